This design comes from an exercise in tuning for small area, a short achievable clock period and few clock cycles on the open sky130 flow, not from production work. Where RTL was checked, it was by simulation tests only, not by an equivalence proof against the original. Runs are listed by start time; runs that overlapped did not see each other's results, and the first one shown may already differ from the original design. Some runs may be left out. An edit can pass the tests and still lose a function that they never use. For runs 2 to 8, 11 to 13, 20, 23 and 24, only the layout was checked, not whether the RTL still works. Power and IR drop assume default switching activity.

--- design/flow/config.mk ---
export PLATFORM = sky130hd
export DESIGN_NAME = gvi_codec
export DESIGN_NICKNAME = gvi_codec
export VERILOG_FILES = /design/flow/design.v
export SDC_FILE = /design/flow/constraint.sdc
export NUM_CORES = 4
export LEC_CHECK = 0
export CAP_MARGIN = 20
export CORE_MARGIN = 2
export CORE_UTILIZATION = 40
export SLEW_MARGIN = 20
--- design/flow/constraint.sdc ---
create_clock -name core_clock -period 7.0 [get_ports {clk}]
set_input_delay 1.4000 -clock core_clock [delete_from_list [all_inputs] [get_ports {clk}]]
set_output_delay 1.4000 -clock core_clock [all_outputs]
set_load 0.01 [all_outputs]
--- design/flow/design.v ---
module gvi_safe_enc (
    input  wire [6:0] idx,
    output reg  [7:0] chr
);
    always @(*) begin
        case (idx)
            7'd0: chr = 8'h41;
            7'd1: chr = 8'h42;
            7'd2: chr = 8'h43;
            7'd3: chr = 8'h44;
            7'd4: chr = 8'h45;
            7'd5: chr = 8'h46;
            7'd6: chr = 8'h47;
            7'd7: chr = 8'h48;
            7'd8: chr = 8'h49;
            7'd9: chr = 8'h4a;
            7'd10: chr = 8'h4b;
            7'd11: chr = 8'h4c;
            7'd12: chr = 8'h4d;
            7'd13: chr = 8'h4e;
            7'd14: chr = 8'h4f;
            7'd15: chr = 8'h50;
            7'd16: chr = 8'h51;
            7'd17: chr = 8'h52;
            7'd18: chr = 8'h53;
            7'd19: chr = 8'h54;
            7'd20: chr = 8'h55;
            7'd21: chr = 8'h56;
            7'd22: chr = 8'h57;
            7'd23: chr = 8'h58;
            7'd24: chr = 8'h59;
            7'd25: chr = 8'h5a;
            7'd26: chr = 8'h61;
            7'd27: chr = 8'h62;
            7'd28: chr = 8'h63;
            7'd29: chr = 8'h64;
            7'd30: chr = 8'h65;
            7'd31: chr = 8'h66;
            7'd32: chr = 8'h67;
            7'd33: chr = 8'h68;
            7'd34: chr = 8'h69;
            7'd35: chr = 8'h6a;
            7'd36: chr = 8'h6b;
            7'd37: chr = 8'h6c;
            7'd38: chr = 8'h6d;
            7'd39: chr = 8'h6e;
            7'd40: chr = 8'h6f;
            7'd41: chr = 8'h70;
            7'd42: chr = 8'h71;
            7'd43: chr = 8'h72;
            7'd44: chr = 8'h73;
            7'd45: chr = 8'h74;
            7'd46: chr = 8'h75;
            7'd47: chr = 8'h76;
            7'd48: chr = 8'h77;
            7'd49: chr = 8'h78;
            7'd50: chr = 8'h79;
            7'd51: chr = 8'h7a;
            7'd52: chr = 8'h30;
            7'd53: chr = 8'h31;
            7'd54: chr = 8'h32;
            7'd55: chr = 8'h33;
            7'd56: chr = 8'h34;
            7'd57: chr = 8'h35;
            7'd58: chr = 8'h36;
            7'd59: chr = 8'h37;
            7'd60: chr = 8'h38;
            7'd61: chr = 8'h39;
            7'd62: chr = 8'h21;
            7'd63: chr = 8'h23;
            7'd64: chr = 8'h24;
            7'd65: chr = 8'h25;
            7'd66: chr = 8'h26;
            7'd67: chr = 8'h28;
            7'd68: chr = 8'h29;
            7'd69: chr = 8'h2a;
            7'd70: chr = 8'h2b;
            7'd71: chr = 8'h2c;
            7'd72: chr = 8'h2d;
            7'd73: chr = 8'h2e;
            7'd74: chr = 8'h2f;
            7'd75: chr = 8'h3a;
            7'd76: chr = 8'h3b;
            7'd77: chr = 8'h3c;
            7'd78: chr = 8'h3d;
            7'd79: chr = 8'h3e;
            7'd80: chr = 8'h3f;
            7'd81: chr = 8'h5b;
            7'd82: chr = 8'h5d;
            7'd83: chr = 8'h5e;
            7'd84: chr = 8'h5f;
            7'd85: chr = 8'h7b;
            7'd86: chr = 8'h7c;
            7'd87: chr = 8'h7d;
            7'd88: chr = 8'h7e;
            7'd89: chr = 8'hc0;
            7'd90: chr = 8'hc1;
            7'd91: chr = 8'hc2;
            7'd92: chr = 8'hc3;
            7'd93: chr = 8'hc4;
            7'd94: chr = 8'hc5;
            7'd95: chr = 8'hc6;
            7'd96: chr = 8'hc7;
            7'd97: chr = 8'hc8;
            7'd98: chr = 8'hc9;
            7'd99: chr = 8'hca;
            7'd100: chr = 8'hcb;
            7'd101: chr = 8'hcc;
            7'd102: chr = 8'hcd;
            7'd103: chr = 8'hce;
            7'd104: chr = 8'hcf;
            7'd105: chr = 8'hd0;
            7'd106: chr = 8'hd1;
            7'd107: chr = 8'hd2;
            7'd108: chr = 8'hd3;
            7'd109: chr = 8'hd4;
            7'd110: chr = 8'hd5;
            7'd111: chr = 8'hd6;
            7'd112: chr = 8'hd8;
            7'd113: chr = 8'hd9;
            7'd114: chr = 8'hda;
            7'd115: chr = 8'hdb;
            7'd116: chr = 8'hdc;
            7'd117: chr = 8'hdd;
            7'd118: chr = 8'hde;
            7'd119: chr = 8'hdf;
            7'd120: chr = 8'he0;
            7'd121: chr = 8'he1;
            default: chr = 8'h00;
        endcase
    end
endmodule
module gvi_safe_dec (
    input  wire [7:0] chr,
    output reg        hit,
    output reg  [6:0] idx
);
    always @(*) begin
        hit = 1'b1;
        case (chr)
            8'h41: idx = 7'd0;
            8'h42: idx = 7'd1;
            8'h43: idx = 7'd2;
            8'h44: idx = 7'd3;
            8'h45: idx = 7'd4;
            8'h46: idx = 7'd5;
            8'h47: idx = 7'd6;
            8'h48: idx = 7'd7;
            8'h49: idx = 7'd8;
            8'h4a: idx = 7'd9;
            8'h4b: idx = 7'd10;
            8'h4c: idx = 7'd11;
            8'h4d: idx = 7'd12;
            8'h4e: idx = 7'd13;
            8'h4f: idx = 7'd14;
            8'h50: idx = 7'd15;
            8'h51: idx = 7'd16;
            8'h52: idx = 7'd17;
            8'h53: idx = 7'd18;
            8'h54: idx = 7'd19;
            8'h55: idx = 7'd20;
            8'h56: idx = 7'd21;
            8'h57: idx = 7'd22;
            8'h58: idx = 7'd23;
            8'h59: idx = 7'd24;
            8'h5a: idx = 7'd25;
            8'h61: idx = 7'd26;
            8'h62: idx = 7'd27;
            8'h63: idx = 7'd28;
            8'h64: idx = 7'd29;
            8'h65: idx = 7'd30;
            8'h66: idx = 7'd31;
            8'h67: idx = 7'd32;
            8'h68: idx = 7'd33;
            8'h69: idx = 7'd34;
            8'h6a: idx = 7'd35;
            8'h6b: idx = 7'd36;
            8'h6c: idx = 7'd37;
            8'h6d: idx = 7'd38;
            8'h6e: idx = 7'd39;
            8'h6f: idx = 7'd40;
            8'h70: idx = 7'd41;
            8'h71: idx = 7'd42;
            8'h72: idx = 7'd43;
            8'h73: idx = 7'd44;
            8'h74: idx = 7'd45;
            8'h75: idx = 7'd46;
            8'h76: idx = 7'd47;
            8'h77: idx = 7'd48;
            8'h78: idx = 7'd49;
            8'h79: idx = 7'd50;
            8'h7a: idx = 7'd51;
            8'h30: idx = 7'd52;
            8'h31: idx = 7'd53;
            8'h32: idx = 7'd54;
            8'h33: idx = 7'd55;
            8'h34: idx = 7'd56;
            8'h35: idx = 7'd57;
            8'h36: idx = 7'd58;
            8'h37: idx = 7'd59;
            8'h38: idx = 7'd60;
            8'h39: idx = 7'd61;
            8'h21: idx = 7'd62;
            8'h23: idx = 7'd63;
            8'h24: idx = 7'd64;
            8'h25: idx = 7'd65;
            8'h26: idx = 7'd66;
            8'h28: idx = 7'd67;
            8'h29: idx = 7'd68;
            8'h2a: idx = 7'd69;
            8'h2b: idx = 7'd70;
            8'h2c: idx = 7'd71;
            8'h2d: idx = 7'd72;
            8'h2e: idx = 7'd73;
            8'h2f: idx = 7'd74;
            8'h3a: idx = 7'd75;
            8'h3b: idx = 7'd76;
            8'h3c: idx = 7'd77;
            8'h3d: idx = 7'd78;
            8'h3e: idx = 7'd79;
            8'h3f: idx = 7'd80;
            8'h5b: idx = 7'd81;
            8'h5d: idx = 7'd82;
            8'h5e: idx = 7'd83;
            8'h5f: idx = 7'd84;
            8'h7b: idx = 7'd85;
            8'h7c: idx = 7'd86;
            8'h7d: idx = 7'd87;
            8'h7e: idx = 7'd88;
            8'hc0: idx = 7'd89;
            8'hc1: idx = 7'd90;
            8'hc2: idx = 7'd91;
            8'hc3: idx = 7'd92;
            8'hc4: idx = 7'd93;
            8'hc5: idx = 7'd94;
            8'hc6: idx = 7'd95;
            8'hc7: idx = 7'd96;
            8'hc8: idx = 7'd97;
            8'hc9: idx = 7'd98;
            8'hca: idx = 7'd99;
            8'hcb: idx = 7'd100;
            8'hcc: idx = 7'd101;
            8'hcd: idx = 7'd102;
            8'hce: idx = 7'd103;
            8'hcf: idx = 7'd104;
            8'hd0: idx = 7'd105;
            8'hd1: idx = 7'd106;
            8'hd2: idx = 7'd107;
            8'hd3: idx = 7'd108;
            8'hd4: idx = 7'd109;
            8'hd5: idx = 7'd110;
            8'hd6: idx = 7'd111;
            8'hd8: idx = 7'd112;
            8'hd9: idx = 7'd113;
            8'hda: idx = 7'd114;
            8'hdb: idx = 7'd115;
            8'hdc: idx = 7'd116;
            8'hdd: idx = 7'd117;
            8'hde: idx = 7'd118;
            8'hdf: idx = 7'd119;
            8'he0: idx = 7'd120;
            8'he1: idx = 7'd121;
            default: begin hit = 1'b0; idx = 7'd0; end
        endcase
    end
endmodule
module gvi_encoder (
    input  wire       clk,
    input  wire       rst,
    input  wire       in_valid,
    output wire       in_ready,
    input  wire [3:0] in_nib,
    input  wire       in_last,
    input  wire [3:0] in_shift,
    output wire       out_valid,
    input  wire       out_ready,
    output wire [7:0] out_char,
    output wire       out_last
);
    reg  [5:0] pbuf;       
    reg  [3:0] pcnt;       
    reg        in_msg;     
    reg  [3:0] mshift;     
    reg  [6:0] f_sym   [0:3];
    reg  [3:0] f_shift [0:3];
    reg        f_last  [0:3];
    reg  [1:0] wp, rp;
    reg  [2:0] count;
    assign in_ready = (count <= 3'd2);
    wire in_fire = in_valid & in_ready;
    wire [3:0] cur_shift = in_msg ? mshift : in_shift;
    wire [9:0] nbuf = {pbuf, in_nib};
    wire [3:0] ncnt = pcnt + 4'd4;
    wire       full = (ncnt >= 4'd7);
    wire [6:0] sym_full = nbuf >> (ncnt - 4'd7);
    wire [3:0] rem = full ? (ncnt - 4'd7) : ncnt;
    wire [6:0] sym_pad = nbuf[6:0] << (4'd7 - rem);
    wire       push_full = in_fire & full;
    wire       push_pad  = in_fire & in_last & (rem != 4'd0);
    reg        phase;      
    wire [6:0] head       = f_sym[rp];
    wire [3:0] head_shift = f_shift[rp];
    wire       head_esc   = (head >= 7'd122);
    wire [7:0] rot        = {1'b0, head} + {4'd0, head_shift};
    wire [6:0] ridx       = (rot >= 8'd122) ? (rot[6:0] - 7'd122) : rot[6:0];
    wire [7:0] safe_chr;
    gvi_safe_enc u_enc (.idx(ridx), .chr(safe_chr));
    wire [2:0] esc_i = head[2:0] - 3'd2;    
    assign out_valid = (count != 3'd0);
    assign out_char  = !head_esc ? safe_chr :
                       (phase ? (8'h30 + {5'd0, esc_i}) : 8'h40);
    assign out_last  = f_last[rp] & (!head_esc | phase);
    wire out_fire = out_valid & out_ready;
    wire pop      = out_fire & (!head_esc | phase);
    wire [1:0] npush = {1'b0, push_full} + {1'b0, push_pad};
    always @(posedge clk) begin
        if (rst) begin
            pcnt   <= 4'd0;
            in_msg <= 1'b0;
            wp     <= 2'd0;
            rp     <= 2'd0;
            count  <= 3'd0;
            phase  <= 1'b0;
        end else begin
            if (in_fire) begin
                if (!in_msg) mshift <= in_shift;
                in_msg <= !in_last;
                pbuf   <= nbuf[5:0];
                pcnt   <= in_last ? 4'd0 : rem;
            end
            if (push_full) begin
                f_sym[wp]   <= sym_full;
                f_shift[wp] <= cur_shift;
                f_last[wp]  <= in_last & (rem == 4'd0);
            end
            if (push_pad) begin
                f_sym[push_full ? wp + 2'd1 : wp]   <= sym_pad;
                f_shift[push_full ? wp + 2'd1 : wp] <= cur_shift;
                f_last[push_full ? wp + 2'd1 : wp]  <= 1'b1;
            end
            wp <= wp + npush;
            if (out_fire && head_esc) phase <= !phase;
            if (pop) rp <= rp + 2'd1;
            count <= count + {1'b0, npush} - {2'b0, pop};
        end
    end
endmodule
module gvi_decoder (
    input  wire       clk,
    input  wire       rst,
    input  wire       in_valid,
    output wire       in_ready,
    input  wire [7:0] in_char,
    input  wire       in_last,
    input  wire [3:0] in_shift,
    output wire       out_valid,
    input  wire       out_ready,
    output wire [3:0] out_nib,
    output wire [1:0] out_err,
    output wire       out_last
);
    localparam [1:0] E_NONE = 2'd0, E_CHAR = 2'd1, E_TRUNC = 2'd2, E_ESC = 2'd3;
    reg  [9:0] dbuf;       
    reg  [3:0] dcnt;       
    reg        dlast;      
    reg  [1:0] derr;       
    reg        esc_pend;   
    reg        skipping;   
    reg        in_msg;
    reg  [3:0] mshift;
    assign in_ready = (dcnt < 4'd4) && !dlast && (derr == E_NONE);
    wire in_fire = in_valid & in_ready;
    wire [3:0] cur_shift = in_msg ? mshift : in_shift;
    wire       hit;
    wire [6:0] idx;
    gvi_safe_dec u_dec (.chr(in_char), .hit(hit), .idx(idx));
    wire [7:0] sub = {1'b0, idx} - {4'd0, cur_shift};
    wire [6:0] rsym = sub[7] ? (sub[6:0] + 7'd122) : sub[6:0];
    wire       esc_hit = (in_char >= 8'h30) && (in_char <= 8'h35);
    wire [6:0] esym = 7'd122 + {4'd0, in_char[2:0]};
    reg        do_push;
    reg  [6:0] psym;
    reg  [1:0] perr;
    always @(*) begin
        do_push = 1'b0;
        psym    = 7'd0;
        perr    = E_NONE;
        if (skipping) begin
        end else if (esc_pend) begin
            if (esc_hit) begin do_push = 1'b1; psym = esym; end
            else perr = E_ESC;
        end else if (in_char == 8'h40) begin
            if (in_last) perr = E_TRUNC;
        end else if (hit) begin
            do_push = 1'b1; psym = rsym;
        end else begin
            perr = E_CHAR;
        end
    end
    wire [3:0] ocnt = dcnt - 4'd4;
    wire       have_nib = (dcnt >= 4'd4);
    assign out_valid = have_nib | (derr != E_NONE);
    assign out_nib   = have_nib ? dbuf[ocnt +: 4] : 4'd0;
    assign out_err   = have_nib ? E_NONE : derr;
    assign out_last  = have_nib ? (dlast & (ocnt < 4'd4)) : 1'b1;
    wire out_fire = out_valid & out_ready;
    always @(posedge clk) begin
        if (rst) begin
            dcnt     <= 4'd0;
            dlast    <= 1'b0;
            derr     <= E_NONE;
            esc_pend <= 1'b0;
            skipping <= 1'b0;
            in_msg   <= 1'b0;
        end else begin
            if (in_fire) begin
                if (!in_msg) mshift <= in_shift;
                in_msg <= !in_last;
                if (skipping) begin
                    if (in_last) skipping <= 1'b0;
                end else begin
                    esc_pend <= !esc_pend && (in_char == 8'h40) && !in_last;
                    if (perr != E_NONE) begin
                        derr     <= perr;
                        skipping <= !in_last;
                    end
                end
                if (do_push) begin
                    dbuf  <= {dbuf[2:0], psym};
                    dcnt  <= dcnt + 4'd7;
                    dlast <= in_last;
                end
            end else if (out_fire) begin
                if (have_nib) begin
                    if (out_last) begin
                        dcnt  <= 4'd0;
                        dlast <= 1'b0;
                    end else begin
                        dcnt <= ocnt;
                    end
                end else begin
                    derr <= E_NONE;
                    dcnt <= 4'd0;
                end
            end
        end
    end
endmodule
module gvi_codec (
    input  wire       clk,
    input  wire       rst,
    input  wire       enc_in_valid,
    output wire       enc_in_ready,
    input  wire [3:0] enc_in_nib,
    input  wire       enc_in_last,
    input  wire [3:0] enc_in_shift,
    output wire       enc_out_valid,
    input  wire       enc_out_ready,
    output wire [7:0] enc_out_char,
    output wire       enc_out_last,
    input  wire       dec_in_valid,
    output wire       dec_in_ready,
    input  wire [7:0] dec_in_char,
    input  wire       dec_in_last,
    input  wire [3:0] dec_in_shift,
    output wire       dec_out_valid,
    input  wire       dec_out_ready,
    output wire [3:0] dec_out_nib,
    output wire [1:0] dec_out_err,
    output wire       dec_out_last
);
    gvi_encoder u_encoder (
        .clk(clk), .rst(rst),
        .in_valid(enc_in_valid), .in_ready(enc_in_ready),
        .in_nib(enc_in_nib), .in_last(enc_in_last), .in_shift(enc_in_shift),
        .out_valid(enc_out_valid), .out_ready(enc_out_ready),
        .out_char(enc_out_char), .out_last(enc_out_last)
    );
    gvi_decoder u_decoder (
        .clk(clk), .rst(rst),
        .in_valid(dec_in_valid), .in_ready(dec_in_ready),
        .in_char(dec_in_char), .in_last(dec_in_last), .in_shift(dec_in_shift),
        .out_valid(dec_out_valid), .out_ready(dec_out_ready),
        .out_nib(dec_out_nib), .out_err(dec_out_err), .out_last(dec_out_last)
    );
endmodule
--- design/flow/run.sh ---
#!/bin/bash
# synth_recipe.tcl (not shown) runs the flow's synth.tcl, then flattens the netlist and writes it again
# the make line also repeats each setting of config.mk as NAME=value (left out here)
make -C /OpenROAD-flow-scripts/flow DESIGN_CONFIG=/design/flow/config.mk WORK_HOME=/design/flow/orfs CLKGATE_MAP_FILE= SYNTH_SCRIPT=/design/flow/synth_recipe.tcl finish
==> metrics.csv, run 1 <==
stage;metric;value;unit
status;outcome;timing/DRC/antenna clean;
yosys;top-area cell type share of the netlist area;0.253;
global_route;grt ovf;0;
yosys;syn nets;974;
placed_design;IO buf count;47;
yosys;post-synthesis adder-cell area fraction;0.0738;
yosys;commonest cells in the netlist;nor2_1 (102), nand2_1 (83), a21oi_1 (72), edfxtp_1 (68), o21ai_0 (49);
routing;Post-route DRC;0;
timing;fin crit share;0.949;
placed_design;GPL Wtd Cong;0.876;
worst_hold_path;worst hold path endpoint;u_decoder.dbuf[7];
timing;Tmin final;6640;ps
global_route;total global-route track usage;0.187;
worst_hold_path;HP Start;u_decoder.dbuf[0];
clock_tree;CTS tree;done;
yosys;Post-Synthesis Cells;901;
routing;Detail Route Antenna Nets;0;
yosys;simple logic cell fraction of the synthesized area;0.173;
finish;Post-Layout Cell Count;1199;
timing;slew at the pin closest to its max-slew limit;926;ps
timing;Worst Skew;11.5;ps
yosys;number of flops mapped to enable cells by yosys;68;
worst_setup_path;crit path DAT;5240;ps
routing;Pre-antenna DRT Iters;5;
global_route;vias in the first global route;6594;
worst_setup_path;CP endpoint kind;output port;
pwr;VDD IR max;287;uV
routing;drt first-iter violations;593;
timing;FMAX;150;MHz
yosys;Main synth FF type;edfxtp_1;
yosys;Cell Area, Synth;8080;um^2
worst_setup_path;top fanout value on the critical path;13;
finish;Final #Nets;1002;
die;Die W;146;um
finish;area growth from synthesis to layout;13.9;%
worst_setup_path;R2R setup slack;2660;ps
worst_setup_path;Worst Path Buf+Inv;4;
die;DIE AREA;21300;um^2
worst_setup_path;RR Startpoint;u_encoder.pcnt[0];
pwr;power share of the combinational group;0.713;
clock_tree;CTS Sinks;97;
die;Core Box Area;19700;um^2
global_route;largest net degree at the start of global routing;37;
placed_design;placed cell count;1182;
timing;Final Setup Violations;0;
routing;Vias/cell;5.72;
worst_setup_path;max incr delay on CP;590;ps
clock_tree;clock transition at the registers of the reported paths;70;ps
clock_tree;root buffer cell;clkbuf_16;
die;Placement Rows;51;
die;Die Ht;146;um
clock_tree;cts bufs inserted;9;
die;IO Count;48;
worst_setup_path;crit path cell chain;buf_6 > mux4_2 > ha_1 > o21ai_0 > o21ba_2 > or3_4 > a2111oi_4 > buf_4 > nor2_4 > xnor2_4 > nor2_1 > inv_1 > ha_1 > o21ai_1 > a21o_1 > o311ai_1 > o32ai_2 > clkdlybuf4s50_1;
yosys;ys async rst share;0;
routing;via count;6864;
pwr;clock share of power;0.120;
routing;final wirelength;19.8;mm
timing;Worst slew margin;0.378;
yosys;XOR/XNOR share of the synthesized area;0.0304;
yosys;post-synthesis compound-gate area fraction;0.207;
yosys;Synth area leader;edfxtp_1;
pwr;sw frac;0.469;
clock_tree;Clock Path Buffers;2;
worst_setup_path;CP required;5600;ps
finish;ANT cells;0;
pwr;Leakage;0.00337;uW
yosys;YS warnings;4;
worst_setup_path;Startpoint Class;flip-flop;
pwr;Sequential Power Share;0.167;
worst_setup_path;slowest stage cell, crit path;clkdlybuf4s50_1;
timing;RSZ-0062 raised after global routing;no;
timing;fin. max-slew vios;0;
yosys;ranking of synthesized cells by area;edfxtp_1 (25%), dfxtp_1 (7.2%), ha_1 (6.5%);
pwr;P per Cell Area;499;nW/um^2
worst_setup_path;delay-heaviest family, CP;compound AO/OA/AOI/OAI gates;
timing;Final Hold Fails;0;
worst_setup_path;worst r2r path cells;8;
clock_tree;latest clock arrival within the worst-skew pair;350;ps
yosys;Seq/Total Area, Yosys;0.325;
placed_design;dpl ws;283;ps
worst_setup_path;most used cell along the critical path;ha_1;
yosys;post-synthesis cell type count;86;
yosys;largest family of logic cells by synthesized area;compound AO/OA/AOI/OAI gates;
yosys;most numerous cell in the Yosys netlist;nor2_1;
pwr;NetSw;2150;uW
finish;share of cells above drive strength 1;0.116;
timing;setup ws final;355;ps
global_route;first-pass GRT wire length;33.0;mm
placed_design;hpwl dp;14.6;mm
global_route;initial antenna violation count;0;
routing;Routed WL per cell;16.5;um
worst_setup_path;WS Path Type;reg2out;
die;initial core utilization;0.411;
timing;TNS Setup;0;ps
yosys;Seq cells post-synth;97;
worst_hold_path;worst hold path class;reg2reg;
yosys;mux cell area share after synthesis;0.143;
timing;worst hold slack;461;ps
clock_tree;htree depth;3;
finish;layout filler cell count;1938;
yosys;Avg Cell Area, Syn;8.96;um^2
flow_run;max_cap viols;0;
pwr;Pint;2440;uW
worst_setup_path;reg2reg end;u_encoder.f_shift[3][3];
worst_hold_path;Worst Hold Depth;0;
==> repair_timing <==
item | CTS | global route
resized for setup | 2 | 7
setup buffers | 0 | 1
endpoints found under the setup margin | 2 | 3
hold buffers | 0 | 0
pin swaps | 0 | 1
==> cells in the final DEF, fill, tap and decap left out, types with 19 or more instances in the layout <==
| cell type | count |
|---|---|
| buf_4 | 23 |
| ha_1 | 41 |
| edfxtp_1 | 68 |
| clkdlybuf4s50_1 | 47 |
| mux2i_1 | 48 |
| nand2_1 | 83 |
| a21oi_1 | 72 |
| inv_1 | 37 |
| o21ai_0 | 47 |
| nand2b_1 | 21 |
| xnor2_1 | 19 |
| nor2_1 | 101 |
| mux2_2 | 28 |
| dfxtp_1 | 29 |
==> how the worst max path moves through the flow <==
stage               from              end  slack [ps]  cells after the start
3_3_place_gp   flip-flop  enc_out_char[4]         390                     18
4_1_cts        flip-flop  enc_out_char[2]          60                     18
2_1_floorplan  flip-flop  enc_out_char[3]         580                     19
5_1_grt        flip-flop  enc_out_char[4]           3                     19
6_report       flip-flop  enc_out_char[2]         360                     18
3_5_place_dp   flip-flop  enc_out_char[2]         280                     16
==> cell type report <==
cell class,count,area (um^2),share of cell area
clock buffers,9,225,0.0245
clock inverters,7,111,0.0121
inverters,40,153,0.0166
multi-input cells,710,5100,0.554
flip-flops and latches,97,2620,0.285
well taps,265,332,0.0361
repair buffers,71,654,0.0712
==> per-layer routing <==
metal	vias to the layer above	global-route usage	wire, um
li1	3393	-	-
met4	0	0.0544	282
met3	29	0.0303	870
met2	180	0.310	9480
met5	-	0	0
met1	3262	0.254	9180
==> per-stage QoR <==
| step | total power, uW | area (um^2) | utilization |
|---|---|---|---|
| 3_3_place_gp | 3960 | 8820 | 0.449 |
| 4_1_cts | 4550 | 9170 | 0.467 |
| 3_5_place_dp | 3960 | 8820 | 0.449 |
| 2_1_floorplan | 3110 | 8080 | - |
| 6_report | 4590 | 9190 | 0.468 |
| 5_1_grt | 4960 | 9190 | 0.468 |
==> worst register-to-register path: cells and delay by family, from the launching register on <==
family / cells / cell delay, ps
simple gates: 4 / 1670
xor+xnor: 1 / 790
compound gates: 2 / 350
flops: 1 / 770
fa+ha+maj: 1 / 400
==> kinds of logic (layout without fill, tap and decap cells) <==
group	count (synthesis)	count (layout)
xor+xnor	25	25
compound gates	249	249
buf+inv	94	127
fa+ha+maj	46	46
simple gates	298	298
mux	92	92
flops	97	97
==> sequential cells by signal (all words and copies together), names as in the netlist, 3 cells and up, named ones only <==
register	flops
u_encoder.f_sym	28
u_encoder.f_shift	16
u_decoder.dbuf	10
u_encoder.pbuf	6
u_decoder.dcnt	4
u_decoder.mshift	4
u_encoder.f_last	4
u_encoder.mshift	4
u_encoder.pcnt	4
u_encoder.count	3
==> power by group through the flow <==
stage          logic (uW)  clock network (uW)  registers [uW]
4_1_cts              3220                 564             767
5_1_grt              3590                 588             779
3_5_place_dp         3180                   0             780
2_1_floorplan        2360                   0             747
3_3_place_gp         3180                   0             780
6_report             3270                 548             768
Testbench counts, summed over its fixed seeds: cycles 47,329.
==> run 2: changes to the inputs <==
==> design/flow/design.v (replaced) <==
module gvi_safe_enc (
    input  wire [7:0] r,
    output reg  [7:0] chr
);
    always @(*) begin
        case (r)
            8'd0: chr = 8'h41;
            8'd1: chr = 8'h42;
            8'd2: chr = 8'h43;
            8'd3: chr = 8'h44;
            8'd4: chr = 8'h45;
            8'd5: chr = 8'h46;
            8'd6: chr = 8'h47;
            8'd7: chr = 8'h48;
            8'd8: chr = 8'h49;
            8'd9: chr = 8'h4a;
            8'd10: chr = 8'h4b;
            8'd11: chr = 8'h4c;
            8'd12: chr = 8'h4d;
            8'd13: chr = 8'h4e;
            8'd14: chr = 8'h4f;
            8'd15: chr = 8'h50;
            8'd16: chr = 8'h51;
            8'd17: chr = 8'h52;
            8'd18: chr = 8'h53;
            8'd19: chr = 8'h54;
            8'd20: chr = 8'h55;
            8'd21: chr = 8'h56;
            8'd22: chr = 8'h57;
            8'd23: chr = 8'h58;
            8'd24: chr = 8'h59;
            8'd25: chr = 8'h5a;
            8'd26: chr = 8'h61;
            8'd27: chr = 8'h62;
            8'd28: chr = 8'h63;
            8'd29: chr = 8'h64;
            8'd30: chr = 8'h65;
            8'd31: chr = 8'h66;
            8'd32: chr = 8'h67;
            8'd33: chr = 8'h68;
            8'd34: chr = 8'h69;
            8'd35: chr = 8'h6a;
            8'd36: chr = 8'h6b;
            8'd37: chr = 8'h6c;
            8'd38: chr = 8'h6d;
            8'd39: chr = 8'h6e;
            8'd40: chr = 8'h6f;
            8'd41: chr = 8'h70;
            8'd42: chr = 8'h71;
            8'd43: chr = 8'h72;
            8'd44: chr = 8'h73;
            8'd45: chr = 8'h74;
            8'd46: chr = 8'h75;
            8'd47: chr = 8'h76;
            8'd48: chr = 8'h77;
            8'd49: chr = 8'h78;
            8'd50: chr = 8'h79;
            8'd51: chr = 8'h7a;
            8'd52: chr = 8'h30;
            8'd53: chr = 8'h31;
            8'd54: chr = 8'h32;
            8'd55: chr = 8'h33;
            8'd56: chr = 8'h34;
            8'd57: chr = 8'h35;
            8'd58: chr = 8'h36;
            8'd59: chr = 8'h37;
            8'd60: chr = 8'h38;
            8'd61: chr = 8'h39;
            8'd62: chr = 8'h21;
            8'd63: chr = 8'h23;
            8'd64: chr = 8'h24;
            8'd65: chr = 8'h25;
            8'd66: chr = 8'h26;
            8'd67: chr = 8'h28;
            8'd68: chr = 8'h29;
            8'd69: chr = 8'h2a;
            8'd70: chr = 8'h2b;
            8'd71: chr = 8'h2c;
            8'd72: chr = 8'h2d;
            8'd73: chr = 8'h2e;
            8'd74: chr = 8'h2f;
            8'd75: chr = 8'h3a;
            8'd76: chr = 8'h3b;
            8'd77: chr = 8'h3c;
            8'd78: chr = 8'h3d;
            8'd79: chr = 8'h3e;
            8'd80: chr = 8'h3f;
            8'd81: chr = 8'h5b;
            8'd82: chr = 8'h5d;
            8'd83: chr = 8'h5e;
            8'd84: chr = 8'h5f;
            8'd85: chr = 8'h7b;
            8'd86: chr = 8'h7c;
            8'd87: chr = 8'h7d;
            8'd88: chr = 8'h7e;
            8'd89: chr = 8'hc0;
            8'd90: chr = 8'hc1;
            8'd91: chr = 8'hc2;
            8'd92: chr = 8'hc3;
            8'd93: chr = 8'hc4;
            8'd94: chr = 8'hc5;
            8'd95: chr = 8'hc6;
            8'd96: chr = 8'hc7;
            8'd97: chr = 8'hc8;
            8'd98: chr = 8'hc9;
            8'd99: chr = 8'hca;
            8'd100: chr = 8'hcb;
            8'd101: chr = 8'hcc;
            8'd102: chr = 8'hcd;
            8'd103: chr = 8'hce;
            8'd104: chr = 8'hcf;
            8'd105: chr = 8'hd0;
            8'd106: chr = 8'hd1;
            8'd107: chr = 8'hd2;
            8'd108: chr = 8'hd3;
            8'd109: chr = 8'hd4;
            8'd110: chr = 8'hd5;
            8'd111: chr = 8'hd6;
            8'd112: chr = 8'hd8;
            8'd113: chr = 8'hd9;
            8'd114: chr = 8'hda;
            8'd115: chr = 8'hdb;
            8'd116: chr = 8'hdc;
            8'd117: chr = 8'hdd;
            8'd118: chr = 8'hde;
            8'd119: chr = 8'hdf;
            8'd120: chr = 8'he0;
            8'd121: chr = 8'he1;
            8'd122: chr = 8'h41;
            8'd123: chr = 8'h42;
            8'd124: chr = 8'h43;
            8'd125: chr = 8'h44;
            8'd126: chr = 8'h45;
            8'd127: chr = 8'h46;
            8'd128: chr = 8'h47;
            8'd129: chr = 8'h48;
            8'd130: chr = 8'h49;
            default: chr = 8'hxx;
        endcase
    end
endmodule
module gvi_safe_dec (
    input  wire [7:0] chr,
    output reg        hit,
    output reg  [6:0] idx
);
    always @(*) begin
        hit = 1'b1;
        case (chr)
            8'h41: idx = 7'd0;
            8'h42: idx = 7'd1;
            8'h43: idx = 7'd2;
            8'h44: idx = 7'd3;
            8'h45: idx = 7'd4;
            8'h46: idx = 7'd5;
            8'h47: idx = 7'd6;
            8'h48: idx = 7'd7;
            8'h49: idx = 7'd8;
            8'h4a: idx = 7'd9;
            8'h4b: idx = 7'd10;
            8'h4c: idx = 7'd11;
            8'h4d: idx = 7'd12;
            8'h4e: idx = 7'd13;
            8'h4f: idx = 7'd14;
            8'h50: idx = 7'd15;
            8'h51: idx = 7'd16;
            8'h52: idx = 7'd17;
            8'h53: idx = 7'd18;
            8'h54: idx = 7'd19;
            8'h55: idx = 7'd20;
            8'h56: idx = 7'd21;
            8'h57: idx = 7'd22;
            8'h58: idx = 7'd23;
            8'h59: idx = 7'd24;
            8'h5a: idx = 7'd25;
            8'h61: idx = 7'd26;
            8'h62: idx = 7'd27;
            8'h63: idx = 7'd28;
            8'h64: idx = 7'd29;
            8'h65: idx = 7'd30;
            8'h66: idx = 7'd31;
            8'h67: idx = 7'd32;
            8'h68: idx = 7'd33;
            8'h69: idx = 7'd34;
            8'h6a: idx = 7'd35;
            8'h6b: idx = 7'd36;
            8'h6c: idx = 7'd37;
            8'h6d: idx = 7'd38;
            8'h6e: idx = 7'd39;
            8'h6f: idx = 7'd40;
            8'h70: idx = 7'd41;
            8'h71: idx = 7'd42;
            8'h72: idx = 7'd43;
            8'h73: idx = 7'd44;
            8'h74: idx = 7'd45;
            8'h75: idx = 7'd46;
            8'h76: idx = 7'd47;
            8'h77: idx = 7'd48;
            8'h78: idx = 7'd49;
            8'h79: idx = 7'd50;
            8'h7a: idx = 7'd51;
            8'h30: idx = 7'd52;
            8'h31: idx = 7'd53;
            8'h32: idx = 7'd54;
            8'h33: idx = 7'd55;
            8'h34: idx = 7'd56;
            8'h35: idx = 7'd57;
            8'h36: idx = 7'd58;
            8'h37: idx = 7'd59;
            8'h38: idx = 7'd60;
            8'h39: idx = 7'd61;
            8'h21: idx = 7'd62;
            8'h23: idx = 7'd63;
            8'h24: idx = 7'd64;
            8'h25: idx = 7'd65;
            8'h26: idx = 7'd66;
            8'h28: idx = 7'd67;
            8'h29: idx = 7'd68;
            8'h2a: idx = 7'd69;
            8'h2b: idx = 7'd70;
            8'h2c: idx = 7'd71;
            8'h2d: idx = 7'd72;
            8'h2e: idx = 7'd73;
            8'h2f: idx = 7'd74;
            8'h3a: idx = 7'd75;
            8'h3b: idx = 7'd76;
            8'h3c: idx = 7'd77;
            8'h3d: idx = 7'd78;
            8'h3e: idx = 7'd79;
            8'h3f: idx = 7'd80;
            8'h5b: idx = 7'd81;
            8'h5d: idx = 7'd82;
            8'h5e: idx = 7'd83;
            8'h5f: idx = 7'd84;
            8'h7b: idx = 7'd85;
            8'h7c: idx = 7'd86;
            8'h7d: idx = 7'd87;
            8'h7e: idx = 7'd88;
            8'hc0: idx = 7'd89;
            8'hc1: idx = 7'd90;
            8'hc2: idx = 7'd91;
            8'hc3: idx = 7'd92;
            8'hc4: idx = 7'd93;
            8'hc5: idx = 7'd94;
            8'hc6: idx = 7'd95;
            8'hc7: idx = 7'd96;
            8'hc8: idx = 7'd97;
            8'hc9: idx = 7'd98;
            8'hca: idx = 7'd99;
            8'hcb: idx = 7'd100;
            8'hcc: idx = 7'd101;
            8'hcd: idx = 7'd102;
            8'hce: idx = 7'd103;
            8'hcf: idx = 7'd104;
            8'hd0: idx = 7'd105;
            8'hd1: idx = 7'd106;
            8'hd2: idx = 7'd107;
            8'hd3: idx = 7'd108;
            8'hd4: idx = 7'd109;
            8'hd5: idx = 7'd110;
            8'hd6: idx = 7'd111;
            8'hd8: idx = 7'd112;
            8'hd9: idx = 7'd113;
            8'hda: idx = 7'd114;
            8'hdb: idx = 7'd115;
            8'hdc: idx = 7'd116;
            8'hdd: idx = 7'd117;
            8'hde: idx = 7'd118;
            8'hdf: idx = 7'd119;
            8'he0: idx = 7'd120;
            8'he1: idx = 7'd121;
            default: begin hit = 1'b0; idx = 7'bxxxxxxx; end
        endcase
    end
endmodule
module gvi_encoder (
    input  wire       clk,
    input  wire       rst,
    input  wire       in_valid,
    output wire       in_ready,
    input  wire [3:0] in_nib,
    input  wire       in_last,
    input  wire [3:0] in_shift,
    output wire       out_valid,
    input  wire       out_ready,
    output wire [7:0] out_char,
    output wire       out_last
);
    reg [13:0] buf_r;      
    reg  [2:0] wn;         
    reg        rh;         
    reg  [3:0] k;          
    reg        drain;      
    reg        first;      
    reg        ph;         
    reg  [3:0] mshift;
    reg  [7:0] ochar;
    reg        ovalid, olast;
    assign in_ready  = !drain && (k <= 4'd10);
    assign out_valid = ovalid;
    assign out_char  = ochar;
    assign out_last  = olast;
    wire in_fire = in_valid & in_ready;
    wire [6:0] win = rh ? {buf_r[7], buf_r[8], buf_r[9], buf_r[10], buf_r[11], buf_r[12], buf_r[13]}
                        : {buf_r[0], buf_r[1], buf_r[2], buf_r[3], buf_r[4], buf_r[5], buf_r[6]};
    wire [6:0] mask = {1'b1, k > 4'd1, k > 4'd2, k > 4'd3, k > 4'd4, k > 4'd5, k > 4'd6};
    wire [6:0] sym  = win & mask;
    wire have  = (k >= 4'd7) | (drain & (k != 4'd0));
    wire ofree = !ovalid | out_ready;
    wire esc   = (sym[6:3] == 4'b1111) & (sym[2] | sym[1]);
    wire load  = ofree & have;
    wire pop   = load & (!esc | ph);
    wire fin   = drain & (k <= 4'd7);        
    wire [7:0] safe_chr;
    gvi_safe_enc u_enc (.r({1'b0, sym} + {4'd0, mshift}), .chr(safe_chr));
    wire [2:0] esc_d = sym[2:0] - 3'd2;
    integer i;
    always @(posedge clk) begin
        if (rst) begin
            wn     <= 3'd0;
            rh     <= 1'b0;
            k      <= 4'd0;
            drain  <= 1'b0;
            first  <= 1'b1;
            ph     <= 1'b0;
            ovalid <= 1'b0;
        end else begin
            if (in_fire) begin
                for (i = 0; i < 4; i = i + 1)
                    buf_r[(4 * wn + i) % 14] <= in_nib[3 - i];
                wn    <= (wn == 3'd6) ? 3'd0 : wn + 3'd1;
                first <= in_last;
                if (first) mshift <= in_shift;
                if (in_last) drain <= 1'b1;
            end
            if (ofree) ovalid <= have;
            if (load) begin
                if (esc & !ph) begin
                    ochar <= 8'h40;
                    olast <= 1'b0;
                    ph    <= 1'b1;
                end else begin
                    ochar <= esc ? {5'b00110, esc_d} : safe_chr;
                    olast <= fin;
                    ph    <= 1'b0;
                end
            end
            if (pop & fin) begin
                k     <= 4'd0;
                rh    <= 1'b0;
                wn    <= 3'd0;
                drain <= 1'b0;
            end else begin
                k <= k + (in_fire ? 4'd4 : 4'd0) - (pop ? 4'd7 : 4'd0);
                if (pop) rh <= !rh;
            end
        end
    end
endmodule
module gvi_decoder (
    input  wire       clk,
    input  wire       rst,
    input  wire       in_valid,
    output wire       in_ready,
    input  wire [7:0] in_char,
    input  wire       in_last,
    input  wire [3:0] in_shift,
    output wire       out_valid,
    input  wire       out_ready,
    output wire [3:0] out_nib,
    output wire [1:0] out_err,
    output wire       out_last
);
    localparam [1:0] E_NONE = 2'd0, E_CHAR = 2'd1, E_TRUNC = 2'd2, E_ESC = 2'd3;
    reg  [7:0] cch;
    reg        clast, cv;
    reg        c_at;       
    reg        first;      
    reg  [3:0] mshift;
    reg        esc_pend;   
    reg        skipping;   
    reg [13:0] buf_r;
    reg        wh;         
    reg  [2:0] rn;         
    reg  [3:0] k;          
    reg        drain;      
    reg  [1:0] derr;       
    reg  [3:0] onib;
    reg  [1:0] oerr;
    reg        ovalid, olast;
    assign in_ready  = !cv | skipping | (!drain & ((k <= 4'd7) | c_at));
    assign out_valid = ovalid;
    assign out_nib   = onib;
    assign out_err   = oerr;
    assign out_last  = olast;
    wire in_fire = in_valid & in_ready;
    wire ofree = !ovalid | out_ready;
    wire rd    = ofree & (k >= 4'd4);
    wire erd   = ofree & !(k >= 4'd4) & drain & (derr != E_NONE);
    wire rfin  = rd & drain & (derr == E_NONE) & (k < 4'd8);
    reg  [3:0] rnib;
    always @(*) begin
        case (rn)
            3'd0: rnib = {buf_r[0],  buf_r[1],  buf_r[2],  buf_r[3]};
            3'd1: rnib = {buf_r[4],  buf_r[5],  buf_r[6],  buf_r[7]};
            3'd2: rnib = {buf_r[8],  buf_r[9],  buf_r[10], buf_r[11]};
            3'd3: rnib = {buf_r[12], buf_r[13], buf_r[0],  buf_r[1]};
            3'd4: rnib = {buf_r[2],  buf_r[3],  buf_r[4],  buf_r[5]};
            3'd5: rnib = {buf_r[6],  buf_r[7],  buf_r[8],  buf_r[9]};
            default: rnib = {buf_r[10], buf_r[11], buf_r[12], buf_r[13]};
        endcase
    end
    wire done = rfin | erd;    
    wire       hit;
    wire [6:0] idx;
    gvi_safe_dec u_dec (.chr(cch), .hit(hit), .idx(idx));
    wire [7:0] sub  = {1'b0, idx} - {4'd0, mshift};
    wire [6:0] rsym = sub[7] ? (sub[6:0] + 7'd122) : sub[6:0];
    wire       is_at  = (cch == 8'h40);
    wire       is_d05 = (cch[7:3] == 5'b00110) & !(cch[2] & cch[1]);
    reg        want_wr;    
    reg  [6:0] psym;
    reg  [1:0] perr;
    always @(*) begin
        want_wr = 1'b0;
        psym    = rsym;
        perr    = E_NONE;
        if (esc_pend) begin
            psym = {4'b1111, cch[2:0] + 3'd2};
            if (is_d05) want_wr = 1'b1;
            else perr = E_ESC;
        end else if (is_at) begin
            if (clast) perr = E_TRUNC;
        end else if (hit) begin
            want_wr = 1'b1;
        end else begin
            perr = E_CHAR;
        end
    end
    wire [3:0] k_rd  = k - (rd ? 4'd4 : 4'd0);
    wire       proc  = cv & (skipping | (!drain & (!want_wr | (k_rd <= 4'd7))));
    wire       wr    = proc & !skipping & want_wr;
    wire       perr_go = proc & !skipping & (perr != E_NONE);
    wire       fin_in  = (wr & clast) | perr_go;    
    wire [3:0] k_new = k_rd + (wr ? 4'd7 : 4'd0);
    integer i;
    always @(posedge clk) begin
        if (rst) begin
            cv       <= 1'b0;
            first    <= 1'b1;
            esc_pend <= 1'b0;
            skipping <= 1'b0;
            wh       <= 1'b0;
            rn       <= 3'd0;
            k        <= 4'd0;
            drain    <= 1'b0;
            derr     <= E_NONE;
            ovalid   <= 1'b0;
        end else begin
            if (in_fire) begin
                cch   <= in_char;
                clast <= in_last;
                c_at  <= (in_char == 8'h40);
                first <= in_last;
                if (first) mshift <= in_shift;
            end
            if (in_fire) cv <= 1'b1;
            else if (proc) cv <= 1'b0;
            if (proc) begin
                if (skipping) begin
                    if (clast) skipping <= 1'b0;
                end else begin
                    esc_pend <= !esc_pend & is_at & !clast;
                    if (perr != E_NONE) begin
                        derr     <= perr;
                        skipping <= !clast;
                    end
                end
            end
            if (wr) begin
                for (i = 0; i < 7; i = i + 1)
                    if (wh) buf_r[7 + i] <= psym[6 - i];
                    else    buf_r[i]     <= psym[6 - i];
                wh <= !wh;
            end
            if (ofree) begin
                ovalid <= rd | erd;
                onib   <= rnib;
                oerr   <= rd ? E_NONE : derr;
                olast  <= rfin | erd;
            end
            if (rd) rn <= (rn == 3'd6) ? 3'd0 : rn + 3'd1;
            if (done) begin
                drain <= 1'b0;
                derr  <= E_NONE;
                k     <= 4'd0;
                wh    <= 1'b0;
                rn    <= 3'd0;
            end else begin
                if (fin_in) drain <= 1'b1;
                k <= fin_in ? {k_new[3:2], 2'b00} : k_new;
            end
        end
    end
endmodule
module gvi_codec (
    input  wire       clk,
    input  wire       rst,
    input  wire       enc_in_valid,
    output wire       enc_in_ready,
    input  wire [3:0] enc_in_nib,
    input  wire       enc_in_last,
    input  wire [3:0] enc_in_shift,
    output wire       enc_out_valid,
    input  wire       enc_out_ready,
    output wire [7:0] enc_out_char,
    output wire       enc_out_last,
    input  wire       dec_in_valid,
    output wire       dec_in_ready,
    input  wire [7:0] dec_in_char,
    input  wire       dec_in_last,
    input  wire [3:0] dec_in_shift,
    output wire       dec_out_valid,
    input  wire       dec_out_ready,
    output wire [3:0] dec_out_nib,
    output wire [1:0] dec_out_err,
    output wire       dec_out_last
);
    gvi_encoder u_encoder (
        .clk(clk), .rst(rst),
        .in_valid(enc_in_valid), .in_ready(enc_in_ready),
        .in_nib(enc_in_nib), .in_last(enc_in_last), .in_shift(enc_in_shift),
        .out_valid(enc_out_valid), .out_ready(enc_out_ready),
        .out_char(enc_out_char), .out_last(enc_out_last)
    );
    gvi_decoder u_decoder (
        .clk(clk), .rst(rst),
        .in_valid(dec_in_valid), .in_ready(dec_in_ready),
        .in_char(dec_in_char), .in_last(dec_in_last), .in_shift(dec_in_shift),
        .out_valid(dec_out_valid), .out_ready(dec_out_ready),
        .out_nib(dec_out_nib), .out_err(dec_out_err), .out_last(dec_out_last)
    );
endmodule
==> metrics.csv, run 2 <==
stage;metric;value;unit;change
yosys;Post-Synthesis Cells;861;;was 901
routing;Detail Route Antenna Nets;0;;unchanged
die;DIE AREA;20200;um^2;was 21300 um^2
routing;Post-route DRC;0;;unchanged
timing;fin crit share;0.656;;was 0.949
pwr;P per Cell Area;372;nW/um^2;was 499 nW/um^2
worst_setup_path;Startpoint Class;input port;;was flip-flop
clock_tree;post-CTS setup buffers;0;;unchanged
worst_hold_path;worst hold path class;reg2reg;;unchanged
finish;most frequent cells in the layout;nor2_1 (83), nand2_1 (71), a21oi_1 (64);;was nor2_1 (101), nand2_1 (83), a21oi_1 (72)
yosys;post-synthesis compound-gate area fraction;0.216;;was 0.207
yosys;Main synth FF type;edfxtp_1;;unchanged
placed_design;IO buf count;47;;unchanged
clock_tree;clock transition at the registers of the reported paths;70;ps;about the same
yosys;post-synthesis cell type count;96;;was 86
flow_run;max_cap viols;0;;unchanged
finish;Multi-input gate area;4650;um^2;was 5100 um^2
pwr;Design Power;3180;uW;was 4590 uW
finish;share of cells above drive strength 1;0.0785;;was 0.116
finish;ANT cells;0;;unchanged
clock_tree;CTS tree;done;;unchanged
finish;Largest regs;u_decoder.buf_r: 14 flops, u_encoder.buf_r: 14 flops;;was u_encoder.f_sym: 28 flops, u_encoder.f_shift: 16 flops, u_decoder.dbuf: 10 flops
yosys;most numerous cell in the Yosys netlist;nor2_1;;unchanged
clock_tree;post-CTS resize count;0;;was 2
worst_setup_path;RR Startpoint;u_encoder.rh;;was u_encoder.pcnt[0]
yosys;ys async rst share;0;;unchanged
global_route;initial antenna violation count;0;;unchanged
timing;TNS Setup;0;ps;unchanged
routing;via count;6494;;was 6864
clock_tree;Clock Path Buffers;2;;unchanged
worst_setup_path;top fanout value on the critical path;20;;was 13
worst_setup_path;WS Path Type;in2reg;;was reg2out
placed_design;hpwl dp;13.8;mm;was 14.6 mm
finish;Final #Nets;970;;was 1002
timing;Worst slew margin;0.326;;was 0.378
routing;Routed WL per cell;16.5;um;about the same
global_route;vias in the first global route;5970;;was 6594
placed_design;placed cell count;1110;;was 1182
yosys;YS warnings;4;;unchanged
yosys;XOR/XNOR share of the synthesized area;0.0456;;was 0.0304
yosys;ranking of synthesized cells by area;edfxtp_1 (24%), dfxtp_1 (9.5%), ha_1 (8.2%);;was edfxtp_1 (25%), dfxtp_1 (7.2%), ha_1 (6.5%)
global_route;total global-route track usage;0.187;;about the same
yosys;Seq/Total Area, Yosys;0.339;;was 0.325
finish;register area;2580;um^2;was 2620 um^2
timing;Final Setup Violations;0;;unchanged
timing;Worst Skew;7.17;ps;was 11.5 ps
pwr;Leakage;0.00318;uW;was 0.00337 uW
worst_setup_path;crit path DAT;4880;ps;was 5240 ps
yosys;largest family of logic cells by synthesized area;compound AO/OA/AOI/OAI gates;;unchanged
die;initial core utilization;0.407;;was 0.411
timing;FMAX;218;MHz;was 150 MHz
clock_tree;latest clock arrival within the worst-skew pair;340;ps;was 350 ps
global_route;grt ovf;0;;unchanged
timing;fin. max-slew vios;0;;unchanged
routing;Pre-antenna DRT Iters;5;;unchanged
clock_tree;htree depth;3;;unchanged
worst_setup_path;CP endpoint kind;flip-flop;;was output port
timing;Tmin final;4590;ps;was 6640 ps
yosys;top-area cell type share of the netlist area;0.244;;was 0.253
routing;final wirelength;18.6;mm;was 19.8 mm
yosys;Avg Cell Area, Syn;8.85;um^2;was 8.96 um^2
worst_setup_path;CP required;7290;ps;was 5600 ps
timing;RSZ-0062 raised after global routing;no;;unchanged
yosys;Seq cells post-synth;98;;was 97
yosys;number of flops mapped to enable cells by yosys;62;;was 68
finish;commonest non-fill, non-tap cell in the layout;nor2_1;;unchanged
yosys;Synth area leader;edfxtp_1;;unchanged
yosys;simple logic cell fraction of the synthesized area;0.198;;was 0.173
routing;Vias/cell;5.77;;was 5.72
placed_design;GPL Wtd Cong;0.921;;was 0.876
yosys;Cell Area, Synth;7620;um^2;was 8080 um^2
routing;drt first-iter violations;843;;was 593
clock_tree;root buffer cell;clkbuf_16;;unchanged
timing;slew at the pin closest to its max-slew limit;1010;ps;was 926 ps
yosys;syn nets;944;;was 974
worst_setup_path;Worst Setup SP;dec_in_valid;;
die;IO Count;48;;unchanged
pwr;VDD IR max;146;uV;was 287 uV
die;Die W;142;um;was 146 um
finish;area growth from synthesis to layout;12.1;%;was 13.9%
global_route;first-pass GRT wire length;30.7;mm;was 33.0 mm
status;outcome;timing/DRC/antenna clean;;unchanged
finish;Post-Layout Cell Count;1126;;was 1199
worst_hold_path;HP Start;u_decoder.first;;was u_decoder.dbuf[0]
clock_tree;# hold bufs at CTS;0;;unchanged
yosys;post-synthesis adder-cell area fraction;0.0952;;was 0.0738
die;Placement Rows;50;;was 51
yosys;commonest cells in the netlist;nor2_1 (83), nand2_1 (71), a21oi_1 (64), edfxtp_1 (62), ha_1 (50);;was nor2_1 (102), nand2_1 (83), a21oi_1 (72), edfxtp_1 (68), o21ai_0 (49)
clock_tree;CTS Sinks;98;;was 97
clock_tree;cts bufs inserted;9;;unchanged
yosys;mux cell area share after synthesis;0.0563;;was 0.143
timing;Final Hold Fails;0;;unchanged
die;Core Box Area;18700;um^2;was 19700 um^2
finish;layout filler cell count;1774;;was 1938
die;Die Ht;142;um;was 146 um
global_route;largest net degree at the start of global routing;23;;was 37
-- run 2: cell count changes in the layout (fill, tap and decap cells not counted), moves of 9 or more --
cell / before / now
mux2_2: 28 / 3
nor2_1: 101 / 83
mux2i_1: 48 / 32
mux4_2: 16 / 1
buf_4: 23 / 9
xor2_1: 3 / 16
nand2_1: 83 / 71
ha_1: 41 / 50
nand2b_1: 21 / 12
-- run 2: layer usage --
layer / global-route usage / part of all wire / wire [um] / vias up
met1: 0.280 / 0.50 / 9310 / 3060
met4: 0.0489 / 0.014 / 252 / 0
li1: - / - / - / 3212
met2: 0.276 / 0.43 / 8050 / 201
met3: 0.0336 / 0.052 / 969 / 21
met5: 0 / 0 / 0 / -
-- run 2: final timing paths --
kind	to	slack, ps	cells past startpoint
hold reg to reg	u_decoder.first	460	1
setup / recovery	u_decoder.idx[4]	2410	13
setup reg to reg	u_encoder.ochar[1]	2990	11
hold / removal	u_decoder.first	460	1
-- run 2: layout make-up --
class	instances	share of cell area
Inverter	48	0.0214
Sequential cell	98	0.302
Multi-Input combinational cell	674	0.544
Clock inverter	7	0.00835
Clock buffer	9	0.0264
Tap cell	234	0.0343
Timing Repair Buffer	56	0.0630
-- run 2: cell families after synthesis --
kind of cell / after synthesis
buf+inv: 89
mux: 39
xor+xnor: 38
flops: 98
fa+ha+maj: 55
compound gates: 243
simple gates: 299
-- run 2: power by group --
group | internal [uW] | switching (uW)
Sequential | 798 | 114
Combinational | 726 | 1050
Clock | 252 | 240
-- run 2: stage by stage --
stage          setup WS [ps]  hold slack (ps)  instance area (um^2)   util
2_1_floorplan           2960              427                  7620      -
3_3_place_gp            2210              442                  8250  0.441
3_5_place_dp            2090              446                  8250  0.441
4_1_cts                 2430              463                  8540  0.457
5_1_grt                 2130              504                  8540  0.457
6_report                2410              460                  8540  0.457
-- run 2: critical path, cell delays in order --
cell and delay [ps]:
clkdlybuf4s50_1 530, nor2b_2 220, a22o_4 170, nand2b_2 210, inv_4 310, mux2i_4 390, inv_1 150, ha_1 280
ha_1 370, xnor2_1 200, o221a_2 280, o31ai_1 210, a22o_1 150
==> run 3: changes to the inputs <==
==> design/flow/design.v (replaced) <==
module gvi_safe_enc (
    input  wire [7:0] r,
    output wire [7:0] chr
);
    reg [7:0] off;
    always @(*) begin
        if      (r <= 8'd25)  off = 8'd65;      
        else if (r <= 8'd51)  off = 8'd71;      
        else if (r <= 8'd61)  off = -8'd4;      
        else if (r == 8'd62)  off = -8'd29;     
        else if (r <= 8'd66)  off = -8'd28;     
        else if (r <= 8'd74)  off = -8'd27;     
        else if (r <= 8'd80)  off = -8'd17;     
        else if (r == 8'd81)  off = 8'd10;      
        else if (r <= 8'd84)  off = 8'd11;      
        else if (r <= 8'd88)  off = 8'd38;      
        else if (r <= 8'd111) off = 8'd103;     
        else if (r <= 8'd121) off = 8'd104;     
        else                  off = 8'd65 - 8'd122;   
    end
    assign chr = r + off;
endmodule
module gvi_safe_dec (
    input  wire [7:0] chr,
    output reg        hit,
    output wire [6:0] idx
);
    reg [7:0] off;
    always @(*) begin
        hit = 1'b1;
        off = 8'd0;
        if      (chr >= 8'h41 && chr <= 8'h5a) off = -8'd65;    
        else if (chr >= 8'h61 && chr <= 8'h7a) off = -8'd71;    
        else if (chr >= 8'h30 && chr <= 8'h39) off = 8'd4;      
        else if (chr == 8'h21)                 off = 8'd29;     
        else if (chr >= 8'h23 && chr <= 8'h26) off = 8'd28;     
        else if (chr >= 8'h28 && chr <= 8'h2f) off = 8'd27;     
        else if (chr >= 8'h3a && chr <= 8'h3f) off = 8'd17;     
        else if (chr == 8'h5b)                 off = -8'd10;    
        else if (chr >= 8'h5d && chr <= 8'h5f) off = -8'd11;    
        else if (chr >= 8'h7b && chr <= 8'h7e) off = -8'd38;    
        else if (chr >= 8'hc0 && chr <= 8'hd6) off = -8'd103;   
        else if (chr >= 8'hd8 && chr <= 8'he1) off = -8'd104;   
        else hit = 1'b0;
    end
    wire [7:0] sum = chr + off;
    assign idx = sum[6:0];
endmodule
module gvi_encoder (
    input  wire       clk,
    input  wire       rst,
    input  wire       in_valid,
    output wire       in_ready,
    input  wire [3:0] in_nib,
    input  wire       in_last,
    input  wire [3:0] in_shift,
    output wire       out_valid,
    input  wire       out_ready,
    output wire [7:0] out_char,
    output wire       out_last
);
    reg [13:0] buf_r;      
    reg  [2:0] wn;         
    reg        rh;         
    reg        full;       
    reg        drain;      
    reg        first;      
    reg        ph;         
    reg  [3:0] mshift;
    reg  [7:0] ochar;
    reg        ovalid, olast;
    wire [3:0] k0 = {wn[1:0], wn[2], 1'b0};                   
    wire [3:0] k1 = k0[3] ? k0 - 4'd7 : k0 + 4'd7;            
    wire [3:0] k  = full ? 4'd14 : (rh ? k1 : k0);
    assign in_ready  = !drain && (k <= 4'd10);
    assign out_valid = ovalid;
    assign out_char  = ochar;
    assign out_last  = olast;
    wire in_fire = in_valid & in_ready;
    wire [6:0] win = rh ? {buf_r[7], buf_r[8], buf_r[9], buf_r[10], buf_r[11], buf_r[12], buf_r[13]}
                        : {buf_r[0], buf_r[1], buf_r[2], buf_r[3], buf_r[4], buf_r[5], buf_r[6]};
    wire [6:0] mask = {1'b1, k > 4'd1, k > 4'd2, k > 4'd3, k > 4'd4, k > 4'd5, k > 4'd6};
    wire [6:0] sym  = win & mask;
    wire have  = (k >= 4'd7) | (drain & (k != 4'd0));
    wire ofree = !ovalid | out_ready;
    wire esc   = (sym[6:3] == 4'b1111) & (sym[2] | sym[1]);
    wire load  = ofree & have;
    wire pop   = load & (!esc | ph);
    wire fin   = drain & (k <= 4'd7);        
    wire [7:0] safe_chr;
    gvi_safe_enc u_enc (.r({1'b0, sym} + {4'd0, mshift}), .chr(safe_chr));
    wire [2:0] esc_d = sym[2:0] - 3'd2;
    always @(posedge clk) begin
        if (rst) begin
            wn     <= 3'd0;
            rh     <= 1'b0;
            full   <= 1'b0;
            drain  <= 1'b0;
            first  <= 1'b1;
            ph     <= 1'b0;
            ovalid <= 1'b0;
        end else begin
            if (in_fire) begin
                if (wn == 3'd0) buf_r[0] <= in_nib[3];
                if (wn == 3'd3) buf_r[0] <= in_nib[1];
                if (wn == 3'd0) buf_r[1] <= in_nib[2];
                if (wn == 3'd3) buf_r[1] <= in_nib[0];
                if (wn == 3'd0) buf_r[2] <= in_nib[1];
                if (wn == 3'd4) buf_r[2] <= in_nib[3];
                if (wn == 3'd0) buf_r[3] <= in_nib[0];
                if (wn == 3'd4) buf_r[3] <= in_nib[2];
                if (wn == 3'd1) buf_r[4] <= in_nib[3];
                if (wn == 3'd4) buf_r[4] <= in_nib[1];
                if (wn == 3'd1) buf_r[5] <= in_nib[2];
                if (wn == 3'd4) buf_r[5] <= in_nib[0];
                if (wn == 3'd1) buf_r[6] <= in_nib[1];
                if (wn == 3'd5) buf_r[6] <= in_nib[3];
                if (wn == 3'd1) buf_r[7] <= in_nib[0];
                if (wn == 3'd5) buf_r[7] <= in_nib[2];
                if (wn == 3'd2) buf_r[8] <= in_nib[3];
                if (wn == 3'd5) buf_r[8] <= in_nib[1];
                if (wn == 3'd2) buf_r[9] <= in_nib[2];
                if (wn == 3'd5) buf_r[9] <= in_nib[0];
                if (wn == 3'd2) buf_r[10] <= in_nib[1];
                if (wn == 3'd6) buf_r[10] <= in_nib[3];
                if (wn == 3'd2) buf_r[11] <= in_nib[0];
                if (wn == 3'd6) buf_r[11] <= in_nib[2];
                if (wn == 3'd3) buf_r[12] <= in_nib[3];
                if (wn == 3'd6) buf_r[12] <= in_nib[1];
                if (wn == 3'd3) buf_r[13] <= in_nib[2];
                if (wn == 3'd6) buf_r[13] <= in_nib[0];
                wn    <= (wn == 3'd6) ? 3'd0 : wn + 3'd1;
                first <= in_last;
                if (first) mshift <= in_shift;
                if (in_last) drain <= 1'b1;
            end
            if (ofree) ovalid <= have;
            if (load) begin
                if (esc & !ph) begin
                    ochar <= 8'h40;
                    olast <= 1'b0;
                    ph    <= 1'b1;
                end else begin
                    ochar <= esc ? {5'b00110, esc_d} : safe_chr;
                    olast <= fin;
                    ph    <= 1'b0;
                end
            end
            if (pop & fin) begin
                rh    <= 1'b0;
                wn    <= 3'd0;
                full  <= 1'b0;
                drain <= 1'b0;
            end else begin
                full <= pop ? 1'b0 : (full | (in_fire & !rh & (wn == 3'd6)));
                if (pop) rh <= !rh;
            end
        end
    end
endmodule
module gvi_decoder (
    input  wire       clk,
    input  wire       rst,
    input  wire       in_valid,
    output wire       in_ready,
    input  wire [7:0] in_char,
    input  wire       in_last,
    input  wire [3:0] in_shift,
    output wire       out_valid,
    input  wire       out_ready,
    output wire [3:0] out_nib,
    output wire [1:0] out_err,
    output wire       out_last
);
    localparam [1:0] E_NONE = 2'd0, E_CHAR = 2'd1, E_TRUNC = 2'd2, E_ESC = 2'd3;
    reg  [7:0] cch;
    reg        clast, cv;
    reg        c_at;       
    reg        first;      
    reg  [3:0] mshift;
    reg        esc_pend;   
    reg        skipping;   
    reg [13:0] buf_r;
    reg        wh;         
    reg  [2:0] rn;         
    reg        full;       
    reg        drain;      
    reg  [1:0] derr;       
    reg  [3:0] onib;
    reg  [1:0] oerr;
    reg        ovalid, olast;
    wire [3:0] kk0;
    assign kk0 = (rn == 3'd0) ? 4'd0 : (rn == 3'd1) ? 4'd10 : (rn == 3'd2) ? 4'd6 : (rn == 3'd3) ? 4'd2 :
                 (rn == 3'd4) ? 4'd12 : (rn == 3'd5) ? 4'd8 : 4'd4;    
    wire [3:0] k1 = kk0[3] ? kk0 - 4'd7 : kk0 + 4'd7;         
    wire [3:0] k  = full ? 4'd14 : (wh ? k1 : kk0);
    assign in_ready  = !cv | skipping | (!drain & ((k <= 4'd7) | c_at));
    assign out_valid = ovalid;
    assign out_nib   = onib;
    assign out_err   = oerr;
    assign out_last  = olast;
    wire in_fire = in_valid & in_ready;
    wire ofree = !ovalid | out_ready;
    wire rd    = ofree & (k >= 4'd4);
    wire erd   = ofree & !(k >= 4'd4) & drain & (derr != E_NONE);
    wire rfin  = rd & drain & (derr == E_NONE) & (k < 4'd8);    
    reg  [3:0] rnib;
    always @(*) begin
        case (rn)
            3'd0: rnib = {buf_r[0],  buf_r[1],  buf_r[2],  buf_r[3]};
            3'd1: rnib = {buf_r[4],  buf_r[5],  buf_r[6],  buf_r[7]};
            3'd2: rnib = {buf_r[8],  buf_r[9],  buf_r[10], buf_r[11]};
            3'd3: rnib = {buf_r[12], buf_r[13], buf_r[0],  buf_r[1]};
            3'd4: rnib = {buf_r[2],  buf_r[3],  buf_r[4],  buf_r[5]};
            3'd5: rnib = {buf_r[6],  buf_r[7],  buf_r[8],  buf_r[9]};
            default: rnib = {buf_r[10], buf_r[11], buf_r[12], buf_r[13]};
        endcase
    end
    wire done = rfin | erd;    
    wire       hit;
    wire [6:0] idx;
    gvi_safe_dec u_dec (.chr(cch), .hit(hit), .idx(idx));
    wire [7:0] sub  = {1'b0, idx} - {4'd0, mshift};
    wire [6:0] rsym = sub[7] ? (sub[6:0] + 7'd122) : sub[6:0];
    wire       is_at  = (cch == 8'h40);
    wire       is_d05 = (cch[7:3] == 5'b00110) & !(cch[2] & cch[1]);
    reg        want_wr;    
    reg  [6:0] psym;
    reg  [1:0] perr;
    always @(*) begin
        want_wr = 1'b0;
        psym    = rsym;
        perr    = E_NONE;
        if (esc_pend) begin
            psym = {4'b1111, cch[2:0] + 3'd2};
            if (is_d05) want_wr = 1'b1;
            else perr = E_ESC;
        end else if (is_at) begin
            if (clast) perr = E_TRUNC;
        end else if (hit) begin
            want_wr = 1'b1;
        end else begin
            perr = E_CHAR;
        end
    end
    wire       room  = (k <= 4'd7) | (rd & (k <= 4'd11));    
    wire       proc  = cv & (skipping | (!drain & (!want_wr | room)));
    wire       wr    = proc & !skipping & want_wr;
    wire       perr_go = proc & !skipping & (perr != E_NONE);
    wire       fin_in  = (wr & clast) | perr_go;    
    integer i;
    always @(posedge clk) begin
        if (rst) begin
            cv       <= 1'b0;
            first    <= 1'b1;
            esc_pend <= 1'b0;
            skipping <= 1'b0;
            wh       <= 1'b0;
            rn       <= 3'd0;
            full     <= 1'b0;
            drain    <= 1'b0;
            derr     <= E_NONE;
            ovalid   <= 1'b0;
        end else begin
            if (in_fire) begin
                cch   <= in_char;
                clast <= in_last;
                c_at  <= (in_char == 8'h40);
                first <= in_last;
                if (first) mshift <= in_shift;
            end
            if (in_fire) cv <= 1'b1;
            else if (proc) cv <= 1'b0;
            if (proc) begin
                if (skipping) begin
                    if (clast) skipping <= 1'b0;
                end else begin
                    esc_pend <= !esc_pend & is_at & !clast;
                    if (perr != E_NONE) begin
                        derr     <= perr;
                        skipping <= !clast;
                    end
                end
            end
            if (wr) begin
                for (i = 0; i < 7; i = i + 1)
                    if (wh) buf_r[7 + i] <= psym[6 - i];
                    else    buf_r[i]     <= psym[6 - i];
                wh <= !wh;
            end
            if (ofree) begin
                ovalid <= rd | erd;
                onib   <= rnib;
                oerr   <= rd ? E_NONE : derr;
                olast  <= rfin | erd;
            end
            if (rd) rn <= (rn == 3'd6) ? 3'd0 : rn + 3'd1;
            if (done) begin
                drain <= 1'b0;
                derr  <= E_NONE;
                full  <= 1'b0;
                wh    <= 1'b0;
                rn    <= 3'd0;
            end else begin
                if (fin_in) drain <= 1'b1;
                full <= wr ? (wh & (rd ? rn == 3'd6 : rn == 3'd0)) : (full & !rd);
            end
        end
    end
endmodule
module gvi_codec (
    input  wire       clk,
    input  wire       rst,
    input  wire       enc_in_valid,
    output wire       enc_in_ready,
    input  wire [3:0] enc_in_nib,
    input  wire       enc_in_last,
    input  wire [3:0] enc_in_shift,
    output wire       enc_out_valid,
    input  wire       enc_out_ready,
    output wire [7:0] enc_out_char,
    output wire       enc_out_last,
    input  wire       dec_in_valid,
    output wire       dec_in_ready,
    input  wire [7:0] dec_in_char,
    input  wire       dec_in_last,
    input  wire [3:0] dec_in_shift,
    output wire       dec_out_valid,
    input  wire       dec_out_ready,
    output wire [3:0] dec_out_nib,
    output wire [1:0] dec_out_err,
    output wire       dec_out_last
);
    gvi_encoder u_encoder (
        .clk(clk), .rst(rst),
        .in_valid(enc_in_valid), .in_ready(enc_in_ready),
        .in_nib(enc_in_nib), .in_last(enc_in_last), .in_shift(enc_in_shift),
        .out_valid(enc_out_valid), .out_ready(enc_out_ready),
        .out_char(enc_out_char), .out_last(enc_out_last)
    );
    gvi_decoder u_decoder (
        .clk(clk), .rst(rst),
        .in_valid(dec_in_valid), .in_ready(dec_in_ready),
        .in_char(dec_in_char), .in_last(dec_in_last), .in_shift(dec_in_shift),
        .out_valid(dec_out_valid), .out_ready(dec_out_ready),
        .out_nib(dec_out_nib), .out_err(dec_out_err), .out_last(dec_out_last)
    );
endmodule
--- a/design/flow/config.mk
+++ b/design/flow/config.mk
@@ -8,4 +8,5 @@
 export CAP_MARGIN = 20
 export CORE_MARGIN = 2
 export CORE_UTILIZATION = 40
+export SETUP_SLACK_MARGIN = 3.5
 export SLEW_MARGIN = 20
==> metrics.csv, run 3 <==
stage;metric;value;unit;change
clock_tree;CTS tree;done;;unchanged
global_route;vias in the first global route;5133;;was 5970
global_route;total global-route track usage;0.197;;was 0.187
timing;Final Hold Fails;0;;unchanged
timing;Final Setup Violations;0;;unchanged
die;initial core utilization;0.408;;was 0.407
timing;fin crit share;0.721;;was 0.656
routing;Routed WL per cell;16.9;um;was 16.5 um
routing;Pre-antenna DRT Iters;5;;unchanged
worst_setup_path;RR Startpoint;u_encoder.wn[1];;was u_encoder.rh
clock_tree;root buffer cell;clkbuf_16;;unchanged
routing;via count;5280;;was 6494
worst_setup_path;top fanout value on the critical path;11;;was 20
die;Placement Rows;44;;was 50
yosys;XOR/XNOR share of the synthesized area;0.0394;;was 0.0456
die;IO Count;48;;unchanged
finish;layout filler cell count;1276;;was 1774
die;Die Ht;125;um;was 142 um
finish;Multi-input gate area;3860;um^2;was 4650 um^2
pwr;P per Cell Area;271;nW/um^2;was 372 nW/um^2
finish;share of cells above drive strength 1;0.301;;was 0.0785
flow_run;max_cap viols;0;;unchanged
routing;Post-route DRC;0;;unchanged
clock_tree;CTS Sinks;84;;was 98
worst_setup_path;slowest stage cell, crit path;dfxtp_4;;was clkdlybuf4s50_1
finish;Core Util, Final;0.542;;was 0.457
worst_setup_path;CP required;7100;ps;was 7290 ps
yosys;YS warnings;4;;unchanged
worst_setup_path;reg2reg end;u_encoder.ochar[6];;was u_encoder.ochar[1]
yosys;ranking of synthesized cells by area;edfxtp_1 (32%), dfxtp_1 (7.5%), ha_1 (5.9%);;was edfxtp_1 (24%), dfxtp_1 (9.5%), ha_1 (8.2%)
yosys;post-synthesis cell type count;79;;was 96
placed_design;hpwl dp;10.4;mm;was 13.8 mm
worst_setup_path;worst r2r path cells;27;;was 11
worst_hold_path;worst hold path class;reg2reg;;unchanged
clock_tree;htree depth;3;;unchanged
yosys;Cell Area, Synth;5900;um^2;was 7620 um^2
finish;register area;2330;um^2;was 2580 um^2
yosys;number of flops mapped to enable cells by yosys;62;;unchanged
yosys;ys async rst share;0;;unchanged
worst_setup_path;Startpoint Class;flip-flop;;was input port
clock_tree;latest clock arrival within the worst-skew pair;350;ps;was 340 ps
global_route;first-pass GRT wire length;25.3;mm;was 30.7 mm
clock_tree;# hold bufs at CTS;0;;unchanged
yosys;commonest cells in the netlist;edfxtp_1 (62), nor2_1 (58), a21oi_1 (51), nand2_1 (51), inv_1 (37);;was nor2_1 (83), nand2_1 (71), a21oi_1 (64), edfxtp_1 (62), ha_1 (50)
timing;RSZ-0062 raised after global routing;yes;;was no
routing;final wirelength;15.6;mm;was 18.6 mm
worst_setup_path;max incr delay on CP;390;ps;was 530 ps
placed_design;GPL Wtd Cong;0.869;;was 0.921
clock_tree;cts bufs inserted;9;;unchanged
yosys;mux cell area share after synthesis;0.0498;;was 0.0563
yosys;simple logic cell fraction of the synthesized area;0.185;;was 0.198
finish;Final #Nets;794;;was 970
finish;area growth from synthesis to layout;33.0;%;was 12.1%
status;outcome;timing/DRC/antenna clean;;unchanged
timing;Worst slew margin;0.516;;was 0.326
routing;Detail Route Antenna Nets;0;;unchanged
timing;Tmin final;5050;ps;was 4590 ps
yosys;Avg Cell Area, Syn;9.19;um^2;was 8.85 um^2
worst_setup_path;delay-heaviest family, CP;compound AO/OA/AOI/OAI gates;;was buffers and inverters
yosys;syn nets;703;;was 944
clock_tree;Clock Path Buffers;2;;unchanged
worst_setup_path;R2R setup slack;1950;ps;was 2990 ps
yosys;Post-Synthesis Cells;642;;was 861
worst_hold_path;HP Start;u_decoder.first;;unchanged
yosys;Seq cells post-synth;84;;was 98
global_route;initial antenna violation count;0;;unchanged
yosys;most numerous cell in the Yosys netlist;edfxtp_1;;was nor2_1
pwr;Leakage;0.00298;uW;was 0.00318 uW
worst_hold_path;worst hold path endpoint;u_decoder.first;;unchanged
timing;TNS Setup;0;ps;unchanged
worst_setup_path;critical path depth;27;;was 13
yosys;largest family of logic cells by synthesized area;compound AO/OA/AOI/OAI gates;;unchanged
routing;drt first-iter violations;540;;was 843
die;Die W;125;um;was 142 um
global_route;largest net degree at the start of global routing;18;;was 23
yosys;Seq/Total Area, Yosys;0.390;;was 0.339
clock_tree;clock transition at the registers of the reported paths;70;ps;about the same
worst_setup_path;CP endpoint kind;flip-flop;;unchanged
timing;Worst Skew;10.7;ps;was 7.17 ps
pwr;VDD IR max;136;uV;was 146 uV
timing;slew at the pin closest to its max-slew limit;706;ps;was 1010 ps
routing;Vias/cell;5.73;;was 5.77
finish;ANT cells;0;;unchanged
yosys;post-synthesis adder-cell area fraction;0.0763;;was 0.0952
worst_hold_path;Worst Hold Depth;1;;unchanged
finish;most frequent cells in the layout;buf_4 (62), edfxtp_1 (62), nor2_1 (52);;was nor2_1 (83), nand2_1 (71), a21oi_1 (64)
finish;Largest regs;u_decoder.buf_r: 14 flops, u_encoder.buf_r: 14 flops;;unchanged
worst_setup_path;crit path DAT;5150;ps;was 4880 ps
yosys;Synth area leader;edfxtp_1;;unchanged
yosys;post-synthesis compound-gate area fraction;0.210;;was 0.216
placed_design;IO buf count;47;;unchanged
worst_setup_path;Worst Path Buf+Inv;2;;was 3
die;Core Box Area;14500;um^2;was 18700 um^2
global_route;grt ovf;0;;unchanged
worst_setup_path;WS Path Type;reg2reg;;was in2reg
die;DIE AREA;15700;um^2;was 20200 um^2
timing;FMAX;198;MHz;was 218 MHz
yosys;Main synth FF type;edfxtp_1;;unchanged
timing;fin. max-slew vios;0;;unchanged
yosys;top-area cell type share of the netlist area;0.315;;was 0.244
[run 3: worst max path at each step]
stage,start,end
finish,u_encoder.wn[1],u_encoder.ochar[6]
global placement,u_encoder.rh,u_encoder.ochar[6]
floorplan,u_encoder.wn[0],u_encoder.ochar[7]
CTS,u_encoder.wn[2],u_encoder.ochar[6]
global route,u_encoder.wn[1],u_encoder.ochar[7]
detailed placement,u_encoder.rh,u_encoder.ochar[7]
[run 3: routing by layer]
layer / up-vias / track usage / share of wire
li1: 2547 / - / -
met1: 2519 / 0.265 / 0.46
met2: 172 / 0.317 / 0.47
met3: 42 / 0.0355 / 0.046
met4: 0 / 0.0758 / 0.027
met5: - / 0 / 0
[run 3: logic make-up (layout without fill, tap and decap cells)]
| logic type | count (synthesis) | count (layout) |
|---|---|---|
| multiplexers | 27 | 27 |
| flip-flops | 84 | 84 |
| AO/OA/AOI/OAI | 183 | 183 |
| buffers and inverters | 72 | 168 |
| adder cells (fa/ha/maj) | 33 | 33 |
| XOR/XNOR | 25 | 25 |
| AND/OR/NAND/NOR | 218 | 218 |
[run 3: worst reg2reg max path, stage by stage, from the launching register on]
cell and delay [ps]:
dfxtp_4 390, nand2b_4 180, nor3_4 200, a311oi_2 70
nand2_1 140, nand3_2 90, o21ai_2 80, ha_2 210
inv_2 40, fa_2 370, nor2b_2 140, o22a_1 200
o2111ai_4 170, xnor2_4 300, nor2_2 110, a211oi_2 260
o21ai_1 90, a31o_1 270, ha_4 170, fa_2 360
a21oi_2 120, nor2_1 40, nor2_1 150, inv_1 70
a21oi_2 130, a211o_1 150, a21oi_1 70, o31a_1 230
[run 3: area by class of cell]
| type | count | share of cell area |
|---|---|---|
| Multi-Input combinational cell | 486 | 0.492 |
| Sequential cell | 84 | 0.297 |
| Tap cell | 184 | 0.0293 |
| Inverter | 39 | 0.0225 |
| Clock buffer | 9 | 0.0287 |
| Timing Repair Buffer | 113 | 0.123 |
| Clock inverter | 7 | 0.00733 |
[run 3: repair_timing]
| item | CTS | global route |
|---|---|---|
| gates cloned | 1 | 0 |
| pin swaps | 46 | 45 |
| resized for setup | 67 | 42 |
| setup endpoints to repair | 58 | 41 |
| setup buffers | 49 | 14 |
[run 3: power breakdown]
group / internal [uW] / leakage (uW) / total [uW] / switching, uW
clock: 246 / 0.000136 / 460 / 214
combinational: 473 / 0.00209 / 1020 / 545
sequential: 616 / 0.000757 / 650 / 33.6
[run 3: through the flow]
step                hold WS, ps  worst slack [ps]  instances  total power, uW  area [um^2]
CTS                         463              1970        908             2030         7560
global route                495              1640        922             2260         7850
global placement            440              1450        842             1430         6640
finish                      465              1950        922             2130         7850
floorplan                   427              2030        642             1260         6130
detailed placement          448              1250        842             1440         6640
==> run 4: changes to the inputs <==
--- a/design/flow/config.mk
+++ b/design/flow/config.mk
@@ -8,5 +8,4 @@
 export CAP_MARGIN = 20
 export CORE_MARGIN = 2
 export CORE_UTILIZATION = 40
-export SETUP_SLACK_MARGIN = 3.5
 export SLEW_MARGIN = 20
==> metrics.csv, run 4 <==
stage;metric;value;unit;change
worst_setup_path;slowest stage cell, crit path;dfxtp_1;;was dfxtp_4
pwr;NetSw;653;uW;was 793 uW
timing;Worst Skew;4.54;ps;was 10.7 ps
timing;FMAX;157;MHz;was 198 MHz
die;Core Box Area;14500;um^2;unchanged
pwr;Sequential Power Share;0.354;;was 0.305
die;Placement Rows;44;;unchanged
worst_setup_path;most used cell along the critical path;inv_1;;
yosys;mux cell area share after synthesis;0.0498;;unchanged
clock_tree;cts bufs inserted;9;;unchanged
finish;Core Util, Final;0.469;;was 0.542
finish;fin area;6790;um^2;was 7850 um^2
clock_tree;# hold bufs at CTS;0;;unchanged
status;outcome;timing/DRC/antenna clean;;unchanged
global_route;total global-route track usage;0.175;;was 0.197
die;DIE AREA;15700;um^2;unchanged
worst_hold_path;worst hold path class;reg2reg;;unchanged
clock_tree;CTS Sinks;84;;unchanged
global_route;grt ovf;0;;unchanged
placed_design;IO buf count;47;;unchanged
worst_setup_path;crit path DAT;6470;ps;was 5150 ps
clock_tree;Clock Path Buffers;2;;unchanged
placed_design;GPL Wtd Cong;0.845;;was 0.869
timing;fin crit share;0.912;;was 0.721
yosys;ranking of synthesized cells by area;edfxtp_1 (32%), dfxtp_1 (7.5%), ha_1 (5.9%);;unchanged
finish;area growth from synthesis to layout;15.1;%;was 33.0%
pwr;power share of the combinational group;0.384;;was 0.478
worst_setup_path;Worst Path Buf+Inv;4;;was 2
routing;Post-route DRC;0;;unchanged
yosys;most numerous cell in the Yosys netlist;edfxtp_1;;unchanged
pwr;Leakage;0.00256;uW;was 0.00298 uW
yosys;Post-Synthesis Cells;642;;unchanged
pwr;VDD IR max;159;uV;was 136 uV
clock_tree;latest clock arrival within the worst-skew pair;340;ps;was 350 ps
placed_design;dpl ws;589;ps;was 1250 ps
yosys;post-synthesis compound-gate area fraction;0.210;;unchanged
clock_tree;htree depth;3;;unchanged
worst_setup_path;R2R setup slack;620;ps;was 1950 ps
timing;setup ws final;616;ps;was 1950 ps
timing;Final Setup Violations;0;;unchanged
timing;TNS Setup;0;ps;unchanged
routing;drt first-iter violations;383;;was 540
die;Die W;125;um;unchanged
timing;slew at the pin closest to its max-slew limit;966;ps;was 706 ps
finish;layout filler cell count;1367;;was 1276
finish;ANT cells;0;;unchanged
die;initial core utilization;0.408;;unchanged
worst_setup_path;top fanout value on the critical path;13;;was 11
clock_tree;root buffer cell;clkbuf_16;;unchanged
clock_tree;post-CTS resize count;0;;was 67
routing;Detail Route Antenna Nets;0;;unchanged
yosys;Seq cells post-synth;84;;unchanged
die;IO Count;48;;unchanged
routing;Routed WL per cell;15.7;um;was 16.9 um
timing;Final Hold Fails;0;;unchanged
global_route;first-pass GRT wire length;22.6;mm;was 25.3 mm
worst_setup_path;CP required;7090;ps;was 7100 ps
yosys;post-synthesis cell type count;79;;unchanged
worst_setup_path;delay-heaviest family, CP;compound AO/OA/AOI/OAI gates;;unchanged
pwr;sw frac;0.347;;was 0.372
timing;Worst slew margin;0.355;;was 0.516
yosys;largest family of logic cells by synthesized area;compound AO/OA/AOI/OAI gates;;unchanged
yosys;Synth area leader;edfxtp_1;;unchanged
yosys;YS warnings;4;;unchanged
yosys;Avg Cell Area, Syn;9.19;um^2;unchanged
placed_design;hpwl dp;10.3;mm;was 10.4 mm
yosys;number of flops mapped to enable cells by yosys;62;;unchanged
yosys;Cell Area, Synth;5900;um^2;unchanged
timing;RSZ-0062 raised after global routing;no;;was yes
routing;Pre-antenna DRT Iters;6;;was 5
finish;share of cells above drive strength 1;0.0816;;was 0.301
finish;commonest non-fill, non-tap cell in the layout;edfxtp_1;;
routing;final wirelength;13.5;mm;was 15.6 mm
finish;Largest regs;u_decoder.buf_r: 14 flops, u_encoder.buf_r: 14 flops;;unchanged
yosys;post-synthesis adder-cell area fraction;0.0763;;unchanged
routing;Vias/cell;5.66;;was 5.73
global_route;initial antenna violation count;0;;unchanged
global_route;vias in the first global route;4674;;was 5133
pwr;P per Cell Area;277;nW/um^2;was 271 nW/um^2
yosys;ys async rst share;0;;unchanged
timing;worst hold slack;475;ps;was 465 ps
global_route;largest net degree at the start of global routing;21;;was 18
clock_tree;post-CTS setup buffers;0;;was 49
placed_design;Post-DP Area;6470;um^2;was 6640 um^2
pwr;Pint;1230;uW;was 1340 uW
yosys;top-area cell type share of the netlist area;0.315;;unchanged
die;Die Ht;125;um;unchanged
timing;fin. max-slew vios;0;;unchanged
finish;most frequent cells in the layout;edfxtp_1 (62), nor2_1 (58), a21oi_1 (51), nand2_1 (51), clkdlybuf4s50_1 (47);;was buf_4 (62), edfxtp_1 (62), nor2_1 (52)
pwr;clock share of power;0.262;;was 0.216
flow_run;max_cap viols;0;;unchanged
worst_setup_path;Startpoint Class;flip-flop;;unchanged
yosys;Main synth FF type;edfxtp_1;;unchanged
yosys;XOR/XNOR share of the synthesized area;0.0394;;unchanged
clock_tree;clock transition at the registers of the reported paths;60;ps;was 70 ps
yosys;commonest cells in the netlist;edfxtp_1 (62), nor2_1 (58), a21oi_1 (51), nand2_1 (51), inv_1 (37);;unchanged
clock_tree;CTS tree;done;;unchanged
routing;via count;4854;;was 5280
worst_setup_path;max incr delay on CP;590;ps;was 390 ps
worst_setup_path;WS Path Type;reg2reg;;unchanged
yosys;simple logic cell fraction of the synthesized area;0.185;;unchanged
finish;Final #Nets;730;;was 794
yosys;syn nets;703;;unchanged
worst_setup_path;CP endpoint kind;flip-flop;;unchanged
timing;Tmin final;6380;ps;was 5050 ps
yosys;Seq/Total Area, Yosys;0.390;;unchanged
## run 4: logic make-up (layout without fill, tap and decap cells)
kind of cell	count (synthesis)	after routing
adder cells (fa/ha/maj)	33	33
buffers and inverters	72	104
XOR/XNOR	25	25
flip-flops	84	84
AO/OA/AOI/OAI	183	183
AND/OR/NAND/NOR	218	218
multiplexers	27	27
## run 4: through the flow
| stage | power [uW] | cells |
|---|---|---|
| global placement | 1380 | 842 |
| global route | 2020 | 858 |
| CTS | 1890 | 858 |
| floorplan | 1200 | 642 |
| finish | 1880 | 858 |
| detailed placement | 1390 | 842 |
## run 4: area by class of cell
type | count | area, um^2 | share of cell area
sequential | 84 | 2300 | 0.339
clock buffer | 11 | 254 | 0.0374
clock inverter | 5 | 58.8 | 0.00866
inverter | 39 | 146 | 0.0216
timing repair buffer | 49 | 485 | 0.0715
tap | 184 | 230 | 0.0339
multi-input combinational | 486 | 3310 | 0.488
## run 4: tightest hold or removal path: stages, from the launching register on
cell	delay [ps]
dfxtp_1	320
nand2_1	60
a21oi_1	50
## run 4: layer usage
layer / share of wire / track usage
met5: 0 / 0
met4: 0.011 / 0.0523
met3: 0.053 / 0.0368
met2: 0.45 / 0.277
met1: 0.48 / 0.242
## run 4: worst paths after layout
check             cells after the start                 end       startpoint
setup / recovery                     28  u_encoder.ochar[6]  u_encoder.wn[0]
hold / removal                        2      u_decoder.full   u_decoder.full
setup reg to reg                     28  u_encoder.ochar[6]  u_encoder.wn[0]
hold reg to reg                       2      u_decoder.full   u_decoder.full
## run 4: power by group through the flow
stage	logic, uW	clock network (uW)	registers, uW
after CTS	723	503	666
after global routing	815	526	674
after global placement	709	0	675
after floorplan	548	0	652
after detailed placement	718	0	677
final	722	493	667
==> run 5: changes to the inputs <==
==> design/flow/flow/run.sh (new file) <==
#!/bin/bash
# The standard layout, with synthesis left to ABC for the adders: yosys's
# full/half-adder extraction (ADDER_MAP_FILE) is skipped, nothing else changes.
set -euo pipefail
bash standard.sh ADDER_MAP_FILE= finish > orfs_make.log 2>&1
==> design/flow/standard.sh (new file) <==
#!/bin/bash
# synth_recipe.tcl (not shown) runs the flow's synth.tcl, then flattens the netlist and writes it again
# the make line also repeats each setting of config.mk as NAME=value (left out here)
make -C /OpenROAD-flow-scripts/flow DESIGN_CONFIG=/design/flow/config.mk WORK_HOME=/design/flow/orfs CLKGATE_MAP_FILE= SYNTH_SCRIPT=/design/flow/synth_recipe.tcl "${@:-finish}"
removed: design/flow/run.sh
==> metrics.csv, run 5 <==
stage;metric;value;unit;change
global_route;vias in the first global route;4836;;was 4674
timing;worst hold slack;458;ps;was 475 ps
worst_hold_path;worst hold path class;reg2reg;;unchanged
finish;share of cells above drive strength 1;0.116;;was 0.0816
clock_tree;clock transition at the registers of the reported paths;60;ps;about the same
die;initial core utilization;0.411;;was 0.408
die;Placement Rows;45;;was 44
worst_setup_path;WS Path Type;reg2reg;;unchanged
timing;Worst Skew;9.37;ps;was 4.54 ps
global_route;met2 usage;0.279;;was 0.277
worst_setup_path;slowest stage cell, crit path;nor3b_1;;was dfxtp_1
finish;most frequent cells in the layout;nor2_1 (78), nand2_1 (67), edfxtp_1 (62);;was edfxtp_1 (62), nor2_1 (58), a21oi_1 (51), nand2_1 (51), clkdlybuf4s50_1 (47)
die;Core Box Area;15200;um^2;was 14500 um^2
yosys;Cell Area, Synth;6240;um^2;was 5900 um^2
yosys;commonest cells in the netlist;nor2_1 (78), nand2_1 (67), edfxtp_1 (62), a21oi_1 (52), o21ai_0 (30);;was edfxtp_1 (62), nor2_1 (58), a21oi_1 (51), nand2_1 (51), inv_1 (37)
placed_design;GPL Wtd Cong;0.948;;was 0.845
yosys;most numerous cell in the Yosys netlist;nor2_1;;was edfxtp_1
timing;RSZ-0062 raised after global routing;no;;unchanged
finish;Largest regs;u_decoder.buf_r: 14 flops, u_encoder.buf_r: 14 flops;;unchanged
timing;slew at the pin closest to its max-slew limit;979;ps;was 966 ps
worst_setup_path;crit path cell chain;or3_4 > or3_4 > o21a_1 > o21ai_2 > nand2_1 > or2_1 > nor3b_1 > a21oi_1 > a21oi_1 > and2_1 > nand2_1 > nor3b_1;;
routing;via count;5349;;was 4854
worst_setup_path;CP required;6960;ps;was 7090 ps
routing;Routed WL per cell;17.0;um;was 15.7 um
placed_design;hpwl dp;11.4;mm;was 10.3 mm
clock_tree;root buffer cell;clkbuf_16;;unchanged
global_route;total global-route track usage;0.191;;was 0.175
yosys;YS warnings;4;;unchanged
routing;drt first-iter violations;521;;was 383
yosys;Seq cells post-synth;84;;unchanged
worst_setup_path;top fanout value on the critical path;16;;was 13
global_route;met1 Use GR;0.285;;was 0.242
pwr;Leakage;0.00242;uW;was 0.00256 uW
placed_design;IO buf count;47;;unchanged
worst_setup_path;CP endpoint kind;flip-flop;;unchanged
yosys;post-synthesis cell type count;92;;was 79
clock_tree;CTS tree;done;;unchanged
yosys;Synth area leader;edfxtp_1;;unchanged
finish;ANT cells;0;;unchanged
timing;setup ws final;2290;ps;was 616 ps
routing;final wirelength;15.4;mm;was 13.5 mm
clock_tree;# hold bufs at CTS;0;;unchanged
clock_tree;CTS Sinks;84;;unchanged
die;Die W;129;um;was 125 um
pwr;P per Cell Area;240;nW/um^2;was 277 nW/um^2
yosys;Avg Cell Area, Syn;8.95;um^2;was 9.19 um^2
finish;commonest non-fill, non-tap cell in the layout;nor2_1;;was edfxtp_1
routing;Post-route DRC;0;;unchanged
timing;Worst slew margin;0.346;;was 0.355
yosys;Post-Synthesis Cells;697;;was 642
clock_tree;cts bufs inserted;9;;unchanged
worst_setup_path;max incr delay on CP;820;ps;was 590 ps
die;DIE AREA;16600;um^2;was 15700 um^2
timing;Tmin final;4710;ps;was 6380 ps
clock_tree;htree depth;3;;unchanged
clock_tree;latest clock arrival within the worst-skew pair;350;ps;was 340 ps
die;Die Ht;129;um;was 125 um
timing;fin. max-slew vios;0;;unchanged
yosys;syn nets;725;;was 703
routing;Detail Route Antenna Nets;0;;unchanged
global_route;first-pass GRT wire length;25.3;mm;was 22.6 mm
yosys;number of flops mapped to enable cells by yosys;62;;unchanged
timing;Final Setup Violations;0;;unchanged
worst_setup_path;crit path DAT;4680;ps;was 6470 ps
clock_tree;post-CTS resize count;0;;unchanged
global_route;initial antenna violation count;0;;unchanged
routing;Vias/cell;5.88;;was 5.66
global_route;grt ovf;0;;unchanged
timing;TNS Setup;0;ps;unchanged
yosys;ys async rst share;0;;unchanged
timing;FMAX;212;MHz;was 157 MHz
timing;fin crit share;0.673;;was 0.912
pwr;Design Power;1690;uW;was 1880 uW
finish;area growth from synthesis to layout;12.7;%;was 15.1%
global_route;GR Util met3;0.0374;;was 0.0368
timing;Final Hold Fails;0;;unchanged
clock_tree;Clock Path Buffers;2;;unchanged
global_route;largest net degree at the start of global routing;25;;was 21
flow_run;max_cap viols;0;;unchanged
placed_design;dpl ws;2330;ps;was 589 ps
yosys;top-area cell type share of the netlist area;0.298;;was 0.315
worst_setup_path;Startpoint Class;flip-flop;;unchanged
clock_tree;post-CTS setup buffers;0;;unchanged
global_route;GRT busiest layer;met1;;was met2
pwr;VDD IR max;114;uV;was 159 uV
routing;Pre-antenna DRT Iters;6;;unchanged
status;outcome;timing/DRC/antenna clean;;unchanged
yosys;ranking of synthesized cells by area;edfxtp_1 (30%), dfxtp_1 (7.1%), nor2_1 (4.7%);;was edfxtp_1 (32%), dfxtp_1 (7.5%), ha_1 (5.9%)
die;IO Count;48;;unchanged
yosys;Main synth FF type;edfxtp_1;;unchanged
yosys;Seq/Total Area, Yosys;0.369;;was 0.390
finish;Final #Nets;745;;was 730
==> run 5: cell types whose count changed after synthesis, moves of 11 or more <==
cell | before | now
xnor2_1 | 16 | 28
nor3_1 | 15 | 26
nor2_1 | 58 | 78
inv_1 | 37 | 13
nand2_1 | 51 | 67
ha_1 | 28 | 0
==> run 5: cell type report <==
type                    instances  area [um^2]
fillers                      1448         8170
well taps                     188          235
repair buffers                 48          478
clock buffers                  12          236
inverters                      14         52.6
flip-flops and latches         84         2300
multi-input cells             560         3700
clock inverters                 4         25.0
==> run 5: cells by family (layout without fill, tap and decap cells) <==
| kind of cell | Yosys count | after routing | share of synthesized area |
|---|---|---|---|
| XOR/XNOR | 42 | 42 | 0.0668 |
| buffers and inverters | 53 | 78 | 0.0379 |
| AND/OR/NAND/NOR | 279 | 279 | 0.229 |
| adder cells (fa/ha/maj) | 8 | 8 | 0.0138 |
| AO/OA/AOI/OAI | 198 | 198 | 0.226 |
| flip-flops | 84 | 84 | 0.369 |
| multiplexers | 33 | 33 | 0.0575 |
==> run 5: critical path, delay by kind of cell, from the launching register on <==
kind | cells | cell delay (ps)
AO/OA/AOI/OAI | 4 | 790
flip-flops | 1 | 620
AND/OR/NAND/NOR | 8 | 2930
==> run 5: where the power goes <==
part / internal, uW / total [uW] / switching, uW
registers: 595 / 651 / 56.7
logic: 258 / 594 / 337
clock network: 241 / 440 / 199
==> run 5: metrics by stage <==
step | instances | cell area (um^2) | utilization
finish | 910 | 7030 | 0.463
global route | 910 | 7030 | 0.463
CTS | 910 | 7030 | 0.463
detailed placement | 894 | 6770 | 0.445
global placement | 894 | 6770 | 0.445
floorplan | 697 | 6240 | -
==> run 5: worst paths after layout <==
check | startpoint | to | slack (ps) | depth (start not counted)
max | u_decoder.cch[4] | u_decoder.buf_r[11] | 2290 | 12
min | u_decoder.cv | u_decoder.skipping | 460 | 1
max reg2reg | u_decoder.cch[4] | u_decoder.buf_r[11] | 2290 | 12
min reg2reg | u_decoder.cv | u_decoder.skipping | 460 | 1
==> run 5: metal layers <==
metal	vias up	wire [um]	share of wire
met2	209	6570	0.43
met5	-	0	0
met1	2489	7660	0.50
li1	2632	-	-
met3	19	990	0.064
met4	0	213	0.014
==> run 6: changes to the inputs <==
--- a/design/flow/config.mk
+++ b/design/flow/config.mk
@@ -8,4 +8,5 @@
 export CAP_MARGIN = 20
 export CORE_MARGIN = 2
 export CORE_UTILIZATION = 40
+export SETUP_SLACK_MARGIN = 3.0
 export SLEW_MARGIN = 20
==> metrics.csv, run 6 <==
stage;metric;value;unit;change
finish;Final #Nets;794;;was 745
yosys;syn nets;725;;unchanged
yosys;YS warnings;4;;unchanged
worst_setup_path;delay-heaviest family, CP;simple AND/OR/NAND/NOR gates;;unchanged
pwr;Sequential Power Share;0.365;;was 0.386
worst_setup_path;R2R setup slack;3000;ps;was 2290 ps
routing;Detail Route Antenna Nets;0;;unchanged
yosys;post-synthesis adder-cell area fraction;0.0138;;unchanged
worst_setup_path;max incr delay on CP;450;ps;was 820 ps
finish;layout filler cell count;1404;;was 1448
placed_design;IO buf count;47;;unchanged
routing;drt first-iter violations;578;;was 521
timing;TNS Setup;0;ps;unchanged
finish;ANT cells;0;;unchanged
global_route;largest net degree at the start of global routing;25;;unchanged
pwr;power share of the combinational group;0.382;;was 0.353
pwr;VDD IR max;114;uV;about the same
finish;commonest non-fill, non-tap cell in the layout;nor2_1;;unchanged
placed_design;hpwl dp;11.4;mm;unchanged
pwr;NetSw;623;uW;was 593 uW
finish;register area;2320;um^2;was 2300 um^2
status;outcome;timing/DRC/antenna clean;;unchanged
worst_setup_path;CP endpoint kind;flip-flop;;unchanged
die;IO Count;48;;unchanged
finish;most frequent cells in the layout;nor2_1 (76), nand2_1 (65), edfxtp_1 (62);;was nor2_1 (78), nand2_1 (67), edfxtp_1 (62)
worst_hold_path;worst hold path class;reg2reg;;unchanged
die;DIE AREA;16600;um^2;unchanged
yosys;post-synthesis compound-gate area fraction;0.226;;unchanged
worst_setup_path;slowest stage cell, crit path;dfxtp_4;;was nor3b_1
yosys;ranking of synthesized cells by area;edfxtp_1 (30%), dfxtp_1 (7.1%), nor2_1 (4.7%);;unchanged
worst_setup_path;Worst Path Buf+Inv;0;;unchanged
global_route;total global-route track usage;0.196;;was 0.191
clock_tree;CTS Sinks;84;;unchanged
worst_setup_path;WS Path Type;reg2reg;;unchanged
yosys;Seq cells post-synth;84;;unchanged
timing;fin crit share;0.572;;was 0.673
timing;Final Hold Fails;0;;unchanged
routing;Routed WL per cell;17.0;um;about the same
die;initial core utilization;0.411;;unchanged
routing;Pre-antenna DRT Iters;6;;unchanged
clock_tree;root buffer cell;clkbuf_16;;unchanged
yosys;Main synth FF type;edfxtp_1;;unchanged
timing;fin. max-slew vios;0;;unchanged
yosys;Seq/Total Area, Yosys;0.369;;unchanged
global_route;initial antenna violation count;0;;unchanged
timing;Final Setup Violations;0;;unchanged
timing;Tmin final;4000;ps;was 4710 ps
die;Core Box Area;15200;um^2;unchanged
die;Die Ht;129;um;unchanged
placed_design;placed cell count;894;;unchanged
placed_design;GPL Wtd Cong;0.948;;unchanged
yosys;Post-Synthesis Cells;697;;unchanged
pwr;clock share of power;0.253;;was 0.261
die;Die W;129;um;unchanged
worst_setup_path;Startpoint Class;flip-flop;;unchanged
yosys;post-synthesis cell type count;92;;unchanged
global_route;vias in the first global route;4976;;was 4836
flow_run;max_cap viols;0;;unchanged
yosys;largest family of logic cells by synthesized area;simple AND/OR/NAND/NOR gates;;unchanged
finish;Post-Layout Cell Count;959;;was 910
clock_tree;Clock Path Buffers;2;;unchanged
clock_tree;cts bufs inserted;9;;unchanged
clock_tree;clock transition at the registers of the reported paths;70;ps;was 60 ps
timing;Worst Skew;9.05;ps;was 9.37 ps
yosys;Avg Cell Area, Syn;8.95;um^2;unchanged
finish;area growth from synthesis to layout;23.6;%;was 12.7%
clock_tree;CTS tree;done;;unchanged
timing;RSZ-0062 raised after global routing;yes;;was no
routing;via count;5597;;was 5349
yosys;commonest cells in the netlist;nor2_1 (78), nand2_1 (67), edfxtp_1 (62), a21oi_1 (52), o21ai_0 (30);;unchanged
yosys;Cell Area, Synth;6240;um^2;unchanged
routing;Vias/cell;5.84;;was 5.88
finish;Largest regs;u_decoder.buf_r: 14 flops, u_encoder.buf_r: 14 flops;;unchanged
routing;Post-route DRC;0;;unchanged
yosys;top-area cell type share of the netlist area;0.298;;unchanged
timing;slew at the pin closest to its max-slew limit;943;ps;was 979 ps
yosys;Synth area leader;edfxtp_1;;unchanged
yosys;number of flops mapped to enable cells by yosys;62;;unchanged
yosys;simple logic cell fraction of the synthesized area;0.229;;unchanged
finish;Core Util, Final;0.507;;was 0.463
global_route;first-pass GRT wire length;25.9;mm;was 25.3 mm
yosys;mux cell area share after synthesis;0.0575;;unchanged
pwr;Pint;1130;uW;was 1090 uW
clock_tree;htree depth;3;;unchanged
clock_tree;# hold bufs at CTS;0;;unchanged
yosys;XOR/XNOR share of the synthesized area;0.0668;;unchanged
worst_setup_path;CP required;7100;ps;was 6960 ps
routing;final wirelength;16.3;mm;was 15.4 mm
global_route;grt ovf;0;;unchanged
timing;Worst slew margin;0.364;;was 0.346
finish;Multi-input gate area;3970;um^2;was 3700 um^2
finish;share of cells above drive strength 1;0.223;;was 0.116
timing;worst hold slack;456;ps;was 458 ps
worst_setup_path;top fanout value on the critical path;11;;was 16
worst_setup_path;crit path DAT;4100;ps;was 4680 ps
worst_setup_path;crit path cell chain;nor2b_4 > a21oi_4 > or2_1 > maj3_2 > o211ai_4 > nand3b_4 > nor4_4 > a311oi_1 > o221ai_2 > nand2b_1 > a21oi_1 > or3_1 > a311o_1;;was or3_4 > or3_4 > o21a_1 > o21ai_2 > nand2_1 > or2_1 > nor3b_1 > a21oi_1 > a21oi_1 > and2_1 > nand2_1 > nor3b_1
yosys;most numerous cell in the Yosys netlist;nor2_1;;unchanged
yosys;ys async rst share;0;;unchanged
pwr;P per Cell Area;228;nW/um^2;was 240 nW/um^2
pwr;Leakage;0.00272;uW;was 0.00242 uW
timing;FMAX;250;MHz;was 212 MHz
clock_tree;latest clock arrival within the worst-skew pair;350;ps;about the same
die;Placement Rows;45;;unchanged
pwr;sw frac;0.355;;was 0.352
[run 6: power by group through the flow]
stage / clock network, uW / registers [uW] / logic [uW]
after floorplan: 0 / 628 / 474
after global placement: 0 / 660 / 579
after detailed placement: 0 / 661 / 585
after CTS: 450 / 645 / 610
after global routing: 467 / 649 / 736
final: 445 / 642 / 671
[run 6: worst reg2reg max path, stage by stage, from the launching register on]
cell      delay (ps)
dfxtp_4          450
nor2b_4          240
a21oi_4          100
or2_1            280
maj3_2           420
o211ai_4         260
nand3b_4         150
nor4_4           410
a311oi_1         140
o221ai_2         270
nand2b_1         220
a21oi_1          100
or3_1            400
a311o_1          320
[run 6: path summary, 6_finish.rpt]
kind | endpoint | cells after the start | from
hold reg to reg | u_decoder.first | 1 | u_decoder.first
hold / removal | u_decoder.first | 1 | u_decoder.first
setup reg to reg | u_encoder.ochar[5] | 13 | u_encoder.wn[1]
setup / recovery | u_encoder.ochar[5] | 13 | u_encoder.wn[1]
[run 6: cell type report]
cell class,instances,share of cell area
tap,188,0.0305
clock inverter,4,0.00324
inverter,14,0.00681
sequential,84,0.301
timing repair buffer,97,0.113
clock buffer,12,0.0307
multi-input combinational,560,0.515
[run 6: logic make-up (layout without fill, tap and decap cells)]
family | after synthesis | after routing
xor+xnor | 42 | 42
simple gates | 279 | 279
fa+ha+maj | 8 | 8
compound gates | 198 | 198
buf+inv | 53 | 127
flops | 84 | 84
mux | 33 | 33
[run 6: what timing repair did]
item,in CTS,in global routing
endpoints found under the setup margin,34,31
gates resized for setup,32,31
setup buffers,15,34
pin swaps,3,18
[run 6: routing by layer]
metal,vias up,track usage,wire length [um]
met2,175,0.293,7270
li1,2736,-,-
met4,0,0.0633,223
met5,-,0,0
met3,20,0.0387,882
met1,2666,0.286,7950
[run 6: through the flow]
| step | total power [uW] | instance area (um^2) | setup slack, ps |
|---|---|---|---|
| floorplan | 1100 | 6240 | 3080 |
| global placement | 1240 | 6770 | 2300 |
| detailed placement | 1250 | 6770 | 2330 |
| CTS | 1710 | 7290 | 3010 |
| global route | 1850 | 7710 | 2870 |
| finish | 1760 | 7710 | 3000 |
==> run 7: changes to the inputs <==
--- a/design/flow/design.v
+++ b/design/flow/design.v
@@ -23,28 +23,136 @@
 module gvi_safe_dec (
     input  wire [7:0] chr,
     output reg        hit,
-    output wire [6:0] idx
+    output reg  [6:0] idx
 );
-    reg [7:0] off;
     always @(*) begin
         hit = 1'b1;
-        off = 8'd0;
-        if      (chr >= 8'h41 && chr <= 8'h5a) off = -8'd65;    
-        else if (chr >= 8'h61 && chr <= 8'h7a) off = -8'd71;    
-        else if (chr >= 8'h30 && chr <= 8'h39) off = 8'd4;      
-        else if (chr == 8'h21)                 off = 8'd29;     
-        else if (chr >= 8'h23 && chr <= 8'h26) off = 8'd28;     
-        else if (chr >= 8'h28 && chr <= 8'h2f) off = 8'd27;     
-        else if (chr >= 8'h3a && chr <= 8'h3f) off = 8'd17;     
-        else if (chr == 8'h5b)                 off = -8'd10;    
-        else if (chr >= 8'h5d && chr <= 8'h5f) off = -8'd11;    
-        else if (chr >= 8'h7b && chr <= 8'h7e) off = -8'd38;    
-        else if (chr >= 8'hc0 && chr <= 8'hd6) off = -8'd103;   
-        else if (chr >= 8'hd8 && chr <= 8'he1) off = -8'd104;   
-        else hit = 1'b0;
+        case (chr)
+            8'h41: idx = 7'd0;
+            8'h42: idx = 7'd1;
+            8'h43: idx = 7'd2;
+            8'h44: idx = 7'd3;
+            8'h45: idx = 7'd4;
+            8'h46: idx = 7'd5;
+            8'h47: idx = 7'd6;
+            8'h48: idx = 7'd7;
+            8'h49: idx = 7'd8;
+            8'h4a: idx = 7'd9;
+            8'h4b: idx = 7'd10;
+            8'h4c: idx = 7'd11;
+            8'h4d: idx = 7'd12;
+            8'h4e: idx = 7'd13;
+            8'h4f: idx = 7'd14;
+            8'h50: idx = 7'd15;
+            8'h51: idx = 7'd16;
+            8'h52: idx = 7'd17;
+            8'h53: idx = 7'd18;
+            8'h54: idx = 7'd19;
+            8'h55: idx = 7'd20;
+            8'h56: idx = 7'd21;
+            8'h57: idx = 7'd22;
+            8'h58: idx = 7'd23;
+            8'h59: idx = 7'd24;
+            8'h5a: idx = 7'd25;
+            8'h61: idx = 7'd26;
+            8'h62: idx = 7'd27;
+            8'h63: idx = 7'd28;
+            8'h64: idx = 7'd29;
+            8'h65: idx = 7'd30;
+            8'h66: idx = 7'd31;
+            8'h67: idx = 7'd32;
+            8'h68: idx = 7'd33;
+            8'h69: idx = 7'd34;
+            8'h6a: idx = 7'd35;
+            8'h6b: idx = 7'd36;
+            8'h6c: idx = 7'd37;
+            8'h6d: idx = 7'd38;
+            8'h6e: idx = 7'd39;
+            8'h6f: idx = 7'd40;
+            8'h70: idx = 7'd41;
+            8'h71: idx = 7'd42;
+            8'h72: idx = 7'd43;
+            8'h73: idx = 7'd44;
+            8'h74: idx = 7'd45;
+            8'h75: idx = 7'd46;
+            8'h76: idx = 7'd47;
+            8'h77: idx = 7'd48;
+            8'h78: idx = 7'd49;
+            8'h79: idx = 7'd50;
+            8'h7a: idx = 7'd51;
+            8'h30: idx = 7'd52;
+            8'h31: idx = 7'd53;
+            8'h32: idx = 7'd54;
+            8'h33: idx = 7'd55;
+            8'h34: idx = 7'd56;
+            8'h35: idx = 7'd57;
+            8'h36: idx = 7'd58;
+            8'h37: idx = 7'd59;
+            8'h38: idx = 7'd60;
+            8'h39: idx = 7'd61;
+            8'h21: idx = 7'd62;
+            8'h23: idx = 7'd63;
+            8'h24: idx = 7'd64;
+            8'h25: idx = 7'd65;
+            8'h26: idx = 7'd66;
+            8'h28: idx = 7'd67;
+            8'h29: idx = 7'd68;
+            8'h2a: idx = 7'd69;
+            8'h2b: idx = 7'd70;
+            8'h2c: idx = 7'd71;
+            8'h2d: idx = 7'd72;
+            8'h2e: idx = 7'd73;
+            8'h2f: idx = 7'd74;
+            8'h3a: idx = 7'd75;
+            8'h3b: idx = 7'd76;
+            8'h3c: idx = 7'd77;
+            8'h3d: idx = 7'd78;
+            8'h3e: idx = 7'd79;
+            8'h3f: idx = 7'd80;
+            8'h5b: idx = 7'd81;
+            8'h5d: idx = 7'd82;
+            8'h5e: idx = 7'd83;
+            8'h5f: idx = 7'd84;
+            8'h7b: idx = 7'd85;
+            8'h7c: idx = 7'd86;
+            8'h7d: idx = 7'd87;
+            8'h7e: idx = 7'd88;
+            8'hc0: idx = 7'd89;
+            8'hc1: idx = 7'd90;
+            8'hc2: idx = 7'd91;
+            8'hc3: idx = 7'd92;
+            8'hc4: idx = 7'd93;
+            8'hc5: idx = 7'd94;
+            8'hc6: idx = 7'd95;
+            8'hc7: idx = 7'd96;
+            8'hc8: idx = 7'd97;
+            8'hc9: idx = 7'd98;
+            8'hca: idx = 7'd99;
+            8'hcb: idx = 7'd100;
+            8'hcc: idx = 7'd101;
+            8'hcd: idx = 7'd102;
+            8'hce: idx = 7'd103;
+            8'hcf: idx = 7'd104;
+            8'hd0: idx = 7'd105;
+            8'hd1: idx = 7'd106;
+            8'hd2: idx = 7'd107;
+            8'hd3: idx = 7'd108;
+            8'hd4: idx = 7'd109;
+            8'hd5: idx = 7'd110;
+            8'hd6: idx = 7'd111;
+            8'hd8: idx = 7'd112;
+            8'hd9: idx = 7'd113;
+            8'hda: idx = 7'd114;
+            8'hdb: idx = 7'd115;
+            8'hdc: idx = 7'd116;
+            8'hdd: idx = 7'd117;
+            8'hde: idx = 7'd118;
+            8'hdf: idx = 7'd119;
+            8'he0: idx = 7'd120;
+            8'he1: idx = 7'd121;
+            default: begin hit = 1'b0; idx = 7'd0; end
+        endcase
     end
-    wire [7:0] sum = chr + off;
-    assign idx = sum[6:0];
 endmodule
 module gvi_encoder (
     input  wire       clk,
@@ -65,10 +173,12 @@
     reg        full;       
     reg        drain;      
     reg        first;      
-    reg        ph;         
     reg  [3:0] mshift;
+    reg  [7:0] pr;
+    reg        pv, pesc, plast;
     reg  [7:0] ochar;
     reg        ovalid, olast;
+    reg        ph;         
     wire [3:0] k0 = {wn[1:0], wn[2], 1'b0};                   
     wire [3:0] k1 = k0[3] ? k0 - 4'd7 : k0 + 4'd7;            
     wire [3:0] k  = full ? 4'd14 : (rh ? k1 : k0);
@@ -81,15 +191,15 @@
                         : {buf_r[0], buf_r[1], buf_r[2], buf_r[3], buf_r[4], buf_r[5], buf_r[6]};
     wire [6:0] mask = {1'b1, k > 4'd1, k > 4'd2, k > 4'd3, k > 4'd4, k > 4'd5, k > 4'd6};
     wire [6:0] sym  = win & mask;
-    wire have  = (k >= 4'd7) | (drain & (k != 4'd0));
+    wire       esc  = (sym[6:3] == 4'b1111) & (sym[2] | sym[1]);
+    wire       have = (k >= 4'd7) | (drain & (k != 4'd0));
+    wire       fin  = drain & (k <= 4'd7);        
     wire ofree = !ovalid | out_ready;
-    wire esc   = (sym[6:3] == 4'b1111) & (sym[2] | sym[1]);
-    wire load  = ofree & have;
-    wire pop   = load & (!esc | ph);
-    wire fin   = drain & (k <= 4'd7);        
+    wire pmove = ofree & pv & (!pesc | ph);
+    wire pfree = !pv | pmove;
+    wire pop   = pfree & have;
     wire [7:0] safe_chr;
-    gvi_safe_enc u_enc (.r({1'b0, sym} + {4'd0, mshift}), .chr(safe_chr));
-    wire [2:0] esc_d = sym[2:0] - 3'd2;
+    gvi_safe_enc u_enc (.r(pr), .chr(safe_chr));
     always @(posedge clk) begin
         if (rst) begin
             wn     <= 3'd0;
@@ -97,30 +207,31 @@
             full   <= 1'b0;
             drain  <= 1'b0;
             first  <= 1'b1;
+            pv     <= 1'b0;
             ph     <= 1'b0;
             ovalid <= 1'b0;
         end else begin
             if (in_fire) begin
-                if (wn == 3'd0) buf_r[0] <= in_nib[3];
-                if (wn == 3'd3) buf_r[0] <= in_nib[1];
-                if (wn == 3'd0) buf_r[1] <= in_nib[2];
-                if (wn == 3'd3) buf_r[1] <= in_nib[0];
-                if (wn == 3'd0) buf_r[2] <= in_nib[1];
-                if (wn == 3'd4) buf_r[2] <= in_nib[3];
-                if (wn == 3'd0) buf_r[3] <= in_nib[0];
-                if (wn == 3'd4) buf_r[3] <= in_nib[2];
-                if (wn == 3'd1) buf_r[4] <= in_nib[3];
-                if (wn == 3'd4) buf_r[4] <= in_nib[1];
-                if (wn == 3'd1) buf_r[5] <= in_nib[2];
-                if (wn == 3'd4) buf_r[5] <= in_nib[0];
-                if (wn == 3'd1) buf_r[6] <= in_nib[1];
-                if (wn == 3'd5) buf_r[6] <= in_nib[3];
-                if (wn == 3'd1) buf_r[7] <= in_nib[0];
-                if (wn == 3'd5) buf_r[7] <= in_nib[2];
-                if (wn == 3'd2) buf_r[8] <= in_nib[3];
-                if (wn == 3'd5) buf_r[8] <= in_nib[1];
-                if (wn == 3'd2) buf_r[9] <= in_nib[2];
-                if (wn == 3'd5) buf_r[9] <= in_nib[0];
+                if (wn == 3'd0) buf_r[0]  <= in_nib[3];
+                if (wn == 3'd3) buf_r[0]  <= in_nib[1];
+                if (wn == 3'd0) buf_r[1]  <= in_nib[2];
+                if (wn == 3'd3) buf_r[1]  <= in_nib[0];
+                if (wn == 3'd0) buf_r[2]  <= in_nib[1];
+                if (wn == 3'd4) buf_r[2]  <= in_nib[3];
+                if (wn == 3'd0) buf_r[3]  <= in_nib[0];
+                if (wn == 3'd4) buf_r[3]  <= in_nib[2];
+                if (wn == 3'd1) buf_r[4]  <= in_nib[3];
+                if (wn == 3'd4) buf_r[4]  <= in_nib[1];
+                if (wn == 3'd1) buf_r[5]  <= in_nib[2];
+                if (wn == 3'd4) buf_r[5]  <= in_nib[0];
+                if (wn == 3'd1) buf_r[6]  <= in_nib[1];
+                if (wn == 3'd5) buf_r[6]  <= in_nib[3];
+                if (wn == 3'd1) buf_r[7]  <= in_nib[0];
+                if (wn == 3'd5) buf_r[7]  <= in_nib[2];
+                if (wn == 3'd2) buf_r[8]  <= in_nib[3];
+                if (wn == 3'd5) buf_r[8]  <= in_nib[1];
+                if (wn == 3'd2) buf_r[9]  <= in_nib[2];
+                if (wn == 3'd5) buf_r[9]  <= in_nib[0];
                 if (wn == 3'd2) buf_r[10] <= in_nib[1];
                 if (wn == 3'd6) buf_r[10] <= in_nib[3];
                 if (wn == 3'd2) buf_r[11] <= in_nib[0];
@@ -134,17 +245,11 @@
                 if (first) mshift <= in_shift;
                 if (in_last) drain <= 1'b1;
             end
-            if (ofree) ovalid <= have;
-            if (load) begin
-                if (esc & !ph) begin
-                    ochar <= 8'h40;
-                    olast <= 1'b0;
-                    ph    <= 1'b1;
-                end else begin
-                    ochar <= esc ? {5'b00110, esc_d} : safe_chr;
-                    olast <= fin;
-                    ph    <= 1'b0;
-                end
+            if (pfree) pv <= have;
+            if (pop) begin
+                pr    <= esc ? {5'd0, sym[2:0] - 3'd2} : {1'b0, sym} + {4'd0, mshift};
+                pesc  <= esc;
+                plast <= fin;
             end
             if (pop & fin) begin
                 rh    <= 1'b0;
@@ -155,6 +260,18 @@
                 full <= pop ? 1'b0 : (full | (in_fire & !rh & (wn == 3'd6)));
                 if (pop) rh <= !rh;
             end
+            if (ofree) ovalid <= pv;
+            if (ofree & pv) begin
+                if (pesc & !ph) begin
+                    ochar <= 8'h40;
+                    olast <= 1'b0;
+                    ph    <= 1'b1;
+                end else begin
+                    ochar <= pesc ? {5'b00110, pr[2:0]} : safe_chr;
+                    olast <= plast;
+                    ph    <= 1'b0;
+                end
+            end
         end
     end
 endmodule
@@ -173,9 +290,11 @@
     output wire       out_last
 );
     localparam [1:0] E_NONE = 2'd0, E_CHAR = 2'd1, E_TRUNC = 2'd2, E_ESC = 2'd3;
-    reg  [7:0] cch;
-    reg        clast, cv;
+    reg  [6:0] cidx;
+    reg        chit;       
     reg        c_at;       
+    reg        cd05;       
+    reg        clast, cv;
     reg        first;      
     reg  [3:0] mshift;
     reg        esc_pend;   
@@ -217,13 +336,11 @@
         endcase
     end
     wire done = rfin | erd;    
-    wire       hit;
-    wire [6:0] idx;
-    gvi_safe_dec u_dec (.chr(cch), .hit(hit), .idx(idx));
-    wire [7:0] sub  = {1'b0, idx} - {4'd0, mshift};
+    wire       in_hit;
+    wire [6:0] in_idx;
+    gvi_safe_dec u_dec (.chr(in_char), .hit(in_hit), .idx(in_idx));
+    wire [7:0] sub  = {1'b0, cidx} - {4'd0, mshift};
     wire [6:0] rsym = sub[7] ? (sub[6:0] + 7'd122) : sub[6:0];
-    wire       is_at  = (cch == 8'h40);
-    wire       is_d05 = (cch[7:3] == 5'b00110) & !(cch[2] & cch[1]);
     reg        want_wr;    
     reg  [6:0] psym;
     reg  [1:0] perr;
@@ -232,12 +349,12 @@
         psym    = rsym;
         perr    = E_NONE;
         if (esc_pend) begin
-            psym = {4'b1111, cch[2:0] + 3'd2};
-            if (is_d05) want_wr = 1'b1;
+            psym = {4'b1111, cidx[2:0] - 3'd2};    
+            if (cd05) want_wr = 1'b1;
             else perr = E_ESC;
-        end else if (is_at) begin
+        end else if (c_at) begin
             if (clast) perr = E_TRUNC;
-        end else if (hit) begin
+        end else if (chit) begin
             want_wr = 1'b1;
         end else begin
             perr = E_CHAR;
@@ -246,6 +363,7 @@
     wire       room  = (k <= 4'd7) | (rd & (k <= 4'd11));    
     wire       proc  = cv & (skipping | (!drain & (!want_wr | room)));
     wire       wr    = proc & !skipping & want_wr;
+    wire       bw    = cv & !drain & room;
     wire       perr_go = proc & !skipping & (perr != E_NONE);
     wire       fin_in  = (wr & clast) | perr_go;    
     integer i;
@@ -263,9 +381,11 @@
             ovalid   <= 1'b0;
         end else begin
             if (in_fire) begin
-                cch   <= in_char;
-                clast <= in_last;
+                cidx  <= in_idx;
+                chit  <= in_hit;
                 c_at  <= (in_char == 8'h40);
+                cd05  <= (in_char[7:3] == 5'b00110) & !(in_char[2] & in_char[1]);
+                clast <= in_last;
                 first <= in_last;
                 if (first) mshift <= in_shift;
             end
@@ -275,19 +395,19 @@
                 if (skipping) begin
                     if (clast) skipping <= 1'b0;
                 end else begin
-                    esc_pend <= !esc_pend & is_at & !clast;
+                    esc_pend <= !esc_pend & c_at & !clast;
                     if (perr != E_NONE) begin
                         derr     <= perr;
                         skipping <= !clast;
                     end
                 end
             end
-            if (wr) begin
+            if (bw) begin
                 for (i = 0; i < 7; i = i + 1)
                     if (wh) buf_r[7 + i] <= psym[6 - i];
                     else    buf_r[i]     <= psym[6 - i];
-                wh <= !wh;
             end
+            if (wr) wh <= !wh;
             if (ofree) begin
                 ovalid <= rd | erd;
                 onib   <= rnib;
--- a/design/flow/config.mk
+++ b/design/flow/config.mk
@@ -8,5 +8,5 @@
 export CAP_MARGIN = 20
 export CORE_MARGIN = 2
 export CORE_UTILIZATION = 40
-export SETUP_SLACK_MARGIN = 3.0
+export SETUP_SLACK_MARGIN = 3.5
 export SLEW_MARGIN = 20
==> metrics.csv, run 7 <==
stage;metric;value;unit;change
timing;TNS Setup;0;ps;unchanged
pwr;Leakage;0.00245;uW;was 0.00272 uW
finish;most frequent cells in the layout;nor2_1 (76), edfxtp_1 (73), nand2_1 (61);;was nor2_1 (76), nand2_1 (65), edfxtp_1 (62)
worst_setup_path;CP endpoint kind;output port;;was flip-flop
routing;Routed WL per cell;15.0;um;was 17.0 um
finish;Post-Layout Cell Count;936;;was 959
routing;Detail Route Antenna Nets;0;;unchanged
global_route;initial antenna violation count;0;;unchanged
finish;Final #Nets;743;;was 794
finish;register area;2670;um^2;was 2320 um^2
placed_design;hpwl dp;10.1;mm;was 11.4 mm
pwr;P per Cell Area;233;nW/um^2;was 228 nW/um^2
yosys;top-area cell type share of the netlist area;0.346;;was 0.298
placed_design;placed cell count;918;;was 894
finish;area growth from synthesis to layout;12.9;%;was 23.6%
clock_tree;htree depth;3;;unchanged
timing;Tmin final;3390;ps;was 4000 ps
timing;RSZ-0062 raised after global routing;no;;was yes
timing;Worst Skew;6.30;ps;was 9.05 ps
yosys;commonest cells in the netlist;nor2_1 (77), edfxtp_1 (73), nand2_1 (61), o21ai_0 (51), a21oi_1 (43);;was nor2_1 (78), nand2_1 (67), edfxtp_1 (62), a21oi_1 (52), o21ai_0 (30)
die;initial core utilization;0.404;;was 0.411
yosys;Avg Cell Area, Syn;8.99;um^2;was 8.95 um^2
yosys;syn nets;733;;was 725
worst_setup_path;WS Path Type;reg2out;;was reg2reg
yosys;Cell Area, Synth;6340;um^2;was 6240 um^2
die;Core Box Area;15700;um^2;was 15200 um^2
yosys;simple logic cell fraction of the synthesized area;0.220;;was 0.229
yosys;largest family of logic cells by synthesized area;simple AND/OR/NAND/NOR gates;;unchanged
yosys;YS warnings;4;;unchanged
clock_tree;CTS tree;done;;unchanged
yosys;Main synth FF type;edfxtp_1;;unchanged
routing;final wirelength;14.1;mm;was 16.3 mm
yosys;Seq/Total Area, Yosys;0.418;;was 0.369
yosys;post-synthesis compound-gate area fraction;0.196;;was 0.226
global_route;grt ovf;0;;unchanged
yosys;XOR/XNOR share of the synthesized area;0.0414;;was 0.0668
yosys;ys async rst share;0;;unchanged
finish;commonest non-fill, non-tap cell in the layout;nor2_1;;unchanged
yosys;Post-Synthesis Cells;705;;was 697
timing;Final Hold Fails;0;;unchanged
worst_setup_path;CP required;5600;ps;was 7100 ps
placed_design;GPL Wtd Cong;0.863;;was 0.948
timing;Worst slew margin;0.333;;was 0.364
global_route;vias in the first global route;4852;;was 4976
die;IO Count;48;;unchanged
clock_tree;Clock Path Buffers;2;;unchanged
status;outcome;timing/DRC/antenna clean;;unchanged
timing;FMAX;295;MHz;was 250 MHz
timing;Final Setup Violations;0;;unchanged
pwr;Design Power;1670;uW;was 1760 uW
placed_design;IO buf count;47;;unchanged
global_route;largest net degree at the start of global routing;32;;was 25
routing;drt first-iter violations;511;;was 578
clock_tree;cts bufs inserted;9;;unchanged
yosys;Synth area leader;edfxtp_1;;unchanged
yosys;most numerous cell in the Yosys netlist;nor2_1;;unchanged
routing;Pre-antenna DRT Iters;5;;was 6
die;Placement Rows;46;;was 45
yosys;ranking of synthesized cells by area;edfxtp_1 (35%), dfxtp_1 (7.3%), nor2_1 (4.6%);;was edfxtp_1 (30%), dfxtp_1 (7.1%), nor2_1 (4.7%)
die;Die Ht;130;um;was 129 um
finish;ANT cells;0;;unchanged
flow_run;max_cap viols;0;;unchanged
timing;slew at the pin closest to its max-slew limit;1000;ps;was 943 ps
yosys;Seq cells post-synth;96;;was 84
yosys;mux cell area share after synthesis;0.0568;;was 0.0575
clock_tree;root buffer cell;clkbuf_16;;unchanged
clock_tree;# hold bufs at CTS;0;;unchanged
worst_setup_path;Startpoint Class;flip-flop;;unchanged
global_route;first-pass GRT wire length;23.5;mm;was 25.9 mm
finish;Multi-input gate area;3380;um^2;was 3970 um^2
finish;share of cells above drive strength 1;0.104;;was 0.223
pwr;VDD IR max;123;uV;was 114 uV
routing;via count;5209;;was 5597
timing;fin. max-slew vios;0;;unchanged
finish;Largest regs;u_decoder.buf_r: 14 flops, u_encoder.buf_r: 14 flops;;unchanged
die;DIE AREA;16900;um^2;was 16600 um^2
routing;Post-route DRC;0;;unchanged
clock_tree;CTS Sinks;96;;was 84
yosys;post-synthesis cell type count;75;;was 92
worst_setup_path;top fanout value on the critical path;15;;was 11
worst_setup_path;crit path DAT;1990;ps;was 4100 ps
die;Die W;130;um;was 129 um
clock_tree;latest clock arrival within the worst-skew pair;340;ps;was 350 ps
timing;fin crit share;0.484;;was 0.572
global_route;total global-route track usage;0.171;;was 0.196
yosys;post-synthesis adder-cell area fraction;0.0154;;was 0.0138
clock_tree;clock transition at the registers of the reported paths;60;ps;was 70 ps
finish;layout filler cell count;1512;;was 1404
worst_hold_path;worst hold path class;reg2reg;;unchanged
yosys;number of flops mapped to enable cells by yosys;73;;was 62
routing;Vias/cell;5.57;;was 5.84
run 7: per-layer routing:
layer / up-vias / share of wire / track usage
li1: 2610 / - / -
met2: 147 / 0.47 / 0.278
met3: 18 / 0.042 / 0.0267
met5: - / 0 / 0
met4: 0 / 0.014 / 0.0468
met1: 2434 / 0.48 / 0.239
run 7: what timing repair did:
item / CTS / global route
resized for setup: 13 / 16
setup buffers: 0 / 2
endpoints found under the hold margin: 0 / 0
endpoints found under the setup margin: 11 / 9
pin swaps: 0 / 2
run 7: through the flow:
step	hold WS (ps)	cell area [um^2]	setup WS (ps)	util
floorplan	427	6340	3880	-
global placement	438	6830	3060	0.435
detailed placement	454	6830	2990	0.435
CTS	470	7120	3500	0.453
global route	505	7160	3490	0.456
finish	465	7160	3610	0.456
run 7: worst paths after layout:
kind	slack, ps	end	cells after the start	startpoint
max reg2reg	3930	u_encoder.ochar[5]	7	u_encoder.pr[5]
min	460	u_decoder.first	1	u_decoder.first
max	3610	dec_in_ready	6	u_decoder.rn[2]
min reg2reg	460	u_decoder.first	1	u_decoder.first
run 7: layout make-up:
class | count | share of cell area
tap | 216 | 0.0377
inverter | 20 | 0.0105
clock buffer | 14 | 0.0370
timing repair buffer | 50 | 0.0678
clock inverter | 2 | 0.00175
multi-input combinational | 538 | 0.472
sequential | 96 | 0.373
run 7: power breakdown:
| part | internal (uW) | leakage [uW] | switching, uW |
|---|---|---|---|
| sequential | 681 | 0.000871 | 69.5 |
| clock | 264 | 0.000137 | 201 |
| combinational | 206 | 0.00144 | 244 |
run 7: kinds of logic (layout without fill, tap and decap cells):
kind of cell / count (synthesis) / in the layout
adder cells (fa/ha/maj): 9 / 9
flip-flops: 96 / 96
XOR/XNOR: 30 / 30
buffers and inverters: 71 / 86
AND/OR/NAND/NOR: 277 / 277
AO/OA/AOI/OAI: 191 / 191
multiplexers: 31 / 31
run 7: critical path, stage by stage (launching register included):
cell and delay [ps]:
dfxtp_4 390, nor2_2 170, nor3_1 70, a211oi_2 210
o21ai_0 110, nand2_1 130, clkdlybuf4s50_1 560
==> run 8: changes to the inputs <==
--- a/design/flow/config.mk
+++ b/design/flow/config.mk
@@ -8,5 +8,5 @@
 export CAP_MARGIN = 20
 export CORE_MARGIN = 2
 export CORE_UTILIZATION = 40
-export SETUP_SLACK_MARGIN = 3.5
+export SETUP_SLACK_MARGIN = 4.2
 export SLEW_MARGIN = 20
==> metrics.csv, run 8 <==
stage;metric;value;unit;change
status;outcome;timing/DRC/antenna clean;;unchanged
worst_hold_path;worst hold path class;reg2reg;;unchanged
finish;share of cells above drive strength 1;0.219;;was 0.104
yosys;most numerous cell in the Yosys netlist;nor2_1;;unchanged
yosys;post-synthesis cell type count;75;;unchanged
global_route;grt ovf;0;;unchanged
yosys;Synth area leader;edfxtp_1;;unchanged
yosys;Seq/Total Area, Yosys;0.418;;unchanged
yosys;simple logic cell fraction of the synthesized area;0.220;;unchanged
routing;Vias/cell;5.60;;was 5.57
timing;FMAX;342;MHz;was 295 MHz
yosys;Main synth FF type;edfxtp_1;;unchanged
placed_design;GPL Wtd Cong;0.875;;was 0.863
die;initial core utilization;0.404;;unchanged
pwr;P per Cell Area;232;nW/um^2;was 233 nW/um^2
yosys;Seq cells post-synth;96;;unchanged
yosys;post-synthesis adder-cell area fraction;0.0154;;unchanged
routing;via count;5501;;was 5209
flow_run;max_cap viols;0;;unchanged
finish;area growth from synthesis to layout;23.4;%;was 12.9%
yosys;post-synthesis compound-gate area fraction;0.196;;unchanged
finish;Final #Nets;790;;was 743
yosys;number of flops mapped to enable cells by yosys;73;;unchanged
clock_tree;htree depth;3;;unchanged
die;IO Count;48;;unchanged
routing;Detail Route Antenna Nets;0;;unchanged
worst_setup_path;CP endpoint kind;flip-flop;;was output port
worst_setup_path;WS Path Type;reg2reg;;was reg2out
timing;Tmin final;2930;ps;was 3390 ps
routing;drt first-iter violations;578;;was 511
finish;most frequent cells in the layout;edfxtp_1 (73), nor2_1 (67), nand2_1 (60);;was nor2_1 (76), edfxtp_1 (73), nand2_1 (61)
yosys;ranking of synthesized cells by area;edfxtp_1 (35%), dfxtp_1 (7.3%), nor2_1 (4.6%);;unchanged
die;DIE AREA;16900;um^2;unchanged
timing;Final Hold Fails;0;;unchanged
yosys;largest family of logic cells by synthesized area;simple AND/OR/NAND/NOR gates;;unchanged
global_route;first-pass GRT wire length;24.6;mm;was 23.5 mm
yosys;ys async rst share;0;;unchanged
finish;ANT cells;0;;unchanged
timing;fin crit share;0.418;;was 0.484
timing;TNS Setup;0;ps;unchanged
die;Core Box Area;15700;um^2;unchanged
die;Placement Rows;46;;unchanged
global_route;vias in the first global route;5093;;was 4852
worst_setup_path;crit path DAT;3020;ps;was 1990 ps
clock_tree;CTS tree;done;;unchanged
timing;fin. max-slew vios;0;;unchanged
timing;worst hold slack;457;ps;was 465 ps
clock_tree;CTS Sinks;96;;unchanged
placed_design;hpwl dp;9.98;mm;was 10.1 mm
yosys;XOR/XNOR share of the synthesized area;0.0414;;unchanged
placed_design;Post-DP Area;6870;um^2;was 6830 um^2
timing;Final Setup Violations;0;;unchanged
clock_tree;cts bufs inserted;9;;unchanged
yosys;mux cell area share after synthesis;0.0568;;unchanged
yosys;syn nets;733;;unchanged
yosys;YS warnings;4;;unchanged
worst_setup_path;CP required;7090;ps;was 5600 ps
routing;final wirelength;15.3;mm;was 14.1 mm
finish;commonest non-fill, non-tap cell in the layout;edfxtp_1;;was nor2_1
finish;Largest regs;u_decoder.buf_r: 14 flops, u_encoder.buf_r: 14 flops;;unchanged
die;Die Ht;130;um;unchanged
clock_tree;Clock Path Buffers;2;;unchanged
clock_tree;root buffer cell;clkbuf_16;;unchanged
global_route;total global-route track usage;0.180;;was 0.171
yosys;Post-Synthesis Cells;705;;unchanged
timing;slew at the pin closest to its max-slew limit;701;ps;was 1000 ps
timing;Worst slew margin;0.531;;was 0.333
global_route;largest net degree at the start of global routing;32;;unchanged
finish;fin area;7830;um^2;was 7160 um^2
yosys;Avg Cell Area, Syn;8.99;um^2;unchanged
yosys;commonest cells in the netlist;nor2_1 (77), edfxtp_1 (73), nand2_1 (61), o21ai_0 (51), a21oi_1 (43);;unchanged
pwr;Leakage;0.00275;uW;was 0.00245 uW
routing;Pre-antenna DRT Iters;5;;unchanged
timing;Worst Skew;6.42;ps;was 6.30 ps
die;Die W;130;um;unchanged
routing;Routed WL per cell;15.6;um;was 15.0 um
placed_design;placed cell count;919;;was 918
clock_tree;clock transition at the registers of the reported paths;70;ps;was 60 ps
timing;RSZ-0062 raised after global routing;yes;;was no
worst_setup_path;Startpoint Class;flip-flop;;unchanged
placed_design;IO buf count;47;;unchanged
yosys;top-area cell type share of the netlist area;0.346;;unchanged
global_route;initial antenna violation count;0;;unchanged
pwr;VDD IR max;129;uV;was 123 uV
clock_tree;latest clock arrival within the worst-skew pair;350;ps;was 340 ps
routing;Post-route DRC;0;;unchanged
finish;Post-Layout Cell Count;983;;was 936
worst_setup_path;top fanout value on the critical path;5;;was 15
yosys;Cell Area, Synth;6340;um^2;unchanged
run 8: final cells by class:
cell class,count,area [um^2]
multi-input combinational,539,3640
sequential,96,2680
clock inverter,7,80.1
clock buffer,9,225
inverter,20,78.8
fill,1419,7890
tap,216,270
timing repair buffer,96,852
run 8: worst max-delay path, stage by stage, from the launching register on:
cell	delay, ps
edfxtp_1	460
buf_4	190
o211ai_1	210
nand3_1	140
a21oi_1	220
a21oi_1	110
maj3_2	350
maj3_2	380
maj3_2	310
a221o_1	300
run 8: stage by stage:
stage / power (uW) / util / setup WS, ps
2_1_floorplan: 1090 / - / 4190
3_3_place_gp: 1200 / 0.437 / 2990
3_5_place_dp: 1210 / 0.437 / 2980
4_1_cts: 1770 / 0.481 / 3970
5_1_grt: 1920 / 0.498 / 4020
6_report: 1820 / 0.498 / 4070
run 8: timing repair:
item | in CTS | in global routing
gates resized for setup | 77 | 46
endpoints found under the setup margin | 70 | 53
setup buffers | 31 | 15
pin swaps | 13 | 18
hold buffers | 0 | 0
gates cloned | 2 | 0
run 8: where the power goes:
part	leakage (uW)	internal [uW]	switching, uW	total, uW
sequential	0.000872	680	49.7	730
combinational	0.00173	273	308	581
clock	0.000148	281	226	507
total	0.00275	1230	584	1820
run 8: final timing paths:
kind / from / to / slack, ps / depth (start not counted)
worst max-delay path: u_encoder.pr[2] / u_encoder.ochar[5] / 4070 / 9
worst min-delay path: u_decoder.first / u_decoder.first / 460 / 1
worst max register to register: u_encoder.pr[2] / u_encoder.ochar[5] / 4070 / 9
worst min register to register: u_decoder.first / u_decoder.first / 460 / 1
run 8: routing by layer:
layer / wire length (um) / up-vias / global-route usage
li1: - / 2711 / -
met1: 6820 / 2572 / 0.237
met2: 7350 / 181 / 0.294
met3: 785 / 37 / 0.0353
met4: 363 / 0 / 0.0721
met5: 0 / - / 0
run 8: cell families after synthesis:
logic type	count (synthesis)
fa+ha+maj	9
buf+inv	71
simple gates	277
compound gates	191
flops	96
mux	31
xor+xnor	30
==> run 9: changes to the inputs <==
--- a/design/flow/design.v
+++ b/design/flow/design.v
@@ -1,24 +1,268 @@
 module gvi_safe_enc (
     input  wire [7:0] r,
-    output wire [7:0] chr
+    output reg  [7:0] chr
 );
-    reg [7:0] off;
     always @(*) begin
-        if      (r <= 8'd25)  off = 8'd65;      
-        else if (r <= 8'd51)  off = 8'd71;      
-        else if (r <= 8'd61)  off = -8'd4;      
-        else if (r == 8'd62)  off = -8'd29;     
-        else if (r <= 8'd66)  off = -8'd28;     
-        else if (r <= 8'd74)  off = -8'd27;     
-        else if (r <= 8'd80)  off = -8'd17;     
-        else if (r == 8'd81)  off = 8'd10;      
-        else if (r <= 8'd84)  off = 8'd11;      
-        else if (r <= 8'd88)  off = 8'd38;      
-        else if (r <= 8'd111) off = 8'd103;     
-        else if (r <= 8'd121) off = 8'd104;     
-        else                  off = 8'd65 - 8'd122;   
+        case (r)
+            8'd0: chr = 8'h41;
+            8'd1: chr = 8'h42;
+            8'd2: chr = 8'h43;
+            8'd3: chr = 8'h44;
+            8'd4: chr = 8'h45;
+            8'd5: chr = 8'h46;
+            8'd6: chr = 8'h47;
+            8'd7: chr = 8'h48;
+            8'd8: chr = 8'h49;
+            8'd9: chr = 8'h4a;
+            8'd10: chr = 8'h4b;
+            8'd11: chr = 8'h4c;
+            8'd12: chr = 8'h4d;
+            8'd13: chr = 8'h4e;
+            8'd14: chr = 8'h4f;
+            8'd15: chr = 8'h50;
+            8'd16: chr = 8'h51;
+            8'd17: chr = 8'h52;
+            8'd18: chr = 8'h53;
+            8'd19: chr = 8'h54;
+            8'd20: chr = 8'h55;
+            8'd21: chr = 8'h56;
+            8'd22: chr = 8'h57;
+            8'd23: chr = 8'h58;
+            8'd24: chr = 8'h59;
+            8'd25: chr = 8'h5a;
+            8'd26: chr = 8'h61;
+            8'd27: chr = 8'h62;
+            8'd28: chr = 8'h63;
+            8'd29: chr = 8'h64;
+            8'd30: chr = 8'h65;
+            8'd31: chr = 8'h66;
+            8'd32: chr = 8'h67;
+            8'd33: chr = 8'h68;
+            8'd34: chr = 8'h69;
+            8'd35: chr = 8'h6a;
+            8'd36: chr = 8'h6b;
+            8'd37: chr = 8'h6c;
+            8'd38: chr = 8'h6d;
+            8'd39: chr = 8'h6e;
+            8'd40: chr = 8'h6f;
+            8'd41: chr = 8'h70;
+            8'd42: chr = 8'h71;
+            8'd43: chr = 8'h72;
+            8'd44: chr = 8'h73;
+            8'd45: chr = 8'h74;
+            8'd46: chr = 8'h75;
+            8'd47: chr = 8'h76;
+            8'd48: chr = 8'h77;
+            8'd49: chr = 8'h78;
+            8'd50: chr = 8'h79;
+            8'd51: chr = 8'h7a;
+            8'd52: chr = 8'h30;
+            8'd53: chr = 8'h31;
+            8'd54: chr = 8'h32;
+            8'd55: chr = 8'h33;
+            8'd56: chr = 8'h34;
+            8'd57: chr = 8'h35;
+            8'd58: chr = 8'h36;
+            8'd59: chr = 8'h37;
+            8'd60: chr = 8'h38;
+            8'd61: chr = 8'h39;
+            8'd62: chr = 8'h21;
+            8'd63: chr = 8'h23;
+            8'd64: chr = 8'h24;
+            8'd65: chr = 8'h25;
+            8'd66: chr = 8'h26;
+            8'd67: chr = 8'h28;
+            8'd68: chr = 8'h29;
+            8'd69: chr = 8'h2a;
+            8'd70: chr = 8'h2b;
+            8'd71: chr = 8'h2c;
+            8'd72: chr = 8'h2d;
+            8'd73: chr = 8'h2e;
+            8'd74: chr = 8'h2f;
+            8'd75: chr = 8'h3a;
+            8'd76: chr = 8'h3b;
+            8'd77: chr = 8'h3c;
+            8'd78: chr = 8'h3d;
+            8'd79: chr = 8'h3e;
+            8'd80: chr = 8'h3f;
+            8'd81: chr = 8'h5b;
+            8'd82: chr = 8'h5d;
+            8'd83: chr = 8'h5e;
+            8'd84: chr = 8'h5f;
+            8'd85: chr = 8'h7b;
+            8'd86: chr = 8'h7c;
+            8'd87: chr = 8'h7d;
+            8'd88: chr = 8'h7e;
+            8'd89: chr = 8'hc0;
+            8'd90: chr = 8'hc1;
+            8'd91: chr = 8'hc2;
+            8'd92: chr = 8'hc3;
+            8'd93: chr = 8'hc4;
+            8'd94: chr = 8'hc5;
+            8'd95: chr = 8'hc6;
+            8'd96: chr = 8'hc7;
+            8'd97: chr = 8'hc8;
+            8'd98: chr = 8'hc9;
+            8'd99: chr = 8'hca;
+            8'd100: chr = 8'hcb;
+            8'd101: chr = 8'hcc;
+            8'd102: chr = 8'hcd;
+            8'd103: chr = 8'hce;
+            8'd104: chr = 8'hcf;
+            8'd105: chr = 8'hd0;
+            8'd106: chr = 8'hd1;
+            8'd107: chr = 8'hd2;
+            8'd108: chr = 8'hd3;
+            8'd109: chr = 8'hd4;
+            8'd110: chr = 8'hd5;
+            8'd111: chr = 8'hd6;
+            8'd112: chr = 8'hd8;
+            8'd113: chr = 8'hd9;
+            8'd114: chr = 8'hda;
+            8'd115: chr = 8'hdb;
+            8'd116: chr = 8'hdc;
+            8'd117: chr = 8'hdd;
+            8'd118: chr = 8'hde;
+            8'd119: chr = 8'hdf;
+            8'd120: chr = 8'he0;
+            8'd121: chr = 8'he1;
+            8'd122: chr = 8'h41;
+            8'd123: chr = 8'h42;
+            8'd124: chr = 8'h43;
+            8'd125: chr = 8'h44;
+            8'd126: chr = 8'h45;
+            8'd127: chr = 8'h46;
+            8'd128: chr = 8'h47;
+            8'd129: chr = 8'h48;
+            8'd130: chr = 8'h49;
+            8'd131: chr = 8'h4a;
+            8'd132: chr = 8'h4b;
+            8'd133: chr = 8'h4c;
+            8'd134: chr = 8'h4d;
+            8'd135: chr = 8'h4e;
+            8'd136: chr = 8'h4f;
+            8'd137: chr = 8'h50;
+            8'd138: chr = 8'h51;
+            8'd139: chr = 8'h52;
+            8'd140: chr = 8'h53;
+            8'd141: chr = 8'h54;
+            8'd142: chr = 8'h55;
+            8'd143: chr = 8'h56;
+            8'd144: chr = 8'h57;
+            8'd145: chr = 8'h58;
+            8'd146: chr = 8'h59;
+            8'd147: chr = 8'h5a;
+            8'd148: chr = 8'h5b;
+            8'd149: chr = 8'h5c;
+            8'd150: chr = 8'h5d;
+            8'd151: chr = 8'h5e;
+            8'd152: chr = 8'h5f;
+            8'd153: chr = 8'h60;
+            8'd154: chr = 8'h61;
+            8'd155: chr = 8'h62;
+            8'd156: chr = 8'h63;
+            8'd157: chr = 8'h64;
+            8'd158: chr = 8'h65;
+            8'd159: chr = 8'h66;
+            8'd160: chr = 8'h67;
+            8'd161: chr = 8'h68;
+            8'd162: chr = 8'h69;
+            8'd163: chr = 8'h6a;
+            8'd164: chr = 8'h6b;
+            8'd165: chr = 8'h6c;
+            8'd166: chr = 8'h6d;
+            8'd167: chr = 8'h6e;
+            8'd168: chr = 8'h6f;
+            8'd169: chr = 8'h70;
+            8'd170: chr = 8'h71;
+            8'd171: chr = 8'h72;
+            8'd172: chr = 8'h73;
+            8'd173: chr = 8'h74;
+            8'd174: chr = 8'h75;
+            8'd175: chr = 8'h76;
+            8'd176: chr = 8'h77;
+            8'd177: chr = 8'h78;
+            8'd178: chr = 8'h79;
+            8'd179: chr = 8'h7a;
+            8'd180: chr = 8'h7b;
+            8'd181: chr = 8'h7c;
+            8'd182: chr = 8'h7d;
+            8'd183: chr = 8'h7e;
+            8'd184: chr = 8'h7f;
+            8'd185: chr = 8'h80;
+            8'd186: chr = 8'h81;
+            8'd187: chr = 8'h82;
+            8'd188: chr = 8'h83;
+            8'd189: chr = 8'h84;
+            8'd190: chr = 8'h85;
+            8'd191: chr = 8'h86;
+            8'd192: chr = 8'h87;
+            8'd193: chr = 8'h88;
+            8'd194: chr = 8'h89;
+            8'd195: chr = 8'h8a;
+            8'd196: chr = 8'h8b;
+            8'd197: chr = 8'h8c;
+            8'd198: chr = 8'h8d;
+            8'd199: chr = 8'h8e;
+            8'd200: chr = 8'h8f;
+            8'd201: chr = 8'h90;
+            8'd202: chr = 8'h91;
+            8'd203: chr = 8'h92;
+            8'd204: chr = 8'h93;
+            8'd205: chr = 8'h94;
+            8'd206: chr = 8'h95;
+            8'd207: chr = 8'h96;
+            8'd208: chr = 8'h97;
+            8'd209: chr = 8'h98;
+            8'd210: chr = 8'h99;
+            8'd211: chr = 8'h9a;
+            8'd212: chr = 8'h9b;
+            8'd213: chr = 8'h9c;
+            8'd214: chr = 8'h9d;
+            8'd215: chr = 8'h9e;
+            8'd216: chr = 8'h9f;
+            8'd217: chr = 8'ha0;
+            8'd218: chr = 8'ha1;
+            8'd219: chr = 8'ha2;
+            8'd220: chr = 8'ha3;
+            8'd221: chr = 8'ha4;
+            8'd222: chr = 8'ha5;
+            8'd223: chr = 8'ha6;
+            8'd224: chr = 8'ha7;
+            8'd225: chr = 8'ha8;
+            8'd226: chr = 8'ha9;
+            8'd227: chr = 8'haa;
+            8'd228: chr = 8'hab;
+            8'd229: chr = 8'hac;
+            8'd230: chr = 8'had;
+            8'd231: chr = 8'hae;
+            8'd232: chr = 8'haf;
+            8'd233: chr = 8'hb0;
+            8'd234: chr = 8'hb1;
+            8'd235: chr = 8'hb2;
+            8'd236: chr = 8'hb3;
+            8'd237: chr = 8'hb4;
+            8'd238: chr = 8'hb5;
+            8'd239: chr = 8'hb6;
+            8'd240: chr = 8'hb7;
+            8'd241: chr = 8'hb8;
+            8'd242: chr = 8'hb9;
+            8'd243: chr = 8'hba;
+            8'd244: chr = 8'hbb;
+            8'd245: chr = 8'hbc;
+            8'd246: chr = 8'hbd;
+            8'd247: chr = 8'hbe;
+            8'd248: chr = 8'hbf;
+            8'd249: chr = 8'hc0;
+            8'd250: chr = 8'hc1;
+            8'd251: chr = 8'hc2;
+            8'd252: chr = 8'hc3;
+            8'd253: chr = 8'hc4;
+            8'd254: chr = 8'hc5;
+            8'd255: chr = 8'hc6;
+            default: chr = 8'h00;
+        endcase
     end
-    assign chr = r + off;
 endmodule
 module gvi_safe_dec (
     input  wire [7:0] chr,
@@ -26,130 +270,263 @@
     output reg  [6:0] idx
 );
     always @(*) begin
-        hit = 1'b1;
         case (chr)
-            8'h41: idx = 7'd0;
-            8'h42: idx = 7'd1;
-            8'h43: idx = 7'd2;
-            8'h44: idx = 7'd3;
-            8'h45: idx = 7'd4;
-            8'h46: idx = 7'd5;
-            8'h47: idx = 7'd6;
-            8'h48: idx = 7'd7;
-            8'h49: idx = 7'd8;
-            8'h4a: idx = 7'd9;
-            8'h4b: idx = 7'd10;
-            8'h4c: idx = 7'd11;
-            8'h4d: idx = 7'd12;
-            8'h4e: idx = 7'd13;
-            8'h4f: idx = 7'd14;
-            8'h50: idx = 7'd15;
-            8'h51: idx = 7'd16;
-            8'h52: idx = 7'd17;
-            8'h53: idx = 7'd18;
-            8'h54: idx = 7'd19;
-            8'h55: idx = 7'd20;
-            8'h56: idx = 7'd21;
-            8'h57: idx = 7'd22;
-            8'h58: idx = 7'd23;
-            8'h59: idx = 7'd24;
-            8'h5a: idx = 7'd25;
-            8'h61: idx = 7'd26;
-            8'h62: idx = 7'd27;
-            8'h63: idx = 7'd28;
-            8'h64: idx = 7'd29;
-            8'h65: idx = 7'd30;
-            8'h66: idx = 7'd31;
-            8'h67: idx = 7'd32;
-            8'h68: idx = 7'd33;
-            8'h69: idx = 7'd34;
-            8'h6a: idx = 7'd35;
-            8'h6b: idx = 7'd36;
-            8'h6c: idx = 7'd37;
-            8'h6d: idx = 7'd38;
-            8'h6e: idx = 7'd39;
-            8'h6f: idx = 7'd40;
-            8'h70: idx = 7'd41;
-            8'h71: idx = 7'd42;
-            8'h72: idx = 7'd43;
-            8'h73: idx = 7'd44;
-            8'h74: idx = 7'd45;
-            8'h75: idx = 7'd46;
-            8'h76: idx = 7'd47;
-            8'h77: idx = 7'd48;
-            8'h78: idx = 7'd49;
-            8'h79: idx = 7'd50;
-            8'h7a: idx = 7'd51;
-            8'h30: idx = 7'd52;
-            8'h31: idx = 7'd53;
-            8'h32: idx = 7'd54;
-            8'h33: idx = 7'd55;
-            8'h34: idx = 7'd56;
-            8'h35: idx = 7'd57;
-            8'h36: idx = 7'd58;
-            8'h37: idx = 7'd59;
-            8'h38: idx = 7'd60;
-            8'h39: idx = 7'd61;
-            8'h21: idx = 7'd62;
-            8'h23: idx = 7'd63;
-            8'h24: idx = 7'd64;
-            8'h25: idx = 7'd65;
-            8'h26: idx = 7'd66;
-            8'h28: idx = 7'd67;
-            8'h29: idx = 7'd68;
-            8'h2a: idx = 7'd69;
-            8'h2b: idx = 7'd70;
-            8'h2c: idx = 7'd71;
-            8'h2d: idx = 7'd72;
-            8'h2e: idx = 7'd73;
-            8'h2f: idx = 7'd74;
-            8'h3a: idx = 7'd75;
-            8'h3b: idx = 7'd76;
-            8'h3c: idx = 7'd77;
-            8'h3d: idx = 7'd78;
-            8'h3e: idx = 7'd79;
-            8'h3f: idx = 7'd80;
-            8'h5b: idx = 7'd81;
-            8'h5d: idx = 7'd82;
-            8'h5e: idx = 7'd83;
-            8'h5f: idx = 7'd84;
-            8'h7b: idx = 7'd85;
-            8'h7c: idx = 7'd86;
-            8'h7d: idx = 7'd87;
-            8'h7e: idx = 7'd88;
-            8'hc0: idx = 7'd89;
-            8'hc1: idx = 7'd90;
-            8'hc2: idx = 7'd91;
-            8'hc3: idx = 7'd92;
-            8'hc4: idx = 7'd93;
-            8'hc5: idx = 7'd94;
-            8'hc6: idx = 7'd95;
-            8'hc7: idx = 7'd96;
-            8'hc8: idx = 7'd97;
-            8'hc9: idx = 7'd98;
-            8'hca: idx = 7'd99;
-            8'hcb: idx = 7'd100;
-            8'hcc: idx = 7'd101;
-            8'hcd: idx = 7'd102;
-            8'hce: idx = 7'd103;
-            8'hcf: idx = 7'd104;
-            8'hd0: idx = 7'd105;
-            8'hd1: idx = 7'd106;
-            8'hd2: idx = 7'd107;
-            8'hd3: idx = 7'd108;
-            8'hd4: idx = 7'd109;
-            8'hd5: idx = 7'd110;
-            8'hd6: idx = 7'd111;
-            8'hd8: idx = 7'd112;
-            8'hd9: idx = 7'd113;
-            8'hda: idx = 7'd114;
-            8'hdb: idx = 7'd115;
-            8'hdc: idx = 7'd116;
-            8'hdd: idx = 7'd117;
-            8'hde: idx = 7'd118;
-            8'hdf: idx = 7'd119;
-            8'he0: idx = 7'd120;
-            8'he1: idx = 7'd121;
+            8'h00: begin hit = 1'b0; idx = 7'd4; end
+            8'h01: begin hit = 1'b0; idx = 7'd5; end
+            8'h02: begin hit = 1'b0; idx = 7'd6; end
+            8'h03: begin hit = 1'b0; idx = 7'd7; end
+            8'h04: begin hit = 1'b0; idx = 7'd8; end
+            8'h05: begin hit = 1'b0; idx = 7'd9; end
+            8'h06: begin hit = 1'b0; idx = 7'd10; end
+            8'h07: begin hit = 1'b0; idx = 7'd11; end
+            8'h08: begin hit = 1'b0; idx = 7'd12; end
+            8'h09: begin hit = 1'b0; idx = 7'd13; end
+            8'h0a: begin hit = 1'b0; idx = 7'd14; end
+            8'h0b: begin hit = 1'b0; idx = 7'd15; end
+            8'h0c: begin hit = 1'b0; idx = 7'd16; end
+            8'h0d: begin hit = 1'b0; idx = 7'd17; end
+            8'h0e: begin hit = 1'b0; idx = 7'd18; end
+            8'h0f: begin hit = 1'b0; idx = 7'd19; end
+            8'h10: begin hit = 1'b0; idx = 7'd20; end
+            8'h11: begin hit = 1'b0; idx = 7'd21; end
+            8'h12: begin hit = 1'b0; idx = 7'd22; end
+            8'h13: begin hit = 1'b0; idx = 7'd23; end
+            8'h14: begin hit = 1'b0; idx = 7'd24; end
+            8'h15: begin hit = 1'b0; idx = 7'd25; end
+            8'h16: begin hit = 1'b0; idx = 7'd26; end
+            8'h17: begin hit = 1'b0; idx = 7'd27; end
+            8'h18: begin hit = 1'b0; idx = 7'd28; end
+            8'h19: begin hit = 1'b0; idx = 7'd29; end
+            8'h1a: begin hit = 1'b0; idx = 7'd30; end
+            8'h1b: begin hit = 1'b0; idx = 7'd31; end
+            8'h1c: begin hit = 1'b0; idx = 7'd32; end
+            8'h1d: begin hit = 1'b0; idx = 7'd33; end
+            8'h1e: begin hit = 1'b0; idx = 7'd34; end
+            8'h1f: begin hit = 1'b0; idx = 7'd35; end
+            8'h20: begin hit = 1'b0; idx = 7'd36; end
+            8'h21: begin hit = 1'b1; idx = 7'd62; end
+            8'h22: begin hit = 1'b0; idx = 7'd38; end
+            8'h23: begin hit = 1'b1; idx = 7'd63; end
+            8'h24: begin hit = 1'b1; idx = 7'd64; end
+            8'h25: begin hit = 1'b1; idx = 7'd65; end
+            8'h26: begin hit = 1'b1; idx = 7'd66; end
+            8'h27: begin hit = 1'b0; idx = 7'd43; end
+            8'h28: begin hit = 1'b1; idx = 7'd67; end
+            8'h29: begin hit = 1'b1; idx = 7'd68; end
+            8'h2a: begin hit = 1'b1; idx = 7'd69; end
+            8'h2b: begin hit = 1'b1; idx = 7'd70; end
+            8'h2c: begin hit = 1'b1; idx = 7'd71; end
+            8'h2d: begin hit = 1'b1; idx = 7'd72; end
+            8'h2e: begin hit = 1'b1; idx = 7'd73; end
+            8'h2f: begin hit = 1'b1; idx = 7'd74; end
+            8'h30: begin hit = 1'b1; idx = 7'd52; end
+            8'h31: begin hit = 1'b1; idx = 7'd53; end
+            8'h32: begin hit = 1'b1; idx = 7'd54; end
+            8'h33: begin hit = 1'b1; idx = 7'd55; end
+            8'h34: begin hit = 1'b1; idx = 7'd56; end
+            8'h35: begin hit = 1'b1; idx = 7'd57; end
+            8'h36: begin hit = 1'b1; idx = 7'd58; end
+            8'h37: begin hit = 1'b1; idx = 7'd59; end
+            8'h38: begin hit = 1'b1; idx = 7'd60; end
+            8'h39: begin hit = 1'b1; idx = 7'd61; end
+            8'h3a: begin hit = 1'b1; idx = 7'd75; end
+            8'h3b: begin hit = 1'b1; idx = 7'd76; end
+            8'h3c: begin hit = 1'b1; idx = 7'd77; end
+            8'h3d: begin hit = 1'b1; idx = 7'd78; end
+            8'h3e: begin hit = 1'b1; idx = 7'd79; end
+            8'h3f: begin hit = 1'b1; idx = 7'd80; end
+            8'h40: begin hit = 1'b0; idx = 7'd127; end
+            8'h41: begin hit = 1'b1; idx = 7'd0; end
+            8'h42: begin hit = 1'b1; idx = 7'd1; end
+            8'h43: begin hit = 1'b1; idx = 7'd2; end
+            8'h44: begin hit = 1'b1; idx = 7'd3; end
+            8'h45: begin hit = 1'b1; idx = 7'd4; end
+            8'h46: begin hit = 1'b1; idx = 7'd5; end
+            8'h47: begin hit = 1'b1; idx = 7'd6; end
+            8'h48: begin hit = 1'b1; idx = 7'd7; end
+            8'h49: begin hit = 1'b1; idx = 7'd8; end
+            8'h4a: begin hit = 1'b1; idx = 7'd9; end
+            8'h4b: begin hit = 1'b1; idx = 7'd10; end
+            8'h4c: begin hit = 1'b1; idx = 7'd11; end
+            8'h4d: begin hit = 1'b1; idx = 7'd12; end
+            8'h4e: begin hit = 1'b1; idx = 7'd13; end
+            8'h4f: begin hit = 1'b1; idx = 7'd14; end
+            8'h50: begin hit = 1'b1; idx = 7'd15; end
+            8'h51: begin hit = 1'b1; idx = 7'd16; end
+            8'h52: begin hit = 1'b1; idx = 7'd17; end
+            8'h53: begin hit = 1'b1; idx = 7'd18; end
+            8'h54: begin hit = 1'b1; idx = 7'd19; end
+            8'h55: begin hit = 1'b1; idx = 7'd20; end
+            8'h56: begin hit = 1'b1; idx = 7'd21; end
+            8'h57: begin hit = 1'b1; idx = 7'd22; end
+            8'h58: begin hit = 1'b1; idx = 7'd23; end
+            8'h59: begin hit = 1'b1; idx = 7'd24; end
+            8'h5a: begin hit = 1'b1; idx = 7'd25; end
+            8'h5b: begin hit = 1'b1; idx = 7'd81; end
+            8'h5c: begin hit = 1'b0; idx = 7'd27; end
+            8'h5d: begin hit = 1'b1; idx = 7'd82; end
+            8'h5e: begin hit = 1'b1; idx = 7'd83; end
+            8'h5f: begin hit = 1'b1; idx = 7'd84; end
+            8'h60: begin hit = 1'b0; idx = 7'd25; end
+            8'h61: begin hit = 1'b1; idx = 7'd26; end
+            8'h62: begin hit = 1'b1; idx = 7'd27; end
+            8'h63: begin hit = 1'b1; idx = 7'd28; end
+            8'h64: begin hit = 1'b1; idx = 7'd29; end
+            8'h65: begin hit = 1'b1; idx = 7'd30; end
+            8'h66: begin hit = 1'b1; idx = 7'd31; end
+            8'h67: begin hit = 1'b1; idx = 7'd32; end
+            8'h68: begin hit = 1'b1; idx = 7'd33; end
+            8'h69: begin hit = 1'b1; idx = 7'd34; end
+            8'h6a: begin hit = 1'b1; idx = 7'd35; end
+            8'h6b: begin hit = 1'b1; idx = 7'd36; end
+            8'h6c: begin hit = 1'b1; idx = 7'd37; end
+            8'h6d: begin hit = 1'b1; idx = 7'd38; end
+            8'h6e: begin hit = 1'b1; idx = 7'd39; end
+            8'h6f: begin hit = 1'b1; idx = 7'd40; end
+            8'h70: begin hit = 1'b1; idx = 7'd41; end
+            8'h71: begin hit = 1'b1; idx = 7'd42; end
+            8'h72: begin hit = 1'b1; idx = 7'd43; end
+            8'h73: begin hit = 1'b1; idx = 7'd44; end
+            8'h74: begin hit = 1'b1; idx = 7'd45; end
+            8'h75: begin hit = 1'b1; idx = 7'd46; end
+            8'h76: begin hit = 1'b1; idx = 7'd47; end
+            8'h77: begin hit = 1'b1; idx = 7'd48; end
+            8'h78: begin hit = 1'b1; idx = 7'd49; end
+            8'h79: begin hit = 1'b1; idx = 7'd50; end
+            8'h7a: begin hit = 1'b1; idx = 7'd51; end
+            8'h7b: begin hit = 1'b1; idx = 7'd85; end
+            8'h7c: begin hit = 1'b1; idx = 7'd86; end
+            8'h7d: begin hit = 1'b1; idx = 7'd87; end
+            8'h7e: begin hit = 1'b1; idx = 7'd88; end
+            8'h7f: begin hit = 1'b0; idx = 7'd56; end
+            8'h80: begin hit = 1'b0; idx = 7'd57; end
+            8'h81: begin hit = 1'b0; idx = 7'd58; end
+            8'h82: begin hit = 1'b0; idx = 7'd59; end
+            8'h83: begin hit = 1'b0; idx = 7'd60; end
+            8'h84: begin hit = 1'b0; idx = 7'd61; end
+            8'h85: begin hit = 1'b0; idx = 7'd62; end
+            8'h86: begin hit = 1'b0; idx = 7'd63; end
+            8'h87: begin hit = 1'b0; idx = 7'd64; end
+            8'h88: begin hit = 1'b0; idx = 7'd65; end
+            8'h89: begin hit = 1'b0; idx = 7'd66; end
+            8'h8a: begin hit = 1'b0; idx = 7'd67; end
+            8'h8b: begin hit = 1'b0; idx = 7'd68; end
+            8'h8c: begin hit = 1'b0; idx = 7'd69; end
+            8'h8d: begin hit = 1'b0; idx = 7'd70; end
+            8'h8e: begin hit = 1'b0; idx = 7'd71; end
+            8'h8f: begin hit = 1'b0; idx = 7'd72; end
+            8'h90: begin hit = 1'b0; idx = 7'd73; end
+            8'h91: begin hit = 1'b0; idx = 7'd74; end
+            8'h92: begin hit = 1'b0; idx = 7'd75; end
+            8'h93: begin hit = 1'b0; idx = 7'd76; end
+            8'h94: begin hit = 1'b0; idx = 7'd77; end
+            8'h95: begin hit = 1'b0; idx = 7'd78; end
+            8'h96: begin hit = 1'b0; idx = 7'd79; end
+            8'h97: begin hit = 1'b0; idx = 7'd80; end
+            8'h98: begin hit = 1'b0; idx = 7'd81; end
+            8'h99: begin hit = 1'b0; idx = 7'd82; end
+            8'h9a: begin hit = 1'b0; idx = 7'd83; end
+            8'h9b: begin hit = 1'b0; idx = 7'd84; end
+            8'h9c: begin hit = 1'b0; idx = 7'd85; end
+            8'h9d: begin hit = 1'b0; idx = 7'd86; end
+            8'h9e: begin hit = 1'b0; idx = 7'd55; end
+            8'h9f: begin hit = 1'b0; idx = 7'd56; end
+            8'ha0: begin hit = 1'b0; idx = 7'd57; end
+            8'ha1: begin hit = 1'b0; idx = 7'd58; end
+            8'ha2: begin hit = 1'b0; idx = 7'd59; end
+            8'ha3: begin hit = 1'b0; idx = 7'd60; end
+            8'ha4: begin hit = 1'b0; idx = 7'd61; end
+            8'ha5: begin hit = 1'b0; idx = 7'd62; end
+            8'ha6: begin hit = 1'b0; idx = 7'd63; end
+            8'ha7: begin hit = 1'b0; idx = 7'd64; end
+            8'ha8: begin hit = 1'b0; idx = 7'd65; end
+            8'ha9: begin hit = 1'b0; idx = 7'd66; end
+            8'haa: begin hit = 1'b0; idx = 7'd67; end
+            8'hab: begin hit = 1'b0; idx = 7'd68; end
+            8'hac: begin hit = 1'b0; idx = 7'd69; end
+            8'had: begin hit = 1'b0; idx = 7'd70; end
+            8'hae: begin hit = 1'b0; idx = 7'd71; end
+            8'haf: begin hit = 1'b0; idx = 7'd72; end
+            8'hb0: begin hit = 1'b0; idx = 7'd73; end
+            8'hb1: begin hit = 1'b0; idx = 7'd74; end
+            8'hb2: begin hit = 1'b0; idx = 7'd75; end
+            8'hb3: begin hit = 1'b0; idx = 7'd76; end
+            8'hb4: begin hit = 1'b0; idx = 7'd77; end
+            8'hb5: begin hit = 1'b0; idx = 7'd78; end
+            8'hb6: begin hit = 1'b0; idx = 7'd79; end
+            8'hb7: begin hit = 1'b0; idx = 7'd80; end
+            8'hb8: begin hit = 1'b0; idx = 7'd81; end
+            8'hb9: begin hit = 1'b0; idx = 7'd82; end
+            8'hba: begin hit = 1'b0; idx = 7'd83; end
+            8'hbb: begin hit = 1'b0; idx = 7'd84; end
+            8'hbc: begin hit = 1'b0; idx = 7'd85; end
+            8'hbd: begin hit = 1'b0; idx = 7'd86; end
+            8'hbe: begin hit = 1'b0; idx = 7'd87; end
+            8'hbf: begin hit = 1'b0; idx = 7'd88; end
+            8'hc0: begin hit = 1'b1; idx = 7'd89; end
+            8'hc1: begin hit = 1'b1; idx = 7'd90; end
+            8'hc2: begin hit = 1'b1; idx = 7'd91; end
+            8'hc3: begin hit = 1'b1; idx = 7'd92; end
+            8'hc4: begin hit = 1'b1; idx = 7'd93; end
+            8'hc5: begin hit = 1'b1; idx = 7'd94; end
+            8'hc6: begin hit = 1'b1; idx = 7'd95; end
+            8'hc7: begin hit = 1'b1; idx = 7'd96; end
+            8'hc8: begin hit = 1'b1; idx = 7'd97; end
+            8'hc9: begin hit = 1'b1; idx = 7'd98; end
+            8'hca: begin hit = 1'b1; idx = 7'd99; end
+            8'hcb: begin hit = 1'b1; idx = 7'd100; end
+            8'hcc: begin hit = 1'b1; idx = 7'd101; end
+            8'hcd: begin hit = 1'b1; idx = 7'd102; end
+            8'hce: begin hit = 1'b1; idx = 7'd103; end
+            8'hcf: begin hit = 1'b1; idx = 7'd104; end
+            8'hd0: begin hit = 1'b1; idx = 7'd105; end
+            8'hd1: begin hit = 1'b1; idx = 7'd106; end
+            8'hd2: begin hit = 1'b1; idx = 7'd107; end
+            8'hd3: begin hit = 1'b1; idx = 7'd108; end
+            8'hd4: begin hit = 1'b1; idx = 7'd109; end
+            8'hd5: begin hit = 1'b1; idx = 7'd110; end
+            8'hd6: begin hit = 1'b1; idx = 7'd111; end
+            8'hd7: begin hit = 1'b0; idx = 7'd112; end
+            8'hd8: begin hit = 1'b1; idx = 7'd112; end
+            8'hd9: begin hit = 1'b1; idx = 7'd113; end
+            8'hda: begin hit = 1'b1; idx = 7'd114; end
+            8'hdb: begin hit = 1'b1; idx = 7'd115; end
+            8'hdc: begin hit = 1'b1; idx = 7'd116; end
+            8'hdd: begin hit = 1'b1; idx = 7'd117; end
+            8'hde: begin hit = 1'b1; idx = 7'd118; end
+            8'hdf: begin hit = 1'b1; idx = 7'd119; end
+            8'he0: begin hit = 1'b1; idx = 7'd120; end
+            8'he1: begin hit = 1'b1; idx = 7'd121; end
+            8'he2: begin hit = 1'b0; idx = 7'd122; end
+            8'he3: begin hit = 1'b0; idx = 7'd123; end
+            8'he4: begin hit = 1'b0; idx = 7'd124; end
+            8'he5: begin hit = 1'b0; idx = 7'd125; end
+            8'he6: begin hit = 1'b0; idx = 7'd126; end
+            8'he7: begin hit = 1'b0; idx = 7'd127; end
+            8'he8: begin hit = 1'b0; idx = 7'd0; end
+            8'he9: begin hit = 1'b0; idx = 7'd1; end
+            8'hea: begin hit = 1'b0; idx = 7'd2; end
+            8'heb: begin hit = 1'b0; idx = 7'd3; end
+            8'hec: begin hit = 1'b0; idx = 7'd4; end
+            8'hed: begin hit = 1'b0; idx = 7'd5; end
+            8'hee: begin hit = 1'b0; idx = 7'd6; end
+            8'hef: begin hit = 1'b0; idx = 7'd7; end
+            8'hf0: begin hit = 1'b0; idx = 7'd8; end
+            8'hf1: begin hit = 1'b0; idx = 7'd9; end
+            8'hf2: begin hit = 1'b0; idx = 7'd10; end
+            8'hf3: begin hit = 1'b0; idx = 7'd11; end
+            8'hf4: begin hit = 1'b0; idx = 7'd12; end
+            8'hf5: begin hit = 1'b0; idx = 7'd13; end
+            8'hf6: begin hit = 1'b0; idx = 7'd14; end
+            8'hf7: begin hit = 1'b0; idx = 7'd15; end
+            8'hf8: begin hit = 1'b0; idx = 7'd16; end
+            8'hf9: begin hit = 1'b0; idx = 7'd17; end
+            8'hfa: begin hit = 1'b0; idx = 7'd18; end
+            8'hfb: begin hit = 1'b0; idx = 7'd19; end
+            8'hfc: begin hit = 1'b0; idx = 7'd20; end
+            8'hfd: begin hit = 1'b0; idx = 7'd21; end
+            8'hfe: begin hit = 1'b0; idx = 7'd22; end
+            8'hff: begin hit = 1'b0; idx = 7'd23; end
             default: begin hit = 1'b0; idx = 7'd0; end
         endcase
     end
--- a/design/flow/config.mk
+++ b/design/flow/config.mk
@@ -8,5 +8,5 @@
 export CAP_MARGIN = 20
 export CORE_MARGIN = 2
 export CORE_UTILIZATION = 40
-export SETUP_SLACK_MARGIN = 4.2
+export SETUP_SLACK_MARGIN = 4.6
 export SLEW_MARGIN = 20
==> metrics.csv, run 9 <==
stage;metric;value;unit;change
finish;layout filler cell count;1416;;was 1419
routing;Detail Route Antenna Nets;0;;unchanged
yosys;XOR/XNOR share of the synthesized area;0.0343;;was 0.0414
routing;final wirelength;17.7;mm;was 15.3 mm
clock_tree;root buffer cell;clkbuf_16;;unchanged
worst_setup_path;Worst Setup SP;u_encoder.wn[1];;was u_encoder.pr[2]
finish;share of cells above drive strength 1;0.285;;was 0.219
yosys;ys async rst share;0;;unchanged
timing;Worst Skew;7.70;ps;was 6.42 ps
placed_design;GPL Wtd Cong;0.871;;was 0.875
timing;fin crit share;0.390;;was 0.418
routing;Pre-antenna DRT Iters;5;;unchanged
yosys;YS warnings;4;;unchanged
placed_design;Post-DP Area;7320;um^2;was 6870 um^2
global_route;vias in the first global route;5665;;was 5093
finish;ANT cells;0;;unchanged
global_route;initial antenna violation count;0;;unchanged
pwr;sw frac;0.302;;was 0.321
routing;Routed WL per cell;16.5;um;was 15.6 um
yosys;number of flops mapped to enable cells by yosys;73;;unchanged
status;outcome;timing/DRC/antenna clean;;unchanged
finish;commonest non-fill, non-tap cell in the layout;edfxtp_1;;unchanged
flow_run;max_cap viols;0;;unchanged
yosys;post-synthesis cell type count;79;;was 75
worst_setup_path;crit path DAT;1330;ps;was 3020 ps
worst_setup_path;Setup crit end;enc_in_ready;;was u_encoder.ochar[5]
yosys;Avg Cell Area, Syn;8.60;um^2;was 8.99 um^2
pwr;Leakage;0.00314;uW;was 0.00275 uW
timing;fin. max-slew vios;0;;unchanged
clock_tree;# hold bufs at CTS;0;;unchanged
timing;Worst slew margin;0.503;;was 0.531
worst_setup_path;slowest stage cell, crit path;dfxtp_4;;was edfxtp_1
clock_tree;CTS Sinks;96;;unchanged
placed_design;dpl ws;2820;ps;was 2980 ps
worst_setup_path;R2R setup slack;4710;ps;was 4070 ps
timing;RSZ-0062 raised after global routing;yes;;unchanged
pwr;power share of the combinational group;0.294;;was 0.320
clock_tree;cts bufs inserted;9;;unchanged
global_route;largest net degree at the start of global routing;32;;unchanged
routing;Vias/cell;5.80;;was 5.60
yosys;Seq cells post-synth;96;;unchanged
routing;via count;6211;;was 5501
global_route;first-pass GRT wire length;28.2;mm;was 24.6 mm
yosys;simple logic cell fraction of the synthesized area;0.201;;was 0.220
timing;FMAX;366;MHz;was 342 MHz
pwr;NetSw;503;uW;was 584 uW
global_route;total global-route track usage;0.191;;was 0.180
finish;most frequent cells in the layout;edfxtp_1 (73), nor2_1 (71), nand2_1 (63);;was edfxtp_1 (73), nor2_1 (67), nand2_1 (60)
pwr;clock share of power;0.282;;was 0.279
yosys;largest family of logic cells by synthesized area;compound AO/OA/AOI/OAI gates;;was simple AND/OR/NAND/NOR gates
yosys;Main synth FF type;edfxtp_1;;unchanged
yosys;Cell Area, Synth;6630;um^2;was 6340 um^2
yosys;most numerous cell in the Yosys netlist;nor2_1;;unchanged
clock_tree;clock transition at the registers of the reported paths;60;ps;was 70 ps
placed_design;hpwl dp;10.5;mm;was 9.98 mm
worst_setup_path;Startpoint Class;flip-flop;;unchanged
placed_design;IO buf count;47;;unchanged
timing;Final Hold Fails;0;;unchanged
timing;worst hold slack;455;ps;was 457 ps
die;Die Ht;133;um;was 130 um
worst_setup_path;top fanout value on the critical path;3;;was 5
worst_hold_path;worst hold path class;reg2reg;;unchanged
die;IO Count;48;;unchanged
yosys;syn nets;799;;was 733
die;initial core utilization;0.404;;about the same
yosys;Seq/Total Area, Yosys;0.400;;was 0.418
clock_tree;CTS tree;done;;unchanged
routing;Post-route DRC;0;;unchanged
pwr;Sequential Power Share;0.424;;was 0.401
worst_setup_path;RR Startpoint;u_decoder.cidx[1];;was u_encoder.pr[2]
yosys;Post-Synthesis Cells;771;;was 705
clock_tree;latest clock arrival within the worst-skew pair;340;ps;was 350 ps
pwr;P per Cell Area;188;nW/um^2;was 232 nW/um^2
yosys;top-area cell type share of the netlist area;0.331;;was 0.346
worst_setup_path;reg2reg end;u_decoder.buf_r[4];;was u_encoder.ochar[5]
worst_setup_path;WS Path Type;reg2out;;was reg2reg
timing;setup ws final;4270;ps;was 4070 ps
finish;Final #Nets;873;;was 790
finish;Largest regs;u_decoder.buf_r: 14 flops, u_encoder.buf_r: 14 flops;;unchanged
yosys;post-synthesis adder-cell area fraction;0.00642;;was 0.0154
pwr;Pint;1160;uW;was 1230 uW
global_route;grt ovf;0;;unchanged
yosys;mux cell area share after synthesis;0.0493;;was 0.0568
yosys;Synth area leader;edfxtp_1;;unchanged
worst_setup_path;CP endpoint kind;output port;;was flip-flop
routing;drt first-iter violations;581;;was 578
finish;Core Util, Final;0.539;;was 0.498
timing;Final Setup Violations;0;;unchanged
clock_tree;Clock Path Buffers;2;;unchanged
timing;TNS Setup;0;ps;unchanged
die;Placement Rows;47;;was 46
yosys;post-synthesis compound-gate area fraction;0.259;;was 0.196
timing;Tmin final;2730;ps;was 2930 ps
timing;slew at the pin closest to its max-slew limit;745;ps;was 701 ps
finish;area growth from synthesis to layout;33.5;%;was 23.4%
finish;fin area;8850;um^2;was 7830 um^2
pwr;VDD IR max;136;uV;was 129 uV
die;Die W;133;um;was 130 um
worst_setup_path;max incr delay on CP;360;ps;was 460 ps
die;DIE AREA;17600;um^2;was 16900 um^2
clock_tree;htree depth;3;;unchanged
yosys;commonest cells in the netlist;nor2_1 (87), edfxtp_1 (73), nand2_1 (73), a21oi_1 (70), o21ai_0 (58);;was nor2_1 (77), edfxtp_1 (73), nand2_1 (61), o21ai_0 (51), a21oi_1 (43)
worst_setup_path;CP required;5600;ps;was 7090 ps
die;Core Box Area;16400;um^2;was 15700 um^2
worst_setup_path;worst r2r path cells;7;;was 9
worst_setup_path;crit path cell chain;xor2_4 > a211oi_4 > buf_2;;was buf_4 > o211ai_1 > nand3_1 > a21oi_1 > a21oi_1 > maj3_2 > maj3_2 > maj3_2 > a221o_1
yosys;ranking of synthesized cells by area;edfxtp_1 (33%), dfxtp_1 (6.9%), a21oi_1 (5.3%);;was edfxtp_1 (35%), dfxtp_1 (7.3%), nor2_1 (4.6%)
run 9: power by group through the flow:
| stage | clock network, uW | logic, uW | registers, uW |
|---|---|---|---|
| 4_1_cts | 485 | 435 | 707 |
| 3_5_place_dp | 0 | 358 | 740 |
| 2_1_floorplan | 0 | 309 | 701 |
| 3_3_place_gp | 0 | 353 | 739 |
| 6_report | 470 | 490 | 707 |
| 5_1_grt | 504 | 535 | 713 |
run 9: cell families after synthesis:
logic type / Yosys count
adder cells (fa/ha/maj): 4
XOR/XNOR: 26
AND/OR/NAND/NOR: 276
flip-flops: 96
AO/OA/AOI/OAI: 260
buffers and inverters: 80
multiplexers: 29
run 9: area by class of cell:
type / instances / area, um^2 / share of cell area
multi-input combinational: 596 / 4180 / 0.472
sequential: 96 / 2680 / 0.303
inverter: 20 / 82.6 / 0.00933
clock buffer: 14 / 275 / 0.0311
tap: 220 / 275 / 0.0311
clock inverter: 2 / 13.8 / 0.00155
timing repair buffer: 122 / 1350 / 0.152
run 9: stage by stage:
stage | std cells | power, uW
after floorplan | 771 | 1010
after global placement | 981 | 1090
after detailed placement | 981 | 1100
after CTS | 1034 | 1630
after global routing | 1070 | 1750
final | 1070 | 1670
run 9: how the worst min path moves through the flow:
stage	start	end	slack, ps	cells after the start
finish	u_decoder.first	u_decoder.first	460	1
global route	u_encoder.first	u_encoder.first	500	2
CTS	u_decoder.first	u_decoder.first	460	1
detailed placement	u_decoder.first	u_decoder.first	440	1
global placement	u_decoder.first	u_decoder.first	450	1
floorplan	u_decoder.first	u_decoder.first	430	1
run 9: critical path, delay by kind of cell, from the launching register on:
family	cells	cell delay [ps]
flip-flops	1	360
buffers and inverters	1	180
AO/OA/AOI/OAI	1	250
XOR/XNOR	1	190
run 9: layer usage:
metal,global-route usage,routed length (um)
met5,0,0
met4,0.0502,246
met3,0.0307,1000
met2,0.309,8460
met1,0.267,7990
run 9: what timing repair did:
item / 4_1_cts / 5_1_grt
resized for setup: 160 / 77
endpoints found under the setup margin: 110 / 82
setup buffers: 31 / 32
pin swaps: 32 / 33
endpoints found under the hold margin: 0 / 0
cloned: 6 / 4
Testbench counts for the RTL of run 9, summed over its fixed seeds: cycles 36,153.
==> run 10: changes to the inputs <==
--- a/design/flow/config.mk
+++ b/design/flow/config.mk
@@ -8,5 +8,5 @@
 export CAP_MARGIN = 20
 export CORE_MARGIN = 2
 export CORE_UTILIZATION = 40
-export SETUP_SLACK_MARGIN = 4.6
+export SETUP_SLACK_MARGIN = 4.2
 export SLEW_MARGIN = 20
==> metrics.csv, run 10 <==
stage;metric;value;unit;change
timing;slew at the pin closest to its max-slew limit;970;ps;was 745 ps
timing;fin crit share;0.404;;was 0.390
yosys;Cell Area, Synth;6630;um^2;unchanged
finish;most frequent cells in the layout;nor2_1 (82), edfxtp_1 (73), nand2_1 (71);;was edfxtp_1 (73), nor2_1 (71), nand2_1 (63)
status;outcome;timing/DRC/antenna clean;;unchanged
finish;commonest non-fill, non-tap cell in the layout;nor2_1;;was edfxtp_1
global_route;grt ovf;0;;unchanged
finish;share of cells above drive strength 1;0.156;;was 0.285
timing;TNS Setup;0;ps;unchanged
pwr;sw frac;0.296;;was 0.302
yosys;ranking of synthesized cells by area;edfxtp_1 (33%), dfxtp_1 (6.9%), a21oi_1 (5.3%);;unchanged
timing;Tmin final;2830;ps;was 2730 ps
timing;Final Setup Violations;0;;unchanged
die;Die Ht;133;um;unchanged
yosys;top-area cell type share of the netlist area;0.331;;unchanged
yosys;commonest cells in the netlist;nor2_1 (87), edfxtp_1 (73), nand2_1 (73), a21oi_1 (70), o21ai_0 (58);;unchanged
global_route;total global-route track usage;0.179;;was 0.191
timing;FMAX;353;MHz;was 366 MHz
yosys;syn nets;799;;unchanged
clock_tree;Clock Path Buffers;2;;unchanged
worst_setup_path;delay-heaviest family, CP;flip-flops;;unchanged
finish;Final #Nets;826;;was 873
yosys;most numerous cell in the Yosys netlist;nor2_1;;unchanged
worst_setup_path;slowest stage cell, crit path;dfxtp_4;;unchanged
routing;Routed WL per cell;15.5;um;was 16.5 um
timing;Worst Skew;10.2;ps;was 7.70 ps
global_route;largest net degree at the start of global routing;33;;was 32
worst_setup_path;crit path DAT;1430;ps;was 1330 ps
worst_setup_path;CP required;5600;ps;about the same
worst_setup_path;crit path cell chain;xor2_4 > a211oi_2 > buf_2;;was xor2_4 > a211oi_4 > buf_2
timing;Final Hold Fails;0;;unchanged
pwr;NetSw;480;uW;was 503 uW
pwr;clock share of power;0.305;;was 0.282
worst_setup_path;WS Path Type;reg2out;;unchanged
die;Core Box Area;16400;um^2;unchanged
timing;fin. max-slew vios;0;;unchanged
pwr;Sequential Power Share;0.440;;was 0.424
routing;Detail Route Antenna Nets;0;;unchanged
routing;Vias/cell;5.71;;was 5.80
finish;ANT cells;0;;unchanged
yosys;Avg Cell Area, Syn;8.60;um^2;unchanged
flow_run;max_cap viols;0;;unchanged
yosys;YS warnings;4;;unchanged
die;IO Count;48;;unchanged
timing;Worst slew margin;0.353;;was 0.503
pwr;Design Power;1620;uW;was 1670 uW
pwr;Pint;1140;uW;was 1160 uW
worst_setup_path;critical path depth;3;;unchanged
worst_setup_path;CP endpoint kind;output port;;unchanged
worst_setup_path;R2R setup slack;4420;ps;was 4710 ps
clock_tree;# hold bufs at CTS;0;;unchanged
worst_setup_path;Startpoint Class;flip-flop;;unchanged
finish;area growth from synthesis to layout;17.7;%;was 33.5%
clock_tree;CTS tree;done;;unchanged
pwr;Leakage;0.00268;uW;was 0.00314 uW
yosys;number of flops mapped to enable cells by yosys;73;;unchanged
worst_hold_path;worst hold path class;reg2reg;;unchanged
routing;drt first-iter violations;582;;was 581
worst_setup_path;max incr delay on CP;380;ps;was 360 ps
clock_tree;clock transition at the registers of the reported paths;60;ps;about the same
yosys;Synth area leader;edfxtp_1;;unchanged
die;Placement Rows;47;;unchanged
yosys;Main synth FF type;edfxtp_1;;unchanged
yosys;Seq cells post-synth;96;;unchanged
pwr;VDD IR max;137;uV;was 136 uV
global_route;first-pass GRT wire length;26.2;mm;was 28.2 mm
pwr;power share of the combinational group;0.255;;was 0.294
yosys;Seq/Total Area, Yosys;0.400;;unchanged
worst_setup_path;Worst Path Buf+Inv;1;;unchanged
pwr;P per Cell Area;207;nW/um^2;was 188 nW/um^2
placed_design;hpwl dp;10.7;mm;was 10.5 mm
finish;Largest regs;u_decoder.buf_r: 14 flops, u_encoder.buf_r: 14 flops;;unchanged
timing;worst hold slack;468;ps;was 455 ps
clock_tree;htree depth;3;;unchanged
die;DIE AREA;17600;um^2;unchanged
routing;via count;5844;;was 6211
yosys;post-synthesis cell type count;79;;unchanged
placed_design;GPL Wtd Cong;0.903;;was 0.871
placed_design;placed cell count;979;;was 981
timing;setup ws final;4170;ps;was 4270 ps
die;Die W;133;um;unchanged
timing;RSZ-0062 raised after global routing;yes;;unchanged
global_route;vias in the first global route;5308;;was 5665
routing;final wirelength;15.8;mm;was 17.7 mm
worst_setup_path;worst r2r path cells;7;;unchanged
clock_tree;latest clock arrival within the worst-skew pair;350;ps;was 340 ps
clock_tree;cts bufs inserted;9;;unchanged
clock_tree;CTS Sinks;96;;unchanged
global_route;initial antenna violation count;0;;unchanged
routing;Pre-antenna DRT Iters;5;;unchanged
die;initial core utilization;0.404;;unchanged
yosys;ys async rst share;0;;unchanged
worst_setup_path;top fanout value on the critical path;6;;was 3
routing;Post-route DRC;0;;unchanged
worst_hold_path;Worst Hold Depth;1;;unchanged
placed_design;IO buf count;47;;unchanged
clock_tree;root buffer cell;clkbuf_16;;unchanged
placed_design;dpl ws;2950;ps;was 2820 ps
finish;Post-Layout Cell Count;1023;;was 1070
yosys;Post-Synthesis Cells;771;;unchanged
[run 10: layer usage]
| layer | vias to the layer above | global-route usage | wire (um) | share of wire |
|---|---|---|---|---|
| met5 | - | 0 | 0 | 0 |
| met4 | 0 | 0.0454 | 169 | 0.011 |
| met3 | 16 | 0.0330 | 702 | 0.044 |
| met2 | 161 | 0.291 | 7510 | 0.47 |
| met1 | 2752 | 0.246 | 7440 | 0.47 |
| li1 | 2915 | - | - | - |
[run 10: cell type report]
type	instances	area, um^2
fillers	1526	8600
well taps	220	275
inverters	20	75.1
multi-input cells	595	3820
clock inverters	4	52.6
flip-flops and latches	96	2680
repair buffers	76	662
clock buffers	12	246
[run 10: kinds of logic (layout without fill, tap and decap cells)]
kind of cell,after synthesis,in the layout,synth area share
simple gates,276,276,0.201
compound gates,260,260,0.259
flops,96,96,0.400
buf+inv,80,112,0.0498
mux,29,29,0.0493
xor+xnor,26,26,0.0343
fa+ha+maj,4,4,0.00642
[run 10: what timing repair did]
item,in CTS,in global routing
pin swaps,10,8
endpoints found under the hold margin,0,0
resized for setup,76,19
endpoints found under the setup margin,59,41
setup buffers,16,12
[run 10: power by group through the flow]
stage	Combinational [uW]	Sequential, uW	Clock, uW
after floorplan	286	700	0
after global placement	338	738	0
after detailed placement	346	740	0
after CTS	386	716	509
after global routing	457	719	530
final	413	713	493
[run 10: worst paths after layout]
check,startpoint,end
setup / recovery,u_encoder.wn[1],enc_in_ready
setup reg to reg,u_encoder.pr[0],u_encoder.ochar[1]
hold reg to reg,u_decoder.first,u_decoder.first
hold / removal,u_decoder.first,u_decoder.first
[run 10: metrics by stage]
stage	instance area, um^2	utilization
after floorplan	6640	-
after global placement	7140	0.435
after detailed placement	7140	0.435
after CTS	7680	0.468
after global routing	7800	0.476
final	7800	0.476
==> run 11: changes to the inputs <==
--- a/design/flow/design.v
+++ b/design/flow/design.v
@@ -550,12 +550,10 @@
     reg        full;       
     reg        drain;      
     reg        first;      
+    reg        ph;         
     reg  [3:0] mshift;
-    reg  [7:0] pr;
-    reg        pv, pesc, plast;
     reg  [7:0] ochar;
     reg        ovalid, olast;
-    reg        ph;         
     wire [3:0] k0 = {wn[1:0], wn[2], 1'b0};                   
     wire [3:0] k1 = k0[3] ? k0 - 4'd7 : k0 + 4'd7;            
     wire [3:0] k  = full ? 4'd14 : (rh ? k1 : k0);
@@ -568,15 +566,15 @@
                         : {buf_r[0], buf_r[1], buf_r[2], buf_r[3], buf_r[4], buf_r[5], buf_r[6]};
     wire [6:0] mask = {1'b1, k > 4'd1, k > 4'd2, k > 4'd3, k > 4'd4, k > 4'd5, k > 4'd6};
     wire [6:0] sym  = win & mask;
-    wire       esc  = (sym[6:3] == 4'b1111) & (sym[2] | sym[1]);
-    wire       have = (k >= 4'd7) | (drain & (k != 4'd0));
-    wire       fin  = drain & (k <= 4'd7);        
+    wire have  = (k >= 4'd7) | (drain & (k != 4'd0));
     wire ofree = !ovalid | out_ready;
-    wire pmove = ofree & pv & (!pesc | ph);
-    wire pfree = !pv | pmove;
-    wire pop   = pfree & have;
+    wire esc   = (sym[6:3] == 4'b1111) & (sym[2] | sym[1]);
+    wire load  = ofree & have;
+    wire pop   = load & (!esc | ph);
+    wire fin   = drain & (k <= 4'd7);        
     wire [7:0] safe_chr;
-    gvi_safe_enc u_enc (.r(pr), .chr(safe_chr));
+    gvi_safe_enc u_enc (.r({1'b0, sym} + {4'd0, mshift}), .chr(safe_chr));
+    wire [2:0] esc_d = sym[2:0] - 3'd2;
     always @(posedge clk) begin
         if (rst) begin
             wn     <= 3'd0;
@@ -584,31 +582,30 @@
             full   <= 1'b0;
             drain  <= 1'b0;
             first  <= 1'b1;
-            pv     <= 1'b0;
             ph     <= 1'b0;
             ovalid <= 1'b0;
         end else begin
             if (in_fire) begin
-                if (wn == 3'd0) buf_r[0]  <= in_nib[3];
-                if (wn == 3'd3) buf_r[0]  <= in_nib[1];
-                if (wn == 3'd0) buf_r[1]  <= in_nib[2];
-                if (wn == 3'd3) buf_r[1]  <= in_nib[0];
-                if (wn == 3'd0) buf_r[2]  <= in_nib[1];
-                if (wn == 3'd4) buf_r[2]  <= in_nib[3];
-                if (wn == 3'd0) buf_r[3]  <= in_nib[0];
-                if (wn == 3'd4) buf_r[3]  <= in_nib[2];
-                if (wn == 3'd1) buf_r[4]  <= in_nib[3];
-                if (wn == 3'd4) buf_r[4]  <= in_nib[1];
-                if (wn == 3'd1) buf_r[5]  <= in_nib[2];
-                if (wn == 3'd4) buf_r[5]  <= in_nib[0];
-                if (wn == 3'd1) buf_r[6]  <= in_nib[1];
-                if (wn == 3'd5) buf_r[6]  <= in_nib[3];
-                if (wn == 3'd1) buf_r[7]  <= in_nib[0];
-                if (wn == 3'd5) buf_r[7]  <= in_nib[2];
-                if (wn == 3'd2) buf_r[8]  <= in_nib[3];
-                if (wn == 3'd5) buf_r[8]  <= in_nib[1];
-                if (wn == 3'd2) buf_r[9]  <= in_nib[2];
-                if (wn == 3'd5) buf_r[9]  <= in_nib[0];
+                if (wn == 3'd0) buf_r[0] <= in_nib[3];
+                if (wn == 3'd3) buf_r[0] <= in_nib[1];
+                if (wn == 3'd0) buf_r[1] <= in_nib[2];
+                if (wn == 3'd3) buf_r[1] <= in_nib[0];
+                if (wn == 3'd0) buf_r[2] <= in_nib[1];
+                if (wn == 3'd4) buf_r[2] <= in_nib[3];
+                if (wn == 3'd0) buf_r[3] <= in_nib[0];
+                if (wn == 3'd4) buf_r[3] <= in_nib[2];
+                if (wn == 3'd1) buf_r[4] <= in_nib[3];
+                if (wn == 3'd4) buf_r[4] <= in_nib[1];
+                if (wn == 3'd1) buf_r[5] <= in_nib[2];
+                if (wn == 3'd4) buf_r[5] <= in_nib[0];
+                if (wn == 3'd1) buf_r[6] <= in_nib[1];
+                if (wn == 3'd5) buf_r[6] <= in_nib[3];
+                if (wn == 3'd1) buf_r[7] <= in_nib[0];
+                if (wn == 3'd5) buf_r[7] <= in_nib[2];
+                if (wn == 3'd2) buf_r[8] <= in_nib[3];
+                if (wn == 3'd5) buf_r[8] <= in_nib[1];
+                if (wn == 3'd2) buf_r[9] <= in_nib[2];
+                if (wn == 3'd5) buf_r[9] <= in_nib[0];
                 if (wn == 3'd2) buf_r[10] <= in_nib[1];
                 if (wn == 3'd6) buf_r[10] <= in_nib[3];
                 if (wn == 3'd2) buf_r[11] <= in_nib[0];
@@ -622,11 +619,17 @@
                 if (first) mshift <= in_shift;
                 if (in_last) drain <= 1'b1;
             end
-            if (pfree) pv <= have;
-            if (pop) begin
-                pr    <= esc ? {5'd0, sym[2:0] - 3'd2} : {1'b0, sym} + {4'd0, mshift};
-                pesc  <= esc;
-                plast <= fin;
+            if (ofree) ovalid <= have;
+            if (load) begin
+                if (esc & !ph) begin
+                    ochar <= 8'h40;
+                    olast <= 1'b0;
+                    ph    <= 1'b1;
+                end else begin
+                    ochar <= esc ? {5'b00110, esc_d} : safe_chr;
+                    olast <= fin;
+                    ph    <= 1'b0;
+                end
             end
             if (pop & fin) begin
                 rh    <= 1'b0;
@@ -637,18 +640,6 @@
                 full <= pop ? 1'b0 : (full | (in_fire & !rh & (wn == 3'd6)));
                 if (pop) rh <= !rh;
             end
-            if (ofree) ovalid <= pv;
-            if (ofree & pv) begin
-                if (pesc & !ph) begin
-                    ochar <= 8'h40;
-                    olast <= 1'b0;
-                    ph    <= 1'b1;
-                end else begin
-                    ochar <= pesc ? {5'b00110, pr[2:0]} : safe_chr;
-                    olast <= plast;
-                    ph    <= 1'b0;
-                end
-            end
         end
     end
 endmodule
@@ -737,7 +728,7 @@
             perr = E_CHAR;
         end
     end
-    wire       room  = (k <= 4'd7) | (rd & (k <= 4'd11));    
+    wire       room  = (k <= 4'd7);
     wire       proc  = cv & (skipping | (!drain & (!want_wr | room)));
     wire       wr    = proc & !skipping & want_wr;
     wire       bw    = cv & !drain & room;
==> metrics.csv, run 11 <==
stage;metric;value;unit;change
status;outcome;timing/DRC/antenna clean;;unchanged
global_route;vias in the first global route;5951;;was 5308
die;Die Ht;131;um;was 133 um
placed_design;GPL Wtd Cong;0.905;;was 0.903
routing;via count;6416;;was 5844
yosys;Post-Synthesis Cells;762;;was 771
timing;RSZ-0062 raised after global routing;yes;;unchanged
timing;Final Setup Violations;0;;unchanged
placed_design;IO buf count;47;;unchanged
routing;Pre-antenna DRT Iters;5;;unchanged
routing;Routed WL per cell;17.4;um;was 15.5 um
yosys;post-synthesis adder-cell area fraction;0.00465;;was 0.00642
worst_hold_path;worst hold path class;reg2reg;;unchanged
die;Die W;131;um;was 133 um
yosys;simple logic cell fraction of the synthesized area;0.216;;was 0.201
global_route;grt ovf;0;;unchanged
yosys;post-synthesis cell type count;90;;was 79
routing;Detail Route Antenna Nets;0;;unchanged
yosys;ys async rst share;0;;unchanged
yosys;most numerous cell in the Yosys netlist;nand2_1;;was nor2_1
pwr;Sequential Power Share;0.312;;was 0.440
timing;fin. max-slew vios;0;;unchanged
pwr;VDD IR max;158;uV;was 137 uV
routing;met2 WL;9.00;mm;was 7.51 mm
timing;TNS Setup;0;ps;unchanged
yosys;number of flops mapped to enable cells by yosys;63;;was 73
worst_setup_path;Startpoint Class;flip-flop;;unchanged
routing;Post-route DRC;0;;unchanged
clock_tree;latest clock arrival within the worst-skew pair;340;ps;was 350 ps
finish;Largest regs;u_decoder.buf_r: 14 flops, u_encoder.buf_r: 14 flops, u_encoder.ochar: 8 flops;;was u_decoder.buf_r: 14 flops, u_encoder.buf_r: 14 flops
yosys;XOR/XNOR share of the synthesized area;0.0510;;was 0.0343
worst_setup_path;CP required;7220;ps;was 5600 ps
pwr;Design Power;2020;uW;was 1620 uW
yosys;Seq/Total Area, Yosys;0.361;;was 0.400
yosys;Cell Area, Synth;6460;um^2;was 6630 um^2
finish;share of cells above drive strength 1;0.273;;was 0.156
finish;area growth from synthesis to layout;32.4;%;was 17.7%
die;initial core utilization;0.408;;was 0.404
finish;commonest non-fill, non-tap cell in the layout;nand2_1;;was nor2_1
die;DIE AREA;17200;um^2;was 17600 um^2
routing;M1 WL;7.94;mm;was 7.44 mm
yosys;syn nets;790;;was 799
die;Core Box Area;15800;um^2;was 16400 um^2
pwr;sw frac;0.340;;was 0.296
yosys;ranking of synthesized cells by area;edfxtp_1 (29%), dfxtp_1 (6.8%), a21oi_1 (5.0%);;was edfxtp_1 (33%), dfxtp_1 (6.9%), a21oi_1 (5.3%)
clock_tree;# hold bufs at CTS;0;;unchanged
timing;FMAX;322;MHz;was 353 MHz
finish;layout filler cell count;1355;;was 1526
pwr;NetSw;685;uW;was 480 uW
timing;Worst Skew;5.34;ps;was 10.2 ps
yosys;Main synth FF type;edfxtp_1;;unchanged
global_route;largest net degree at the start of global routing;29;;was 33
clock_tree;CTS Sinks;85;;was 96
clock_tree;Clock Path Buffers;2;;unchanged
finish;Final #Nets;877;;was 826
routing;top sig layer;met4;;unchanged
routing;final wirelength;18.6;mm;was 15.8 mm
yosys;Seq cells post-synth;85;;was 96
clock_tree;htree depth;3;;unchanged
pwr;clock share of power;0.278;;was 0.305
yosys;mux cell area share after synthesis;0.0469;;was 0.0493
timing;Worst slew margin;0.561;;was 0.353
pwr;P per Cell Area;236;nW/um^2;was 207 nW/um^2
clock_tree;cts bufs inserted;9;;unchanged
clock_tree;root buffer cell;clkbuf_16;;unchanged
global_route;total global-route track usage;0.215;;was 0.179
flow_run;max_cap viols;0;;unchanged
timing;Tmin final;3110;ps;was 2830 ps
finish;ANT cells;0;;unchanged
timing;Final Hold Fails;0;;unchanged
clock_tree;CTS tree;done;;unchanged
finish;most frequent cells in the layout;nand2_1 (79), buf_4 (73), a21oi_1 (63), edfxtp_1 (63), o21ai_0 (55);;was nor2_1 (82), edfxtp_1 (73), nand2_1 (71)
routing;drt first-iter violations;447;;was 582
timing;slew at the pin closest to its max-slew limit;658;ps;was 970 ps
global_route;initial antenna violation count;0;;unchanged
pwr;Leakage;0.00303;uW;was 0.00268 uW
worst_setup_path;top fanout value on the critical path;7;;was 6
worst_setup_path;crit path DAT;3330;ps;was 1430 ps
yosys;largest family of logic cells by synthesized area;compound AO/OA/AOI/OAI gates;;unchanged
worst_setup_path;CP endpoint kind;flip-flop;;was output port
clock_tree;clock transition at the registers of the reported paths;70;ps;was 60 ps
placed_design;hpwl dp;11.8;mm;was 10.7 mm
yosys;Avg Cell Area, Syn;8.47;um^2;was 8.60 um^2
yosys;YS warnings;4;;unchanged
die;IO Count;48;;unchanged
yosys;top-area cell type share of the netlist area;0.293;;was 0.331
global_route;first-pass GRT wire length;29.4;mm;was 26.2 mm
yosys;commonest cells in the netlist;nand2_1 (85), nor2_1 (66), a21oi_1 (65), edfxtp_1 (63), o21ai_0 (59);;was nor2_1 (87), edfxtp_1 (73), nand2_1 (73), a21oi_1 (70), o21ai_0 (58)
pwr;power share of the combinational group;0.410;;was 0.255
pwr;Pint;1330;uW;was 1140 uW
worst_setup_path;WS Path Type;reg2reg;;was reg2out
yosys;post-synthesis compound-gate area fraction;0.270;;was 0.259
routing;DR WL met3;1.09;mm;was 702 um
yosys;Synth area leader;edfxtp_1;;unchanged
routing;Vias/cell;6.00;;was 5.71
timing;fin crit share;0.444;;was 0.404
die;Placement Rows;46;;was 47
## run 11: changes by cell type after synthesis, moves of 5 or more
cell,before,now
a21o_1,7,1
a21oi_1,70,65
clkbuf_1,37,32
edfxtp_1,73,63
nand2_1,73,85
nand3_1,9,17
nor2_1,87,66
o31ai_1,9,3
## run 11: kinds of logic after synthesis
| kind of cell | count (synthesis) |
|---|---|
| and+or+nand+nor | 281 |
| AOI/OAI and AO/OA | 258 |
| DFF | 85 |
| buffers and inverters | 76 |
| xor gates and xnor gates | 32 |
| muxes | 27 |
| adders and majority gates | 3 |
## run 11: worst paths after layout
| path | to | depth (start not counted) | startpoint | slack (ps) |
|---|---|---|---|---|
| max | u_encoder.ochar[2] | 13 | u_encoder.wn[1] | 3890 |
| min | u_decoder.first | 1 | u_decoder.first | 470 |
| min reg2reg | u_decoder.first | 1 | u_decoder.first | 470 |
| max reg2reg | u_encoder.ochar[2] | 13 | u_encoder.wn[1] | 3890 |
## run 11: stage by stage
stage	util	hold slack (ps)	setup WS [ps]	cell area [um^2]	std cells
final	0.540	466	3890	8550	1070
after global routing	0.540	498	3780	8550	1070
after CTS	0.519	474	3930	8210	1052
after detailed placement	0.443	457	2650	7010	970
after global placement	0.443	446	2740	7010	970
after floorplan	-	427	4130	6530	762
## run 11: power groups by stage
stage | Clock, uW | Sequential [uW] | Combinational [uW]
2_1_floorplan | 0 | 631 | 469
3_3_place_gp | 0 | 655 | 576
3_5_place_dp | 0 | 658 | 586
4_1_cts | 569 | 630 | 755
5_1_grt | 592 | 634 | 895
6_report | 560 | 630 | 827
## run 11: cell type report
type | count | area [um^2] | area share
timing repair buffer | 132 | 1170 | 0.136
clock buffer | 9 | 225 | 0.0263
tap | 216 | 270 | 0.0316
sequential | 85 | 2370 | 0.277
clock inverter | 7 | 126 | 0.0148
multi-input combinational | 602 | 4320 | 0.505
inverter | 19 | 77.6 | 0.00907
## run 11: repair_timing
action                                  CTS  global route
pin swaps                                34            23
cloned                                    1             0
endpoints found under the setup margin   62            45
setup buffers                            65            18
hold endpoints to repair                  0             0
gates resized for setup                 129            44
## run 11: metal layers
layer | vias up | track usage
li1 | 3030 | -
met1 | 3072 | 0.279
met2 | 267 | 0.359
met3 | 47 | 0.0394
met4 | 0 | 0.0826
met5 | - | 0
## run 11: critical path, cell delays in order (launching register included)
cell and delay [ps]:
dfxtp_4 420, buf_6 150, nor4_4 50, a211oi_4 400, buf_12 170, xnor2_4 70
a211oi_2 280, or2_4 240, xnor2_4 140, buf_12 150, a31oi_1 70, or4_1 470
o211ai_1 170, a31o_1 190
==> run 12: changes to the inputs <==
--- a/design/flow/design.v
+++ b/design/flow/design.v
@@ -550,10 +550,12 @@
     reg        full;       
     reg        drain;      
     reg        first;      
-    reg        ph;         
     reg  [3:0] mshift;
+    reg  [7:0] pr;
+    reg        pv, pesc, plast;
     reg  [7:0] ochar;
     reg        ovalid, olast;
+    reg        ph;         
     wire [3:0] k0 = {wn[1:0], wn[2], 1'b0};                   
     wire [3:0] k1 = k0[3] ? k0 - 4'd7 : k0 + 4'd7;            
     wire [3:0] k  = full ? 4'd14 : (rh ? k1 : k0);
@@ -566,15 +568,15 @@
                         : {buf_r[0], buf_r[1], buf_r[2], buf_r[3], buf_r[4], buf_r[5], buf_r[6]};
     wire [6:0] mask = {1'b1, k > 4'd1, k > 4'd2, k > 4'd3, k > 4'd4, k > 4'd5, k > 4'd6};
     wire [6:0] sym  = win & mask;
-    wire have  = (k >= 4'd7) | (drain & (k != 4'd0));
+    wire       esc  = (sym[6:3] == 4'b1111) & (sym[2] | sym[1]);
+    wire       have = (k >= 4'd7) | (drain & (k != 4'd0));
+    wire       fin  = drain & (k <= 4'd7);        
     wire ofree = !ovalid | out_ready;
-    wire esc   = (sym[6:3] == 4'b1111) & (sym[2] | sym[1]);
-    wire load  = ofree & have;
-    wire pop   = load & (!esc | ph);
-    wire fin   = drain & (k <= 4'd7);        
+    wire pmove = ofree & pv & (!pesc | ph);
+    wire pfree = !pv | pmove;
+    wire pop   = pfree & have;
     wire [7:0] safe_chr;
-    gvi_safe_enc u_enc (.r({1'b0, sym} + {4'd0, mshift}), .chr(safe_chr));
-    wire [2:0] esc_d = sym[2:0] - 3'd2;
+    gvi_safe_enc u_enc (.r(pr), .chr(safe_chr));
     always @(posedge clk) begin
         if (rst) begin
             wn     <= 3'd0;
@@ -582,30 +584,31 @@
             full   <= 1'b0;
             drain  <= 1'b0;
             first  <= 1'b1;
+            pv     <= 1'b0;
             ph     <= 1'b0;
             ovalid <= 1'b0;
         end else begin
             if (in_fire) begin
-                if (wn == 3'd0) buf_r[0] <= in_nib[3];
-                if (wn == 3'd3) buf_r[0] <= in_nib[1];
-                if (wn == 3'd0) buf_r[1] <= in_nib[2];
-                if (wn == 3'd3) buf_r[1] <= in_nib[0];
-                if (wn == 3'd0) buf_r[2] <= in_nib[1];
-                if (wn == 3'd4) buf_r[2] <= in_nib[3];
-                if (wn == 3'd0) buf_r[3] <= in_nib[0];
-                if (wn == 3'd4) buf_r[3] <= in_nib[2];
-                if (wn == 3'd1) buf_r[4] <= in_nib[3];
-                if (wn == 3'd4) buf_r[4] <= in_nib[1];
-                if (wn == 3'd1) buf_r[5] <= in_nib[2];
-                if (wn == 3'd4) buf_r[5] <= in_nib[0];
-                if (wn == 3'd1) buf_r[6] <= in_nib[1];
-                if (wn == 3'd5) buf_r[6] <= in_nib[3];
-                if (wn == 3'd1) buf_r[7] <= in_nib[0];
-                if (wn == 3'd5) buf_r[7] <= in_nib[2];
-                if (wn == 3'd2) buf_r[8] <= in_nib[3];
-                if (wn == 3'd5) buf_r[8] <= in_nib[1];
-                if (wn == 3'd2) buf_r[9] <= in_nib[2];
-                if (wn == 3'd5) buf_r[9] <= in_nib[0];
+                if (wn == 3'd0) buf_r[0]  <= in_nib[3];
+                if (wn == 3'd3) buf_r[0]  <= in_nib[1];
+                if (wn == 3'd0) buf_r[1]  <= in_nib[2];
+                if (wn == 3'd3) buf_r[1]  <= in_nib[0];
+                if (wn == 3'd0) buf_r[2]  <= in_nib[1];
+                if (wn == 3'd4) buf_r[2]  <= in_nib[3];
+                if (wn == 3'd0) buf_r[3]  <= in_nib[0];
+                if (wn == 3'd4) buf_r[3]  <= in_nib[2];
+                if (wn == 3'd1) buf_r[4]  <= in_nib[3];
+                if (wn == 3'd4) buf_r[4]  <= in_nib[1];
+                if (wn == 3'd1) buf_r[5]  <= in_nib[2];
+                if (wn == 3'd4) buf_r[5]  <= in_nib[0];
+                if (wn == 3'd1) buf_r[6]  <= in_nib[1];
+                if (wn == 3'd5) buf_r[6]  <= in_nib[3];
+                if (wn == 3'd1) buf_r[7]  <= in_nib[0];
+                if (wn == 3'd5) buf_r[7]  <= in_nib[2];
+                if (wn == 3'd2) buf_r[8]  <= in_nib[3];
+                if (wn == 3'd5) buf_r[8]  <= in_nib[1];
+                if (wn == 3'd2) buf_r[9]  <= in_nib[2];
+                if (wn == 3'd5) buf_r[9]  <= in_nib[0];
                 if (wn == 3'd2) buf_r[10] <= in_nib[1];
                 if (wn == 3'd6) buf_r[10] <= in_nib[3];
                 if (wn == 3'd2) buf_r[11] <= in_nib[0];
@@ -619,17 +622,11 @@
                 if (first) mshift <= in_shift;
                 if (in_last) drain <= 1'b1;
             end
-            if (ofree) ovalid <= have;
-            if (load) begin
-                if (esc & !ph) begin
-                    ochar <= 8'h40;
-                    olast <= 1'b0;
-                    ph    <= 1'b1;
-                end else begin
-                    ochar <= esc ? {5'b00110, esc_d} : safe_chr;
-                    olast <= fin;
-                    ph    <= 1'b0;
-                end
+            if (pfree) pv <= have;
+            if (pop) begin
+                pr    <= esc ? {5'd0, sym[2:0] - 3'd2} : {1'b0, sym} + {4'd0, mshift};
+                pesc  <= esc;
+                plast <= fin;
             end
             if (pop & fin) begin
                 rh    <= 1'b0;
@@ -640,6 +637,18 @@
                 full <= pop ? 1'b0 : (full | (in_fire & !rh & (wn == 3'd6)));
                 if (pop) rh <= !rh;
             end
+            if (ofree) ovalid <= pv;
+            if (ofree & pv) begin
+                if (pesc & !ph) begin
+                    ochar <= 8'h40;
+                    olast <= 1'b0;
+                    ph    <= 1'b1;
+                end else begin
+                    ochar <= pesc ? {5'b00110, pr[2:0]} : safe_chr;
+                    olast <= plast;
+                    ph    <= 1'b0;
+                end
+            end
         end
     end
 endmodule
==> design/flow/flow/run.sh (replaced) <==
#!/bin/bash
# The standard layout with two synthesis/placement choices changed:
# - yosys's full/half-adder extraction (ADDER_MAP_FILE) is skipped, so ABC
#   maps the adders and comparators with the rest of the logic;
# - the port buffers that placement inserts are buf_2 cells.
set -euo pipefail
bash standard.sh ADDER_MAP_FILE= "BUFFER_PORTS_ARGS=-buffer_cell sky130_fd_sc_hd__buf_2" finish > orfs_make.log 2>&1
==> metrics.csv, run 12 <==
stage;metric;value;unit;change
worst_setup_path;WS Path Type;reg2out;;was reg2reg
yosys;post-synthesis cell type count;77;;was 90
worst_setup_path;CP required;5600;ps;was 7220 ps
timing;Worst Skew;7.56;ps;was 5.34 ps
finish;Core Util, Final;0.452;;was 0.540
timing;slew at the pin closest to its max-slew limit;922;ps;was 658 ps
routing;Post-route DRC;0;;unchanged
yosys;Avg Cell Area, Syn;8.54;um^2;was 8.47 um^2
status;outcome;timing/DRC/antenna clean;;unchanged
worst_setup_path;crit path DAT;1420;ps;was 3330 ps
routing;Routed WL per cell;15.7;um;was 17.4 um
yosys;Seq cells post-synth;96;;was 85
global_route;first-pass GRT wire length;26.2;mm;was 29.4 mm
worst_hold_path;worst hold path class;reg2reg;;unchanged
finish;Largest regs;u_decoder.buf_r: 14 flops, u_encoder.buf_r: 14 flops;;was u_decoder.buf_r: 14 flops, u_encoder.buf_r: 14 flops, u_encoder.ochar: 8 flops
flow_run;max_cap viols;0;;unchanged
die;DIE AREA;17800;um^2;was 17200 um^2
placed_design;placed cell count;986;;was 970
finish;Post-Layout Cell Count;1015;;was 1070
worst_setup_path;delay-heaviest family, CP;compound AO/OA/AOI/OAI gates;;unchanged
die;Die W;133;um;was 131 um
finish;area growth from synthesis to layout;11.3;%;was 32.4%
clock_tree;htree depth;3;;unchanged
placed_design;IO buf count;47;;unchanged
worst_setup_path;slowest stage cell, crit path;dfxtp_4;;was or4_1
timing;RSZ-0062 raised after global routing;yes;;unchanged
finish;ANT cells;0;;unchanged
routing;drt first-iter violations;489;;was 447
yosys;Synth area leader;edfxtp_1;;unchanged
timing;Final Setup Violations;0;;unchanged
die;Die Ht;133;um;was 131 um
yosys;number of flops mapped to enable cells by yosys;73;;was 63
yosys;YS warnings;4;;unchanged
routing;via count;5888;;was 6416
timing;FMAX;354;MHz;was 322 MHz
yosys;ranking of synthesized cells by area;edfxtp_1 (33%), dfxtp_1 (6.9%), a21oi_1 (5.1%);;was edfxtp_1 (29%), dfxtp_1 (6.8%), a21oi_1 (5.0%)
placed_design;hpwl dp;11.2;mm;was 11.8 mm
finish;most frequent cells in the layout;nand2_1 (76), edfxtp_1 (73), nor2_1 (71);;was nand2_1 (79), buf_4 (73), a21oi_1 (63), edfxtp_1 (63), o21ai_0 (55)
finish;Final #Nets;818;;was 877
routing;Detail Route Antenna Nets;0;;unchanged
global_route;grt ovf;0;;unchanged
yosys;ys async rst share;0;;unchanged
worst_setup_path;R2R setup slack;4410;ps;was 3890 ps
clock_tree;latest clock arrival within the worst-skew pair;350;ps;was 340 ps
worst_setup_path;Startpoint Class;flip-flop;;unchanged
die;Core Box Area;16500;um^2;was 15800 um^2
routing;Pre-antenna DRT Iters;6;;was 5
finish;share of cells above drive strength 1;0.167;;was 0.273
yosys;Main synth FF type;edfxtp_1;;unchanged
clock_tree;Clock Path Buffers;2;;unchanged
global_route;largest net degree at the start of global routing;32;;was 29
global_route;total global-route track usage;0.180;;was 0.215
worst_setup_path;top fanout value on the critical path;4;;was 7
worst_setup_path;CP endpoint kind;output port;;was flip-flop
pwr;VDD IR max;155;uV;was 158 uV
pwr;Leakage;0.00255;uW;was 0.00303 uW
clock_tree;root buffer cell;clkbuf_16;;unchanged
clock_tree;clock transition at the registers of the reported paths;70;ps;about the same
worst_setup_path;max incr delay on CP;360;ps;was 470 ps
yosys;commonest cells in the netlist;nand2_1 (76), edfxtp_1 (73), nor2_1 (73), a21oi_1 (68), o21ai_0 (59);;was nand2_1 (85), nor2_1 (66), a21oi_1 (65), edfxtp_1 (63), o21ai_0 (59)
yosys;most numerous cell in the Yosys netlist;nand2_1;;unchanged
routing;Vias/cell;5.80;;was 6.00
global_route;vias in the first global route;5371;;was 5951
die;IO Count;48;;unchanged
yosys;Seq/Total Area, Yosys;0.397;;was 0.361
clock_tree;cts bufs inserted;9;;unchanged
clock_tree;CTS Sinks;96;;was 85
timing;TNS Setup;0;ps;unchanged
yosys;syn nets;811;;was 790
timing;fin. max-slew vios;0;;unchanged
worst_setup_path;crit path cell chain;o31a_1 > o21ai_1 > nand2_1 > buf_2;;was buf_6 > nor4_4 > a211oi_4 > buf_12 > xnor2_4 > a211oi_2 > or2_4 > xnor2_4 > buf_12 > a31oi_1 > or4_1 > o211ai_1 > a31o_1
die;Placement Rows;47;;was 46
finish;commonest non-fill, non-tap cell in the layout;nand2_1;;unchanged
yosys;Cell Area, Synth;6690;um^2;was 6460 um^2
timing;fin crit share;0.403;;was 0.444
clock_tree;CTS tree;done;;unchanged
placed_design;GPL Wtd Cong;0.882;;was 0.905
global_route;initial antenna violation count;0;;unchanged
yosys;Post-Synthesis Cells;783;;was 762
routing;final wirelength;15.9;mm;was 18.6 mm
worst_setup_path;Worst Path Buf+Inv;1;;was 3
timing;Worst slew margin;0.385;;was 0.561
die;initial core utilization;0.406;;was 0.408
timing;Final Hold Fails;0;;unchanged
timing;Tmin final;2820;ps;was 3110 ps
pwr;P per Cell Area;223;nW/um^2;was 236 nW/um^2
yosys;top-area cell type share of the netlist area;0.328;;was 0.293
run 12: cell count changes in the layout (fill, tap and decap cells not counted), sizes merged, moves of 8 or more:
cell           before  now
clkdlybuf4s50      37    0
edfxtp             63   73
nor2b              15   23
buf                91   56
nand2              87   76
run 12: final timing paths:
kind | end | from | cells after the start
worst max-delay path | dec_in_ready | u_decoder.wh | 4
worst min-delay path | u_encoder.first | u_encoder.first | 2
worst max register to register | u_encoder.pr[5] | u_encoder.rh | 8
worst min register to register | u_encoder.first | u_encoder.first | 2
run 12: cell type report:
class                      instances  area, um^2
multi-input combinational        602        3750
sequential                        96        2680
tap                              220         275
clock buffer                       9         225
inverter                          20        75.1
clock inverter                     7        85.1
fill                            1621        9030
timing repair buffer              61         355
run 12: cell families (layout without fill, tap and decap cells):
| group | count (synthesis) | in the layout | synth area share |
|---|---|---|---|
| XOR/XNOR | 27 | 27 | 0.0354 |
| adder cells (fa/ha/maj) | 3 | 3 | 0.00449 |
| AO/OA/AOI/OAI | 254 | 254 | 0.245 |
| flip-flops | 96 | 96 | 0.397 |
| AND/OR/NAND/NOR | 286 | 286 | 0.211 |
| multiplexers | 32 | 32 | 0.0569 |
| buffers and inverters | 85 | 97 | 0.0507 |
run 12: timing repair:
item,CTS,global route
setup endpoints to repair,4,20
setup buffers,8,5
hold buffers,0,0
cloned,0,0
gates resized for setup,17,12
pin swaps,1,1
run 12: worst register-to-register path, stage by stage, from the launching register on:
cell     delay, ps
dfxtp_4        360
buf_4          130
buf_4          170
o32ai_2        540
a21oi_1        180
a31oi_1        260
nand2_1        110
nor3b_1        220
mux2_1         360
run 12: per-layer routing:
metal / track usage / share of wire
met1: 0.229 / 0.44
met5: 0 / 0
met2: 0.310 / 0.50
met4: 0.0567 / 0.018
met3: 0.0369 / 0.043
run 12: power by group:
part           internal [uW]  leakage, uW  switching, uW
Clock                    286     0.000155            236
Combinational            172      0.00153            246
Sequential               671     0.000871           46.7
Total                   1130      0.00255            528
run 12: metrics by stage:
stage / total power, uW / cell area, um^2 / setup WS [ps] / hold WS, ps
global placement: 1110 / 6950 / 3880 / 449
global route: 1750 / 7440 / 4090 / 518
CTS: 1660 / 7370 / 4170 / 476
detailed placement: 1120 / 6960 / 3830 / 458
finish: 1660 / 7440 / 4180 / 474
floorplan: 1030 / 6710 / 4190 / 427
==> run 13: changes to the inputs <==
==> design/flow/flow/run.sh (replaced) <==
#!/bin/bash
# The standard layout with two synthesis/placement choices changed:
# - yosys's full/half-adder extraction (ADDER_MAP_FILE) is skipped, so ABC
#   maps the adders and comparators with the rest of the logic;
# - the port buffers that placement inserts are buf_1 cells.
set -euo pipefail
bash standard.sh ADDER_MAP_FILE= "BUFFER_PORTS_ARGS=-buffer_cell sky130_fd_sc_hd__buf_1" finish > orfs_make.log 2>&1
==> metrics.csv, run 13 <==
stage;metric;value;unit;change
finish;Post-Layout Cell Count;1020;;was 1015
yosys;Synth area leader;edfxtp_1;;unchanged
pwr;Leakage;0.00245;uW;was 0.00255 uW
die;Placement Rows;47;;unchanged
worst_setup_path;delay-heaviest family, CP;compound AO/OA/AOI/OAI gates;;unchanged
worst_hold_path;HP Start;u_decoder.first;;was u_encoder.first
routing;Detail Route Antenna Nets;0;;unchanged
pwr;P per Cell Area;220;nW/um^2;was 223 nW/um^2
yosys;Seq/Total Area, Yosys;0.397;;unchanged
pwr;VDD IR max;138;uV;was 155 uV
timing;setup ws final;4160;ps;was 4180 ps
clock_tree;cts bufs inserted;9;;unchanged
yosys;Post-Synthesis Cells;783;;unchanged
finish;share of cells above drive strength 1;0.125;;was 0.167
yosys;Cell Area, Synth;6690;um^2;unchanged
clock_tree;htree depth;3;;unchanged
yosys;YS warnings;4;;unchanged
worst_setup_path;Worst Setup SP;u_decoder.rn[1];;was u_decoder.wh
yosys;top-area cell type share of the netlist area;0.328;;unchanged
worst_setup_path;top fanout value on the critical path;4;;unchanged
worst_setup_path;RR Startpoint;u_encoder.pr[1];;was u_encoder.rh
finish;commonest non-fill, non-tap cell in the layout;nand2_1;;unchanged
yosys;Main synth FF type;edfxtp_1;;unchanged
timing;worst hold slack;459;ps;was 474 ps
worst_setup_path;crit path cell chain;o31a_1 > o21ai_1 > nand2_1 > buf_2;;unchanged
clock_tree;CTS Sinks;96;;unchanged
global_route;total global-route track usage;0.180;;about the same
yosys;Seq cells post-synth;96;;unchanged
routing;Pre-antenna DRT Iters;5;;was 6
global_route;largest net degree at the start of global routing;32;;unchanged
die;initial core utilization;0.406;;unchanged
yosys;ys async rst share;0;;unchanged
routing;Vias/cell;5.74;;was 5.80
worst_setup_path;Startpoint Class;flip-flop;;unchanged
clock_tree;root buffer cell;clkbuf_16;;unchanged
placed_design;dpl ws;3410;ps;was 3830 ps
finish;Largest regs;u_decoder.buf_r: 14 flops, u_encoder.buf_r: 14 flops;;unchanged
timing;Worst slew margin;0.379;;was 0.385
timing;fin crit share;0.406;;was 0.403
global_route;first-pass GRT wire length;26.3;mm;was 26.2 mm
worst_setup_path;slowest stage cell, crit path;dfxtp_4;;unchanged
worst_setup_path;Worst Path Buf+Inv;1;;unchanged
die;Die W;133;um;unchanged
worst_setup_path;crit path DAT;1440;ps;was 1420 ps
timing;FMAX;352;MHz;was 354 MHz
die;Core Box Area;16500;um^2;unchanged
finish;area growth from synthesis to layout;11.1;%;was 11.3%
finish;ANT cells;0;;unchanged
yosys;post-synthesis cell type count;77;;unchanged
worst_setup_path;max incr delay on CP;360;ps;about the same
finish;most frequent cells in the layout;nand2_1 (76), edfxtp_1 (73), nor2_1 (70);;was nand2_1 (76), edfxtp_1 (73), nor2_1 (71)
yosys;commonest cells in the netlist;nand2_1 (76), edfxtp_1 (73), nor2_1 (73), a21oi_1 (68), o21ai_0 (59);;unchanged
timing;RSZ-0062 raised after global routing;yes;;unchanged
placed_design;IO buf count;47;;unchanged
worst_hold_path;worst hold path class;reg2reg;;unchanged
clock_tree;latest clock arrival within the worst-skew pair;350;ps;about the same
worst_setup_path;CP required;5600;ps;about the same
finish;layout filler cell count;1661;;was 1621
worst_setup_path;WS Path Type;reg2out;;unchanged
global_route;vias in the first global route;5450;;was 5371
timing;slew at the pin closest to its max-slew limit;932;ps;was 922 ps
die;Die Ht;133;um;unchanged
routing;final wirelength;15.9;mm;about the same
die;IO Count;48;;unchanged
clock_tree;CTS tree;done;;unchanged
routing;via count;5851;;was 5888
flow_run;max_cap viols;0;;unchanged
status;outcome;timing/DRC/antenna clean;;unchanged
routing;Post-route DRC;0;;unchanged
global_route;initial antenna violation count;0;;unchanged
clock_tree;clock transition at the registers of the reported paths;70;ps;about the same
yosys;most numerous cell in the Yosys netlist;nand2_1;;unchanged
yosys;number of flops mapped to enable cells by yosys;73;;unchanged
timing;Tmin final;2840;ps;was 2820 ps
yosys;ranking of synthesized cells by area;edfxtp_1 (33%), dfxtp_1 (6.9%), a21oi_1 (5.1%);;unchanged
worst_setup_path;CP endpoint kind;output port;;unchanged
placed_design;GPL Wtd Cong;0.867;;was 0.882
placed_design;placed cell count;989;;was 986
die;DIE AREA;17800;um^2;unchanged
timing;Worst Skew;10.8;ps;was 7.56 ps
yosys;syn nets;811;;unchanged
global_route;grt ovf;0;;unchanged
routing;drt first-iter violations;367;;was 489
clock_tree;Clock Path Buffers;2;;unchanged
timing;fin. max-slew vios;0;;unchanged
routing;Routed WL per cell;15.6;um;was 15.7 um
timing;Final Setup Violations;0;;unchanged
placed_design;hpwl dp;11.1;mm;was 11.2 mm
yosys;Avg Cell Area, Syn;8.54;um^2;unchanged
finish;Final #Nets;823;;was 818
timing;TNS Setup;0;ps;unchanged
timing;Final Hold Fails;0;;unchanged
==> run 13: per-stage QoR <==
stage          area [um^2]  total power (uW)  utilization
3_3_place_gp          6920              1100        0.420
2_1_floorplan         6710              1030            -
6_report              7430              1640        0.451
5_1_grt               7430              1730        0.451
4_1_cts               7340              1640        0.446
3_5_place_dp          6920              1120        0.420
==> run 13: final timing paths <==
kind                                            to  slack, ps  cells after the start
worst min-delay path               u_decoder.first        460                      1
worst max register to register  u_encoder.ochar[6]       4410                      6
worst max-delay path                  dec_in_ready       4160                      4
worst min register to register     u_decoder.first        460                      1
==> run 13: per-layer routing <==
metal  track usage  up-vias  part of all wire
li1              -     2913                 -
met1         0.228     2787              0.44
met5             0        -                 0
met2         0.315      136              0.51
met4        0.0638        0             0.018
met3        0.0259       15             0.033
==> run 13: layout make-up <==
| type | count | area (um^2) | share of cell area |
|---|---|---|---|
| Multi-Input combinational cell | 602 | 3740 | 0.504 |
| Sequential cell | 96 | 2680 | 0.361 |
| Timing Repair Buffer | 66 | 344 | 0.0463 |
| Clock buffer | 12 | 279 | 0.0376 |
| Tap cell | 220 | 275 | 0.0371 |
| Inverter | 20 | 78.8 | 0.0106 |
| Clock inverter | 4 | 31.3 | 0.00421 |
==> run 13: what timing repair did <==
action	in CTS	in global routing
setup buffers	9	6
resized for setup	34	18
hold buffers	0	0
pin swaps	1	1
setup endpoints to repair	24	21
gates cloned	0	0
==> run 13: cell families after synthesis <==
logic type	count (synthesis)	synth area share
adders and majority gates	3	0.00449
xor gates and xnor gates	27	0.0354
AOI/OAI and AO/OA	254	0.245
buffers and inverters	85	0.0507
DFF	96	0.397
muxes	32	0.0569
and+or+nand+nor	286	0.211
==> run 13: report_power, final <==
| part | switching (uW) | internal [uW] |
|---|---|---|
| Clock | 220 | 287 |
| Combinational | 243 | 170 |
| Sequential | 47.0 | 671 |
==> run 13: worst register-to-register path: cells and delay by family (launching register included) <==
kind            cells  cell delay [ps]
flops               1              760
compound gates      2              360
xor+xnor            1              150
simple gates        3             1050
==> run 14: changes to the inputs <==
--- a/design/flow/design.v
+++ b/design/flow/design.v
@@ -556,10 +556,18 @@
     reg  [7:0] ochar;
     reg        ovalid, olast;
     reg        ph;         
-    wire [3:0] k0 = {wn[1:0], wn[2], 1'b0};                   
-    wire [3:0] k1 = k0[3] ? k0 - 4'd7 : k0 + 4'd7;            
-    wire [3:0] k  = full ? 4'd14 : (rh ? k1 : k0);
-    assign in_ready  = !drain && (k <= 4'd10);
+    reg        in_ready_r;
+    function [3:0] kbits(input [2:0] n, input h, input f);
+        reg [3:0] k0;
+        begin
+            k0 = {n[1:0], n[2], 1'b0};                            
+            if (f) kbits = 4'd14;
+            else if (h) kbits = k0[3] ? k0 - 4'd7 : k0 + 4'd7;   
+            else kbits = k0;
+        end
+    endfunction
+    wire [3:0] k = kbits(wn, rh, full);
+    assign in_ready  = in_ready_r;
     assign out_valid = ovalid;
     assign out_char  = ochar;
     assign out_last  = olast;
@@ -577,8 +585,15 @@
     wire pop   = pfree & have;
     wire [7:0] safe_chr;
     gvi_safe_enc u_enc (.r(pr), .chr(safe_chr));
+    wire       refin   = pop & fin;               
+    wire       drain_n = !refin & (drain | (in_fire & in_last));
+    wire [2:0] wn_n    = refin ? 3'd0 : !in_fire ? wn : (wn == 3'd6) ? 3'd0 : wn + 3'd1;
+    wire       rh_n    = !refin & (rh ^ pop);
+    wire       full_n  = !refin & !pop & (full | (in_fire & !rh & (wn == 3'd6)));
+    wire [3:0] k_n     = kbits(wn_n, rh_n, full_n);
     always @(posedge clk) begin
         if (rst) begin
+            in_ready_r <= 1'b1;
             wn     <= 3'd0;
             rh     <= 1'b0;
             full   <= 1'b0;
@@ -588,6 +603,11 @@
             ph     <= 1'b0;
             ovalid <= 1'b0;
         end else begin
+            in_ready_r <= !drain_n & (k_n <= 4'd10);
+            drain <= drain_n;
+            wn    <= wn_n;
+            rh    <= rh_n;
+            full  <= full_n;
             if (in_fire) begin
                 if (wn == 3'd0) buf_r[0]  <= in_nib[3];
                 if (wn == 3'd3) buf_r[0]  <= in_nib[1];
@@ -617,10 +637,8 @@
                 if (wn == 3'd6) buf_r[12] <= in_nib[1];
                 if (wn == 3'd3) buf_r[13] <= in_nib[2];
                 if (wn == 3'd6) buf_r[13] <= in_nib[0];
-                wn    <= (wn == 3'd6) ? 3'd0 : wn + 3'd1;
                 first <= in_last;
                 if (first) mshift <= in_shift;
-                if (in_last) drain <= 1'b1;
             end
             if (pfree) pv <= have;
             if (pop) begin
@@ -628,15 +646,6 @@
                 pesc  <= esc;
                 plast <= fin;
             end
-            if (pop & fin) begin
-                rh    <= 1'b0;
-                wn    <= 3'd0;
-                full  <= 1'b0;
-                drain <= 1'b0;
-            end else begin
-                full <= pop ? 1'b0 : (full | (in_fire & !rh & (wn == 3'd6)));
-                if (pop) rh <= !rh;
-            end
             if (ofree) ovalid <= pv;
             if (ofree & pv) begin
                 if (pesc & !ph) begin
@@ -685,12 +694,19 @@
     reg  [3:0] onib;
     reg  [1:0] oerr;
     reg        ovalid, olast;
-    wire [3:0] kk0;
-    assign kk0 = (rn == 3'd0) ? 4'd0 : (rn == 3'd1) ? 4'd10 : (rn == 3'd2) ? 4'd6 : (rn == 3'd3) ? 4'd2 :
-                 (rn == 3'd4) ? 4'd12 : (rn == 3'd5) ? 4'd8 : 4'd4;    
-    wire [3:0] k1 = kk0[3] ? kk0 - 4'd7 : kk0 + 4'd7;         
-    wire [3:0] k  = full ? 4'd14 : (wh ? k1 : kk0);
-    assign in_ready  = !cv | skipping | (!drain & ((k <= 4'd7) | c_at));
+    reg        in_ready_r;
+    function [3:0] kbits(input [2:0] n, input h, input f);
+        reg [3:0] k0;
+        begin
+            k0 = (n == 3'd0) ? 4'd0 : (n == 3'd1) ? 4'd10 : (n == 3'd2) ? 4'd6 : (n == 3'd3) ? 4'd2 :
+                 (n == 3'd4) ? 4'd12 : (n == 3'd5) ? 4'd8 : 4'd4;       
+            if (f) kbits = 4'd14;
+            else if (h) kbits = k0[3] ? k0 - 4'd7 : k0 + 4'd7;     
+            else kbits = k0;
+        end
+    endfunction
+    wire [3:0] k = kbits(rn, wh, full);
+    assign in_ready  = in_ready_r;
     assign out_valid = ovalid;
     assign out_nib   = onib;
     assign out_err   = oerr;
@@ -743,6 +759,24 @@
     wire       bw    = cv & !drain & room;
     wire       perr_go = proc & !skipping & (perr != E_NONE);
     wire       fin_in  = (wr & clast) | perr_go;    
+    wire       cv_n   = in_fire | (cv & !proc);
+    wire       c_at_n = in_fire ? (in_char == 8'h40) : c_at;
+    reg        skipping_n;
+    always @(*) begin
+        skipping_n = skipping;
+        if (proc) begin
+            if (skipping) begin
+                if (clast) skipping_n = 1'b0;
+            end else if (perr != E_NONE) begin
+                skipping_n = !clast;
+            end
+        end
+    end
+    wire       drain_n = !done & (drain | fin_in);
+    wire       wh_n    = !done & (wh ^ wr);
+    wire [2:0] rn_n    = done ? 3'd0 : !rd ? rn : (rn == 3'd6) ? 3'd0 : rn + 3'd1;
+    wire       full_n  = !done & (wr ? (wh & (rd ? rn == 3'd6 : rn == 3'd0)) : (full & !rd));
+    wire [3:0] k_n     = kbits(rn_n, wh_n, full_n);
     integer i;
     always @(posedge clk) begin
         if (rst) begin
@@ -756,7 +790,15 @@
             drain    <= 1'b0;
             derr     <= E_NONE;
             ovalid   <= 1'b0;
+            in_ready_r <= 1'b1;
         end else begin
+            in_ready_r <= !cv_n | skipping_n | (!drain_n & ((k_n <= 4'd7) | c_at_n));
+            cv       <= cv_n;
+            skipping <= skipping_n;
+            drain    <= drain_n;
+            wh       <= wh_n;
+            rn       <= rn_n;
+            full     <= full_n;
             if (in_fire) begin
                 cidx  <= in_idx;
                 chit  <= in_hit;
@@ -766,42 +808,22 @@
                 first <= in_last;
                 if (first) mshift <= in_shift;
             end
-            if (in_fire) cv <= 1'b1;
-            else if (proc) cv <= 1'b0;
-            if (proc) begin
-                if (skipping) begin
-                    if (clast) skipping <= 1'b0;
-                end else begin
-                    esc_pend <= !esc_pend & c_at & !clast;
-                    if (perr != E_NONE) begin
-                        derr     <= perr;
-                        skipping <= !clast;
-                    end
-                end
+            if (proc & !skipping) begin
+                esc_pend <= !esc_pend & c_at & !clast;
+                if (perr != E_NONE) derr <= perr;
             end
             if (bw) begin
                 for (i = 0; i < 7; i = i + 1)
                     if (wh) buf_r[7 + i] <= psym[6 - i];
                     else    buf_r[i]     <= psym[6 - i];
             end
-            if (wr) wh <= !wh;
             if (ofree) begin
                 ovalid <= rd | erd;
                 onib   <= rnib;
                 oerr   <= rd ? E_NONE : derr;
                 olast  <= rfin | erd;
             end
-            if (rd) rn <= (rn == 3'd6) ? 3'd0 : rn + 3'd1;
-            if (done) begin
-                drain <= 1'b0;
-                derr  <= E_NONE;
-                full  <= 1'b0;
-                wh    <= 1'b0;
-                rn    <= 3'd0;
-            end else begin
-                if (fin_in) drain <= 1'b1;
-                full <= wr ? (wh & (rd ? rn == 3'd6 : rn == 3'd0)) : (full & !rd);
-            end
+            if (done) derr <= E_NONE;
         end
     end
 endmodule
--- a/design/flow/config.mk
+++ b/design/flow/config.mk
@@ -8,5 +8,7 @@
 export CAP_MARGIN = 20
 export CORE_MARGIN = 2
 export CORE_UTILIZATION = 40
-export SETUP_SLACK_MARGIN = 4.2
+export CTS_BUF_LIST = sky130_fd_sc_hd__clkbuf_4 sky130_fd_sc_hd__clkbuf_8
+export CTS_CLUSTER_SIZE = 30
+export SETUP_SLACK_MARGIN = 4.4
 export SLEW_MARGIN = 20
==> metrics.csv, run 14 <==
stage;metric;value;unit;change
status;outcome;timing/DRC/antenna clean;;unchanged
die;Placement Rows;47;;unchanged
worst_setup_path;CP endpoint kind;flip-flop;;was output port
global_route;vias in the first global route;5376;;was 5450
worst_setup_path;Worst Setup SP;dec_in_char[3];;was u_decoder.rn[1]
worst_setup_path;delay-heaviest family, CP;compound AO/OA/AOI/OAI gates;;unchanged
clock_tree;clock transition at the registers of the reported paths;100;ps;was 70 ps
flow_run;max_cap viols;0;;unchanged
clock_tree;# hold bufs at CTS;0;;unchanged
pwr;VDD IR max;137;uV;was 138 uV
timing;Final Setup Violations;0;;unchanged
finish;layout filler cell count;1613;;was 1661
finish;share of cells above drive strength 1;0.130;;was 0.125
finish;commonest non-fill, non-tap cell in the layout;nand2_1;;unchanged
worst_hold_path;worst hold path class;reg2reg;;unchanged
clock_tree;root buffer cell;clkbuf_8;;was clkbuf_16
timing;fin. max-slew vios;0;;unchanged
placed_design;hpwl dp;11.1;mm;about the same
clock_tree;CTS tree;done;;unchanged
yosys;Seq cells post-synth;98;;was 96
timing;Worst slew margin;0.458;;was 0.379
routing;Detail Route Antenna Nets;0;;unchanged
yosys;number of flops mapped to enable cells by yosys;73;;unchanged
die;DIE AREA;17800;um^2;about the same
global_route;GR Util met3;0.0331;;was 0.0259
global_route;met2 usage;0.274;;was 0.315
routing;Routed WL per cell;15.8;um;was 15.6 um
yosys;commonest cells in the netlist;nand2_1 (84), edfxtp_1 (73), nor2_1 (72), a21oi_1 (63), o21ai_0 (53);;was nand2_1 (76), edfxtp_1 (73), nor2_1 (73), a21oi_1 (68), o21ai_0 (59)
worst_setup_path;CP required;7250;ps;was 5600 ps
yosys;ranking of synthesized cells by area;edfxtp_1 (33%), dfxtp_1 (7.5%), a21oi_1 (4.7%);;was edfxtp_1 (33%), dfxtp_1 (6.9%), a21oi_1 (5.1%)
yosys;Avg Cell Area, Syn;8.70;um^2;was 8.54 um^2
finish;register area;2700;um^2;was 2680 um^2
timing;fin crit share;0.362;;was 0.406
global_route;first-pass GRT wire length;26.4;mm;was 26.3 mm
yosys;top-area cell type share of the netlist area;0.327;;was 0.328
placed_design;IO buf count;47;;unchanged
yosys;Main synth FF type;edfxtp_1;;unchanged
worst_setup_path;slowest stage cell, crit path;a2111oi_2;;was dfxtp_4
finish;Final #Nets;808;;was 823
pwr;P per Cell Area;219;nW/um^2;was 220 nW/um^2
pwr;Leakage;0.00244;uW;was 0.00245 uW
routing;Post-route DRC;0;;unchanged
worst_setup_path;Startpoint Class;input port;;was flip-flop
yosys;most numerous cell in the Yosys netlist;nand2_1;;unchanged
clock_tree;htree depth;3;;unchanged
routing;drt first-iter violations;679;;was 367
die;initial core utilization;0.407;;was 0.406
global_route;met1 Use GR;0.255;;was 0.228
die;Core Box Area;16500;um^2;unchanged
timing;Final Hold Fails;0;;unchanged
global_route;GRT busiest layer;met2;;unchanged
global_route;largest net degree at the start of global routing;33;;was 32
timing;Tmin final;2530;ps;was 2840 ps
worst_setup_path;reg2reg end;u_decoder.buf_r[11];;was u_encoder.ochar[6]
routing;Vias/cell;5.77;;was 5.74
clock_tree;CTS Sinks;98;;was 96
yosys;YS warnings;4;;unchanged
worst_setup_path;Setup crit end;u_decoder.cidx[3];;was dec_in_ready
clock_tree;latest clock arrival within the worst-skew pair;390;ps;was 350 ps
worst_setup_path;top fanout value on the critical path;16;;was 4
yosys;Post-Synthesis Cells;769;;was 783
clock_tree;cts bufs inserted;9;;unchanged
finish;ANT cells;0;;unchanged
timing;FMAX;395;MHz;was 352 MHz
yosys;post-synthesis cell type count;85;;was 77
timing;Worst Skew;10.4;ps;was 10.8 ps
global_route;total global-route track usage;0.180;;about the same
finish;area growth from synthesis to layout;9.33;%;was 11.1%
worst_setup_path;worst r2r path cells;7;;was 6
yosys;Cell Area, Synth;6690;um^2;about the same
routing;Pre-antenna DRT Iters;5;;unchanged
worst_setup_path;max incr delay on CP;300;ps;was 360 ps
timing;TNS Setup;0;ps;unchanged
die;Die Ht;133;um;about the same
yosys;syn nets;797;;was 811
worst_setup_path;crit path DAT;2780;ps;was 1440 ps
worst_setup_path;WS Path Type;in2reg;;was reg2out
finish;most frequent cells in the layout;nand2_1 (83), edfxtp_1 (73), nor2_1 (66);;was nand2_1 (76), edfxtp_1 (73), nor2_1 (70)
yosys;Synth area leader;edfxtp_1;;unchanged
worst_setup_path;R2R setup slack;4560;ps;was 4410 ps
worst_setup_path;crit path cell chain;buf_6 > clkinvlp_4 > buf_4 > a221oi_1 > nor2_1 > a2111oi_2 > nor3_1 > a21oi_1;;was o31a_1 > o21ai_1 > nand2_1 > buf_2
global_route;grt ovf;0;;unchanged
yosys;Seq/Total Area, Yosys;0.402;;was 0.397
timing;setup ws final;4470;ps;was 4160 ps
die;IO Count;48;;unchanged
routing;via count;5798;;was 5851
timing;RSZ-0062 raised after global routing;yes;;unchanged
worst_setup_path;critical path depth;8;;was 4
placed_design;GPL Wtd Cong;0.881;;was 0.867
die;Die W;133;um;about the same
yosys;ys async rst share;0;;unchanged
clock_tree;Clock Path Buffers;2;;unchanged
worst_setup_path;Worst Path Buf+Inv;3;;was 1
global_route;initial antenna violation count;0;;unchanged
finish;Largest regs;u_decoder.buf_r: 14 flops, u_encoder.buf_r: 14 flops;;unchanged
worst_setup_path;RR Startpoint;u_decoder.cidx[2];;was u_encoder.pr[1]
placed_design;dpl ws;3450;ps;was 3410 ps
routing;final wirelength;15.9;mm;about the same
finish;Multi-input gate area;3770;um^2;was 3740 um^2
timing;slew at the pin closest to its max-slew limit;807;ps;was 932 ps
==> run 14: cell types whose count changed after synthesis, moves of 6 or more <==
cell / before / now
mux2_2: 16 / 22
o211ai_1: 12 / 2
a211oi_1: 18 / 11
o21ai_0: 59 / 53
nand2b_1: 17 / 11
nand2_1: 76 / 84
clkbuf_1: 43 / 37
nand3_1: 10 / 20
==> run 14: final cells by class <==
class	count	area share
clock inverters	7	0.00838
multi-input cells	593	0.515
well taps	220	0.0376
flip-flops and latches	98	0.369
repair buffers	56	0.0405
clock buffers	9	0.0169
inverters	22	0.0132
==> run 14: cell families (layout without fill, tap and decap cells) <==
group / count (synthesis) / count (layout) / synth area share
AOI/OAI and AO/OA: 236 / 236 / 0.234
DFF: 98 / 98 / 0.402
xor gates and xnor gates: 27 / 27 / 0.0353
and+or+nand+nor: 293 / 293 / 0.216
buffers and inverters: 78 / 94 / 0.0473
muxes: 36 / 36 / 0.0636
adders and majority gates: 1 / 1 / 0.00150
==> run 14: repair_timing <==
action	4_1_cts	5_1_grt
pin swaps	0	1
resized for setup	26	23
setup buffers	0	7
cloned	0	0
endpoints found under the setup margin	14	26
==> run 14: routing by layer <==
| metal | wire length, um | vias up |
|---|---|---|
| met5 | 0 | - |
| met4 | 329 | 0 |
| met3 | 858 | 32 |
| met2 | 7140 | 211 |
| met1 | 7600 | 2685 |
| li1 | - | 2870 |
==> run 14: report_power, final <==
group | total [uW] | internal, uW | switching [uW]
registers | 785 | 696 | 89.6
clock network | 356 | 136 | 220
logic | 461 | 202 | 259
total | 1600 | 1030 | 568
==> run 14: worst min path at each step <==
| stage | to | startpoint | slack [ps] | depth (start not counted) |
|---|---|---|---|---|
| after floorplan | u_encoder.first | u_encoder.first | 430 | 2 |
| after global placement | u_encoder.first | u_encoder.first | 450 | 2 |
| after detailed placement | u_encoder.first | u_encoder.first | 470 | 2 |
| after CTS | u_encoder.first | u_encoder.first | 500 | 2 |
| after global routing | u_encoder.first | u_encoder.first | 520 | 2 |
| final | u_encoder.first | u_encoder.first | 490 | 2 |
==> run 14: worst min-delay path: cells and delay by family (launching register included) <==
kind	cells	cell delay (ps)
AO/OA/AOI/OAI	1	70
flip-flops	1	340
AND/OR/NAND/NOR	1	60
==> run 14: per-stage QoR <==
step / total power (uW) / hold slack, ps / instances / util / instance area [um^2]
after floorplan: 1140 / 429 / 769 / - / 6740
after global placement: 1220 / 451 / 982 / 0.423 / 6960
after detailed placement: 1240 / 470 / 982 / 0.423 / 6960
after CTS: 1600 / 496 / 998 / 0.436 / 7180
after global routing: 1700 / 522 / 1005 / 0.444 / 7320
final: 1600 / 485 / 1005 / 0.444 / 7320
Testbench counts for the RTL of run 14, summed over its fixed seeds: cycles 36,153.
==> run 15: changes to the inputs <==
--- a/design/flow/config.mk
+++ b/design/flow/config.mk
@@ -8,7 +8,5 @@
 export CAP_MARGIN = 20
 export CORE_MARGIN = 2
 export CORE_UTILIZATION = 40
-export CTS_BUF_LIST = sky130_fd_sc_hd__clkbuf_4 sky130_fd_sc_hd__clkbuf_8
-export CTS_CLUSTER_SIZE = 30
 export SETUP_SLACK_MARGIN = 4.4
 export SLEW_MARGIN = 20
==> metrics.csv, run 15 <==
stage;metric;value;unit;change
status;outcome;timing/DRC/antenna clean;;unchanged
finish;ANT cells;0;;unchanged
global_route;initial antenna violation count;0;;unchanged
finish;area growth from synthesis to layout;11.0;%;was 9.33%
worst_setup_path;Worst Setup SP;dec_in_char[3];;unchanged
finish;fin area;7430;um^2;was 7320 um^2
worst_setup_path;R2R setup slack;4560;ps;about the same
timing;fin crit share;0.359;;was 0.362
yosys;ys async rst share;0;;unchanged
placed_design;GPL Wtd Cong;0.881;;unchanged
routing;via count;5800;;was 5798
clock_tree;root buffer cell;clkbuf_16;;was clkbuf_8
placed_design;hpwl dp;11.1;mm;unchanged
finish;layout filler cell count;1605;;was 1613
yosys;Seq/Total Area, Yosys;0.402;;unchanged
pwr;Leakage;0.00250;uW;was 0.00244 uW
die;Die W;133;um;unchanged
finish;Final #Nets;806;;was 808
timing;TNS Setup;0;ps;unchanged
yosys;Post-Synthesis Cells;769;;unchanged
routing;drt first-iter violations;587;;was 679
worst_setup_path;crit path DAT;2610;ps;was 2780 ps
clock_tree;htree depth;3;;unchanged
routing;final wirelength;16.0;mm;was 15.9 mm
yosys;ranking of synthesized cells by area;edfxtp_1 (33%), dfxtp_1 (7.5%), a21oi_1 (4.7%);;unchanged
die;DIE AREA;17800;um^2;unchanged
timing;Final Hold Fails;0;;unchanged
timing;slew at the pin closest to its max-slew limit;807;ps;about the same
clock_tree;# hold bufs at CTS;0;;unchanged
worst_setup_path;WS Path Type;in2reg;;unchanged
die;Core Box Area;16500;um^2;unchanged
routing;Vias/cell;5.78;;was 5.77
global_route;first-pass GRT wire length;26.4;mm;about the same
global_route;grt ovf;0;;unchanged
finish;share of cells above drive strength 1;0.133;;was 0.130
worst_setup_path;max incr delay on CP;460;ps;was 300 ps
clock_tree;CTS tree;done;;unchanged
placed_design;dpl ws;3450;ps;unchanged
worst_setup_path;CP required;7100;ps;was 7250 ps
worst_setup_path;Startpoint Class;input port;;unchanged
worst_setup_path;crit path cell chain;buf_8 > clkinvlp_4 > nand2_4 > nor2_1 > nand3_2 > o21ai_0 > mux4_2;;was buf_6 > clkinvlp_4 > buf_4 > a221oi_1 > nor2_1 > a2111oi_2 > nor3_1 > a21oi_1
die;Placement Rows;47;;unchanged
yosys;Cell Area, Synth;6690;um^2;unchanged
finish;Core Util, Final;0.451;;was 0.444
yosys;syn nets;797;;unchanged
global_route;vias in the first global route;5353;;was 5376
timing;Worst slew margin;0.458;;about the same
worst_hold_path;worst hold path class;reg2reg;;unchanged
timing;FMAX;398;MHz;was 395 MHz
die;IO Count;48;;unchanged
timing;Worst Skew;5.82;ps;was 10.4 ps
timing;RSZ-0062 raised after global routing;no;;was yes
routing;Routed WL per cell;15.9;um;was 15.8 um
worst_setup_path;Setup crit end;u_decoder.cidx[5];;was u_decoder.cidx[3]
worst_setup_path;slowest stage cell, crit path;mux4_2;;was a2111oi_2
global_route;total global-route track usage;0.180;;unchanged
timing;setup ws final;4490;ps;was 4470 ps
pwr;VDD IR max;186;uV;was 137 uV
yosys;Seq cells post-synth;98;;unchanged
routing;Detail Route Antenna Nets;0;;unchanged
timing;Tmin final;2510;ps;was 2530 ps
yosys;Main synth FF type;edfxtp_1;;unchanged
placed_design;IO buf count;47;;unchanged
worst_setup_path;reg2reg end;u_decoder.buf_r[11];;unchanged
clock_tree;latest clock arrival within the worst-skew pair;360;ps;was 390 ps
yosys;post-synthesis cell type count;85;;unchanged
finish;most frequent cells in the layout;nand2_1 (81), edfxtp_1 (73), nor2_1 (66);;was nand2_1 (83), edfxtp_1 (73), nor2_1 (66)
clock_tree;CTS Sinks;98;;unchanged
yosys;commonest cells in the netlist;nand2_1 (84), edfxtp_1 (73), nor2_1 (72), a21oi_1 (63), o21ai_0 (53);;unchanged
worst_setup_path;RR Startpoint;u_decoder.cidx[2];;unchanged
yosys;Avg Cell Area, Syn;8.70;um^2;unchanged
routing;Post-route DRC;0;;unchanged
yosys;most numerous cell in the Yosys netlist;nand2_1;;unchanged
yosys;YS warnings;4;;unchanged
clock_tree;clock transition at the registers of the reported paths;70;ps;was 100 ps
routing;Pre-antenna DRT Iters;5;;unchanged
yosys;number of flops mapped to enable cells by yosys;73;;unchanged
worst_setup_path;top fanout value on the critical path;16;;unchanged
clock_tree;cts bufs inserted;9;;unchanged
yosys;Synth area leader;edfxtp_1;;unchanged
placed_design;Post-DP Area;6960;um^2;unchanged
die;Die Ht;133;um;unchanged
finish;Largest regs;u_decoder.buf_r: 14 flops, u_encoder.buf_r: 14 flops;;unchanged
worst_setup_path;CP endpoint kind;flip-flop;;unchanged
worst_setup_path;worst r2r path cells;7;;unchanged
flow_run;max_cap viols;0;;unchanged
clock_tree;Clock Path Buffers;2;;unchanged
pwr;P per Cell Area;233;nW/um^2;was 219 nW/um^2
timing;worst hold slack;478;ps;was 485 ps
timing;Final Setup Violations;0;;unchanged
yosys;top-area cell type share of the netlist area;0.327;;unchanged
die;initial core utilization;0.407;;unchanged
timing;fin. max-slew vios;0;;unchanged
finish;commonest non-fill, non-tap cell in the layout;nand2_1;;unchanged
global_route;largest net degree at the start of global routing;33;;unchanged
## run 15: changes by cell type in the layout (fill, tap and decap cells not counted), moves of 2 or more
cell and change:
clkbuf_8 -9, buf_4 -2, clkbuf_16 +9, nand2_1 -2
## run 15: per-layer routing
layer	vias up	GRT usage	part of all wire
li1	2873	-	-
met5	-	0	0
met4	0	0.0638	0.015
met1	2743	0.256	0.49
met3	14	0.0308	0.044
met2	170	0.275	0.46
## run 15: how the worst min path moves through the flow
stage	endpoint	start	slack, ps	cells after the start
6_report	u_encoder.first	u_encoder.first	480	2
5_1_grt	u_encoder.first	u_encoder.first	510	2
4_1_cts	u_encoder.first	u_encoder.first	490	2
3_5_place_dp	u_encoder.first	u_encoder.first	470	2
3_3_place_gp	u_encoder.first	u_encoder.first	450	2
2_1_floorplan	u_encoder.first	u_encoder.first	430	2
## run 15: timing repair
item,4_1_cts,5_1_grt
gates cloned,0,0
setup buffers,1,4
pin swaps,0,2
resized for setup,31,26
endpoints found under the setup margin,14,26
## run 15: cells by family after synthesis
kind of cell               Yosys count  share of synthesized area
DFF                                 98                      0.402
adders and majority gates            1                    0.00150
AOI/OAI and AO/OA                  236                      0.234
buffers and inverters               78                     0.0473
muxes                               36                     0.0636
and+or+nand+nor                    293                      0.216
xor gates and xnor gates            27                     0.0353
## run 15: cell type report
cell class | count | area, um^2 | share of cell area
clock buffer | 9 | 225 | 0.0303
clock inverter | 7 | 61.3 | 0.00825
inverter | 22 | 93.8 | 0.0126
multi-input combinational | 593 | 3790 | 0.510
sequential | 98 | 2700 | 0.363
tap | 220 | 275 | 0.0370
timing repair buffer | 54 | 285 | 0.0384
## run 15: where the power goes
| part | internal, uW | switching (uW) |
|---|---|---|
| clock | 248 | 234 |
| sequential | 696 | 89.9 |
| combinational | 203 | 260 |
## run 15: critical path, delay by kind of cell
family	cells	cell delay (ps)
muxes	1	460
buffers and inverters	2	300
and+or+nand+nor	3	340
AOI/OAI and AO/OA	1	110
## run 15: through the flow
step | total power [uW] | instances
after detailed placement | 1240 | 982
final | 1730 | 1003
after global routing | 1830 | 1003
after floorplan | 1140 | 769
after CTS | 1730 | 999
after global placement | 1220 | 982
==> run 16: changes to the inputs <==
==> design/flow/config.mk (replaced) <==
export PLATFORM = sky130hd
export DESIGN_NAME = gvi_codec
export DESIGN_NICKNAME = gvi_codec
export VERILOG_FILES = /design/flow/design.v
export SDC_FILE = /design/flow/constraint.sdc
export NUM_CORES = 4
export LEC_CHECK = 0
export ABC_AREA = 1
export CAP_MARGIN = 20
export CORE_MARGIN = 2
export CORE_UTILIZATION = 65
export PLACE_DENSITY = 0.8
export SETUP_SLACK_MARGIN = 4.5
export SLEW_MARGIN = 20
==> metrics.csv, run 16 <==
stage;metric;value;unit;change
yosys;Seq/Total Area, Yosys;0.415;;was 0.402
clock_tree;htree depth;3;;unchanged
global_route;GRT busiest layer;met2;;unchanged
pwr;VDD IR max;175;uV;was 186 uV
die;Die Ht;104;um;was 133 um
worst_setup_path;WS Path Type;in2reg;;unchanged
timing;Worst slew margin;0.515;;was 0.458
finish;layout filler cell count;768;;was 1605
timing;FMAX;391;MHz;was 398 MHz
die;IO Count;48;;unchanged
pwr;P per Cell Area;292;nW/um^2;was 233 nW/um^2
timing;fin. max-slew vios;0;;unchanged
finish;share of cells above drive strength 1;0.130;;was 0.133
pwr;Leakage;0.00298;uW;was 0.00250 uW
timing;Final Hold Fails;0;;unchanged
finish;commonest non-fill, non-tap cell in the layout;nand2_1;;unchanged
yosys;top-area cell type share of the netlist area;0.338;;was 0.327
clock_tree;cts bufs inserted;9;;unchanged
routing;Vias/cell;5.98;;was 5.78
worst_setup_path;Startpoint Class;input port;;unchanged
clock_tree;CTS Sinks;98;;unchanged
timing;worst hold slack;487;ps;was 478 ps
global_route;grt ovf;0;;unchanged
yosys;Main synth FF type;edfxtp_1;;unchanged
routing;final wirelength;16.0;mm;about the same
worst_hold_path;worst hold path class;reg2reg;;unchanged
yosys;ys async rst share;0;;unchanged
timing;RSZ-0062 raised after global routing;yes;;was no
die;DIE AREA;10800;um^2;was 17800 um^2
global_route;met1 Use GR;0.380;;was 0.256
die;Die W;104;um;was 133 um
status;outcome;timing/DRC/antenna clean;;unchanged
routing;Detail Route Antenna Nets;0;;unchanged
die;initial core utilization;0.667;;was 0.407
clock_tree;latest clock arrival within the worst-skew pair;370;ps;was 360 ps
yosys;Synth area leader;edfxtp_1;;unchanged
timing;slew at the pin closest to its max-slew limit;725;ps;was 807 ps
yosys;syn nets;913;;was 797
yosys;Post-Synthesis Cells;885;;was 769
global_route;GR Util met3;0.0520;;was 0.0308
placed_design;hpwl dp;12.0;mm;was 11.1 mm
yosys;YS warnings;4;;unchanged
global_route;vias in the first global route;5852;;was 5353
worst_setup_path;top fanout value on the critical path;20;;was 16
timing;Tmin final;2560;ps;was 2510 ps
worst_setup_path;slowest stage cell, crit path;nor2_1;;was mux4_2
timing;TNS Setup;0;ps;unchanged
yosys;post-synthesis cell type count;55;;was 85
die;Placement Rows;36;;was 47
finish;most frequent cells in the layout;nand2_1 (195), inv_1 (101), nor2_1 (89);;was nand2_1 (81), edfxtp_1 (73), nor2_1 (66)
timing;fin crit share;0.365;;was 0.359
global_route;largest net degree at the start of global routing;21;;was 33
worst_setup_path;max incr delay on CP;470;ps;was 460 ps
yosys;most numerous cell in the Yosys netlist;nand2_1;;unchanged
global_route;total global-route track usage;0.298;;was 0.180
clock_tree;CTS tree;done;;unchanged
worst_setup_path;crit path DAT;2560;ps;was 2610 ps
finish;Final #Nets;946;;was 806
yosys;number of flops mapped to enable cells by yosys;73;;unchanged
yosys;Seq cells post-synth;98;;unchanged
routing;Routed WL per cell;15.2;um;was 15.9 um
global_route;met2 usage;0.504;;was 0.275
global_route;initial antenna violation count;0;;unchanged
routing;drt first-iter violations;566;;was 587
clock_tree;clock transition at the registers of the reported paths;90;ps;was 70 ps
yosys;ranking of synthesized cells by area;edfxtp_1 (34%), nand2_1 (12%), dfxtp_1 (7.7%);;was edfxtp_1 (33%), dfxtp_1 (7.5%), a21oi_1 (4.7%)
routing;via count;6320;;was 5800
finish;ANT cells;0;;unchanged
clock_tree;root buffer cell;clkbuf_8;;was clkbuf_16
global_route;first-pass GRT wire length;26.6;mm;was 26.4 mm
yosys;commonest cells in the netlist;nand2_1 (204), inv_1 (105), nor2_1 (101), edfxtp_1 (73), o21ai_0 (66);;was nand2_1 (84), edfxtp_1 (73), nor2_1 (72), a21oi_1 (63), o21ai_0 (53)
clock_tree;Clock Path Buffers;2;;unchanged
placed_design;IO buf count;47;;unchanged
placed_design;GPL Wtd Cong;0.951;;was 0.881
timing;Final Setup Violations;0;;unchanged
clock_tree;# hold bufs at CTS;0;;unchanged
flow_run;max_cap viols;0;;unchanged
worst_setup_path;CP endpoint kind;flip-flop;;unchanged
finish;Largest regs;u_decoder.buf_r: 14 flops, u_encoder.buf_r: 14 flops;;unchanged
timing;Worst Skew;21.0;ps;was 5.82 ps
worst_setup_path;CP required;7000;ps;was 7100 ps
worst_setup_path;crit path cell chain;buf_1 > buf_4 > clkinvlp_4 > nand4_1 > nor2_1;;was buf_8 > clkinvlp_4 > nand2_4 > nor2_1 > nand3_2 > o21ai_0 > mux4_2
yosys;Cell Area, Synth;6490;um^2;was 6690 um^2
die;Core Box Area;9730;um^2;was 16500 um^2
routing;Pre-antenna DRT Iters;5;;unchanged
finish;area growth from synthesis to layout;8.29;%;was 11.0%
yosys;Avg Cell Area, Syn;7.33;um^2;was 8.70 um^2
routing;Post-route DRC;0;;unchanged
## run 16: worst max-delay path: cells and delay by family
kind	cells	cell delay, ps
AND/OR/NAND/NOR	2	640
buffers and inverters	3	510
## run 16: layout make-up
cell class / count / area (um^2) / area share
timing repair buffer: 48 / 205 / 0.0292
tap: 133 / 166 / 0.0237
clock buffer: 10 / 128 / 0.0182
sequential: 98 / 2690 / 0.383
inverter: 123 / 484 / 0.0689
clock inverter: 6 / 43.8 / 0.00623
multi-input combinational: 638 / 3310 / 0.470
## run 16: power breakdown
part | internal (uW) | switching [uW] | total (uW) | leakage [uW]
clock network | 130 | 195 | 325 | 0.0000862
logic | 288 | 612 | 899 | 0.00201
registers | 741 | 88.9 | 829 | 0.000882
total | 1160 | 895 | 2050 | 0.00298
## run 16: what timing repair did
item,in CTS,in global routing
gates resized for setup,14,19
setup endpoints to repair,26,39
pin swaps,0,1
setup buffers,0,0
gates cloned,0,0
## run 16: metal layers
| metal | share of wire | vias to the layer above | wire [um] |
|---|---|---|---|
| met2 | 0.49 | 354 | 7880 |
| met4 | 0.028 | 0 | 444 |
| met5 | 0 | - | 0 |
| met3 | 0.075 | 48 | 1200 |
| li1 | - | 3060 | - |
| met1 | 0.41 | 2858 | 6490 |
## run 16: per-stage QoR
| stage | worst slack (ps) | utilization | std cells | instance area, um^2 | power, uW |
|---|---|---|---|---|---|
| after detailed placement | 3690 | 0.697 | 1040 | 6780 | 1700 |
| after global placement | 3730 | 0.697 | 1040 | 6780 | 1660 |
| final | 4440 | 0.722 | 1056 | 7030 | 2050 |
| after CTS | 4450 | 0.717 | 1056 | 6980 | 2030 |
| after floorplan | 4490 | - | 885 | 6580 | 1520 |
| after global routing | 4390 | 0.722 | 1056 | 7030 | 2190 |
## run 16: cell families (layout without fill, tap and decap cells)
group / count (synthesis) / in the layout / share of synthesized area
buffers and inverters: 149 / 187 / 0.0920
AOI/OAI and AO/OA: 192 / 192 / 0.175
and+or+nand+nor: 435 / 435 / 0.303
muxes: 1 / 1 / 0.00154
DFF: 98 / 98 / 0.415
xor gates and xnor gates: 10 / 10 / 0.0135
## run 16: path summary, 6_finish.rpt
path / startpoint / end / slack (ps) / cells after the start
worst max-delay path: rst / u_decoder.buf_r[12] / 4440 / 5
worst min-delay path: u_decoder.first / u_decoder.first / 490 / 2
worst max register to register: u_encoder.wn[1] / u_encoder.pr[6] / 4620 / 13
worst min register to register: u_decoder.first / u_decoder.first / 490 / 2
==> run 17: changes to the inputs <==
--- a/design/flow/config.mk
+++ b/design/flow/config.mk
@@ -8,7 +8,6 @@
 export ABC_AREA = 1
 export CAP_MARGIN = 20
 export CORE_MARGIN = 2
-export CORE_UTILIZATION = 65
-export PLACE_DENSITY = 0.8
-export SETUP_SLACK_MARGIN = 4.5
+export CORE_UTILIZATION = 40
+export SETUP_SLACK_MARGIN = 4.8
 export SLEW_MARGIN = 20
==> metrics.csv, run 17 <==
stage;metric;value;unit;change
status;outcome;timing/DRC/antenna clean;;unchanged
routing;Routed WL per cell;13.7;um;was 15.2 um
yosys;ranking of synthesized cells by area;edfxtp_1 (34%), nand2_1 (12%), dfxtp_1 (7.7%);;unchanged
pwr;Sequential Power Share;0.356;;was 0.404
worst_setup_path;slowest stage cell, crit path;o2111ai_1;;was nor2_1
timing;Final Setup Violations;0;;unchanged
yosys;commonest cells in the netlist;nand2_1 (204), inv_1 (105), nor2_1 (101), edfxtp_1 (73), o21ai_0 (66);;unchanged
yosys;post-synthesis cell type count;55;;unchanged
finish;register area;2710;um^2;was 2690 um^2
worst_setup_path;crit path cell chain;buf_8 > clkinv_8 > nand2_2 > nor2_4 > nor2_1 > inv_1 > o2111ai_1 > o211ai_1 > nand2_1 > nand2_1;;was buf_1 > buf_4 > clkinvlp_4 > nand4_1 > nor2_1
yosys;number of flops mapped to enable cells by yosys;73;;unchanged
timing;FMAX;430;MHz;was 391 MHz
global_route;total global-route track usage;0.189;;was 0.298
pwr;VDD IR max;151;uV;was 175 uV
routing;final wirelength;16.5;mm;was 16.0 mm
flow_run;max_cap viols;0;;unchanged
yosys;Cell Area, Synth;6490;um^2;unchanged
die;IO Count;48;;unchanged
routing;drt first-iter violations;688;;was 566
finish;commonest non-fill, non-tap cell in the layout;nand2_1;;unchanged
clock_tree;root buffer cell;clkbuf_16;;was clkbuf_8
finish;share of cells above drive strength 1;0.263;;was 0.130
timing;slew at the pin closest to its max-slew limit;487;ps;was 725 ps
routing;via count;6255;;was 6320
finish;Largest regs;u_decoder.buf_r: 14 flops, u_encoder.buf_r: 14 flops;;unchanged
timing;TNS Setup;0;ps;unchanged
die;Placement Rows;46;;was 36
finish;Final #Nets;1010;;was 946
yosys;syn nets;913;;unchanged
timing;RSZ-0062 raised after global routing;yes;;unchanged
timing;Worst Skew;8.85;ps;was 21.0 ps
yosys;Synth area leader;edfxtp_1;;unchanged
routing;Vias/cell;5.20;;was 5.98
clock_tree;latest clock arrival within the worst-skew pair;350;ps;was 370 ps
routing;Post-route DRC;0;;unchanged
yosys;Main synth FF type;edfxtp_1;;unchanged
worst_setup_path;Startpoint Class;input port;;unchanged
worst_setup_path;CP endpoint kind;flip-flop;;unchanged
timing;Worst slew margin;0.674;;was 0.515
finish;layout filler cell count;1507;;was 768
global_route;grt ovf;0;;unchanged
worst_setup_path;WS Path Type;in2reg;;unchanged
worst_hold_path;HP Start;u_decoder.first;;unchanged
placed_design;IO buf count;47;;unchanged
timing;Tmin final;2330;ps;was 2560 ps
worst_setup_path;crit path DAT;2430;ps;was 2560 ps
worst_hold_path;worst hold path endpoint;u_decoder.first;;unchanged
worst_setup_path;Worst Setup SP;dec_in_char[3];;was rst
routing;Detail Route Antenna Nets;0;;unchanged
clock_tree;Clock Path Buffers;2;;unchanged
pwr;power share of the combinational group;0.452;;was 0.438
yosys;ys async rst share;0;;unchanged
worst_setup_path;reg2reg end;u_encoder.ochar[6];;was u_encoder.pr[6]
worst_setup_path;most used cell along the critical path;nand2_1;;
global_route;initial antenna violation count;1;;was 0
routing;Pre-antenna DRT Iters;6;;was 5
worst_setup_path;max incr delay on CP;190;ps;was 470 ps
finish;Core Util, Final;0.524;;was 0.722
pwr;sw frac;0.405;;was 0.436
clock_tree;cts bufs inserted;9;;unchanged
clock_tree;CTS Sinks;98;;unchanged
global_route;first-pass GRT wire length;27.2;mm;was 26.6 mm
global_route;met2 usage;0.299;;was 0.504
pwr;P per Cell Area;282;nW/um^2;was 292 nW/um^2
pwr;NetSw;953;uW;was 895 uW
finish;area growth from synthesis to layout;28.3;%;was 8.29%
die;Die Ht;131;um;was 104 um
placed_design;GPL Wtd Cong;0.918;;was 0.951
worst_setup_path;worst r2r path cells;8;;was 13
yosys;Seq cells post-synth;98;;unchanged
pwr;clock share of power;0.192;;was 0.158
global_route;met1 Use GR;0.259;;was 0.380
worst_setup_path;top fanout value on the critical path;10;;was 20
die;initial core utilization;0.408;;was 0.667
clock_tree;clock transition at the registers of the reported paths;60;ps;was 90 ps
global_route;largest net degree at the start of global routing;16;;was 21
worst_hold_path;Worst Hold Depth;2;;unchanged
timing;fin crit share;0.332;;was 0.365
global_route;GR Util met3;0.0305;;was 0.0520
worst_hold_path;worst hold path class;reg2reg;;unchanged
finish;fin area;8330;um^2;was 7030 um^2
worst_setup_path;CP required;7100;ps;was 7000 ps
timing;fin. max-slew vios;0;;unchanged
clock_tree;htree depth;3;;unchanged
yosys;YS warnings;4;;unchanged
yosys;Post-Synthesis Cells;885;;unchanged
yosys;Seq/Total Area, Yosys;0.415;;unchanged
finish;Multi-input gate area;3610;um^2;was 3310 um^2
global_route;vias in the first global route;5679;;was 5852
yosys;most numerous cell in the Yosys netlist;nand2_1;;unchanged
yosys;Avg Cell Area, Syn;7.33;um^2;unchanged
worst_setup_path;R2R setup slack;4940;ps;was 4620 ps
pwr;Leakage;0.00349;uW;was 0.00298 uW
finish;most frequent cells in the layout;nand2_1 (185), inv_1 (90), nor2_1 (81);;was nand2_1 (195), inv_1 (101), nor2_1 (89)
yosys;top-area cell type share of the netlist area;0.338;;unchanged
pwr;Pint;1400;uW;was 1160 uW
worst_setup_path;RR Startpoint;u_encoder.pr[3];;was u_encoder.wn[1]
global_route;GRT busiest layer;met2;;unchanged
clock_tree;CTS tree;done;;unchanged
placed_design;hpwl dp;11.4;mm;was 12.0 mm
die;Die W;131;um;was 104 um
die;DIE AREA;17300;um^2;was 10800 um^2
die;Core Box Area;15900;um^2;was 9730 um^2
timing;Final Hold Fails;0;;unchanged
placed_design;Post-DP Area;7050;um^2;was 6780 um^2
run 17: cell counts after synthesis:
Identical to the previous run, type by type.
run 17: cell families (layout without fill, tap and decap cells):
group,Yosys count,in the layout,synth area share
and+or+nand+nor,435,435,0.303
other,0,1,0
muxes,1,1,0.00154
buffers and inverters,149,250,0.0920
xor gates and xnor gates,10,10,0.0135
AOI/OAI and AO/OA,192,192,0.175
DFF,98,98,0.415
run 17: worst max-delay path, delay by kind of cell:
family | cells | cell delay (ps)
compound gates | 2 | 310
buf+inv | 3 | 320
simple gates | 5 | 390
run 17: worst max-delay path by stage:
stage	slack (ps)	cells after the start	end
finish	4670	10	u_decoder.cidx[3]
floorplan	4510	12	u_decoder.cidx[5]
global placement	3570	8	u_decoder.cidx[3]
detailed placement	3580	8	u_decoder.cidx[3]
CTS	4730	1	enc_out_last
global route	4640	10	u_encoder.pr[6]
run 17: power groups by stage:
stage	Combinational, uW	Clock (uW)	Sequential (uW)
final	1060	451	836
after global routing	1190	488	848
after CTS	969	462	839
after detailed placement	880	0	845
after global placement	880	0	845
after floorplan	755	0	806
run 17: final cells by class:
type                            instances  share of cell area
Multi-Input combinational cell        638               0.434
Sequential cell                        98               0.326
Timing Repair Buffer                  112               0.112
Inverter                              123              0.0646
Tap cell                              216              0.0325
Clock buffer                           11              0.0279
Clock inverter                          4             0.00361
Antenna cell                            1            0.000301
run 17: through the flow:
| stage | total power (uW) | worst slack [ps] | std cells | hold slack (ps) |
|---|---|---|---|---|
| floorplan | 1560 | 4510 | 885 | 432 |
| CTS | 2270 | 4730 | 1179 | 484 |
| global route | 2530 | 4640 | 1202 | 505 |
| finish | 2350 | 4670 | 1203 | 480 |
| detailed placement | 1720 | 3580 | 1124 | 461 |
| global placement | 1720 | 3570 | 1124 | 453 |
run 17: repair_timing:
action | 4_1_cts | 5_1_grt
setup buffers | 37 | 23
gates cloned | 3 | 0
hold buffers | 0 | 0
pin swaps | 26 | 21
setup endpoints to repair | 74 | 78
gates resized for setup | 99 | 51
run 17: per-layer routing:
metal	up-vias	wire length, um
li1	3191	-
met1	2783	7590
met2	239	7560
met3	42	923
met4	0	388
met5	-	0
==> run 18: changes to the inputs <==
--- a/design/flow/config.mk
+++ b/design/flow/config.mk
@@ -9,5 +9,5 @@
 export CAP_MARGIN = 20
 export CORE_MARGIN = 2
 export CORE_UTILIZATION = 40
-export SETUP_SLACK_MARGIN = 4.8
+export SETUP_SLACK_MARGIN = 4.7
 export SLEW_MARGIN = 20
==> metrics.csv, run 18 <==
stage;metric;value;unit;change
pwr;P per Cell Area;286;nW/um^2;was 282 nW/um^2
yosys;most numerous cell in the Yosys netlist;nand2_1;;unchanged
global_route;largest net degree at the start of global routing;22;;was 16
yosys;Seq cells post-synth;98;;unchanged
yosys;Avg Cell Area, Syn;7.33;um^2;unchanged
worst_setup_path;crit path cell chain;buf_12 > clkinv_8 > nor2_4 > inv_4 > nand2_4 > inv_2 > nand2_2 > o31ai_1 > nand2_1 > o211ai_1 > nand2_1 > nand4_1;;was buf_8 > clkinv_8 > nand2_2 > nor2_4 > nor2_1 > inv_1 > o2111ai_1 > o211ai_1 > nand2_1 > nand2_1
finish;Multi-input gate area;3490;um^2;was 3610 um^2
pwr;VDD IR max;168;uV;was 151 uV
placed_design;GPL Wtd Cong;0.912;;was 0.918
worst_setup_path;max incr delay on CP;160;ps;was 190 ps
die;Die Ht;131;um;unchanged
global_route;first-pass GRT wire length;26.0;mm;was 27.2 mm
finish;Core Util, Final;0.489;;was 0.524
yosys;top-area cell type share of the netlist area;0.338;;unchanged
placed_design;IO buf count;47;;unchanged
clock_tree;root buffer cell;clkbuf_16;;unchanged
routing;final wirelength;15.7;mm;was 16.5 mm
yosys;syn nets;913;;unchanged
worst_setup_path;CP endpoint kind;flip-flop;;unchanged
clock_tree;CTS tree;done;;unchanged
timing;Worst Skew;8.33;ps;was 8.85 ps
placed_design;Post-DP Area;7010;um^2;was 7050 um^2
yosys;ranking of synthesized cells by area;edfxtp_1 (34%), nand2_1 (12%), dfxtp_1 (7.7%);;unchanged
timing;fin crit share;0.327;;was 0.332
clock_tree;Clock Path Buffers;2;;unchanged
routing;Pre-antenna DRT Iters;7;;was 6
clock_tree;cts bufs inserted;9;;unchanged
timing;worst hold slack;467;ps;was 480 ps
clock_tree;clock transition at the registers of the reported paths;70;ps;was 60 ps
routing;Post-route DRC;0;;unchanged
finish;ANT cells;0;;was 1
worst_setup_path;Worst Path Buf+Inv;4;;was 3
timing;Final Setup Violations;0;;unchanged
timing;Tmin final;2290;ps;was 2330 ps
finish;Largest regs;u_decoder.buf_r: 14 flops, u_encoder.buf_r: 14 flops;;unchanged
yosys;Seq/Total Area, Yosys;0.415;;unchanged
yosys;ys async rst share;0;;unchanged
die;Core Box Area;15900;um^2;unchanged
yosys;YS warnings;4;;unchanged
clock_tree;htree depth;3;;unchanged
yosys;Main synth FF type;edfxtp_1;;unchanged
timing;TNS Setup;0;ps;unchanged
finish;layout filler cell count;1606;;was 1507
yosys;Synth area leader;edfxtp_1;;unchanged
clock_tree;# hold bufs at CTS;0;;unchanged
yosys;Cell Area, Synth;6490;um^2;unchanged
yosys;Post-Synthesis Cells;885;;unchanged
global_route;vias in the first global route;5325;;was 5679
timing;fin. max-slew vios;0;;unchanged
placed_design;hpwl dp;11.4;mm;about the same
finish;fin area;7770;um^2;was 8330 um^2
die;initial core utilization;0.408;;unchanged
worst_setup_path;crit path DAT;2380;ps;was 2430 ps
worst_setup_path;Startpoint Class;input port;;unchanged
global_route;grt ovf;0;;unchanged
worst_hold_path;worst hold path class;reg2reg;;unchanged
routing;Vias/cell;5.23;;was 5.20
pwr;Leakage;0.00323;uW;was 0.00349 uW
pwr;Design Power;2220;uW;was 2350 uW
worst_setup_path;most used cell along the critical path;nand2_1;;unchanged
worst_setup_path;delay-heaviest family, CP;simple AND/OR/NAND/NOR gates;;unchanged
finish;register area;2710;um^2;about the same
yosys;commonest cells in the netlist;nand2_1 (204), inv_1 (105), nor2_1 (101), edfxtp_1 (73), o21ai_0 (66);;unchanged
global_route;initial antenna violation count;0;;was 1
yosys;number of flops mapped to enable cells by yosys;73;;unchanged
worst_setup_path;slowest stage cell, crit path;nor2_4;;was o2111ai_1
timing;Worst slew margin;0.666;;was 0.674
finish;area growth from synthesis to layout;19.7;%;was 28.3%
finish;commonest non-fill, non-tap cell in the layout;nand2_1;;unchanged
worst_setup_path;top fanout value on the critical path;8;;was 10
timing;Final Hold Fails;0;;unchanged
die;DIE AREA;17300;um^2;unchanged
die;Placement Rows;46;;unchanged
timing;RSZ-0062 raised after global routing;yes;;unchanged
flow_run;max_cap viols;0;;unchanged
timing;slew at the pin closest to its max-slew limit;499;ps;was 487 ps
worst_setup_path;WS Path Type;in2reg;;unchanged
worst_setup_path;CP required;7100;ps;about the same
die;IO Count;48;;unchanged
clock_tree;CTS Sinks;98;;unchanged
routing;Detail Route Antenna Nets;0;;unchanged
status;outcome;timing/DRC/antenna clean;;unchanged
finish;share of cells above drive strength 1;0.195;;was 0.263
yosys;post-synthesis cell type count;55;;unchanged
finish;most frequent cells in the layout;nand2_1 (189), inv_1 (94), nor2_1 (84);;was nand2_1 (185), inv_1 (90), nor2_1 (81)
routing;drt first-iter violations;504;;was 688
global_route;total global-route track usage;0.181;;was 0.189
die;Die W;131;um;unchanged
routing;via count;6094;;was 6255
timing;FMAX;437;MHz;was 430 MHz
clock_tree;latest clock arrival within the worst-skew pair;350;ps;about the same
finish;Final #Nets;973;;was 1010
routing;Routed WL per cell;13.4;um;was 13.7 um
==> run 18: cell counts after synthesis <==
No cell type changed its count.
==> run 18: cell families after synthesis <==
family,share of synthesized area
AOI/OAI and AO/OA,0.175
xor gates and xnor gates,0.0135
buffers and inverters,0.0920
DFF,0.415
muxes,0.00154
and+or+nand+nor,0.303
==> run 18: timing repair <==
item / CTS / global route
setup endpoints to repair: 69 / 46
setup buffers: 3 / 22
gates cloned: 2 / 0
resized for setup: 40 / 55
pin swaps: 3 / 18
==> run 18: area by class of cell <==
cell class / instances / share of cell area
repair inverters: 1 / 0.000644
inverters: 123 / 0.0696
well taps: 216 / 0.0348
clock buffers: 10 / 0.0295
flip-flops and latches: 98 / 0.348
multi-input cells: 639 / 0.449
repair buffers: 73 / 0.0622
clock inverters: 6 / 0.00548
==> run 18: tightest hold or removal path: stages, from the launching register on <==
cell	delay, ps
dfxtp_1	320
nand2_1	50
nand3_1	70
==> run 18: path summary, 6_finish.rpt <==
kind	from	endpoint	slack, ps	depth (start not counted)
setup / recovery	dec_in_char[2]	u_decoder.cidx[5]	4710	12
hold / removal	u_decoder.first	u_decoder.first	470	2
setup reg to reg	u_encoder.pr[1]	u_encoder.ochar[4]	4840	10
hold reg to reg	u_decoder.first	u_decoder.first	470	2
==> run 18: metal layers <==
metal | share of wire | GRT usage | up-vias
li1 | - | - | 3124
met1 | 0.48 | 0.264 | 2716
met2 | 0.44 | 0.265 | 223
met3 | 0.063 | 0.0374 | 31
met4 | 0.021 | 0.0628 | 0
met5 | 0 | 0 | -
==> run 18: through the flow <==
stage	std cells	setup WS (ps)
4_1_cts	1144	4700
6_report	1166	4710
5_1_grt	1166	4650
2_1_floorplan	885	4510
3_5_place_dp	1123	3550
3_3_place_gp	1123	3530
==> run 18: power by group <==
part	total, uW	internal, uW	switching, uW
sequential	833	744	89.1
combinational	929	322	607
clock	460	242	219
==> run 19: changes to the inputs <==
--- a/design/flow/config.mk
+++ b/design/flow/config.mk
@@ -9,5 +9,5 @@
 export CAP_MARGIN = 20
 export CORE_MARGIN = 2
 export CORE_UTILIZATION = 40
-export SETUP_SLACK_MARGIN = 4.7
+export SETUP_SLACK_MARGIN = 4.6
 export SLEW_MARGIN = 20
==> metrics.csv, run 19 <==
stage;metric;value;unit;change
finish;Largest regs;u_decoder.buf_r: 14 flops, u_encoder.buf_r: 14 flops;;unchanged
worst_setup_path;Startpoint Class;input port;;unchanged
timing;Final Setup Violations;0;;unchanged
yosys;Cell Area, Synth;6490;um^2;unchanged
worst_setup_path;crit path DAT;2350;ps;was 2380 ps
clock_tree;htree depth;3;;unchanged
yosys;commonest cells in the netlist;nand2_1 (204), inv_1 (105), nor2_1 (101), edfxtp_1 (73), o21ai_0 (66);;unchanged
yosys;Seq cells post-synth;98;;unchanged
die;Die Ht;131;um;unchanged
routing;drt first-iter violations;566;;was 504
worst_setup_path;CP endpoint kind;flip-flop;;unchanged
finish;Final #Nets;952;;was 973
timing;fin crit share;0.339;;was 0.327
clock_tree;Clock Path Buffers;2;;unchanged
global_route;total global-route track usage;0.175;;was 0.181
timing;Tmin final;2370;ps;was 2290 ps
finish;area growth from synthesis to layout;15.0;%;was 19.7%
yosys;most numerous cell in the Yosys netlist;nand2_1;;unchanged
placed_design;GPL Wtd Cong;0.914;;was 0.912
clock_tree;root buffer cell;clkbuf_16;;unchanged
timing;Final Hold Fails;0;;unchanged
timing;TNS Setup;0;ps;unchanged
routing;Routed WL per cell;13.3;um;was 13.4 um
yosys;top-area cell type share of the netlist area;0.338;;unchanged
routing;via count;5939;;was 6094
worst_setup_path;top fanout value on the critical path;21;;was 8
yosys;Seq/Total Area, Yosys;0.415;;unchanged
worst_setup_path;crit path cell chain;buf_1 > buf_4 > nor3b_1;;was buf_12 > clkinv_8 > nor2_4 > inv_4 > nand2_4 > inv_2 > nand2_2 > o31ai_1 > nand2_1 > o211ai_1 > nand2_1 > nand4_1
yosys;syn nets;913;;unchanged
yosys;post-synthesis cell type count;55;;unchanged
yosys;YS warnings;4;;unchanged
timing;slew at the pin closest to its max-slew limit;719;ps;was 499 ps
die;Core Box Area;15900;um^2;unchanged
worst_setup_path;CP required;6980;ps;was 7100 ps
placed_design;IO buf count;47;;unchanged
global_route;grt ovf;0;;unchanged
clock_tree;cts bufs inserted;9;;unchanged
routing;top sig layer;met4;;unchanged
global_route;largest net degree at the start of global routing;21;;was 22
worst_setup_path;WS Path Type;in2reg;;unchanged
routing;Pre-antenna DRT Iters;5;;was 7
yosys;Main synth FF type;edfxtp_1;;unchanged
timing;Worst Skew;3.98;ps;was 8.33 ps
clock_tree;latest clock arrival within the worst-skew pair;350;ps;about the same
routing;Vias/cell;5.19;;was 5.23
clock_tree;clock transition at the registers of the reported paths;70;ps;about the same
worst_setup_path;R2R setup slack;4790;ps;was 4840 ps
die;DIE AREA;17300;um^2;unchanged
yosys;Avg Cell Area, Syn;7.33;um^2;unchanged
yosys;Post-Synthesis Cells;885;;unchanged
pwr;VDD IR max;165;uV;was 168 uV
routing;Post-route DRC;0;;unchanged
routing;met2 WL;6.71;mm;was 6.87 mm
timing;FMAX;422;MHz;was 437 MHz
worst_setup_path;max incr delay on CP;640;ps;was 160 ps
finish;most frequent cells in the layout;nand2_1 (194), inv_1 (97), nor2_1 (85);;was nand2_1 (189), inv_1 (94), nor2_1 (84)
pwr;Leakage;0.00310;uW;was 0.00323 uW
die;initial core utilization;0.408;;unchanged
global_route;initial antenna violation count;0;;unchanged
placed_design;hpwl dp;11.4;mm;about the same
die;IO Count;48;;unchanged
worst_setup_path;slowest stage cell, crit path;nor3b_1;;was nor2_4
routing;M1 WL;7.47;mm;was 7.48 mm
timing;fin. max-slew vios;0;;unchanged
placed_design;dpl ws;3660;ps;was 3550 ps
flow_run;max_cap viols;0;;unchanged
timing;worst hold slack;472;ps;was 467 ps
global_route;vias in the first global route;5416;;was 5325
timing;RSZ-0062 raised after global routing;yes;;unchanged
routing;final wirelength;15.2;mm;was 15.7 mm
yosys;ranking of synthesized cells by area;edfxtp_1 (34%), nand2_1 (12%), dfxtp_1 (7.7%);;unchanged
yosys;number of flops mapped to enable cells by yosys;73;;unchanged
die;Die W;131;um;unchanged
yosys;Synth area leader;edfxtp_1;;unchanged
finish;share of cells above drive strength 1;0.151;;was 0.195
timing;setup ws final;4630;ps;was 4710 ps
finish;commonest non-fill, non-tap cell in the layout;nand2_1;;unchanged
clock_tree;CTS Sinks;98;;unchanged
die;Placement Rows;46;;unchanged
global_route;first-pass GRT wire length;25.1;mm;was 26.0 mm
clock_tree;CTS tree;done;;unchanged
routing;DR WL met3;781;um;was 994 um
finish;ANT cells;0;;unchanged
pwr;P per Cell Area;301;nW/um^2;was 286 nW/um^2
pwr;Design Power;2250;uW;was 2220 uW
yosys;ys async rst share;0;;unchanged
worst_hold_path;worst hold path class;reg2reg;;unchanged
routing;Detail Route Antenna Nets;0;;unchanged
status;outcome;timing/DRC/antenna clean;;unchanged
timing;Worst slew margin;0.520;;was 0.666
-- run 19: worst paths after layout --
kind,startpoint,cells past startpoint,end
setup / recovery,rst,3,u_decoder.mshift[0]
hold / removal,u_decoder.first,2,u_decoder.first
setup reg to reg,u_encoder.wn[0],13,u_encoder.pr[6]
hold reg to reg,u_decoder.first,2,u_decoder.first
-- run 19: power by group --
group	switching [uW]	leakage, uW	total [uW]	internal, uW
logic	587	0.00207	884	297
registers	90.3	0.000883	832	742
clock network	219	0.000153	534	315
-- run 19: cell families (layout without fill, tap and decap cells) --
group                     count (synthesis)  in the layout  synth area share
and+or+nand+nor                         435            436             0.303
DFF                                      98             98             0.415
buffers and inverters                   149            192            0.0920
xor gates and xnor gates                 10             10            0.0135
AOI/OAI and AO/OA                       192            192             0.175
muxes                                     1              1           0.00154
-- run 19: metal layers --
metal	vias up	global-route usage
li1	3074	-
met1	2642	0.244
met5	-	0
met3	19	0.0382
met4	0	0.0574
met2	204	0.269
-- run 19: worst max-delay path: cells and delay by family --
| kind | cells | cell delay (ps) |
|---|---|---|
| buf+inv | 2 | 290 |
| simple gates | 1 | 640 |
-- run 19: timing repair --
item,CTS,global route
pin swaps,1,6
hold buffers,0,0
setup buffers,2,3
setup endpoints to repair,55,59
gates resized for setup,24,29
cloned,0,1
-- run 19: per-stage QoR --
stage               cells  utilization  cell area, um^2
detailed placement   1123        0.438             6960
finish               1145        0.470             7460
global placement     1123        0.438             6960
CTS                  1141        0.463             7350
floorplan             885            -             6670
global route         1145        0.470             7460
-- run 19: area by class of cell --
cell class	count	area, um^2
fill	1595	8420
multi-input combinational	639	3390
sequential	98	2700
inverter	123	513
timing repair buffer	53	277
tap	216	270
clock buffer	10	229
clock inverter	6	90.1
==> run 20: changes to the inputs <==
--- a/design/flow/design.v
+++ b/design/flow/design.v
@@ -552,7 +552,8 @@
     reg        first;      
     reg  [3:0] mshift;
     reg  [7:0] pr;
-    reg        pv, pesc, plast;
+    reg        pv, plast;
+    wire       pesc = &pr[7:3];    
     reg  [7:0] ochar;
     reg        ovalid, olast;
     reg        ph;         
@@ -608,7 +609,14 @@
             wn    <= wn_n;
             rh    <= rh_n;
             full  <= full_n;
-            if (in_fire) begin
+            if (in_fire) first <= in_last;
+            if (pfree) pv <= have;
+            if (ofree) ovalid <= pv;
+            if (ofree & pv) ph <= pesc & !ph;
+        end
+    end
+    always @(posedge clk) begin
+        if (in_fire) begin
                 if (wn == 3'd0) buf_r[0]  <= in_nib[3];
                 if (wn == 3'd3) buf_r[0]  <= in_nib[1];
                 if (wn == 3'd0) buf_r[1]  <= in_nib[2];
@@ -637,26 +645,19 @@
                 if (wn == 3'd6) buf_r[12] <= in_nib[1];
                 if (wn == 3'd3) buf_r[13] <= in_nib[2];
                 if (wn == 3'd6) buf_r[13] <= in_nib[0];
-                first <= in_last;
-                if (first) mshift <= in_shift;
-            end
-            if (pfree) pv <= have;
-            if (pop) begin
-                pr    <= esc ? {5'd0, sym[2:0] - 3'd2} : {1'b0, sym} + {4'd0, mshift};
-                pesc  <= esc;
-                plast <= fin;
-            end
-            if (ofree) ovalid <= pv;
-            if (ofree & pv) begin
-                if (pesc & !ph) begin
-                    ochar <= 8'h40;
-                    olast <= 1'b0;
-                    ph    <= 1'b1;
-                end else begin
-                    ochar <= pesc ? {5'b00110, pr[2:0]} : safe_chr;
-                    olast <= plast;
-                    ph    <= 1'b0;
-                end
+            if (first) mshift <= in_shift;
+        end
+        if (pop) begin
+            pr    <= esc ? {5'b11111, sym[2:0] - 3'd2} : {1'b0, sym} + {4'd0, mshift};
+            plast <= fin;
+        end
+        if (ofree & pv) begin
+            if (pesc & !ph) begin
+                ochar <= 8'h40;
+                olast <= 1'b0;
+            end else begin
+                ochar <= pesc ? {5'b00110, pr[2:0]} : safe_chr;
+                olast <= plast;
             end
         end
     end
@@ -679,7 +680,6 @@
     reg  [6:0] cidx;
     reg        chit;       
     reg        c_at;       
-    reg        cd05;       
     reg        clast, cv;
     reg        first;      
     reg  [3:0] mshift;
@@ -734,6 +734,7 @@
     gvi_safe_dec u_dec (.chr(in_char), .hit(in_hit), .idx(in_idx));
     wire [7:0] sub  = {1'b0, cidx} - {4'd0, mshift};
     wire [6:0] rsym = sub[7] ? (sub[6:0] + 7'd122) : sub[6:0];
+    wire       cd05 = chit & ((cidx[6:2] == 5'b01101) | (cidx[6:1] == 6'b011100));
     reg        want_wr;    
     reg  [6:0] psym;
     reg  [1:0] perr;
@@ -799,33 +800,34 @@
             wh       <= wh_n;
             rn       <= rn_n;
             full     <= full_n;
-            if (in_fire) begin
-                cidx  <= in_idx;
-                chit  <= in_hit;
-                c_at  <= (in_char == 8'h40);
-                cd05  <= (in_char[7:3] == 5'b00110) & !(in_char[2] & in_char[1]);
-                clast <= in_last;
-                first <= in_last;
-                if (first) mshift <= in_shift;
-            end
+            if (in_fire) first <= in_last;
             if (proc & !skipping) begin
                 esc_pend <= !esc_pend & c_at & !clast;
                 if (perr != E_NONE) derr <= perr;
             end
-            if (bw) begin
-                for (i = 0; i < 7; i = i + 1)
-                    if (wh) buf_r[7 + i] <= psym[6 - i];
-                    else    buf_r[i]     <= psym[6 - i];
-            end
-            if (ofree) begin
-                ovalid <= rd | erd;
-                onib   <= rnib;
-                oerr   <= rd ? E_NONE : derr;
-                olast  <= rfin | erd;
-            end
+            if (ofree) ovalid <= rd | erd;
             if (done) derr <= E_NONE;
         end
     end
+    always @(posedge clk) begin
+        if (in_fire) begin
+            cidx  <= in_idx;
+            chit  <= in_hit;
+            c_at  <= (in_char == 8'h40);
+            clast <= in_last;
+            if (first) mshift <= in_shift;
+        end
+        if (bw) begin
+            for (i = 0; i < 7; i = i + 1)
+                if (wh) buf_r[7 + i] <= psym[6 - i];
+                else    buf_r[i]     <= psym[6 - i];
+        end
+        if (ofree) begin
+            onib  <= rnib;
+            oerr  <= rd ? E_NONE : derr;
+            olast <= rfin | erd;
+        end
+    end
 endmodule
 module gvi_codec (
     input  wire       clk,
==> metrics.csv, run 20 <==
stage;metric;value;unit;change
pwr;P per Cell Area;281;nW/um^2;was 301 nW/um^2
timing;FMAX;411;MHz;was 422 MHz
clock_tree;htree depth;3;;unchanged
worst_setup_path;crit path DAT;2530;ps;was 2350 ps
timing;Worst Skew;8.85;ps;was 3.98 ps
placed_design;IO buf count;47;;unchanged
clock_tree;CTS Sinks;96;;was 98
yosys;Avg Cell Area, Syn;7.21;um^2;was 7.33 um^2
yosys;commonest cells in the netlist;nand2_1 (204), inv_1 (114), nor2_1 (91), o21ai_0 (76), edfxtp_1 (70);;was nand2_1 (204), inv_1 (105), nor2_1 (101), edfxtp_1 (73), o21ai_0 (66)
yosys;ys async rst share;0;;unchanged
placed_design;hpwl dp;11.1;mm;was 11.4 mm
worst_setup_path;delay-heaviest family, CP;simple AND/OR/NAND/NOR gates;;unchanged
die;Placement Rows;45;;was 46
clock_tree;root buffer cell;clkbuf_16;;unchanged
timing;Final Hold Fails;0;;unchanged
worst_setup_path;CP endpoint kind;flip-flop;;unchanged
finish;Largest regs;u_decoder.buf_r: 14 flops, u_encoder.buf_r: 14 flops;;unchanged
yosys;ranking of synthesized cells by area;edfxtp_1 (34%), nand2_1 (12%), dfxtp_1 (8.4%);;was edfxtp_1 (34%), nand2_1 (12%), dfxtp_1 (7.7%)
yosys;Seq cells post-synth;96;;was 98
die;Core Box Area;15200;um^2;was 15900 um^2
global_route;largest net degree at the start of global routing;24;;was 21
yosys;mux cell area share after synthesis;0;;was 0.00154
pwr;VDD IR max;137;uV;was 165 uV
worst_setup_path;max incr delay on CP;250;ps;was 640 ps
timing;RSZ-0062 raised after global routing;yes;;unchanged
pwr;Leakage;0.00315;uW;was 0.00310 uW
timing;Final Setup Violations;0;;unchanged
yosys;post-synthesis cell type count;47;;was 55
finish;layout filler cell count;1548;;was 1595
yosys;Main synth FF type;edfxtp_1;;unchanged
worst_setup_path;Worst Path Buf+Inv;2;;unchanged
die;IO Count;48;;unchanged
finish;area growth from synthesis to layout;18.6;%;was 15.0%
worst_setup_path;Startpoint Class;input port;;unchanged
routing;drt first-iter violations;630;;was 566
worst_setup_path;CP required;7100;ps;was 6980 ps
finish;Multi-input gate area;3240;um^2;was 3390 um^2
global_route;initial antenna violation count;0;;unchanged
clock_tree;clock transition at the registers of the reported paths;70;ps;about the same
yosys;top-area cell type share of the netlist area;0.339;;was 0.338
yosys;largest family of logic cells by synthesized area;simple AND/OR/NAND/NOR gates;;unchanged
yosys;simple logic cell fraction of the synthesized area;0.278;;was 0.303
yosys;Cell Area, Synth;6200;um^2;was 6490 um^2
finish;ANT cells;0;;unchanged
yosys;post-synthesis compound-gate area fraction;0.196;;was 0.175
finish;register area;2630;um^2;was 2700 um^2
finish;share of cells above drive strength 1;0.163;;was 0.151
worst_setup_path;slowest stage cell, crit path;or2_4;;was nor3b_1
placed_design;GPL Wtd Cong;0.927;;was 0.914
die;Die W;129;um;was 131 um
die;DIE AREA;16500;um^2;was 17300 um^2
global_route;total global-route track usage;0.189;;was 0.175
worst_setup_path;crit path cell chain;buf_12 > nor2_4 > buf_4 > nor2_2 > or2_4 > o21ai_1 > o22ai_1 > o21ai_1 > a21oi_1;;was buf_1 > buf_4 > nor3b_1
yosys;syn nets;888;;was 913
routing;Post-route DRC;0;;unchanged
die;Die Ht;129;um;was 131 um
yosys;number of flops mapped to enable cells by yosys;70;;was 73
routing;Routed WL per cell;13.6;um;was 13.3 um
yosys;XOR/XNOR share of the synthesized area;0.00847;;was 0.0135
routing;Vias/cell;5.36;;was 5.19
flow_run;max_cap viols;0;;unchanged
die;initial core utilization;0.408;;about the same
finish;Final #Nets;952;;unchanged
yosys;Post-Synthesis Cells;860;;was 885
clock_tree;CTS tree;done;;unchanged
routing;final wirelength;15.2;mm;about the same
finish;Core Util, Final;0.484;;was 0.470
worst_setup_path;most used cell along the critical path;o21ai_1;;
global_route;vias in the first global route;5308;;was 5416
worst_setup_path;top fanout value on the critical path;7;;was 21
clock_tree;latest clock arrival within the worst-skew pair;350;ps;about the same
routing;Pre-antenna DRT Iters;5;;unchanged
timing;fin. max-slew vios;0;;unchanged
worst_setup_path;WS Path Type;in2reg;;unchanged
timing;TNS Setup;0;ps;unchanged
clock_tree;Clock Path Buffers;2;;unchanged
yosys;most numerous cell in the Yosys netlist;nand2_1;;unchanged
finish;Post-Layout Cell Count;1117;;was 1145
clock_tree;cts bufs inserted;9;;unchanged
global_route;first-pass GRT wire length;25.3;mm;was 25.1 mm
status;outcome;timing/DRC/antenna clean;;unchanged
worst_hold_path;worst hold path class;reg2reg;;unchanged
yosys;post-synthesis adder-cell area fraction;0;;unchanged
yosys;YS warnings;4;;unchanged
global_route;grt ovf;0;;unchanged
finish;most frequent cells in the layout;nand2_1 (197), inv_1 (97), nor2_1 (75);;was nand2_1 (194), inv_1 (97), nor2_1 (85)
routing;via count;5990;;was 5939
timing;slew at the pin closest to its max-slew limit;464;ps;was 719 ps
placed_design;placed cell count;1071;;was 1123
timing;Tmin final;2440;ps;was 2370 ps
yosys;Synth area leader;edfxtp_1;;unchanged
timing;Worst slew margin;0.689;;was 0.520
timing;fin crit share;0.348;;was 0.339
routing;Detail Route Antenna Nets;0;;unchanged
yosys;Seq/Total Area, Yosys;0.423;;was 0.415
finish;commonest non-fill, non-tap cell in the layout;nand2_1;;unchanged
-- run 20: changes by cell type after synthesis, sizes merged, moves of 5 or more --
cell | previous run | this run
a21oi | 59 | 53
a221oi | 0 | 7
buf | 13 | 8
nand2 | 225 | 213
nor2 | 111 | 95
nor3 | 23 | 17
o21ai | 74 | 82
-- run 20: worst register-to-register path, stage by stage (launching register included) --
cell	delay, ps
edfxtp_1	460
nand2_1	250
nor3_4	330
inv_2	150
nor2_4	150
inv_2	70
nand2_2	70
nand2_2	60
clkinv_2	70
a21oi_4	40
nand2_4	90
o21ai_2	70
or2_0	220
a21oi_1	140
-- run 20: final cells by class --
cell class	instances	share of cell area
repair buffers	78	0.0643
multi-input cells	613	0.441
clock buffers	10	0.0311
well taps	188	0.0320
clock inverters	6	0.00493
inverters	126	0.0699
flip-flops and latches	96	0.357
-- run 20: routing by layer --
layer | up-vias | global-route usage | share of wire
met1 | 2654 | 0.267 | 0.47
li1 | 3065 | - | -
met2 | 236 | 0.288 | 0.44
met4 | 0 | 0.0665 | 0.024
met5 | - | 0 | 0
met3 | 35 | 0.0383 | 0.067
-- run 20: worst paths after layout --
check / start / end / slack, ps / depth (start not counted)
max reg2reg: u_encoder.pr[3] / u_encoder.in_ready_r / 4770 / 13
max: dec_in_char[0] / u_decoder.cidx[2] / 4560 / 9
min: u_decoder.derr[1] / u_decoder.derr[1] / 490 / 2
min reg2reg: u_decoder.derr[1] / u_decoder.derr[1] / 490 / 2
-- run 20: logic make-up (layout without fill, tap and decap cells) --
| kind of cell | Yosys count | count (layout) |
|---|---|---|
| AO/OA/AOI/OAI | 207 | 207 |
| buffers and inverters | 151 | 220 |
| XOR/XNOR | 6 | 6 |
| AND/OR/NAND/NOR | 400 | 400 |
| flip-flops | 96 | 96 |
-- run 20: repair_timing --
action	4_1_cts	5_1_grt
setup buffers	11	19
pin swaps	8	17
hold buffers	0	0
endpoints found under the setup margin	33	39
resized for setup	35	45
-- run 20: power breakdown --
part | switching [uW] | total (uW) | internal [uW]
Sequential | 76.4 | 831 | 754
Clock | 212 | 451 | 238
Combinational | 519 | 787 | 269
-- run 20: stage by stage --
stage	area, um^2	total power [uW]	setup slack, ps	hold WS, ps
floorplan	6360	1390	4350	452
global route	7360	2230	4490	515
detailed placement	6630	1560	3720	478
finish	7360	2070	4560	485
global placement	6630	1550	3700	475
CTS	7070	2030	4580	485
==> run 21: changes to the inputs <==
--- a/design/flow/design.v
+++ b/design/flow/design.v
@@ -552,8 +552,7 @@
     reg        first;      
     reg  [3:0] mshift;
     reg  [7:0] pr;
-    reg        pv, plast;
-    wire       pesc = &pr[7:3];    
+    reg        pv, pesc, plast;
     reg  [7:0] ochar;
     reg        ovalid, olast;
     reg        ph;         
@@ -648,7 +647,8 @@
             if (first) mshift <= in_shift;
         end
         if (pop) begin
-            pr    <= esc ? {5'b11111, sym[2:0] - 3'd2} : {1'b0, sym} + {4'd0, mshift};
+            pr    <= esc ? {5'd0, sym[2:0] - 3'd2} : {1'b0, sym} + {4'd0, mshift};
+            pesc  <= esc;
             plast <= fin;
         end
         if (ofree & pv) begin
@@ -680,6 +680,7 @@
     reg  [6:0] cidx;
     reg        chit;       
     reg        c_at;       
+    reg        cd05;       
     reg        clast, cv;
     reg        first;      
     reg  [3:0] mshift;
@@ -734,7 +735,6 @@
     gvi_safe_dec u_dec (.chr(in_char), .hit(in_hit), .idx(in_idx));
     wire [7:0] sub  = {1'b0, cidx} - {4'd0, mshift};
     wire [6:0] rsym = sub[7] ? (sub[6:0] + 7'd122) : sub[6:0];
-    wire       cd05 = chit & ((cidx[6:2] == 5'b01101) | (cidx[6:1] == 6'b011100));
     reg        want_wr;    
     reg  [6:0] psym;
     reg  [1:0] perr;
@@ -814,6 +814,7 @@
             cidx  <= in_idx;
             chit  <= in_hit;
             c_at  <= (in_char == 8'h40);
+            cd05  <= (in_char[7:3] == 5'b00110) & !(in_char[2] & in_char[1]);
             clast <= in_last;
             if (first) mshift <= in_shift;
         end
==> metrics.csv, run 21 <==
stage;metric;value;unit;change
status;outcome;timing/DRC/antenna clean;;unchanged
routing;Post-route DRC;0;;unchanged
clock_tree;htree depth;3;;unchanged
routing;final wirelength;15.1;mm;was 15.2 mm
worst_setup_path;slowest stage cell, crit path;nor2_2;;was or2_4
finish;ANT cells;0;;unchanged
yosys;ys async rst share;0;;unchanged
worst_setup_path;worst r2r path cells;11;;was 13
clock_tree;clock transition at the registers of the reported paths;70;ps;about the same
die;IO Count;48;;unchanged
global_route;grt ovf;0;;unchanged
finish;Final #Nets;972;;was 952
worst_setup_path;delay-heaviest family, CP;compound AO/OA/AOI/OAI gates;;was simple AND/OR/NAND/NOR gates
finish;share of cells above drive strength 1;0.112;;was 0.163
yosys;Post-Synthesis Cells;902;;was 860
pwr;VDD IR max;149;uV;was 137 uV
die;DIE AREA;17100;um^2;was 16500 um^2
global_route;largest net degree at the start of global routing;18;;was 24
finish;commonest non-fill, non-tap cell in the layout;nand2_1;;unchanged
timing;Worst slew margin;0.607;;was 0.689
finish;Multi-input gate area;3220;um^2;was 3240 um^2
clock_tree;cts bufs inserted;9;;unchanged
finish;area growth from synthesis to layout;14.5;%;was 18.6%
routing;via count;5949;;was 5990
clock_tree;CTS tree;done;;unchanged
routing;Routed WL per cell;13.0;um;was 13.6 um
yosys;ranking of synthesized cells by area;edfxtp_1 (34%), nand2_1 (14%), dfxtp_1 (8.1%);;was edfxtp_1 (34%), nand2_1 (12%), dfxtp_1 (8.4%)
yosys;Seq cells post-synth;98;;was 96
global_route;initial antenna violation count;0;;unchanged
worst_setup_path;Worst Path Buf+Inv;4;;was 2
yosys;Main synth FF type;edfxtp_1;;unchanged
worst_setup_path;CP required;7110;ps;was 7100 ps
yosys;YS warnings;4;;unchanged
die;Core Box Area;15800;um^2;was 15200 um^2
placed_design;GPL Wtd Cong;0.927;;about the same
yosys;post-synthesis cell type count;49;;was 47
finish;Core Util, Final;0.466;;was 0.484
worst_hold_path;Worst Hold Depth;2;;unchanged
worst_setup_path;crit path cell chain;buf_8 > inv_6 > buf_4 > nor2_2 > inv_1 > o21ai_0 > o21ai_1 > o21ai_1 > o41ai_1;;was buf_12 > nor2_4 > buf_4 > nor2_2 > or2_4 > o21ai_1 > o22ai_1 > o21ai_1 > a21oi_1
finish;most frequent cells in the layout;nand2_1 (237), inv_1 (118), nor2_1 (93);;was nand2_1 (197), inv_1 (97), nor2_1 (75)
global_route;vias in the first global route;5318;;was 5308
clock_tree;# hold bufs at CTS;0;;unchanged
worst_hold_path;HP Start;u_decoder.derr[0];;was u_decoder.derr[1]
timing;slew at the pin closest to its max-slew limit;587;ps;was 464 ps
die;initial core utilization;0.407;;was 0.408
die;Die Ht;131;um;was 129 um
yosys;top-area cell type share of the netlist area;0.336;;was 0.339
placed_design;IO buf count;47;;unchanged
timing;fin crit share;0.337;;was 0.348
worst_setup_path;top fanout value on the critical path;10;;was 7
clock_tree;Clock Path Buffers;2;;unchanged
die;Die W;131;um;was 129 um
yosys;most numerous cell in the Yosys netlist;nand2_1;;unchanged
worst_setup_path;WS Path Type;in2reg;;unchanged
routing;Detail Route Antenna Nets;0;;unchanged
flow_run;max_cap viols;0;;unchanged
finish;Largest regs;u_decoder.buf_r: 14 flops, u_encoder.buf_r: 14 flops;;unchanged
timing;Final Setup Violations;0;;unchanged
global_route;first-pass GRT wire length;25.2;mm;was 25.3 mm
worst_setup_path;max incr delay on CP;180;ps;was 250 ps
timing;FMAX;424;MHz;was 411 MHz
pwr;Leakage;0.00328;uW;was 0.00315 uW
clock_tree;root buffer cell;clkbuf_16;;unchanged
worst_setup_path;reg2reg end;u_encoder.pr[4];;was u_encoder.in_ready_r
yosys;number of flops mapped to enable cells by yosys;72;;was 70
clock_tree;latest clock arrival within the worst-skew pair;350;ps;about the same
global_route;total global-route track usage;0.185;;was 0.189
worst_hold_path;worst hold path endpoint;u_decoder.derr[0];;was u_decoder.derr[1]
yosys;Seq/Total Area, Yosys;0.417;;was 0.423
timing;RSZ-0062 raised after global routing;yes;;unchanged
clock_tree;CTS Sinks;98;;was 96
finish;layout filler cell count;1633;;was 1548
timing;TNS Setup;0;ps;unchanged
finish;register area;2680;um^2;was 2630 um^2
yosys;syn nets;930;;was 888
timing;Final Hold Fails;0;;unchanged
worst_setup_path;R2R setup slack;4850;ps;was 4770 ps
timing;Worst Skew;6.60;ps;was 8.85 ps
timing;fin. max-slew vios;0;;unchanged
routing;Vias/cell;5.11;;was 5.36
pwr;P per Cell Area;298;nW/um^2;was 281 nW/um^2
die;Placement Rows;46;;was 45
worst_setup_path;crit path DAT;2460;ps;was 2530 ps
worst_setup_path;most used cell along the critical path;o21ai_1;;unchanged
timing;Tmin final;2360;ps;was 2440 ps
worst_setup_path;CP endpoint kind;flip-flop;;unchanged
worst_hold_path;worst hold path class;reg2reg;;unchanged
placed_design;hpwl dp;11.4;mm;was 11.1 mm
routing;Pre-antenna DRT Iters;5;;unchanged
yosys;Avg Cell Area, Syn;7.12;um^2;was 7.21 um^2
yosys;Synth area leader;edfxtp_1;;unchanged
yosys;Cell Area, Synth;6430;um^2;was 6200 um^2
worst_setup_path;Startpoint Class;input port;;unchanged
yosys;commonest cells in the netlist;nand2_1 (245), inv_1 (128), nor2_1 (106), edfxtp_1 (72), o21ai_0 (65);;was nand2_1 (204), inv_1 (114), nor2_1 (91), o21ai_0 (76), edfxtp_1 (70)
worst_setup_path;RR Startpoint;u_encoder.wn[0];;was u_encoder.pr[3]
routing;drt first-iter violations;512;;was 630
-- run 21: cell types whose count changed in the layout (fill, tap and decap cells not counted), sizes merged, moves of 4 or more --
cell    change
o22ai      -14
a22oi       +4
inv        +14
buf        -20
o211ai      +4
o21ai      -14
nor2       +16
nand2      +41
nand3       -5
-- run 21: logic make-up after synthesis --
| kind of cell | Yosys count | synth area share |
|---|---|---|
| flip-flops | 98 | 0.417 |
| AO/OA/AOI/OAI | 181 | 0.170 |
| XOR/XNOR | 10 | 0.0136 |
| AND/OR/NAND/NOR | 450 | 0.299 |
| buffers and inverters | 163 | 0.100 |
-- run 21: layer usage --
layer  vias to the layer above  routed length [um]  GRT usage  part of all wire
met5                         -                   0          0                 0
met4                         0                 326     0.0701             0.022
met3                        27                 659     0.0277             0.044
met2                       159                6690      0.297              0.44
met1                      2675                7430      0.255              0.49
li1                       3088                   -          -                 -
-- run 21: final cells by class --
class                           count  share of cell area
Tap cell                          216              0.0367
Clock buffer                        9              0.0306
Inverter                          136              0.0726
Multi-Input combinational cell    641               0.438
Clock inverter                      7              0.0134
Timing Repair Buffer               58              0.0437
Sequential cell                    98               0.365
-- run 21: per-stage QoR --
step / instances / instance area, um^2 / total power, uW / hold slack (ps) / setup slack, ps
6_report: 1165 / 7360 / 2190 / 482 / 4640
5_1_grt: 1165 / 7360 / 2360 / 523 / 4580
4_1_cts: 1158 / 7200 / 2180 / 484 / 4600
3_5_place_dp: 1138 / 6800 / 1640 / 473 / 3680
3_3_place_gp: 1138 / 6800 / 1640 / 466 / 3700
2_1_floorplan: 902 / 6540 / 1460 / 451 / 4470
-- run 21: how the worst max path moves through the flow --
stage	end	cells after the start	startpoint
finish	u_decoder.chit	9	dec_in_char[2]
global route	u_decoder.cidx[1]	10	dec_in_char[1]
CTS	u_decoder.chit	11	dec_in_char[1]
detailed placement	u_decoder.chit	8	dec_in_char[4]
global placement	u_decoder.chit	8	dec_in_char[4]
floorplan	u_decoder.chit	11	dec_in_char[2]
-- run 21: what timing repair did --
action | in CTS | in global routing
setup buffers | 4 | 7
endpoints found under the setup margin | 11 | 35
resized for setup | 18 | 36
pin swaps | 0 | 5
-- run 21: report_power, final --
part           internal, uW  leakage [uW]  switching [uW]
registers               776      0.000896            85.4
logic                   258       0.00222             532
clock network           316      0.000156             222
-- run 21: worst min-delay path, cell delays in order, from the launching register on --
cell     delay [ps]
dfxtp_1         320
nand2_1          70
a21oi_1          50
Testbench counts for the RTL of run 21, summed over its fixed seeds: cycles 36,153.
==> run 22: changes to the inputs <==
--- a/design/flow/config.mk
+++ b/design/flow/config.mk
@@ -9,5 +9,6 @@
 export CAP_MARGIN = 20
 export CORE_MARGIN = 2
 export CORE_UTILIZATION = 40
-export SETUP_SLACK_MARGIN = 4.6
+export PLACE_DENSITY = 0.75
+export SETUP_SLACK_MARGIN = 4.65
 export SLEW_MARGIN = 20
==> metrics.csv, run 22 <==
stage;metric;value;unit;change
clock_tree;Clock Path Buffers;2;;unchanged
timing;Final Hold Fails;0;;unchanged
worst_hold_path;Worst Hold Depth;2;;unchanged
finish;fin area;7460;um^2;was 7360 um^2
global_route;GR Util met3;0.0358;;was 0.0277
finish;layout filler cell count;1565;;was 1633
clock_tree;latest clock arrival within the worst-skew pair;350;ps;about the same
worst_setup_path;crit path DAT;2500;ps;was 2460 ps
worst_hold_path;HP Start;u_decoder.derr[0];;unchanged
global_route;GRT busiest layer;met2;;unchanged
timing;Final Setup Violations;0;;unchanged
clock_tree;root buffer cell;clkbuf_16;;unchanged
worst_setup_path;R2R setup slack;4890;ps;was 4850 ps
routing;final wirelength;15.1;mm;about the same
worst_setup_path;reg2reg end;u_encoder.pr[4];;unchanged
timing;RSZ-0062 raised after global routing;yes;;unchanged
worst_setup_path;max incr delay on CP;200;ps;was 180 ps
clock_tree;cts bufs inserted;9;;unchanged
yosys;Synth area leader;edfxtp_1;;unchanged
die;Die Ht;131;um;unchanged
yosys;Seq cells post-synth;98;;unchanged
routing;Pre-antenna DRT Iters;5;;unchanged
finish;share of cells above drive strength 1;0.131;;was 0.112
worst_hold_path;worst hold path class;reg2reg;;unchanged
placed_design;Post-DP Area;6820;um^2;was 6800 um^2
finish;commonest non-fill, non-tap cell in the layout;nand2_1;;unchanged
yosys;YS warnings;4;;unchanged
flow_run;max_cap viols;0;;unchanged
die;DIE AREA;17100;um^2;unchanged
global_route;met1 Use GR;0.241;;was 0.255
timing;fin crit share;0.344;;was 0.337
routing;Detail Route Antenna Nets;0;;unchanged
routing;via count;6152;;was 5949
global_route;initial antenna violation count;0;;unchanged
yosys;Avg Cell Area, Syn;7.12;um^2;unchanged
worst_setup_path;worst r2r path cells;13;;was 11
worst_setup_path;WS Path Type;in2reg;;unchanged
placed_design;IO buf count;47;;unchanged
timing;TNS Setup;0;ps;unchanged
global_route;total global-route track usage;0.179;;was 0.185
yosys;Seq/Total Area, Yosys;0.417;;unchanged
finish;most frequent cells in the layout;nand2_1 (235), inv_1 (116), nor2_1 (92);;was nand2_1 (237), inv_1 (118), nor2_1 (93)
yosys;mux cell area share after synthesis;0;;unchanged
clock_tree;CTS Sinks;98;;unchanged
finish;area growth from synthesis to layout;16.0;%;was 14.5%
pwr;Leakage;0.00332;uW;was 0.00328 uW
worst_setup_path;top fanout value on the critical path;11;;was 10
yosys;most numerous cell in the Yosys netlist;nand2_1;;unchanged
routing;drt first-iter violations;465;;was 512
worst_hold_path;worst hold path endpoint;u_decoder.derr[0];;unchanged
timing;Tmin final;2410;ps;was 2360 ps
global_route;first-pass GRT wire length;24.6;mm;was 25.2 mm
yosys;post-synthesis compound-gate area fraction;0.170;;unchanged
yosys;top-area cell type share of the netlist area;0.336;;unchanged
yosys;post-synthesis adder-cell area fraction;0;;unchanged
yosys;Main synth FF type;edfxtp_1;;unchanged
timing;FMAX;415;MHz;was 424 MHz
placed_design;GPL Wtd Cong;0.965;;was 0.927
status;outcome;timing/DRC/antenna clean;;unchanged
finish;register area;2690;um^2;was 2680 um^2
worst_setup_path;Startpoint Class;input port;;unchanged
finish;Final #Nets;980;;was 972
pwr;VDD IR max;137;uV;was 149 uV
finish;Multi-input gate area;3260;um^2;was 3220 um^2
yosys;Cell Area, Synth;6430;um^2;unchanged
yosys;post-synthesis cell type count;49;;unchanged
routing;Routed WL per cell;12.9;um;was 13.0 um
die;initial core utilization;0.407;;unchanged
placed_design;hpwl dp;11.0;mm;was 11.4 mm
worst_setup_path;CP required;7090;ps;was 7110 ps
yosys;number of flops mapped to enable cells by yosys;72;;unchanged
global_route;grt ovf;0;;unchanged
yosys;XOR/XNOR share of the synthesized area;0.0136;;unchanged
yosys;simple logic cell fraction of the synthesized area;0.299;;unchanged
timing;Worst slew margin;0.623;;was 0.607
yosys;largest family of logic cells by synthesized area;simple AND/OR/NAND/NOR gates;;unchanged
pwr;P per Cell Area;287;nW/um^2;was 298 nW/um^2
routing;Vias/cell;5.24;;was 5.11
routing;Post-route DRC;0;;unchanged
clock_tree;CTS tree;done;;unchanged
worst_setup_path;crit path cell chain;buf_12 > nor2_4 > inv_4 > nor2_4 > nand2_2 > nand2_2 > inv_2 > o21ai_2 > o21ai_1 > o21ai_1 > o41ai_2;;was buf_8 > inv_6 > buf_4 > nor2_2 > inv_1 > o21ai_0 > o21ai_1 > o21ai_1 > o41ai_1
die;Placement Rows;46;;unchanged
die;Core Box Area;15800;um^2;unchanged
timing;fin. max-slew vios;0;;unchanged
die;IO Count;48;;unchanged
worst_setup_path;slowest stage cell, crit path;o21ai_1;;was nor2_2
clock_tree;htree depth;3;;unchanged
worst_setup_path;RR Startpoint;u_encoder.wn[1];;was u_encoder.wn[0]
timing;slew at the pin closest to its max-slew limit;563;ps;was 587 ps
yosys;commonest cells in the netlist;nand2_1 (245), inv_1 (128), nor2_1 (106), edfxtp_1 (72), o21ai_0 (65);;unchanged
yosys;syn nets;930;;unchanged
finish;Largest regs;u_decoder.buf_r: 14 flops, u_encoder.buf_r: 14 flops;;unchanged
die;Die W;131;um;unchanged
clock_tree;# hold bufs at CTS;0;;unchanged
finish;ANT cells;0;;unchanged
global_route;largest net degree at the start of global routing;19;;was 18
yosys;ranking of synthesized cells by area;edfxtp_1 (34%), nand2_1 (14%), dfxtp_1 (8.1%);;unchanged
yosys;ys async rst share;0;;unchanged
global_route;met2 usage;0.278;;was 0.297
global_route;vias in the first global route;5354;;was 5318
worst_setup_path;CP endpoint kind;flip-flop;;unchanged
clock_tree;clock transition at the registers of the reported paths;70;ps;about the same
yosys;Post-Synthesis Cells;902;;unchanged
timing;Worst Skew;8.89;ps;was 6.60 ps
[run 22: cell counts after synthesis]
No cell type changed its count.
[run 22: cell families after synthesis]
group                     after synthesis
xor gates and xnor gates               10
AOI/OAI and AO/OA                     181
buffers and inverters                 163
and+or+nand+nor                       450
DFF                                    98
[run 22: where the power goes]
group / total, uW / switching (uW) / internal [uW]
Combinational: 805 / 538 / 267
Sequential: 862 / 85.7 / 777
Clock: 475 / 227 / 248
Total: 2140 / 851 / 1290
[run 22: timing repair]
| item | CTS | global route |
|---|---|---|
| gates resized for setup | 19 | 55 |
| pin swaps | 0 | 9 |
| setup buffers | 4 | 13 |
| hold endpoints to repair | 0 | 0 |
| cloned | 0 | 1 |
| setup endpoints to repair | 11 | 36 |
[run 22: per-layer routing]
metal  up-vias  routed length [um]
li1       3121                   -
met1      2723                6980
met2       271                6650
met3        37                1090
met4         0                 419
met5         -                   0
[run 22: stage by stage]
stage | hold WS [ps] | worst slack (ps) | utilization | instances | total power (uW)
2_1_floorplan | 451 | 4470 | - | 902 | 1470
3_3_place_gp | 465 | 3660 | 0.432 | 1139 | 1630
3_5_place_dp | 476 | 3620 | 0.432 | 1139 | 1640
4_1_cts | 490 | 4620 | 0.455 | 1159 | 2130
5_1_grt | 516 | 4550 | 0.473 | 1173 | 2320
6_report | 489 | 4590 | 0.473 | 1173 | 2140
[run 22: worst max-delay path by stage]
stage                                   end  slack [ps]  cells after the start            from
after floorplan           u_decoder.cidx[4]        4470                     11  dec_in_char[2]
after global placement       u_decoder.chit        3660                      8  dec_in_char[4]
after detailed placement     u_decoder.chit        3620                      8  dec_in_char[4]
after CTS                    u_decoder.chit        4620                     11  dec_in_char[1]
after global routing         u_decoder.chit        4550                     11  dec_in_char[1]
final                        u_decoder.chit        4590                     11  dec_in_char[1]
[run 22: worst max-delay path, delay by kind of cell]
family,cells,cell delay (ps)
buffers and inverters,3,220
AND/OR/NAND/NOR,4,420
AO/OA/AOI/OAI,4,440
[run 22: cell type report]
type	count	share of cell area
clock buffers	9	0.0302
clock inverters	7	0.00822
inverters	136	0.0717
multi-input cells	641	0.438
flip-flops and latches	98	0.360
well taps	216	0.0362
repair buffers	66	0.0554
==> run 23: changes to the inputs <==
--- a/design/flow/design.v
+++ b/design/flow/design.v
@@ -552,7 +552,8 @@
     reg        first;      
     reg  [3:0] mshift;
     reg  [7:0] pr;
-    reg        pv, pesc, plast;
+    reg        pv, plast;
+    wire       pesc = &pr[7:3];    
     reg  [7:0] ochar;
     reg        ovalid, olast;
     reg        ph;         
@@ -647,8 +648,7 @@
             if (first) mshift <= in_shift;
         end
         if (pop) begin
-            pr    <= esc ? {5'd0, sym[2:0] - 3'd2} : {1'b0, sym} + {4'd0, mshift};
-            pesc  <= esc;
+            pr    <= esc ? {5'b11111, sym[2:0] - 3'd2} : {1'b0, sym} + {4'd0, mshift};
             plast <= fin;
         end
         if (ofree & pv) begin
@@ -680,7 +680,6 @@
     reg  [6:0] cidx;
     reg        chit;       
     reg        c_at;       
-    reg        cd05;       
     reg        clast, cv;
     reg        first;      
     reg  [3:0] mshift;
@@ -735,6 +734,7 @@
     gvi_safe_dec u_dec (.chr(in_char), .hit(in_hit), .idx(in_idx));
     wire [7:0] sub  = {1'b0, cidx} - {4'd0, mshift};
     wire [6:0] rsym = sub[7] ? (sub[6:0] + 7'd122) : sub[6:0];
+    wire       cd05 = chit & ((cidx[6:2] == 5'b01101) | (cidx[6:1] == 6'b011100));
     reg        want_wr;    
     reg  [6:0] psym;
     reg  [1:0] perr;
@@ -814,7 +814,6 @@
             cidx  <= in_idx;
             chit  <= in_hit;
             c_at  <= (in_char == 8'h40);
-            cd05  <= (in_char[7:3] == 5'b00110) & !(in_char[2] & in_char[1]);
             clast <= in_last;
             if (first) mshift <= in_shift;
         end
--- a/design/flow/config.mk
+++ b/design/flow/config.mk
@@ -9,6 +9,5 @@
 export CAP_MARGIN = 20
 export CORE_MARGIN = 2
 export CORE_UTILIZATION = 40
-export PLACE_DENSITY = 0.75
-export SETUP_SLACK_MARGIN = 4.65
+export SETUP_SLACK_MARGIN = 4.5
 export SLEW_MARGIN = 20
==> metrics.csv, run 23 <==
stage;metric;value;unit;change
finish;most frequent cells in the layout;nand2_1 (197), inv_1 (99), nor2_1 (78);;was nand2_1 (235), inv_1 (116), nor2_1 (92)
worst_setup_path;Startpoint Class;input port;;unchanged
clock_tree;CTS tree;done;;unchanged
worst_setup_path;CP required;7080;ps;was 7090 ps
finish;commonest non-fill, non-tap cell in the layout;nand2_1;;unchanged
timing;Worst slew margin;0.683;;was 0.623
die;Placement Rows;45;;was 46
worst_setup_path;max incr delay on CP;190;ps;was 200 ps
worst_setup_path;Setup crit end;u_decoder.cidx[3];;was u_decoder.chit
routing;drt first-iter violations;644;;was 465
clock_tree;# hold bufs at CTS;0;;unchanged
worst_setup_path;slowest stage cell, crit path;o21ai_1;;unchanged
worst_setup_path;crit path DAT;2550;ps;was 2500 ps
pwr;Leakage;0.00315;uW;was 0.00332 uW
placed_design;IO buf count;47;;unchanged
placed_design;dpl ws;3760;ps;was 3620 ps
timing;Worst Skew;7.86;ps;was 8.89 ps
yosys;Seq cells post-synth;96;;was 98
timing;TNS Setup;0;ps;unchanged
routing;Detail Route Antenna Nets;0;;unchanged
timing;RSZ-0062 raised after global routing;yes;;unchanged
clock_tree;clock transition at the registers of the reported paths;70;ps;about the same
finish;area growth from synthesis to layout;17.7;%;was 16.0%
yosys;commonest cells in the netlist;nand2_1 (204), inv_1 (114), nor2_1 (91), o21ai_0 (76), edfxtp_1 (70);;was nand2_1 (245), inv_1 (128), nor2_1 (106), edfxtp_1 (72), o21ai_0 (65)
timing;Final Setup Violations;0;;unchanged
yosys;Cell Area, Synth;6200;um^2;was 6430 um^2
clock_tree;latest clock arrival within the worst-skew pair;350;ps;about the same
clock_tree;htree depth;3;;unchanged
timing;Final Hold Fails;0;;unchanged
die;DIE AREA;16500;um^2;was 17100 um^2
yosys;Avg Cell Area, Syn;7.21;um^2;was 7.12 um^2
status;outcome;timing/DRC/antenna clean;;unchanged
global_route;vias in the first global route;5307;;was 5354
clock_tree;Clock Path Buffers;2;;unchanged
die;Die W;129;um;was 131 um
yosys;Seq/Total Area, Yosys;0.423;;was 0.417
worst_setup_path;WS Path Type;in2reg;;unchanged
timing;FMAX;405;MHz;was 415 MHz
worst_setup_path;R2R setup slack;4660;ps;was 4890 ps
timing;fin. max-slew vios;0;;unchanged
worst_setup_path;Worst Setup SP;dec_in_char[1];;unchanged
yosys;Post-Synthesis Cells;860;;was 902
timing;setup ws final;4530;ps;was 4590 ps
worst_setup_path;RR Startpoint;u_encoder.pr[6];;was u_encoder.wn[1]
timing;fin crit share;0.353;;was 0.344
yosys;Main synth FF type;edfxtp_1;;unchanged
placed_design;GPL Wtd Cong;0.922;;was 0.965
worst_hold_path;worst hold path class;reg2reg;;unchanged
yosys;post-synthesis cell type count;47;;was 49
routing;Vias/cell;5.38;;was 5.24
pwr;VDD IR max;147;uV;was 137 uV
finish;ANT cells;0;;unchanged
die;Core Box Area;15200;um^2;was 15800 um^2
worst_setup_path;worst r2r path cells;13;;unchanged
routing;M1 WL;7.09;mm;was 6.98 mm
worst_setup_path;crit path cell chain;buf_8 > nor2_4 > buf_6 > nor2_4 > inv_2 > a211oi_2 > o21ai_1 > o22ai_1 > o21ai_1 > a21oi_1;;was buf_12 > nor2_4 > inv_4 > nor2_4 > nand2_2 > nand2_2 > inv_2 > o21ai_2 > o21ai_1 > o21ai_1 > o41ai_2
global_route;grt ovf;0;;unchanged
flow_run;max_cap viols;0;;unchanged
yosys;YS warnings;4;;unchanged
routing;Routed WL per cell;13.6;um;was 12.9 um
finish;Largest regs;u_decoder.buf_r: 14 flops, u_encoder.buf_r: 14 flops;;unchanged
yosys;number of flops mapped to enable cells by yosys;70;;was 72
yosys;top-area cell type share of the netlist area;0.339;;was 0.336
routing;top sig layer;met4;;unchanged
worst_setup_path;top fanout value on the critical path;10;;was 11
die;IO Count;48;;unchanged
die;Die Ht;129;um;was 131 um
routing;Post-route DRC;0;;unchanged
yosys;most numerous cell in the Yosys netlist;nand2_1;;unchanged
routing;via count;6000;;was 6152
yosys;syn nets;888;;was 930
global_route;initial antenna violation count;0;;unchanged
timing;Tmin final;2470;ps;was 2410 ps
timing;slew at the pin closest to its max-slew limit;471;ps;was 563 ps
clock_tree;cts bufs inserted;9;;unchanged
placed_design;hpwl dp;11.1;mm;was 11.0 mm
pwr;P per Cell Area;291;nW/um^2;was 287 nW/um^2
routing;DR WL met3;1.01;mm;was 1.09 mm
die;initial core utilization;0.408;;was 0.407
clock_tree;root buffer cell;clkbuf_16;;unchanged
finish;share of cells above drive strength 1;0.145;;was 0.131
worst_setup_path;reg2reg end;u_encoder.in_ready_r;;was u_encoder.pr[4]
routing;Pre-antenna DRT Iters;6;;was 5
clock_tree;CTS Sinks;96;;was 98
yosys;ranking of synthesized cells by area;edfxtp_1 (34%), nand2_1 (12%), dfxtp_1 (8.4%);;was edfxtp_1 (34%), nand2_1 (14%), dfxtp_1 (8.1%)
global_route;total global-route track usage;0.183;;was 0.179
yosys;Synth area leader;edfxtp_1;;unchanged
routing;met2 WL;6.63;mm;was 6.65 mm
worst_setup_path;CP endpoint kind;flip-flop;;unchanged
global_route;largest net degree at the start of global routing;24;;was 19
yosys;ys async rst share;0;;unchanged
routing;final wirelength;15.1;mm;about the same
finish;layout filler cell count;1522;;was 1565
global_route;first-pass GRT wire length;24.8;mm;was 24.6 mm
finish;Final #Nets;950;;was 980
==> run 23: timing repair <==
| item | 4_1_cts | 5_1_grt |
|---|---|---|
| pin swaps | 3 | 12 |
| endpoints found under the setup margin | 32 | 19 |
| resized for setup | 13 | 52 |
| gates cloned | 0 | 0 |
| setup buffers | 8 | 19 |
==> run 23: cell type report <==
class | count | area [um^2] | area share
multi-input combinational | 613 | 3170 | 0.434
sequential | 96 | 2630 | 0.360
inverter | 126 | 507 | 0.0694
timing repair buffer | 76 | 447 | 0.0612
clock buffer | 11 | 264 | 0.0361
tap | 188 | 235 | 0.0322
clock inverter | 5 | 51.3 | 0.00702
==> run 23: worst min-delay path by stage <==
stage / depth (start not counted) / slack [ps] / endpoint / from
global placement: 2 / 480 / u_decoder.derr[1] / u_decoder.derr[1]
global route: 2 / 520 / u_decoder.derr[1] / u_decoder.derr[1]
detailed placement: 2 / 480 / u_decoder.derr[0] / u_decoder.derr[0]
CTS: 2 / 490 / u_decoder.derr[0] / u_decoder.derr[0]
floorplan: 2 / 450 / u_decoder.derr[1] / u_decoder.derr[1]
finish: 2 / 490 / u_decoder.derr[1] / u_decoder.derr[1]
==> run 23: critical path, delay by kind of cell <==
family                 cells  cell delay (ps)
and+or+nand+nor            2              220
buffers and inverters      3              350
AOI/OAI and AO/OA          5              580
==> run 23: metal layers <==
| layer | track usage | vias to the layer above |
|---|---|---|
| li1 | - | 3067 |
| met1 | 0.259 | 2659 |
| met2 | 0.285 | 235 |
| met3 | 0.0279 | 39 |
| met4 | 0.0703 | 0 |
| met5 | 0 | - |
==> run 23: power breakdown <==
part,internal [uW],leakage (uW),switching [uW],total (uW)
Clock,307,0.000161,208,514
Combinational,262,0.00212,517,779
Sequential,754,0.000874,75.5,830
Total,1320,0.00315,800,2120
==> run 23: kinds of logic (layout without fill, tap and decap cells) <==
kind of cell / count (synthesis) / in the layout / synth area share
compound gates: 207 / 207 / 0.196
xor+xnor: 6 / 6 / 0.00847
buf+inv: 151 / 218 / 0.0944
flops: 96 / 96 / 0.423
simple gates: 400 / 400 / 0.278
==> run 23: per-stage QoR <==
step,total power [uW],std cells,util,hold WS [ps],instance area (um^2)
final,2120,1115,0.480,490,7300
after global placement,1550,1072,0.435,483,6620
after detailed placement,1550,1072,0.435,485,6620
after CTS,2080,1096,0.462,493,7020
after global routing,2280,1115,0.480,523,7300
after floorplan,1380,860,-,452,6330
==> run 24: changes to the inputs <==
--- a/design/flow/design.v
+++ b/design/flow/design.v
@@ -271,46 +271,46 @@
 );
     always @(*) begin
         case (chr)
-            8'h00: begin hit = 1'b0; idx = 7'd4; end
-            8'h01: begin hit = 1'b0; idx = 7'd5; end
-            8'h02: begin hit = 1'b0; idx = 7'd6; end
-            8'h03: begin hit = 1'b0; idx = 7'd7; end
-            8'h04: begin hit = 1'b0; idx = 7'd8; end
-            8'h05: begin hit = 1'b0; idx = 7'd9; end
-            8'h06: begin hit = 1'b0; idx = 7'd10; end
-            8'h07: begin hit = 1'b0; idx = 7'd11; end
-            8'h08: begin hit = 1'b0; idx = 7'd12; end
-            8'h09: begin hit = 1'b0; idx = 7'd13; end
-            8'h0a: begin hit = 1'b0; idx = 7'd14; end
-            8'h0b: begin hit = 1'b0; idx = 7'd15; end
-            8'h0c: begin hit = 1'b0; idx = 7'd16; end
-            8'h0d: begin hit = 1'b0; idx = 7'd17; end
-            8'h0e: begin hit = 1'b0; idx = 7'd18; end
-            8'h0f: begin hit = 1'b0; idx = 7'd19; end
-            8'h10: begin hit = 1'b0; idx = 7'd20; end
-            8'h11: begin hit = 1'b0; idx = 7'd21; end
-            8'h12: begin hit = 1'b0; idx = 7'd22; end
-            8'h13: begin hit = 1'b0; idx = 7'd23; end
-            8'h14: begin hit = 1'b0; idx = 7'd24; end
-            8'h15: begin hit = 1'b0; idx = 7'd25; end
-            8'h16: begin hit = 1'b0; idx = 7'd26; end
-            8'h17: begin hit = 1'b0; idx = 7'd27; end
-            8'h18: begin hit = 1'b0; idx = 7'd28; end
-            8'h19: begin hit = 1'b0; idx = 7'd29; end
-            8'h1a: begin hit = 1'b0; idx = 7'd30; end
-            8'h1b: begin hit = 1'b0; idx = 7'd31; end
-            8'h1c: begin hit = 1'b0; idx = 7'd32; end
-            8'h1d: begin hit = 1'b0; idx = 7'd33; end
-            8'h1e: begin hit = 1'b0; idx = 7'd34; end
-            8'h1f: begin hit = 1'b0; idx = 7'd35; end
-            8'h20: begin hit = 1'b0; idx = 7'd36; end
+            8'h00: begin hit = 1'b0; idx = 7'd0; end
+            8'h01: begin hit = 1'b0; idx = 7'd0; end
+            8'h02: begin hit = 1'b0; idx = 7'd0; end
+            8'h03: begin hit = 1'b0; idx = 7'd0; end
+            8'h04: begin hit = 1'b0; idx = 7'd0; end
+            8'h05: begin hit = 1'b0; idx = 7'd0; end
+            8'h06: begin hit = 1'b0; idx = 7'd0; end
+            8'h07: begin hit = 1'b0; idx = 7'd0; end
+            8'h08: begin hit = 1'b0; idx = 7'd0; end
+            8'h09: begin hit = 1'b0; idx = 7'd0; end
+            8'h0a: begin hit = 1'b0; idx = 7'd0; end
+            8'h0b: begin hit = 1'b0; idx = 7'd0; end
+            8'h0c: begin hit = 1'b0; idx = 7'd0; end
+            8'h0d: begin hit = 1'b0; idx = 7'd0; end
+            8'h0e: begin hit = 1'b0; idx = 7'd0; end
+            8'h0f: begin hit = 1'b0; idx = 7'd0; end
+            8'h10: begin hit = 1'b0; idx = 7'd0; end
+            8'h11: begin hit = 1'b0; idx = 7'd0; end
+            8'h12: begin hit = 1'b0; idx = 7'd0; end
+            8'h13: begin hit = 1'b0; idx = 7'd0; end
+            8'h14: begin hit = 1'b0; idx = 7'd0; end
+            8'h15: begin hit = 1'b0; idx = 7'd0; end
+            8'h16: begin hit = 1'b0; idx = 7'd0; end
+            8'h17: begin hit = 1'b0; idx = 7'd0; end
+            8'h18: begin hit = 1'b0; idx = 7'd0; end
+            8'h19: begin hit = 1'b0; idx = 7'd0; end
+            8'h1a: begin hit = 1'b0; idx = 7'd0; end
+            8'h1b: begin hit = 1'b0; idx = 7'd0; end
+            8'h1c: begin hit = 1'b0; idx = 7'd0; end
+            8'h1d: begin hit = 1'b0; idx = 7'd0; end
+            8'h1e: begin hit = 1'b0; idx = 7'd0; end
+            8'h1f: begin hit = 1'b0; idx = 7'd0; end
+            8'h20: begin hit = 1'b0; idx = 7'd0; end
             8'h21: begin hit = 1'b1; idx = 7'd62; end
-            8'h22: begin hit = 1'b0; idx = 7'd38; end
+            8'h22: begin hit = 1'b0; idx = 7'd0; end
             8'h23: begin hit = 1'b1; idx = 7'd63; end
             8'h24: begin hit = 1'b1; idx = 7'd64; end
             8'h25: begin hit = 1'b1; idx = 7'd65; end
             8'h26: begin hit = 1'b1; idx = 7'd66; end
-            8'h27: begin hit = 1'b0; idx = 7'd43; end
+            8'h27: begin hit = 1'b0; idx = 7'd0; end
             8'h28: begin hit = 1'b1; idx = 7'd67; end
             8'h29: begin hit = 1'b1; idx = 7'd68; end
             8'h2a: begin hit = 1'b1; idx = 7'd69; end
@@ -335,7 +335,7 @@
             8'h3d: begin hit = 1'b1; idx = 7'd78; end
             8'h3e: begin hit = 1'b1; idx = 7'd79; end
             8'h3f: begin hit = 1'b1; idx = 7'd80; end
-            8'h40: begin hit = 1'b0; idx = 7'd127; end
+            8'h40: begin hit = 1'b0; idx = 7'd0; end
             8'h41: begin hit = 1'b1; idx = 7'd0; end
             8'h42: begin hit = 1'b1; idx = 7'd1; end
             8'h43: begin hit = 1'b1; idx = 7'd2; end
@@ -363,11 +363,11 @@
             8'h59: begin hit = 1'b1; idx = 7'd24; end
             8'h5a: begin hit = 1'b1; idx = 7'd25; end
             8'h5b: begin hit = 1'b1; idx = 7'd81; end
-            8'h5c: begin hit = 1'b0; idx = 7'd27; end
+            8'h5c: begin hit = 1'b0; idx = 7'd0; end
             8'h5d: begin hit = 1'b1; idx = 7'd82; end
             8'h5e: begin hit = 1'b1; idx = 7'd83; end
             8'h5f: begin hit = 1'b1; idx = 7'd84; end
-            8'h60: begin hit = 1'b0; idx = 7'd25; end
+            8'h60: begin hit = 1'b0; idx = 7'd0; end
             8'h61: begin hit = 1'b1; idx = 7'd26; end
             8'h62: begin hit = 1'b1; idx = 7'd27; end
             8'h63: begin hit = 1'b1; idx = 7'd28; end
@@ -398,71 +398,71 @@
             8'h7c: begin hit = 1'b1; idx = 7'd86; end
             8'h7d: begin hit = 1'b1; idx = 7'd87; end
             8'h7e: begin hit = 1'b1; idx = 7'd88; end
-            8'h7f: begin hit = 1'b0; idx = 7'd56; end
-            8'h80: begin hit = 1'b0; idx = 7'd57; end
-            8'h81: begin hit = 1'b0; idx = 7'd58; end
-            8'h82: begin hit = 1'b0; idx = 7'd59; end
-            8'h83: begin hit = 1'b0; idx = 7'd60; end
-            8'h84: begin hit = 1'b0; idx = 7'd61; end
-            8'h85: begin hit = 1'b0; idx = 7'd62; end
-            8'h86: begin hit = 1'b0; idx = 7'd63; end
-            8'h87: begin hit = 1'b0; idx = 7'd64; end
-            8'h88: begin hit = 1'b0; idx = 7'd65; end
-            8'h89: begin hit = 1'b0; idx = 7'd66; end
-            8'h8a: begin hit = 1'b0; idx = 7'd67; end
-            8'h8b: begin hit = 1'b0; idx = 7'd68; end
-            8'h8c: begin hit = 1'b0; idx = 7'd69; end
-            8'h8d: begin hit = 1'b0; idx = 7'd70; end
-            8'h8e: begin hit = 1'b0; idx = 7'd71; end
-            8'h8f: begin hit = 1'b0; idx = 7'd72; end
-            8'h90: begin hit = 1'b0; idx = 7'd73; end
-            8'h91: begin hit = 1'b0; idx = 7'd74; end
-            8'h92: begin hit = 1'b0; idx = 7'd75; end
-            8'h93: begin hit = 1'b0; idx = 7'd76; end
-            8'h94: begin hit = 1'b0; idx = 7'd77; end
-            8'h95: begin hit = 1'b0; idx = 7'd78; end
-            8'h96: begin hit = 1'b0; idx = 7'd79; end
-            8'h97: begin hit = 1'b0; idx = 7'd80; end
-            8'h98: begin hit = 1'b0; idx = 7'd81; end
-            8'h99: begin hit = 1'b0; idx = 7'd82; end
-            8'h9a: begin hit = 1'b0; idx = 7'd83; end
-            8'h9b: begin hit = 1'b0; idx = 7'd84; end
-            8'h9c: begin hit = 1'b0; idx = 7'd85; end
-            8'h9d: begin hit = 1'b0; idx = 7'd86; end
-            8'h9e: begin hit = 1'b0; idx = 7'd55; end
-            8'h9f: begin hit = 1'b0; idx = 7'd56; end
-            8'ha0: begin hit = 1'b0; idx = 7'd57; end
-            8'ha1: begin hit = 1'b0; idx = 7'd58; end
-            8'ha2: begin hit = 1'b0; idx = 7'd59; end
-            8'ha3: begin hit = 1'b0; idx = 7'd60; end
-            8'ha4: begin hit = 1'b0; idx = 7'd61; end
-            8'ha5: begin hit = 1'b0; idx = 7'd62; end
-            8'ha6: begin hit = 1'b0; idx = 7'd63; end
-            8'ha7: begin hit = 1'b0; idx = 7'd64; end
-            8'ha8: begin hit = 1'b0; idx = 7'd65; end
-            8'ha9: begin hit = 1'b0; idx = 7'd66; end
-            8'haa: begin hit = 1'b0; idx = 7'd67; end
-            8'hab: begin hit = 1'b0; idx = 7'd68; end
-            8'hac: begin hit = 1'b0; idx = 7'd69; end
-            8'had: begin hit = 1'b0; idx = 7'd70; end
-            8'hae: begin hit = 1'b0; idx = 7'd71; end
-            8'haf: begin hit = 1'b0; idx = 7'd72; end
-            8'hb0: begin hit = 1'b0; idx = 7'd73; end
-            8'hb1: begin hit = 1'b0; idx = 7'd74; end
-            8'hb2: begin hit = 1'b0; idx = 7'd75; end
-            8'hb3: begin hit = 1'b0; idx = 7'd76; end
-            8'hb4: begin hit = 1'b0; idx = 7'd77; end
-            8'hb5: begin hit = 1'b0; idx = 7'd78; end
-            8'hb6: begin hit = 1'b0; idx = 7'd79; end
-            8'hb7: begin hit = 1'b0; idx = 7'd80; end
-            8'hb8: begin hit = 1'b0; idx = 7'd81; end
-            8'hb9: begin hit = 1'b0; idx = 7'd82; end
-            8'hba: begin hit = 1'b0; idx = 7'd83; end
-            8'hbb: begin hit = 1'b0; idx = 7'd84; end
-            8'hbc: begin hit = 1'b0; idx = 7'd85; end
-            8'hbd: begin hit = 1'b0; idx = 7'd86; end
-            8'hbe: begin hit = 1'b0; idx = 7'd87; end
-            8'hbf: begin hit = 1'b0; idx = 7'd88; end
+            8'h7f: begin hit = 1'b0; idx = 7'd0; end
+            8'h80: begin hit = 1'b0; idx = 7'd0; end
+            8'h81: begin hit = 1'b0; idx = 7'd0; end
+            8'h82: begin hit = 1'b0; idx = 7'd0; end
+            8'h83: begin hit = 1'b0; idx = 7'd0; end
+            8'h84: begin hit = 1'b0; idx = 7'd0; end
+            8'h85: begin hit = 1'b0; idx = 7'd0; end
+            8'h86: begin hit = 1'b0; idx = 7'd0; end
+            8'h87: begin hit = 1'b0; idx = 7'd0; end
+            8'h88: begin hit = 1'b0; idx = 7'd0; end
+            8'h89: begin hit = 1'b0; idx = 7'd0; end
+            8'h8a: begin hit = 1'b0; idx = 7'd0; end
+            8'h8b: begin hit = 1'b0; idx = 7'd0; end
+            8'h8c: begin hit = 1'b0; idx = 7'd0; end
+            8'h8d: begin hit = 1'b0; idx = 7'd0; end
+            8'h8e: begin hit = 1'b0; idx = 7'd0; end
+            8'h8f: begin hit = 1'b0; idx = 7'd0; end
+            8'h90: begin hit = 1'b0; idx = 7'd0; end
+            8'h91: begin hit = 1'b0; idx = 7'd0; end
+            8'h92: begin hit = 1'b0; idx = 7'd0; end
+            8'h93: begin hit = 1'b0; idx = 7'd0; end
+            8'h94: begin hit = 1'b0; idx = 7'd0; end
+            8'h95: begin hit = 1'b0; idx = 7'd0; end
+            8'h96: begin hit = 1'b0; idx = 7'd0; end
+            8'h97: begin hit = 1'b0; idx = 7'd0; end
+            8'h98: begin hit = 1'b0; idx = 7'd0; end
+            8'h99: begin hit = 1'b0; idx = 7'd0; end
+            8'h9a: begin hit = 1'b0; idx = 7'd0; end
+            8'h9b: begin hit = 1'b0; idx = 7'd0; end
+            8'h9c: begin hit = 1'b0; idx = 7'd0; end
+            8'h9d: begin hit = 1'b0; idx = 7'd0; end
+            8'h9e: begin hit = 1'b0; idx = 7'd0; end
+            8'h9f: begin hit = 1'b0; idx = 7'd0; end
+            8'ha0: begin hit = 1'b0; idx = 7'd0; end
+            8'ha1: begin hit = 1'b0; idx = 7'd0; end
+            8'ha2: begin hit = 1'b0; idx = 7'd0; end
+            8'ha3: begin hit = 1'b0; idx = 7'd0; end
+            8'ha4: begin hit = 1'b0; idx = 7'd0; end
+            8'ha5: begin hit = 1'b0; idx = 7'd0; end
+            8'ha6: begin hit = 1'b0; idx = 7'd0; end
+            8'ha7: begin hit = 1'b0; idx = 7'd0; end
+            8'ha8: begin hit = 1'b0; idx = 7'd0; end
+            8'ha9: begin hit = 1'b0; idx = 7'd0; end
+            8'haa: begin hit = 1'b0; idx = 7'd0; end
+            8'hab: begin hit = 1'b0; idx = 7'd0; end
+            8'hac: begin hit = 1'b0; idx = 7'd0; end
+            8'had: begin hit = 1'b0; idx = 7'd0; end
+            8'hae: begin hit = 1'b0; idx = 7'd0; end
+            8'haf: begin hit = 1'b0; idx = 7'd0; end
+            8'hb0: begin hit = 1'b0; idx = 7'd0; end
+            8'hb1: begin hit = 1'b0; idx = 7'd0; end
+            8'hb2: begin hit = 1'b0; idx = 7'd0; end
+            8'hb3: begin hit = 1'b0; idx = 7'd0; end
+            8'hb4: begin hit = 1'b0; idx = 7'd0; end
+            8'hb5: begin hit = 1'b0; idx = 7'd0; end
+            8'hb6: begin hit = 1'b0; idx = 7'd0; end
+            8'hb7: begin hit = 1'b0; idx = 7'd0; end
+            8'hb8: begin hit = 1'b0; idx = 7'd0; end
+            8'hb9: begin hit = 1'b0; idx = 7'd0; end
+            8'hba: begin hit = 1'b0; idx = 7'd0; end
+            8'hbb: begin hit = 1'b0; idx = 7'd0; end
+            8'hbc: begin hit = 1'b0; idx = 7'd0; end
+            8'hbd: begin hit = 1'b0; idx = 7'd0; end
+            8'hbe: begin hit = 1'b0; idx = 7'd0; end
+            8'hbf: begin hit = 1'b0; idx = 7'd0; end
             8'hc0: begin hit = 1'b1; idx = 7'd89; end
             8'hc1: begin hit = 1'b1; idx = 7'd90; end
             8'hc2: begin hit = 1'b1; idx = 7'd91; end
@@ -486,7 +486,7 @@
             8'hd4: begin hit = 1'b1; idx = 7'd109; end
             8'hd5: begin hit = 1'b1; idx = 7'd110; end
             8'hd6: begin hit = 1'b1; idx = 7'd111; end
-            8'hd7: begin hit = 1'b0; idx = 7'd112; end
+            8'hd7: begin hit = 1'b0; idx = 7'd0; end
             8'hd8: begin hit = 1'b1; idx = 7'd112; end
             8'hd9: begin hit = 1'b1; idx = 7'd113; end
             8'hda: begin hit = 1'b1; idx = 7'd114; end
@@ -497,36 +497,36 @@
             8'hdf: begin hit = 1'b1; idx = 7'd119; end
             8'he0: begin hit = 1'b1; idx = 7'd120; end
             8'he1: begin hit = 1'b1; idx = 7'd121; end
-            8'he2: begin hit = 1'b0; idx = 7'd122; end
-            8'he3: begin hit = 1'b0; idx = 7'd123; end
-            8'he4: begin hit = 1'b0; idx = 7'd124; end
-            8'he5: begin hit = 1'b0; idx = 7'd125; end
-            8'he6: begin hit = 1'b0; idx = 7'd126; end
-            8'he7: begin hit = 1'b0; idx = 7'd127; end
+            8'he2: begin hit = 1'b0; idx = 7'd0; end
+            8'he3: begin hit = 1'b0; idx = 7'd0; end
+            8'he4: begin hit = 1'b0; idx = 7'd0; end
+            8'he5: begin hit = 1'b0; idx = 7'd0; end
+            8'he6: begin hit = 1'b0; idx = 7'd0; end
+            8'he7: begin hit = 1'b0; idx = 7'd0; end
             8'he8: begin hit = 1'b0; idx = 7'd0; end
-            8'he9: begin hit = 1'b0; idx = 7'd1; end
-            8'hea: begin hit = 1'b0; idx = 7'd2; end
-            8'heb: begin hit = 1'b0; idx = 7'd3; end
-            8'hec: begin hit = 1'b0; idx = 7'd4; end
-            8'hed: begin hit = 1'b0; idx = 7'd5; end
-            8'hee: begin hit = 1'b0; idx = 7'd6; end
-            8'hef: begin hit = 1'b0; idx = 7'd7; end
-            8'hf0: begin hit = 1'b0; idx = 7'd8; end
-            8'hf1: begin hit = 1'b0; idx = 7'd9; end
-            8'hf2: begin hit = 1'b0; idx = 7'd10; end
-            8'hf3: begin hit = 1'b0; idx = 7'd11; end
-            8'hf4: begin hit = 1'b0; idx = 7'd12; end
-            8'hf5: begin hit = 1'b0; idx = 7'd13; end
-            8'hf6: begin hit = 1'b0; idx = 7'd14; end
-            8'hf7: begin hit = 1'b0; idx = 7'd15; end
-            8'hf8: begin hit = 1'b0; idx = 7'd16; end
-            8'hf9: begin hit = 1'b0; idx = 7'd17; end
-            8'hfa: begin hit = 1'b0; idx = 7'd18; end
-            8'hfb: begin hit = 1'b0; idx = 7'd19; end
-            8'hfc: begin hit = 1'b0; idx = 7'd20; end
-            8'hfd: begin hit = 1'b0; idx = 7'd21; end
-            8'hfe: begin hit = 1'b0; idx = 7'd22; end
-            8'hff: begin hit = 1'b0; idx = 7'd23; end
+            8'he9: begin hit = 1'b0; idx = 7'd0; end
+            8'hea: begin hit = 1'b0; idx = 7'd0; end
+            8'heb: begin hit = 1'b0; idx = 7'd0; end
+            8'hec: begin hit = 1'b0; idx = 7'd0; end
+            8'hed: begin hit = 1'b0; idx = 7'd0; end
+            8'hee: begin hit = 1'b0; idx = 7'd0; end
+            8'hef: begin hit = 1'b0; idx = 7'd0; end
+            8'hf0: begin hit = 1'b0; idx = 7'd0; end
+            8'hf1: begin hit = 1'b0; idx = 7'd0; end
+            8'hf2: begin hit = 1'b0; idx = 7'd0; end
+            8'hf3: begin hit = 1'b0; idx = 7'd0; end
+            8'hf4: begin hit = 1'b0; idx = 7'd0; end
+            8'hf5: begin hit = 1'b0; idx = 7'd0; end
+            8'hf6: begin hit = 1'b0; idx = 7'd0; end
+            8'hf7: begin hit = 1'b0; idx = 7'd0; end
+            8'hf8: begin hit = 1'b0; idx = 7'd0; end
+            8'hf9: begin hit = 1'b0; idx = 7'd0; end
+            8'hfa: begin hit = 1'b0; idx = 7'd0; end
+            8'hfb: begin hit = 1'b0; idx = 7'd0; end
+            8'hfc: begin hit = 1'b0; idx = 7'd0; end
+            8'hfd: begin hit = 1'b0; idx = 7'd0; end
+            8'hfe: begin hit = 1'b0; idx = 7'd0; end
+            8'hff: begin hit = 1'b0; idx = 7'd0; end
             default: begin hit = 1'b0; idx = 7'd0; end
         endcase
     end
@@ -552,8 +552,7 @@
     reg        first;      
     reg  [3:0] mshift;
     reg  [7:0] pr;
-    reg        pv, plast;
-    wire       pesc = &pr[7:3];    
+    reg        pv, pesc, plast;
     reg  [7:0] ochar;
     reg        ovalid, olast;
     reg        ph;         
@@ -648,7 +647,8 @@
             if (first) mshift <= in_shift;
         end
         if (pop) begin
-            pr    <= esc ? {5'b11111, sym[2:0] - 3'd2} : {1'b0, sym} + {4'd0, mshift};
+            pr    <= esc ? {5'd0, sym[2:0] - 3'd2} : {1'b0, sym} + {4'd0, mshift};
+            pesc  <= esc;
             plast <= fin;
         end
         if (ofree & pv) begin
@@ -680,6 +680,7 @@
     reg  [6:0] cidx;
     reg        chit;       
     reg        c_at;       
+    reg        cd05;       
     reg        clast, cv;
     reg        first;      
     reg  [3:0] mshift;
@@ -734,7 +735,6 @@
     gvi_safe_dec u_dec (.chr(in_char), .hit(in_hit), .idx(in_idx));
     wire [7:0] sub  = {1'b0, cidx} - {4'd0, mshift};
     wire [6:0] rsym = sub[7] ? (sub[6:0] + 7'd122) : sub[6:0];
-    wire       cd05 = chit & ((cidx[6:2] == 5'b01101) | (cidx[6:1] == 6'b011100));
     reg        want_wr;    
     reg  [6:0] psym;
     reg  [1:0] perr;
@@ -814,6 +814,7 @@
             cidx  <= in_idx;
             chit  <= in_hit;
             c_at  <= (in_char == 8'h40);
+            cd05  <= (in_char[7:3] == 5'b00110) & !(in_char[2] & in_char[1]);
             clast <= in_last;
             if (first) mshift <= in_shift;
         end
--- a/design/flow/config.mk
+++ b/design/flow/config.mk
@@ -9,5 +9,5 @@
 export CAP_MARGIN = 20
 export CORE_MARGIN = 2
 export CORE_UTILIZATION = 40
-export SETUP_SLACK_MARGIN = 4.5
+export SETUP_SLACK_MARGIN = 4.6
 export SLEW_MARGIN = 20
==> metrics.csv, run 24 <==
stage;metric;value;unit;change
finish;area growth from synthesis to layout;16.1;%;was 17.7%
die;Die W;130;um;was 129 um
worst_hold_path;worst hold path endpoint;u_encoder.first;;was u_decoder.derr[1]
pwr;power share of the combinational group;0.418;;was 0.367
flow_run;max_cap viols;0;;unchanged
routing;Pre-antenna DRT Iters;6;;unchanged
die;Placement Rows;45;;unchanged
worst_setup_path;R2R setup slack;4790;ps;was 4660 ps
yosys;Synth area leader;edfxtp_1;;unchanged
timing;Worst slew margin;0.600;;was 0.683
routing;Post-route DRC;0;;unchanged
yosys;post-synthesis cell type count;48;;was 47
status;outcome;timing/DRC/antenna clean;;unchanged
pwr;NetSw;1020;uW;was 800 uW
timing;slew at the pin closest to its max-slew limit;598;ps;was 471 ps
global_route;first-pass GRT wire length;25.1;mm;was 24.8 mm
routing;via count;5897;;was 6000
clock_tree;CTS tree;done;;unchanged
yosys;ys async rst share;0;;unchanged
finish;Largest regs;u_decoder.buf_r: 14 flops, u_encoder.buf_r: 14 flops;;unchanged
die;Core Box Area;15300;um^2;was 15200 um^2
clock_tree;latest clock arrival within the worst-skew pair;350;ps;about the same
global_route;grt ovf;0;;unchanged
worst_hold_path;worst hold path class;reg2reg;;unchanged
finish;share of cells above drive strength 1;0.127;;was 0.145
clock_tree;cts bufs inserted;9;;unchanged
clock_tree;Clock Path Buffers;2;;unchanged
finish;layout filler cell count;1583;;was 1522
pwr;Pint;1410;uW;was 1320 uW
timing;fin crit share;0.343;;was 0.353
finish;commonest non-fill, non-tap cell in the layout;nand2_1;;unchanged
timing;Final Hold Fails;0;;unchanged
global_route;total global-route track usage;0.186;;was 0.183
routing;Routed WL per cell;13.2;um;was 13.6 um
finish;Multi-input gate area;3210;um^2;was 3170 um^2
worst_setup_path;CP required;7100;ps;was 7080 ps
yosys;most numerous cell in the Yosys netlist;nand2_1;;unchanged
worst_setup_path;RR Startpoint;u_encoder.pr[1];;was u_encoder.pr[6]
die;Die Ht;130;um;was 129 um
timing;Final Setup Violations;0;;unchanged
worst_hold_path;Worst Hold Depth;2;;unchanged
finish;most frequent cells in the layout;nand2_1 (232), inv_1 (99), nor2_1 (94);;was nand2_1 (197), inv_1 (99), nor2_1 (78)
worst_setup_path;crit path DAT;2500;ps;was 2550 ps
timing;fin. max-slew vios;0;;unchanged
worst_setup_path;Startpoint Class;input port;;unchanged
clock_tree;CTS Sinks;98;;was 96
timing;RSZ-0062 raised after global routing;yes;;unchanged
worst_setup_path;reg2reg end;u_encoder.ochar[1];;was u_encoder.in_ready_r
clock_tree;clock transition at the registers of the reported paths;70;ps;about the same
finish;register area;2690;um^2;was 2630 um^2
pwr;Sequential Power Share;0.382;;was 0.391
yosys;ranking of synthesized cells by area;edfxtp_1 (34%), nand2_1 (15%), dfxtp_1 (8.2%);;was edfxtp_1 (34%), nand2_1 (12%), dfxtp_1 (8.4%)
global_route;largest net degree at the start of global routing;17;;was 24
worst_setup_path;CP endpoint kind;flip-flop;;unchanged
placed_design;dpl ws;3730;ps;was 3760 ps
pwr;sw frac;0.419;;was 0.377
pwr;clock share of power;0.200;;was 0.242
timing;Worst Skew;9.17;ps;was 7.86 ps
finish;Final #Nets;976;;was 950
global_route;vias in the first global route;5176;;was 5307
yosys;Main synth FF type;edfxtp_1;;unchanged
worst_setup_path;top fanout value on the critical path;15;;was 10
yosys;Seq cells post-synth;98;;was 96
yosys;Avg Cell Area, Syn;7.09;um^2;was 7.21 um^2
routing;Vias/cell;5.07;;was 5.38
clock_tree;htree depth;3;;unchanged
yosys;commonest cells in the netlist;nand2_1 (247), inv_1 (115), nor2_1 (104), o21ai_0 (74), edfxtp_1 (72);;was nand2_1 (204), inv_1 (114), nor2_1 (91), o21ai_0 (76), edfxtp_1 (70)
timing;worst hold slack;473;ps;was 490 ps
timing;FMAX;417;MHz;was 405 MHz
yosys;top-area cell type share of the netlist area;0.342;;was 0.339
yosys;number of flops mapped to enable cells by yosys;72;;was 70
die;DIE AREA;16800;um^2;was 16500 um^2
timing;Tmin final;2400;ps;was 2470 ps
pwr;P per Cell Area;330;nW/um^2;was 291 nW/um^2
finish;ANT cells;0;;unchanged
worst_setup_path;WS Path Type;in2reg;;unchanged
worst_setup_path;worst r2r path cells;9;;was 13
worst_hold_path;HP Start;u_encoder.first;;was u_decoder.derr[1]
yosys;syn nets;919;;was 888
placed_design;IO buf count;47;;unchanged
routing;drt first-iter violations;529;;was 644
clock_tree;root buffer cell;clkbuf_16;;unchanged
pwr;VDD IR max;131;uV;was 147 uV
clock_tree;# hold bufs at CTS;0;;unchanged
die;initial core utilization;0.413;;was 0.408
placed_design;GPL Wtd Cong;0.944;;was 0.922
timing;TNS Setup;0;ps;unchanged
yosys;YS warnings;4;;unchanged
global_route;initial antenna violation count;0;;unchanged
routing;Detail Route Antenna Nets;0;;unchanged
pwr;Design Power;2420;uW;was 2120 uW
placed_design;hpwl dp;11.3;mm;was 11.1 mm
die;IO Count;48;;unchanged
yosys;Cell Area, Synth;6320;um^2;was 6200 um^2
routing;final wirelength;15.4;mm;was 15.1 mm
timing;setup ws final;4600;ps;was 4530 ps
yosys;Seq/Total Area, Yosys;0.425;;was 0.423
pwr;Leakage;0.00319;uW;was 0.00315 uW
yosys;Post-Synthesis Cells;891;;was 860
[run 24: cell type report]
class / instances / area share
multi-input cells: 648 / 0.437
repair inverters: 1 / 0.000682
repair buffers: 67 / 0.0537
clock buffers: 12 / 0.0351
flip-flops and latches: 98 / 0.366
clock inverters: 4 / 0.00443
inverters: 123 / 0.0669
well taps: 211 / 0.0360
[run 24: metrics by stage]
| step | cells | utilization | instance area [um^2] |
|---|---|---|---|
| CTS | 1149 | 0.463 | 7090 |
| global route | 1164 | 0.479 | 7340 |
| global placement | 1128 | 0.438 | 6710 |
| floorplan | 891 | - | 6390 |
| finish | 1164 | 0.479 | 7340 |
| detailed placement | 1128 | 0.438 | 6710 |
[run 24: worst max-delay path: stages]
cell	delay, ps
buf_6	160
clkinvlp_4	180
nor2_4	150
inv_2	60
nand2_4	70
o22ai_1	70
a21oi_1	160
nor2_1	50
o21ai_1	120
o21ai_1	70
[run 24: how the worst max path moves through the flow]
stage,start,endpoint,slack [ps],depth (start not counted)
3_5_place_dp,dec_in_char[2],u_decoder.cidx[0],3730,8
5_1_grt,dec_in_char[0],u_decoder.cidx[1],4520,10
4_1_cts,dec_in_char[2],u_decoder.cidx[0],4600,8
6_report,dec_in_char[3],u_decoder.cidx[4],4600,10
3_3_place_gp,dec_in_char[3],u_decoder.cidx[4],3730,10
2_1_floorplan,dec_in_char[1],u_decoder.cidx[4],4350,12
[run 24: layer usage]
| metal | vias up | routed length, um | GRT usage |
|---|---|---|---|
| met4 | 0 | 204 | 0.0601 |
| met5 | - | 0 | 0 |
| met3 | 17 | 723 | 0.0273 |
| met1 | 2598 | 7530 | 0.274 |
| met2 | 190 | 6910 | 0.282 |
| li1 | 3092 | - | - |
[run 24: timing repair]
action,CTS,global route
setup endpoints to repair,12,20
pin swaps,2,15
setup buffers,4,15
resized for setup,27,51
gates cloned,1,0
[run 24: power groups by stage]
stage / clock [uW] / combinational [uW] / sequential [uW]
floorplan: 0 / 769 / 893
global placement: 0 / 955 / 937
detailed placement: 0 / 953 / 935
CTS: 498 / 967 / 923
global route: 524 / 1150 / 944
finish: 484 / 1010 / 926
[run 24: cells by family (layout without fill, tap and decap cells)]
kind of cell    Yosys count  count (layout)  synth area share
compound gates          181             181             0.164
xor+xnor                 11              11            0.0152
buf+inv                 145             207            0.0891
flops                    98              98             0.425
mux                       1               1           0.00158
simple gates            455             455             0.306
==> run 25: changes to the inputs <==
==> design/flow/design.v: back to that of run 21 <==
--- a/design/flow/config.mk
+++ b/design/flow/config.mk
@@ -8,6 +8,6 @@
 export ABC_AREA = 1
 export CAP_MARGIN = 20
 export CORE_MARGIN = 2
-export CORE_UTILIZATION = 40
+export CORE_UTILIZATION = 50
 export SETUP_SLACK_MARGIN = 4.6
 export SLEW_MARGIN = 20
==> metrics.csv, run 25 <==
stage;metric;value;unit;change
clock_tree;root buffer cell;clkbuf_16;;unchanged
worst_setup_path;crit path cell chain;buf_4 > nor2_4 > buf_4 > nand2_2 > nand2_2 > o211ai_1 > o221ai_1 > nand2_1 > nand2_1;;was buf_6 > clkinvlp_4 > nor2_4 > inv_2 > nand2_4 > o22ai_1 > a21oi_1 > nor2_1 > o21ai_1 > o21ai_1
yosys;mux cell area share after synthesis;0;;was 0.00158
clock_tree;CTS Sinks;98;;unchanged
finish;share of cells above drive strength 1;0.114;;was 0.127
routing;Routed WL per cell;13.4;um;was 13.2 um
yosys;post-synthesis compound-gate area fraction;0.170;;was 0.164
clock_tree;# hold bufs at CTS;0;;unchanged
yosys;largest family of logic cells by synthesized area;simple AND/OR/NAND/NOR gates;;unchanged
clock_tree;Clock Path Buffers;2;;unchanged
pwr;NetSw;825;uW;was 1020 uW
pwr;P per Cell Area;289;nW/um^2;was 330 nW/um^2
yosys;Seq/Total Area, Yosys;0.417;;was 0.425
global_route;grt ovf;0;;unchanged
timing;fin crit share;0.338;;was 0.343
timing;RSZ-0062 raised after global routing;yes;;unchanged
die;Core Box Area;12600;um^2;was 15300 um^2
clock_tree;latest clock arrival within the worst-skew pair;340;ps;was 350 ps
worst_setup_path;slowest stage cell, crit path;buf_4;;was clkinvlp_4
pwr;clock share of power;0.212;;was 0.200
yosys;Synth area leader;edfxtp_1;;unchanged
global_route;initial antenna violation count;0;;unchanged
yosys;Cell Area, Synth;6430;um^2;was 6320 um^2
timing;fin. max-slew vios;0;;unchanged
worst_setup_path;Startpoint Class;input port;;unchanged
yosys;ys async rst share;0;;unchanged
yosys;most numerous cell in the Yosys netlist;nand2_1;;unchanged
pwr;Pint;1280;uW;was 1410 uW
timing;Tmin final;2370;ps;was 2400 ps
yosys;number of flops mapped to enable cells by yosys;72;;unchanged
timing;Worst Skew;6.75;ps;was 9.17 ps
routing;final wirelength;15.0;mm;was 15.4 mm
yosys;Seq cells post-synth;98;;unchanged
finish;area growth from synthesis to layout;13.1;%;was 16.1%
finish;Final #Nets;974;;was 976
die;DIE AREA;13800;um^2;was 16800 um^2
finish;commonest non-fill, non-tap cell in the layout;nand2_1;;unchanged
yosys;post-synthesis adder-cell area fraction;0;;unchanged
yosys;top-area cell type share of the netlist area;0.336;;was 0.342
global_route;first-pass GRT wire length;24.9;mm;was 25.1 mm
yosys;syn nets;930;;was 919
yosys;YS warnings;4;;unchanged
status;outcome;timing/DRC/antenna clean;;unchanged
placed_design;GPL Wtd Cong;0.922;;was 0.944
finish;ANT cells;0;;unchanged
pwr;Sequential Power Share;0.410;;was 0.382
worst_setup_path;CP endpoint kind;flip-flop;;unchanged
yosys;XOR/XNOR share of the synthesized area;0.0136;;was 0.0152
yosys;commonest cells in the netlist;nand2_1 (245), inv_1 (128), nor2_1 (106), edfxtp_1 (72), o21ai_0 (65);;was nand2_1 (247), inv_1 (115), nor2_1 (104), o21ai_0 (74), edfxtp_1 (72)
placed_design;placed cell count;1094;;was 1128
die;IO Count;48;;unchanged
routing;drt first-iter violations;493;;was 529
worst_setup_path;top fanout value on the critical path;11;;was 15
global_route;largest net degree at the start of global routing;17;;unchanged
placed_design;IO buf count;47;;unchanged
yosys;post-synthesis cell type count;49;;was 48
timing;FMAX;422;MHz;was 417 MHz
routing;via count;6127;;was 5897
timing;Final Setup Violations;0;;unchanged
worst_setup_path;crit path DAT;2460;ps;was 2500 ps
pwr;sw frac;0.393;;was 0.419
timing;setup ws final;4630;ps;was 4600 ps
finish;most frequent cells in the layout;nand2_1 (237), inv_1 (118), nor2_1 (95);;was nand2_1 (232), inv_1 (99), nor2_1 (94)
pwr;Design Power;2100;uW;was 2420 uW
worst_hold_path;worst hold path class;reg2reg;;unchanged
timing;Worst slew margin;0.604;;was 0.600
pwr;Leakage;0.00327;uW;was 0.00319 uW
die;Placement Rows;41;;was 45
clock_tree;cts bufs inserted;9;;unchanged
timing;TNS Setup;0;ps;unchanged
yosys;ranking of synthesized cells by area;edfxtp_1 (34%), nand2_1 (14%), dfxtp_1 (8.1%);;was edfxtp_1 (34%), nand2_1 (15%), dfxtp_1 (8.2%)
finish;Largest regs;u_decoder.buf_r: 14 flops, u_encoder.buf_r: 14 flops;;unchanged
placed_design;dpl ws;3620;ps;was 3730 ps
routing;Post-route DRC;0;;unchanged
pwr;VDD IR max;128;uV;was 131 uV
placed_design;Post-DP Area;6750;um^2;was 6710 um^2
die;Die W;117;um;was 130 um
worst_setup_path;WS Path Type;in2reg;;unchanged
routing;Pre-antenna DRT Iters;5;;was 6
worst_setup_path;CP required;7090;ps;was 7100 ps
pwr;power share of the combinational group;0.378;;was 0.418
finish;fin area;7270;um^2;was 7340 um^2
worst_setup_path;max incr delay on CP;190;ps;was 180 ps
yosys;simple logic cell fraction of the synthesized area;0.299;;was 0.306
yosys;Main synth FF type;edfxtp_1;;unchanged
yosys;Post-Synthesis Cells;902;;was 891
routing;Vias/cell;5.46;;was 5.07
global_route;total global-route track usage;0.216;;was 0.186
timing;slew at the pin closest to its max-slew limit;592;ps;was 598 ps
finish;Post-Layout Cell Count;1123;;was 1164
routing;Detail Route Antenna Nets;0;;unchanged
flow_run;max_cap viols;0;;unchanged
clock_tree;clock transition at the registers of the reported paths;60;ps;was 70 ps
timing;Final Hold Fails;0;;unchanged
clock_tree;CTS tree;done;;unchanged
clock_tree;htree depth;3;;unchanged
die;Die Ht;117;um;was 130 um
yosys;Avg Cell Area, Syn;7.12;um^2;was 7.09 um^2
placed_design;hpwl dp;11.7;mm;was 11.3 mm
die;initial core utilization;0.511;;was 0.413
global_route;vias in the first global route;5469;;was 5176
-- run 25: cell count changes after synthesis, sizes merged, moves of 6 or more --
cell	change
a21oi	-6
a22oi	+6
inv	+13
o21ai	-12
-- run 25: critical path: cells and delay by family --
| kind | cells | cell delay [ps] |
|---|---|---|
| compound gates | 2 | 310 |
| buf+inv | 2 | 350 |
| simple gates | 5 | 400 |
-- run 25: kinds of logic after synthesis --
family	count (synthesis)
AOI/OAI and AO/OA	181
DFF	98
and+or+nand+nor	450
buffers and inverters	163
xor gates and xnor gates	10
-- run 25: layout make-up --
class,count,area (um^2)
flip-flops and latches,98,2690
multi-input cells,641,3240
inverters,136,528
repair buffers,60,337
clock inverters,7,43.8
fillers,1165,5300
clock buffers,9,225
well taps,172,215
-- run 25: worst paths after layout --
check / from / endpoint / slack (ps) / cells past startpoint
worst min-delay path: u_decoder.derr[0] / u_decoder.derr[0] / 480 / 2
worst min register to register: u_decoder.derr[0] / u_decoder.derr[0] / 480 / 2
worst max register to register: u_encoder.rh / u_encoder.pr[4] / 4860 / 13
worst max-delay path: dec_in_char[3] / u_decoder.cidx[4] / 4630 / 9
-- run 25: metrics by stage --
stage	utilization	hold WS, ps
finish	0.578	482
global route	0.578	520
CTS	0.565	475
detailed placement	0.537	466
global placement	0.537	460
floorplan	-	451
-- run 25: power groups by stage --
stage / registers (uW) / logic [uW] / clock network, uW
after floorplan: 846 / 618 / 0
after global placement: 870 / 755 / 0
after detailed placement: 872 / 766 / 0
after CTS: 859 / 773 / 458
after global routing: 874 / 907 / 482
final: 861 / 794 / 445
-- run 25: repair_timing --
item | 4_1_cts | 5_1_grt
pin swaps | 0 | 10
endpoints found under the setup margin | 11 | 23
resized for setup | 21 | 36
setup buffers | 4 | 9
-- run 25: metal layers --
layer,GRT usage,vias up,part of all wire
met2,0.342,255,0.47
met1,0.296,2736,0.44
met3,0.0379,38,0.063
li1,-,3098,-
met5,0,-,0
met4,0.0836,0,0.027
Testbench counts for the RTL of run 25, summed over its fixed seeds: cycles 36,153.
==> run 26: changes to the inputs <==
--- a/design/flow/config.mk
+++ b/design/flow/config.mk
@@ -11,3 +11,4 @@
 export CORE_UTILIZATION = 50
 export SETUP_SLACK_MARGIN = 4.6
 export SLEW_MARGIN = 20
+export TNS_END_PERCENT = 10
==> metrics.csv, run 26 <==
stage;metric;value;unit;change
yosys;Post-Synthesis Cells;902;;unchanged
yosys;ranking of synthesized cells by area;edfxtp_1 (34%), nand2_1 (14%), dfxtp_1 (8.1%);;unchanged
routing;Routed WL per cell;13.8;um;was 13.4 um
yosys;XOR/XNOR share of the synthesized area;0.0136;;unchanged
timing;worst hold slack;494;ps;was 482 ps
timing;setup ws final;4550;ps;was 4630 ps
yosys;post-synthesis cell type count;49;;unchanged
yosys;Synth area leader;edfxtp_1;;unchanged
clock_tree;clock transition at the registers of the reported paths;60;ps;about the same
timing;FMAX;409;MHz;was 422 MHz
routing;Pre-antenna DRT Iters;6;;was 5
finish;layout filler cell count;1220;;was 1165
routing;Post-route DRC;0;;unchanged
placed_design;dpl ws;3630;ps;was 3620 ps
clock_tree;Clock Path Buffers;2;;unchanged
yosys;YS warnings;4;;unchanged
worst_hold_path;HP Start;u_decoder.derr[1];;was u_decoder.derr[0]
worst_hold_path;Worst Hold Depth;2;;unchanged
yosys;post-synthesis compound-gate area fraction;0.170;;unchanged
placed_design;GPL Wtd Cong;0.977;;was 0.922
global_route;vias in the first global route;5680;;was 5469
pwr;Design Power;2150;uW;was 2100 uW
finish;area growth from synthesis to layout;13.2;%;was 13.1%
worst_setup_path;reg2reg end;u_encoder.pr[4];;unchanged
clock_tree;htree depth;3;;unchanged
finish;ANT cells;0;;unchanged
worst_setup_path;RR Startpoint;u_encoder.wn[0];;was u_encoder.rh
routing;drt first-iter violations;640;;was 493
finish;Final #Nets;977;;was 974
die;IO Count;48;;unchanged
yosys;ys async rst share;0;;unchanged
timing;fin crit share;0.350;;was 0.338
yosys;commonest cells in the netlist;nand2_1 (245), inv_1 (128), nor2_1 (106), edfxtp_1 (72), o21ai_0 (65);;unchanged
die;DIE AREA;13800;um^2;unchanged
finish;commonest non-fill, non-tap cell in the layout;nand2_1;;unchanged
clock_tree;CTS Sinks;98;;unchanged
timing;Worst slew margin;0.557;;was 0.604
routing;Detail Route Antenna Nets;0;;unchanged
finish;share of cells above drive strength 1;0.107;;was 0.114
worst_setup_path;Startpoint Class;input port;;unchanged
yosys;number of flops mapped to enable cells by yosys;72;;unchanged
global_route;initial antenna violation count;0;;unchanged
timing;Final Hold Fails;0;;unchanged
worst_setup_path;worst r2r path cells;11;;was 13
pwr;VDD IR max;134;uV;was 128 uV
worst_setup_path;CP required;7090;ps;about the same
yosys;largest family of logic cells by synthesized area;simple AND/OR/NAND/NOR gates;;unchanged
finish;Largest regs;u_decoder.buf_r: 14 flops, u_encoder.buf_r: 14 flops;;unchanged
worst_setup_path;top fanout value on the critical path;14;;was 11
global_route;total global-route track usage;0.229;;was 0.216
global_route;grt ovf;0;;unchanged
worst_setup_path;R2R setup slack;4800;ps;was 4860 ps
yosys;Seq/Total Area, Yosys;0.417;;unchanged
timing;RSZ-0062 raised after global routing;yes;;unchanged
placed_design;IO buf count;47;;unchanged
clock_tree;# hold bufs at CTS;0;;unchanged
yosys;top-area cell type share of the netlist area;0.336;;unchanged
yosys;mux cell area share after synthesis;0;;unchanged
routing;Vias/cell;5.46;;about the same
die;Die W;117;um;unchanged
timing;Final Setup Violations;0;;unchanged
die;initial core utilization;0.511;;unchanged
finish;most frequent cells in the layout;nand2_1 (240), inv_1 (120), nor2_1 (96);;was nand2_1 (237), inv_1 (118), nor2_1 (95)
timing;slew at the pin closest to its max-slew limit;664;ps;was 592 ps
global_route;first-pass GRT wire length;26.5;mm;was 24.9 mm
worst_hold_path;worst hold path class;reg2reg;;unchanged
die;Core Box Area;12600;um^2;unchanged
timing;Worst Skew;5.84;ps;was 6.75 ps
die;Die Ht;117;um;unchanged
clock_tree;root buffer cell;clkbuf_16;;unchanged
clock_tree;cts bufs inserted;9;;unchanged
worst_setup_path;WS Path Type;in2reg;;unchanged
yosys;Main synth FF type;edfxtp_1;;unchanged
global_route;largest net degree at the start of global routing;17;;unchanged
timing;Tmin final;2450;ps;was 2370 ps
flow_run;max_cap viols;0;;unchanged
routing;final wirelength;15.5;mm;was 15.0 mm
yosys;Cell Area, Synth;6430;um^2;unchanged
die;Placement Rows;41;;unchanged
pwr;P per Cell Area;296;nW/um^2;was 289 nW/um^2
timing;fin. max-slew vios;0;;unchanged
yosys;Seq cells post-synth;98;;unchanged
worst_setup_path;crit path DAT;2540;ps;was 2460 ps
yosys;syn nets;930;;unchanged
status;outcome;timing/DRC/antenna clean;;unchanged
routing;via count;6145;;was 6127
yosys;most numerous cell in the Yosys netlist;nand2_1;;unchanged
yosys;simple logic cell fraction of the synthesized area;0.299;;unchanged
worst_hold_path;worst hold path endpoint;u_decoder.derr[1];;was u_decoder.derr[0]
clock_tree;latest clock arrival within the worst-skew pair;340;ps;about the same
pwr;Leakage;0.00328;uW;was 0.00327 uW
clock_tree;CTS tree;done;;unchanged
yosys;post-synthesis adder-cell area fraction;0;;unchanged
yosys;Avg Cell Area, Syn;7.12;um^2;unchanged
placed_design;hpwl dp;11.8;mm;was 11.7 mm
timing;TNS Setup;0;ps;unchanged
worst_setup_path;CP endpoint kind;flip-flop;;unchanged
[run 26: cell types whose count changed in the layout (fill, tap and decap cells not counted), moves of 2 or more]
cell | previous run | this run
o21ai_0 | 56 | 62
o21ai_1 | 9 | 4
buf_4 | 15 | 18
inv_2 | 12 | 9
nand2_1 | 237 | 240
nand2_2 | 14 | 11
buf_8 | 2 | 0
clkbuf_1 | 0 | 2
clkinv_2 | 3 | 1
clkinv_4 | 0 | 2
inv_1 | 118 | 120
inv_6 | 3 | 1
[run 26: layout make-up]
cell class | instances | area [um^2] | share of cell area
clock buffers | 12 | 246 | 0.0339
clock inverters | 4 | 52.6 | 0.00723
inverters | 136 | 532 | 0.0731
multi-input cells | 641 | 3210 | 0.441
flip-flops and latches | 98 | 2680 | 0.369
well taps | 172 | 215 | 0.0296
repair buffers | 62 | 328 | 0.0451
repair inverters | 1 | 5.00 | 0.000688
[run 26: through the flow]
step / instance area [um^2] / util / std cells
global route: 7270 / 0.579 / 1126
CTS: 7150 / 0.569 / 1120
global placement: 6720 / 0.535 / 1094
floorplan: 6490 / - / 902
finish: 7270 / 0.579 / 1126
detailed placement: 6720 / 0.535 / 1094
[run 26: critical path, cell delays in order]
cell,delay [ps]
buf_4,180
inv_1,180
a21oi_1,90
a221oi_1,370
o221ai_1,170
nand2_1,90
nand2_1,60
[run 26: worst max path at each step]
stage,startpoint,to,slack (ps),depth (start not counted)
final,dec_in_char[4],u_decoder.cidx[4],4550,7
after global routing,dec_in_char[2],u_decoder.cidx[4],4520,11
after CTS,dec_in_char[2],u_decoder.cidx[4],4590,11
after detailed placement,dec_in_char[4],u_decoder.chit,3630,8
after global placement,dec_in_char[4],u_decoder.chit,3660,8
after floorplan,dec_in_char[2],u_decoder.chit,4460,11
[run 26: repair_timing]
action	in CTS	in global routing
gates cloned	0	1
pin swaps	4	5
setup buffers	10	5
setup endpoints to repair	11	33
resized for setup	23	24
[run 26: power breakdown]
part	switching [uW]	leakage (uW)	internal, uW
Clock	205	0.000147	288
Combinational	541	0.00224	258
Sequential	84.3	0.000896	777
Total	830	0.00328	1320
[run 26: cells by family (layout without fill, tap and decap cells)]
group / Yosys count / count (layout)
XOR/XNOR: 10 / 10
AO/OA/AOI/OAI: 181 / 181
flip-flops: 98 / 98
AND/OR/NAND/NOR: 450 / 450
buffers and inverters: 163 / 215
[run 26: per-layer routing]
layer | global-route usage | routed length, um | up-vias
met5 | 0 | 0 | -
met4 | 0.0798 | 374 | 0
met3 | 0.0365 | 912 | 38
met2 | 0.374 | 7210 | 243
met1 | 0.310 | 7000 | 2770
li1 | - | - | 3094
==> run 27: changes to the inputs <==
--- a/design/flow/config.mk
+++ b/design/flow/config.mk
@@ -8,7 +8,6 @@
 export ABC_AREA = 1
 export CAP_MARGIN = 20
 export CORE_MARGIN = 2
-export CORE_UTILIZATION = 50
+export CORE_UTILIZATION = 58
 export SETUP_SLACK_MARGIN = 4.6
 export SLEW_MARGIN = 20
-export TNS_END_PERCENT = 10
==> metrics.csv, run 27 <==
stage;metric;value;unit;change
finish;fin area;7110;um^2;was 7270 um^2
yosys;mux cell area share after synthesis;0;;unchanged
die;Core Box Area;10800;um^2;was 12600 um^2
global_route;total global-route track usage;0.265;;was 0.229
yosys;syn nets;930;;unchanged
pwr;P per Cell Area;283;nW/um^2;was 296 nW/um^2
status;outcome;timing/DRC/antenna clean;;unchanged
pwr;Leakage;0.00322;uW;was 0.00328 uW
die;DIE AREA;11900;um^2;was 13800 um^2
worst_setup_path;Startpoint Class;input port;;unchanged
global_route;vias in the first global route;5648;;was 5680
timing;worst hold slack;497;ps;was 494 ps
yosys;Seq/Total Area, Yosys;0.417;;unchanged
global_route;grt ovf;0;;unchanged
finish;Largest regs;u_decoder.buf_r: 14 flops, u_encoder.buf_r: 14 flops;;unchanged
finish;commonest non-fill, non-tap cell in the layout;nand2_1;;unchanged
yosys;Cell Area, Synth;6430;um^2;unchanged
clock_tree;cts bufs inserted;9;;unchanged
placed_design;GPL Wtd Cong;0.985;;was 0.977
finish;area growth from synthesis to layout;10.6;%;was 13.2%
placed_design;Post-DP Area;6710;um^2;was 6720 um^2
placed_design;IO buf count;47;;unchanged
global_route;first-pass GRT wire length;25.1;mm;was 26.5 mm
worst_hold_path;Worst Hold Depth;2;;unchanged
global_route;largest net degree at the start of global routing;17;;unchanged
pwr;NetSw;812;uW;was 830 uW
worst_setup_path;worst r2r path cells;11;;unchanged
yosys;largest family of logic cells by synthesized area;simple AND/OR/NAND/NOR gates;;unchanged
worst_setup_path;crit path DAT;2520;ps;was 2540 ps
die;Placement Rows;38;;was 41
yosys;simple logic cell fraction of the synthesized area;0.299;;unchanged
yosys;ys async rst share;0;;unchanged
routing;M1 WL;6.72;mm;was 7.00 mm
routing;met2 WL;7.07;mm;was 7.21 mm
yosys;Seq cells post-synth;98;;unchanged
yosys;Post-Synthesis Cells;902;;unchanged
routing;drt first-iter violations;572;;was 640
routing;Post-route DRC;0;;unchanged
yosys;commonest cells in the netlist;nand2_1 (245), inv_1 (128), nor2_1 (106), edfxtp_1 (72), o21ai_0 (65);;unchanged
pwr;power share of the combinational group;0.396;;was 0.371
clock_tree;htree depth;3;;unchanged
clock_tree;clock transition at the registers of the reported paths;90;ps;was 60 ps
timing;TNS Setup;0;ps;unchanged
finish;share of cells above drive strength 1;0.105;;was 0.107
worst_setup_path;CP endpoint kind;flip-flop;;unchanged
die;initial core utilization;0.593;;was 0.511
worst_hold_path;worst hold path class;reg2reg;;unchanged
routing;Vias/cell;5.66;;was 5.46
worst_setup_path;R2R setup slack;4860;ps;was 4800 ps
die;Die W;109;um;was 117 um
yosys;Avg Cell Area, Syn;7.12;um^2;unchanged
finish;most frequent cells in the layout;nand2_1 (241), inv_1 (118), nor2_1 (93);;was nand2_1 (240), inv_1 (120), nor2_1 (96)
pwr;Sequential Power Share;0.427;;was 0.400
worst_setup_path;reg2reg end;u_encoder.ochar[4];;was u_encoder.pr[4]
yosys;Main synth FF type;edfxtp_1;;unchanged
timing;FMAX;418;MHz;was 409 MHz
routing;Routed WL per cell;13.9;um;was 13.8 um
yosys;post-synthesis adder-cell area fraction;0;;unchanged
pwr;clock share of power;0.176;;was 0.229
yosys;Synth area leader;edfxtp_1;;unchanged
yosys;post-synthesis compound-gate area fraction;0.170;;unchanged
timing;Tmin final;2390;ps;was 2450 ps
worst_setup_path;Setup crit end;u_decoder.chit;;was u_decoder.cidx[4]
clock_tree;root buffer cell;clkbuf_8;;was clkbuf_16
clock_tree;CTS Sinks;98;;unchanged
die;Die Ht;109;um;was 117 um
clock_tree;Clock Path Buffers;2;;unchanged
die;IO Count;48;;unchanged
worst_setup_path;Worst Setup SP;dec_in_char[3];;was dec_in_char[4]
routing;Detail Route Antenna Nets;0;;unchanged
finish;Post-Layout Cell Count;1093;;was 1126
yosys;ranking of synthesized cells by area;edfxtp_1 (34%), nand2_1 (14%), dfxtp_1 (8.1%);;unchanged
worst_setup_path;WS Path Type;in2reg;;unchanged
routing;Pre-antenna DRT Iters;5;;was 6
yosys;YS warnings;4;;unchanged
pwr;sw frac;0.403;;was 0.386
timing;fin crit share;0.342;;was 0.350
yosys;number of flops mapped to enable cells by yosys;72;;unchanged
placed_design;hpwl dp;11.5;mm;was 11.8 mm
finish;Final #Nets;976;;was 977
yosys;most numerous cell in the Yosys netlist;nand2_1;;unchanged
worst_setup_path;CP required;7130;ps;was 7090 ps
routing;DR WL met3;1.04;mm;was 912 um
routing;via count;6183;;was 6145
clock_tree;CTS tree;done;;unchanged
clock_tree;latest clock arrival within the worst-skew pair;370;ps;was 340 ps
worst_setup_path;top fanout value on the critical path;11;;was 14
pwr;Pint;1200;uW;was 1320 uW
timing;slew at the pin closest to its max-slew limit;608;ps;was 664 ps
yosys;XOR/XNOR share of the synthesized area;0.0136;;unchanged
yosys;post-synthesis cell type count;49;;unchanged
timing;RSZ-0062 raised after global routing;yes;;unchanged
worst_setup_path;RR Startpoint;u_encoder.pr[1];;was u_encoder.wn[0]
timing;Final Setup Violations;0;;unchanged
flow_run;max_cap viols;0;;unchanged
timing;Worst slew margin;0.595;;was 0.557
yosys;top-area cell type share of the netlist area;0.336;;unchanged
routing;top sig layer;met4;;unchanged
timing;fin. max-slew vios;0;;unchanged
global_route;initial antenna violation count;0;;unchanged
finish;ANT cells;0;;unchanged
timing;Final Hold Fails;0;;unchanged
routing;final wirelength;15.2;mm;was 15.5 mm
finish;layout filler cell count;947;;was 1220
placed_design;placed cell count;1062;;was 1094
pwr;VDD IR max;187;uV;was 134 uV
timing;Worst Skew;8.14;ps;was 5.84 ps
## run 27: timing repair
item / in CTS / in global routing
pin swaps: 0 / 6
setup endpoints to repair: 11 / 20
hold buffers: 0 / 0
setup buffers: 3 / 12
resized for setup: 17 / 23
## run 27: power by group through the flow
stage	clock network, uW	registers (uW)	logic (uW)
global route	385	877	914
floorplan	0	846	618
CTS	364	859	768
global placement	0	868	745
detailed placement	0	873	761
finish	356	861	799
## run 27: critical path: stages
cell and delay, ps:
clkbuf_4 190, nor2_4 210, o21ai_0 160, o21ai_0 220, o21ai_0 110, o21ai_1 130, o41ai_1 80
## run 27: worst min path at each step
stage / from / end / slack, ps
after floorplan: u_encoder.pv / u_encoder.ovalid / 450
after global placement: u_encoder.pv / u_encoder.ovalid / 460
after detailed placement: u_encoder.pv / u_encoder.ovalid / 470
after CTS: u_encoder.pv / u_encoder.ovalid / 480
after global routing: u_decoder.derr[0] / u_decoder.derr[0] / 530
final: u_decoder.derr[1] / u_decoder.derr[1] / 500
## run 27: area by class of cell
cell class / instances / area, um^2 / share of cell area
clock buffer: 13 / 139 / 0.0195
clock inverter: 3 / 43.8 / 0.00616
inverter: 136 / 528 / 0.0743
multi-input combinational: 641 / 3210 / 0.452
sequential: 98 / 2690 / 0.378
tap: 140 / 175 / 0.0246
timing repair buffer: 62 / 327 / 0.0459
## run 27: stage by stage
step	util	power (uW)	setup slack, ps
after floorplan	-	1460	4470
after global placement	0.619	1610	3690
after global routing	0.656	2180	4570
final	0.656	2020	4610
after detailed placement	0.619	1630	3670
after CTS	0.641	1990	4630
## run 27: cells by family (layout without fill, tap and decap cells)
kind of cell	after synthesis	in the layout
compound gates	181	181
xor+xnor	10	10
buf+inv	163	214
flops	98	98
simple gates	450	450
## run 27: per-layer routing
metal  up-vias  global-route usage
met1      2770               0.346
met4         0               0.101
li1       3096                   -
met3        38              0.0514
met5         -                   0
met2       279               0.434
==> run 28: changes to the inputs <==
--- a/design/flow/config.mk
+++ b/design/flow/config.mk
@@ -8,6 +8,7 @@
 export ABC_AREA = 1
 export CAP_MARGIN = 20
 export CORE_MARGIN = 2
-export CORE_UTILIZATION = 58
+export CORE_UTILIZATION = 50
+export CTS_BUF_LIST = sky130_fd_sc_hd__clkbuf_8
 export SETUP_SLACK_MARGIN = 4.6
 export SLEW_MARGIN = 20
==> metrics.csv, run 28 <==
stage;metric;value;unit;change
worst_setup_path;slowest stage cell, crit path;a221oi_1;;was o21ai_0
worst_setup_path;WS Path Type;in2reg;;unchanged
finish;area growth from synthesis to layout;11.2;%;was 10.6%
worst_setup_path;crit path DAT;2620;ps;was 2520 ps
routing;final wirelength;15.1;mm;was 15.2 mm
timing;slew at the pin closest to its max-slew limit;590;ps;was 608 ps
worst_setup_path;CP endpoint kind;flip-flop;;unchanged
worst_setup_path;Worst Setup SP;dec_in_char[6];;was dec_in_char[3]
die;Placement Rows;41;;was 38
status;outcome;timing/DRC/antenna clean;;unchanged
die;Die W;117;um;was 109 um
die;IO Count;48;;unchanged
worst_setup_path;crit path cell chain;clkbuf_4 > clkinvlp_4 > buf_4 > nor2_1 > o21ai_0 > a221oi_1 > a32o_1;;was clkbuf_4 > nor2_4 > o21ai_0 > o21ai_0 > o21ai_0 > o21ai_1 > o41ai_1
clock_tree;Clock Path Buffers;2;;unchanged
worst_hold_path;worst hold path class;reg2reg;;unchanged
yosys;ranking of synthesized cells by area;edfxtp_1 (34%), nand2_1 (14%), dfxtp_1 (8.1%);;unchanged
pwr;Design Power;1970;uW;was 2020 uW
global_route;initial antenna violation count;0;;unchanged
timing;FMAX;419;MHz;was 418 MHz
finish;Post-Layout Cell Count;1124;;was 1093
timing;fin crit share;0.341;;was 0.342
worst_setup_path;top fanout value on the critical path;11;;unchanged
yosys;syn nets;930;;unchanged
pwr;Pint;1160;uW;was 1200 uW
yosys;Cell Area, Synth;6430;um^2;unchanged
routing;Vias/cell;5.45;;was 5.66
flow_run;max_cap viols;0;;unchanged
yosys;Synth area leader;edfxtp_1;;unchanged
timing;setup ws final;4620;ps;was 4610 ps
yosys;ys async rst share;0;;unchanged
die;initial core utilization;0.511;;was 0.593
timing;Worst slew margin;0.605;;was 0.595
worst_setup_path;delay-heaviest family, CP;compound AO/OA/AOI/OAI gates;;unchanged
worst_hold_path;HP Start;u_encoder.pv;;was u_decoder.derr[1]
pwr;VDD IR max;110;uV;was 187 uV
timing;TNS Setup;0;ps;unchanged
clock_tree;# hold bufs at CTS;0;;unchanged
placed_design;placed cell count;1094;;was 1062
yosys;Main synth FF type;edfxtp_1;;unchanged
routing;Post-route DRC;0;;unchanged
finish;Final #Nets;975;;was 976
die;Core Box Area;12600;um^2;was 10800 um^2
clock_tree;latest clock arrival within the worst-skew pair;360;ps;was 370 ps
routing;Routed WL per cell;13.5;um;was 13.9 um
clock_tree;cts bufs inserted;9;;unchanged
worst_setup_path;Worst Path Buf+Inv;3;;was 1
finish;ANT cells;0;;unchanged
timing;Worst Skew;10.0;ps;was 8.14 ps
yosys;post-synthesis cell type count;49;;unchanged
yosys;Post-Synthesis Cells;902;;unchanged
die;DIE AREA;13800;um^2;was 11900 um^2
placed_design;dpl ws;3620;ps;was 3670 ps
worst_setup_path;max incr delay on CP;300;ps;was 220 ps
pwr;Leakage;0.00322;uW;about the same
worst_setup_path;R2R setup slack;4870;ps;was 4860 ps
yosys;top-area cell type share of the netlist area;0.336;;unchanged
global_route;vias in the first global route;5460;;was 5648
clock_tree;htree depth;3;;unchanged
pwr;P per Cell Area;276;nW/um^2;was 283 nW/um^2
worst_setup_path;CP required;7240;ps;was 7130 ps
pwr;sw frac;0.411;;was 0.403
finish;share of cells above drive strength 1;0.109;;was 0.105
placed_design;IO buf count;47;;unchanged
global_route;first-pass GRT wire length;24.9;mm;was 25.1 mm
clock_tree;CTS Sinks;98;;unchanged
finish;Largest regs;u_decoder.buf_r: 14 flops, u_encoder.buf_r: 14 flops;;unchanged
yosys;Avg Cell Area, Syn;7.12;um^2;unchanged
pwr;Sequential Power Share;0.436;;was 0.427
pwr;power share of the combinational group;0.402;;was 0.396
finish;commonest non-fill, non-tap cell in the layout;nand2_1;;unchanged
global_route;total global-route track usage;0.216;;was 0.265
timing;Final Setup Violations;0;;unchanged
pwr;NetSw;811;uW;was 812 uW
timing;Final Hold Fails;0;;unchanged
die;Die Ht;117;um;was 109 um
yosys;Seq/Total Area, Yosys;0.417;;unchanged
yosys;commonest cells in the netlist;nand2_1 (245), inv_1 (128), nor2_1 (106), edfxtp_1 (72), o21ai_0 (65);;unchanged
clock_tree;CTS tree;done;;unchanged
yosys;most numerous cell in the Yosys netlist;nand2_1;;unchanged
global_route;grt ovf;0;;unchanged
routing;Pre-antenna DRT Iters;8;;was 5
global_route;largest net degree at the start of global routing;17;;unchanged
timing;fin. max-slew vios;0;;unchanged
routing;via count;6124;;was 6183
routing;Detail Route Antenna Nets;0;;unchanged
clock_tree;root buffer cell;clkbuf_8;;unchanged
worst_setup_path;Startpoint Class;input port;;unchanged
placed_design;GPL Wtd Cong;0.922;;was 0.985
yosys;number of flops mapped to enable cells by yosys;72;;unchanged
pwr;clock share of power;0.162;;was 0.176
timing;RSZ-0062 raised after global routing;yes;;unchanged
yosys;Seq cells post-synth;98;;unchanged
timing;Tmin final;2380;ps;was 2390 ps
clock_tree;clock transition at the registers of the reported paths;90;ps;about the same
placed_design;hpwl dp;11.7;mm;was 11.5 mm
yosys;YS warnings;4;;unchanged
finish;most frequent cells in the layout;nand2_1 (239), inv_1 (118), nor2_1 (96);;was nand2_1 (241), inv_1 (118), nor2_1 (93)
routing;drt first-iter violations;514;;was 572
worst_setup_path;RR Startpoint;u_encoder.rh;;was u_encoder.pr[1]
[run 28: cell counts after synthesis]
Identical to the previous run, type by type.
[run 28: path summary, 6_finish.rpt]
| kind | end | cells after the start |
|---|---|---|
| max | u_decoder.cidx[0] | 7 |
| min | u_encoder.ovalid | 2 |
| max reg2reg | u_encoder.pr[4] | 13 |
| min reg2reg | u_encoder.ovalid | 2 |
[run 28: timing repair]
action	4_1_cts	5_1_grt
setup endpoints to repair	11	20
setup buffers	2	12
cloned	0	0
pin swaps	0	10
gates resized for setup	15	34
[run 28: cells by family after synthesis]
group	after synthesis	synth area share
flip-flops	98	0.417
AND/OR/NAND/NOR	450	0.299
buffers and inverters	163	0.100
XOR/XNOR	10	0.0136
AO/OA/AOI/OAI	181	0.170
[run 28: per-layer routing]
layer / part of all wire / track usage / up-vias
met5: 0 / 0 / -
met4: 0.025 / 0.0941 / 0
met3: 0.066 / 0.0355 / 41
met2: 0.47 / 0.339 / 284
met1: 0.44 / 0.295 / 2701
li1: - / - / 3098
[run 28: layout make-up]
type,count,area [um^2]
fillers,1185,5430
clock inverters,7,43.8
well taps,172,215
multi-input cells,641,3220
inverters,136,528
flip-flops and latches,98,2690
repair buffers,61,328
clock buffers,9,124
[run 28: per-stage QoR]
stage	util	hold WS [ps]	instance area [um^2]
after CTS	0.554	479	6960
after floorplan	-	451	6540
final	0.568	480	7140
after global placement	0.537	460	6750
after global routing	0.568	518	7140
after detailed placement	0.537	466	6750
[run 28: power by group through the flow]
| stage | sequential [uW] | clock (uW) | combinational (uW) |
|---|---|---|---|
| after floorplan | 846 | 0 | 618 |
| after global placement | 870 | 0 | 755 |
| after detailed placement | 872 | 0 | 766 |
| after CTS | 858 | 333 | 771 |
| after global routing | 873 | 354 | 904 |
| final | 860 | 320 | 792 |
[run 28: worst reg2reg max path, cell delays in order (launching register included)]
cell     delay, ps
dfxtp_2        470
inv_2          150
nand2_1        100
nand2_1         90
nor2_4         180
nand3_4        180
nand4_2        170
nand2_2         90
nor2_1         130
nand2_1         70
nand2_1         80
nand2_1         80
nand2_1         60
nor2_1          40
==> run 29: changes to the inputs <==
--- a/design/flow/config.mk
+++ b/design/flow/config.mk
@@ -8,7 +8,7 @@
 export ABC_AREA = 1
 export CAP_MARGIN = 20
 export CORE_MARGIN = 2
-export CORE_UTILIZATION = 50
+export CORE_UTILIZATION = 58
 export CTS_BUF_LIST = sky130_fd_sc_hd__clkbuf_8
 export SETUP_SLACK_MARGIN = 4.6
 export SLEW_MARGIN = 20
==> metrics.csv, run 29 <==
stage;metric;value;unit;change
status;outcome;timing/DRC/antenna clean;;unchanged
timing;TNS Setup;0;ps;unchanged
yosys;Synth area leader;edfxtp_1;;unchanged
yosys;Post-Synthesis Cells;902;;unchanged
timing;FMAX;418;MHz;was 419 MHz
pwr;VDD IR max;184;uV;was 110 uV
yosys;Avg Cell Area, Syn;7.12;um^2;unchanged
die;Core Box Area;10800;um^2;was 12600 um^2
timing;fin. max-slew vios;0;;unchanged
yosys;Seq cells post-synth;98;;unchanged
finish;Final #Nets;976;;was 975
worst_setup_path;Startpoint Class;input port;;unchanged
finish;register area;2690;um^2;unchanged
yosys;number of flops mapped to enable cells by yosys;72;;unchanged
routing;Detail Route Antenna Nets;0;;unchanged
worst_hold_path;worst hold path endpoint;u_decoder.derr[1];;was u_encoder.ovalid
routing;Post-route DRC;0;;unchanged
clock_tree;clock transition at the registers of the reported paths;90;ps;about the same
placed_design;GPL Wtd Cong;0.985;;was 0.922
timing;Final Setup Violations;0;;unchanged
finish;ANT cells;0;;unchanged
routing;via count;6165;;was 6124
flow_run;max_cap viols;0;;unchanged
timing;Final Hold Fails;0;;unchanged
pwr;Leakage;0.00323;uW;was 0.00322 uW
placed_design;IO buf count;47;;unchanged
routing;Routed WL per cell;13.8;um;was 13.5 um
die;Die Ht;109;um;was 117 um
finish;Largest regs;u_decoder.buf_r: 14 flops, u_encoder.buf_r: 14 flops;;unchanged
yosys;ranking of synthesized cells by area;edfxtp_1 (34%), nand2_1 (14%), dfxtp_1 (8.1%);;unchanged
worst_setup_path;RR Startpoint;u_encoder.pr[1];;was u_encoder.rh
pwr;P per Cell Area;283;nW/um^2;was 276 nW/um^2
yosys;syn nets;930;;unchanged
yosys;YS warnings;4;;unchanged
global_route;largest net degree at the start of global routing;17;;unchanged
timing;Worst slew margin;0.578;;was 0.605
yosys;commonest cells in the netlist;nand2_1 (245), inv_1 (128), nor2_1 (106), edfxtp_1 (72), o21ai_0 (65);;unchanged
finish;area growth from synthesis to layout;10.6;%;was 11.2%
routing;Pre-antenna DRT Iters;7;;was 8
global_route;vias in the first global route;5643;;was 5460
clock_tree;cts bufs inserted;9;;unchanged
worst_setup_path;CP required;7130;ps;was 7240 ps
worst_setup_path;crit path DAT;2520;ps;was 2620 ps
clock_tree;htree depth;3;;unchanged
clock_tree;Clock Path Buffers;2;;unchanged
worst_hold_path;Worst Hold Depth;2;;unchanged
worst_hold_path;HP Start;u_decoder.derr[1];;was u_encoder.pv
yosys;Main synth FF type;edfxtp_1;;unchanged
die;Placement Rows;38;;was 41
worst_setup_path;top fanout value on the critical path;11;;unchanged
placed_design;hpwl dp;11.5;mm;was 11.7 mm
finish;share of cells above drive strength 1;0.105;;was 0.109
finish;Multi-input gate area;3210;um^2;was 3220 um^2
worst_hold_path;worst hold path class;reg2reg;;unchanged
routing;Vias/cell;5.64;;was 5.45
die;Die W;109;um;was 117 um
timing;RSZ-0062 raised after global routing;yes;;unchanged
clock_tree;CTS tree;done;;unchanged
worst_setup_path;worst r2r path cells;11;;was 13
worst_setup_path;reg2reg end;u_encoder.ochar[4];;was u_encoder.pr[4]
worst_setup_path;R2R setup slack;4860;ps;was 4870 ps
yosys;top-area cell type share of the netlist area;0.336;;unchanged
finish;Post-Layout Cell Count;1093;;was 1124
finish;commonest non-fill, non-tap cell in the layout;nand2_1;;unchanged
finish;layout filler cell count;947;;was 1185
die;DIE AREA;11900;um^2;was 13800 um^2
timing;slew at the pin closest to its max-slew limit;633;ps;was 590 ps
timing;Worst Skew;9.40;ps;was 10.0 ps
yosys;Cell Area, Synth;6430;um^2;unchanged
yosys;Seq/Total Area, Yosys;0.417;;unchanged
yosys;post-synthesis cell type count;49;;unchanged
clock_tree;# hold bufs at CTS;0;;unchanged
worst_setup_path;CP endpoint kind;flip-flop;;unchanged
global_route;grt ovf;0;;unchanged
clock_tree;latest clock arrival within the worst-skew pair;370;ps;was 360 ps
die;initial core utilization;0.593;;was 0.511
global_route;initial antenna violation count;0;;unchanged
timing;Tmin final;2390;ps;was 2380 ps
routing;final wirelength;15.1;mm;about the same
worst_setup_path;WS Path Type;in2reg;;unchanged
global_route;total global-route track usage;0.265;;was 0.216
timing;fin crit share;0.341;;about the same
clock_tree;root buffer cell;clkbuf_8;;unchanged
routing;drt first-iter violations;594;;was 514
die;IO Count;48;;unchanged
finish;most frequent cells in the layout;nand2_1 (241), inv_1 (122), nor2_1 (93);;was nand2_1 (239), inv_1 (118), nor2_1 (96)
global_route;first-pass GRT wire length;25.1;mm;was 24.9 mm
yosys;ys async rst share;0;;unchanged
yosys;most numerous cell in the Yosys netlist;nand2_1;;unchanged
clock_tree;CTS Sinks;98;;unchanged
placed_design;placed cell count;1062;;was 1094
## run 29: how the worst max path moves through the flow
stage,end,slack [ps],cells past startpoint,startpoint
global placement,u_decoder.chit,3690,8,dec_in_char[4]
global route,u_decoder.chit,4570,11,dec_in_char[2]
detailed placement,u_decoder.chit,3670,8,dec_in_char[4]
floorplan,u_decoder.chit,4470,11,dec_in_char[2]
finish,u_decoder.chit,4610,7,dec_in_char[3]
CTS,u_decoder.chit,4630,7,dec_in_char[4]
## run 29: per-stage QoR
stage	util	power (uW)	worst slack (ps)	instance area, um^2	hold WS (ps)
finish	0.656	2010	4610	7110	497
global placement	0.619	1610	3690	6710	461
global route	0.656	2170	4570	7110	530
floorplan	-	1460	4470	6540	451
detailed placement	0.619	1630	3670	6710	467
CTS	0.641	1990	4630	6950	479
## run 29: cell type report
class | count | share of cell area
sequential | 98 | 0.378
tap | 140 | 0.0246
inverter | 136 | 0.0743
timing repair buffer | 62 | 0.0459
clock buffer | 9 | 0.0174
clock inverter | 7 | 0.00827
multi-input combinational | 641 | 0.452
## run 29: kinds of logic (layout without fill, tap and decap cells)
| logic type | Yosys count | count (layout) | synth area share |
|---|---|---|---|
| AND/OR/NAND/NOR | 450 | 450 | 0.299 |
| AO/OA/AOI/OAI | 181 | 181 | 0.170 |
| buffers and inverters | 163 | 214 | 0.100 |
| flip-flops | 98 | 98 | 0.417 |
| XOR/XNOR | 10 | 10 | 0.0136 |
## run 29: worst max-delay path, cell delays in order
cell	delay, ps
clkbuf_4	190
nor2_4	210
o21ai_0	160
o21ai_0	220
o21ai_0	110
o21ai_1	130
o41ai_1	80
## run 29: metal layers
metal / share of wire / vias up / global-route usage
met5: 0 / - / 0
met4: 0.023 / 0 / 0.101
met3: 0.069 / 40 / 0.0514
met2: 0.47 / 268 / 0.434
met1: 0.44 / 2764 / 0.347
li1: - / 3093 / -
## run 29: power by group
group | leakage [uW] | total, uW | internal, uW | switching [uW]
sequential | 0.000896 | 861 | 776 | 85.4
combinational | 0.00223 | 799 | 262 | 537
clock | 0.000108 | 351 | 160 | 191
## run 29: repair_timing
item                       in CTS  in global routing
pin swaps                       0                  6
gates cloned                    0                  0
resized for setup              17                 23
setup endpoints to repair      11                 20
setup buffers                   3                 12

## separate check: timing with driven ports
The results above use ideal ports. As a check the final layouts listed here were re-extracted and re-timed, cells and wires unchanged.
Step 1 (the two cells are an assumption about what drives the block):
set clk [get_ports {clk}]
set_driving_cell -lib_cell sky130_fd_sc_hd__clkbuf_16 $clk
set_driving_cell -lib_cell sky130_fd_sc_hd__buf_2 [delete_from_list [all_inputs] $clk]
Step 2 moves the port delays by t, midway between the first and last clock arrival at a register: inputs arrive t later, outputs are due t later. That takes back most of the time a late clock gives input paths.
Three values: no drivers, after step 1, after step 2; two values: the first two.
run | t, ns | slack for setup (ns) | worst setup path at the end | latest minus earliest clock arrival (ns) | cell pins on the clock port's net
run 1 | 0.385 | 0.355 / 0.315 / 0.700 | register to output | 0.012 / 0.012 | 1
run 2 | 0.386 | 2.410 / 2.405 / 2.020 | input to register | 0.007 / 0.007 | 1
run 3 | 0.387 | 1.954 / 1.954 / 1.954 | register to register | 0.011 / 0.010 | 1
run 4 | 0.381 | 0.616 / 0.616 / 0.616 | register to register | 0.006 / 0.006 | 1
run 5 | 0.388 | 2.288 / 2.288 / 2.288 | register to register | 0.010 / 0.010 | 1
run 6 | 0.389 | 2.998 / 2.998 / 2.998 | register to register | 0.010 / 0.010 | 1
run 7 | 0.371 | 3.614 / 3.578 / 3.292 | input to register | 0.007 / 0.008 | 1
run 8 | 0.389 | 4.073 / 4.073 / 3.917 | input to register | 0.008 / 0.008 | 1
run 9 | 0.377 | 4.269 / 4.228 / 4.068 | input to register | 0.008 / 0.009 | 1
run 10 | 0.381 | 4.170 / 4.131 / 3.940 | input to register | 0.010 / 0.011 | 1
run 11 | 0.384 | 3.892 / 3.892 / 3.892 | register to register | 0.006 / 0.005 | 1
run 12 | 0.392 | 4.178 / 4.135 / 3.871 | input to register | 0.007 / 0.007 | 1
run 13 | 0.389 | 4.157 / 4.116 / 3.869 | input to register | 0.011 / 0.011 | 1
run 14 | 0.420 | 4.466 / 4.463 / 4.043 | input to register | 0.011 / 0.011 | 1
run 15 | 0.394 | 4.490 / 4.479 / 4.086 | input to register | 0.007 / 0.007 | 1
run 16 | 0.399 | 4.442 / 4.462 / 4.062 | input to register | 0.021 / 0.021 | 1
run 17 | 0.386 | 4.673 / 4.656 / 4.271 | input to register | 0.009 / 0.009 | 1
run 18 | 0.387 | 4.714 / 4.685 / 4.306 | input to register | 0.009 / 0.008 | 1
run 19 | 0.383 | 4.630 / 4.642 / 4.259 | input to register | 0.006 / 0.006 | 1
run 20 | 0.387 | 4.565 / 4.560 / 4.173 | input to register | 0.009 / 0.009 | 1
run 21 | 0.391 | 4.643 / 4.632 / 4.242 | input to register | 0.008 / 0.009 | 1
run 22 | 0.387 | 4.591 / 4.561 / 4.174 | input to register | 0.009 / 0.010 | 1
run 23 | 0.386 | 4.532 / 4.528 / 4.143 | input to register | 0.007 / 0.007 | 1
run 24 | 0.390 | 4.600 / 4.600 / 4.211 | input to register | 0.009 / 0.009 | 1
run 25 | 0.376 | 4.633 / 4.625 / 4.250 | input to register | 0.007 / 0.007 | 1
run 26 | 0.378 | 4.552 / 4.570 / 4.192 | input to register | 0.007 / 0.008 | 1
run 27 | 0.402 | 4.608 / 4.621 / 4.219 | input to register | 0.008 / 0.008 | 1
run 28 | 0.396 | 4.615 / 4.623 / 4.227 | input to register | 0.010 / 0.010 | 1
run 29 | 0.401 | 4.610 / 4.622 / 4.221 | input to register | 0.009 / 0.009 | 1
After both steps every run listed still meets setup and hold. The setup slack of run 14, which loses most, moves by -0.003 ns with the drivers and by -0.423 ns with both steps.
